Source: an optimization exercise on an open RTL-to-GDS flow (aim: small area, a short achievable clock period and few clock cycles). Production flows keep margins and buffers that such runs may drop.
The RTL was checked by simulation tests, not by an equivalence proof against the original design.
The runs stand in the order in which they began. Some may have run side by side, so a run need not build on the results above it, and the first need not be the original design.
Some runs may be left out. An edit can pass the tests and still lose a function that they never use.

`flow/design.v`:
```
module pll_solver (
    input  wire        clk,
    input  wire        rst_n,
    input  wire        in_valid,
    output wire        in_ready,
    input  wire [31:0] in_t,
    output reg         out_valid,
    input  wire        out_ready,
    output reg         out_found,
    output reg  [7:0]  out_fb,
    output reg  [1:0]  out_refdiv,
    output reg  [2:0]  out_post1,
    output reg  [2:0]  out_post2,
    output reg         out_hf,
    output reg  [12:0] out_f_num,
    output reg  [6:0]  out_f_den,
    output reg  [87:0] out_frame
);
    localparam [1:0] S_IDLE = 2'd0,
                     S_RUN  = 2'd1,
                     S_DONE = 2'd2,
                     S_OUT  = 2'd3;
    reg [1:0]  state;
    reg [31:0] t;
    reg [1:0]  refdiv;
    reg [2:0]  post1;
    reg [2:0]  post2;
    reg        best_valid;
    reg [7:0]  best_fb;
    reg [1:0]  best_refdiv;
    reg [2:0]  best_post1;
    reg [2:0]  best_post2;
    reg [6:0]  best_m;
    reg [22:0] best_n;
    assign in_ready = (state == S_IDLE);
    wire [6:0]  m      = refdiv * post1 * post2;
    wire [38:0] tm     = t * m;
    wire [39:0] num    = {tm, 1'b0} + 40'd1638400;
    wire [22:0] q      = num[39:17] / 23'd25;
    wire        in_rng = (q >= 23'd160) && (q <= 23'd239);
    wire [7:0]  fb     = q[7:0];
    wire [38:0] fbs    = fb * 39'd1638400;
    wire [38:0] diff   = (tm >= fbs) ? (tm - fbs) : (fbs - tm);
    wire        below  = diff < {16'd0, m, 16'd0};           
    wire [22:0] n      = diff[22:0];
    wire [29:0] lhs    = n * best_m;                         
    wire [29:0] rhs    = best_n * m;
    wire        better = !best_valid || (lhs < rhs);
    wire        take   = in_rng && below && better;
    wire        last   = (refdiv == 2'd1) && (post1 == 3'd1) && (post2 == 3'd1);
    wire [12:0] vco_num  = best_fb * 13'd25;
    wire [12:0] vco_lim  = best_refdiv * 13'd2400;
    wire        hf       = vco_num >= vco_lim;
    wire [7:0]  mode     = hf ? 8'h50 : 8'h40;
    wire [7:0]  posts    = {1'b0, best_post1 - 3'd1, 1'b0, best_post2 - 3'd1};
    wire [63:0] body     = {8'h51, 8'h09, 8'h00, 8'h08, mode, best_fb,
                            6'd0, best_refdiv, posts};
    reg  [4:0]  crc;
    reg         crc_fb;
    integer     i;
    always @(*) begin
        crc = 5'h1f;
        for (i = 63; i >= 0; i = i - 1) begin
            crc_fb = crc[4] ^ body[i];
            crc    = {crc[3:0], 1'b0} ^ (crc_fb ? 5'h05 : 5'h00);
        end
    end
    always @(posedge clk) begin
        if (!rst_n) begin
            state     <= S_IDLE;
            out_valid <= 1'b0;
        end else begin
            case (state)
                S_IDLE: begin
                    if (in_valid) begin
                        t          <= in_t;
                        refdiv     <= 2'd2;
                        post1      <= 3'd7;
                        post2      <= 3'd7;
                        best_valid <= 1'b0;
                        state      <= S_RUN;
                    end
                end
                S_RUN: begin
                    if (take) begin
                        best_valid  <= 1'b1;
                        best_fb     <= fb;
                        best_refdiv <= refdiv;
                        best_post1  <= post1;
                        best_post2  <= post2;
                        best_m      <= m;
                        best_n      <= n;
                    end
                    if (last) begin
                        state <= S_DONE;
                    end else if (post2 != 3'd1) begin
                        post2 <= post2 - 3'd1;
                    end else if (post1 != 3'd1) begin
                        post1 <= post1 - 3'd1;
                        post2 <= post1 - 3'd1;
                    end else begin
                        refdiv <= 2'd1;
                        post1  <= 3'd7;
                        post2  <= 3'd7;
                    end
                end
                S_DONE: begin
                    out_valid  <= 1'b1;
                    out_found  <= best_valid;
                    out_fb     <= best_fb;
                    out_refdiv <= best_refdiv;
                    out_post1  <= best_post1;
                    out_post2  <= best_post2;
                    out_hf     <= hf;
                    out_f_num  <= vco_num;
                    out_f_den  <= best_m;
                    out_frame  <= {8'h55, 8'haa, body, 3'd0, crc};
                    state      <= S_OUT;
                end
                S_OUT: begin
                    if (out_ready) begin
                        out_valid <= 1'b0;
                        state     <= S_IDLE;
                    end
                end
            endcase
        end
    end
endmodule
```
`flow/run.sh`:
```
#!/bin/bash
# synth_recipe.tcl (not shown) runs the flow's synth.tcl, then flattens the netlist and writes it again
# the make line also repeats each setting of config.mk as NAME=value (left out here)
make -C /OpenROAD-flow-scripts/flow DESIGN_CONFIG=/design/flow/config.mk WORK_HOME=/design/flow/orfs CLKGATE_MAP_FILE= SYNTH_SCRIPT=/design/flow/synth_recipe.tcl finish
```
`flow/config.mk`:
```
export PLATFORM = sky130hd
export DESIGN_NAME = pll_solver
export DESIGN_NICKNAME = pll_solver
export VERILOG_FILES = /design/flow/design.v
export SDC_FILE = /design/flow/constraint.sdc
export NUM_CORES = 4
export LEC_CHECK = 0
export CAP_MARGIN = 20
export CORE_MARGIN = 2
export CORE_UTILIZATION = 40
export PLACE_DENSITY = 0.6
export SLEW_MARGIN = 20
```
`flow/constraint.sdc`:
```
create_clock -name core_clock -period 38.0 [get_ports {clk}]
set_input_delay 7.6000 -clock core_clock [delete_from_list [all_inputs] [get_ports {clk}]]
set_output_delay 7.6000 -clock core_clock [all_outputs]
set_load 0.01 [all_outputs]
```
==> summary.txt, run 1 <==
Logic synthesis
  – Avg Synthesized Cell Area: 8.64 um2
  – Syn Inst Count: 3690
  – Library cells used by synthesis: 125
  – Mapped Area: 31900 um2
  – Register area share after synthesis: 0.127
  – Synth Register Bits: 136
  – Warnings from Yosys: 1
  – EDFF count, synth: 133
  – Ys flop type: edfxtp_1
  – FFs w/ async S/R, synth: 0

Critical path
  – Crit path launch type: register
  – Max stage delay on crit path: 0.56 ns
  – CP max stage cell: fa_1
  – Crit Path Category: register to register
  – WP data required: 38.17 ns
  – CP arrival: 35.90 ns
  – Critical Path End Type: register
  – Crit path max fanout: 32

Global routing
  – Met2 global-route usage: 0.352
  – Largest net degree at the start of global routing: 62
  – GRT Max-Usage Layer: met2
  – Routing usage on met3: 0.0312
  – Vias in the first global route: 26300
  – Grt total ovfl: 0
  – Met1 GRT Util: 0.270
  – First-pass GRT wire length: 137 mm
  – Initial antenna violation count: 1
  – GR Util All Layers: 0.206

STA
  – Worst Skew: 0.0251 ns
  – Final setup fails: 0
  – Max frequency: 28.0 MHz
  – Max-Slew Margin vs Limit: 0.318
  – Final min period: 35.72 ns
  – Final Hold Viols: 0
  – Final Slew Violations: 0
  – Least-Margin Pin Slew: 1.02 ns
  – Period utilization: 0.940

Clock tree
  – TritonCTS Buffers: 17
  – Maximum root-to-sink buffer count: 2
  – Clk root buf: clkbuf_16
  – Max H-tree Level: 4
  – Clock latency (worst-skew pair): 0.50 ns
  – TritonCTS clock tree: done
  – Clk pin slew, worst setup/hold paths: 0.07 ns
  – # hold bufs at CTS: 0
  – CTS Sinks: 136

Route
  – 1st-iter DRT viols: 1517
  – DRT Wirelength: 82.2 mm
  – Drt wl/cell: 17.2 um
  – Drt first pass iters: 6
  – DRC violations left: 0
  – Via/cell ratio: 5.32
  – Final antenna-violating net count: 0
  – Via Count: 25500

Final layout
  – Diode count: 0
  – Final std cells w/o fill: 4789
  – Post-route cell area: 34800 um2
  – Nets: 4440
  – Area growth, synth to finish: 9.13%
  – Share of cells above drive strength 1: 0.0653

Floorplan
  – Die ar.: 82000 um2
  – DIE HEIGHT: 286 um
  – Core Region: 79000 um2
  – Std-Cell Rows: 103
  – Starting Density: 0.404
  – Die width: 286 um
  – Number of I/O pins: 164

Placed design
  – Placed cell count: 4739
  – Port bufs: 97
  – Final Wtd Congestion: 0.912
  – DP HPWL: 66.3 mm
  – Placed Area: 33600 um2

Flow run
  – # Max-Cap Violations: 0

Status
  – Status: timing/DRC/antenna clean

Min path
  – HP Class: register to register
per-stage QoR:
step / util / TNS, ns / hold slack (ns) / setup slack (ns)
floorplan: - / 0 / 0.426 / 4.76
global placement: 0.425 / 0 / 0.468 / 0.805
detailed placement: 0.426 / 0 / 0.468 / 0.473
CTS: 0.433 / 0 / 0.474 / 0.369
global route: 0.441 / -0.666 / 0.476 / -0.0331
finish: 0.441 / 0 / 0.470 / 2.28
flip-flops by register name (all words and copies together) (netlist names), 3 cells and up:
| name | count |
|---|---|
| out_frame | 14 |
| out_f_den | 7 |
| best_n | 23 |
| best_post2 | 3 |
| t | 32 |
| out_post1 | 3 |
| out_f_num | 13 |
| best_post1 | 3 |
| best_fb | 8 |
| post2 | 3 |
| best_m | 7 |
| out_fb | 4 |
| post1 | 3 |
| out_post2 | 3 |
layout by cell type, fill, tap and decap left out, drive strengths merged, types with 21 or more instances in the layout:
master / synthesis / final
inv: 577 / 586
nand2: 429 / 429
fa: 369 / 369
ha: 309 / 309
and2: 208 / 208
a21oi: 167 / 167
xnor2: 164 / 164
edfxtp: 133 / 133
o21ai: 129 / 129
nor2: 127 / 127
clkdlybuf4s50: 0 / 97
nor2b: 95 / 95
a21o: 83 / 83
conb: 2 / 66
nand3: 59 / 59
buf: 113 / 51
nor3: 50 / 50
xor2: 47 / 47
nand4: 34 / 34
nand2b: 31 / 31
a211oi: 31 / 31
a31oi: 29 / 29
o211ai: 24 / 24
and3: 23 / 23
o21bai: 22 / 22
mux2i: 22 / 22
or3: 21 / 21
repair_timing:
item                                    CTS  global route
hold endpoints to repair                  0             0
gates resized for setup                   0            82
endpoints found under the setup margin    0            47
setup buffers                             0            18
final timing paths:
check,start,endpoint,slack [ns],depth (start not counted)
max,refdiv[0],best_n[6],2.28,149
min,post1[1],best_post1[1],0.47,0
max reg2reg,refdiv[0],best_n[6],2.28,149
min reg2reg,post1[1],best_post1[1],0.47,0
cell usage after synthesis (16+ instances only):
library cell | number | area share
o21ai_0 | 99 | 0.016
a211oi_1 | 25 | 0.0059
nor2_1 | 124 | 0.015
a21o_1 | 83 | 0.020
o21bai_1 | 22 | 0.0052
and3_1 | 22 | 0.0043
nor3_1 | 46 | 0.0072
xor2_1 | 45 | 0.012
buf_4 | 82 | 0.019
and2_1 | 208 | 0.041
o21a_1 | 18 | 0.0042
or3_1 | 21 | 0.0041
a31oi_1 | 25 | 0.0049
edfxtp_1 | 133 | 0.13
xnor2_1 | 161 | 0.044
nand2_1 | 429 | 0.050
o21ai_1 | 25 | 0.0039
nor2b_1 | 95 | 0.019
fa_1 | 369 | 0.23
ha_1 | 309 | 0.12
mux2i_1 | 21 | 0.0066
nand2b_1 | 31 | 0.0061
nand3_1 | 58 | 0.0091
a21oi_1 | 162 | 0.025
buf_2 | 24 | 0.0038
inv_1 | 573 | 0.067
clkbuf_1 | 82 | 0.0097
a211o_1 | 16 | 0.0044
o211ai_1 | 22 | 0.0052
nand4_1 | 33 | 0.0065
nor4_1 | 16 | 0.0031
layer usage:
metal / vias up / wire, um
li1: 12300 / -
met1: 12600 / 37000
met2: 541 / 39800
met3: 87 / 3620
met4: 0 / 1770
met5: - / 0
worst max-delay path: cells and delay by family (launching register included):
family,cells,cell delay [ns]
mux,1,0.31
flops,1,0.39
compound gates,68,15.11
fa+ha+maj,24,9.66
xor+xnor,10,2.07
simple gates,25,5.80
buf+inv,21,1.99
kinds of logic (layout without fill, tap and decap cells):
group                    Yosys count  count (layout)  synth area share
AO/OA/AOI/OAI                    700             700             0.160
buffers and inverters            772             757             0.103
AND/OR/NAND/NOR                 1154            1154             0.185
XOR/XNOR                         212             212            0.0605
multiplexers                      28              28           0.00914
other                              2              66          0.000235
flip-flops                       136             136             0.127
adder cells (fa/ha/maj)          686             686             0.355
layout make-up:
cell class,instances,area (um2)
fillers,7836,44200
clock inverters,15,173
multi-input cells,2846,25300
flip-flops and latches,136,4050
well taps,1050,1310
clock buffers,17,425
repair buffers,148,1370
inverters,577,2170
Testbench counts, summed over its fixed seeds: cycles 141,600.
Power of run 1 is left out: the tool's default activity adds up to more than one toggle a clock period on the data nets, which glitch-free logic cannot reach.
==> inputs of run 2 (changes only) <==
==> flow/design.v (replaced) <==
module pll_solver (
    input  wire        clk,
    input  wire        rst_n,
    input  wire        in_valid,
    output reg         in_ready,
    input  wire [31:0] in_t,
    output reg         out_valid,
    input  wire        out_ready,
    output reg         out_found,
    output reg  [7:0]  out_fb,
    output reg  [1:0]  out_refdiv,
    output reg  [2:0]  out_post1,
    output reg  [2:0]  out_post2,
    output reg         out_hf,
    output reg  [12:0] out_f_num,
    output reg  [6:0]  out_f_den,
    output reg  [87:0] out_frame
);
    localparam integer DEPTH = 4;
    reg  [2:0]  cnt;
    reg  [1:0]  wr_ptr, rd_ptr;
    reg  [2:0]  fcnt;
    reg         v0, v1;
    wire        acc  = in_valid & in_ready;
    wire        pop  = out_valid & out_ready;
    wire [2:0]  cnt_n = cnt + {2'd0, acc} - {2'd0, pop};
    reg  [28:0] x;
    reg         big0;
    always @(posedge clk) begin
        if (acc) begin
            x    <= in_t[28:0];
            big0 <= |in_t[31:29];
        end
    end
    wire [34:0] w41  = ({6'd0, x} << 5) + ({6'd0, x} << 3) + {6'd0, x};
    wire [34:0] qacc = w41 - (w41 >> 10) + (w41 >> 20) + 35'd8;
    wire [24:0] qd   = qacc[34:10];
    wire [4:0]  bd   = x[4:0] - (qd[4:0] * 5'd25);
    reg  [24:0] q;
    reg  [4:0]  b;
    reg         big1;
    always @(posedge clk) begin
        q    <= qd;
        b    <= bd;
        big1 <= big0;
    end
    reg  [6:0] s1_cq;
    reg  [4:0] s1_f;
    always @(*) begin
        case (b)
            5'd0: begin s1_cq = 7'd0; s1_f = 5'd0; end
            5'd1: begin s1_cq = 7'd0; s1_f = 5'd1; end
            5'd2: begin s1_cq = 7'd0; s1_f = 5'd2; end
            5'd3: begin s1_cq = 7'd0; s1_f = 5'd3; end
            5'd4: begin s1_cq = 7'd0; s1_f = 5'd4; end
            5'd5: begin s1_cq = 7'd0; s1_f = 5'd5; end
            5'd6: begin s1_cq = 7'd0; s1_f = 5'd6; end
            5'd7: begin s1_cq = 7'd0; s1_f = 5'd7; end
            5'd8: begin s1_cq = 7'd0; s1_f = 5'd8; end
            5'd9: begin s1_cq = 7'd0; s1_f = 5'd9; end
            5'd10: begin s1_cq = 7'd0; s1_f = 5'd10; end
            5'd11: begin s1_cq = 7'd0; s1_f = 5'd11; end
            5'd12: begin s1_cq = 7'd0; s1_f = 5'd12; end
            5'd13: begin s1_cq = 7'd0; s1_f = 5'd13; end
            5'd14: begin s1_cq = 7'd0; s1_f = 5'd14; end
            5'd15: begin s1_cq = 7'd0; s1_f = 5'd15; end
            5'd16: begin s1_cq = 7'd0; s1_f = 5'd16; end
            5'd17: begin s1_cq = 7'd0; s1_f = 5'd17; end
            5'd18: begin s1_cq = 7'd0; s1_f = 5'd18; end
            5'd19: begin s1_cq = 7'd0; s1_f = 5'd19; end
            5'd20: begin s1_cq = 7'd0; s1_f = 5'd20; end
            5'd21: begin s1_cq = 7'd0; s1_f = 5'd21; end
            5'd22: begin s1_cq = 7'd0; s1_f = 5'd22; end
            5'd23: begin s1_cq = 7'd0; s1_f = 5'd23; end
            5'd24: begin s1_cq = 7'd0; s1_f = 5'd24; end
            default: begin s1_cq = 7'd0; s1_f = 5'd0; end
        endcase
    end
    wire [30:0] s1_qm = {6'd0, q};
    wire [30:0] s1_I  = s1_qm + {24'd0, s1_cq};
    wire        s1_hi = |s1_I[30:24];
    wire [8:0]  s1_u0 = s1_I[23:15];
    wire        s1_ok0 = !s1_hi && (s1_u0 >= 9'd319) && (s1_u0 <= 9'd478);
    wire [8:0]  s1_u1 = s1_I[22:14];
    wire        s1_ok1 = !s1_hi && (s1_I[23:23] == 0) && (s1_u1 >= 9'd319) && (s1_u1 <= 9'd478);
    wire [8:0]  s1_u2 = s1_I[21:13];
    wire        s1_ok2 = !s1_hi && (s1_I[23:22] == 0) && (s1_u2 >= 9'd319) && (s1_u2 <= 9'd478);
    wire [8:0]  s1_u3 = s1_I[20:12];
    wire        s1_ok3 = !s1_hi && (s1_I[23:21] == 0) && (s1_u3 >= 9'd319) && (s1_u3 <= 9'd478);
    wire [8:0]  s1_u4 = s1_I[19:11];
    wire        s1_ok4 = !s1_hi && (s1_I[23:20] == 0) && (s1_u4 >= 9'd319) && (s1_u4 <= 9'd478);
    wire [8:0]  s1_u5 = s1_I[18:10];
    wire        s1_ok5 = !s1_hi && (s1_I[23:19] == 0) && (s1_u5 >= 9'd319) && (s1_u5 <= 9'd478);
    wire        s1_val = s1_ok0 | s1_ok1 | s1_ok2 | s1_ok3 | s1_ok4 | s1_ok5;
    reg  [8:0]  s1_u;
    reg  [5:0]  s1_ord;
    reg         s1_s;
    reg  [14:0] s1_mag;
    always @(*) begin
        s1_u = s1_u5; s1_ord = 6'd18; s1_s = s1_I[10]; s1_mag = {{5{1'b0}}, s1_I[9:0] ^ {10{s1_I[10]}}};
        if (s1_ok0) begin s1_u = s1_u0; s1_ord = 6'd55; s1_s = s1_I[15]; s1_mag = s1_I[14:0] ^ {15{s1_I[15]}}; end
        if (s1_ok1) begin s1_u = s1_u1; s1_ord = 6'd27; s1_s = s1_I[14]; s1_mag = {{1{1'b0}}, s1_I[13:0] ^ {14{s1_I[14]}}}; end
        if (s1_ok2) begin s1_u = s1_u2; s1_ord = 6'd26; s1_s = s1_I[13]; s1_mag = {{2{1'b0}}, s1_I[12:0] ^ {13{s1_I[13]}}}; end
        if (s1_ok3) begin s1_u = s1_u3; s1_ord = 6'd21; s1_s = s1_I[12]; s1_mag = {{3{1'b0}}, s1_I[11:0] ^ {12{s1_I[12]}}}; end
        if (s1_ok4) begin s1_u = s1_u4; s1_ord = 6'd20; s1_s = s1_I[11]; s1_mag = {{4{1'b0}}, s1_I[10:0] ^ {11{s1_I[11]}}}; end
    end
    wire [4:0]  s1_g = s1_s ? (5'd25 - s1_f) : s1_f;
    wire [20:0] s1_v = ({6'd0, s1_mag} << 4) + ({6'd0, s1_mag} << 3) + {6'd0, s1_mag} + {16'd0, s1_g};
    wire [29:0] s1_vx = {9'd0, s1_v};
    wire [29:0] s1_E = (s1_vx<<9) + s1_vx - (s1_vx<<6) - (s1_vx<<3);
    wire        s1_ceil = s1_E < 30'd28901376;    
    wire [31:0] s1_key = {~(s1_val & s1_ceil) | big1, s1_E[24:0], s1_ord};
    reg  [6:0] s3_cq;
    reg  [4:0] s3_f;
    always @(*) begin
        case (b)
            5'd0: begin s3_cq = 7'd0; s3_f = 5'd0; end
            5'd1: begin s3_cq = 7'd0; s3_f = 5'd3; end
            5'd2: begin s3_cq = 7'd0; s3_f = 5'd6; end
            5'd3: begin s3_cq = 7'd0; s3_f = 5'd9; end
            5'd4: begin s3_cq = 7'd0; s3_f = 5'd12; end
            5'd5: begin s3_cq = 7'd0; s3_f = 5'd15; end
            5'd6: begin s3_cq = 7'd0; s3_f = 5'd18; end
            5'd7: begin s3_cq = 7'd0; s3_f = 5'd21; end
            5'd8: begin s3_cq = 7'd0; s3_f = 5'd24; end
            5'd9: begin s3_cq = 7'd1; s3_f = 5'd2; end
            5'd10: begin s3_cq = 7'd1; s3_f = 5'd5; end
            5'd11: begin s3_cq = 7'd1; s3_f = 5'd8; end
            5'd12: begin s3_cq = 7'd1; s3_f = 5'd11; end
            5'd13: begin s3_cq = 7'd1; s3_f = 5'd14; end
            5'd14: begin s3_cq = 7'd1; s3_f = 5'd17; end
            5'd15: begin s3_cq = 7'd1; s3_f = 5'd20; end
            5'd16: begin s3_cq = 7'd1; s3_f = 5'd23; end
            5'd17: begin s3_cq = 7'd2; s3_f = 5'd1; end
            5'd18: begin s3_cq = 7'd2; s3_f = 5'd4; end
            5'd19: begin s3_cq = 7'd2; s3_f = 5'd7; end
            5'd20: begin s3_cq = 7'd2; s3_f = 5'd10; end
            5'd21: begin s3_cq = 7'd2; s3_f = 5'd13; end
            5'd22: begin s3_cq = 7'd2; s3_f = 5'd16; end
            5'd23: begin s3_cq = 7'd2; s3_f = 5'd19; end
            5'd24: begin s3_cq = 7'd2; s3_f = 5'd22; end
            default: begin s3_cq = 7'd0; s3_f = 5'd0; end
        endcase
    end
    wire [30:0] s3_qm = ({6'd0, q}<<2) - {6'd0, q};
    wire [30:0] s3_I  = s3_qm + {24'd0, s3_cq};
    wire        s3_hi = |s3_I[30:24];
    wire [8:0]  s3_u0 = s3_I[23:15];
    wire        s3_ok0 = !s3_hi && (s3_u0 >= 9'd319) && (s3_u0 <= 9'd478);
    wire [8:0]  s3_u1 = s3_I[22:14];
    wire        s3_ok1 = !s3_hi && (s3_I[23:23] == 0) && (s3_u1 >= 9'd319) && (s3_u1 <= 9'd478);
    wire [8:0]  s3_u2 = s3_I[21:13];
    wire        s3_ok2 = !s3_hi && (s3_I[23:22] == 0) && (s3_u2 >= 9'd319) && (s3_u2 <= 9'd478);
    wire [8:0]  s3_u3 = s3_I[20:12];
    wire        s3_ok3 = !s3_hi && (s3_I[23:21] == 0) && (s3_u3 >= 9'd319) && (s3_u3 <= 9'd478);
    wire [8:0]  s3_u4 = s3_I[19:11];
    wire        s3_ok4 = !s3_hi && (s3_I[23:20] == 0) && (s3_u4 >= 9'd319) && (s3_u4 <= 9'd478);
    wire        s3_val = s3_ok0 | s3_ok1 | s3_ok2 | s3_ok3 | s3_ok4;
    reg  [8:0]  s3_u;
    reg  [5:0]  s3_ord;
    reg         s3_s;
    reg  [14:0] s3_mag;
    always @(*) begin
        s3_u = s3_u4; s3_ord = 6'd9; s3_s = s3_I[11]; s3_mag = {{4{1'b0}}, s3_I[10:0] ^ {11{s3_I[11]}}};
        if (s3_ok0) begin s3_u = s3_u0; s3_ord = 6'd52; s3_s = s3_I[15]; s3_mag = s3_I[14:0] ^ {15{s3_I[15]}}; end
        if (s3_ok1) begin s3_u = s3_u1; s3_ord = 6'd24; s3_s = s3_I[14]; s3_mag = {{1{1'b0}}, s3_I[13:0] ^ {14{s3_I[14]}}}; end
        if (s3_ok2) begin s3_u = s3_u2; s3_ord = 6'd12; s3_s = s3_I[13]; s3_mag = {{2{1'b0}}, s3_I[12:0] ^ {13{s3_I[13]}}}; end
        if (s3_ok3) begin s3_u = s3_u3; s3_ord = 6'd11; s3_s = s3_I[12]; s3_mag = {{3{1'b0}}, s3_I[11:0] ^ {12{s3_I[12]}}}; end
    end
    wire [4:0]  s3_g = s3_s ? (5'd25 - s3_f) : s3_f;
    wire [20:0] s3_v = ({6'd0, s3_mag} << 4) + ({6'd0, s3_mag} << 3) + {6'd0, s3_mag} + {16'd0, s3_g};
    wire [29:0] s3_vx = {9'd0, s3_v};
    wire [29:0] s3_E = (s3_vx<<7) + (s3_vx<<4) + (s3_vx<<2) - s3_vx;
    wire        s3_ceil = s3_E < 30'd28901376;    
    wire [31:0] s3_key = {~(s3_val & s3_ceil) | big1, s3_E[24:0], s3_ord};
    reg  [6:0] s5_cq;
    reg  [4:0] s5_f;
    always @(*) begin
        case (b)
            5'd0: begin s5_cq = 7'd0; s5_f = 5'd0; end
            5'd1: begin s5_cq = 7'd0; s5_f = 5'd5; end
            5'd2: begin s5_cq = 7'd0; s5_f = 5'd10; end
            5'd3: begin s5_cq = 7'd0; s5_f = 5'd15; end
            5'd4: begin s5_cq = 7'd0; s5_f = 5'd20; end
            5'd5: begin s5_cq = 7'd1; s5_f = 5'd0; end
            5'd6: begin s5_cq = 7'd1; s5_f = 5'd5; end
            5'd7: begin s5_cq = 7'd1; s5_f = 5'd10; end
            5'd8: begin s5_cq = 7'd1; s5_f = 5'd15; end
            5'd9: begin s5_cq = 7'd1; s5_f = 5'd20; end
            5'd10: begin s5_cq = 7'd2; s5_f = 5'd0; end
            5'd11: begin s5_cq = 7'd2; s5_f = 5'd5; end
            5'd12: begin s5_cq = 7'd2; s5_f = 5'd10; end
            5'd13: begin s5_cq = 7'd2; s5_f = 5'd15; end
            5'd14: begin s5_cq = 7'd2; s5_f = 5'd20; end
            5'd15: begin s5_cq = 7'd3; s5_f = 5'd0; end
            5'd16: begin s5_cq = 7'd3; s5_f = 5'd5; end
            5'd17: begin s5_cq = 7'd3; s5_f = 5'd10; end
            5'd18: begin s5_cq = 7'd3; s5_f = 5'd15; end
            5'd19: begin s5_cq = 7'd3; s5_f = 5'd20; end
            5'd20: begin s5_cq = 7'd4; s5_f = 5'd0; end
            5'd21: begin s5_cq = 7'd4; s5_f = 5'd5; end
            5'd22: begin s5_cq = 7'd4; s5_f = 5'd10; end
            5'd23: begin s5_cq = 7'd4; s5_f = 5'd15; end
            5'd24: begin s5_cq = 7'd4; s5_f = 5'd20; end
            default: begin s5_cq = 7'd0; s5_f = 5'd0; end
        endcase
    end
    wire [30:0] s5_qm = ({6'd0, q}<<2) + {6'd0, q};
    wire [30:0] s5_I  = s5_qm + {24'd0, s5_cq};
    wire        s5_hi = |s5_I[30:24];
    wire [8:0]  s5_u0 = s5_I[23:15];
    wire        s5_ok0 = !s5_hi && (s5_u0 >= 9'd319) && (s5_u0 <= 9'd478);
    wire [8:0]  s5_u1 = s5_I[22:14];
    wire        s5_ok1 = !s5_hi && (s5_I[23:23] == 0) && (s5_u1 >= 9'd319) && (s5_u1 <= 9'd478);
    wire [8:0]  s5_u2 = s5_I[21:13];
    wire        s5_ok2 = !s5_hi && (s5_I[23:22] == 0) && (s5_u2 >= 9'd319) && (s5_u2 <= 9'd478);
    wire [8:0]  s5_u3 = s5_I[20:12];
    wire        s5_ok3 = !s5_hi && (s5_I[23:21] == 0) && (s5_u3 >= 9'd319) && (s5_u3 <= 9'd478);
    wire        s5_val = s5_ok0 | s5_ok1 | s5_ok2 | s5_ok3;
    reg  [8:0]  s5_u;
    reg  [5:0]  s5_ord;
    reg         s5_s;
    reg  [14:0] s5_mag;
    always @(*) begin
        s5_u = s5_u3; s5_ord = 6'd14; s5_s = s5_I[12]; s5_mag = {{3{1'b0}}, s5_I[11:0] ^ {12{s5_I[12]}}};
        if (s5_ok0) begin s5_u = s5_u0; s5_ord = 6'd45; s5_s = s5_I[15]; s5_mag = s5_I[14:0] ^ {15{s5_I[15]}}; end
        if (s5_ok1) begin s5_u = s5_u1; s5_ord = 6'd17; s5_s = s5_I[14]; s5_mag = {{1{1'b0}}, s5_I[13:0] ^ {14{s5_I[14]}}}; end
        if (s5_ok2) begin s5_u = s5_u2; s5_ord = 6'd16; s5_s = s5_I[13]; s5_mag = {{2{1'b0}}, s5_I[12:0] ^ {13{s5_I[13]}}}; end
    end
    wire [4:0]  s5_g = s5_s ? (5'd25 - s5_f) : s5_f;
    reg  [2:0]  s5_g5;
    always @(*) case (s5_g) 5'd5: s5_g5 = 3'd1; 5'd10: s5_g5 = 3'd2; 5'd15: s5_g5 = 3'd3; 5'd20: s5_g5 = 3'd4; 5'd25: s5_g5 = 3'd5; default: s5_g5 = 3'd0; endcase
    wire [20:0] s5_v = ({6'd0, s5_mag} << 2) + {6'd0, s5_mag} + {18'd0, s5_g5};
    wire [29:0] s5_vx = {9'd0, s5_v};
    wire [29:0] s5_E = (s5_vx<<9) + s5_vx - (s5_vx<<6) - (s5_vx<<3);
    wire        s5_ceil = s5_E < 30'd28901376;    
    wire [31:0] s5_key = {~(s5_val & s5_ceil) | big1, s5_E[24:0], s5_ord};
    reg  [6:0] s7_cq;
    reg  [4:0] s7_f;
    always @(*) begin
        case (b)
            5'd0: begin s7_cq = 7'd0; s7_f = 5'd0; end
            5'd1: begin s7_cq = 7'd0; s7_f = 5'd7; end
            5'd2: begin s7_cq = 7'd0; s7_f = 5'd14; end
            5'd3: begin s7_cq = 7'd0; s7_f = 5'd21; end
            5'd4: begin s7_cq = 7'd1; s7_f = 5'd3; end
            5'd5: begin s7_cq = 7'd1; s7_f = 5'd10; end
            5'd6: begin s7_cq = 7'd1; s7_f = 5'd17; end
            5'd7: begin s7_cq = 7'd1; s7_f = 5'd24; end
            5'd8: begin s7_cq = 7'd2; s7_f = 5'd6; end
            5'd9: begin s7_cq = 7'd2; s7_f = 5'd13; end
            5'd10: begin s7_cq = 7'd2; s7_f = 5'd20; end
            5'd11: begin s7_cq = 7'd3; s7_f = 5'd2; end
            5'd12: begin s7_cq = 7'd3; s7_f = 5'd9; end
            5'd13: begin s7_cq = 7'd3; s7_f = 5'd16; end
            5'd14: begin s7_cq = 7'd3; s7_f = 5'd23; end
            5'd15: begin s7_cq = 7'd4; s7_f = 5'd5; end
            5'd16: begin s7_cq = 7'd4; s7_f = 5'd12; end
            5'd17: begin s7_cq = 7'd4; s7_f = 5'd19; end
            5'd18: begin s7_cq = 7'd5; s7_f = 5'd1; end
            5'd19: begin s7_cq = 7'd5; s7_f = 5'd8; end
            5'd20: begin s7_cq = 7'd5; s7_f = 5'd15; end
            5'd21: begin s7_cq = 7'd5; s7_f = 5'd22; end
            5'd22: begin s7_cq = 7'd6; s7_f = 5'd4; end
            5'd23: begin s7_cq = 7'd6; s7_f = 5'd11; end
            5'd24: begin s7_cq = 7'd6; s7_f = 5'd18; end
            default: begin s7_cq = 7'd0; s7_f = 5'd0; end
        endcase
    end
    wire [30:0] s7_qm = ({6'd0, q}<<3) - {6'd0, q};
    wire [30:0] s7_I  = s7_qm + {24'd0, s7_cq};
    wire        s7_hi = |s7_I[30:24];
    wire [8:0]  s7_u0 = s7_I[23:15];
    wire        s7_ok0 = !s7_hi && (s7_u0 >= 9'd319) && (s7_u0 <= 9'd478);
    wire [8:0]  s7_u1 = s7_I[22:14];
    wire        s7_ok1 = !s7_hi && (s7_I[23:23] == 0) && (s7_u1 >= 9'd319) && (s7_u1 <= 9'd478);
    wire [8:0]  s7_u2 = s7_I[21:13];
    wire        s7_ok2 = !s7_hi && (s7_I[23:22] == 0) && (s7_u2 >= 9'd319) && (s7_u2 <= 9'd478);
    wire [8:0]  s7_u3 = s7_I[20:12];
    wire        s7_ok3 = !s7_hi && (s7_I[23:21] == 0) && (s7_u3 >= 9'd319) && (s7_u3 <= 9'd478);
    wire        s7_val = s7_ok0 | s7_ok1 | s7_ok2 | s7_ok3;
    reg  [8:0]  s7_u;
    reg  [5:0]  s7_ord;
    reg         s7_s;
    reg  [14:0] s7_mag;
    always @(*) begin
        s7_u = s7_u3; s7_ord = 6'd3; s7_s = s7_I[12]; s7_mag = {{3{1'b0}}, s7_I[11:0] ^ {12{s7_I[12]}}};
        if (s7_ok0) begin s7_u = s7_u0; s7_ord = 6'd34; s7_s = s7_I[15]; s7_mag = s7_I[14:0] ^ {15{s7_I[15]}}; end
        if (s7_ok1) begin s7_u = s7_u1; s7_ord = 6'd6; s7_s = s7_I[14]; s7_mag = {{1{1'b0}}, s7_I[13:0] ^ {14{s7_I[14]}}}; end
        if (s7_ok2) begin s7_u = s7_u2; s7_ord = 6'd5; s7_s = s7_I[13]; s7_mag = {{2{1'b0}}, s7_I[12:0] ^ {13{s7_I[13]}}}; end
    end
    wire [4:0]  s7_g = s7_s ? (5'd25 - s7_f) : s7_f;
    wire [20:0] s7_v = ({6'd0, s7_mag} << 4) + ({6'd0, s7_mag} << 3) + {6'd0, s7_mag} + {16'd0, s7_g};
    wire [29:0] s7_vx = {9'd0, s7_v};
    wire [29:0] s7_E = (s7_vx<<6) - s7_vx;
    wire        s7_ceil = s7_E < 30'd28901376;    
    wire [31:0] s7_key = {~(s7_val & s7_ceil) | big1, s7_E[24:0], s7_ord};
    reg  [6:0] s9_cq;
    reg  [4:0] s9_f;
    always @(*) begin
        case (b)
            5'd0: begin s9_cq = 7'd0; s9_f = 5'd0; end
            5'd1: begin s9_cq = 7'd0; s9_f = 5'd9; end
            5'd2: begin s9_cq = 7'd0; s9_f = 5'd18; end
            5'd3: begin s9_cq = 7'd1; s9_f = 5'd2; end
            5'd4: begin s9_cq = 7'd1; s9_f = 5'd11; end
            5'd5: begin s9_cq = 7'd1; s9_f = 5'd20; end
            5'd6: begin s9_cq = 7'd2; s9_f = 5'd4; end
            5'd7: begin s9_cq = 7'd2; s9_f = 5'd13; end
            5'd8: begin s9_cq = 7'd2; s9_f = 5'd22; end
            5'd9: begin s9_cq = 7'd3; s9_f = 5'd6; end
            5'd10: begin s9_cq = 7'd3; s9_f = 5'd15; end
            5'd11: begin s9_cq = 7'd3; s9_f = 5'd24; end
            5'd12: begin s9_cq = 7'd4; s9_f = 5'd8; end
            5'd13: begin s9_cq = 7'd4; s9_f = 5'd17; end
            5'd14: begin s9_cq = 7'd5; s9_f = 5'd1; end
            5'd15: begin s9_cq = 7'd5; s9_f = 5'd10; end
            5'd16: begin s9_cq = 7'd5; s9_f = 5'd19; end
            5'd17: begin s9_cq = 7'd6; s9_f = 5'd3; end
            5'd18: begin s9_cq = 7'd6; s9_f = 5'd12; end
            5'd19: begin s9_cq = 7'd6; s9_f = 5'd21; end
            5'd20: begin s9_cq = 7'd7; s9_f = 5'd5; end
            5'd21: begin s9_cq = 7'd7; s9_f = 5'd14; end
            5'd22: begin s9_cq = 7'd7; s9_f = 5'd23; end
            5'd23: begin s9_cq = 7'd8; s9_f = 5'd7; end
            5'd24: begin s9_cq = 7'd8; s9_f = 5'd16; end
            default: begin s9_cq = 7'd0; s9_f = 5'd0; end
        endcase
    end
    wire [30:0] s9_qm = ({6'd0, q}<<3) + {6'd0, q};
    wire [30:0] s9_I  = s9_qm + {24'd0, s9_cq};
    wire        s9_hi = |s9_I[30:24];
    wire [8:0]  s9_u0 = s9_I[23:15];
    wire        s9_ok0 = !s9_hi && (s9_u0 >= 9'd319) && (s9_u0 <= 9'd478);
    wire [8:0]  s9_u1 = s9_I[22:14];
    wire        s9_ok1 = !s9_hi && (s9_I[23:23] == 0) && (s9_u1 >= 9'd319) && (s9_u1 <= 9'd478);
    wire [8:0]  s9_u2 = s9_I[21:13];
    wire        s9_ok2 = !s9_hi && (s9_I[23:22] == 0) && (s9_u2 >= 9'd319) && (s9_u2 <= 9'd478);
    wire [8:0]  s9_u3 = s9_I[20:12];
    wire        s9_ok3 = !s9_hi && (s9_I[23:21] == 0) && (s9_u3 >= 9'd319) && (s9_u3 <= 9'd478);
    wire        s9_val = s9_ok0 | s9_ok1 | s9_ok2 | s9_ok3;
    reg  [8:0]  s9_u;
    reg  [5:0]  s9_ord;
    reg         s9_s;
    reg  [14:0] s9_mag;
    always @(*) begin
        s9_u = s9_u3; s9_ord = 6'd7; s9_s = s9_I[12]; s9_mag = {{3{1'b0}}, s9_I[11:0] ^ {12{s9_I[12]}}};
        if (s9_ok0) begin s9_u = s9_u0; s9_ord = 6'd50; s9_s = s9_I[15]; s9_mag = s9_I[14:0] ^ {15{s9_I[15]}}; end
        if (s9_ok1) begin s9_u = s9_u1; s9_ord = 6'd22; s9_s = s9_I[14]; s9_mag = {{1{1'b0}}, s9_I[13:0] ^ {14{s9_I[14]}}}; end
        if (s9_ok2) begin s9_u = s9_u2; s9_ord = 6'd10; s9_s = s9_I[13]; s9_mag = {{2{1'b0}}, s9_I[12:0] ^ {13{s9_I[13]}}}; end
    end
    wire [4:0]  s9_g = s9_s ? (5'd25 - s9_f) : s9_f;
    wire [20:0] s9_v = ({6'd0, s9_mag} << 4) + ({6'd0, s9_mag} << 3) + {6'd0, s9_mag} + {16'd0, s9_g};
    wire [29:0] s9_vx = {9'd0, s9_v};
    wire [29:0] s9_E = (s9_vx<<6) + s9_vx - (s9_vx<<4);
    wire        s9_ceil = s9_E < 30'd28901376;    
    wire [31:0] s9_key = {~(s9_val & s9_ceil) | big1, s9_E[24:0], s9_ord};
    reg  [6:0] s15_cq;
    reg  [4:0] s15_f;
    always @(*) begin
        case (b)
            5'd0: begin s15_cq = 7'd0; s15_f = 5'd0; end
            5'd1: begin s15_cq = 7'd0; s15_f = 5'd15; end
            5'd2: begin s15_cq = 7'd1; s15_f = 5'd5; end
            5'd3: begin s15_cq = 7'd1; s15_f = 5'd20; end
            5'd4: begin s15_cq = 7'd2; s15_f = 5'd10; end
            5'd5: begin s15_cq = 7'd3; s15_f = 5'd0; end
            5'd6: begin s15_cq = 7'd3; s15_f = 5'd15; end
            5'd7: begin s15_cq = 7'd4; s15_f = 5'd5; end
            5'd8: begin s15_cq = 7'd4; s15_f = 5'd20; end
            5'd9: begin s15_cq = 7'd5; s15_f = 5'd10; end
            5'd10: begin s15_cq = 7'd6; s15_f = 5'd0; end
            5'd11: begin s15_cq = 7'd6; s15_f = 5'd15; end
            5'd12: begin s15_cq = 7'd7; s15_f = 5'd5; end
            5'd13: begin s15_cq = 7'd7; s15_f = 5'd20; end
            5'd14: begin s15_cq = 7'd8; s15_f = 5'd10; end
            5'd15: begin s15_cq = 7'd9; s15_f = 5'd0; end
            5'd16: begin s15_cq = 7'd9; s15_f = 5'd15; end
            5'd17: begin s15_cq = 7'd10; s15_f = 5'd5; end
            5'd18: begin s15_cq = 7'd10; s15_f = 5'd20; end
            5'd19: begin s15_cq = 7'd11; s15_f = 5'd10; end
            5'd20: begin s15_cq = 7'd12; s15_f = 5'd0; end
            5'd21: begin s15_cq = 7'd12; s15_f = 5'd15; end
            5'd22: begin s15_cq = 7'd13; s15_f = 5'd5; end
            5'd23: begin s15_cq = 7'd13; s15_f = 5'd20; end
            5'd24: begin s15_cq = 7'd14; s15_f = 5'd10; end
            default: begin s15_cq = 7'd0; s15_f = 5'd0; end
        endcase
    end
    wire [30:0] s15_qm = ({6'd0, q}<<4) - {6'd0, q};
    wire [30:0] s15_I  = s15_qm + {24'd0, s15_cq};
    wire        s15_hi = |s15_I[30:24];
    wire [8:0]  s15_u0 = s15_I[23:15];
    wire        s15_ok0 = !s15_hi && (s15_u0 >= 9'd319) && (s15_u0 <= 9'd478);
    wire [8:0]  s15_u1 = s15_I[22:14];
    wire        s15_ok1 = !s15_hi && (s15_I[23:23] == 0) && (s15_u1 >= 9'd319) && (s15_u1 <= 9'd478);
    wire [8:0]  s15_u2 = s15_I[21:13];
    wire        s15_ok2 = !s15_hi && (s15_I[23:22] == 0) && (s15_u2 >= 9'd319) && (s15_u2 <= 9'd478);
    wire        s15_val = s15_ok0 | s15_ok1 | s15_ok2;
    reg  [8:0]  s15_u;
    reg  [5:0]  s15_ord;
    reg         s15_s;
    reg  [14:0] s15_mag;
    always @(*) begin
        s15_u = s15_u2; s15_ord = 6'd8; s15_s = s15_I[13]; s15_mag = {{2{1'b0}}, s15_I[12:0] ^ {13{s15_I[13]}}};
        if (s15_ok0) begin s15_u = s15_u0; s15_ord = 6'd43; s15_s = s15_I[15]; s15_mag = s15_I[14:0] ^ {15{s15_I[15]}}; end
        if (s15_ok1) begin s15_u = s15_u1; s15_ord = 6'd15; s15_s = s15_I[14]; s15_mag = {{1{1'b0}}, s15_I[13:0] ^ {14{s15_I[14]}}}; end
    end
    wire [4:0]  s15_g = s15_s ? (5'd25 - s15_f) : s15_f;
    reg  [2:0]  s15_g5;
    always @(*) case (s15_g) 5'd5: s15_g5 = 3'd1; 5'd10: s15_g5 = 3'd2; 5'd15: s15_g5 = 3'd3; 5'd20: s15_g5 = 3'd4; 5'd25: s15_g5 = 3'd5; default: s15_g5 = 3'd0; endcase
    wire [20:0] s15_v = ({6'd0, s15_mag} << 2) + {6'd0, s15_mag} + {18'd0, s15_g5};
    wire [29:0] s15_vx = {9'd0, s15_v};
    wire [29:0] s15_E = (s15_vx<<7) + (s15_vx<<4) + (s15_vx<<2) - s15_vx;
    wire [31:0] s15_key = {~s15_val | big1, s15_E[24:0], s15_ord};
    reg  [6:0] s21_cq;
    reg  [4:0] s21_f;
    always @(*) begin
        case (b)
            5'd0: begin s21_cq = 7'd0; s21_f = 5'd0; end
            5'd1: begin s21_cq = 7'd0; s21_f = 5'd21; end
            5'd2: begin s21_cq = 7'd1; s21_f = 5'd17; end
            5'd3: begin s21_cq = 7'd2; s21_f = 5'd13; end
            5'd4: begin s21_cq = 7'd3; s21_f = 5'd9; end
            5'd5: begin s21_cq = 7'd4; s21_f = 5'd5; end
            5'd6: begin s21_cq = 7'd5; s21_f = 5'd1; end
            5'd7: begin s21_cq = 7'd5; s21_f = 5'd22; end
            5'd8: begin s21_cq = 7'd6; s21_f = 5'd18; end
            5'd9: begin s21_cq = 7'd7; s21_f = 5'd14; end
            5'd10: begin s21_cq = 7'd8; s21_f = 5'd10; end
            5'd11: begin s21_cq = 7'd9; s21_f = 5'd6; end
            5'd12: begin s21_cq = 7'd10; s21_f = 5'd2; end
            5'd13: begin s21_cq = 7'd10; s21_f = 5'd23; end
            5'd14: begin s21_cq = 7'd11; s21_f = 5'd19; end
            5'd15: begin s21_cq = 7'd12; s21_f = 5'd15; end
            5'd16: begin s21_cq = 7'd13; s21_f = 5'd11; end
            5'd17: begin s21_cq = 7'd14; s21_f = 5'd7; end
            5'd18: begin s21_cq = 7'd15; s21_f = 5'd3; end
            5'd19: begin s21_cq = 7'd15; s21_f = 5'd24; end
            5'd20: begin s21_cq = 7'd16; s21_f = 5'd20; end
            5'd21: begin s21_cq = 7'd17; s21_f = 5'd16; end
            5'd22: begin s21_cq = 7'd18; s21_f = 5'd12; end
            5'd23: begin s21_cq = 7'd19; s21_f = 5'd8; end
            5'd24: begin s21_cq = 7'd20; s21_f = 5'd4; end
            default: begin s21_cq = 7'd0; s21_f = 5'd0; end
        endcase
    end
    wire [30:0] s21_qm = ({6'd0, q}<<4) + ({6'd0, q}<<2) + {6'd0, q};
    wire [30:0] s21_I  = s21_qm + {24'd0, s21_cq};
    wire        s21_hi = |s21_I[30:24];
    wire [8:0]  s21_u0 = s21_I[23:15];
    wire        s21_ok0 = !s21_hi && (s21_u0 >= 9'd319) && (s21_u0 <= 9'd478);
    wire [8:0]  s21_u1 = s21_I[22:14];
    wire        s21_ok1 = !s21_hi && (s21_I[23:23] == 0) && (s21_u1 >= 9'd319) && (s21_u1 <= 9'd478);
    wire [8:0]  s21_u2 = s21_I[21:13];
    wire        s21_ok2 = !s21_hi && (s21_I[23:22] == 0) && (s21_u2 >= 9'd319) && (s21_u2 <= 9'd478);
    wire        s21_val = s21_ok0 | s21_ok1 | s21_ok2;
    reg  [8:0]  s21_u;
    reg  [5:0]  s21_ord;
    reg         s21_s;
    reg  [14:0] s21_mag;
    always @(*) begin
        s21_u = s21_u2; s21_ord = 6'd1; s21_s = s21_I[13]; s21_mag = {{2{1'b0}}, s21_I[12:0] ^ {13{s21_I[13]}}};
        if (s21_ok0) begin s21_u = s21_u0; s21_ord = 6'd32; s21_s = s21_I[15]; s21_mag = s21_I[14:0] ^ {15{s21_I[15]}}; end
        if (s21_ok1) begin s21_u = s21_u1; s21_ord = 6'd4; s21_s = s21_I[14]; s21_mag = {{1{1'b0}}, s21_I[13:0] ^ {14{s21_I[14]}}}; end
    end
    wire [4:0]  s21_g = s21_s ? (5'd25 - s21_f) : s21_f;
    wire [20:0] s21_v = ({6'd0, s21_mag} << 4) + ({6'd0, s21_mag} << 3) + {6'd0, s21_mag} + {16'd0, s21_g};
    wire [29:0] s21_vx = {9'd0, s21_v};
    wire [29:0] s21_E = (s21_vx<<4) + (s21_vx<<2) + s21_vx;
    wire [31:0] s21_key = {~s21_val | big1, s21_E[24:0], s21_ord};
    reg  [6:0] s25_cq;
    reg  [4:0] s25_f;
    always @(*) begin
        case (b)
            5'd0: begin s25_cq = 7'd0; s25_f = 5'd0; end
            5'd1: begin s25_cq = 7'd1; s25_f = 5'd0; end
            5'd2: begin s25_cq = 7'd2; s25_f = 5'd0; end
            5'd3: begin s25_cq = 7'd3; s25_f = 5'd0; end
            5'd4: begin s25_cq = 7'd4; s25_f = 5'd0; end
            5'd5: begin s25_cq = 7'd5; s25_f = 5'd0; end
            5'd6: begin s25_cq = 7'd6; s25_f = 5'd0; end
            5'd7: begin s25_cq = 7'd7; s25_f = 5'd0; end
            5'd8: begin s25_cq = 7'd8; s25_f = 5'd0; end
            5'd9: begin s25_cq = 7'd9; s25_f = 5'd0; end
            5'd10: begin s25_cq = 7'd10; s25_f = 5'd0; end
            5'd11: begin s25_cq = 7'd11; s25_f = 5'd0; end
            5'd12: begin s25_cq = 7'd12; s25_f = 5'd0; end
            5'd13: begin s25_cq = 7'd13; s25_f = 5'd0; end
            5'd14: begin s25_cq = 7'd14; s25_f = 5'd0; end
            5'd15: begin s25_cq = 7'd15; s25_f = 5'd0; end
            5'd16: begin s25_cq = 7'd16; s25_f = 5'd0; end
            5'd17: begin s25_cq = 7'd17; s25_f = 5'd0; end
            5'd18: begin s25_cq = 7'd18; s25_f = 5'd0; end
            5'd19: begin s25_cq = 7'd19; s25_f = 5'd0; end
            5'd20: begin s25_cq = 7'd20; s25_f = 5'd0; end
            5'd21: begin s25_cq = 7'd21; s25_f = 5'd0; end
            5'd22: begin s25_cq = 7'd22; s25_f = 5'd0; end
            5'd23: begin s25_cq = 7'd23; s25_f = 5'd0; end
            5'd24: begin s25_cq = 7'd24; s25_f = 5'd0; end
            default: begin s25_cq = 7'd0; s25_f = 5'd0; end
        endcase
    end
    wire [30:0] s25_qm = ({6'd0, q}<<5) + {6'd0, q} - ({6'd0, q}<<3);
    wire [30:0] s25_I  = s25_qm + {24'd0, s25_cq};
    wire        s25_hi = |s25_I[30:24];
    wire [8:0]  s25_u0 = s25_I[23:15];
    wire        s25_ok0 = !s25_hi && (s25_u0 >= 9'd319) && (s25_u0 <= 9'd478);
    wire [8:0]  s25_u1 = s25_I[22:14];
    wire        s25_ok1 = !s25_hi && (s25_I[23:23] == 0) && (s25_u1 >= 9'd319) && (s25_u1 <= 9'd478);
    wire        s25_val = s25_ok0 | s25_ok1;
    reg  [8:0]  s25_u;
    reg  [5:0]  s25_ord;
    reg         s25_s;
    reg  [14:0] s25_mag;
    always @(*) begin
        s25_u = s25_u1; s25_ord = 6'd13; s25_s = s25_I[14]; s25_mag = {{1{1'b0}}, s25_I[13:0] ^ {14{s25_I[14]}}};
        if (s25_ok0) begin s25_u = s25_u0; s25_ord = 6'd41; s25_s = s25_I[15]; s25_mag = s25_I[14:0] ^ {15{s25_I[15]}}; end
    end
    wire [20:0] s25_v = {6'd0, s25_mag} + {20'd0, s25_s};
    wire [29:0] s25_vx = {9'd0, s25_v};
    wire [29:0] s25_E = (s25_vx<<9) + s25_vx - (s25_vx<<6) - (s25_vx<<3);
    wire [31:0] s25_key = {~s25_val | big1, s25_E[24:0], s25_ord};
    reg  [6:0] s35_cq;
    reg  [4:0] s35_f;
    always @(*) begin
        case (b)
            5'd0: begin s35_cq = 7'd0; s35_f = 5'd0; end
            5'd1: begin s35_cq = 7'd1; s35_f = 5'd10; end
            5'd2: begin s35_cq = 7'd2; s35_f = 5'd20; end
            5'd3: begin s35_cq = 7'd4; s35_f = 5'd5; end
            5'd4: begin s35_cq = 7'd5; s35_f = 5'd15; end
            5'd5: begin s35_cq = 7'd7; s35_f = 5'd0; end
            5'd6: begin s35_cq = 7'd8; s35_f = 5'd10; end
            5'd7: begin s35_cq = 7'd9; s35_f = 5'd20; end
            5'd8: begin s35_cq = 7'd11; s35_f = 5'd5; end
            5'd9: begin s35_cq = 7'd12; s35_f = 5'd15; end
            5'd10: begin s35_cq = 7'd14; s35_f = 5'd0; end
            5'd11: begin s35_cq = 7'd15; s35_f = 5'd10; end
            5'd12: begin s35_cq = 7'd16; s35_f = 5'd20; end
            5'd13: begin s35_cq = 7'd18; s35_f = 5'd5; end
            5'd14: begin s35_cq = 7'd19; s35_f = 5'd15; end
            5'd15: begin s35_cq = 7'd21; s35_f = 5'd0; end
            5'd16: begin s35_cq = 7'd22; s35_f = 5'd10; end
            5'd17: begin s35_cq = 7'd23; s35_f = 5'd20; end
            5'd18: begin s35_cq = 7'd25; s35_f = 5'd5; end
            5'd19: begin s35_cq = 7'd26; s35_f = 5'd15; end
            5'd20: begin s35_cq = 7'd28; s35_f = 5'd0; end
            5'd21: begin s35_cq = 7'd29; s35_f = 5'd10; end
            5'd22: begin s35_cq = 7'd30; s35_f = 5'd20; end
            5'd23: begin s35_cq = 7'd32; s35_f = 5'd5; end
            5'd24: begin s35_cq = 7'd33; s35_f = 5'd15; end
            default: begin s35_cq = 7'd0; s35_f = 5'd0; end
        endcase
    end
    wire [30:0] s35_qm = ({6'd0, q}<<5) + ({6'd0, q}<<2) - {6'd0, q};
    wire [30:0] s35_I  = s35_qm + {24'd0, s35_cq};
    wire        s35_hi = |s35_I[30:24];
    wire [8:0]  s35_u0 = s35_I[23:15];
    wire        s35_ok0 = !s35_hi && (s35_u0 >= 9'd319) && (s35_u0 <= 9'd478);
    wire [8:0]  s35_u1 = s35_I[22:14];
    wire        s35_ok1 = !s35_hi && (s35_I[23:23] == 0) && (s35_u1 >= 9'd319) && (s35_u1 <= 9'd478);
    wire        s35_val = s35_ok0 | s35_ok1;
    reg  [8:0]  s35_u;
    reg  [5:0]  s35_ord;
    reg         s35_s;
    reg  [14:0] s35_mag;
    always @(*) begin
        s35_u = s35_u1; s35_ord = 6'd2; s35_s = s35_I[14]; s35_mag = {{1{1'b0}}, s35_I[13:0] ^ {14{s35_I[14]}}};
        if (s35_ok0) begin s35_u = s35_u0; s35_ord = 6'd30; s35_s = s35_I[15]; s35_mag = s35_I[14:0] ^ {15{s35_I[15]}}; end
    end
    wire [4:0]  s35_g = s35_s ? (5'd25 - s35_f) : s35_f;
    reg  [2:0]  s35_g5;
    always @(*) case (s35_g) 5'd5: s35_g5 = 3'd1; 5'd10: s35_g5 = 3'd2; 5'd15: s35_g5 = 3'd3; 5'd20: s35_g5 = 3'd4; 5'd25: s35_g5 = 3'd5; default: s35_g5 = 3'd0; endcase
    wire [20:0] s35_v = ({6'd0, s35_mag} << 2) + {6'd0, s35_mag} + {18'd0, s35_g5};
    wire [29:0] s35_vx = {9'd0, s35_v};
    wire [29:0] s35_E = (s35_vx<<6) - s35_vx;
    wire [31:0] s35_key = {~s35_val | big1, s35_E[24:0], s35_ord};
    reg  [6:0] s49_cq;
    reg  [4:0] s49_f;
    always @(*) begin
        case (b)
            5'd0: begin s49_cq = 7'd0; s49_f = 5'd0; end
            5'd1: begin s49_cq = 7'd1; s49_f = 5'd24; end
            5'd2: begin s49_cq = 7'd3; s49_f = 5'd23; end
            5'd3: begin s49_cq = 7'd5; s49_f = 5'd22; end
            5'd4: begin s49_cq = 7'd7; s49_f = 5'd21; end
            5'd5: begin s49_cq = 7'd9; s49_f = 5'd20; end
            5'd6: begin s49_cq = 7'd11; s49_f = 5'd19; end
            5'd7: begin s49_cq = 7'd13; s49_f = 5'd18; end
            5'd8: begin s49_cq = 7'd15; s49_f = 5'd17; end
            5'd9: begin s49_cq = 7'd17; s49_f = 5'd16; end
            5'd10: begin s49_cq = 7'd19; s49_f = 5'd15; end
            5'd11: begin s49_cq = 7'd21; s49_f = 5'd14; end
            5'd12: begin s49_cq = 7'd23; s49_f = 5'd13; end
            5'd13: begin s49_cq = 7'd25; s49_f = 5'd12; end
            5'd14: begin s49_cq = 7'd27; s49_f = 5'd11; end
            5'd15: begin s49_cq = 7'd29; s49_f = 5'd10; end
            5'd16: begin s49_cq = 7'd31; s49_f = 5'd9; end
            5'd17: begin s49_cq = 7'd33; s49_f = 5'd8; end
            5'd18: begin s49_cq = 7'd35; s49_f = 5'd7; end
            5'd19: begin s49_cq = 7'd37; s49_f = 5'd6; end
            5'd20: begin s49_cq = 7'd39; s49_f = 5'd5; end
            5'd21: begin s49_cq = 7'd41; s49_f = 5'd4; end
            5'd22: begin s49_cq = 7'd43; s49_f = 5'd3; end
            5'd23: begin s49_cq = 7'd45; s49_f = 5'd2; end
            5'd24: begin s49_cq = 7'd47; s49_f = 5'd1; end
            default: begin s49_cq = 7'd0; s49_f = 5'd0; end
        endcase
    end
    wire [30:0] s49_qm = ({6'd0, q}<<6) + {6'd0, q} - ({6'd0, q}<<4);
    wire [30:0] s49_I  = s49_qm + {24'd0, s49_cq};
    wire        s49_hi = |s49_I[30:24];
    wire [8:0]  s49_u0 = s49_I[23:15];
    wire        s49_ok0 = !s49_hi && (s49_u0 >= 9'd319) && (s49_u0 <= 9'd478);
    wire [8:0]  s49_u1 = s49_I[22:14];
    wire        s49_ok1 = !s49_hi && (s49_I[23:23] == 0) && (s49_u1 >= 9'd319) && (s49_u1 <= 9'd478);
    wire        s49_val = s49_ok0 | s49_ok1;
    reg  [8:0]  s49_u;
    reg  [5:0]  s49_ord;
    reg         s49_s;
    reg  [14:0] s49_mag;
    always @(*) begin
        s49_u = s49_u1; s49_ord = 6'd0; s49_s = s49_I[14]; s49_mag = {{1{1'b0}}, s49_I[13:0] ^ {14{s49_I[14]}}};
        if (s49_ok0) begin s49_u = s49_u0; s49_ord = 6'd28; s49_s = s49_I[15]; s49_mag = s49_I[14:0] ^ {15{s49_I[15]}}; end
    end
    wire [4:0]  s49_g = s49_s ? (5'd25 - s49_f) : s49_f;
    wire [20:0] s49_v = ({6'd0, s49_mag} << 4) + ({6'd0, s49_mag} << 3) + {6'd0, s49_mag} + {16'd0, s49_g};
    wire [29:0] s49_vx = {9'd0, s49_v};
    wire [29:0] s49_E = (s49_vx<<3) + s49_vx;
    wire [31:0] s49_key = {~s49_val | big1, s49_E[24:0], s49_ord};
    wire        t0_0_a = s1_key <= s3_key;
    wire [31:0] t0_0_key = t0_0_a ? s1_key : s3_key;
    wire [8:0]  t0_0_u = t0_0_a ? s1_u : s3_u;
    wire        t0_1_a = s5_key <= s7_key;
    wire [31:0] t0_1_key = t0_1_a ? s5_key : s7_key;
    wire [8:0]  t0_1_u = t0_1_a ? s5_u : s7_u;
    wire        t0_2_a = s9_key <= s15_key;
    wire [31:0] t0_2_key = t0_2_a ? s9_key : s15_key;
    wire [8:0]  t0_2_u = t0_2_a ? s9_u : s15_u;
    wire        t0_3_a = s21_key <= s25_key;
    wire [31:0] t0_3_key = t0_3_a ? s21_key : s25_key;
    wire [8:0]  t0_3_u = t0_3_a ? s21_u : s25_u;
    wire        t0_4_a = s35_key <= s49_key;
    wire [31:0] t0_4_key = t0_4_a ? s35_key : s49_key;
    wire [8:0]  t0_4_u = t0_4_a ? s35_u : s49_u;
    wire        t1_0_a = t0_0_key <= t0_1_key;
    wire [31:0] t1_0_key = t1_0_a ? t0_0_key : t0_1_key;
    wire [8:0]  t1_0_u = t1_0_a ? t0_0_u : t0_1_u;
    wire        t1_1_a = t0_2_key <= t0_3_key;
    wire [31:0] t1_1_key = t1_1_a ? t0_2_key : t0_3_key;
    wire [8:0]  t1_1_u = t1_1_a ? t0_2_u : t0_3_u;
    wire        t2_0_a = t1_0_key <= t1_1_key;
    wire [31:0] t2_0_key = t2_0_a ? t1_0_key : t1_1_key;
    wire [8:0]  t2_0_u = t2_0_a ? t1_0_u : t1_1_u;
    wire        t3_0_a = t2_0_key <= t0_4_key;
    wire [31:0] t3_0_key = t3_0_a ? t2_0_key : t0_4_key;
    wire [8:0]  t3_0_u = t3_0_a ? t2_0_u : t0_4_u;
    wire        r_found = !t3_0_key[31];
    wire [7:0]  r_fb    = t3_0_u[8:1] + {7'd0, t3_0_u[0]};
    wire [5:0]  r_ord   = t3_0_key[5:0];
    reg  [14:0] fifo [0:DEPTH-1];
    always @(posedge clk) begin
        if (v1) fifo[wr_ptr] <= {r_found, r_fb, r_ord};
    end
    always @(posedge clk) begin
        if (!rst_n) begin
            v0 <= 1'b0; v1 <= 1'b0;
            cnt <= 3'd0; in_ready <= 1'b1;
            wr_ptr <= 2'd0; rd_ptr <= 2'd0; fcnt <= 3'd0;
        end else begin
            v0 <= acc; v1 <= v0;
            cnt <= cnt_n;
            in_ready <= (cnt_n < DEPTH);
            if (v1) wr_ptr <= wr_ptr + 2'd1;
            if (pop) rd_ptr <= rd_ptr + 2'd1;
            fcnt <= fcnt + {2'd0, v1} - {2'd0, pop};
        end
    end
    wire [14:0] head = fifo[rd_ptr];
    wire [5:0]  h_ord = head[5:0];
    wire [7:0]  h_fb  = head[13:6];
    reg  [1:0]  h_rd;
    reg  [2:0]  h_p1, h_p2;
    reg  [6:0]  h_m;
    always @(*) begin
        case (h_ord)
            6'd0: begin h_rd = 2'd2; h_p1 = 3'd7; h_p2 = 3'd7; h_m = 7'd98; end
            6'd1: begin h_rd = 2'd2; h_p1 = 3'd7; h_p2 = 3'd6; h_m = 7'd84; end
            6'd2: begin h_rd = 2'd2; h_p1 = 3'd7; h_p2 = 3'd5; h_m = 7'd70; end
            6'd3: begin h_rd = 2'd2; h_p1 = 3'd7; h_p2 = 3'd4; h_m = 7'd56; end
            6'd4: begin h_rd = 2'd2; h_p1 = 3'd7; h_p2 = 3'd3; h_m = 7'd42; end
            6'd5: begin h_rd = 2'd2; h_p1 = 3'd7; h_p2 = 3'd2; h_m = 7'd28; end
            6'd6: begin h_rd = 2'd2; h_p1 = 3'd7; h_p2 = 3'd1; h_m = 7'd14; end
            6'd7: begin h_rd = 2'd2; h_p1 = 3'd6; h_p2 = 3'd6; h_m = 7'd72; end
            6'd8: begin h_rd = 2'd2; h_p1 = 3'd6; h_p2 = 3'd5; h_m = 7'd60; end
            6'd9: begin h_rd = 2'd2; h_p1 = 3'd6; h_p2 = 3'd4; h_m = 7'd48; end
            6'd10: begin h_rd = 2'd2; h_p1 = 3'd6; h_p2 = 3'd3; h_m = 7'd36; end
            6'd11: begin h_rd = 2'd2; h_p1 = 3'd6; h_p2 = 3'd2; h_m = 7'd24; end
            6'd12: begin h_rd = 2'd2; h_p1 = 3'd6; h_p2 = 3'd1; h_m = 7'd12; end
            6'd13: begin h_rd = 2'd2; h_p1 = 3'd5; h_p2 = 3'd5; h_m = 7'd50; end
            6'd14: begin h_rd = 2'd2; h_p1 = 3'd5; h_p2 = 3'd4; h_m = 7'd40; end
            6'd15: begin h_rd = 2'd2; h_p1 = 3'd5; h_p2 = 3'd3; h_m = 7'd30; end
            6'd16: begin h_rd = 2'd2; h_p1 = 3'd5; h_p2 = 3'd2; h_m = 7'd20; end
            6'd17: begin h_rd = 2'd2; h_p1 = 3'd5; h_p2 = 3'd1; h_m = 7'd10; end
            6'd18: begin h_rd = 2'd2; h_p1 = 3'd4; h_p2 = 3'd4; h_m = 7'd32; end
            6'd19: begin h_rd = 2'd2; h_p1 = 3'd4; h_p2 = 3'd3; h_m = 7'd24; end
            6'd20: begin h_rd = 2'd2; h_p1 = 3'd4; h_p2 = 3'd2; h_m = 7'd16; end
            6'd21: begin h_rd = 2'd2; h_p1 = 3'd4; h_p2 = 3'd1; h_m = 7'd8; end
            6'd22: begin h_rd = 2'd2; h_p1 = 3'd3; h_p2 = 3'd3; h_m = 7'd18; end
            6'd23: begin h_rd = 2'd2; h_p1 = 3'd3; h_p2 = 3'd2; h_m = 7'd12; end
            6'd24: begin h_rd = 2'd2; h_p1 = 3'd3; h_p2 = 3'd1; h_m = 7'd6; end
            6'd25: begin h_rd = 2'd2; h_p1 = 3'd2; h_p2 = 3'd2; h_m = 7'd8; end
            6'd26: begin h_rd = 2'd2; h_p1 = 3'd2; h_p2 = 3'd1; h_m = 7'd4; end
            6'd27: begin h_rd = 2'd2; h_p1 = 3'd1; h_p2 = 3'd1; h_m = 7'd2; end
            6'd28: begin h_rd = 2'd1; h_p1 = 3'd7; h_p2 = 3'd7; h_m = 7'd49; end
            6'd29: begin h_rd = 2'd1; h_p1 = 3'd7; h_p2 = 3'd6; h_m = 7'd42; end
            6'd30: begin h_rd = 2'd1; h_p1 = 3'd7; h_p2 = 3'd5; h_m = 7'd35; end
            6'd31: begin h_rd = 2'd1; h_p1 = 3'd7; h_p2 = 3'd4; h_m = 7'd28; end
            6'd32: begin h_rd = 2'd1; h_p1 = 3'd7; h_p2 = 3'd3; h_m = 7'd21; end
            6'd33: begin h_rd = 2'd1; h_p1 = 3'd7; h_p2 = 3'd2; h_m = 7'd14; end
            6'd34: begin h_rd = 2'd1; h_p1 = 3'd7; h_p2 = 3'd1; h_m = 7'd7; end
            6'd35: begin h_rd = 2'd1; h_p1 = 3'd6; h_p2 = 3'd6; h_m = 7'd36; end
            6'd36: begin h_rd = 2'd1; h_p1 = 3'd6; h_p2 = 3'd5; h_m = 7'd30; end
            6'd37: begin h_rd = 2'd1; h_p1 = 3'd6; h_p2 = 3'd4; h_m = 7'd24; end
            6'd38: begin h_rd = 2'd1; h_p1 = 3'd6; h_p2 = 3'd3; h_m = 7'd18; end
            6'd39: begin h_rd = 2'd1; h_p1 = 3'd6; h_p2 = 3'd2; h_m = 7'd12; end
            6'd40: begin h_rd = 2'd1; h_p1 = 3'd6; h_p2 = 3'd1; h_m = 7'd6; end
            6'd41: begin h_rd = 2'd1; h_p1 = 3'd5; h_p2 = 3'd5; h_m = 7'd25; end
            6'd42: begin h_rd = 2'd1; h_p1 = 3'd5; h_p2 = 3'd4; h_m = 7'd20; end
            6'd43: begin h_rd = 2'd1; h_p1 = 3'd5; h_p2 = 3'd3; h_m = 7'd15; end
            6'd44: begin h_rd = 2'd1; h_p1 = 3'd5; h_p2 = 3'd2; h_m = 7'd10; end
            6'd45: begin h_rd = 2'd1; h_p1 = 3'd5; h_p2 = 3'd1; h_m = 7'd5; end
            6'd46: begin h_rd = 2'd1; h_p1 = 3'd4; h_p2 = 3'd4; h_m = 7'd16; end
            6'd47: begin h_rd = 2'd1; h_p1 = 3'd4; h_p2 = 3'd3; h_m = 7'd12; end
            6'd48: begin h_rd = 2'd1; h_p1 = 3'd4; h_p2 = 3'd2; h_m = 7'd8; end
            6'd49: begin h_rd = 2'd1; h_p1 = 3'd4; h_p2 = 3'd1; h_m = 7'd4; end
            6'd50: begin h_rd = 2'd1; h_p1 = 3'd3; h_p2 = 3'd3; h_m = 7'd9; end
            6'd51: begin h_rd = 2'd1; h_p1 = 3'd3; h_p2 = 3'd2; h_m = 7'd6; end
            6'd52: begin h_rd = 2'd1; h_p1 = 3'd3; h_p2 = 3'd1; h_m = 7'd3; end
            6'd53: begin h_rd = 2'd1; h_p1 = 3'd2; h_p2 = 3'd2; h_m = 7'd4; end
            6'd54: begin h_rd = 2'd1; h_p1 = 3'd2; h_p2 = 3'd1; h_m = 7'd2; end
            6'd55: begin h_rd = 2'd1; h_p1 = 3'd1; h_p2 = 3'd1; h_m = 7'd1; end
            default: begin h_rd = 2'd1; h_p1 = 3'd1; h_p2 = 3'd1; h_m = 7'd1; end
        endcase
    end
    wire        h_hf   = (h_rd == 2'd1) | (h_fb >= 8'd192);
    wire [7:0]  h_mode = h_hf ? 8'h50 : 8'h40;
    wire [7:0]  h_posts = {1'b0, h_p1 - 3'd1, 1'b0, h_p2 - 3'd1};
    wire [63:0] h_body = {8'h51, 8'h09, 8'h00, 8'h08, h_mode, h_fb, 6'd0, h_rd, h_posts};
    reg  [4:0]  crc;
    reg         crc_fb;
    integer     i;
    always @(*) begin
        crc = 5'h1f;
        for (i = 63; i >= 0; i = i - 1) begin
            crc_fb = crc[4] ^ h_body[i];
            crc    = {crc[3:0], 1'b0} ^ (crc_fb ? 5'h05 : 5'h00);
        end
    end
    always @(*) begin
        out_valid  = (fcnt != 3'd0);
        out_found  = head[14];
        out_fb     = h_fb;
        out_refdiv = h_rd;
        out_post1  = h_p1;
        out_post2  = h_p2;
        out_hf     = h_hf;
        out_f_num  = {5'd0, h_fb} * 13'd25;
        out_f_den  = h_m;
        out_frame  = {8'h55, 8'haa, h_body, 3'd0, crc};
    end
endmodule
==> run 2 against run 1 <==
Net effect: area after synthesis rose by 150%; setup slack improved by 6.8 ns; still clean on timing, DRC and antenna; largest cell class unchanged; critical path type unchanged; global-route usage grew 9.5 points; highest routed layer is now met5; final area increased by 140%; routed wire length grew to 3.7 times the previous value.
==> summary.txt, run 2 <==
Flow run
  – # Max-Cap Violations: 0

Clock tree
  – Post-CTS Setup Bufs: 0
  – # hold bufs at CTS: 0
  – Clk pin slew, worst setup/hold paths: 0.10 ns
  – Clk root buf: clkbuf_16
  – Clock latency (worst-skew pair): 0.53 ns
  – Maximum root-to-sink buffer count: 2
  – CTS Sinks: 198
  – TritonCTS Buffers: 17
  – Post-CTS resize count: 0
  – Max H-tree Level: 4
  – TritonCTS clock tree: done

Final layout
  – Share of cells above drive strength 1: 0.0405
  – Register area: 4870 um2
  – Largest Register: fifo
  – Commonest non-fill, non-tap cell in the layout: ha_1
  – Most frequent cells in the layout: ha_1, inv_1, nor2_1
  – Largest register FFs: 60
  – Area growth, synth to finish: 5.93%
  – Biggest regs: fifo x60, x x29, q x25
  – Area of the multi-input gates: 68200 um2
  – # fillers: 19900
  – Nets: 12100

Logic synthesis
  – Synth cell count leaders: ha_1, inv_1, nor2_1
  – FFs w/ async S/R, synth: 0
  – Largest area contributor in the synthesized netlist: ha_1
  – Register area share after synthesis: 0.0618
  – EDFF count, synth: 90
  – Syn Inst Count: 10100
  – Top-area cell type share of the netlist area: 0.242
  – Library cells used by synthesis: 132
  – Ys flop type: dfxtp_1
  – Warnings from Yosys: 1
  – Avg Synthesized Cell Area: 7.77 um2
  – Mapped Area: 78800 um2
  – Most common cell in the netlist: ha_1
  – Synth Register Bits: 198
  – Top cells by area, synth: ha_1, fa_1, xnor2_1

Critical path
  – Cell count along the critical path: 119
  – WP data required: 38.30 ns
  – Register-to-register setup slack: 9.04 ns
  – Critical Path End Type: register
  – WP buf/inv: 18
  – Crit Path Category: register to register
  – R2R Path Start: q[10]
  – Max stage delay on crit path: 0.75 ns
  – Crit path max-delay family: compound AO/OA/AOI/OAI gates
  – Crit path max fanout: 45
  – Critical path origin: q[10]
  – CP max stage cell: ha_1
  – FF-to-FF End: fifo[2][10]
  – Crit path launch type: register
  – CP arrival: 29.26 ns
  – Most common cell on crit path: o21ai_0
  – Worst Reg-to-Reg Cells: 119

Min path
  – WHS Endpoint: big1
  – WHS Path Cells: 0
  – HP Class: register to register
  – Worst Hold Launch: big0

Floorplan
  – Std-Cell Rows: 162
  – Number of I/O pins: 164
  – Core Region: 195000 um2
  – DIE HEIGHT: 448 um
  – Die width: 448 um
  – Starting Density: 0.403
  – Die ar.: 200000 um2

Placed design
  – DP HPWL: 263 mm
  – Final Wtd Congestion: 1.03
  – Port bufs: 97

Global routing
  – Largest net degree at the start of global routing: 55
  – Initial antenna violation count: 30
  – First-pass GRT wire length: 459 mm
  – Grt total ovfl: 0
  – Vias in the first global route: 73400
  – GR Util All Layers: 0.301

STA
  – Final Hold Viols: 0
  – Max frequency: 34.5 MHz
  – Worst Skew: 0.0253 ns
  – Final setup fails: 0
  – Max-Slew Margin vs Limit: 0.103
  – Least-Margin Pin Slew: 1.34 ns
  – Period utilization: 0.762
  – Setup TNS: 0 ns
  – Unrepaired setup endpoints after global routing: false
  – Final min period: 28.96 ns
  – Worst Hold Margin: 0.359 ns
  – Final Slew Violations: 0

Route
  – Via Count: 75800
  – DRC violations left: 0
  – Final antenna-violating net count: 0
  – Drt wl/cell: 24.2 um
  – 1st-iter DRT viols: 6732
  – Drt first pass iters: 6
  – DRT Wirelength: 308 mm
  – Via/cell ratio: 5.95

Status
  – Status: timing/DRC/antenna clean
==> run 2: cell count changes in the layout (fill, tap and decap cells not counted), sizes merged, moves of 112 or more <==
cell   change
a21o     +135
a21oi    +576
and2     -112
ha      +1215
inv      +614
nand2    +216
nand3    +159
nor2     +640
nor3     +193
o21a     +123
o21ai    +440
xnor2    +413
xor2     +170
==> run 2: cell families after synthesis <==
logic type	count (synthesis)	share of synthesized area
AO/OA/AOI/OAI	2782	0.234
AND/OR/NAND/NOR	2736	0.170
adder cells (fa/ha/maj)	1921	0.343
buffers and inverters	1549	0.0790
XOR/XNOR	795	0.0893
flip-flops	198	0.0618
multiplexers	157	0.0224
other	2	0.0000953
==> run 2: layout make-up <==
| cell class | instances | share of cell area |
|---|---|---|
| tap | 2624 | 0.0393 |
| multi-input combinational | 8458 | 0.817 |
| inverter | 1193 | 0.0537 |
| clock buffer | 17 | 0.00510 |
| timing repair buffer | 230 | 0.0237 |
| clock inverter | 15 | 0.00262 |
| sequential | 198 | 0.0583 |
| antenna | 12 | 0.000360 |
==> run 2: per-stage QoR <==
stage	cells	setup WS (ns)	util	cell area [um2]
after global placement	12700	8.94	0.423	82700
after floorplan	10200	12.99	-	79000
final	12700	9.04	0.427	83400
after global routing	12700	6.76	0.427	83400
after CTS	12700	9.48	0.427	83400
after detailed placement	12700	9.61	0.423	82700
==> run 2: routing by layer <==
metal / vias to the layer above / GRT usage / routed length [um]
met5: - / 0 / 99
met4: 14 / 0.131 / 15400
met3: 540 / 0.0544 / 23800
met2: 2692 / 0.484 / 137000
met1: 36600 / 0.392 / 132000
li1: 36000 / - / -
==> run 2: how the worst max path moves through the flow <==
stage | to | slack (ns)
floorplan | fifo[0][10] | 12.99
global placement | fifo[0][10] | 8.94
detailed placement | fifo[2][10] | 9.61
CTS | fifo[2][10] | 9.48
global route | fifo[2][10] | 6.76
finish | fifo[2][10] | 9.04
Testbench counts for the RTL of run 2, summed over its fixed seeds: cycles 2,424.
Power of run 2 is left out for the same reason.
## Run 3: large edit since run 2, in outline
flow/design.v: 773 -> 1441 lines; modules unchanged: 0
  pll_solver: edited, 773 -> 1441 lines, shown in part
==> module pll_solver, changes in run 3, first 53 of 1598 lines <==
@@ -18,10 +18,35 @@
 );
-    localparam integer DEPTH = 4;
-    reg  [2:0]  cnt;
-    reg  [1:0]  wr_ptr, rd_ptr;
-    reg  [2:0]  fcnt;
-    reg         v0, v1;
+    function [35:0] radd;
+        input [35:0] a, b;
+        input        cin;
+        integer      j;
+        reg          c;
+        begin
+            c = cin;
+            for (j = 0; j < 36; j = j + 1) begin
+                radd[j] = a[j] ^ b[j] ^ c;
+                c = (a[j] & b[j]) | (c & (a[j] ^ b[j]));
+            end
+        end
+    endfunction
+    function [35:0] csum;
+        input [35:0] a, b, c;
+        begin
+            csum = a ^ b ^ c;
+        end
+    endfunction
+    function [35:0] ccar;
+        input [35:0] a, b, c;
+        begin
+            ccar = {((a[34:0] & b[34:0]) | (a[34:0] & c[34:0]) | (b[34:0] & c[34:0])), 1'b0};
+        end
+    endfunction
+    localparam integer DEPTH = 7;
+    reg  [3:0]  cnt;
+    reg  [3:0]  fcnt;
+    reg  [2:0]  wr_ptr, rd_ptr;
+    reg  [4:0]  vld;
     wire        acc  = in_valid & in_ready;
     wire        pop  = out_valid & out_ready;
-    wire [2:0]  cnt_n = cnt + {2'd0, acc} - {2'd0, pop};
+    wire [3:0]  cnt_n = cnt + {3'd0, acc} - {3'd0, pop};
     reg  [28:0] x;
@@ -34,4 +59,9 @@
     end
-    wire [34:0] w41  = ({6'd0, x} << 5) + ({6'd0, x} << 3) + {6'd0, x};
-    wire [34:0] qacc = w41 - (w41 >> 10) + (w41 >> 20) + 35'd8;
+    wire [35:0] x36  = {7'd0, x};
+    wire [35:0] cs1_s = csum((x36 << 5), (x36 << 3), x36);
+    wire [35:0] cs1_c = ccar((x36 << 5), (x36 << 3), x36);
+    wire [35:0] w41 = cs1_s + cs1_c + {35'd0, 1'b0};
+    wire [35:0] cs2_s = csum(w41, ~(w41 >> 10), (w41 >> 20));
+    wire [35:0] cs2_c = ccar(w41, ~(w41 >> 10), (w41 >> 20));
+    wire [35:0] qacc = cs2_s + cs2_c + {35'd0, 1'b1};
--- a/flow/config.mk
+++ b/flow/config.mk
@@ -7,2 +7,3 @@
 export LEC_CHECK = 0
+export ABC_AREA = 1
 export CAP_MARGIN = 20
==> run 3 against run 2 <==
Net effect: final area is 0.47% higher; area after synthesis is 3.1% lower; die area is 3.1% lower; non-clock buffer count is 63 lower; core utilization is 1.5 points higher; sequential cell count is 763 higher.
==> summary.txt, run 3 <==
Status
  – Status: timing/DRC/antenna clean

Clock tree
  – TritonCTS Buffers: 109
  – CTS Sinks: 961
  – Clock latency (worst-skew pair): 0.78 ns
  – Post-CTS resize count: 0
  – TritonCTS clock tree: done
  – Post-CTS Setup Bufs: 0
  – Maximum root-to-sink buffer count: 3
  – Clk pin slew, worst setup/hold paths: 0.06 ns
  – Clk root buf: clkbuf_16
  – Max H-tree Level: 3
  – # hold bufs at CTS: 0

Critical path
  – Critical Path End Type: register
  – CP max stage cell: nor4_1
  – FF-to-FF End: ga_key_r[25]
  – Crit path launch type: register
  – R2R Path Start: s1_I[13]
  – Most common cell on crit path: fa_1
  – WP buf/inv: 9
  – Register-to-register setup slack: 22.75 ns
  – CP arrival: 15.89 ns
  – WP data required: 38.64 ns
  – Crit path max fanout: 38
  – Crit path max-delay family: adder cells
  – Worst Reg-to-Reg Cells: 63
  – Max stage delay on crit path: 0.80 ns
  – Crit Path Category: register to register

Logic synthesis
  – Syn Inst Count: 8613
  – Warnings from Yosys: 1
  – Synth cell count leaders: inv_1, nand2_1, ha_1
  – XOR/XNOR Fraction of Synth Area: 0.0370
  – Ys flop type: dfxtp_1
  – Largest family of logic cells by synthesized area: adder cells
  – Multiplexer share of the synthesized area: 0.00123
  – Top-area cell type share of the netlist area: 0.217
  – Adder-Cell Fraction of Synth Area: 0.375
  – Register area share after synthesis: 0.270
  – FFs w/ async S/R, synth: 0
  – Most common cell in the netlist: inv_1
  – Mapped Area: 76300 um2
  – Avg Synthesized Cell Area: 8.86 um2
  – Compound-gate portion of the synthesized area: 0.0895
  – Area share of and/or/nand/nor cells after synthesis: 0.108
  – Synth Register Bits: 961
  – Largest area contributor in the synthesized netlist: dfxtp_1
  – Library cells used by synthesis: 77
  – EDFF count, synth: 135
  – Top cells by area, synth: dfxtp_1, fa_1, ha_1

STA
  – Least-Margin Pin Slew: 1.09 ns
  – Final setup fails: 0
  – Period utilization: 0.401
  – Final Slew Violations: 0
  – Worst Skew: 0.0812 ns
  – Max-Slew Margin vs Limit: 0.264
  – Setup TNS: 0 ns
  – Worst setup margin: 22.75 ns
  – Max frequency: 65.6 MHz
  – Final min period: 15.25 ns
  – Unrepaired setup endpoints after global routing: false
  – Final Hold Viols: 0

Placed design
  – Final Wtd Congestion: 0.908
  – Placed cell count: 11100
  – DP HPWL: 168 mm
  – Placement Setup Slack: 22.54 ns
  – Port bufs: 97

Min path
  – WHS Endpoint: gb_u_r_r[5]
  – HP Class: register to register
  – WHS Path Cells: 0
  – Worst Hold Launch: gb_u_r[5]

Route
  – Drt first pass iters: 5
  – Via Count: 55100
  – 1st-iter DRT viols: 3237
  – DRT Wirelength: 206 mm
  – DRC violations left: 0
  – Via/cell ratio: 4.87
  – Final antenna-violating net count: 0
  – Drt wl/cell: 18.2 um

Global routing
  – First-pass GRT wire length: 321 mm
  – Vias in the first global route: 55900
  – Grt total ovfl: 0
  – Initial antenna violation count: 6
  – GR Util All Layers: 0.214
  – Largest net degree at the start of global routing: 68

Floorplan
  – Die ar.: 194000 um2
  – Number of I/O pins: 164
  – Core Region: 190000 um2
  – Starting Density: 0.402
  – Std-Cell Rows: 160
  – DIE HEIGHT: 441 um
  – Die width: 441 um

Final layout
  – Biggest regs: fifo x105, e147_key_r x32, e441_key_r x32
  – Nets: 10600
  – Share of cells above drive strength 1: 0.0372
  – Most frequent cells in the layout: inv_1, nand2_1, ha_1
  – Area growth, synth to finish: 9.87%
  – # fillers: 18600
  – Largest Register: fifo
  – Commonest non-fill, non-tap cell in the layout: inv_1
  – Final std cells w/o fill: 11300
  – Largest register FFs: 105
  – Fin util: 0.442

Flow run
  – # Max-Cap Violations: 0
run 3: how the worst max path moves through the flow:
stage	start	to	slack, ns	depth (start not counted)
2_1_floorplan	s1_I[13]	ga_key_r[6]	25.59	60
3_3_place_gp	s1_I[13]	ga_key_r[25]	22.70	59
3_5_place_dp	s1_I[13]	ga_key_r[25]	22.54	59
4_1_cts	s1_I[13]	ga_key_r[25]	22.51	59
5_1_grt	s1_I[13]	ga_key_r[25]	21.56	61
6_report	s1_I[13]	ga_key_r[25]	22.75	63
run 3: area by class of cell:
type | count | area, um2 | share of cell area
flip-flops and latches | 961 | 20600 | 0.246
well taps | 2511 | 3140 | 0.0375
diodes | 1 | 2.50 | 0.0000298
repair buffers | 167 | 1520 | 0.0181
clock inverters | 67 | 843 | 0.0101
multi-input cells | 5404 | 46900 | 0.560
inverters | 2079 | 7800 | 0.0931
clock buffers | 138 | 3000 | 0.0357
run 3: cell families (layout without fill, tap and decap cells):
| family | after synthesis | in the layout |
|---|---|---|
| flip-flops | 961 | 961 |
| XOR/XNOR | 319 | 319 |
| other | 2 | 67 |
| AND/OR/NAND/NOR | 1992 | 1992 |
| AO/OA/AOI/OAI | 1172 | 1172 |
| buffers and inverters | 2312 | 2451 |
| multiplexers | 9 | 9 |
| adder cells (fa/ha/maj) | 1846 | 1846 |
run 3: per-stage QoR:
| step | hold WS [ns] | instance area (um2) |
|---|---|---|
| floorplan | 0.310 | 76600 |
| global placement | 0.311 | 80000 |
| detailed placement | 0.312 | 80000 |
| CTS | 0.261 | 83800 |
| global route | 0.275 | 83800 |
| finish | 0.264 | 83800 |
run 3: layer usage:
| layer | share of wire | track usage | up-vias |
|---|---|---|---|
| met5 | 0 | 0 | - |
| met4 | 0.040 | 0.0772 | 0 |
| met3 | 0.039 | 0.0245 | 299 |
| met2 | 0.49 | 0.371 | 1252 |
| met1 | 0.44 | 0.274 | 26600 |
| li1 | - | - | 27000 |
run 3: worst register-to-register path: cells and delay by family, from the launching register on:
| family | cells | cell delay, ns |
|---|---|---|
| fa+ha+maj | 21 | 7.04 |
| compound gates | 9 | 1.20 |
| flops | 1 | 0.70 |
| simple gates | 23 | 4.18 |
| xor+xnor | 1 | 0.34 |
| buf+inv | 9 | 1.70 |
Testbench counts for the RTL of run 3, summed over its fixed seeds: cycles 2,448.
Power of run 3 is left out for the same reason.
==> inputs of run 4 (changes only) <==
==> flow/design.v (replaced) <==
module pll_solver (
    input  wire        clk,
    input  wire        rst_n,
    input  wire        in_valid,
    output reg         in_ready,
    input  wire [31:0] in_t,
    output reg         out_valid,
    input  wire        out_ready,
    output reg         out_found,
    output reg  [7:0]  out_fb,
    output reg  [1:0]  out_refdiv,
    output reg  [2:0]  out_post1,
    output reg  [2:0]  out_post2,
    output reg         out_hf,
    output reg  [12:0] out_f_num,
    output reg  [6:0]  out_f_den,
    output reg  [87:0] out_frame
);
    function [35:0] radd;
        input [35:0] a, b;
        input        cin;
        integer      j;
        reg          c;
        begin
            c = cin;
            for (j = 0; j < 36; j = j + 1) begin
                radd[j] = a[j] ^ b[j] ^ c;
                c = (a[j] & b[j]) | (c & (a[j] ^ b[j]));
            end
        end
    endfunction
    function le32;
        input [31:0] a, b;
        reg   [31:0] gt, eq;
        integer      j, n;
        begin
            gt = a & ~b;
            eq = ~(a ^ b);
            for (n = 16; n >= 1; n = n / 2)
                for (j = 0; j < n; j = j + 1) begin
                    gt[j] = gt[2*j+1] | (eq[2*j+1] & gt[2*j]);
                    eq[j] = eq[2*j+1] & eq[2*j];
                end
            le32 = ~gt[0];
        end
    endfunction
    function [35:0] csum;
        input [35:0] a, b, c;
        begin
            csum = a ^ b ^ c;
        end
    endfunction
    function [35:0] ccar;
        input [35:0] a, b, c;
        begin
            ccar = {((a[34:0] & b[34:0]) | (a[34:0] & c[34:0]) | (b[34:0] & c[34:0])), 1'b0};
        end
    endfunction
    localparam integer DEPTH = 7;
    reg  [3:0]  cnt;
    reg  [3:0]  fcnt;
    reg  [2:0]  wr_ptr, rd_ptr;
    reg  [4:0]  vld;
    wire        acc  = in_valid & in_ready;
    wire        pop  = out_valid & out_ready;
    wire [3:0]  cnt_n = cnt + {3'd0, acc} - {3'd0, pop};
    reg  [28:0] x;
    reg         big0;
    always @(posedge clk) begin
        x    <= in_t[28:0];
        big0 <= |in_t[31:29];
    end
    wire [35:0] x36  = {7'd0, x};
    wire [35:0] cs1_s = csum((x36 << 5), (x36 << 3), x36);
    wire [35:0] cs1_c = ccar((x36 << 5), (x36 << 3), x36);
    wire [35:0] w41 = cs1_s + cs1_c + {35'd0, 1'b0};
    wire [35:0] cs2_s = csum(w41, ~(w41 >> 10), (w41 >> 20));
    wire [35:0] cs2_c = ccar(w41, ~(w41 >> 10), (w41 >> 20));
    wire [35:0] qacc = cs2_s + cs2_c + {35'd0, 1'b1};
    wire [24:0] qd   = qacc[34:10];
    wire [4:0]  bd   = x[4:0] - (qd[4:0] * 5'd25);
    reg  [24:0] q;
    reg  [4:0]  b;
    reg         big1;
    always @(posedge clk) begin
        q    <= qd;
        b    <= bd;
        big1 <= big0;
    end
    wire [35:0] q36 = {11'd0, q};
    wire [6:0] s1_cq;
    assign s1_cq[0] = 1'b0;
    assign s1_cq[1] = 1'b0;
    assign s1_cq[2] = 1'b0;
    assign s1_cq[3] = 1'b0;
    assign s1_cq[4] = 1'b0;
    assign s1_cq[5] = 1'b0;
    assign s1_cq[6] = 1'b0;
    wire [35:0] s1_I36 = q36 + {29'd0, s1_cq} + {35'd0, 1'b0};
    wire [24:0] s1_Id = {|s1_I36[30:24], s1_I36[23:0]};
    wire [6:0] s3_cq;
    assign s3_cq[0] = (b == 5'd9) | (b == 5'd10) | (b == 5'd11) | (b == 5'd12) | (b == 5'd13) | (b == 5'd14) | (b == 5'd15) | (b == 5'd16);
    assign s3_cq[1] = (b == 5'd17) | (b == 5'd18) | (b == 5'd19) | (b == 5'd20) | (b == 5'd21) | (b == 5'd22) | (b == 5'd23) | (b == 5'd24);
    assign s3_cq[2] = 1'b0;
    assign s3_cq[3] = 1'b0;
    assign s3_cq[4] = 1'b0;
    assign s3_cq[5] = 1'b0;
    assign s3_cq[6] = 1'b0;
    wire [35:0] cs3_s = csum(~q36, (q36 << 2), {29'd0, s3_cq});
    wire [35:0] cs3_c = ccar(~q36, (q36 << 2), {29'd0, s3_cq});
    wire [35:0] s3_I36 = cs3_s + cs3_c + {35'd0, 1'b1};
    wire [24:0] s3_Id = {|s3_I36[30:24], s3_I36[23:0]};
    wire [6:0] s5_cq;
    assign s5_cq[0] = (b == 5'd5) | (b == 5'd6) | (b == 5'd7) | (b == 5'd8) | (b == 5'd9) | (b == 5'd15) | (b == 5'd16) | (b == 5'd17) | (b == 5'd18) | (b == 5'd19);
    assign s5_cq[1] = (b == 5'd10) | (b == 5'd11) | (b == 5'd12) | (b == 5'd13) | (b == 5'd14) | (b == 5'd15) | (b == 5'd16) | (b == 5'd17) | (b == 5'd18) | (b == 5'd19);
    assign s5_cq[2] = (b == 5'd20) | (b == 5'd21) | (b == 5'd22) | (b == 5'd23) | (b == 5'd24);
    assign s5_cq[3] = 1'b0;
    assign s5_cq[4] = 1'b0;
    assign s5_cq[5] = 1'b0;
    assign s5_cq[6] = 1'b0;
    wire [35:0] cs4_s = csum(q36, (q36 << 2), {29'd0, s5_cq});
    wire [35:0] cs4_c = ccar(q36, (q36 << 2), {29'd0, s5_cq});
    wire [35:0] s5_I36 = cs4_s + cs4_c + {35'd0, 1'b0};
    wire [24:0] s5_Id = {|s5_I36[30:24], s5_I36[23:0]};
    wire [6:0] s7_cq;
    assign s7_cq[0] = (b == 5'd4) | (b == 5'd5) | (b == 5'd6) | (b == 5'd7) | (b == 5'd11) | (b == 5'd12) | (b == 5'd13) | (b == 5'd14) | (b == 5'd18) | (b == 5'd19) | (b == 5'd20) | (b == 5'd21);
    assign s7_cq[1] = (b == 5'd8) | (b == 5'd9) | (b == 5'd10) | (b == 5'd11) | (b == 5'd12) | (b == 5'd13) | (b == 5'd14) | (b == 5'd22) | (b == 5'd23) | (b == 5'd24);
    assign s7_cq[2] = (b == 5'd15) | (b == 5'd16) | (b == 5'd17) | (b == 5'd18) | (b == 5'd19) | (b == 5'd20) | (b == 5'd21) | (b == 5'd22) | (b == 5'd23) | (b == 5'd24);
    assign s7_cq[3] = 1'b0;
    assign s7_cq[4] = 1'b0;
    assign s7_cq[5] = 1'b0;
    assign s7_cq[6] = 1'b0;
    wire [35:0] cs5_s = csum(~q36, (q36 << 3), {29'd0, s7_cq});
    wire [35:0] cs5_c = ccar(~q36, (q36 << 3), {29'd0, s7_cq});
    wire [35:0] s7_I36 = cs5_s + cs5_c + {35'd0, 1'b1};
    wire [24:0] s7_Id = {|s7_I36[30:24], s7_I36[23:0]};
    wire [6:0] s9_cq;
    assign s9_cq[0] = (b == 5'd3) | (b == 5'd4) | (b == 5'd5) | (b == 5'd9) | (b == 5'd10) | (b == 5'd11) | (b == 5'd14) | (b == 5'd15) | (b == 5'd16) | (b == 5'd20) | (b == 5'd21) | (b == 5'd22);
    assign s9_cq[1] = (b == 5'd6) | (b == 5'd7) | (b == 5'd8) | (b == 5'd9) | (b == 5'd10) | (b == 5'd11) | (b == 5'd17) | (b == 5'd18) | (b == 5'd19) | (b == 5'd20) | (b == 5'd21) | (b == 5'd22);
    assign s9_cq[2] = (b == 5'd12) | (b == 5'd13) | (b == 5'd14) | (b == 5'd15) | (b == 5'd16) | (b == 5'd17) | (b == 5'd18) | (b == 5'd19) | (b == 5'd20) | (b == 5'd21) | (b == 5'd22);
    assign s9_cq[3] = (b == 5'd23) | (b == 5'd24);
    assign s9_cq[4] = 1'b0;
    assign s9_cq[5] = 1'b0;
    assign s9_cq[6] = 1'b0;
    wire [35:0] cs6_s = csum(q36, (q36 << 3), {29'd0, s9_cq});
    wire [35:0] cs6_c = ccar(q36, (q36 << 3), {29'd0, s9_cq});
    wire [35:0] s9_I36 = cs6_s + cs6_c + {35'd0, 1'b0};
    wire [24:0] s9_Id = {|s9_I36[30:24], s9_I36[23:0]};
    wire [6:0] s15_cq;
    assign s15_cq[0] = (b == 5'd2) | (b == 5'd3) | (b == 5'd5) | (b == 5'd6) | (b == 5'd9) | (b == 5'd12) | (b == 5'd13) | (b == 5'd15) | (b == 5'd16) | (b == 5'd19) | (b == 5'd22) | (b == 5'd23);
    assign s15_cq[1] = (b == 5'd4) | (b == 5'd5) | (b == 5'd6) | (b == 5'd10) | (b == 5'd11) | (b == 5'd12) | (b == 5'd13) | (b == 5'd17) | (b == 5'd18) | (b == 5'd19) | (b == 5'd24);
    assign s15_cq[2] = (b == 5'd7) | (b == 5'd8) | (b == 5'd9) | (b == 5'd10) | (b == 5'd11) | (b == 5'd12) | (b == 5'd13) | (b == 5'd20) | (b == 5'd21) | (b == 5'd22) | (b == 5'd23) | (b == 5'd24);
    assign s15_cq[3] = (b == 5'd14) | (b == 5'd15) | (b == 5'd16) | (b == 5'd17) | (b == 5'd18) | (b == 5'd19) | (b == 5'd20) | (b == 5'd21) | (b == 5'd22) | (b == 5'd23) | (b == 5'd24);
    assign s15_cq[4] = 1'b0;
    assign s15_cq[5] = 1'b0;
    assign s15_cq[6] = 1'b0;
    wire [35:0] cs7_s = csum(~q36, (q36 << 4), {29'd0, s15_cq});
    wire [35:0] cs7_c = ccar(~q36, (q36 << 4), {29'd0, s15_cq});
    wire [35:0] s15_I36 = cs7_s + cs7_c + {35'd0, 1'b1};
    wire [24:0] s15_Id = {|s15_I36[30:24], s15_I36[23:0]};
    wire [6:0] s21_cq;
    assign s21_cq[0] = (b == 5'd2) | (b == 5'd4) | (b == 5'd6) | (b == 5'd7) | (b == 5'd9) | (b == 5'd11) | (b == 5'd14) | (b == 5'd16) | (b == 5'd18) | (b == 5'd19) | (b == 5'd21) | (b == 5'd23);
    assign s21_cq[1] = (b == 5'd3) | (b == 5'd4) | (b == 5'd8) | (b == 5'd9) | (b == 5'd12) | (b == 5'd13) | (b == 5'd14) | (b == 5'd17) | (b == 5'd18) | (b == 5'd19) | (b == 5'd22) | (b == 5'd23);
    assign s21_cq[2] = (b == 5'd5) | (b == 5'd6) | (b == 5'd7) | (b == 5'd8) | (b == 5'd9) | (b == 5'd15) | (b == 5'd16) | (b == 5'd17) | (b == 5'd18) | (b == 5'd19) | (b == 5'd24);
    assign s21_cq[3] = (b == 5'd10) | (b == 5'd11) | (b == 5'd12) | (b == 5'd13) | (b == 5'd14) | (b == 5'd15) | (b == 5'd16) | (b == 5'd17) | (b == 5'd18) | (b == 5'd19);
    assign s21_cq[4] = (b == 5'd20) | (b == 5'd21) | (b == 5'd22) | (b == 5'd23) | (b == 5'd24);
    assign s21_cq[5] = 1'b0;
    assign s21_cq[6] = 1'b0;
    wire [35:0] cs8_s = csum(q36, (q36 << 2), (q36 << 4));
    wire [35:0] cs8_c = ccar(q36, (q36 << 2), (q36 << 4));
    wire [35:0] cs9_s = csum({29'd0, s21_cq}, cs8_s, cs8_c);
    wire [35:0] cs9_c = ccar({29'd0, s21_cq}, cs8_s, cs8_c);
    wire [35:0] s21_I36 = cs9_s + cs9_c + {35'd0, 1'b0};
    wire [24:0] s21_Id = {|s21_I36[30:24], s21_I36[23:0]};
    wire [6:0] s25_cq;
    assign s25_cq[0] = (b == 5'd1) | (b == 5'd3) | (b == 5'd5) | (b == 5'd7) | (b == 5'd9) | (b == 5'd11) | (b == 5'd13) | (b == 5'd15) | (b == 5'd17) | (b == 5'd19) | (b == 5'd21) | (b == 5'd23);
    assign s25_cq[1] = (b == 5'd2) | (b == 5'd3) | (b == 5'd6) | (b == 5'd7) | (b == 5'd10) | (b == 5'd11) | (b == 5'd14) | (b == 5'd15) | (b == 5'd18) | (b == 5'd19) | (b == 5'd22) | (b == 5'd23);
    assign s25_cq[2] = (b == 5'd4) | (b == 5'd5) | (b == 5'd6) | (b == 5'd7) | (b == 5'd12) | (b == 5'd13) | (b == 5'd14) | (b == 5'd15) | (b == 5'd20) | (b == 5'd21) | (b == 5'd22) | (b == 5'd23);
    assign s25_cq[3] = (b == 5'd8) | (b == 5'd9) | (b == 5'd10) | (b == 5'd11) | (b == 5'd12) | (b == 5'd13) | (b == 5'd14) | (b == 5'd15) | (b == 5'd24);
    assign s25_cq[4] = (b == 5'd16) | (b == 5'd17) | (b == 5'd18) | (b == 5'd19) | (b == 5'd20) | (b == 5'd21) | (b == 5'd22) | (b == 5'd23) | (b == 5'd24);
    assign s25_cq[5] = 1'b0;
    assign s25_cq[6] = 1'b0;
    wire [35:0] cs10_s = csum(q36, ~(q36 << 3), (q36 << 5));
    wire [35:0] cs10_c = ccar(q36, ~(q36 << 3), (q36 << 5));
    wire [35:0] cs11_s = csum({29'd0, s25_cq}, cs10_s, cs10_c);
    wire [35:0] cs11_c = ccar({29'd0, s25_cq}, cs10_s, cs10_c);
    wire [35:0] s25_I36 = cs11_s + cs11_c + {35'd0, 1'b1};
    wire [24:0] s25_Id = {|s25_I36[30:24], s25_I36[23:0]};
    wire [6:0] s35_cq;
    assign s35_cq[0] = (b == 5'd1) | (b == 5'd4) | (b == 5'd5) | (b == 5'd7) | (b == 5'd8) | (b == 5'd11) | (b == 5'd14) | (b == 5'd15) | (b == 5'd17) | (b == 5'd18) | (b == 5'd21) | (b == 5'd24);
    assign s35_cq[1] = (b == 5'd2) | (b == 5'd5) | (b == 5'd8) | (b == 5'd10) | (b == 5'd11) | (b == 5'd13) | (b == 5'd14) | (b == 5'd16) | (b == 5'd17) | (b == 5'd19) | (b == 5'd22);
    assign s35_cq[2] = (b == 5'd3) | (b == 5'd4) | (b == 5'd5) | (b == 5'd9) | (b == 5'd10) | (b == 5'd11) | (b == 5'd15) | (b == 5'd16) | (b == 5'd17) | (b == 5'd20) | (b == 5'd21) | (b == 5'd22);
    assign s35_cq[3] = (b == 5'd6) | (b == 5'd7) | (b == 5'd8) | (b == 5'd9) | (b == 5'd10) | (b == 5'd11) | (b == 5'd18) | (b == 5'd19) | (b == 5'd20) | (b == 5'd21) | (b == 5'd22);
    assign s35_cq[4] = (b == 5'd12) | (b == 5'd13) | (b == 5'd14) | (b == 5'd15) | (b == 5'd16) | (b == 5'd17) | (b == 5'd18) | (b == 5'd19) | (b == 5'd20) | (b == 5'd21) | (b == 5'd22);
    assign s35_cq[5] = (b == 5'd23) | (b == 5'd24);
    assign s35_cq[6] = 1'b0;
    wire [35:0] cs12_s = csum(~q36, (q36 << 2), (q36 << 5));
    wire [35:0] cs12_c = ccar(~q36, (q36 << 2), (q36 << 5));
    wire [35:0] cs13_s = csum({29'd0, s35_cq}, cs12_s, cs12_c);
    wire [35:0] cs13_c = ccar({29'd0, s35_cq}, cs12_s, cs12_c);
    wire [35:0] s35_I36 = cs13_s + cs13_c + {35'd0, 1'b1};
    wire [24:0] s35_Id = {|s35_I36[30:24], s35_I36[23:0]};
    wire [6:0] s49_cq;
    assign s49_cq[0] = (b == 5'd1) | (b == 5'd2) | (b == 5'd3) | (b == 5'd4) | (b == 5'd5) | (b == 5'd6) | (b == 5'd7) | (b == 5'd8) | (b == 5'd9) | (b == 5'd10) | (b == 5'd11) | (b == 5'd12) | (b == 5'd13) | (b == 5'd14) | (b == 5'd15) | (b == 5'd16) | (b == 5'd17) | (b == 5'd18) | (b == 5'd19) | (b == 5'd20) | (b == 5'd21) | (b == 5'd22) | (b == 5'd23) | (b == 5'd24);
    assign s49_cq[1] = (b == 5'd2) | (b == 5'd4) | (b == 5'd6) | (b == 5'd8) | (b == 5'd10) | (b == 5'd12) | (b == 5'd14) | (b == 5'd16) | (b == 5'd18) | (b == 5'd20) | (b == 5'd22) | (b == 5'd24);
    assign s49_cq[2] = (b == 5'd3) | (b == 5'd4) | (b == 5'd7) | (b == 5'd8) | (b == 5'd11) | (b == 5'd12) | (b == 5'd15) | (b == 5'd16) | (b == 5'd19) | (b == 5'd20) | (b == 5'd23) | (b == 5'd24);
    assign s49_cq[3] = (b == 5'd5) | (b == 5'd6) | (b == 5'd7) | (b == 5'd8) | (b == 5'd13) | (b == 5'd14) | (b == 5'd15) | (b == 5'd16) | (b == 5'd21) | (b == 5'd22) | (b == 5'd23) | (b == 5'd24);
    assign s49_cq[4] = (b == 5'd9) | (b == 5'd10) | (b == 5'd11) | (b == 5'd12) | (b == 5'd13) | (b == 5'd14) | (b == 5'd15) | (b == 5'd16);
    assign s49_cq[5] = (b == 5'd17) | (b == 5'd18) | (b == 5'd19) | (b == 5'd20) | (b == 5'd21) | (b == 5'd22) | (b == 5'd23) | (b == 5'd24);
    assign s49_cq[6] = 1'b0;
    wire [35:0] cs14_s = csum(q36, ~(q36 << 4), (q36 << 6));
    wire [35:0] cs14_c = ccar(q36, ~(q36 << 4), (q36 << 6));
    wire [35:0] cs15_s = csum({29'd0, s49_cq}, cs14_s, cs14_c);
    wire [35:0] cs15_c = ccar({29'd0, s49_cq}, cs14_s, cs14_c);
    wire [35:0] s49_I36 = cs15_s + cs15_c + {35'd0, 1'b1};
    wire [24:0] s49_Id = {|s49_I36[30:24], s49_I36[23:0]};
    reg  [24:0] s1_I;
    reg  [24:0] s3_I;
    reg  [24:0] s5_I;
    reg  [24:0] s7_I;
    reg  [24:0] s9_I;
    reg  [24:0] s15_I;
    reg  [24:0] s21_I;
    reg  [24:0] s25_I;
    reg  [24:0] s35_I;
    reg  [24:0] s49_I;
    reg  [4:0]  b2;
    reg         big2;
    always @(posedge clk) begin
        s1_I <= s1_Id;
        s3_I <= s3_Id;
        s5_I <= s5_Id;
        s7_I <= s7_Id;
        s9_I <= s9_Id;
        s15_I <= s15_Id;
        s21_I <= s21_Id;
        s25_I <= s25_Id;
        s35_I <= s35_Id;
        s49_I <= s49_Id;
        b2 <= b;
        big2 <= big1;
    end
    wire [4:0] s1_f;
    assign s1_f[0] = (b2 == 5'd1) | (b2 == 5'd3) | (b2 == 5'd5) | (b2 == 5'd7) | (b2 == 5'd9) | (b2 == 5'd11) | (b2 == 5'd13) | (b2 == 5'd15) | (b2 == 5'd17) | (b2 == 5'd19) | (b2 == 5'd21) | (b2 == 5'd23);
    assign s1_f[1] = (b2 == 5'd2) | (b2 == 5'd3) | (b2 == 5'd6) | (b2 == 5'd7) | (b2 == 5'd10) | (b2 == 5'd11) | (b2 == 5'd14) | (b2 == 5'd15) | (b2 == 5'd18) | (b2 == 5'd19) | (b2 == 5'd22) | (b2 == 5'd23);
    assign s1_f[2] = (b2 == 5'd4) | (b2 == 5'd5) | (b2 == 5'd6) | (b2 == 5'd7) | (b2 == 5'd12) | (b2 == 5'd13) | (b2 == 5'd14) | (b2 == 5'd15) | (b2 == 5'd20) | (b2 == 5'd21) | (b2 == 5'd22) | (b2 == 5'd23);
    assign s1_f[3] = (b2 == 5'd8) | (b2 == 5'd9) | (b2 == 5'd10) | (b2 == 5'd11) | (b2 == 5'd12) | (b2 == 5'd13) | (b2 == 5'd14) | (b2 == 5'd15) | (b2 == 5'd24);
    assign s1_f[4] = (b2 == 5'd16) | (b2 == 5'd17) | (b2 == 5'd18) | (b2 == 5'd19) | (b2 == 5'd20) | (b2 == 5'd21) | (b2 == 5'd22) | (b2 == 5'd23) | (b2 == 5'd24);
    wire        s1_hi = s1_I[24];
    wire [8:0]  s1_u0 = s1_I[23:15];
    wire        s1_ok0 = !s1_hi && (s1_u0 >= 9'd319) && (s1_u0 <= 9'd478);
    wire [8:0]  s1_u1 = s1_I[22:14];
    wire        s1_ok1 = !s1_hi && (s1_I[23:23] == 0) && (s1_u1 >= 9'd319) && (s1_u1 <= 9'd478);
    wire [8:0]  s1_u2 = s1_I[21:13];
    wire        s1_ok2 = !s1_hi && (s1_I[23:22] == 0) && (s1_u2 >= 9'd319) && (s1_u2 <= 9'd478);
    wire [8:0]  s1_u3 = s1_I[20:12];
    wire        s1_ok3 = !s1_hi && (s1_I[23:21] == 0) && (s1_u3 >= 9'd319) && (s1_u3 <= 9'd478);
    wire [8:0]  s1_u4 = s1_I[19:11];
    wire        s1_ok4 = !s1_hi && (s1_I[23:20] == 0) && (s1_u4 >= 9'd319) && (s1_u4 <= 9'd478);
    wire [8:0]  s1_u5 = s1_I[18:10];
    wire        s1_ok5 = !s1_hi && (s1_I[23:19] == 0) && (s1_u5 >= 9'd319) && (s1_u5 <= 9'd478);
    wire        s1_val = s1_ok0 | s1_ok1 | s1_ok2 | s1_ok3 | s1_ok4 | s1_ok5;
    reg  [8:0]  s1_u;
    reg  [5:0]  s1_ord;
    reg         s1_s;
    reg  [14:0] s1_mag;
    always @(*) begin
        s1_u = s1_u5; s1_ord = 6'd18; s1_s = s1_I[10]; s1_mag = {{5{1'b0}}, s1_I[9:0] ^ {10{s1_I[10]}}};
        if (s1_ok0) begin s1_u = s1_u0; s1_ord = 6'd55; s1_s = s1_I[15]; s1_mag = s1_I[14:0] ^ {15{s1_I[15]}}; end
        if (s1_ok1) begin s1_u = s1_u1; s1_ord = 6'd27; s1_s = s1_I[14]; s1_mag = {{1{1'b0}}, s1_I[13:0] ^ {14{s1_I[14]}}}; end
        if (s1_ok2) begin s1_u = s1_u2; s1_ord = 6'd26; s1_s = s1_I[13]; s1_mag = {{2{1'b0}}, s1_I[12:0] ^ {13{s1_I[13]}}}; end
        if (s1_ok3) begin s1_u = s1_u3; s1_ord = 6'd21; s1_s = s1_I[12]; s1_mag = {{3{1'b0}}, s1_I[11:0] ^ {12{s1_I[12]}}}; end
        if (s1_ok4) begin s1_u = s1_u4; s1_ord = 6'd20; s1_s = s1_I[11]; s1_mag = {{4{1'b0}}, s1_I[10:0] ^ {11{s1_I[11]}}}; end
    end
    wire [35:0] s1_m36 = {21'd0, s1_mag};
    wire [4:0]  s1_g = s1_s ? (5'd25 - s1_f) : s1_f;
    wire [35:0] cs16_s = csum((s1_m36 << 4), (s1_m36 << 3), s1_m36);
    wire [35:0] cs16_c = ccar((s1_m36 << 4), (s1_m36 << 3), s1_m36);
    wire [35:0] cs17_s = csum({31'd0, s1_g}, cs16_s, cs16_c);
    wire [35:0] cs17_c = ccar({31'd0, s1_g}, cs16_s, cs16_c);
    wire [35:0] s1_v36 = cs17_s + cs17_c + {35'd0, 1'b0};
    wire [20:0] s1_v = s1_v36[20:0];
    wire        s1_ok = s1_val & (s1_v < 21'd65536) & ~big2;    
    wire [27:0] s1_key = {~s1_ok, s1_v, s1_ord};
    wire [4:0] s3_f;
    assign s3_f[0] = (b2 == 5'd1) | (b2 == 5'd3) | (b2 == 5'd5) | (b2 == 5'd7) | (b2 == 5'd10) | (b2 == 5'd12) | (b2 == 5'd14) | (b2 == 5'd16) | (b2 == 5'd17) | (b2 == 5'd19) | (b2 == 5'd21) | (b2 == 5'd23);
    assign s3_f[1] = (b2 == 5'd1) | (b2 == 5'd2) | (b2 == 5'd5) | (b2 == 5'd6) | (b2 == 5'd9) | (b2 == 5'd12) | (b2 == 5'd13) | (b2 == 5'd16) | (b2 == 5'd19) | (b2 == 5'd20) | (b2 == 5'd23) | (b2 == 5'd24);
    assign s3_f[2] = (b2 == 5'd2) | (b2 == 5'd4) | (b2 == 5'd5) | (b2 == 5'd7) | (b2 == 5'd10) | (b2 == 5'd13) | (b2 == 5'd15) | (b2 == 5'd16) | (b2 == 5'd18) | (b2 == 5'd19) | (b2 == 5'd21) | (b2 == 5'd24);
    assign s3_f[3] = (b2 == 5'd3) | (b2 == 5'd4) | (b2 == 5'd5) | (b2 == 5'd8) | (b2 == 5'd11) | (b2 == 5'd12) | (b2 == 5'd13) | (b2 == 5'd20) | (b2 == 5'd21);
    assign s3_f[4] = (b2 == 5'd6) | (b2 == 5'd7) | (b2 == 5'd8) | (b2 == 5'd14) | (b2 == 5'd15) | (b2 == 5'd16) | (b2 == 5'd22) | (b2 == 5'd23) | (b2 == 5'd24);
    wire        s3_hi = s3_I[24];
    wire [8:0]  s3_u0 = s3_I[23:15];
    wire        s3_ok0 = !s3_hi && (s3_u0 >= 9'd319) && (s3_u0 <= 9'd478);
    wire [8:0]  s3_u1 = s3_I[22:14];
    wire        s3_ok1 = !s3_hi && (s3_I[23:23] == 0) && (s3_u1 >= 9'd319) && (s3_u1 <= 9'd478);
    wire [8:0]  s3_u2 = s3_I[21:13];
    wire        s3_ok2 = !s3_hi && (s3_I[23:22] == 0) && (s3_u2 >= 9'd319) && (s3_u2 <= 9'd478);
    wire [8:0]  s3_u3 = s3_I[20:12];
    wire        s3_ok3 = !s3_hi && (s3_I[23:21] == 0) && (s3_u3 >= 9'd319) && (s3_u3 <= 9'd478);
    wire [8:0]  s3_u4 = s3_I[19:11];
    wire        s3_ok4 = !s3_hi && (s3_I[23:20] == 0) && (s3_u4 >= 9'd319) && (s3_u4 <= 9'd478);
    wire        s3_val = s3_ok0 | s3_ok1 | s3_ok2 | s3_ok3 | s3_ok4;
    reg  [8:0]  s3_u;
    reg  [5:0]  s3_ord;
    reg         s3_s;
    reg  [14:0] s3_mag;
    always @(*) begin
        s3_u = s3_u4; s3_ord = 6'd9; s3_s = s3_I[11]; s3_mag = {{4{1'b0}}, s3_I[10:0] ^ {11{s3_I[11]}}};
        if (s3_ok0) begin s3_u = s3_u0; s3_ord = 6'd52; s3_s = s3_I[15]; s3_mag = s3_I[14:0] ^ {15{s3_I[15]}}; end
        if (s3_ok1) begin s3_u = s3_u1; s3_ord = 6'd24; s3_s = s3_I[14]; s3_mag = {{1{1'b0}}, s3_I[13:0] ^ {14{s3_I[14]}}}; end
        if (s3_ok2) begin s3_u = s3_u2; s3_ord = 6'd12; s3_s = s3_I[13]; s3_mag = {{2{1'b0}}, s3_I[12:0] ^ {13{s3_I[13]}}}; end
        if (s3_ok3) begin s3_u = s3_u3; s3_ord = 6'd11; s3_s = s3_I[12]; s3_mag = {{3{1'b0}}, s3_I[11:0] ^ {12{s3_I[12]}}}; end
    end
    wire [35:0] s3_m36 = {21'd0, s3_mag};
    wire [4:0]  s3_g = s3_s ? (5'd25 - s3_f) : s3_f;
    wire [35:0] cs18_s = csum((s3_m36 << 4), (s3_m36 << 3), s3_m36);
    wire [35:0] cs18_c = ccar((s3_m36 << 4), (s3_m36 << 3), s3_m36);
    wire [35:0] cs19_s = csum({31'd0, s3_g}, cs18_s, cs18_c);
    wire [35:0] cs19_c = ccar({31'd0, s3_g}, cs18_s, cs18_c);
    wire [35:0] s3_v36 = cs19_s + cs19_c + {35'd0, 1'b0};
    wire [20:0] s3_v = s3_v36[20:0];
    wire        s3_ok = s3_val & (s3_v < 21'd196608) & ~big2;    
    wire [27:0] s3_key = {~s3_ok, s3_v, s3_ord};
    wire [4:0] s5_f;
    assign s5_f[0] = (b2 == 5'd1) | (b2 == 5'd3) | (b2 == 5'd6) | (b2 == 5'd8) | (b2 == 5'd11) | (b2 == 5'd13) | (b2 == 5'd16) | (b2 == 5'd18) | (b2 == 5'd21) | (b2 == 5'd23);
    assign s5_f[1] = (b2 == 5'd2) | (b2 == 5'd3) | (b2 == 5'd7) | (b2 == 5'd8) | (b2 == 5'd12) | (b2 == 5'd13) | (b2 == 5'd17) | (b2 == 5'd18) | (b2 == 5'd22) | (b2 == 5'd23);
    assign s5_f[2] = (b2 == 5'd1) | (b2 == 5'd3) | (b2 == 5'd4) | (b2 == 5'd6) | (b2 == 5'd8) | (b2 == 5'd9) | (b2 == 5'd11) | (b2 == 5'd13) | (b2 == 5'd14) | (b2 == 5'd16) | (b2 == 5'd18) | (b2 == 5'd19) | (b2 == 5'd21) | (b2 == 5'd23) | (b2 == 5'd24);
    assign s5_f[3] = (b2 == 5'd2) | (b2 == 5'd3) | (b2 == 5'd7) | (b2 == 5'd8) | (b2 == 5'd12) | (b2 == 5'd13) | (b2 == 5'd17) | (b2 == 5'd18) | (b2 == 5'd22) | (b2 == 5'd23);
    assign s5_f[4] = (b2 == 5'd4) | (b2 == 5'd9) | (b2 == 5'd14) | (b2 == 5'd19) | (b2 == 5'd24);
    wire        s5_hi = s5_I[24];
    wire [8:0]  s5_u0 = s5_I[23:15];
    wire        s5_ok0 = !s5_hi && (s5_u0 >= 9'd319) && (s5_u0 <= 9'd478);
    wire [8:0]  s5_u1 = s5_I[22:14];
    wire        s5_ok1 = !s5_hi && (s5_I[23:23] == 0) && (s5_u1 >= 9'd319) && (s5_u1 <= 9'd478);
    wire [8:0]  s5_u2 = s5_I[21:13];
    wire        s5_ok2 = !s5_hi && (s5_I[23:22] == 0) && (s5_u2 >= 9'd319) && (s5_u2 <= 9'd478);
    wire [8:0]  s5_u3 = s5_I[20:12];
    wire        s5_ok3 = !s5_hi && (s5_I[23:21] == 0) && (s5_u3 >= 9'd319) && (s5_u3 <= 9'd478);
    wire        s5_val = s5_ok0 | s5_ok1 | s5_ok2 | s5_ok3;
    reg  [8:0]  s5_u;
    reg  [5:0]  s5_ord;
    reg         s5_s;
    reg  [14:0] s5_mag;
    always @(*) begin
        s5_u = s5_u3; s5_ord = 6'd14; s5_s = s5_I[12]; s5_mag = {{3{1'b0}}, s5_I[11:0] ^ {12{s5_I[12]}}};
        if (s5_ok0) begin s5_u = s5_u0; s5_ord = 6'd45; s5_s = s5_I[15]; s5_mag = s5_I[14:0] ^ {15{s5_I[15]}}; end
        if (s5_ok1) begin s5_u = s5_u1; s5_ord = 6'd17; s5_s = s5_I[14]; s5_mag = {{1{1'b0}}, s5_I[13:0] ^ {14{s5_I[14]}}}; end
        if (s5_ok2) begin s5_u = s5_u2; s5_ord = 6'd16; s5_s = s5_I[13]; s5_mag = {{2{1'b0}}, s5_I[12:0] ^ {13{s5_I[13]}}}; end
    end
    wire [35:0] s5_m36 = {21'd0, s5_mag};
    wire [4:0]  s5_g = s5_s ? (5'd25 - s5_f) : s5_f;
    wire [2:0] s5_g5;
    assign s5_g5[0] = (s5_g == 5'd5) | (s5_g == 5'd15) | (s5_g == 5'd25);
    assign s5_g5[1] = (s5_g == 5'd10) | (s5_g == 5'd15);
    assign s5_g5[2] = (s5_g == 5'd20) | (s5_g == 5'd25);
    wire [35:0] cs20_s = csum((s5_m36 << 2), s5_m36, {33'd0, s5_g5});
    wire [35:0] cs20_c = ccar((s5_m36 << 2), s5_m36, {33'd0, s5_g5});
    wire [35:0] s5_v36 = cs20_s + cs20_c + {35'd0, 1'b0};
    wire [20:0] s5_v = s5_v36[20:0];
    wire        s5_ok = s5_val & (s5_v < 21'd65536) & ~big2;    
    wire [27:0] s5_key = {~s5_ok, s5_v, s5_ord};
    wire [4:0] s7_f;
    assign s7_f[0] = (b2 == 5'd1) | (b2 == 5'd3) | (b2 == 5'd4) | (b2 == 5'd6) | (b2 == 5'd9) | (b2 == 5'd12) | (b2 == 5'd14) | (b2 == 5'd15) | (b2 == 5'd17) | (b2 == 5'd18) | (b2 == 5'd20) | (b2 == 5'd23);
    assign s7_f[1] = (b2 == 5'd1) | (b2 == 5'd2) | (b2 == 5'd4) | (b2 == 5'd5) | (b2 == 5'd8) | (b2 == 5'd11) | (b2 == 5'd14) | (b2 == 5'd17) | (b2 == 5'd20) | (b2 == 5'd21) | (b2 == 5'd23) | (b2 == 5'd24);
    assign s7_f[2] = (b2 == 5'd1) | (b2 == 5'd2) | (b2 == 5'd3) | (b2 == 5'd8) | (b2 == 5'd9) | (b2 == 5'd10) | (b2 == 5'd14) | (b2 == 5'd15) | (b2 == 5'd16) | (b2 == 5'd20) | (b2 == 5'd21) | (b2 == 5'd22);
    assign s7_f[3] = (b2 == 5'd2) | (b2 == 5'd5) | (b2 == 5'd7) | (b2 == 5'd9) | (b2 == 5'd12) | (b2 == 5'd16) | (b2 == 5'd19) | (b2 == 5'd20) | (b2 == 5'd23);
    assign s7_f[4] = (b2 == 5'd3) | (b2 == 5'd6) | (b2 == 5'd7) | (b2 == 5'd10) | (b2 == 5'd13) | (b2 == 5'd14) | (b2 == 5'd17) | (b2 == 5'd21) | (b2 == 5'd24);
    wire        s7_hi = s7_I[24];
    wire [8:0]  s7_u0 = s7_I[23:15];
    wire        s7_ok0 = !s7_hi && (s7_u0 >= 9'd319) && (s7_u0 <= 9'd478);
    wire [8:0]  s7_u1 = s7_I[22:14];
    wire        s7_ok1 = !s7_hi && (s7_I[23:23] == 0) && (s7_u1 >= 9'd319) && (s7_u1 <= 9'd478);
    wire [8:0]  s7_u2 = s7_I[21:13];
    wire        s7_ok2 = !s7_hi && (s7_I[23:22] == 0) && (s7_u2 >= 9'd319) && (s7_u2 <= 9'd478);
    wire [8:0]  s7_u3 = s7_I[20:12];
    wire        s7_ok3 = !s7_hi && (s7_I[23:21] == 0) && (s7_u3 >= 9'd319) && (s7_u3 <= 9'd478);
    wire        s7_val = s7_ok0 | s7_ok1 | s7_ok2 | s7_ok3;
    reg  [8:0]  s7_u;
    reg  [5:0]  s7_ord;
    reg         s7_s;
    reg  [14:0] s7_mag;
    always @(*) begin
        s7_u = s7_u3; s7_ord = 6'd3; s7_s = s7_I[12]; s7_mag = {{3{1'b0}}, s7_I[11:0] ^ {12{s7_I[12]}}};
        if (s7_ok0) begin s7_u = s7_u0; s7_ord = 6'd34; s7_s = s7_I[15]; s7_mag = s7_I[14:0] ^ {15{s7_I[15]}}; end
        if (s7_ok1) begin s7_u = s7_u1; s7_ord = 6'd6; s7_s = s7_I[14]; s7_mag = {{1{1'b0}}, s7_I[13:0] ^ {14{s7_I[14]}}}; end
        if (s7_ok2) begin s7_u = s7_u2; s7_ord = 6'd5; s7_s = s7_I[13]; s7_mag = {{2{1'b0}}, s7_I[12:0] ^ {13{s7_I[13]}}}; end
    end
    wire [35:0] s7_m36 = {21'd0, s7_mag};
    wire [4:0]  s7_g = s7_s ? (5'd25 - s7_f) : s7_f;
    wire [35:0] cs21_s = csum((s7_m36 << 4), (s7_m36 << 3), s7_m36);
    wire [35:0] cs21_c = ccar((s7_m36 << 4), (s7_m36 << 3), s7_m36);
    wire [35:0] cs22_s = csum({31'd0, s7_g}, cs21_s, cs21_c);
    wire [35:0] cs22_c = ccar({31'd0, s7_g}, cs21_s, cs21_c);
    wire [35:0] s7_v36 = cs22_s + cs22_c + {35'd0, 1'b0};
    wire [20:0] s7_v = s7_v36[20:0];
    wire        s7_ok = s7_val & (s7_v < 21'd458752) & ~big2;    
    wire [27:0] s7_key = {~s7_ok, s7_v, s7_ord};
    wire [4:0] s9_f;
    assign s9_f[0] = (b2 == 5'd1) | (b2 == 5'd4) | (b2 == 5'd7) | (b2 == 5'd10) | (b2 == 5'd13) | (b2 == 5'd14) | (b2 == 5'd16) | (b2 == 5'd17) | (b2 == 5'd19) | (b2 == 5'd20) | (b2 == 5'd22) | (b2 == 5'd23);
    assign s9_f[1] = (b2 == 5'd2) | (b2 == 5'd3) | (b2 == 5'd4) | (b2 == 5'd8) | (b2 == 5'd9) | (b2 == 5'd10) | (b2 == 5'd15) | (b2 == 5'd16) | (b2 == 5'd17) | (b2 == 5'd21) | (b2 == 5'd22) | (b2 == 5'd23);
    assign s9_f[2] = (b2 == 5'd5) | (b2 == 5'd6) | (b2 == 5'd7) | (b2 == 5'd8) | (b2 == 5'd9) | (b2 == 5'd10) | (b2 == 5'd18) | (b2 == 5'd19) | (b2 == 5'd20) | (b2 == 5'd21) | (b2 == 5'd22) | (b2 == 5'd23);
    assign s9_f[3] = (b2 == 5'd1) | (b2 == 5'd4) | (b2 == 5'd7) | (b2 == 5'd10) | (b2 == 5'd11) | (b2 == 5'd12) | (b2 == 5'd15) | (b2 == 5'd18) | (b2 == 5'd21);
    assign s9_f[4] = (b2 == 5'd2) | (b2 == 5'd5) | (b2 == 5'd8) | (b2 == 5'd11) | (b2 == 5'd13) | (b2 == 5'd16) | (b2 == 5'd19) | (b2 == 5'd22) | (b2 == 5'd24);
    wire        s9_hi = s9_I[24];
    wire [8:0]  s9_u0 = s9_I[23:15];
    wire        s9_ok0 = !s9_hi && (s9_u0 >= 9'd319) && (s9_u0 <= 9'd478);
    wire [8:0]  s9_u1 = s9_I[22:14];
    wire        s9_ok1 = !s9_hi && (s9_I[23:23] == 0) && (s9_u1 >= 9'd319) && (s9_u1 <= 9'd478);
    wire [8:0]  s9_u2 = s9_I[21:13];
    wire        s9_ok2 = !s9_hi && (s9_I[23:22] == 0) && (s9_u2 >= 9'd319) && (s9_u2 <= 9'd478);
    wire [8:0]  s9_u3 = s9_I[20:12];
    wire        s9_ok3 = !s9_hi && (s9_I[23:21] == 0) && (s9_u3 >= 9'd319) && (s9_u3 <= 9'd478);
    wire        s9_val = s9_ok0 | s9_ok1 | s9_ok2 | s9_ok3;
    reg  [8:0]  s9_u;
    reg  [5:0]  s9_ord;
    reg         s9_s;
    reg  [14:0] s9_mag;
    always @(*) begin
        s9_u = s9_u3; s9_ord = 6'd7; s9_s = s9_I[12]; s9_mag = {{3{1'b0}}, s9_I[11:0] ^ {12{s9_I[12]}}};
        if (s9_ok0) begin s9_u = s9_u0; s9_ord = 6'd50; s9_s = s9_I[15]; s9_mag = s9_I[14:0] ^ {15{s9_I[15]}}; end
        if (s9_ok1) begin s9_u = s9_u1; s9_ord = 6'd22; s9_s = s9_I[14]; s9_mag = {{1{1'b0}}, s9_I[13:0] ^ {14{s9_I[14]}}}; end
        if (s9_ok2) begin s9_u = s9_u2; s9_ord = 6'd10; s9_s = s9_I[13]; s9_mag = {{2{1'b0}}, s9_I[12:0] ^ {13{s9_I[13]}}}; end
    end
    wire [35:0] s9_m36 = {21'd0, s9_mag};
    wire [4:0]  s9_g = s9_s ? (5'd25 - s9_f) : s9_f;
    wire [35:0] cs23_s = csum((s9_m36 << 4), (s9_m36 << 3), s9_m36);
    wire [35:0] cs23_c = ccar((s9_m36 << 4), (s9_m36 << 3), s9_m36);
    wire [35:0] cs24_s = csum({31'd0, s9_g}, cs23_s, cs23_c);
    wire [35:0] cs24_c = ccar({31'd0, s9_g}, cs23_s, cs23_c);
    wire [35:0] s9_v36 = cs24_s + cs24_c + {35'd0, 1'b0};
    wire [20:0] s9_v = s9_v36[20:0];
    wire        s9_ok = s9_val & (s9_v < 21'd589824) & ~big2;    
    wire [27:0] s9_key = {~s9_ok, s9_v, s9_ord};
    wire [4:0] s15_f;
    assign s15_f[0] = (b2 == 5'd1) | (b2 == 5'd2) | (b2 == 5'd6) | (b2 == 5'd7) | (b2 == 5'd11) | (b2 == 5'd12) | (b2 == 5'd16) | (b2 == 5'd17) | (b2 == 5'd21) | (b2 == 5'd22);
    assign s15_f[1] = (b2 == 5'd1) | (b2 == 5'd4) | (b2 == 5'd6) | (b2 == 5'd9) | (b2 == 5'd11) | (b2 == 5'd14) | (b2 == 5'd16) | (b2 == 5'd19) | (b2 == 5'd21) | (b2 == 5'd24);
    assign s15_f[2] = (b2 == 5'd1) | (b2 == 5'd2) | (b2 == 5'd3) | (b2 == 5'd6) | (b2 == 5'd7) | (b2 == 5'd8) | (b2 == 5'd11) | (b2 == 5'd12) | (b2 == 5'd13) | (b2 == 5'd16) | (b2 == 5'd17) | (b2 == 5'd18) | (b2 == 5'd21) | (b2 == 5'd22) | (b2 == 5'd23);
    assign s15_f[3] = (b2 == 5'd1) | (b2 == 5'd4) | (b2 == 5'd6) | (b2 == 5'd9) | (b2 == 5'd11) | (b2 == 5'd14) | (b2 == 5'd16) | (b2 == 5'd19) | (b2 == 5'd21) | (b2 == 5'd24);
    assign s15_f[4] = (b2 == 5'd3) | (b2 == 5'd8) | (b2 == 5'd13) | (b2 == 5'd18) | (b2 == 5'd23);
    wire        s15_hi = s15_I[24];
    wire [8:0]  s15_u0 = s15_I[23:15];
    wire        s15_ok0 = !s15_hi && (s15_u0 >= 9'd319) && (s15_u0 <= 9'd478);
    wire [8:0]  s15_u1 = s15_I[22:14];
    wire        s15_ok1 = !s15_hi && (s15_I[23:23] == 0) && (s15_u1 >= 9'd319) && (s15_u1 <= 9'd478);
    wire [8:0]  s15_u2 = s15_I[21:13];
    wire        s15_ok2 = !s15_hi && (s15_I[23:22] == 0) && (s15_u2 >= 9'd319) && (s15_u2 <= 9'd478);
    wire        s15_val = s15_ok0 | s15_ok1 | s15_ok2;
    reg  [8:0]  s15_u;
    reg  [5:0]  s15_ord;
    reg         s15_s;
    reg  [14:0] s15_mag;
    always @(*) begin
        s15_u = s15_u2; s15_ord = 6'd8; s15_s = s15_I[13]; s15_mag = {{2{1'b0}}, s15_I[12:0] ^ {13{s15_I[13]}}};
        if (s15_ok0) begin s15_u = s15_u0; s15_ord = 6'd43; s15_s = s15_I[15]; s15_mag = s15_I[14:0] ^ {15{s15_I[15]}}; end
        if (s15_ok1) begin s15_u = s15_u1; s15_ord = 6'd15; s15_s = s15_I[14]; s15_mag = {{1{1'b0}}, s15_I[13:0] ^ {14{s15_I[14]}}}; end
    end
    wire [35:0] s15_m36 = {21'd0, s15_mag};
    wire [4:0]  s15_g = s15_s ? (5'd25 - s15_f) : s15_f;
    wire [2:0] s15_g5;
    assign s15_g5[0] = (s15_g == 5'd5) | (s15_g == 5'd15) | (s15_g == 5'd25);
    assign s15_g5[1] = (s15_g == 5'd10) | (s15_g == 5'd15);
    assign s15_g5[2] = (s15_g == 5'd20) | (s15_g == 5'd25);
    wire [35:0] cs25_s = csum((s15_m36 << 2), s15_m36, {33'd0, s15_g5});
    wire [35:0] cs25_c = ccar((s15_m36 << 2), s15_m36, {33'd0, s15_g5});
    wire [35:0] s15_v36 = cs25_s + cs25_c + {35'd0, 1'b0};
    wire [20:0] s15_v = s15_v36[20:0];
    wire        s15_ok = s15_val & ~big2;
    wire [27:0] s15_key = {~s15_ok, s15_v, s15_ord};
    wire [4:0] s21_f;
    assign s21_f[0] = (b2 == 5'd1) | (b2 == 5'd2) | (b2 == 5'd3) | (b2 == 5'd4) | (b2 == 5'd5) | (b2 == 5'd6) | (b2 == 5'd13) | (b2 == 5'd14) | (b2 == 5'd15) | (b2 == 5'd16) | (b2 == 5'd17) | (b2 == 5'd18);
    assign s21_f[1] = (b2 == 5'd7) | (b2 == 5'd8) | (b2 == 5'd9) | (b2 == 5'd10) | (b2 == 5'd11) | (b2 == 5'd12) | (b2 == 5'd13) | (b2 == 5'd14) | (b2 == 5'd15) | (b2 == 5'd16) | (b2 == 5'd17) | (b2 == 5'd18);
    assign s21_f[2] = (b2 == 5'd1) | (b2 == 5'd3) | (b2 == 5'd5) | (b2 == 5'd7) | (b2 == 5'd9) | (b2 == 5'd11) | (b2 == 5'd13) | (b2 == 5'd15) | (b2 == 5'd17) | (b2 == 5'd20) | (b2 == 5'd22) | (b2 == 5'd24);
    assign s21_f[3] = (b2 == 5'd3) | (b2 == 5'd4) | (b2 == 5'd9) | (b2 == 5'd10) | (b2 == 5'd15) | (b2 == 5'd16) | (b2 == 5'd19) | (b2 == 5'd22) | (b2 == 5'd23);
    assign s21_f[4] = (b2 == 5'd1) | (b2 == 5'd2) | (b2 == 5'd7) | (b2 == 5'd8) | (b2 == 5'd13) | (b2 == 5'd14) | (b2 == 5'd19) | (b2 == 5'd20) | (b2 == 5'd21);
    wire        s21_hi = s21_I[24];
    wire [8:0]  s21_u0 = s21_I[23:15];
    wire        s21_ok0 = !s21_hi && (s21_u0 >= 9'd319) && (s21_u0 <= 9'd478);
    wire [8:0]  s21_u1 = s21_I[22:14];
    wire        s21_ok1 = !s21_hi && (s21_I[23:23] == 0) && (s21_u1 >= 9'd319) && (s21_u1 <= 9'd478);
    wire [8:0]  s21_u2 = s21_I[21:13];
    wire        s21_ok2 = !s21_hi && (s21_I[23:22] == 0) && (s21_u2 >= 9'd319) && (s21_u2 <= 9'd478);
    wire        s21_val = s21_ok0 | s21_ok1 | s21_ok2;
    reg  [8:0]  s21_u;
    reg  [5:0]  s21_ord;
    reg         s21_s;
    reg  [14:0] s21_mag;
    always @(*) begin
        s21_u = s21_u2; s21_ord = 6'd1; s21_s = s21_I[13]; s21_mag = {{2{1'b0}}, s21_I[12:0] ^ {13{s21_I[13]}}};
        if (s21_ok0) begin s21_u = s21_u0; s21_ord = 6'd32; s21_s = s21_I[15]; s21_mag = s21_I[14:0] ^ {15{s21_I[15]}}; end
        if (s21_ok1) begin s21_u = s21_u1; s21_ord = 6'd4; s21_s = s21_I[14]; s21_mag = {{1{1'b0}}, s21_I[13:0] ^ {14{s21_I[14]}}}; end
    end
    wire [35:0] s21_m36 = {21'd0, s21_mag};
    wire [4:0]  s21_g = s21_s ? (5'd25 - s21_f) : s21_f;
    wire [35:0] cs26_s = csum((s21_m36 << 4), (s21_m36 << 3), s21_m36);
    wire [35:0] cs26_c = ccar((s21_m36 << 4), (s21_m36 << 3), s21_m36);
    wire [35:0] cs27_s = csum({31'd0, s21_g}, cs26_s, cs26_c);
    wire [35:0] cs27_c = ccar({31'd0, s21_g}, cs26_s, cs26_c);
    wire [35:0] s21_v36 = cs27_s + cs27_c + {35'd0, 1'b0};
    wire [20:0] s21_v = s21_v36[20:0];
    wire        s21_ok = s21_val & ~big2;
    wire [27:0] s21_key = {~s21_ok, s21_v, s21_ord};
    wire [4:0] s25_f;
    assign s25_f[0] = 1'b0;
    assign s25_f[1] = 1'b0;
    assign s25_f[2] = 1'b0;
    assign s25_f[3] = 1'b0;
    assign s25_f[4] = 1'b0;
    wire        s25_hi = s25_I[24];
    wire [8:0]  s25_u0 = s25_I[23:15];
    wire        s25_ok0 = !s25_hi && (s25_u0 >= 9'd319) && (s25_u0 <= 9'd478);
    wire [8:0]  s25_u1 = s25_I[22:14];
    wire        s25_ok1 = !s25_hi && (s25_I[23:23] == 0) && (s25_u1 >= 9'd319) && (s25_u1 <= 9'd478);
    wire        s25_val = s25_ok0 | s25_ok1;
    reg  [8:0]  s25_u;
    reg  [5:0]  s25_ord;
    reg         s25_s;
    reg  [14:0] s25_mag;
    always @(*) begin
        s25_u = s25_u1; s25_ord = 6'd13; s25_s = s25_I[14]; s25_mag = {{1{1'b0}}, s25_I[13:0] ^ {14{s25_I[14]}}};
        if (s25_ok0) begin s25_u = s25_u0; s25_ord = 6'd41; s25_s = s25_I[15]; s25_mag = s25_I[14:0] ^ {15{s25_I[15]}}; end
    end
    wire [35:0] s25_m36 = {21'd0, s25_mag};
    wire [35:0] s25_v36 = s25_m36 + 36'd0 + {35'd0, s25_s};
    wire [20:0] s25_v = s25_v36[20:0];
    wire        s25_ok = s25_val & ~big2;
    wire [27:0] s25_key = {~s25_ok, s25_v, s25_ord};
    wire [4:0] s35_f;
    assign s35_f[0] = (b2 == 5'd3) | (b2 == 5'd4) | (b2 == 5'd8) | (b2 == 5'd9) | (b2 == 5'd13) | (b2 == 5'd14) | (b2 == 5'd18) | (b2 == 5'd19) | (b2 == 5'd23) | (b2 == 5'd24);
    assign s35_f[1] = (b2 == 5'd1) | (b2 == 5'd4) | (b2 == 5'd6) | (b2 == 5'd9) | (b2 == 5'd11) | (b2 == 5'd14) | (b2 == 5'd16) | (b2 == 5'd19) | (b2 == 5'd21) | (b2 == 5'd24);
    assign s35_f[2] = (b2 == 5'd2) | (b2 == 5'd3) | (b2 == 5'd4) | (b2 == 5'd7) | (b2 == 5'd8) | (b2 == 5'd9) | (b2 == 5'd12) | (b2 == 5'd13) | (b2 == 5'd14) | (b2 == 5'd17) | (b2 == 5'd18) | (b2 == 5'd19) | (b2 == 5'd22) | (b2 == 5'd23) | (b2 == 5'd24);
    assign s35_f[3] = (b2 == 5'd1) | (b2 == 5'd4) | (b2 == 5'd6) | (b2 == 5'd9) | (b2 == 5'd11) | (b2 == 5'd14) | (b2 == 5'd16) | (b2 == 5'd19) | (b2 == 5'd21) | (b2 == 5'd24);
    assign s35_f[4] = (b2 == 5'd2) | (b2 == 5'd7) | (b2 == 5'd12) | (b2 == 5'd17) | (b2 == 5'd22);
    wire        s35_hi = s35_I[24];
    wire [8:0]  s35_u0 = s35_I[23:15];
    wire        s35_ok0 = !s35_hi && (s35_u0 >= 9'd319) && (s35_u0 <= 9'd478);
    wire [8:0]  s35_u1 = s35_I[22:14];
    wire        s35_ok1 = !s35_hi && (s35_I[23:23] == 0) && (s35_u1 >= 9'd319) && (s35_u1 <= 9'd478);
    wire        s35_val = s35_ok0 | s35_ok1;
    reg  [8:0]  s35_u;
    reg  [5:0]  s35_ord;
    reg         s35_s;
    reg  [14:0] s35_mag;
    always @(*) begin
        s35_u = s35_u1; s35_ord = 6'd2; s35_s = s35_I[14]; s35_mag = {{1{1'b0}}, s35_I[13:0] ^ {14{s35_I[14]}}};
        if (s35_ok0) begin s35_u = s35_u0; s35_ord = 6'd30; s35_s = s35_I[15]; s35_mag = s35_I[14:0] ^ {15{s35_I[15]}}; end
    end
    wire [35:0] s35_m36 = {21'd0, s35_mag};
    wire [4:0]  s35_g = s35_s ? (5'd25 - s35_f) : s35_f;
    wire [2:0] s35_g5;
    assign s35_g5[0] = (s35_g == 5'd5) | (s35_g == 5'd15) | (s35_g == 5'd25);
    assign s35_g5[1] = (s35_g == 5'd10) | (s35_g == 5'd15);
    assign s35_g5[2] = (s35_g == 5'd20) | (s35_g == 5'd25);
    wire [35:0] cs28_s = csum((s35_m36 << 2), s35_m36, {33'd0, s35_g5});
    wire [35:0] cs28_c = ccar((s35_m36 << 2), s35_m36, {33'd0, s35_g5});
    wire [35:0] s35_v36 = cs28_s + cs28_c + {35'd0, 1'b0};
    wire [20:0] s35_v = s35_v36[20:0];
    wire        s35_ok = s35_val & ~big2;
    wire [27:0] s35_key = {~s35_ok, s35_v, s35_ord};
    wire [4:0] s49_f;
    assign s49_f[0] = (b2 == 5'd2) | (b2 == 5'd4) | (b2 == 5'd6) | (b2 == 5'd8) | (b2 == 5'd10) | (b2 == 5'd12) | (b2 == 5'd14) | (b2 == 5'd16) | (b2 == 5'd18) | (b2 == 5'd20) | (b2 == 5'd22) | (b2 == 5'd24);
    assign s49_f[1] = (b2 == 5'd2) | (b2 == 5'd3) | (b2 == 5'd6) | (b2 == 5'd7) | (b2 == 5'd10) | (b2 == 5'd11) | (b2 == 5'd14) | (b2 == 5'd15) | (b2 == 5'd18) | (b2 == 5'd19) | (b2 == 5'd22) | (b2 == 5'd23);
    assign s49_f[2] = (b2 == 5'd2) | (b2 == 5'd3) | (b2 == 5'd4) | (b2 == 5'd5) | (b2 == 5'd10) | (b2 == 5'd11) | (b2 == 5'd12) | (b2 == 5'd13) | (b2 == 5'd18) | (b2 == 5'd19) | (b2 == 5'd20) | (b2 == 5'd21);
    assign s49_f[3] = (b2 == 5'd1) | (b2 == 5'd10) | (b2 == 5'd11) | (b2 == 5'd12) | (b2 == 5'd13) | (b2 == 5'd14) | (b2 == 5'd15) | (b2 == 5'd16) | (b2 == 5'd17);
    assign s49_f[4] = (b2 == 5'd1) | (b2 == 5'd2) | (b2 == 5'd3) | (b2 == 5'd4) | (b2 == 5'd5) | (b2 == 5'd6) | (b2 == 5'd7) | (b2 == 5'd8) | (b2 == 5'd9);
    wire        s49_hi = s49_I[24];
    wire [8:0]  s49_u0 = s49_I[23:15];
    wire        s49_ok0 = !s49_hi && (s49_u0 >= 9'd319) && (s49_u0 <= 9'd478);
    wire [8:0]  s49_u1 = s49_I[22:14];
    wire        s49_ok1 = !s49_hi && (s49_I[23:23] == 0) && (s49_u1 >= 9'd319) && (s49_u1 <= 9'd478);
    wire        s49_val = s49_ok0 | s49_ok1;
    reg  [8:0]  s49_u;
    reg  [5:0]  s49_ord;
    reg         s49_s;
    reg  [14:0] s49_mag;
    always @(*) begin
        s49_u = s49_u1; s49_ord = 6'd0; s49_s = s49_I[14]; s49_mag = {{1{1'b0}}, s49_I[13:0] ^ {14{s49_I[14]}}};
        if (s49_ok0) begin s49_u = s49_u0; s49_ord = 6'd28; s49_s = s49_I[15]; s49_mag = s49_I[14:0] ^ {15{s49_I[15]}}; end
    end
    wire [35:0] s49_m36 = {21'd0, s49_mag};
    wire [4:0]  s49_g = s49_s ? (5'd25 - s49_f) : s49_f;
    wire [35:0] cs29_s = csum((s49_m36 << 4), (s49_m36 << 3), s49_m36);
    wire [35:0] cs29_c = ccar((s49_m36 << 4), (s49_m36 << 3), s49_m36);
    wire [35:0] cs30_s = csum({31'd0, s49_g}, cs29_s, cs29_c);
    wire [35:0] cs30_c = ccar({31'd0, s49_g}, cs29_s, cs29_c);
    wire [35:0] s49_v36 = cs30_s + cs30_c + {35'd0, 1'b0};
    wire [20:0] s49_v = s49_v36[20:0];
    wire        s49_ok = s49_val & ~big2;
    wire [27:0] s49_key = {~s49_ok, s49_v, s49_ord};
    wire        ga0_a = le32({4'd0, s1_key}, {4'd0, s5_key});
    wire [27:0] ga0_key = ga0_a ? s1_key : s5_key;
    wire [8:0]  ga0_u = ga0_a ? s1_u : s5_u;
    wire        ga_a = le32({4'd0, ga0_key}, {4'd0, s25_key});
    wire [27:0] ga_key = ga_a ? ga0_key : s25_key;
    wire [8:0]  ga_u = ga_a ? ga0_u : s25_u;
    wire        gb_a = le32({4'd0, s3_key}, {4'd0, s15_key});
    wire [27:0] gb_key = gb_a ? s3_key : s15_key;
    wire [8:0]  gb_u = gb_a ? s3_u : s15_u;
    wire        gc_a = le32({4'd0, s7_key}, {4'd0, s35_key});
    wire [27:0] gc_key = gc_a ? s7_key : s35_key;
    wire [8:0]  gc_u = gc_a ? s7_u : s35_u;
    reg  [27:0] ga_key_r;
    reg  [8:0]  ga_u_r;
    always @(posedge clk) begin ga_key_r <= ga_key; ga_u_r <= ga_u; end
    reg  [27:0] gb_key_r;
    reg  [8:0]  gb_u_r;
    always @(posedge clk) begin gb_key_r <= gb_key; gb_u_r <= gb_u; end
    reg  [27:0] gc_key_r;
    reg  [8:0]  gc_u_r;
    always @(posedge clk) begin gc_key_r <= gc_key; gc_u_r <= gc_u; end
    reg  [27:0] s9_key_r;
    reg  [8:0]  s9_u_r;
    always @(posedge clk) begin s9_key_r <= s9_key; s9_u_r <= s9_u; end
    reg  [27:0] s21_key_r;
    reg  [8:0]  s21_u_r;
    always @(posedge clk) begin s21_key_r <= s21_key; s21_u_r <= s21_u; end
    reg  [27:0] s49_key_r;
    reg  [8:0]  s49_u_r;
    always @(posedge clk) begin s49_key_r <= s49_key; s49_u_r <= s49_u; end
    wire [35:0] e441_v36 = {15'd0, ga_key_r[26:6]};
    wire [35:0] cs31_s = csum(e441_v36, ~(e441_v36 << 3), ~(e441_v36 << 6));
    wire [35:0] cs31_c = ccar(e441_v36, ~(e441_v36 << 3), ~(e441_v36 << 6));
    wire [35:0] cs32_s = csum((e441_v36 << 9), 36'd1, cs31_s);
    wire [35:0] cs32_c = ccar((e441_v36 << 9), 36'd1, cs31_s);
    wire [35:0] cs33_s = csum(cs31_c, cs32_s, cs32_c);
    wire [35:0] cs33_c = ccar(cs31_c, cs32_s, cs32_c);
    wire [35:0] e441_E36 = cs33_s + cs33_c + {35'd0, 1'b1};
    wire [31:0] e441_key = {ga_key_r[27], e441_E36[24:0], ga_key_r[5:0]};
    wire [35:0] e147_v36 = {15'd0, gb_key_r[26:6]};
    wire [35:0] cs34_s = csum(~e147_v36, (e147_v36 << 2), (e147_v36 << 4));
    wire [35:0] cs34_c = ccar(~e147_v36, (e147_v36 << 2), (e147_v36 << 4));
    wire [35:0] cs35_s = csum((e147_v36 << 7), cs34_s, cs34_c);
    wire [35:0] cs35_c = ccar((e147_v36 << 7), cs34_s, cs34_c);
    wire [35:0] e147_E36 = cs35_s + cs35_c + {35'd0, 1'b1};
    wire [31:0] e147_key = {gb_key_r[27], e147_E36[24:0], gb_key_r[5:0]};
    wire [35:0] e63_v36 = {15'd0, gc_key_r[26:6]};
    wire [35:0] e63_E36 = ~e63_v36 + (e63_v36 << 6) + {35'd0, 1'b1};
    wire [31:0] e63_key = {gc_key_r[27], e63_E36[24:0], gc_key_r[5:0]};
    wire [35:0] e49_v36 = {15'd0, s9_key_r[26:6]};
    wire [35:0] cs36_s = csum(e49_v36, ~(e49_v36 << 4), (e49_v36 << 6));
    wire [35:0] cs36_c = ccar(e49_v36, ~(e49_v36 << 4), (e49_v36 << 6));
    wire [35:0] e49_E36 = cs36_s + cs36_c + {35'd0, 1'b1};
    wire [31:0] e49_key = {s9_key_r[27], e49_E36[24:0], s9_key_r[5:0]};
    wire [35:0] e21_v36 = {15'd0, s21_key_r[26:6]};
    wire [35:0] cs37_s = csum(e21_v36, (e21_v36 << 2), (e21_v36 << 4));
    wire [35:0] cs37_c = ccar(e21_v36, (e21_v36 << 2), (e21_v36 << 4));
    wire [35:0] e21_E36 = cs37_s + cs37_c + {35'd0, 1'b0};
    wire [31:0] e21_key = {s21_key_r[27], e21_E36[24:0], s21_key_r[5:0]};
    wire [35:0] e9_v36 = {15'd0, s49_key_r[26:6]};
    wire [35:0] e9_E36 = e9_v36 + (e9_v36 << 3) + {35'd0, 1'b0};
    wire [31:0] e9_key = {s49_key_r[27], e9_E36[24:0], s49_key_r[5:0]};
    wire        m1_a = le32(e441_key, e147_key);
    wire [31:0] m1_key = m1_a ? e441_key : e147_key;
    wire [8:0]  m1_u = m1_a ? ga_u_r : gb_u_r;
    wire        m2_a = le32(e63_key, e49_key);
    wire [31:0] m2_key = m2_a ? e63_key : e49_key;
    wire [8:0]  m2_u = m2_a ? gc_u_r : s9_u_r;
    wire        m3_a = le32(e21_key, e9_key);
    wire [31:0] m3_key = m3_a ? e21_key : e9_key;
    wire [8:0]  m3_u = m3_a ? s21_u_r : s49_u_r;
    reg  [31:0] m1_key_r;
    reg  [8:0]  m1_u_r;
    always @(posedge clk) begin m1_key_r <= m1_key; m1_u_r <= m1_u; end
    reg  [31:0] m2_key_r;
    reg  [8:0]  m2_u_r;
    always @(posedge clk) begin m2_key_r <= m2_key; m2_u_r <= m2_u; end
    reg  [31:0] m3_key_r;
    reg  [8:0]  m3_u_r;
    always @(posedge clk) begin m3_key_r <= m3_key; m3_u_r <= m3_u; end
    wire        m4_a = le32(m1_key_r, m2_key_r);
    wire [31:0] m4_key = m4_a ? m1_key_r : m2_key_r;
    wire [8:0]  m4_u = m4_a ? m1_u_r : m2_u_r;
    wire        m5_a = le32(m4_key, m3_key_r);
    wire [31:0] m5_key = m5_a ? m4_key : m3_key_r;
    wire [8:0]  m5_u = m5_a ? m4_u : m3_u_r;
    wire        r_found = !m5_key[31];
    wire [7:0]  r_fb    = m5_u[8:1] + {7'd0, m5_u[0]};
    wire [5:0]  r_ord   = m5_key[5:0];
    localparam integer LIMIT = DEPTH + 1;
    reg  [14:0] fifo [0:DEPTH-1];
    wire        wr   = vld[4];
    wire        load = (fcnt != 0) & (~out_valid | pop);
    wire        cnt_lt  = (cnt < LIMIT);
    wire        cnt_lt1 = (cnt < LIMIT - 1);
    always @(posedge clk) begin
        if (wr) fifo[wr_ptr] <= {r_found, r_fb, r_ord};
    end
    always @(posedge clk) begin
        if (!rst_n) begin
            vld <= 5'd0;
            cnt <= 4'd0; in_ready <= 1'b1; out_valid <= 1'b0;
            wr_ptr <= 3'd0; rd_ptr <= 3'd0; fcnt <= 4'd0;
        end else begin
            vld <= {vld[3:0], acc};
            case ({acc, pop})
                2'b10:   begin cnt <= cnt + 4'd1; in_ready <= cnt_lt1; end
                2'b01:   begin cnt <= cnt - 4'd1; in_ready <= 1'b1;    end
                default: begin                   in_ready <= cnt_lt;  end
            endcase
            if (wr) wr_ptr <= (wr_ptr == DEPTH - 1) ? 3'd0 : wr_ptr + 3'd1;
            if (load) rd_ptr <= (rd_ptr == DEPTH - 1) ? 3'd0 : rd_ptr + 3'd1;
            fcnt <= fcnt + {3'd0, wr} - {3'd0, load};
            if (load) out_valid <= 1'b1;
            else if (pop) out_valid <= 1'b0;
        end
    end
    wire [14:0] head = fifo[rd_ptr];
    wire [5:0]  h_ord = head[5:0];
    wire [7:0]  h_fb  = head[13:6];
    reg  [1:0]  h_rd;
    reg  [2:0]  h_p1, h_p2;
    reg  [6:0]  h_m;
    always @(*) begin
        case (h_ord)
            6'd0: begin h_rd = 2'd2; h_p1 = 3'd7; h_p2 = 3'd7; h_m = 7'd98; end
            6'd1: begin h_rd = 2'd2; h_p1 = 3'd7; h_p2 = 3'd6; h_m = 7'd84; end
            6'd2: begin h_rd = 2'd2; h_p1 = 3'd7; h_p2 = 3'd5; h_m = 7'd70; end
            6'd3: begin h_rd = 2'd2; h_p1 = 3'd7; h_p2 = 3'd4; h_m = 7'd56; end
            6'd4: begin h_rd = 2'd2; h_p1 = 3'd7; h_p2 = 3'd3; h_m = 7'd42; end
            6'd5: begin h_rd = 2'd2; h_p1 = 3'd7; h_p2 = 3'd2; h_m = 7'd28; end
            6'd6: begin h_rd = 2'd2; h_p1 = 3'd7; h_p2 = 3'd1; h_m = 7'd14; end
            6'd7: begin h_rd = 2'd2; h_p1 = 3'd6; h_p2 = 3'd6; h_m = 7'd72; end
            6'd8: begin h_rd = 2'd2; h_p1 = 3'd6; h_p2 = 3'd5; h_m = 7'd60; end
            6'd9: begin h_rd = 2'd2; h_p1 = 3'd6; h_p2 = 3'd4; h_m = 7'd48; end
            6'd10: begin h_rd = 2'd2; h_p1 = 3'd6; h_p2 = 3'd3; h_m = 7'd36; end
            6'd11: begin h_rd = 2'd2; h_p1 = 3'd6; h_p2 = 3'd2; h_m = 7'd24; end
            6'd12: begin h_rd = 2'd2; h_p1 = 3'd6; h_p2 = 3'd1; h_m = 7'd12; end
            6'd13: begin h_rd = 2'd2; h_p1 = 3'd5; h_p2 = 3'd5; h_m = 7'd50; end
            6'd14: begin h_rd = 2'd2; h_p1 = 3'd5; h_p2 = 3'd4; h_m = 7'd40; end
            6'd15: begin h_rd = 2'd2; h_p1 = 3'd5; h_p2 = 3'd3; h_m = 7'd30; end
            6'd16: begin h_rd = 2'd2; h_p1 = 3'd5; h_p2 = 3'd2; h_m = 7'd20; end
            6'd17: begin h_rd = 2'd2; h_p1 = 3'd5; h_p2 = 3'd1; h_m = 7'd10; end
            6'd18: begin h_rd = 2'd2; h_p1 = 3'd4; h_p2 = 3'd4; h_m = 7'd32; end
            6'd19: begin h_rd = 2'd2; h_p1 = 3'd4; h_p2 = 3'd3; h_m = 7'd24; end
            6'd20: begin h_rd = 2'd2; h_p1 = 3'd4; h_p2 = 3'd2; h_m = 7'd16; end
            6'd21: begin h_rd = 2'd2; h_p1 = 3'd4; h_p2 = 3'd1; h_m = 7'd8; end
            6'd22: begin h_rd = 2'd2; h_p1 = 3'd3; h_p2 = 3'd3; h_m = 7'd18; end
            6'd23: begin h_rd = 2'd2; h_p1 = 3'd3; h_p2 = 3'd2; h_m = 7'd12; end
            6'd24: begin h_rd = 2'd2; h_p1 = 3'd3; h_p2 = 3'd1; h_m = 7'd6; end
            6'd25: begin h_rd = 2'd2; h_p1 = 3'd2; h_p2 = 3'd2; h_m = 7'd8; end
            6'd26: begin h_rd = 2'd2; h_p1 = 3'd2; h_p2 = 3'd1; h_m = 7'd4; end
            6'd27: begin h_rd = 2'd2; h_p1 = 3'd1; h_p2 = 3'd1; h_m = 7'd2; end
            6'd28: begin h_rd = 2'd1; h_p1 = 3'd7; h_p2 = 3'd7; h_m = 7'd49; end
            6'd29: begin h_rd = 2'd1; h_p1 = 3'd7; h_p2 = 3'd6; h_m = 7'd42; end
            6'd30: begin h_rd = 2'd1; h_p1 = 3'd7; h_p2 = 3'd5; h_m = 7'd35; end
            6'd31: begin h_rd = 2'd1; h_p1 = 3'd7; h_p2 = 3'd4; h_m = 7'd28; end
            6'd32: begin h_rd = 2'd1; h_p1 = 3'd7; h_p2 = 3'd3; h_m = 7'd21; end
            6'd33: begin h_rd = 2'd1; h_p1 = 3'd7; h_p2 = 3'd2; h_m = 7'd14; end
            6'd34: begin h_rd = 2'd1; h_p1 = 3'd7; h_p2 = 3'd1; h_m = 7'd7; end
            6'd35: begin h_rd = 2'd1; h_p1 = 3'd6; h_p2 = 3'd6; h_m = 7'd36; end
            6'd36: begin h_rd = 2'd1; h_p1 = 3'd6; h_p2 = 3'd5; h_m = 7'd30; end
            6'd37: begin h_rd = 2'd1; h_p1 = 3'd6; h_p2 = 3'd4; h_m = 7'd24; end
            6'd38: begin h_rd = 2'd1; h_p1 = 3'd6; h_p2 = 3'd3; h_m = 7'd18; end
            6'd39: begin h_rd = 2'd1; h_p1 = 3'd6; h_p2 = 3'd2; h_m = 7'd12; end
            6'd40: begin h_rd = 2'd1; h_p1 = 3'd6; h_p2 = 3'd1; h_m = 7'd6; end
            6'd41: begin h_rd = 2'd1; h_p1 = 3'd5; h_p2 = 3'd5; h_m = 7'd25; end
            6'd42: begin h_rd = 2'd1; h_p1 = 3'd5; h_p2 = 3'd4; h_m = 7'd20; end
            6'd43: begin h_rd = 2'd1; h_p1 = 3'd5; h_p2 = 3'd3; h_m = 7'd15; end
            6'd44: begin h_rd = 2'd1; h_p1 = 3'd5; h_p2 = 3'd2; h_m = 7'd10; end
            6'd45: begin h_rd = 2'd1; h_p1 = 3'd5; h_p2 = 3'd1; h_m = 7'd5; end
            6'd46: begin h_rd = 2'd1; h_p1 = 3'd4; h_p2 = 3'd4; h_m = 7'd16; end
            6'd47: begin h_rd = 2'd1; h_p1 = 3'd4; h_p2 = 3'd3; h_m = 7'd12; end
            6'd48: begin h_rd = 2'd1; h_p1 = 3'd4; h_p2 = 3'd2; h_m = 7'd8; end
            6'd49: begin h_rd = 2'd1; h_p1 = 3'd4; h_p2 = 3'd1; h_m = 7'd4; end
            6'd50: begin h_rd = 2'd1; h_p1 = 3'd3; h_p2 = 3'd3; h_m = 7'd9; end
            6'd51: begin h_rd = 2'd1; h_p1 = 3'd3; h_p2 = 3'd2; h_m = 7'd6; end
            6'd52: begin h_rd = 2'd1; h_p1 = 3'd3; h_p2 = 3'd1; h_m = 7'd3; end
            6'd53: begin h_rd = 2'd1; h_p1 = 3'd2; h_p2 = 3'd2; h_m = 7'd4; end
            6'd54: begin h_rd = 2'd1; h_p1 = 3'd2; h_p2 = 3'd1; h_m = 7'd2; end
            6'd55: begin h_rd = 2'd1; h_p1 = 3'd1; h_p2 = 3'd1; h_m = 7'd1; end
            default: begin h_rd = 2'd1; h_p1 = 3'd1; h_p2 = 3'd1; h_m = 7'd1; end
        endcase
    end
    wire        h_hf   = (h_rd == 2'd1) | (h_fb >= 8'd192);
    wire [7:0]  h_mode = h_hf ? 8'h50 : 8'h40;
    wire [7:0]  h_posts = {1'b0, h_p1 - 3'd1, 1'b0, h_p2 - 3'd1};
    wire [63:0] h_body = {8'h51, 8'h09, 8'h00, 8'h08, h_mode, h_fb, 6'd0, h_rd, h_posts};
    reg  [4:0]  crc;
    reg         crc_fb;
    integer     i;
    always @(*) begin
        crc = 5'h1f;
        for (i = 63; i >= 0; i = i - 1) begin
            crc_fb = crc[4] ^ h_body[i];
            crc    = {crc[3:0], 1'b0} ^ (crc_fb ? 5'h05 : 5'h00);
        end
    end
    reg  [5:0]  o_posts;
    reg  [4:0]  o_crc;
    always @(posedge clk) begin
        if (load) begin
            out_found  <= head[14];
            out_fb     <= h_fb;
            out_refdiv <= h_rd;
            out_post1  <= h_p1;
            out_post2  <= h_p2;
            out_hf     <= h_hf;
            out_f_num  <= {5'd0, h_fb} * 13'd25;
            out_f_den  <= h_m;
            o_posts    <= {h_posts[6:4], h_posts[2:0]};
            o_crc      <= crc;
        end
    end
    always @(*) begin
        out_frame = {8'h55, 8'haa, 8'h51, 8'h09, 8'h00, 8'h08, (out_hf ? 8'h50 : 8'h40), out_fb,
                     6'd0, out_refdiv, 1'b0, o_posts[5:3], 1'b0, o_posts[2:0], 3'd0, o_crc};
    end
endmodule
==> run 4 against run 3 <==
Net effect: still clean on timing, DRC and antenna; area after synthesis grew 7.7%; synthesized cell count grew 21%; clock skew shrank 0.023 ns; count of clock-buffer cells in the layout shrank 7; register-to-register slack gained 3.7 ns; via count grew 28%; final area grew 6.9%; critical path depth shrank 17; non-clock buffer count shrank 10; worst hold slack gained 0.054 ns; sequential cell count shrank 136; global-route usage grew 2.8 points; critical endpoint is now ga_key_r[3].
==> summary.txt, run 4 <==
STA
  – Worst Skew: 0.0579 ns
  – Max frequency: 86.9 MHz
  – Unrepaired setup endpoints after global routing: false
  – Final min period: 11.50 ns
  – Max-Slew Margin vs Limit: 0.292
  – Final Hold Viols: 0
  – Final Slew Violations: 0
  – Final setup fails: 0
  – Setup TNS: 0 ns
  – Worst setup margin: 26.50 ns
  – Least-Margin Pin Slew: 1.06 ns
  – Period utilization: 0.303

Logic synthesis
  – Avg Synthesized Cell Area: 7.87 um2
  – Top-area cell type share of the netlist area: 0.219
  – Synth Register Bits: 825
  – EDFF count, synth: 151
  – Ys flop type: dfxtp_1
  – Syn Inst Count: 10400
  – FFs w/ async S/R, synth: 0
  – Top cells by area, synth: ha_1, dfxtp_1, fa_1
  – Most common cell in the netlist: nand2_1
  – Largest area contributor in the synthesized netlist: ha_1
  – Library cells used by synthesis: 83
  – Warnings from Yosys: 1
  – Register area share after synthesis: 0.219
  – Synth cell count leaders: nand2_1, inv_1, ha_1
  – Mapped Area: 82200 um2

Final layout
  – # fillers: 20500
  – Most frequent cells in the layout: nand2_1, inv_1, ha_1
  – Register area: 18000 um2
  – Area growth, synth to finish: 9.09%
  – Share of cells above drive strength 1: 0.0350
  – Largest register FFs: 105
  – Largest Register: fifo
  – Area of the multi-input gates: 56800 um2
  – Nets: 12300
  – Biggest regs: fifo x105, m1_key_r x32, m2_key_r x32
  – Commonest non-fill, non-tap cell in the layout: nand2_1

Global routing
  – GR Util All Layers: 0.242
  – First-pass GRT wire length: 397 mm
  – Initial antenna violation count: 13
  – Largest net degree at the start of global routing: 72
  – Grt total ovfl: 0
  – Vias in the first global route: 68000

Floorplan
  – DIE HEIGHT: 457 um
  – Std-Cell Rows: 166
  – Number of I/O pins: 164
  – Starting Density: 0.402
  – Die width: 457 um
  – Core Region: 204000 um2
  – Die ar.: 209000 um2

Critical path
  – CP arrival: 12.16 ns
  – Crit Path Category: register to register
  – Max stage delay on crit path: 0.72 ns
  – Critical Path End Type: register
  – Crit path launch type: register
  – Most common cell on crit path: nand2_1
  – Crit path max fanout: 47
  – CP max stage cell: dfxtp_1
  – WP data required: 38.66 ns

Placed design
  – Final Wtd Congestion: 0.988
  – Placement Setup Slack: 26.51 ns
  – DP HPWL: 212 mm
  – Port bufs: 97

Route
  – Via Count: 70600
  – Drt first pass iters: 6
  – DRC violations left: 0
  – 1st-iter DRT viols: 5860
  – Drt wl/cell: 19.3 um
  – DRT Wirelength: 257 mm
  – Final antenna-violating net count: 0
  – Via/cell ratio: 5.30

Clock tree
  – TritonCTS Buffers: 103
  – Post-CTS resize count: 0
  – Max H-tree Level: 3
  – CTS Sinks: 825
  – Maximum root-to-sink buffer count: 3
  – Post-CTS Setup Bufs: 0
  – Clock latency (worst-skew pair): 0.79 ns
  – # hold bufs at CTS: 0
  – TritonCTS clock tree: done
  – Clk root buf: clkbuf_16
  – Clk pin slew, worst setup/hold paths: 0.06 ns

Status
  – Status: timing/DRC/antenna clean

Min path
  – HP Class: register to register

Flow run
  – # Max-Cap Violations: 0
run 4: cell types whose count changed after synthesis, sizes merged, moves of 38 or more:
| cell | change |
|---|---|
| nand2 | +612 |
| a21oi | +550 |
| inv | -438 |
| fa | -402 |
| ha | +330 |
| xor2 | +300 |
| nor2 | +231 |
| xnor2 | +159 |
| dfxtp | -152 |
| nand3 | +113 |
| o21ai | +105 |
| nand4 | +78 |
| nor3 | +78 |
| buf | +38 |
run 4: worst paths after layout:
kind	startpoint	end	slack, ns	cells past startpoint
max	s1_I[15]	ga_key_r[3]	26.50	46
min	big0	big1	0.32	0
max reg2reg	s1_I[15]	ga_key_r[3]	26.50	46
min reg2reg	big0	big1	0.32	0
run 4: cell type report:
cell class	count	share of cell area
sequential	825	0.201
inverter	1645	0.0689
multi-input combinational	7799	0.634
tap	2688	0.0375
clock inverter	65	0.0101
antenna	4	0.000112
clock buffer	131	0.0329
timing repair buffer	157	0.0159
run 4: per-layer routing:
metal  routed length [um]  share of wire  track usage
met1               118000           0.46        0.334
met2               113000           0.44        0.387
met3                16000          0.062       0.0334
met4                 9540          0.037       0.0825
met5                   27        0.00010            0
run 4: critical path: cells and delay by family, from the launching register on:
kind                       cells  cell delay [ns]
AOI/OAI and AO/OA             12             2.38
xor gates and xnor gates       2             0.61
adders and majority gates      6             2.43
buffers and inverters          7             1.13
DFF                            1             0.72
and+or+nand+nor               19             4.07
run 4: cell families after synthesis:
family,share of synthesized area
AO/OA/AOI/OAI,0.141
XOR/XNOR,0.0832
adder cells (fa/ha/maj),0.301
buffers and inverters,0.0931
flip-flops,0.219
multiplexers,0.00131
other,0.0000914
AND/OR/NAND/NOR,0.161
run 4: per-stage QoR:
step / util / area (um2) / hold WS, ns / cells
after CTS: 0.439 / 89700 / 0.332 / 13300
after global routing: 0.439 / 89700 / 0.339 / 13300
final: 0.439 / 89700 / 0.318 / 13300
after global placement: 0.420 / 85800 / 0.319 / 13100
after detailed placement: 0.420 / 85800 / 0.319 / 13100
after floorplan: - / 82400 / 0.310 / 10500
Testbench counts for the RTL of run 4, summed over its fixed seeds: cycles 2,456.
Power of run 4 is left out for the same reason.
==> inputs of run 5 (changes only) <==
--- a/flow/design.v
+++ b/flow/design.v
@@ -31,2 +31,25 @@
     endfunction
+    function [35:0] badd;
+        input [35:0] a, b;
+        input        cin;
+        reg   [35:0] p, g, p0;
+        integer      i, d;
+        begin
+            p0 = a ^ b;
+            p  = p0;
+            g  = a & b;
+            g[0] = g[0] | (p[0] & cin);
+            for (d = 1; d < 36; d = d * 2)
+                for (i = 2 * d - 1; i < 36; i = i + 2 * d) begin
+                    g[i] = g[i] | (p[i] & g[i-d]);
+                    p[i] = p[i] & p[i-d];
+                end
+            for (d = 16; d >= 1; d = d / 2)
+                for (i = 3 * d - 1; i < 36; i = i + 2 * d) begin
+                    g[i] = g[i] | (p[i] & g[i-d]);
+                    p[i] = p[i] & p[i-d];
+                end
+            badd = p0 ^ {g[34:0], cin};
+        end
+    endfunction
     function le32;
@@ -100,2 +123,8 @@
     wire [24:0] s1_Id = {|s1_I36[30:24], s1_I36[23:0]};
+    wire        s1_okd0 = !s1_Id[24] && le32(32'd319, {23'd0, s1_Id[23:15]}) && le32({23'd0, s1_Id[23:15]}, 32'd478);
+    wire        s1_okd1 = !s1_Id[24] && (s1_Id[23:23] == 0) && le32(32'd319, {23'd0, s1_Id[22:14]}) && le32({23'd0, s1_Id[22:14]}, 32'd478);
+    wire        s1_okd2 = !s1_Id[24] && (s1_Id[23:22] == 0) && le32(32'd319, {23'd0, s1_Id[21:13]}) && le32({23'd0, s1_Id[21:13]}, 32'd478);
+    wire        s1_okd3 = !s1_Id[24] && (s1_Id[23:21] == 0) && le32(32'd319, {23'd0, s1_Id[20:12]}) && le32({23'd0, s1_Id[20:12]}, 32'd478);
+    wire        s1_okd4 = !s1_Id[24] && (s1_Id[23:20] == 0) && le32(32'd319, {23'd0, s1_Id[19:11]}) && le32({23'd0, s1_Id[19:11]}, 32'd478);
+    wire        s1_okd5 = !s1_Id[24] && (s1_Id[23:19] == 0) && le32(32'd319, {23'd0, s1_Id[18:10]}) && le32({23'd0, s1_Id[18:10]}, 32'd478);
     wire [6:0] s3_cq;
@@ -112,2 +141,7 @@
     wire [24:0] s3_Id = {|s3_I36[30:24], s3_I36[23:0]};
+    wire        s3_okd0 = !s3_Id[24] && le32(32'd319, {23'd0, s3_Id[23:15]}) && le32({23'd0, s3_Id[23:15]}, 32'd478);
+    wire        s3_okd1 = !s3_Id[24] && (s3_Id[23:23] == 0) && le32(32'd319, {23'd0, s3_Id[22:14]}) && le32({23'd0, s3_Id[22:14]}, 32'd478);
+    wire        s3_okd2 = !s3_Id[24] && (s3_Id[23:22] == 0) && le32(32'd319, {23'd0, s3_Id[21:13]}) && le32({23'd0, s3_Id[21:13]}, 32'd478);
+    wire        s3_okd3 = !s3_Id[24] && (s3_Id[23:21] == 0) && le32(32'd319, {23'd0, s3_Id[20:12]}) && le32({23'd0, s3_Id[20:12]}, 32'd478);
+    wire        s3_okd4 = !s3_Id[24] && (s3_Id[23:20] == 0) && le32(32'd319, {23'd0, s3_Id[19:11]}) && le32({23'd0, s3_Id[19:11]}, 32'd478);
     wire [6:0] s5_cq;
@@ -124,2 +158,6 @@
     wire [24:0] s5_Id = {|s5_I36[30:24], s5_I36[23:0]};
+    wire        s5_okd0 = !s5_Id[24] && le32(32'd319, {23'd0, s5_Id[23:15]}) && le32({23'd0, s5_Id[23:15]}, 32'd478);
+    wire        s5_okd1 = !s5_Id[24] && (s5_Id[23:23] == 0) && le32(32'd319, {23'd0, s5_Id[22:14]}) && le32({23'd0, s5_Id[22:14]}, 32'd478);
+    wire        s5_okd2 = !s5_Id[24] && (s5_Id[23:22] == 0) && le32(32'd319, {23'd0, s5_Id[21:13]}) && le32({23'd0, s5_Id[21:13]}, 32'd478);
+    wire        s5_okd3 = !s5_Id[24] && (s5_Id[23:21] == 0) && le32(32'd319, {23'd0, s5_Id[20:12]}) && le32({23'd0, s5_Id[20:12]}, 32'd478);
     wire [6:0] s7_cq;
@@ -136,2 +174,6 @@
     wire [24:0] s7_Id = {|s7_I36[30:24], s7_I36[23:0]};
+    wire        s7_okd0 = !s7_Id[24] && le32(32'd319, {23'd0, s7_Id[23:15]}) && le32({23'd0, s7_Id[23:15]}, 32'd478);
+    wire        s7_okd1 = !s7_Id[24] && (s7_Id[23:23] == 0) && le32(32'd319, {23'd0, s7_Id[22:14]}) && le32({23'd0, s7_Id[22:14]}, 32'd478);
+    wire        s7_okd2 = !s7_Id[24] && (s7_Id[23:22] == 0) && le32(32'd319, {23'd0, s7_Id[21:13]}) && le32({23'd0, s7_Id[21:13]}, 32'd478);
+    wire        s7_okd3 = !s7_Id[24] && (s7_Id[23:21] == 0) && le32(32'd319, {23'd0, s7_Id[20:12]}) && le32({23'd0, s7_Id[20:12]}, 32'd478);
     wire [6:0] s9_cq;
@@ -148,2 +190,6 @@
     wire [24:0] s9_Id = {|s9_I36[30:24], s9_I36[23:0]};
+    wire        s9_okd0 = !s9_Id[24] && le32(32'd319, {23'd0, s9_Id[23:15]}) && le32({23'd0, s9_Id[23:15]}, 32'd478);
+    wire        s9_okd1 = !s9_Id[24] && (s9_Id[23:23] == 0) && le32(32'd319, {23'd0, s9_Id[22:14]}) && le32({23'd0, s9_Id[22:14]}, 32'd478);
+    wire        s9_okd2 = !s9_Id[24] && (s9_Id[23:22] == 0) && le32(32'd319, {23'd0, s9_Id[21:13]}) && le32({23'd0, s9_Id[21:13]}, 32'd478);
+    wire        s9_okd3 = !s9_Id[24] && (s9_Id[23:21] == 0) && le32(32'd319, {23'd0, s9_Id[20:12]}) && le32({23'd0, s9_Id[20:12]}, 32'd478);
     wire [6:0] s15_cq;
@@ -160,2 +206,5 @@
     wire [24:0] s15_Id = {|s15_I36[30:24], s15_I36[23:0]};
+    wire        s15_okd0 = !s15_Id[24] && le32(32'd319, {23'd0, s15_Id[23:15]}) && le32({23'd0, s15_Id[23:15]}, 32'd478);
+    wire        s15_okd1 = !s15_Id[24] && (s15_Id[23:23] == 0) && le32(32'd319, {23'd0, s15_Id[22:14]}) && le32({23'd0, s15_Id[22:14]}, 32'd478);
+    wire        s15_okd2 = !s15_Id[24] && (s15_Id[23:22] == 0) && le32(32'd319, {23'd0, s15_Id[21:13]}) && le32({23'd0, s15_Id[21:13]}, 32'd478);
     wire [6:0] s21_cq;
@@ -174,2 +223,5 @@
     wire [24:0] s21_Id = {|s21_I36[30:24], s21_I36[23:0]};
+    wire        s21_okd0 = !s21_Id[24] && le32(32'd319, {23'd0, s21_Id[23:15]}) && le32({23'd0, s21_Id[23:15]}, 32'd478);
+    wire        s21_okd1 = !s21_Id[24] && (s21_Id[23:23] == 0) && le32(32'd319, {23'd0, s21_Id[22:14]}) && le32({23'd0, s21_Id[22:14]}, 32'd478);
+    wire        s21_okd2 = !s21_Id[24] && (s21_Id[23:22] == 0) && le32(32'd319, {23'd0, s21_Id[21:13]}) && le32({23'd0, s21_Id[21:13]}, 32'd478);
     wire [6:0] s25_cq;
@@ -188,2 +240,4 @@
     wire [24:0] s25_Id = {|s25_I36[30:24], s25_I36[23:0]};
+    wire        s25_okd0 = !s25_Id[24] && le32(32'd319, {23'd0, s25_Id[23:15]}) && le32({23'd0, s25_Id[23:15]}, 32'd478);
+    wire        s25_okd1 = !s25_Id[24] && (s25_Id[23:23] == 0) && le32(32'd319, {23'd0, s25_Id[22:14]}) && le32({23'd0, s25_Id[22:14]}, 32'd478);
     wire [6:0] s35_cq;
@@ -202,2 +256,4 @@
     wire [24:0] s35_Id = {|s35_I36[30:24], s35_I36[23:0]};
+    wire        s35_okd0 = !s35_Id[24] && le32(32'd319, {23'd0, s35_Id[23:15]}) && le32({23'd0, s35_Id[23:15]}, 32'd478);
+    wire        s35_okd1 = !s35_Id[24] && (s35_Id[23:23] == 0) && le32(32'd319, {23'd0, s35_Id[22:14]}) && le32({23'd0, s35_Id[22:14]}, 32'd478);
     wire [6:0] s49_cq;
@@ -216,12 +272,49 @@
     wire [24:0] s49_Id = {|s49_I36[30:24], s49_I36[23:0]};
+    wire        s49_okd0 = !s49_Id[24] && le32(32'd319, {23'd0, s49_Id[23:15]}) && le32({23'd0, s49_Id[23:15]}, 32'd478);
+    wire        s49_okd1 = !s49_Id[24] && (s49_Id[23:23] == 0) && le32(32'd319, {23'd0, s49_Id[22:14]}) && le32({23'd0, s49_Id[22:14]}, 32'd478);
     reg  [24:0] s1_I;
+    reg         s1_ok0;
+    reg         s1_ok1;
+    reg         s1_ok2;
+    reg         s1_ok3;
+    reg         s1_ok4;
+    reg         s1_ok5;
     reg  [24:0] s3_I;
+    reg         s3_ok0;
+    reg         s3_ok1;
+    reg         s3_ok2;
+    reg         s3_ok3;
+    reg         s3_ok4;
     reg  [24:0] s5_I;
+    reg         s5_ok0;
+    reg         s5_ok1;
+    reg         s5_ok2;
+    reg         s5_ok3;
     reg  [24:0] s7_I;
+    reg         s7_ok0;
+    reg         s7_ok1;
+    reg         s7_ok2;
+    reg         s7_ok3;
     reg  [24:0] s9_I;
+    reg         s9_ok0;
+    reg         s9_ok1;
+    reg         s9_ok2;
+    reg         s9_ok3;
     reg  [24:0] s15_I;
+    reg         s15_ok0;
+    reg         s15_ok1;
+    reg         s15_ok2;
     reg  [24:0] s21_I;
+    reg         s21_ok0;
+    reg         s21_ok1;
+    reg         s21_ok2;
     reg  [24:0] s25_I;
+    reg         s25_ok0;
+    reg         s25_ok1;
     reg  [24:0] s35_I;
+    reg         s35_ok0;
+    reg         s35_ok1;
     reg  [24:0] s49_I;
+    reg         s49_ok0;
+    reg         s49_ok1;
     reg  [4:0]  b2;
@@ -229,12 +322,47 @@
     always @(posedge clk) begin
-        s1_I <= s1_Id;
-        s3_I <= s3_Id;
-        s5_I <= s5_Id;
-        s7_I <= s7_Id;
-        s9_I <= s9_Id;
-        s15_I <= s15_Id;
-        s21_I <= s21_Id;
-        s25_I <= s25_Id;
-        s35_I <= s35_Id;
-        s49_I <= s49_Id;
+        s1_I <= {1'b0, s1_Id[23:0]};
+        s1_ok0 <= s1_okd0;
+        s1_ok1 <= s1_okd1;
+        s1_ok2 <= s1_okd2;
+        s1_ok3 <= s1_okd3;
+        s1_ok4 <= s1_okd4;
+        s1_ok5 <= s1_okd5;
+        s3_I <= {1'b0, s3_Id[23:0]};
+        s3_ok0 <= s3_okd0;
+        s3_ok1 <= s3_okd1;
+        s3_ok2 <= s3_okd2;
+        s3_ok3 <= s3_okd3;
+        s3_ok4 <= s3_okd4;
+        s5_I <= {1'b0, s5_Id[23:0]};
+        s5_ok0 <= s5_okd0;
+        s5_ok1 <= s5_okd1;
+        s5_ok2 <= s5_okd2;
+        s5_ok3 <= s5_okd3;
+        s7_I <= {1'b0, s7_Id[23:0]};
+        s7_ok0 <= s7_okd0;
+        s7_ok1 <= s7_okd1;
+        s7_ok2 <= s7_okd2;
+        s7_ok3 <= s7_okd3;
+        s9_I <= {1'b0, s9_Id[23:0]};
+        s9_ok0 <= s9_okd0;
+        s9_ok1 <= s9_okd1;
+        s9_ok2 <= s9_okd2;
+        s9_ok3 <= s9_okd3;
+        s15_I <= {1'b0, s15_Id[23:0]};
+        s15_ok0 <= s15_okd0;
+        s15_ok1 <= s15_okd1;
+        s15_ok2 <= s15_okd2;
+        s21_I <= {1'b0, s21_Id[23:0]};
+        s21_ok0 <= s21_okd0;
+        s21_ok1 <= s21_okd1;
+        s21_ok2 <= s21_okd2;
+        s25_I <= {1'b0, s25_Id[23:0]};
+        s25_ok0 <= s25_okd0;
+        s25_ok1 <= s25_okd1;
+        s35_I <= {1'b0, s35_Id[23:0]};
+        s35_ok0 <= s35_okd0;
+        s35_ok1 <= s35_okd1;
+        s49_I <= {1'b0, s49_Id[23:0]};
+        s49_ok0 <= s49_okd0;
+        s49_ok1 <= s49_okd1;
         b2 <= b;
@@ -248,15 +376,8 @@
     assign s1_f[4] = (b2 == 5'd16) | (b2 == 5'd17) | (b2 == 5'd18) | (b2 == 5'd19) | (b2 == 5'd20) | (b2 == 5'd21) | (b2 == 5'd22) | (b2 == 5'd23) | (b2 == 5'd24);
-    wire        s1_hi = s1_I[24];
     wire [8:0]  s1_u0 = s1_I[23:15];
-    wire        s1_ok0 = !s1_hi && (s1_u0 >= 9'd319) && (s1_u0 <= 9'd478);
     wire [8:0]  s1_u1 = s1_I[22:14];
-    wire        s1_ok1 = !s1_hi && (s1_I[23:23] == 0) && (s1_u1 >= 9'd319) && (s1_u1 <= 9'd478);
     wire [8:0]  s1_u2 = s1_I[21:13];
-    wire        s1_ok2 = !s1_hi && (s1_I[23:22] == 0) && (s1_u2 >= 9'd319) && (s1_u2 <= 9'd478);
     wire [8:0]  s1_u3 = s1_I[20:12];
-    wire        s1_ok3 = !s1_hi && (s1_I[23:21] == 0) && (s1_u3 >= 9'd319) && (s1_u3 <= 9'd478);
     wire [8:0]  s1_u4 = s1_I[19:11];
-    wire        s1_ok4 = !s1_hi && (s1_I[23:20] == 0) && (s1_u4 >= 9'd319) && (s1_u4 <= 9'd478);
     wire [8:0]  s1_u5 = s1_I[18:10];
-    wire        s1_ok5 = !s1_hi && (s1_I[23:19] == 0) && (s1_u5 >= 9'd319) && (s1_u5 <= 9'd478);
     wire        s1_val = s1_ok0 | s1_ok1 | s1_ok2 | s1_ok3 | s1_ok4 | s1_ok5;
@@ -282,3 +403,3 @@
     wire [20:0] s1_v = s1_v36[20:0];
-    wire        s1_ok = s1_val & (s1_v < 21'd65536) & ~big2;    
+    wire        s1_ok = s1_val & ~le32(32'd65536, {11'd0, s1_v}) & ~big2;    
     wire [27:0] s1_key = {~s1_ok, s1_v, s1_ord};
@@ -290,13 +411,7 @@
     assign s3_f[4] = (b2 == 5'd6) | (b2 == 5'd7) | (b2 == 5'd8) | (b2 == 5'd14) | (b2 == 5'd15) | (b2 == 5'd16) | (b2 == 5'd22) | (b2 == 5'd23) | (b2 == 5'd24);
-    wire        s3_hi = s3_I[24];
     wire [8:0]  s3_u0 = s3_I[23:15];
-    wire        s3_ok0 = !s3_hi && (s3_u0 >= 9'd319) && (s3_u0 <= 9'd478);
     wire [8:0]  s3_u1 = s3_I[22:14];
-    wire        s3_ok1 = !s3_hi && (s3_I[23:23] == 0) && (s3_u1 >= 9'd319) && (s3_u1 <= 9'd478);
     wire [8:0]  s3_u2 = s3_I[21:13];
-    wire        s3_ok2 = !s3_hi && (s3_I[23:22] == 0) && (s3_u2 >= 9'd319) && (s3_u2 <= 9'd478);
     wire [8:0]  s3_u3 = s3_I[20:12];
-    wire        s3_ok3 = !s3_hi && (s3_I[23:21] == 0) && (s3_u3 >= 9'd319) && (s3_u3 <= 9'd478);
     wire [8:0]  s3_u4 = s3_I[19:11];
-    wire        s3_ok4 = !s3_hi && (s3_I[23:20] == 0) && (s3_u4 >= 9'd319) && (s3_u4 <= 9'd478);
     wire        s3_val = s3_ok0 | s3_ok1 | s3_ok2 | s3_ok3 | s3_ok4;
@@ -321,3 +436,3 @@
     wire [20:0] s3_v = s3_v36[20:0];
-    wire        s3_ok = s3_val & (s3_v < 21'd196608) & ~big2;    
+    wire        s3_ok = s3_val & ~le32(32'd196608, {11'd0, s3_v}) & ~big2;    
     wire [27:0] s3_key = {~s3_ok, s3_v, s3_ord};
@@ -329,11 +444,6 @@
     assign s5_f[4] = (b2 == 5'd4) | (b2 == 5'd9) | (b2 == 5'd14) | (b2 == 5'd19) | (b2 == 5'd24);
-    wire        s5_hi = s5_I[24];
     wire [8:0]  s5_u0 = s5_I[23:15];
-    wire        s5_ok0 = !s5_hi && (s5_u0 >= 9'd319) && (s5_u0 <= 9'd478);
     wire [8:0]  s5_u1 = s5_I[22:14];
-    wire        s5_ok1 = !s5_hi && (s5_I[23:23] == 0) && (s5_u1 >= 9'd319) && (s5_u1 <= 9'd478);
     wire [8:0]  s5_u2 = s5_I[21:13];
-    wire        s5_ok2 = !s5_hi && (s5_I[23:22] == 0) && (s5_u2 >= 9'd319) && (s5_u2 <= 9'd478);
     wire [8:0]  s5_u3 = s5_I[20:12];
-    wire        s5_ok3 = !s5_hi && (s5_I[23:21] == 0) && (s5_u3 >= 9'd319) && (s5_u3 <= 9'd478);
     wire        s5_val = s5_ok0 | s5_ok1 | s5_ok2 | s5_ok3;
@@ -359,3 +469,3 @@
     wire [20:0] s5_v = s5_v36[20:0];
-    wire        s5_ok = s5_val & (s5_v < 21'd65536) & ~big2;    
+    wire        s5_ok = s5_val & ~le32(32'd65536, {11'd0, s5_v}) & ~big2;    
     wire [27:0] s5_key = {~s5_ok, s5_v, s5_ord};
@@ -367,11 +477,6 @@
     assign s7_f[4] = (b2 == 5'd3) | (b2 == 5'd6) | (b2 == 5'd7) | (b2 == 5'd10) | (b2 == 5'd13) | (b2 == 5'd14) | (b2 == 5'd17) | (b2 == 5'd21) | (b2 == 5'd24);
-    wire        s7_hi = s7_I[24];
     wire [8:0]  s7_u0 = s7_I[23:15];
-    wire        s7_ok0 = !s7_hi && (s7_u0 >= 9'd319) && (s7_u0 <= 9'd478);
     wire [8:0]  s7_u1 = s7_I[22:14];
-    wire        s7_ok1 = !s7_hi && (s7_I[23:23] == 0) && (s7_u1 >= 9'd319) && (s7_u1 <= 9'd478);
     wire [8:0]  s7_u2 = s7_I[21:13];
-    wire        s7_ok2 = !s7_hi && (s7_I[23:22] == 0) && (s7_u2 >= 9'd319) && (s7_u2 <= 9'd478);
     wire [8:0]  s7_u3 = s7_I[20:12];
-    wire        s7_ok3 = !s7_hi && (s7_I[23:21] == 0) && (s7_u3 >= 9'd319) && (s7_u3 <= 9'd478);
     wire        s7_val = s7_ok0 | s7_ok1 | s7_ok2 | s7_ok3;
@@ -395,3 +500,3 @@
     wire [20:0] s7_v = s7_v36[20:0];
-    wire        s7_ok = s7_val & (s7_v < 21'd458752) & ~big2;    
+    wire        s7_ok = s7_val & ~le32(32'd458752, {11'd0, s7_v}) & ~big2;    
     wire [27:0] s7_key = {~s7_ok, s7_v, s7_ord};
@@ -403,11 +508,6 @@
     assign s9_f[4] = (b2 == 5'd2) | (b2 == 5'd5) | (b2 == 5'd8) | (b2 == 5'd11) | (b2 == 5'd13) | (b2 == 5'd16) | (b2 == 5'd19) | (b2 == 5'd22) | (b2 == 5'd24);
-    wire        s9_hi = s9_I[24];
     wire [8:0]  s9_u0 = s9_I[23:15];
-    wire        s9_ok0 = !s9_hi && (s9_u0 >= 9'd319) && (s9_u0 <= 9'd478);
     wire [8:0]  s9_u1 = s9_I[22:14];
-    wire        s9_ok1 = !s9_hi && (s9_I[23:23] == 0) && (s9_u1 >= 9'd319) && (s9_u1 <= 9'd478);
     wire [8:0]  s9_u2 = s9_I[21:13];
-    wire        s9_ok2 = !s9_hi && (s9_I[23:22] == 0) && (s9_u2 >= 9'd319) && (s9_u2 <= 9'd478);
     wire [8:0]  s9_u3 = s9_I[20:12];
-    wire        s9_ok3 = !s9_hi && (s9_I[23:21] == 0) && (s9_u3 >= 9'd319) && (s9_u3 <= 9'd478);
     wire        s9_val = s9_ok0 | s9_ok1 | s9_ok2 | s9_ok3;
@@ -431,3 +531,3 @@
     wire [20:0] s9_v = s9_v36[20:0];
-    wire        s9_ok = s9_val & (s9_v < 21'd589824) & ~big2;    
+    wire        s9_ok = s9_val & ~le32(32'd589824, {11'd0, s9_v}) & ~big2;    
     wire [27:0] s9_key = {~s9_ok, s9_v, s9_ord};
@@ -439,9 +539,5 @@
     assign s15_f[4] = (b2 == 5'd3) | (b2 == 5'd8) | (b2 == 5'd13) | (b2 == 5'd18) | (b2 == 5'd23);
-    wire        s15_hi = s15_I[24];
     wire [8:0]  s15_u0 = s15_I[23:15];
-    wire        s15_ok0 = !s15_hi && (s15_u0 >= 9'd319) && (s15_u0 <= 9'd478);
     wire [8:0]  s15_u1 = s15_I[22:14];
-    wire        s15_ok1 = !s15_hi && (s15_I[23:23] == 0) && (s15_u1 >= 9'd319) && (s15_u1 <= 9'd478);
     wire [8:0]  s15_u2 = s15_I[21:13];
-    wire        s15_ok2 = !s15_hi && (s15_I[23:22] == 0) && (s15_u2 >= 9'd319) && (s15_u2 <= 9'd478);
     wire        s15_val = s15_ok0 | s15_ok1 | s15_ok2;
@@ -474,9 +570,5 @@
     assign s21_f[4] = (b2 == 5'd1) | (b2 == 5'd2) | (b2 == 5'd7) | (b2 == 5'd8) | (b2 == 5'd13) | (b2 == 5'd14) | (b2 == 5'd19) | (b2 == 5'd20) | (b2 == 5'd21);
-    wire        s21_hi = s21_I[24];
     wire [8:0]  s21_u0 = s21_I[23:15];
-    wire        s21_ok0 = !s21_hi && (s21_u0 >= 9'd319) && (s21_u0 <= 9'd478);
     wire [8:0]  s21_u1 = s21_I[22:14];
-    wire        s21_ok1 = !s21_hi && (s21_I[23:23] == 0) && (s21_u1 >= 9'd319) && (s21_u1 <= 9'd478);
     wire [8:0]  s21_u2 = s21_I[21:13];
-    wire        s21_ok2 = !s21_hi && (s21_I[23:22] == 0) && (s21_u2 >= 9'd319) && (s21_u2 <= 9'd478);
     wire        s21_val = s21_ok0 | s21_ok1 | s21_ok2;
@@ -507,7 +599,4 @@
     assign s25_f[4] = 1'b0;
-    wire        s25_hi = s25_I[24];
     wire [8:0]  s25_u0 = s25_I[23:15];
-    wire        s25_ok0 = !s25_hi && (s25_u0 >= 9'd319) && (s25_u0 <= 9'd478);
     wire [8:0]  s25_u1 = s25_I[22:14];
-    wire        s25_ok1 = !s25_hi && (s25_I[23:23] == 0) && (s25_u1 >= 9'd319) && (s25_u1 <= 9'd478);
     wire        s25_val = s25_ok0 | s25_ok1;
@@ -532,7 +621,4 @@
     assign s35_f[4] = (b2 == 5'd2) | (b2 == 5'd7) | (b2 == 5'd12) | (b2 == 5'd17) | (b2 == 5'd22);
-    wire        s35_hi = s35_I[24];
     wire [8:0]  s35_u0 = s35_I[23:15];
-    wire        s35_ok0 = !s35_hi && (s35_u0 >= 9'd319) && (s35_u0 <= 9'd478);
     wire [8:0]  s35_u1 = s35_I[22:14];
-    wire        s35_ok1 = !s35_hi && (s35_I[23:23] == 0) && (s35_u1 >= 9'd319) && (s35_u1 <= 9'd478);
     wire        s35_val = s35_ok0 | s35_ok1;
@@ -564,7 +650,4 @@
     assign s49_f[4] = (b2 == 5'd1) | (b2 == 5'd2) | (b2 == 5'd3) | (b2 == 5'd4) | (b2 == 5'd5) | (b2 == 5'd6) | (b2 == 5'd7) | (b2 == 5'd8) | (b2 == 5'd9);
-    wire        s49_hi = s49_I[24];
     wire [8:0]  s49_u0 = s49_I[23:15];
-    wire        s49_ok0 = !s49_hi && (s49_u0 >= 9'd319) && (s49_u0 <= 9'd478);
     wire [8:0]  s49_u1 = s49_I[22:14];
-    wire        s49_ok1 = !s49_hi && (s49_I[23:23] == 0) && (s49_u1 >= 9'd319) && (s49_u1 <= 9'd478);
     wire        s49_val = s49_ok0 | s49_ok1;
@@ -588,8 +671,9 @@
     wire [27:0] s49_key = {~s49_ok, s49_v, s49_ord};
-    wire        ga0_a = le32({4'd0, s1_key}, {4'd0, s5_key});
-    wire [27:0] ga0_key = ga0_a ? s1_key : s5_key;
-    wire [8:0]  ga0_u = ga0_a ? s1_u : s5_u;
-    wire        ga_a = le32({4'd0, ga0_key}, {4'd0, s25_key});
-    wire [27:0] ga_key = ga_a ? ga0_key : s25_key;
-    wire [8:0]  ga_u = ga_a ? ga0_u : s25_u;
+    wire        ga_ab = le32({4'd0, s1_key}, {4'd0, s5_key});
+    wire        ga_ac = le32({4'd0, s1_key}, {4'd0, s25_key});
+    wire        ga_bc = le32({4'd0, s5_key}, {4'd0, s25_key});
+    wire        ga_sa = ga_ab & ga_ac;
+    wire        ga_sb = ~ga_ab & ga_bc;
+    wire [27:0] ga_key = ga_sa ? s1_key : (ga_sb ? s5_key : s25_key);
+    wire [8:0]  ga_u = ga_sa ? s1_u : (ga_sb ? s5_u : s25_u);
     wire        gb_a = le32({4'd0, s3_key}, {4'd0, s15_key});
@@ -675,8 +759,16 @@
     wire        r_found = !m5_key[31];
-    wire [7:0]  r_fb    = m5_u[8:1] + {7'd0, m5_u[0]};
+    wire [8:0]  r_u     = m5_u;    
     wire [5:0]  r_ord   = m5_key[5:0];
     localparam integer LIMIT = DEPTH + 1;
-    reg  [14:0] fifo [0:DEPTH-1];
+    reg  [15:0] fifo [0:DEPTH-1];
     wire        wr   = vld[4];
-    wire        load = (fcnt != 0) & (~out_valid | pop);
+    wire        nempty = (fcnt != 0);
+    wire        load_n = nempty & ~out_valid;       
+    wire        load   = pop ? nempty : load_n;
+    wire [3:0]  fcnt_w = fcnt + {3'd0, wr};
+    wire [3:0]  fcnt_p = fcnt_w - {3'd0, nempty};
+    wire [3:0]  fcnt_n = fcnt_w - {3'd0, load_n};
+    wire [2:0]  rd_inc = (rd_ptr == DEPTH - 1) ? 3'd0 : rd_ptr + 3'd1;
+    wire [2:0]  rd_p   = nempty ? rd_inc : rd_ptr;
+    wire [2:0]  rd_n   = load_n ? rd_inc : rd_ptr;
     wire        cnt_lt  = (cnt < LIMIT);
@@ -684,3 +776,3 @@
     always @(posedge clk) begin
-        if (wr) fifo[wr_ptr] <= {r_found, r_fb, r_ord};
+        if (wr) fifo[wr_ptr] <= {r_found, r_u, r_ord};
     end
@@ -699,11 +791,10 @@
             if (wr) wr_ptr <= (wr_ptr == DEPTH - 1) ? 3'd0 : wr_ptr + 3'd1;
-            if (load) rd_ptr <= (rd_ptr == DEPTH - 1) ? 3'd0 : rd_ptr + 3'd1;
-            fcnt <= fcnt + {3'd0, wr} - {3'd0, load};
-            if (load) out_valid <= 1'b1;
-            else if (pop) out_valid <= 1'b0;
+            rd_ptr <= pop ? rd_p : rd_n;
+            fcnt <= pop ? fcnt_p : fcnt_n;
+            out_valid <= pop ? nempty : (out_valid | nempty);
         end
     end
-    wire [14:0] head = fifo[rd_ptr];
+    wire [15:0] head = fifo[rd_ptr];
     wire [5:0]  h_ord = head[5:0];
-    wire [7:0]  h_fb  = head[13:6];
+    wire [7:0]  h_fb  = head[14:7] + {7'd0, head[6]};
     reg  [1:0]  h_rd;
@@ -790,3 +881,3 @@
         if (load) begin
-            out_found  <= head[14];
+            out_found  <= head[15];
             out_fb     <= h_fb;
--- a/flow/config.mk
+++ b/flow/config.mk
@@ -10,4 +10,4 @@
 export CORE_MARGIN = 2
-export CORE_UTILIZATION = 40
-export PLACE_DENSITY = 0.6
+export CORE_UTILIZATION = 55
+export PLACE_DENSITY = 0.7
 export SLEW_MARGIN = 20
==> run 5 against run 4 <==
Net effect: still clean; core utilization rose by 16 points; final area up 1.5%; worst hold slack gained 0.012 ns; synthesized cell count grew 5.2%; critical endpoint is now out_frame[30].
==> summary.txt, run 5 <==
Critical path
  – Worst Reg-to-Reg Cells: 31
  – Max stage delay on crit path: 0.61 ns
  – R2R Path Start: s1_ok1
  – WP data required: 30.40 ns
  – Critical path origin: out_fb[6]
  – FF-to-FF End: ga_key_r[9]
  – CP Cell Sequence: clkdlybuf4s50_1
  – Cell count along the critical path: 1
  – Crit path max-delay family: buffers and inverters
  – Crit path max fanout: 2
  – Crit path launch type: register
  – CP max stage cell: clkdlybuf4s50_1
  – Crit Path Category: register to output port
  – Register-to-register setup slack: 29.24 ns
  – Critical Path End Type: output port
  – WP buf/inv: 1
  – CP arrival: 1.69 ns

Placed design
  – Placement Setup Slack: 28.47 ns
  – Port bufs: 97
  – DP HPWL: 227 mm
  – Final Wtd Congestion: 1.01
  – Placed cell count: 13000

Final layout
  – Largest Register: fifo
  – Largest register FFs: 112
  – Commonest non-fill, non-tap cell in the layout: nand2_1
  – Most frequent cells in the layout: nand2_1, inv_1, ha_1
  – Nets: 12900
  – Area growth, synth to finish: 7.76%
  – Fin util: 0.598
  – Biggest regs: fifo x112, m1_key_r x32, m2_key_r x32
  – Final std cells w/o fill: 13200
  – Share of cells above drive strength 1: 0.0353

Logic synthesis
  – Largest family of logic cells by synthesized area: adder cells
  – EDFF count, synth: 158
  – Synth cell count leaders: nand2_1, inv_1, ha_1
  – Warnings from Yosys: 1
  – Syn Inst Count: 11000
  – Compound-gate portion of the synthesized area: 0.134
  – Largest area contributor in the synthesized netlist: ha_1
  – Top-area cell type share of the netlist area: 0.207
  – Synth Register Bits: 857
  – Most common cell in the netlist: nand2_1
  – Multiplexer share of the synthesized area: 0.00240
  – Adder-Cell Fraction of Synth Area: 0.287
  – Ys flop type: dfxtp_1
  – Avg Synthesized Cell Area: 7.69 um2
  – Area share of and/or/nand/nor cells after synthesis: 0.186
  – Top cells by area, synth: ha_1, dfxtp_1, nand2_1
  – Mapped Area: 84500 um2
  – FFs w/ async S/R, synth: 0
  – XOR/XNOR Fraction of Synth Area: 0.0777
  – Register area share after synthesis: 0.222
  – Library cells used by synthesis: 82

Min path
  – WHS Path Cells: 0
  – HP Class: register to register
  – Worst Hold Launch: big1
  – WHS Endpoint: big2

Floorplan
  – Core Region: 152000 um2
  – Starting Density: 0.555
  – Std-Cell Rows: 143
  – DIE HEIGHT: 396 um
  – Die width: 396 um
  – Die ar.: 157000 um2
  – Number of I/O pins: 164

Clock tree
  – Clk root buf: clkbuf_16
  – Maximum root-to-sink buffer count: 3
  – Post-CTS resize count: 0
  – TritonCTS clock tree: done
  – Max H-tree Level: 3
  – Clock latency (worst-skew pair): 0.76 ns
  – TritonCTS Buffers: 97
  – Clk pin slew, worst setup/hold paths: 0.06 ns
  – # hold bufs at CTS: 0
  – CTS Sinks: 857
  – Post-CTS Setup Bufs: 0

STA
  – Final Hold Viols: 0
  – Final setup fails: 0
  – Max-Slew Margin vs Limit: 0.244
  – Least-Margin Pin Slew: 1.13 ns
  – Unrepaired setup endpoints after global routing: false
  – Max frequency: 108 MHz
  – Final Slew Violations: 0
  – Final min period: 9.29 ns
  – Period utilization: 0.245
  – Setup TNS: 0 ns
  – Worst setup margin: 28.71 ns
  – Worst Skew: 0.0643 ns

Global routing
  – GR Util All Layers: 0.347
  – Grt total ovfl: 0
  – Initial antenna violation count: 11
  – Vias in the first global route: 72700
  – Largest net degree at the start of global routing: 62
  – First-pass GRT wire length: 422 mm

Route
  – Via/cell ratio: 5.70
  – Final antenna-violating net count: 0
  – DRC violations left: 0
  – Drt wl/cell: 20.9 um
  – 1st-iter DRT viols: 6055
  – DRT Wirelength: 276 mm
  – Drt first pass iters: 7
  – Via Count: 75300

Flow run
  – # Max-Cap Violations: 0

Status
  – Status: timing/DRC/antenna clean
==> run 5: cells by family after synthesis <==
logic type               count (synthesis)
adder cells (fa/ha/maj)               1737
XOR/XNOR                               741
AO/OA/AOI/OAI                         2004
AND/OR/NAND/NOR                       3712
flip-flops                             857
buffers and inverters                 1916
other                                    2
multiplexers                            18
==> run 5: layer usage <==
layer,up-vias,global-route usage,wire length [um]
li1,36500,-,-
met3,597,0.0378,17400
met4,0,0.183,16900
met2,2702,0.548,121000
met5,-,0,0
met1,35500,0.467,121000
==> run 5: how the worst max path moves through the flow <==
stage | end | slack, ns
floorplan | fcnt[2] | 27.35
global placement | cnt[3] | 28.42
detailed placement | cnt[3] | 28.47
CTS | out_frame[30] | 28.65
global route | out_frame[30] | 28.66
finish | out_frame[30] | 28.71
==> run 5: cell type report <==
type	instances	area (um2)
Fill cell	14000	61200
Multi-Input combinational cell	8278	58300
Sequential cell	857	18700
Inverter	1680	6310
Clock buffer	132	2750
Tap cell	2030	2540
Timing Repair Buffer	177	1570
Clock inverter	51	797
Antenna cell	2	5.00
==> run 5: per-stage QoR <==
stage                     hold WS [ns]  cell area [um2]
after floorplan                  0.310            84700
after global placement           0.310            87500
after detailed placement         0.316            87500
after CTS                        0.331            91000
after global routing             0.331            91000
final                            0.331            91100
Testbench counts for the RTL of run 5, summed over its fixed seeds: cycles 2,456.
Power of run 5 is left out for the same reason.
==> inputs of run 6 (changes only) <==
--- a/flow/design.v
+++ b/flow/design.v
@@ -81,3 +81,3 @@
     endfunction
-    localparam integer DEPTH = 7;
+    localparam integer DEPTH = 6;
     reg  [3:0]  cnt;
@@ -85,3 +85,3 @@
     reg  [2:0]  wr_ptr, rd_ptr;
-    reg  [4:0]  vld;
+    reg  [3:0]  vld;
     wire        acc  = in_valid & in_ready;
@@ -525,10 +525,25 @@
     wire [4:0]  s9_g = s9_s ? (5'd25 - s9_f) : s9_f;
-    wire [35:0] cs23_s = csum((s9_m36 << 4), (s9_m36 << 3), s9_m36);
-    wire [35:0] cs23_c = ccar((s9_m36 << 4), (s9_m36 << 3), s9_m36);
-    wire [35:0] cs24_s = csum({31'd0, s9_g}, cs23_s, cs23_c);
-    wire [35:0] cs24_c = ccar({31'd0, s9_g}, cs23_s, cs23_c);
-    wire [35:0] s9_v36 = cs24_s + cs24_c + {35'd0, 1'b0};
-    wire [20:0] s9_v = s9_v36[20:0];
-    wire        s9_ok = s9_val & ~le32(32'd589824, {11'd0, s9_v}) & ~big2;    
-    wire [27:0] s9_key = {~s9_ok, s9_v, s9_ord};
+    wire [10:0] s9_cg;
+    assign s9_cg[0] = (s9_g == 5'd1) | (s9_g == 5'd3) | (s9_g == 5'd5) | (s9_g == 5'd7) | (s9_g == 5'd9) | (s9_g == 5'd11) | (s9_g == 5'd13) | (s9_g == 5'd15) | (s9_g == 5'd17) | (s9_g == 5'd19) | (s9_g == 5'd21) | (s9_g == 5'd23) | (s9_g == 5'd25);
+    assign s9_cg[1] = (s9_g == 5'd2) | (s9_g == 5'd3) | (s9_g == 5'd6) | (s9_g == 5'd7) | (s9_g == 5'd10) | (s9_g == 5'd11) | (s9_g == 5'd14) | (s9_g == 5'd15) | (s9_g == 5'd18) | (s9_g == 5'd19) | (s9_g == 5'd22) | (s9_g == 5'd23);
+    assign s9_cg[2] = (s9_g == 5'd4) | (s9_g == 5'd5) | (s9_g == 5'd6) | (s9_g == 5'd7) | (s9_g == 5'd12) | (s9_g == 5'd13) | (s9_g == 5'd14) | (s9_g == 5'd15) | (s9_g == 5'd20) | (s9_g == 5'd21) | (s9_g == 5'd22) | (s9_g == 5'd23);
+    assign s9_cg[3] = (s9_g == 5'd8) | (s9_g == 5'd9) | (s9_g == 5'd10) | (s9_g == 5'd11) | (s9_g == 5'd12) | (s9_g == 5'd13) | (s9_g == 5'd14) | (s9_g == 5'd15) | (s9_g == 5'd24) | (s9_g == 5'd25);
+    assign s9_cg[4] = (s9_g == 5'd1) | (s9_g == 5'd3) | (s9_g == 5'd5) | (s9_g == 5'd7) | (s9_g == 5'd9) | (s9_g == 5'd11) | (s9_g == 5'd13) | (s9_g == 5'd15) | (s9_g == 5'd16) | (s9_g == 5'd18) | (s9_g == 5'd20) | (s9_g == 5'd22) | (s9_g == 5'd24);
+    assign s9_cg[5] = (s9_g == 5'd1) | (s9_g == 5'd2) | (s9_g == 5'd5) | (s9_g == 5'd6) | (s9_g == 5'd9) | (s9_g == 5'd10) | (s9_g == 5'd13) | (s9_g == 5'd14) | (s9_g == 5'd18) | (s9_g == 5'd19) | (s9_g == 5'd22) | (s9_g == 5'd23);
+    assign s9_cg[6] = (s9_g == 5'd2) | (s9_g == 5'd4) | (s9_g == 5'd5) | (s9_g == 5'd7) | (s9_g == 5'd10) | (s9_g == 5'd12) | (s9_g == 5'd13) | (s9_g == 5'd15) | (s9_g == 5'd17) | (s9_g == 5'd18) | (s9_g == 5'd20) | (s9_g == 5'd23) | (s9_g == 5'd25);
+    assign s9_cg[7] = (s9_g == 5'd3) | (s9_g == 5'd4) | (s9_g == 5'd5) | (s9_g == 5'd8) | (s9_g == 5'd9) | (s9_g == 5'd10) | (s9_g == 5'd14) | (s9_g == 5'd15) | (s9_g == 5'd19) | (s9_g == 5'd20) | (s9_g == 5'd24) | (s9_g == 5'd25);
+    assign s9_cg[8] = (s9_g == 5'd6) | (s9_g == 5'd7) | (s9_g == 5'd8) | (s9_g == 5'd9) | (s9_g == 5'd10) | (s9_g == 5'd16) | (s9_g == 5'd17) | (s9_g == 5'd18) | (s9_g == 5'd19) | (s9_g == 5'd20);
+    assign s9_cg[9] = (s9_g == 5'd11) | (s9_g == 5'd12) | (s9_g == 5'd13) | (s9_g == 5'd14) | (s9_g == 5'd15) | (s9_g == 5'd16) | (s9_g == 5'd17) | (s9_g == 5'd18) | (s9_g == 5'd19) | (s9_g == 5'd20);
+    assign s9_cg[10] = (s9_g == 5'd21) | (s9_g == 5'd22) | (s9_g == 5'd23) | (s9_g == 5'd24) | (s9_g == 5'd25);
+    wire [35:0] cs23_s = csum(s9_m36, (s9_m36 << 3), ~(s9_m36 << 6));
+    wire [35:0] cs23_c = ccar(s9_m36, (s9_m36 << 3), ~(s9_m36 << 6));
+    wire [35:0] cs24_s = csum((s9_m36 << 8), (s9_m36 << 10), {25'd0, s9_cg});
+    wire [35:0] cs24_c = ccar((s9_m36 << 8), (s9_m36 << 10), {25'd0, s9_cg});
+    wire [35:0] cs25_s = csum(cs23_s, cs23_c, cs24_s);
+    wire [35:0] cs25_c = ccar(cs23_s, cs23_c, cs24_s);
+    wire [35:0] cs26_s = csum(cs24_c, cs25_s, cs25_c);
+    wire [35:0] cs26_c = ccar(cs24_c, cs25_s, cs25_c);
+    wire [35:0] s9_E36 = cs26_s + cs26_c + {35'd0, 1'b1};
+    wire        s9_ok = s9_val & ~le32(32'd28901376, s9_E36[31:0]) & ~big2;    
+    wire [31:0] s9_key = {~s9_ok, s9_E36[24:0], s9_ord};
     wire [4:0] s15_f;
@@ -558,5 +573,5 @@
     assign s15_g5[2] = (s15_g == 5'd20) | (s15_g == 5'd25);
-    wire [35:0] cs25_s = csum((s15_m36 << 2), s15_m36, {33'd0, s15_g5});
-    wire [35:0] cs25_c = ccar((s15_m36 << 2), s15_m36, {33'd0, s15_g5});
-    wire [35:0] s15_v36 = cs25_s + cs25_c + {35'd0, 1'b0};
+    wire [35:0] cs27_s = csum((s15_m36 << 2), s15_m36, {33'd0, s15_g5});
+    wire [35:0] cs27_c = ccar((s15_m36 << 2), s15_m36, {33'd0, s15_g5});
+    wire [35:0] s15_v36 = cs27_s + cs27_c + {35'd0, 1'b0};
     wire [20:0] s15_v = s15_v36[20:0];
@@ -585,10 +600,23 @@
     wire [4:0]  s21_g = s21_s ? (5'd25 - s21_f) : s21_f;
-    wire [35:0] cs26_s = csum((s21_m36 << 4), (s21_m36 << 3), s21_m36);
-    wire [35:0] cs26_c = ccar((s21_m36 << 4), (s21_m36 << 3), s21_m36);
-    wire [35:0] cs27_s = csum({31'd0, s21_g}, cs26_s, cs26_c);
-    wire [35:0] cs27_c = ccar({31'd0, s21_g}, cs26_s, cs26_c);
-    wire [35:0] s21_v36 = cs27_s + cs27_c + {35'd0, 1'b0};
-    wire [20:0] s21_v = s21_v36[20:0];
+    wire [10:0] s21_cg;
+    assign s21_cg[0] = (s21_g == 5'd1) | (s21_g == 5'd3) | (s21_g == 5'd5) | (s21_g == 5'd7) | (s21_g == 5'd9) | (s21_g == 5'd11) | (s21_g == 5'd13) | (s21_g == 5'd15) | (s21_g == 5'd17) | (s21_g == 5'd19) | (s21_g == 5'd21) | (s21_g == 5'd23) | (s21_g == 5'd25);
+    assign s21_cg[1] = (s21_g == 5'd2) | (s21_g == 5'd3) | (s21_g == 5'd6) | (s21_g == 5'd7) | (s21_g == 5'd10) | (s21_g == 5'd11) | (s21_g == 5'd14) | (s21_g == 5'd15) | (s21_g == 5'd18) | (s21_g == 5'd19) | (s21_g == 5'd22) | (s21_g == 5'd23);
+    assign s21_cg[2] = (s21_g == 5'd1) | (s21_g == 5'd3) | (s21_g == 5'd4) | (s21_g == 5'd6) | (s21_g == 5'd9) | (s21_g == 5'd11) | (s21_g == 5'd12) | (s21_g == 5'd14) | (s21_g == 5'd17) | (s21_g == 5'd19) | (s21_g == 5'd20) | (s21_g == 5'd22) | (s21_g == 5'd25);
+    assign s21_cg[3] = (s21_g == 5'd2) | (s21_g == 5'd3) | (s21_g == 5'd5) | (s21_g == 5'd6) | (s21_g == 5'd8) | (s21_g == 5'd9) | (s21_g == 5'd12) | (s21_g == 5'd15) | (s21_g == 5'd18) | (s21_g == 5'd19) | (s21_g == 5'd21) | (s21_g == 5'd22) | (s21_g == 5'd24) | (s21_g == 5'd25);
+    assign s21_cg[4] = (s21_g == 5'd1) | (s21_g == 5'd3) | (s21_g == 5'd4) | (s21_g == 5'd6) | (s21_g == 5'd7) | (s21_g == 5'd9) | (s21_g == 5'd10) | (s21_g == 5'd12) | (s21_g == 5'd13) | (s21_g == 5'd15) | (s21_g == 5'd16) | (s21_g == 5'd18) | (s21_g == 5'd21) | (s21_g == 5'd24);
+    assign s21_cg[5] = (s21_g == 5'd2) | (s21_g == 5'd3) | (s21_g == 5'd5) | (s21_g == 5'd6) | (s21_g == 5'd8) | (s21_g == 5'd9) | (s21_g == 5'd11) | (s21_g == 5'd12) | (s21_g == 5'd14) | (s21_g == 5'd15) | (s21_g == 5'd17) | (s21_g == 5'd18) | (s21_g == 5'd20) | (s21_g == 5'd21) | (s21_g == 5'd23) | (s21_g == 5'd24);
+    assign s21_cg[6] = (s21_g == 5'd4) | (s21_g == 5'd5) | (s21_g == 5'd6) | (s21_g == 5'd10) | (s21_g == 5'd11) | (s21_g == 5'd12) | (s21_g == 5'd16) | (s21_g == 5'd17) | (s21_g == 5'd18) | (s21_g == 5'd22) | (s21_g == 5'd23) | (s21_g == 5'd24);
+    assign s21_cg[7] = (s21_g == 5'd7) | (s21_g == 5'd8) | (s21_g == 5'd9) | (s21_g == 5'd10) | (s21_g == 5'd11) | (s21_g == 5'd12) | (s21_g == 5'd19) | (s21_g == 5'd20) | (s21_g == 5'd21) | (s21_g == 5'd22) | (s21_g == 5'd23) | (s21_g == 5'd24);
+    assign s21_cg[8] = (s21_g == 5'd13) | (s21_g == 5'd14) | (s21_g == 5'd15) | (s21_g == 5'd16) | (s21_g == 5'd17) | (s21_g == 5'd18) | (s21_g == 5'd19) | (s21_g == 5'd20) | (s21_g == 5'd21) | (s21_g == 5'd22) | (s21_g == 5'd23) | (s21_g == 5'd24);
+    assign s21_cg[9] = (s21_g == 5'd25);
+    assign s21_cg[10] = 1'b0;
+    wire [35:0] cs28_s = csum(s21_m36, ~(s21_m36 << 2), (s21_m36 << 4));
+    wire [35:0] cs28_c = ccar(s21_m36, ~(s21_m36 << 2), (s21_m36 << 4));
+    wire [35:0] cs29_s = csum((s21_m36 << 9), {25'd0, s21_cg}, cs28_s);
+    wire [35:0] cs29_c = ccar((s21_m36 << 9), {25'd0, s21_cg}, cs28_s);
+    wire [35:0] cs30_s = csum(cs28_c, cs29_s, cs29_c);
+    wire [35:0] cs30_c = ccar(cs28_c, cs29_s, cs29_c);
+    wire [35:0] s21_E36 = cs30_s + cs30_c + {35'd0, 1'b1};
     wire        s21_ok = s21_val & ~big2;
-    wire [27:0] s21_key = {~s21_ok, s21_v, s21_ord};
+    wire [31:0] s21_key = {~s21_ok, s21_E36[24:0], s21_ord};
     wire [4:0] s25_f;
@@ -638,5 +666,5 @@
     assign s35_g5[2] = (s35_g == 5'd20) | (s35_g == 5'd25);
-    wire [35:0] cs28_s = csum((s35_m36 << 2), s35_m36, {33'd0, s35_g5});
-    wire [35:0] cs28_c = ccar((s35_m36 << 2), s35_m36, {33'd0, s35_g5});
-    wire [35:0] s35_v36 = cs28_s + cs28_c + {35'd0, 1'b0};
+    wire [35:0] cs31_s = csum((s35_m36 << 2), s35_m36, {33'd0, s35_g5});
+    wire [35:0] cs31_c = ccar((s35_m36 << 2), s35_m36, {33'd0, s35_g5});
+    wire [35:0] s35_v36 = cs31_s + cs31_c + {35'd0, 1'b0};
     wire [20:0] s35_v = s35_v36[20:0];
@@ -663,10 +691,21 @@
     wire [4:0]  s49_g = s49_s ? (5'd25 - s49_f) : s49_f;
-    wire [35:0] cs29_s = csum((s49_m36 << 4), (s49_m36 << 3), s49_m36);
-    wire [35:0] cs29_c = ccar((s49_m36 << 4), (s49_m36 << 3), s49_m36);
-    wire [35:0] cs30_s = csum({31'd0, s49_g}, cs29_s, cs29_c);
-    wire [35:0] cs30_c = ccar({31'd0, s49_g}, cs29_s, cs29_c);
-    wire [35:0] s49_v36 = cs30_s + cs30_c + {35'd0, 1'b0};
-    wire [20:0] s49_v = s49_v36[20:0];
+    wire [10:0] s49_cg;
+    assign s49_cg[0] = (s49_g == 5'd1) | (s49_g == 5'd3) | (s49_g == 5'd5) | (s49_g == 5'd7) | (s49_g == 5'd9) | (s49_g == 5'd11) | (s49_g == 5'd13) | (s49_g == 5'd15) | (s49_g == 5'd17) | (s49_g == 5'd19) | (s49_g == 5'd21) | (s49_g == 5'd23) | (s49_g == 5'd25);
+    assign s49_cg[1] = (s49_g == 5'd2) | (s49_g == 5'd3) | (s49_g == 5'd6) | (s49_g == 5'd7) | (s49_g == 5'd10) | (s49_g == 5'd11) | (s49_g == 5'd14) | (s49_g == 5'd15) | (s49_g == 5'd18) | (s49_g == 5'd19) | (s49_g == 5'd22) | (s49_g == 5'd23);
+    assign s49_cg[2] = (s49_g == 5'd4) | (s49_g == 5'd5) | (s49_g == 5'd6) | (s49_g == 5'd7) | (s49_g == 5'd12) | (s49_g == 5'd13) | (s49_g == 5'd14) | (s49_g == 5'd15) | (s49_g == 5'd20) | (s49_g == 5'd21) | (s49_g == 5'd22) | (s49_g == 5'd23);
+    assign s49_cg[3] = (s49_g == 5'd1) | (s49_g == 5'd3) | (s49_g == 5'd5) | (s49_g == 5'd7) | (s49_g == 5'd8) | (s49_g == 5'd10) | (s49_g == 5'd12) | (s49_g == 5'd14) | (s49_g == 5'd17) | (s49_g == 5'd19) | (s49_g == 5'd21) | (s49_g == 5'd23) | (s49_g == 5'd24);
+    assign s49_cg[4] = (s49_g == 5'd2) | (s49_g == 5'd3) | (s49_g == 5'd6) | (s49_g == 5'd7) | (s49_g == 5'd9) | (s49_g == 5'd10) | (s49_g == 5'd13) | (s49_g == 5'd14) | (s49_g == 5'd16) | (s49_g == 5'd17) | (s49_g == 5'd20) | (s49_g == 5'd21) | (s49_g == 5'd24);
+    assign s49_cg[5] = (s49_g == 5'd4) | (s49_g == 5'd5) | (s49_g == 5'd6) | (s49_g == 5'd7) | (s49_g == 5'd11) | (s49_g == 5'd12) | (s49_g == 5'd13) | (s49_g == 5'd14) | (s49_g == 5'd18) | (s49_g == 5'd19) | (s49_g == 5'd20) | (s49_g == 5'd21) | (s49_g == 5'd25);
+    assign s49_cg[6] = (s49_g == 5'd8) | (s49_g == 5'd9) | (s49_g == 5'd10) | (s49_g == 5'd11) | (s49_g == 5'd12) | (s49_g == 5'd13) | (s49_g == 5'd14) | (s49_g == 5'd22) | (s49_g == 5'd23) | (s49_g == 5'd24) | (s49_g == 5'd25);
+    assign s49_cg[7] = (s49_g == 5'd15) | (s49_g == 5'd16) | (s49_g == 5'd17) | (s49_g == 5'd18) | (s49_g == 5'd19) | (s49_g == 5'd20) | (s49_g == 5'd21) | (s49_g == 5'd22) | (s49_g == 5'd23) | (s49_g == 5'd24) | (s49_g == 5'd25);
+    assign s49_cg[8] = 1'b0;
+    assign s49_cg[9] = 1'b0;
+    assign s49_cg[10] = 1'b0;
+    wire [35:0] cs32_s = csum(s49_m36, ~(s49_m36 << 5), (s49_m36 << 8));
+    wire [35:0] cs32_c = ccar(s49_m36, ~(s49_m36 << 5), (s49_m36 << 8));
+    wire [35:0] cs33_s = csum({25'd0, s49_cg}, cs32_s, cs32_c);
+    wire [35:0] cs33_c = ccar({25'd0, s49_cg}, cs32_s, cs32_c);
+    wire [35:0] s49_E36 = cs33_s + cs33_c + {35'd0, 1'b1};
     wire        s49_ok = s49_val & ~big2;
-    wire [27:0] s49_key = {~s49_ok, s49_v, s49_ord};
+    wire [31:0] s49_key = {~s49_ok, s49_E36[24:0], s49_ord};
     wire        ga_ab = le32({4'd0, s1_key}, {4'd0, s5_key});
@@ -693,9 +732,9 @@
     always @(posedge clk) begin gc_key_r <= gc_key; gc_u_r <= gc_u; end
-    reg  [27:0] s9_key_r;
+    reg  [31:0] s9_key_r;
     reg  [8:0]  s9_u_r;
     always @(posedge clk) begin s9_key_r <= s9_key; s9_u_r <= s9_u; end
-    reg  [27:0] s21_key_r;
+    reg  [31:0] s21_key_r;
     reg  [8:0]  s21_u_r;
     always @(posedge clk) begin s21_key_r <= s21_key; s21_u_r <= s21_u; end
-    reg  [27:0] s49_key_r;
+    reg  [31:0] s49_key_r;
     reg  [8:0]  s49_u_r;
@@ -703,16 +742,16 @@
     wire [35:0] e441_v36 = {15'd0, ga_key_r[26:6]};
-    wire [35:0] cs31_s = csum(e441_v36, ~(e441_v36 << 3), ~(e441_v36 << 6));
-    wire [35:0] cs31_c = ccar(e441_v36, ~(e441_v36 << 3), ~(e441_v36 << 6));
-    wire [35:0] cs32_s = csum((e441_v36 << 9), 36'd1, cs31_s);
-    wire [35:0] cs32_c = ccar((e441_v36 << 9), 36'd1, cs31_s);
-    wire [35:0] cs33_s = csum(cs31_c, cs32_s, cs32_c);
-    wire [35:0] cs33_c = ccar(cs31_c, cs32_s, cs32_c);
-    wire [35:0] e441_E36 = cs33_s + cs33_c + {35'd0, 1'b1};
+    wire [35:0] cs34_s = csum(e441_v36, ~(e441_v36 << 3), ~(e441_v36 << 6));
+    wire [35:0] cs34_c = ccar(e441_v36, ~(e441_v36 << 3), ~(e441_v36 << 6));
+    wire [35:0] cs35_s = csum((e441_v36 << 9), 36'd1, cs34_s);
+    wire [35:0] cs35_c = ccar((e441_v36 << 9), 36'd1, cs34_s);
+    wire [35:0] cs36_s = csum(cs34_c, cs35_s, cs35_c);
+    wire [35:0] cs36_c = ccar(cs34_c, cs35_s, cs35_c);
+    wire [35:0] e441_E36 = cs36_s + cs36_c + {35'd0, 1'b1};
     wire [31:0] e441_key = {ga_key_r[27], e441_E36[24:0], ga_key_r[5:0]};
     wire [35:0] e147_v36 = {15'd0, gb_key_r[26:6]};
-    wire [35:0] cs34_s = csum(~e147_v36, (e147_v36 << 2), (e147_v36 << 4));
-    wire [35:0] cs34_c = ccar(~e147_v36, (e147_v36 << 2), (e147_v36 << 4));
-    wire [35:0] cs35_s = csum((e147_v36 << 7), cs34_s, cs34_c);
-    wire [35:0] cs35_c = ccar((e147_v36 << 7), cs34_s, cs34_c);
-    wire [35:0] e147_E36 = cs35_s + cs35_c + {35'd0, 1'b1};
+    wire [35:0] cs37_s = csum(~e147_v36, (e147_v36 << 2), (e147_v36 << 4));
+    wire [35:0] cs37_c = ccar(~e147_v36, (e147_v36 << 2), (e147_v36 << 4));
+    wire [35:0] cs38_s = csum((e147_v36 << 7), cs37_s, cs37_c);
+    wire [35:0] cs38_c = ccar((e147_v36 << 7), cs37_s, cs37_c);
+    wire [35:0] e147_E36 = cs38_s + cs38_c + {35'd0, 1'b1};
     wire [31:0] e147_key = {gb_key_r[27], e147_E36[24:0], gb_key_r[5:0]};
@@ -721,39 +760,19 @@
     wire [31:0] e63_key = {gc_key_r[27], e63_E36[24:0], gc_key_r[5:0]};
-    wire [35:0] e49_v36 = {15'd0, s9_key_r[26:6]};
-    wire [35:0] cs36_s = csum(e49_v36, ~(e49_v36 << 4), (e49_v36 << 6));
-    wire [35:0] cs36_c = ccar(e49_v36, ~(e49_v36 << 4), (e49_v36 << 6));
-    wire [35:0] e49_E36 = cs36_s + cs36_c + {35'd0, 1'b1};
-    wire [31:0] e49_key = {s9_key_r[27], e49_E36[24:0], s9_key_r[5:0]};
-    wire [35:0] e21_v36 = {15'd0, s21_key_r[26:6]};
-    wire [35:0] cs37_s = csum(e21_v36, (e21_v36 << 2), (e21_v36 << 4));
-    wire [35:0] cs37_c = ccar(e21_v36, (e21_v36 << 2), (e21_v36 << 4));
-    wire [35:0] e21_E36 = cs37_s + cs37_c + {35'd0, 1'b0};
-    wire [31:0] e21_key = {s21_key_r[27], e21_E36[24:0], s21_key_r[5:0]};
-    wire [35:0] e9_v36 = {15'd0, s49_key_r[26:6]};
-    wire [35:0] e9_E36 = e9_v36 + (e9_v36 << 3) + {35'd0, 1'b0};
-    wire [31:0] e9_key = {s49_key_r[27], e9_E36[24:0], s49_key_r[5:0]};
-    wire        m1_a = le32(e441_key, e147_key);
-    wire [31:0] m1_key = m1_a ? e441_key : e147_key;
-    wire [8:0]  m1_u = m1_a ? ga_u_r : gb_u_r;
-    wire        m2_a = le32(e63_key, e49_key);
-    wire [31:0] m2_key = m2_a ? e63_key : e49_key;
-    wire [8:0]  m2_u = m2_a ? gc_u_r : s9_u_r;
-    wire        m3_a = le32(e21_key, e9_key);
-    wire [31:0] m3_key = m3_a ? e21_key : e9_key;
-    wire [8:0]  m3_u = m3_a ? s21_u_r : s49_u_r;
-    reg  [31:0] m1_key_r;
-    reg  [8:0]  m1_u_r;
-    always @(posedge clk) begin m1_key_r <= m1_key; m1_u_r <= m1_u; end
-    reg  [31:0] m2_key_r;
-    reg  [8:0]  m2_u_r;
-    always @(posedge clk) begin m2_key_r <= m2_key; m2_u_r <= m2_u; end
-    reg  [31:0] m3_key_r;
-    reg  [8:0]  m3_u_r;
-    always @(posedge clk) begin m3_key_r <= m3_key; m3_u_r <= m3_u; end
-    wire        m4_a = le32(m1_key_r, m2_key_r);
-    wire [31:0] m4_key = m4_a ? m1_key_r : m2_key_r;
-    wire [8:0]  m4_u = m4_a ? m1_u_r : m2_u_r;
-    wire        m5_a = le32(m4_key, m3_key_r);
-    wire [31:0] m5_key = m5_a ? m4_key : m3_key_r;
-    wire [8:0]  m5_u = m5_a ? m4_u : m3_u_r;
+    wire        ma_ab = le32(e441_key, e147_key);
+    wire        ma_ac = le32(e441_key, e63_key);
+    wire        ma_bc = le32(e147_key, e63_key);
+    wire        ma_sa = ma_ab & ma_ac;
+    wire        ma_sb = ~ma_ab & ma_bc;
+    wire [31:0] ma_key = ma_sa ? e441_key : (ma_sb ? e147_key : e63_key);
+    wire [8:0]  ma_u = ma_sa ? ga_u_r : (ma_sb ? gb_u_r : gc_u_r);
+    wire        mb_ab = le32(s9_key_r, s21_key_r);
+    wire        mb_ac = le32(s9_key_r, s49_key_r);
+    wire        mb_bc = le32(s21_key_r, s49_key_r);
+    wire        mb_sa = mb_ab & mb_ac;
+    wire        mb_sb = ~mb_ab & mb_bc;
+    wire [31:0] mb_key = mb_sa ? s9_key_r : (mb_sb ? s21_key_r : s49_key_r);
+    wire [8:0]  mb_u = mb_sa ? s9_u_r : (mb_sb ? s21_u_r : s49_u_r);
+    wire        m5_a = le32(ma_key, mb_key);
+    wire [31:0] m5_key = m5_a ? ma_key : mb_key;
+    wire [8:0]  m5_u = m5_a ? ma_u : mb_u;
     wire        r_found = !m5_key[31];
@@ -763,3 +782,3 @@
     reg  [15:0] fifo [0:DEPTH-1];
-    wire        wr   = vld[4];
+    wire        wr   = vld[3];
     wire        nempty = (fcnt != 0);
@@ -780,3 +799,3 @@
         if (!rst_n) begin
-            vld <= 5'd0;
+            vld <= 4'd0;
             cnt <= 4'd0; in_ready <= 1'b1; out_valid <= 1'b0;
@@ -784,3 +803,3 @@
         end else begin
-            vld <= {vld[3:0], acc};
+            vld <= {vld[2:0], acc};
             case ({acc, pop})
==> run 6 against run 5 <==
Net effect: area after synthesis shrank 3.8%; final area shrank 3.9%; core utilization shrank 0.41 points; critical endpoint is now out_fb[0]; routed wire length shrank 1.7%; still clean; synthesized cell count shrank 2.5%; non-clock buffer count grew 7.
==> summary.txt, run 6 <==
Clock tree
  – CTS Sinks: 731
  – Post-CTS resize count: 0
  – TritonCTS Buffers: 85
  – TritonCTS clock tree: done
  – Post-CTS Setup Bufs: 0
  – Clock latency (worst-skew pair): 0.76 ns
  – Max H-tree Level: 3
  – Clk pin slew, worst setup/hold paths: 0.07 ns
  – Maximum root-to-sink buffer count: 3
  – # hold bufs at CTS: 0
  – Clk root buf: clkbuf_16

Logic synthesis
  – EDFF count, synth: 142
  – Largest area contributor in the synthesized netlist: ha_1
  – Library cells used by synthesis: 74
  – Ys flop type: dfxtp_1
  – Top-area cell type share of the netlist area: 0.219
  – Syn Inst Count: 10700
  – Synth cell count leaders: nand2_1, inv_1, ha_1
  – Top cells by area, synth: ha_1, dfxtp_1, nand2_1
  – Most common cell in the netlist: nand2_1
  – Warnings from Yosys: 1
  – FFs w/ async S/R, synth: 0
  – Mapped Area: 81300 um2
  – Synth Register Bits: 731
  – Avg Synthesized Cell Area: 7.59 um2
  – Register area share after synthesis: 0.198

Critical path
  – WP data required: 30.40 ns
  – Crit path launch type: register
  – Critical Path End Type: output port
  – CP Cell Sequence: clkdlybuf4s50_1
  – Crit path max fanout: 3
  – CP arrival: 1.76 ns
  – WP buf/inv: 1
  – Crit path max-delay family: buffers and inverters
  – Crit Path Category: register to output port
  – Max stage delay on crit path: 0.57 ns
  – CP max stage cell: clkdlybuf4s50_1

Final layout
  – Biggest regs: fifo x96, s9_key_r x31
  – Nets: 12600
  – Commonest non-fill, non-tap cell in the layout: nand2_1
  – Share of cells above drive strength 1: 0.0357
  – # fillers: 13700
  – Largest register FFs: 96
  – Largest Register: fifo
  – Most frequent cells in the layout: nand2_1, inv_1, ha_1
  – Area growth, synth to finish: 7.62%
  – Fin util: 0.594

Route
  – Via Count: 73500
  – DRT Wirelength: 271 mm
  – Drt wl/cell: 21.1 um
  – Final antenna-violating net count: 0
  – 1st-iter DRT viols: 6266
  – DRC violations left: 0
  – Via/cell ratio: 5.72
  – Drt first pass iters: 8

Flow run
  – # Max-Cap Violations: 0

STA
  – Final min period: 9.36 ns
  – Period utilization: 0.246
  – Unrepaired setup endpoints after global routing: false
  – Worst Skew: 0.103 ns
  – Final Hold Viols: 0
  – Final setup fails: 0
  – Setup TNS: 0 ns
  – Max-Slew Margin vs Limit: 0.129
  – Max frequency: 107 MHz
  – Final Slew Violations: 0
  – Least-Margin Pin Slew: 1.29 ns
  – Worst Hold Margin: 0.334 ns

Placed design
  – DP HPWL: 228 mm
  – Final Wtd Congestion: 1.04
  – Port bufs: 97

Floorplan
  – Std-Cell Rows: 141
  – Core Region: 147000 um2
  – Die ar.: 151000 um2
  – DIE HEIGHT: 388 um
  – Starting Density: 0.552
  – Die width: 388 um
  – Number of I/O pins: 164

Global routing
  – Vias in the first global route: 70200
  – Grt total ovfl: 0
  – First-pass GRT wire length: 413 mm
  – Initial antenna violation count: 15
  – GR Util All Layers: 0.354
  – Largest net degree at the start of global routing: 68

Status
  – Status: timing/DRC/antenna clean

Min path
  – HP Class: register to register
run 6: layer usage:
| layer | up-vias | wire (um) | GRT usage | share of wire |
|---|---|---|---|---|
| li1 | 35700 | - | - | - |
| met3 | 529 | 19100 | 0.0491 | 0.070 |
| met2 | 2674 | 118000 | 0.560 | 0.43 |
| met5 | - | 55 | 0 | 0.00020 |
| met1 | 34500 | 120000 | 0.476 | 0.44 |
| met4 | 8 | 14800 | 0.167 | 0.055 |
run 6: logic make-up (layout without fill, tap and decap cells):
kind of cell	count (synthesis)	after routing	share of synthesized area
AO/OA/AOI/OAI	2047	2047	0.143
XOR/XNOR	707	707	0.0773
adder cells (fa/ha/maj)	1775	1775	0.305
buffers and inverters	1904	2035	0.0929
flip-flops	731	731	0.198
multiplexers	1	1	0.000123
other	2	69	0.0000924
AND/OR/NAND/NOR	3541	3541	0.184
run 6: final timing paths:
path	start	cells after the start	to	slack, ns
max	out_f_num[0]	1	out_fb[0]	28.64
min	big1	0	big2	0.33
max reg2reg	ga_key_r[6]	42	fifo[0][7]	28.85
min reg2reg	big1	0	big2	0.33
run 6: final cells by class:
type                    count  area [um2]  area share
flip-flops and latches    731       16100       0.184
clock inverters            49         618     0.00707
multi-input cells        8137       58000       0.663
well taps                1930        2410      0.0276
inverters                1693        6360      0.0727
clock buffers             109        2390      0.0273
diodes                      3        7.51   0.0000858
repair buffers            184        1620      0.0186
run 6: metrics by stage:
stage,worst slack (ns),instances,instance area (um2)
final,28.64,12800,87500
after floorplan,27.45,10800,81500
after global routing,28.19,12800,87500
after global placement,28.40,12700,84500
after CTS,28.58,12800,87500
after detailed placement,28.30,12700,84500
Testbench counts for the RTL of run 6, summed over its fixed seeds: cycles 2,448.
Power of run 6 is left out for the same reason.
==> inputs of run 7 (changes only) <==
--- a/flow/design.v
+++ b/flow/design.v
@@ -98,6 +98,6 @@
     wire [35:0] cs1_c = ccar((x36 << 5), (x36 << 3), x36);
-    wire [35:0] w41 = cs1_s + cs1_c + {35'd0, 1'b0};
+    wire [35:0] w41 = badd(cs1_s, cs1_c, 1'b0);
     wire [35:0] cs2_s = csum(w41, ~(w41 >> 10), (w41 >> 20));
     wire [35:0] cs2_c = ccar(w41, ~(w41 >> 10), (w41 >> 20));
-    wire [35:0] qacc = cs2_s + cs2_c + {35'd0, 1'b1};
+    wire [35:0] qacc = badd(cs2_s, cs2_c, 1'b1);
     wire [24:0] qd   = qacc[34:10];
@@ -121,3 +121,3 @@
     assign s1_cq[6] = 1'b0;
-    wire [35:0] s1_I36 = q36 + {29'd0, s1_cq} + {35'd0, 1'b0};
+    wire [35:0] s1_I36 = badd(q36, {29'd0, s1_cq}, 1'b0);
     wire [24:0] s1_Id = {|s1_I36[30:24], s1_I36[23:0]};
@@ -139,3 +139,3 @@
     wire [35:0] cs3_c = ccar(~q36, (q36 << 2), {29'd0, s3_cq});
-    wire [35:0] s3_I36 = cs3_s + cs3_c + {35'd0, 1'b1};
+    wire [35:0] s3_I36 = badd(cs3_s, cs3_c, 1'b1);
     wire [24:0] s3_Id = {|s3_I36[30:24], s3_I36[23:0]};
@@ -156,3 +156,3 @@
     wire [35:0] cs4_c = ccar(q36, (q36 << 2), {29'd0, s5_cq});
-    wire [35:0] s5_I36 = cs4_s + cs4_c + {35'd0, 1'b0};
+    wire [35:0] s5_I36 = badd(cs4_s, cs4_c, 1'b0);
     wire [24:0] s5_Id = {|s5_I36[30:24], s5_I36[23:0]};
@@ -172,3 +172,3 @@
     wire [35:0] cs5_c = ccar(~q36, (q36 << 3), {29'd0, s7_cq});
-    wire [35:0] s7_I36 = cs5_s + cs5_c + {35'd0, 1'b1};
+    wire [35:0] s7_I36 = badd(cs5_s, cs5_c, 1'b1);
     wire [24:0] s7_Id = {|s7_I36[30:24], s7_I36[23:0]};
@@ -188,3 +188,3 @@
     wire [35:0] cs6_c = ccar(q36, (q36 << 3), {29'd0, s9_cq});
-    wire [35:0] s9_I36 = cs6_s + cs6_c + {35'd0, 1'b0};
+    wire [35:0] s9_I36 = badd(cs6_s, cs6_c, 1'b0);
     wire [24:0] s9_Id = {|s9_I36[30:24], s9_I36[23:0]};
@@ -204,3 +204,3 @@
     wire [35:0] cs7_c = ccar(~q36, (q36 << 4), {29'd0, s15_cq});
-    wire [35:0] s15_I36 = cs7_s + cs7_c + {35'd0, 1'b1};
+    wire [35:0] s15_I36 = badd(cs7_s, cs7_c, 1'b1);
     wire [24:0] s15_Id = {|s15_I36[30:24], s15_I36[23:0]};
@@ -221,3 +221,3 @@
     wire [35:0] cs9_c = ccar({29'd0, s21_cq}, cs8_s, cs8_c);
-    wire [35:0] s21_I36 = cs9_s + cs9_c + {35'd0, 1'b0};
+    wire [35:0] s21_I36 = badd(cs9_s, cs9_c, 1'b0);
     wire [24:0] s21_Id = {|s21_I36[30:24], s21_I36[23:0]};
@@ -238,3 +238,3 @@
     wire [35:0] cs11_c = ccar({29'd0, s25_cq}, cs10_s, cs10_c);
-    wire [35:0] s25_I36 = cs11_s + cs11_c + {35'd0, 1'b1};
+    wire [35:0] s25_I36 = badd(cs11_s, cs11_c, 1'b1);
     wire [24:0] s25_Id = {|s25_I36[30:24], s25_I36[23:0]};
@@ -254,3 +254,3 @@
     wire [35:0] cs13_c = ccar({29'd0, s35_cq}, cs12_s, cs12_c);
-    wire [35:0] s35_I36 = cs13_s + cs13_c + {35'd0, 1'b1};
+    wire [35:0] s35_I36 = badd(cs13_s, cs13_c, 1'b1);
     wire [24:0] s35_Id = {|s35_I36[30:24], s35_I36[23:0]};
@@ -270,3 +270,3 @@
     wire [35:0] cs15_c = ccar({29'd0, s49_cq}, cs14_s, cs14_c);
-    wire [35:0] s49_I36 = cs15_s + cs15_c + {35'd0, 1'b1};
+    wire [35:0] s49_I36 = badd(cs15_s, cs15_c, 1'b1);
     wire [24:0] s49_Id = {|s49_I36[30:24], s49_I36[23:0]};
@@ -401,3 +401,3 @@
     wire [35:0] cs17_c = ccar({31'd0, s1_g}, cs16_s, cs16_c);
-    wire [35:0] s1_v36 = cs17_s + cs17_c + {35'd0, 1'b0};
+    wire [35:0] s1_v36 = badd(cs17_s, cs17_c, 1'b0);
     wire [20:0] s1_v = s1_v36[20:0];
@@ -434,3 +434,3 @@
     wire [35:0] cs19_c = ccar({31'd0, s3_g}, cs18_s, cs18_c);
-    wire [35:0] s3_v36 = cs19_s + cs19_c + {35'd0, 1'b0};
+    wire [35:0] s3_v36 = badd(cs19_s, cs19_c, 1'b0);
     wire [20:0] s3_v = s3_v36[20:0];
@@ -467,3 +467,3 @@
     wire [35:0] cs20_c = ccar((s5_m36 << 2), s5_m36, {33'd0, s5_g5});
-    wire [35:0] s5_v36 = cs20_s + cs20_c + {35'd0, 1'b0};
+    wire [35:0] s5_v36 = badd(cs20_s, cs20_c, 1'b0);
     wire [20:0] s5_v = s5_v36[20:0];
@@ -498,3 +498,3 @@
     wire [35:0] cs22_c = ccar({31'd0, s7_g}, cs21_s, cs21_c);
-    wire [35:0] s7_v36 = cs22_s + cs22_c + {35'd0, 1'b0};
+    wire [35:0] s7_v36 = badd(cs22_s, cs22_c, 1'b0);
     wire [20:0] s7_v = s7_v36[20:0];
@@ -545,3 +545,3 @@
     wire [35:0] cs26_c = ccar(cs24_c, cs25_s, cs25_c);
-    wire [35:0] s9_E36 = cs26_s + cs26_c + {35'd0, 1'b1};
+    wire [35:0] s9_E36 = badd(cs26_s, cs26_c, 1'b1);
     wire        s9_ok = s9_val & ~le32(32'd28901376, s9_E36[31:0]) & ~big2;    
@@ -575,3 +575,3 @@
     wire [35:0] cs27_c = ccar((s15_m36 << 2), s15_m36, {33'd0, s15_g5});
-    wire [35:0] s15_v36 = cs27_s + cs27_c + {35'd0, 1'b0};
+    wire [35:0] s15_v36 = badd(cs27_s, cs27_c, 1'b0);
     wire [20:0] s15_v = s15_v36[20:0];
@@ -618,3 +618,3 @@
     wire [35:0] cs30_c = ccar(cs28_c, cs29_s, cs29_c);
-    wire [35:0] s21_E36 = cs30_s + cs30_c + {35'd0, 1'b1};
+    wire [35:0] s21_E36 = badd(cs30_s, cs30_c, 1'b1);
     wire        s21_ok = s21_val & ~big2;
@@ -639,3 +639,3 @@
     wire [35:0] s25_m36 = {21'd0, s25_mag};
-    wire [35:0] s25_v36 = s25_m36 + 36'd0 + {35'd0, s25_s};
+    wire [35:0] s25_v36 = badd(s25_m36, 36'd0, s25_s);
     wire [20:0] s25_v = s25_v36[20:0];
@@ -668,3 +668,3 @@
     wire [35:0] cs31_c = ccar((s35_m36 << 2), s35_m36, {33'd0, s35_g5});
-    wire [35:0] s35_v36 = cs31_s + cs31_c + {35'd0, 1'b0};
+    wire [35:0] s35_v36 = badd(cs31_s, cs31_c, 1'b0);
     wire [20:0] s35_v = s35_v36[20:0];
@@ -707,3 +707,3 @@
     wire [35:0] cs33_c = ccar({25'd0, s49_cg}, cs32_s, cs32_c);
-    wire [35:0] s49_E36 = cs33_s + cs33_c + {35'd0, 1'b1};
+    wire [35:0] s49_E36 = badd(cs33_s, cs33_c, 1'b1);
     wire        s49_ok = s49_val & ~big2;
@@ -748,3 +748,3 @@
     wire [35:0] cs36_c = ccar(cs34_c, cs35_s, cs35_c);
-    wire [35:0] e441_E36 = cs36_s + cs36_c + {35'd0, 1'b1};
+    wire [35:0] e441_E36 = badd(cs36_s, cs36_c, 1'b1);
     wire [31:0] e441_key = {ga_key_r[27], e441_E36[24:0], ga_key_r[5:0]};
@@ -755,6 +755,6 @@
     wire [35:0] cs38_c = ccar((e147_v36 << 7), cs37_s, cs37_c);
-    wire [35:0] e147_E36 = cs38_s + cs38_c + {35'd0, 1'b1};
+    wire [35:0] e147_E36 = badd(cs38_s, cs38_c, 1'b1);
     wire [31:0] e147_key = {gb_key_r[27], e147_E36[24:0], gb_key_r[5:0]};
     wire [35:0] e63_v36 = {15'd0, gc_key_r[26:6]};
-    wire [35:0] e63_E36 = ~e63_v36 + (e63_v36 << 6) + {35'd0, 1'b1};
+    wire [35:0] e63_E36 = badd(~e63_v36, (e63_v36 << 6), 1'b1);
     wire [31:0] e63_key = {gc_key_r[27], e63_E36[24:0], gc_key_r[5:0]};
==> run 7 against run 6 <==
Net effect: maximum frequency is 0.67% higher; critical endpoint is now out_valid; critical path type unchanged; critical path depth stayed put; synthesized cell count is 13% lower; non-clock buffer count is 19 lower; count of clock-buffer cells in the layout is 7 higher.
==> summary.txt, run 7 <==
Status
  – Status: timing/DRC/antenna clean

Floorplan
  – Std-Cell Rows: 138
  – DIE HEIGHT: 380 um
  – Core Region: 141000 um2
  – Number of I/O pins: 164
  – Starting Density: 0.552
  – Die ar.: 145000 um2
  – Die width: 380 um

Clock tree
  – Clk root buf: clkbuf_16
  – # hold bufs at CTS: 0
  – Max H-tree Level: 3
  – Post-CTS resize count: 0
  – TritonCTS Buffers: 87
  – Maximum root-to-sink buffer count: 3
  – Clock latency (worst-skew pair): 0.74 ns
  – Clk pin slew, worst setup/hold paths: 0.06 ns
  – Post-CTS Setup Bufs: 0
  – TritonCTS clock tree: done
  – CTS Sinks: 731

Logic synthesis
  – Avg Synthesized Cell Area: 8.33 um2
  – Register area share after synthesis: 0.206
  – Largest area contributor in the synthesized netlist: ha_1
  – Mapped Area: 77900 um2
  – Top cells by area, synth: ha_1, fa_1, dfxtp_1
  – Most common cell in the netlist: inv_1
  – EDFF count, synth: 142
  – Library cells used by synthesis: 82
  – FFs w/ async S/R, synth: 0
  – Syn Inst Count: 9353
  – Top-area cell type share of the netlist area: 0.230
  – Warnings from Yosys: 1
  – Ys flop type: dfxtp_1
  – Synth Register Bits: 731
  – Synth cell count leaders: inv_1, nand2_1, ha_1

Critical path
  – Critical Path End Type: output port
  – Register-to-register setup slack: 28.94 ns
  – Max stage delay on crit path: 0.57 ns
  – Critical path origin: out_valid
  – R2R Path Start: ga_key_r[8]
  – Crit path launch type: register
  – CP arrival: 1.69 ns
  – WP data required: 30.40 ns
  – CP Cell Sequence: clkdlybuf4s50_1
  – WP buf/inv: 1
  – Worst Reg-to-Reg Cells: 42
  – Crit Path Category: register to output port
  – Crit path max-delay family: buffers and inverters
  – CP max stage cell: clkdlybuf4s50_1
  – End of the critical path: out_valid
  – Crit path max fanout: 4
  – Cell count along the critical path: 1
  – FF-to-FF End: fifo[3][15]

Global routing
  – Grt total ovfl: 0
  – Met2 global-route usage: 0.528
  – Vias in the first global route: 63400
  – Largest net degree at the start of global routing: 58
  – First-pass GRT wire length: 360 mm
  – GR Util All Layers: 0.319
  – GRT Max-Usage Layer: met2
  – Routing usage on met3: 0.0480
  – Initial antenna violation count: 8
  – Met1 GRT Util: 0.391

Final layout
  – Final std cells w/o fill: 11400
  – Share of cells above drive strength 1: 0.0424
  – Largest register FFs: 96
  – Largest Register: fifo
  – Commonest non-fill, non-tap cell in the layout: inv_1
  – Area growth, synth to finish: 7.76%
  – Biggest regs: fifo x96, s9_key_r x31
  – Nets: 11500
  – Most frequent cells in the layout: inv_1, nand2_1, ha_1

STA
  – Worst Hold Margin: 0.328 ns
  – Least-Margin Pin Slew: 1.23 ns
  – Worst Skew: 0.0419 ns
  – Max-Slew Margin vs Limit: 0.168
  – Final setup fails: 0
  – Final Slew Violations: 0
  – Setup TNS: 0 ns
  – Final Hold Viols: 0
  – Final min period: 9.29 ns
  – Max frequency: 108 MHz
  – Unrepaired setup endpoints after global routing: false
  – Period utilization: 0.245

Route
  – DRT Wirelength: 233 mm
  – Drt wl/cell: 20.4 um
  – Final antenna-violating net count: 0
  – Drt first pass iters: 9
  – Via/cell ratio: 5.61
  – 1st-iter DRT viols: 4978
  – DRC violations left: 0
  – Via Count: 64000

Placed design
  – Final Wtd Congestion: 1.00
  – Placed cell count: 11200
  – Port bufs: 97
  – DP HPWL: 196 mm

Min path
  – HP Class: register to register

Flow run
  – # Max-Cap Violations: 0
run 7: layer usage:
layer,share of wire,wire length [um],up-vias
li1,-,-,30600
met3,0.063,14700,620
met4,0.075,17400,2
met1,0.40,94000,30500
met2,0.46,107000,2206
met5,0.000056,13,-
run 7: cell families (layout without fill, tap and decap cells):
| logic type | after synthesis | after routing | synth area share |
|---|---|---|---|
| AND/OR/NAND/NOR | 2859 | 2859 | 0.159 |
| other | 2 | 69 | 0.0000964 |
| multiplexers | 1 | 1 | 0.000128 |
| XOR/XNOR | 444 | 444 | 0.0509 |
| adder cells (fa/ha/maj) | 2025 | 2025 | 0.382 |
| AO/OA/AOI/OAI | 1311 | 1311 | 0.101 |
| buffers and inverters | 1980 | 2076 | 0.101 |
| flip-flops | 731 | 731 | 0.206 |
run 7: area by class of cell:
class                      count  area, um2
timing repair buffer         165       1480
tap                         1890       2360
fill                       12600      57100
clock buffer                 116       2520
sequential                   731      16100
inverter                    1751       6570
multi-input combinational   6706      54300
antenna                        3       7.51
clock inverter                44        634
run 7: how the worst min path moves through the flow:
stage          start    to  cells past startpoint
2_1_floorplan   big0  big1                      0
3_3_place_gp    big0  big1                      0
3_5_place_dp    big1  big2                      0
4_1_cts         big1  big2                      0
5_1_grt         big0  big1                      0
6_report        big1  big2                      0
run 7: stage by stage:
step	area, um2	worst slack (ns)	utilization
5_1_grt	84000	28.09	0.595
6_report	84000	28.71	0.595
2_1_floorplan	78200	27.06	-
3_5_place_dp	80800	28.32	0.573
3_3_place_gp	80800	28.28	0.573
4_1_cts	84000	28.65	0.595
Testbench counts for the RTL of run 7, summed over its fixed seeds: cycles 2,448.
Power of run 7 is left out for the same reason.
==> inputs of run 8 (changes only) <==
--- a/flow/design.v
+++ b/flow/design.v
@@ -54,2 +54,36 @@
     endfunction
+    function [35:0] sadd;
+        input [35:0] a, b;
+        input        cin;
+        reg   [35:0] p, g, c;
+        reg   [8:0]  gp, gg;
+        reg   [9:0]  gc;
+        integer      i, j, d;
+        begin
+            p = a ^ b;
+            g = a & b;
+            for (j = 0; j < 9; j = j + 1) begin
+                gg[j] = g[4*j+3] | (p[4*j+3] & (g[4*j+2] | (p[4*j+2] & (g[4*j+1] | (p[4*j+1] & g[4*j])))));
+                gp[j] = p[4*j+3] & p[4*j+2] & p[4*j+1] & p[4*j];
+            end
+            gg[0] = gg[0] | (gp[0] & cin);
+            for (d = 1; d < 9; d = d * 2)
+                for (i = 2 * d - 1; i < 9; i = i + 2 * d) begin
+                    gg[i] = gg[i] | (gp[i] & gg[i-d]);
+                    gp[i] = gp[i] & gp[i-d];
+                end
+            for (d = 4; d >= 1; d = d / 2)
+                for (i = 3 * d - 1; i < 9; i = i + 2 * d) begin
+                    gg[i] = gg[i] | (gp[i] & gg[i-d]);
+                    gp[i] = gp[i] & gp[i-d];
+                end
+            gc = {gg, cin};
+            for (j = 0; j < 9; j = j + 1) begin
+                c[4*j] = gc[j];
+                for (i = 1; i < 4; i = i + 1)
+                    c[4*j+i] = g[4*j+i-1] | (p[4*j+i-1] & c[4*j+i-1]);
+            end
+            sadd = p ^ c;
+        end
+    endfunction
     function le32;
@@ -86,4 +120,5 @@
     reg  [3:0]  vld;
-    wire        acc  = in_valid & in_ready;
-    wire        pop  = out_valid & out_ready;
+    reg         in_ready_n, out_valid_n;
+    wire        acc  = in_valid & ~in_ready_n;
+    wire        pop  = ~out_valid_n & out_ready;
     wire [3:0]  cnt_n = cnt + {3'd0, acc} - {3'd0, pop};
@@ -122,3 +157,4 @@
     wire [35:0] s1_I36 = badd(q36, {29'd0, s1_cq}, 1'b0);
-    wire [24:0] s1_Id = {|s1_I36[30:24], s1_I36[23:0]};
+    wire        s1_hid = q[24];
+    wire [24:0] s1_Id = {s1_hid, s1_I36[23:0]};
     wire        s1_okd0 = !s1_Id[24] && le32(32'd319, {23'd0, s1_Id[23:15]}) && le32({23'd0, s1_Id[23:15]}, 32'd478);
@@ -140,3 +176,4 @@
     wire [35:0] s3_I36 = badd(cs3_s, cs3_c, 1'b1);
-    wire [24:0] s3_Id = {|s3_I36[30:24], s3_I36[23:0]};
+    wire        s3_hid = (~le32({7'd0, q}, 32'd5592405) | ((q == 25'd5592405) & le32(32'd1, {25'd0, s3_cq})));
+    wire [24:0] s3_Id = {s3_hid, s3_I36[23:0]};
     wire        s3_okd0 = !s3_Id[24] && le32(32'd319, {23'd0, s3_Id[23:15]}) && le32({23'd0, s3_Id[23:15]}, 32'd478);
@@ -157,3 +194,4 @@
     wire [35:0] s5_I36 = badd(cs4_s, cs4_c, 1'b0);
-    wire [24:0] s5_Id = {|s5_I36[30:24], s5_I36[23:0]};
+    wire        s5_hid = (~le32({7'd0, q}, 32'd3355443) | ((q == 25'd3355443) & le32(32'd1, {25'd0, s5_cq})));
+    wire [24:0] s5_Id = {s5_hid, s5_I36[23:0]};
     wire        s5_okd0 = !s5_Id[24] && le32(32'd319, {23'd0, s5_Id[23:15]}) && le32({23'd0, s5_Id[23:15]}, 32'd478);
@@ -173,3 +211,4 @@
     wire [35:0] s7_I36 = badd(cs5_s, cs5_c, 1'b1);
-    wire [24:0] s7_Id = {|s7_I36[30:24], s7_I36[23:0]};
+    wire        s7_hid = (~le32({7'd0, q}, 32'd2396745) | ((q == 25'd2396745) & le32(32'd1, {25'd0, s7_cq})));
+    wire [24:0] s7_Id = {s7_hid, s7_I36[23:0]};
     wire        s7_okd0 = !s7_Id[24] && le32(32'd319, {23'd0, s7_Id[23:15]}) && le32({23'd0, s7_Id[23:15]}, 32'd478);
@@ -189,3 +228,4 @@
     wire [35:0] s9_I36 = badd(cs6_s, cs6_c, 1'b0);
-    wire [24:0] s9_Id = {|s9_I36[30:24], s9_I36[23:0]};
+    wire        s9_hid = (~le32({7'd0, q}, 32'd1864135) | ((q == 25'd1864135) & le32(32'd1, {25'd0, s9_cq})));
+    wire [24:0] s9_Id = {s9_hid, s9_I36[23:0]};
     wire        s9_okd0 = !s9_Id[24] && le32(32'd319, {23'd0, s9_Id[23:15]}) && le32({23'd0, s9_Id[23:15]}, 32'd478);
@@ -205,3 +245,4 @@
     wire [35:0] s15_I36 = badd(cs7_s, cs7_c, 1'b1);
-    wire [24:0] s15_Id = {|s15_I36[30:24], s15_I36[23:0]};
+    wire        s15_hid = (~le32({7'd0, q}, 32'd1118481) | ((q == 25'd1118481) & le32(32'd1, {25'd0, s15_cq})));
+    wire [24:0] s15_Id = {s15_hid, s15_I36[23:0]};
     wire        s15_okd0 = !s15_Id[24] && le32(32'd319, {23'd0, s15_Id[23:15]}) && le32({23'd0, s15_Id[23:15]}, 32'd478);
@@ -222,3 +263,4 @@
     wire [35:0] s21_I36 = badd(cs9_s, cs9_c, 1'b0);
-    wire [24:0] s21_Id = {|s21_I36[30:24], s21_I36[23:0]};
+    wire        s21_hid = (~le32({7'd0, q}, 32'd798915) | ((q == 25'd798915) & le32(32'd1, {25'd0, s21_cq})));
+    wire [24:0] s21_Id = {s21_hid, s21_I36[23:0]};
     wire        s21_okd0 = !s21_Id[24] && le32(32'd319, {23'd0, s21_Id[23:15]}) && le32({23'd0, s21_Id[23:15]}, 32'd478);
@@ -239,3 +281,4 @@
     wire [35:0] s25_I36 = badd(cs11_s, cs11_c, 1'b1);
-    wire [24:0] s25_Id = {|s25_I36[30:24], s25_I36[23:0]};
+    wire        s25_hid = (~le32({7'd0, q}, 32'd671088) | ((q == 25'd671088) & le32(32'd16, {25'd0, s25_cq})));
+    wire [24:0] s25_Id = {s25_hid, s25_I36[23:0]};
     wire        s25_okd0 = !s25_Id[24] && le32(32'd319, {23'd0, s25_Id[23:15]}) && le32({23'd0, s25_Id[23:15]}, 32'd478);
@@ -255,3 +298,4 @@
     wire [35:0] s35_I36 = badd(cs13_s, cs13_c, 1'b1);
-    wire [24:0] s35_Id = {|s35_I36[30:24], s35_I36[23:0]};
+    wire        s35_hid = (~le32({7'd0, q}, 32'd479349) | ((q == 25'd479349) & le32(32'd1, {25'd0, s35_cq})));
+    wire [24:0] s35_Id = {s35_hid, s35_I36[23:0]};
     wire        s35_okd0 = !s35_Id[24] && le32(32'd319, {23'd0, s35_Id[23:15]}) && le32({23'd0, s35_Id[23:15]}, 32'd478);
@@ -271,3 +315,4 @@
     wire [35:0] s49_I36 = badd(cs15_s, cs15_c, 1'b1);
-    wire [24:0] s49_Id = {|s49_I36[30:24], s49_I36[23:0]};
+    wire        s49_hid = (~le32({7'd0, q}, 32'd342392) | ((q == 25'd342392) & le32(32'd8, {25'd0, s49_cq})));
+    wire [24:0] s49_Id = {s49_hid, s49_I36[23:0]};
     wire        s49_okd0 = !s49_Id[24] && le32(32'd319, {23'd0, s49_Id[23:15]}) && le32({23'd0, s49_Id[23:15]}, 32'd478);
@@ -760,19 +805,20 @@
     wire [31:0] e63_key = {gc_key_r[27], e63_E36[24:0], gc_key_r[5:0]};
-    wire        ma_ab = le32(e441_key, e147_key);
-    wire        ma_ac = le32(e441_key, e63_key);
-    wire        ma_bc = le32(e147_key, e63_key);
-    wire        ma_sa = ma_ab & ma_ac;
-    wire        ma_sb = ~ma_ab & ma_bc;
-    wire [31:0] ma_key = ma_sa ? e441_key : (ma_sb ? e147_key : e63_key);
-    wire [8:0]  ma_u = ma_sa ? ga_u_r : (ma_sb ? gb_u_r : gc_u_r);
-    wire        mb_ab = le32(s9_key_r, s21_key_r);
-    wire        mb_ac = le32(s9_key_r, s49_key_r);
-    wire        mb_bc = le32(s21_key_r, s49_key_r);
-    wire        mb_sa = mb_ab & mb_ac;
-    wire        mb_sb = ~mb_ab & mb_bc;
-    wire [31:0] mb_key = mb_sa ? s9_key_r : (mb_sb ? s21_key_r : s49_key_r);
-    wire [8:0]  mb_u = mb_sa ? s9_u_r : (mb_sb ? s21_u_r : s49_u_r);
-    wire        m5_a = le32(ma_key, mb_key);
-    wire [31:0] m5_key = m5_a ? ma_key : mb_key;
-    wire [8:0]  m5_u = m5_a ? ma_u : mb_u;
+    wire        mb0_a = le32(s9_key_r, s21_key_r);
+    wire [31:0] mb0_key = mb0_a ? s9_key_r : s21_key_r;
+    wire [8:0]  mb0_u = mb0_a ? s9_u_r : s21_u_r;
+    wire        mb_a = le32(mb0_key, s49_key_r);
+    wire [31:0] mb_key = mb_a ? mb0_key : s49_key_r;
+    wire [8:0]  mb_u = mb_a ? mb0_u : s49_u_r;
+    wire        m5_01 = le32(e441_key, e147_key);
+    wire        m5_02 = le32(e441_key, e63_key);
+    wire        m5_03 = le32(e441_key, mb_key);
+    wire        m5_12 = le32(e147_key, e63_key);
+    wire        m5_13 = le32(e147_key, mb_key);
+    wire        m5_23 = le32(e63_key, mb_key);
+    wire        m5_s0 = m5_01 & m5_02 & m5_03;
+    wire        m5_s1 = ~m5_01 & m5_12 & m5_13;
+    wire        m5_s2 = ~m5_02 & ~m5_12 & m5_23;
+    wire        m5_s3 = ~m5_03 & ~m5_13 & ~m5_23;
+    wire [31:0] m5_key = ({32{m5_s0}} & e441_key) | ({32{m5_s1}} & e147_key) | ({32{m5_s2}} & e63_key) | ({32{m5_s3}} & mb_key);
+    wire [8:0]  m5_u = ({9{m5_s0}} & ga_u_r) | ({9{m5_s1}} & gb_u_r) | ({9{m5_s2}} & gc_u_r) | ({9{m5_s3}} & mb_u);
     wire        r_found = !m5_key[31];
@@ -784,3 +830,3 @@
     wire        nempty = (fcnt != 0);
-    wire        load_n = nempty & ~out_valid;       
+    wire        load_n = nempty & out_valid_n;       
     wire        load   = pop ? nempty : load_n;
@@ -792,4 +838,5 @@
     wire [2:0]  rd_n   = load_n ? rd_inc : rd_ptr;
-    wire        cnt_lt  = (cnt < LIMIT);
-    wire        cnt_lt1 = (cnt < LIMIT - 1);
+    wire [3:0]  cnt_a = cnt + {3'd0, ~in_ready_n};
+    wire        rdy_p = (cnt_a <= LIMIT);
+    wire        rdy_n = (cnt_a < LIMIT);
     always @(posedge clk) begin
@@ -800,3 +847,4 @@
             vld <= 4'd0;
-            cnt <= 4'd0; in_ready <= 1'b1; out_valid <= 1'b0;
+            cnt <= 4'd0; in_ready <= 1'b1; in_ready_n <= 1'b0;
+            out_valid <= 1'b0; out_valid_n <= 1'b1;
             wr_ptr <= 3'd0; rd_ptr <= 3'd0; fcnt <= 4'd0;
@@ -805,6 +853,8 @@
             case ({acc, pop})
-                2'b10:   begin cnt <= cnt + 4'd1; in_ready <= cnt_lt1; end
-                2'b01:   begin cnt <= cnt - 4'd1; in_ready <= 1'b1;    end
-                default: begin                   in_ready <= cnt_lt;  end
+                2'b10:   cnt <= cnt + 4'd1;
+                2'b01:   cnt <= cnt - 4'd1;
+                default: cnt <= cnt;
             endcase
+            in_ready   <= pop ? rdy_p : rdy_n;
+            in_ready_n <= pop ? ~rdy_p : ~rdy_n;
             if (wr) wr_ptr <= (wr_ptr == DEPTH - 1) ? 3'd0 : wr_ptr + 3'd1;
@@ -812,3 +862,4 @@
             fcnt <= pop ? fcnt_p : fcnt_n;
-            out_valid <= pop ? nempty : (out_valid | nempty);
+            out_valid   <= pop ? nempty : (~out_valid_n | nempty);
+            out_valid_n <= pop ? ~nempty : ~(~out_valid_n | nempty);
         end
@@ -898,2 +949,5 @@
     reg  [4:0]  o_crc;
+    reg  [10:0] fr_n;
+    reg  [12:0] o_fnum;    
+    reg  [2:0]  fn_n;      
     always @(posedge clk) begin
@@ -906,3 +960,5 @@
             out_hf     <= h_hf;
-            out_f_num  <= {5'd0, h_fb} * 13'd25;
+            o_fnum     <= {5'd0, h_fb} * 13'd25;
+            fn_n       <= ~h_fb[2:0];
+            fr_n       <= ~{h_hf, h_fb, h_rd};
             out_f_den  <= h_m;
@@ -913,4 +969,5 @@
     always @(*) begin
-        out_frame = {8'h55, 8'haa, 8'h51, 8'h09, 8'h00, 8'h08, (out_hf ? 8'h50 : 8'h40), out_fb,
-                     6'd0, out_refdiv, 1'b0, o_posts[5:3], 1'b0, o_posts[2:0], 3'd0, o_crc};
+        out_f_num = {o_fnum[12:3], ~fn_n};
+        out_frame = {8'h55, 8'haa, 8'h51, 8'h09, 8'h00, 8'h08, (~fr_n[10] ? 8'h50 : 8'h40), ~fr_n[9:2],
+                     6'd0, ~fr_n[1:0], 1'b0, o_posts[5:3], 1'b0, o_posts[2:0], 3'd0, o_crc};
     end
==> run 8 against run 7 <==
Net effect: still clean; final area down 3.2%; clock skew up 0.0090 ns; critical path depth up 27; non-clock buffer count up 9; largest cell class unchanged.
==> summary.txt, run 8 <==
Status
  – Status: timing/DRC/antenna clean

Logic synthesis
  – Warnings from Yosys: 1
  – Register area share after synthesis: 0.217
  – Most common cell in the netlist: inv_1
  – Ys flop type: dfxtp_1
  – Mapped Area: 75300 um2
  – Top-area cell type share of the netlist area: 0.230
  – Library cells used by synthesis: 79
  – EDFF count, synth: 151
  – Syn Inst Count: 8907
  – Largest area contributor in the synthesized netlist: ha_1
  – Synth Register Bits: 742
  – Synth cell count leaders: inv_1, ha_1, nand2_1
  – FFs w/ async S/R, synth: 0
  – Top cells by area, synth: ha_1, dfxtp_1, fa_1
  – Avg Synthesized Cell Area: 8.45 um2

Clock tree
  – # hold bufs at CTS: 0
  – Clk pin slew, worst setup/hold paths: 0.06 ns
  – TritonCTS Buffers: 87
  – TritonCTS clock tree: done
  – Max H-tree Level: 3
  – Post-CTS resize count: 0
  – CTS Sinks: 742
  – Clock latency (worst-skew pair): 0.72 ns
  – Post-CTS Setup Bufs: 0
  – Clk root buf: clkbuf_16
  – Maximum root-to-sink buffer count: 3

Global routing
  – GR Util All Layers: 0.311
  – Largest net degree at the start of global routing: 57
  – Grt total ovfl: 0
  – First-pass GRT wire length: 340 mm
  – Initial antenna violation count: 6
  – Vias in the first global route: 60600

Critical path
  – WP buf/inv: 6
  – Max stage delay on crit path: 1.04 ns
  – R2R Path Start: s7_ok2
  – FF-to-FF End: gc_key_r[17]
  – Crit path max fanout: 43
  – CP arrival: 10.15 ns
  – Register-to-register setup slack: 28.41 ns
  – Critical Path End Type: register
  – Crit path max-delay family: compound AO/OA/AOI/OAI gates
  – Worst Reg-to-Reg Cells: 28
  – WP data required: 38.55 ns
  – Crit path launch type: register
  – Crit Path Category: register to register
  – CP max stage cell: clkinv_1

STA
  – Max frequency: 104 MHz
  – Unrepaired setup endpoints after global routing: false
  – Setup TNS: 0 ns
  – Final Hold Viols: 0
  – Final Slew Violations: 0
  – Least-Margin Pin Slew: 1.19 ns
  – Worst Skew: 0.0509 ns
  – Final min period: 9.59 ns
  – Final setup fails: 0
  – Max-Slew Margin vs Limit: 0.200
  – Period utilization: 0.252

Flow run
  – # Max-Cap Violations: 0

Final layout
  – Register area: 16400 um2
  – Final std cells w/o fill: 10900
  – Share of cells above drive strength 1: 0.0376
  – Area growth, synth to finish: 8.01%
  – Fin util: 0.599
  – Largest register FFs: 96
  – Biggest regs: fifo x96, s9_key_r x31
  – Post-route cell area: 81300 um2
  – Area of the multi-input gates: 51600 um2
  – Nets: 11000
  – Largest Register: fifo
  – Commonest non-fill, non-tap cell in the layout: inv_1
  – # fillers: 11900
  – Most frequent cells in the layout: inv_1, ha_1, nand2_1

Floorplan
  – Std-Cell Rows: 135
  – Die width: 374 um
  – Core Region: 136000 um2
  – Starting Density: 0.555
  – Die ar.: 140000 um2
  – DIE HEIGHT: 374 um
  – Number of I/O pins: 164

Route
  – Via Count: 61100
  – DRC violations left: 0
  – Via/cell ratio: 5.61
  – Final antenna-violating net count: 0
  – 1st-iter DRT viols: 4926
  – DRT Wirelength: 219 mm
  – Drt wl/cell: 20.1 um
  – Drt first pass iters: 7

Min path
  – Worst Hold Launch: big1
  – HP Class: register to register
  – WHS Path Cells: 0
  – WHS Endpoint: big2

Placed design
  – Placed cell count: 10700
  – Port bufs: 97
  – Placed Area: 78200 um2
  – DP HPWL: 183 mm
  – Final Wtd Congestion: 1.03
[run 8: cell types whose count changed in the layout (fill, tap and decap cells not counted), moves of 43 or more]
cell,previous run,this run
ha_1,1432,1381
nand2_1,1505,1238
nand3_1,474,284
nand4_1,90,152
nor2_1,491,578
o21ai_0,319,378
xnor2_1,197,240
[run 8: final cells by class]
cell class | count | share of cell area
Antenna cell | 2 | 0.0000616
Inverter | 1744 | 0.0806
Clock buffer | 116 | 0.0298
Multi-Input combinational cell | 6286 | 0.634
Tap cell | 1781 | 0.0274
Sequential cell | 742 | 0.201
Timing Repair Buffer | 174 | 0.0191
Clock inverter | 45 | 0.00750
[run 8: per-stage QoR]
step	hold slack (ns)	setup WS (ns)
final	0.326	28.41
after global routing	0.346	27.67
after CTS	0.326	28.64
after detailed placement	0.312	28.38
after global placement	0.314	28.31
after floorplan	0.310	27.00
[run 8: how the worst max path moves through the flow]
stage | end | slack (ns) | cells after the start | startpoint
2_1_floorplan | fcnt[2] | 27.00 | 6 | out_ready
3_3_place_gp | cnt[3] | 28.31 | 11 | out_ready
3_5_place_dp | cnt[3] | 28.38 | 11 | out_ready
4_1_cts | out_frame[16] | 28.64 | 2 | fr_n[0]
5_1_grt | gc_key_r[17] | 27.67 | 41 | b2[1]
6_report | gc_key_r[17] | 28.41 | 28 | s7_ok2
[run 8: kinds of logic (layout without fill, tap and decap cells)]
group                      Yosys count  after routing  share of synthesized area
and+or+nand+nor                   2499           2499                      0.142
buffers and inverters             1943           2079                      0.102
adders and majority gates         1941           1941                      0.379
AOI/OAI and AO/OA                 1312           1312                      0.105
DFF                                742            742                      0.217
xor gates and xnor gates           467            467                     0.0554
other                                2             68                  0.0000998
muxes                                1              1                   0.000133
[run 8: routing by layer]
| layer | routed length [um] | vias to the layer above | track usage |
|---|---|---|---|
| met5 | 0 | - | 0 |
| met4 | 11300 | 0 | 0.150 |
| met3 | 15500 | 460 | 0.0389 |
| met2 | 99000 | 2303 | 0.505 |
| met1 | 93200 | 29100 | 0.412 |
| li1 | - | 29300 | - |
Testbench counts for the RTL of run 8, summed over its fixed seeds: cycles 2,448.
Power of run 8 is left out for the same reason.
==> inputs of run 9 (changes only) <==
--- a/flow/config.mk
+++ b/flow/config.mk
@@ -10,4 +10,4 @@
 export CORE_MARGIN = 2
-export CORE_UTILIZATION = 55
-export PLACE_DENSITY = 0.7
+export CORE_UTILIZATION = 65
+export PLACE_DENSITY = 0.75
 export SLEW_MARGIN = 20
==> run 9 against run 8 <==
Net effect: via count up 1.5%; worst hold slack better by 0.0036 ns; setup slack worse by 0.14 ns; synthesized cell count unchanged; sequential cell count unchanged; non-clock buffer count up 2; critical path depth up 2; sequential share of layout area up 0.13 points; register-to-register slack worse by 0.14 ns; routed wire length up 1.5%; critical path type unchanged.
==> summary.txt, run 9 <==
Status
  – Status: timing/DRC/antenna clean

Clock tree
  – Clock latency (worst-skew pair): 0.71 ns
  – TritonCTS Buffers: 85
  – Post-CTS resize count: 0
  – CTS Sinks: 742
  – Clk pin slew, worst setup/hold paths: 0.06 ns
  – # hold bufs at CTS: 0
  – Post-CTS Setup Bufs: 0
  – Maximum root-to-sink buffer count: 3
  – Max H-tree Level: 3
  – Clk root buf: clkbuf_16
  – TritonCTS clock tree: done

Route
  – Top Layer Used: met5
  – Drt first pass iters: 8
  – Drt wl/cell: 20.9 um
  – Via/cell ratio: 5.84
  – DRT Wirelength: 222 mm
  – Final antenna-violating net count: 0
  – DRC violations left: 0
  – Met2 wire len: 99.0 mm
  – Met3 WL post-DR: 18.5 mm
  – Metal1 wirelength: 92.9 mm
  – 1st-iter DRT viols: 5732
  – Via Count: 62000

Floorplan
  – Die width: 344 um
  – Std-Cell Rows: 124
  – Starting Density: 0.656
  – DIE HEIGHT: 344 um
  – Number of I/O pins: 164
  – Die ar.: 119000 um2
  – Core Region: 115000 um2

Critical path
  – Crit Path Category: register to register
  – Crit path max fanout: 43
  – Worst Reg-to-Reg Cells: 30
  – CP max stage cell: clkinv_1
  – Crit path launch type: register
  – WP data required: 38.55 ns
  – Max stage delay on crit path: 1.10 ns
  – Critical Path End Type: register
  – Critical path origin: s7_ok1
  – R2R Path Start: s7_ok1
  – CP arrival: 10.28 ns

Final layout
  – Most frequent cells in the layout: inv_1, ha_1, nand2_1
  – Area growth, synth to finish: 7.31%
  – Biggest regs: fifo x96, s9_key_r x31
  – Largest register FFs: 96
  – Largest Register: fifo
  – Final std cells w/o fill: 10600
  – Commonest non-fill, non-tap cell in the layout: inv_1
  – Nets: 11000
  – Share of cells above drive strength 1: 0.0373

Placed design
  – Placed cell count: 10500
  – DP HPWL: 185 mm
  – Port bufs: 97
  – Final Wtd Congestion: 1.02

Global routing
  – Vias in the first global route: 61300
  – Grt total ovfl: 0
  – GR Util All Layers: 0.374
  – Initial antenna violation count: 7
  – First-pass GRT wire length: 341 mm
  – Largest net degree at the start of global routing: 60

Logic synthesis
  – EDFF count, synth: 151
  – Syn Inst Count: 8907
  – Register area share after synthesis: 0.217
  – Avg Synthesized Cell Area: 8.45 um2
  – Library cells used by synthesis: 79
  – Warnings from Yosys: 1
  – Most common cell in the netlist: inv_1
  – Ys flop type: dfxtp_1
  – Mapped Area: 75300 um2
  – Largest area contributor in the synthesized netlist: ha_1
  – Synth cell count leaders: inv_1, ha_1, nand2_1
  – FFs w/ async S/R, synth: 0
  – Synth Register Bits: 742
  – Top cells by area, synth: ha_1, dfxtp_1, fa_1
  – Top-area cell type share of the netlist area: 0.230

STA
  – Worst Skew: 0.0424 ns
  – Final min period: 9.73 ns
  – Worst Hold Margin: 0.330 ns
  – Max frequency: 103 MHz
  – Final Hold Viols: 0
  – Max-Slew Margin vs Limit: 0.0856
  – Setup TNS: 0 ns
  – Final Slew Violations: 0
  – Final setup fails: 0
  – Period utilization: 0.256
  – Least-Margin Pin Slew: 1.36 ns
  – Unrepaired setup endpoints after global routing: false

Min path
  – WHS Path Cells: 0
  – Worst Hold Launch: big1
  – HP Class: register to register

Flow run
  – # Max-Cap Violations: 0
run 9: cell count changes in the layout (fill, tap and decap cells not counted), sizes merged:
cell	delta
buf	+2
bufinv	-5
clkbuf	-9
clkinv	+11
diode	+1
inv	-2
run 9: path summary, 6_finish.rpt:
path	to	slack [ns]
worst max-delay path	gc_key_r[7]	28.27
worst min register to register	big2	0.33
worst max register to register	gc_key_r[7]	28.27
worst min-delay path	big2	0.33
run 9: cell type report:
type	count	area, um2
multi-input combinational	6286	51600
fill	9086	33900
sequential	742	16400
inverter	1744	6550
clock buffer	107	2300
tap	1512	1890
timing repair buffer	176	1560
clock inverter	49	529
antenna	3	7.51
run 9: critical path: cells and delay by family (launching register included):
kind | cells | cell delay (ns)
compound gates | 8 | 2.48
xor+xnor | 2 | 0.81
fa+ha+maj | 5 | 2.15
buf+inv | 7 | 2.02
flops | 1 | 0.46
simple gates | 8 | 1.65
run 9: stage by stage:
step / setup WS [ns] / cell area [um2] / utilization
after global placement: 28.37 / 77900 / 0.680
after CTS: 28.68 / 80700 / 0.704
after global routing: 27.72 / 80800 / 0.704
final: 28.27 / 80800 / 0.704
after detailed placement: 28.32 / 77900 / 0.680
after floorplan: 27.00 / 75500 / -
run 9: layer usage:
layer / up-vias / global-route usage
met2: 2706 / 0.599
li1: 29300 / -
met3: 605 / 0.0581
met5: - / 0
met4: 4 / 0.177
met1: 29400 / 0.497
run 9: kinds of logic after synthesis:
| kind of cell | synth area share |
|---|---|
| muxes | 0.000133 |
| buffers and inverters | 0.102 |
| xor gates and xnor gates | 0.0554 |
| and+or+nand+nor | 0.142 |
| AOI/OAI and AO/OA | 0.105 |
| DFF | 0.217 |
| other | 0.0000998 |
| adders and majority gates | 0.379 |
Power of run 9 is left out for the same reason.
==> inputs of run 10 (changes only) <==
--- a/flow/design.v
+++ b/flow/design.v
@@ -448,4 +448,4 @@
     wire [20:0] s1_v = s1_v36[20:0];
-    wire        s1_ok = s1_val & ~le32(32'd65536, {11'd0, s1_v}) & ~big2;    
-    wire [27:0] s1_key = {~s1_ok, s1_v, s1_ord};
+    wire        s1_ok = s1_val & (le32({17'd0, s1_mag}, 32'd2620) | ((s1_mag == 15'd2621) & (s1_g < 5'd11))) & ~big2;    
+    wire [23:0] s1_key = {~s1_ok, s1_v[16:0], s1_ord};    
     wire [4:0] s3_f;
@@ -481,4 +481,4 @@
     wire [20:0] s3_v = s3_v36[20:0];
-    wire        s3_ok = s3_val & ~le32(32'd196608, {11'd0, s3_v}) & ~big2;    
-    wire [27:0] s3_key = {~s3_ok, s3_v, s3_ord};
+    wire        s3_ok = s3_val & (le32({17'd0, s3_mag}, 32'd7863) | ((s3_mag == 15'd7864) & (s3_g < 5'd8))) & ~big2;    
+    wire [24:0] s3_key = {~s3_ok, s3_v[17:0], s3_ord};    
     wire [4:0] s5_f;
@@ -514,4 +514,4 @@
     wire [20:0] s5_v = s5_v36[20:0];
-    wire        s5_ok = s5_val & ~le32(32'd65536, {11'd0, s5_v}) & ~big2;    
-    wire [27:0] s5_key = {~s5_ok, s5_v, s5_ord};
+    wire        s5_ok = s5_val & (le32({17'd0, s5_mag}, 32'd13106) | ((s5_mag == 15'd13107) & (s5_g5 < 5'd1))) & ~big2;    
+    wire [23:0] s5_key = {~s5_ok, s5_v[16:0], s5_ord};    
     wire [4:0] s7_f;
@@ -545,4 +545,4 @@
     wire [20:0] s7_v = s7_v36[20:0];
-    wire        s7_ok = s7_val & ~le32(32'd458752, {11'd0, s7_v}) & ~big2;    
-    wire [27:0] s7_key = {~s7_ok, s7_v, s7_ord};
+    wire        s7_ok = s7_val & (le32({17'd0, s7_mag}, 32'd18349) | ((s7_mag == 15'd18350) & (s7_g < 5'd2))) & ~big2;    
+    wire [25:0] s7_key = {~s7_ok, s7_v[18:0], s7_ord};    
     wire [4:0] s9_f;
@@ -591,3 +591,3 @@
     wire [35:0] s9_E36 = badd(cs26_s, cs26_c, 1'b1);
-    wire        s9_ok = s9_val & ~le32(32'd28901376, s9_E36[31:0]) & ~big2;    
+    wire        s9_ok = s9_val & (le32({17'd0, s9_mag}, 32'd23591) | ((s9_mag == 15'd23592) & (s9_g < 5'd24))) & ~big2;    
     wire [31:0] s9_key = {~s9_ok, s9_E36[24:0], s9_ord};
@@ -623,3 +623,3 @@
     wire        s15_ok = s15_val & ~big2;
-    wire [27:0] s15_key = {~s15_ok, s15_v, s15_ord};
+    wire [24:0] s15_key = {~s15_ok, s15_v[17:0], s15_ord};    
     wire [4:0] s21_f;
@@ -687,3 +687,3 @@
     wire        s25_ok = s25_val & ~big2;
-    wire [27:0] s25_key = {~s25_ok, s25_v, s25_ord};
+    wire [23:0] s25_key = {~s25_ok, s25_v[16:0], s25_ord};    
     wire [4:0] s35_f;
@@ -716,3 +716,3 @@
     wire        s35_ok = s35_val & ~big2;
-    wire [27:0] s35_key = {~s35_ok, s35_v, s35_ord};
+    wire [25:0] s35_key = {~s35_ok, s35_v[18:0], s35_ord};    
     wire [4:0] s49_f;
@@ -755,22 +755,22 @@
     wire [31:0] s49_key = {~s49_ok, s49_E36[24:0], s49_ord};
-    wire        ga_ab = le32({4'd0, s1_key}, {4'd0, s5_key});
-    wire        ga_ac = le32({4'd0, s1_key}, {4'd0, s25_key});
-    wire        ga_bc = le32({4'd0, s5_key}, {4'd0, s25_key});
+    wire        ga_ab = le32({8'd0, s1_key}, {8'd0, s5_key});
+    wire        ga_ac = le32({8'd0, s1_key}, {8'd0, s25_key});
+    wire        ga_bc = le32({8'd0, s5_key}, {8'd0, s25_key});
     wire        ga_sa = ga_ab & ga_ac;
     wire        ga_sb = ~ga_ab & ga_bc;
-    wire [27:0] ga_key = ga_sa ? s1_key : (ga_sb ? s5_key : s25_key);
+    wire [23:0] ga_key = ga_sa ? s1_key : (ga_sb ? s5_key : s25_key);
     wire [8:0]  ga_u = ga_sa ? s1_u : (ga_sb ? s5_u : s25_u);
-    wire        gb_a = le32({4'd0, s3_key}, {4'd0, s15_key});
-    wire [27:0] gb_key = gb_a ? s3_key : s15_key;
+    wire        gb_a = le32({7'd0, s3_key}, {7'd0, s15_key});
+    wire [24:0] gb_key = gb_a ? s3_key : s15_key;
     wire [8:0]  gb_u = gb_a ? s3_u : s15_u;
-    wire        gc_a = le32({4'd0, s7_key}, {4'd0, s35_key});
-    wire [27:0] gc_key = gc_a ? s7_key : s35_key;
+    wire        gc_a = le32({6'd0, s7_key}, {6'd0, s35_key});
+    wire [25:0] gc_key = gc_a ? s7_key : s35_key;
     wire [8:0]  gc_u = gc_a ? s7_u : s35_u;
-    reg  [27:0] ga_key_r;
+    reg  [23:0] ga_key_r;
     reg  [8:0]  ga_u_r;
     always @(posedge clk) begin ga_key_r <= ga_key; ga_u_r <= ga_u; end
-    reg  [27:0] gb_key_r;
+    reg  [24:0] gb_key_r;
     reg  [8:0]  gb_u_r;
     always @(posedge clk) begin gb_key_r <= gb_key; gb_u_r <= gb_u; end
-    reg  [27:0] gc_key_r;
+    reg  [25:0] gc_key_r;
     reg  [8:0]  gc_u_r;
@@ -786,3 +786,3 @@
     always @(posedge clk) begin s49_key_r <= s49_key; s49_u_r <= s49_u; end
-    wire [35:0] e441_v36 = {15'd0, ga_key_r[26:6]};
+    wire [35:0] e441_v36 = {19'd0, ga_key_r[22:6]};
     wire [35:0] cs34_s = csum(e441_v36, ~(e441_v36 << 3), ~(e441_v36 << 6));
@@ -794,4 +794,4 @@
     wire [35:0] e441_E36 = badd(cs36_s, cs36_c, 1'b1);
-    wire [31:0] e441_key = {ga_key_r[27], e441_E36[24:0], ga_key_r[5:0]};
-    wire [35:0] e147_v36 = {15'd0, gb_key_r[26:6]};
+    wire [31:0] e441_key = {ga_key_r[23], e441_E36[24:0], ga_key_r[5:0]};
+    wire [35:0] e147_v36 = {18'd0, gb_key_r[23:6]};
     wire [35:0] cs37_s = csum(~e147_v36, (e147_v36 << 2), (e147_v36 << 4));
@@ -801,6 +801,6 @@
     wire [35:0] e147_E36 = badd(cs38_s, cs38_c, 1'b1);
-    wire [31:0] e147_key = {gb_key_r[27], e147_E36[24:0], gb_key_r[5:0]};
-    wire [35:0] e63_v36 = {15'd0, gc_key_r[26:6]};
+    wire [31:0] e147_key = {gb_key_r[24], e147_E36[24:0], gb_key_r[5:0]};
+    wire [35:0] e63_v36 = {17'd0, gc_key_r[24:6]};
     wire [35:0] e63_E36 = badd(~e63_v36, (e63_v36 << 6), 1'b1);
-    wire [31:0] e63_key = {gc_key_r[27], e63_E36[24:0], gc_key_r[5:0]};
+    wire [31:0] e63_key = {gc_key_r[25], e63_E36[24:0], gc_key_r[5:0]};
     wire        mb0_a = le32(s9_key_r, s21_key_r);
--- a/flow/config.mk
+++ b/flow/config.mk
@@ -10,4 +10,4 @@
 export CORE_MARGIN = 2
-export CORE_UTILIZATION = 65
-export PLACE_DENSITY = 0.75
+export CORE_UTILIZATION = 55
+export PLACE_DENSITY = 0.7
 export SLEW_MARGIN = 20
==> run 10 against run 9 <==
Net effect: still clean; setup slack improved by 0.41 ns; global-route usage fell by 5.0 points; worst hold slack got worse by 0.0039 ns; non-clock buffer count rose by 10; clock skew fell by 0.0023 ns; via count fell by 2.2%; sequential cell count fell by 9.
==> summary.txt, run 10 <==
Global routing
  – Vias in the first global route: 59500
  – First-pass GRT wire length: 345 mm
  – Initial antenna violation count: 11
  – GR Util All Layers: 0.325
  – Largest net degree at the start of global routing: 60
  – Grt total ovfl: 0

Logic synthesis
  – Avg Synthesized Cell Area: 8.47 um2
  – Ys flop type: dfxtp_1
  – Top cells by area, synth: ha_1, dfxtp_1, fa_1
  – Top-area cell type share of the netlist area: 0.233
  – Mapped Area: 74700 um2
  – EDFF count, synth: 151
  – FFs w/ async S/R, synth: 0
  – Largest area contributor in the synthesized netlist: ha_1
  – Library cells used by synthesis: 76
  – Most common cell in the netlist: inv_1
  – Register area share after synthesis: 0.217
  – Synth cell count leaders: inv_1, ha_1, nand2_1
  – Warnings from Yosys: 1
  – Synth Register Bits: 733
  – Syn Inst Count: 8819

Critical path
  – Critical Path End Type: register
  – Most common cell on crit path: inv_1
  – CP max stage cell: o21ai_0
  – WP data required: 38.49 ns
  – Crit path launch type: register
  – Crit path max-delay family: simple AND/OR/NAND/NOR gates
  – Max stage delay on crit path: 0.79 ns
  – WP buf/inv: 9
  – Crit path max fanout: 35
  – Crit Path Category: register to register
  – CP arrival: 9.81 ns

Floorplan
  – Die ar.: 139000 um2
  – DIE HEIGHT: 372 um
  – Std-Cell Rows: 135
  – Die width: 372 um
  – Core Region: 135000 um2
  – Starting Density: 0.553
  – Number of I/O pins: 164

STA
  – Worst Skew: 0.0401 ns
  – Max-Slew Margin vs Limit: 0.235
  – Final min period: 9.32 ns
  – Unrepaired setup endpoints after global routing: false
  – Least-Margin Pin Slew: 1.14 ns
  – Worst setup margin: 28.68 ns
  – Setup TNS: 0 ns
  – Max frequency: 107 MHz
  – Period utilization: 0.245
  – Final setup fails: 0
  – Final Hold Viols: 0
  – Final Slew Violations: 0

Final layout
  – Most frequent cells in the layout: inv_1, ha_1, nand2_1
  – Biggest regs: fifo x96, s9_key_r x31
  – Register area: 16200 um2
  – Final std cells w/o fill: 10800
  – Post-route cell area: 80800 um2
  – Commonest non-fill, non-tap cell in the layout: inv_1
  – Largest register FFs: 96
  – Area of the multi-input gates: 51200 um2
  – Area growth, synth to finish: 8.23%
  – # fillers: 12000
  – Share of cells above drive strength 1: 0.0379
  – Nets: 10900
  – Largest Register: fifo

Status
  – Status: timing/DRC/antenna clean

Route
  – Via Count: 60700
  – DRC violations left: 0
  – Final antenna-violating net count: 0
  – Via/cell ratio: 5.61
  – Drt wl/cell: 20.9 um
  – Drt first pass iters: 7
  – DRT Wirelength: 226 mm
  – 1st-iter DRT viols: 4882

Clock tree
  – Post-CTS Setup Bufs: 0
  – Clk pin slew, worst setup/hold paths: 0.06 ns
  – Post-CTS resize count: 0
  – TritonCTS Buffers: 88
  – Clk root buf: clkbuf_16
  – Maximum root-to-sink buffer count: 3
  – # hold bufs at CTS: 0
  – Max H-tree Level: 3
  – TritonCTS clock tree: done
  – Clock latency (worst-skew pair): 0.72 ns
  – CTS Sinks: 733

Flow run
  – # Max-Cap Violations: 0

Min path
  – HP Class: register to register

Placed design
  – Final Wtd Congestion: 0.981
  – DP HPWL: 189 mm
  – Placement Setup Slack: 28.34 ns
  – Placed Area: 77700 um2
  – Placed cell count: 10600
  – Port bufs: 97
## run 10: changes by cell type in the layout (fill, tap and decap cells not counted), moves of 17 or more
cell     delta
xnor2_1    -19
xor2_1     +17
nand2_1    -77
nor2_1     +36
nand4_1    -17
inv_1      -28
## run 10: final cells by class
| cell class | instances | area share |
|---|---|---|
| sequential | 733 | 0.200 |
| clock inverter | 52 | 0.00890 |
| timing repair buffer | 186 | 0.0203 |
| tap | 1781 | 0.0276 |
| clock buffer | 111 | 0.0296 |
| multi-input combinational | 6239 | 0.634 |
| inverter | 1705 | 0.0793 |
| antenna | 3 | 0.0000929 |
## run 10: path summary, 6_finish.rpt
kind	start	end	slack, ns	cells after the start
setup / recovery	b2[1]	ga_key_r[19]	28.68	40
hold / removal	big0	big1	0.33	0
setup reg to reg	b2[1]	ga_key_r[19]	28.68	40
hold reg to reg	big0	big1	0.33	0
## run 10: logic make-up after synthesis
kind of cell,count (synthesis),share of synthesized area
AND/OR/NAND/NOR,2421,0.138
AO/OA/AOI/OAI,1341,0.108
flip-flops,733,0.217
XOR/XNOR,467,0.0561
buffers and inverters,1911,0.101
adder cells (fa/ha/maj),1937,0.379
other,2,0.000101
multiplexers,7,0.000938
## run 10: stage by stage
step	utilization	hold slack, ns
after floorplan	-	0.310
after global routing	0.598	0.348
final	0.598	0.326
after CTS	0.598	0.328
after global placement	0.575	0.310
after detailed placement	0.575	0.313
## run 10: per-layer routing
metal  global-route usage  part of all wire  vias up
li1                     -                 -    29000
met1                0.424              0.43    29000
met2                0.539              0.46     2107
met3               0.0462             0.066      499
met4                0.131             0.047        8
met5                    0           0.00023        -
Testbench counts for the RTL of run 10, summed over its fixed seeds: cycles 2,448.
Power of run 10 is left out for the same reason.
==> inputs of run 11 (changes only) <==
--- a/flow/design.v
+++ b/flow/design.v
@@ -446,3 +446,3 @@
     wire [35:0] cs17_c = ccar({31'd0, s1_g}, cs16_s, cs16_c);
-    wire [35:0] s1_v36 = badd(cs17_s, cs17_c, 1'b0);
+    wire [35:0] s1_v36 = cs17_s + cs17_c + {35'd0, 1'b0};
     wire [20:0] s1_v = s1_v36[20:0];
@@ -479,3 +479,3 @@
     wire [35:0] cs19_c = ccar({31'd0, s3_g}, cs18_s, cs18_c);
-    wire [35:0] s3_v36 = badd(cs19_s, cs19_c, 1'b0);
+    wire [35:0] s3_v36 = cs19_s + cs19_c + {35'd0, 1'b0};
     wire [20:0] s3_v = s3_v36[20:0];
@@ -512,3 +512,3 @@
     wire [35:0] cs20_c = ccar((s5_m36 << 2), s5_m36, {33'd0, s5_g5});
-    wire [35:0] s5_v36 = badd(cs20_s, cs20_c, 1'b0);
+    wire [35:0] s5_v36 = cs20_s + cs20_c + {35'd0, 1'b0};
     wire [20:0] s5_v = s5_v36[20:0];
@@ -543,3 +543,3 @@
     wire [35:0] cs22_c = ccar({31'd0, s7_g}, cs21_s, cs21_c);
-    wire [35:0] s7_v36 = badd(cs22_s, cs22_c, 1'b0);
+    wire [35:0] s7_v36 = cs22_s + cs22_c + {35'd0, 1'b0};
     wire [20:0] s7_v = s7_v36[20:0];
@@ -590,3 +590,3 @@
     wire [35:0] cs26_c = ccar(cs24_c, cs25_s, cs25_c);
-    wire [35:0] s9_E36 = badd(cs26_s, cs26_c, 1'b1);
+    wire [35:0] s9_E36 = cs26_s + cs26_c + {35'd0, 1'b1};
     wire        s9_ok = s9_val & (le32({17'd0, s9_mag}, 32'd23591) | ((s9_mag == 15'd23592) & (s9_g < 5'd24))) & ~big2;    
@@ -620,3 +620,3 @@
     wire [35:0] cs27_c = ccar((s15_m36 << 2), s15_m36, {33'd0, s15_g5});
-    wire [35:0] s15_v36 = badd(cs27_s, cs27_c, 1'b0);
+    wire [35:0] s15_v36 = cs27_s + cs27_c + {35'd0, 1'b0};
     wire [20:0] s15_v = s15_v36[20:0];
@@ -663,3 +663,3 @@
     wire [35:0] cs30_c = ccar(cs28_c, cs29_s, cs29_c);
-    wire [35:0] s21_E36 = badd(cs30_s, cs30_c, 1'b1);
+    wire [35:0] s21_E36 = cs30_s + cs30_c + {35'd0, 1'b1};
     wire        s21_ok = s21_val & ~big2;
@@ -713,3 +713,3 @@
     wire [35:0] cs31_c = ccar((s35_m36 << 2), s35_m36, {33'd0, s35_g5});
-    wire [35:0] s35_v36 = badd(cs31_s, cs31_c, 1'b0);
+    wire [35:0] s35_v36 = cs31_s + cs31_c + {35'd0, 1'b0};
     wire [20:0] s35_v = s35_v36[20:0];
@@ -752,3 +752,3 @@
     wire [35:0] cs33_c = ccar({25'd0, s49_cg}, cs32_s, cs32_c);
-    wire [35:0] s49_E36 = badd(cs33_s, cs33_c, 1'b1);
+    wire [35:0] s49_E36 = cs33_s + cs33_c + {35'd0, 1'b1};
     wire        s49_ok = s49_val & ~big2;
@@ -793,3 +793,3 @@
     wire [35:0] cs36_c = ccar(cs34_c, cs35_s, cs35_c);
-    wire [35:0] e441_E36 = badd(cs36_s, cs36_c, 1'b1);
+    wire [35:0] e441_E36 = cs36_s + cs36_c + {35'd0, 1'b1};
     wire [31:0] e441_key = {ga_key_r[23], e441_E36[24:0], ga_key_r[5:0]};
@@ -800,6 +800,6 @@
     wire [35:0] cs38_c = ccar((e147_v36 << 7), cs37_s, cs37_c);
-    wire [35:0] e147_E36 = badd(cs38_s, cs38_c, 1'b1);
+    wire [35:0] e147_E36 = cs38_s + cs38_c + {35'd0, 1'b1};
     wire [31:0] e147_key = {gb_key_r[24], e147_E36[24:0], gb_key_r[5:0]};
     wire [35:0] e63_v36 = {17'd0, gc_key_r[24:6]};
-    wire [35:0] e63_E36 = badd(~e63_v36, (e63_v36 << 6), 1'b1);
+    wire [35:0] e63_E36 = ~e63_v36 + (e63_v36 << 6) + {35'd0, 1'b1};
     wire [31:0] e63_key = {gc_key_r[25], e63_E36[24:0], gc_key_r[5:0]};
==> run 11 against run 10 <==
Net effect: die area is 0.86% higher; sequential share of layout area is 0.057 points lower; critical path depth is 38 lower; area after synthesis is 0.86% higher; synthesized cell count is 4.3% higher; critical endpoint is now out_f_num[0]; largest cell class unchanged.
==> summary.txt, run 11 <==
Flow run
  – # Max-Cap Violations: 0

Critical path
  – FF-to-FF End: ga_u_r[1]
  – Register-to-register setup slack: 28.90 ns
  – Critical Path End Type: output port
  – WP buf/inv: 2
  – Worst Reg-to-Reg Cells: 43
  – Crit path max fanout: 2
  – CP max stage cell: clkdlybuf4s50_1
  – R2R Path Start: b2[2]
  – WP data required: 30.40 ns
  – CP arrival: 1.72 ns
  – Crit path max-delay family: buffers and inverters
  – Max stage delay on crit path: 0.57 ns
  – Crit path launch type: register
  – Crit Path Category: register to output port
  – CP Cell Sequence: inv_1 -> clkdlybuf4s50_1

Route
  – Drt wl/cell: 20.0 um
  – Via Count: 62900
  – Via/cell ratio: 5.62
  – 1st-iter DRT viols: 4692
  – DRC violations left: 0
  – Met3 WL post-DR: 14.3 mm
  – Drt first pass iters: 7
  – Top Layer Used: met5
  – Metal1 wirelength: 95.6 mm
  – Met2 wire len: 103 mm
  – Final antenna-violating net count: 0
  – DRT Wirelength: 224 mm

Clock tree
  – Clock latency (worst-skew pair): 0.75 ns
  – Clk root buf: clkbuf_16
  – Post-CTS resize count: 0
  – Clk pin slew, worst setup/hold paths: 0.06 ns
  – Post-CTS Setup Bufs: 0
  – TritonCTS Buffers: 88
  – CTS Sinks: 735
  – TritonCTS clock tree: done
  – Maximum root-to-sink buffer count: 3
  – # hold bufs at CTS: 0
  – Max H-tree Level: 3

Final layout
  – Largest register FFs: 96
  – Nets: 11200
  – # fillers: 12100
  – Area growth, synth to finish: 8.00%
  – Commonest non-fill, non-tap cell in the layout: inv_1
  – Most frequent cells in the layout: inv_1, ha_1, nand2_1
  – Largest Register: fifo
  – Share of cells above drive strength 1: 0.0349
  – Biggest regs: fifo x96, s9_key_r x31

Floorplan
  – Number of I/O pins: 164
  – Std-Cell Rows: 135
  – DIE HEIGHT: 374 um
  – Die ar.: 140000 um2
  – Die width: 374 um
  – Starting Density: 0.555
  – Core Region: 136000 um2

STA
  – Final Hold Viols: 0
  – Period utilization: 0.245
  – Final Slew Violations: 0
  – Setup TNS: 0 ns
  – Worst Skew: 0.0633 ns
  – Final min period: 9.32 ns
  – Unrepaired setup endpoints after global routing: false
  – Max-Slew Margin vs Limit: 0.141
  – Max frequency: 107 MHz
  – Least-Margin Pin Slew: 1.27 ns
  – Final setup fails: 0

Logic synthesis
  – Top-area cell type share of the netlist area: 0.231
  – Top cells by area, synth: ha_1, dfxtp_1, fa_1
  – Synth cell count leaders: inv_1, ha_1, nand2_1
  – Synth Register Bits: 735
  – Most common cell in the netlist: inv_1
  – EDFF count, synth: 153
  – FFs w/ async S/R, synth: 0
  – Largest area contributor in the synthesized netlist: ha_1
  – Avg Synthesized Cell Area: 8.19 um2
  – Mapped Area: 75300 um2
  – Ys flop type: dfxtp_1
  – Warnings from Yosys: 1
  – Register area share after synthesis: 0.216
  – Syn Inst Count: 9197
  – Library cells used by synthesis: 76

Status
  – Status: timing/DRC/antenna clean

Global routing
  – Grt total ovfl: 0
  – First-pass GRT wire length: 348 mm
  – Initial antenna violation count: 7
  – Vias in the first global route: 62100
  – Largest net degree at the start of global routing: 66
  – GR Util All Layers: 0.318

Placed design
  – Final Wtd Congestion: 0.996
  – Port bufs: 97
  – DP HPWL: 186 mm

Min path
  – Worst Hold Launch: big1
  – WHS Path Cells: 0
  – HP Class: register to register
  – WHS Endpoint: big2
-- run 11: changes by cell type in the layout (fill, tap and decap cells not counted), moves of 12 or more --
cell	previous run	this run
a2111oi_0	23	9
a21o_1	58	44
a21oi_1	447	589
a31oi_1	64	51
fa_1	545	451
inv_1	1690	1724
nand2_1	1161	1267
nand3_1	270	315
nor2_1	614	602
o21ai_0	384	445
o21ai_1	16	28
o21bai_1	23	38
xnor2_1	221	207
xor2_1	235	356
-- run 11: how the worst max path moves through the flow --
stage                    from           end  cells after the start
floorplan           out_ready       fcnt[2]                      6
global placement    out_ready       fcnt[2]                      8
detailed placement  out_ready       fcnt[2]                      8
CTS                   fn_n[0]  out_f_num[0]                      2
global route           s1_ok1     ga_u_r[1]                     40
finish                fn_n[0]  out_f_num[0]                      2
-- run 11: layer usage --
metal / vias up / global-route usage
met4: 6 / 0.143
met1: 29800 / 0.410
li1: 30400 / -
met2: 2163 / 0.528
met5: - / 0
met3: 504 / 0.0440
-- run 11: cells by family after synthesis --
| logic type | after synthesis | share of synthesized area |
|---|---|---|
| xor+xnor | 570 | 0.0669 |
| simple gates | 2571 | 0.145 |
| buf+inv | 1939 | 0.101 |
| compound gates | 1536 | 0.119 |
| flops | 735 | 0.216 |
| fa+ha+maj | 1842 | 0.351 |
| mux | 2 | 0.000266 |
| other cells | 2 | 0.0000997 |
-- run 11: per-stage QoR --
step / instance area, um2 / hold slack [ns] / cells / util / setup WS [ns]
floorplan: 75600 / 0.310 / 9261 / - / 26.93
global placement: 78300 / 0.312 / 11000 / 0.578 / 28.34
detailed placement: 78400 / 0.318 / 11000 / 0.578 / 28.32
CTS: 81300 / 0.332 / 11200 / 0.600 / 28.61
global route: 81300 / 0.338 / 11200 / 0.600 / 28.16
finish: 81300 / 0.332 / 11200 / 0.600 / 28.68
-- run 11: layout make-up --
class / count / area (um2) / share of cell area
clock buffers: 124 / 2500 / 0.0307
clock inverters: 36 / 474 / 0.00583
flip-flops and latches: 735 / 16200 / 0.200
diodes: 5 / 12.5 / 0.000154
inverters: 1741 / 6540 / 0.0804
repair buffers: 185 / 1630 / 0.0201
well taps: 1781 / 2230 / 0.0274
multi-input cells: 6587 / 51700 / 0.636
Testbench counts for the RTL of run 11, summed over its fixed seeds: cycles 2,448.
Power of run 11 is left out for the same reason.

## afterwards: timing with drivers on the ports
In the flow no input, the clock included, has a driving cell. The finished layouts below were timed again as built, in two steps.
Step 1 sets driving cells, clkbuf_16 on the clock port and buf_2 on the other inputs (assumed; they add their load-dependent delay and slew).
Step 2 also shifts input and output timing later by t, the mid clock arrival at the registers, as if the neighbouring blocks saw the same clock.
Slacks: ideal / step 1 / step 2; pairs: ideal / step 1.
run	t, ns	setup slack, ns	latest minus earliest clock arrival (ns)	pins driven straight from the clock port
run 1	0.548	2.276 / 2.276 / 2.276	0.029 / 0.029	1
run 2	0.587	9.036 / 9.036 / 9.036	0.028 / 0.028	1
run 3	0.823	22.754 / 22.754 / 22.754	0.085 / 0.085	1
run 4	0.849	26.498 / 26.498 / 26.498	0.058 / 0.058	1
run 5	0.820	28.708 / 28.616 / 28.462	0.070 / 0.070	1
run 6	0.785	28.645 / 28.562 / 28.353	0.109 / 0.109	1
run 7	0.799	28.707 / 28.627 / 28.300	0.045 / 0.044	1
run 8	0.770	28.405 / 28.405 / 28.319	0.057 / 0.057	1
run 9	0.776	28.267 / 28.267 / 28.267	0.044 / 0.043	1
run 10	0.782	28.678 / 28.625 / 28.343	0.040 / 0.041	1
run 11	0.799	28.681 / 28.601 / 28.324	0.065 / 0.064	1
After both steps setup and hold are still met in every run listed. The setup slack of run 7, which loses most, moves by -0.080 ns with the drivers and by -0.407 ns with both steps.
